From an optimization exercise on the open Yosys and OpenROAD flow, aimed at small area, a short achievable clock period and few clock cycles; shortcuts taken in it are not production practice.
RTL that was checked went through simulation tests only; none was proved equivalent to the original.
Runs are listed by start time; runs that overlapped did not see each other's results, and the first one shown may already differ from the original design.
Some runs may be left out. An edit can pass the tests and still lose a function that they never use.
For runs 3, 4, 7, 10, 12 to 18 and 21, only the layout was checked, not whether the RTL still works.
Power is estimated from default activity; no workload was simulated.

==> design.v <==
module lz4crc (
    input  wire        clk,
    input  wire        rst,             
    input  wire        cmd_valid,
    output wire        cmd_ready,
    input  wire [7:0]  cmd_op,
    input  wire [31:0] cmd_src,
    input  wire [31:0] cmd_len,
    input  wire [31:0] cmd_dst,
    input  wire [31:0] cmd_cap,
    output reg         done,
    output reg  [7:0]  status,
    output reg  [31:0] result,
    output wire        mem_req,
    output wire        mem_we,
    output wire [29:0] mem_addr,
    output wire [3:0]  mem_wstrb,
    output wire [31:0] mem_wdata,
    input  wire        mem_gnt,
    input  wire        mem_rvalid,
    input  wire [31:0] mem_rdata
);
    localparam [7:0] ST_OK           = 8'h01;
    localparam [7:0] ST_SRC_OVERRUN  = 8'h20;
    localparam [7:0] ST_DST_OVERRUN  = 8'h21;
    localparam [7:0] ST_BAD_OFFSET   = 8'h22;
    localparam [7:0] ST_ILLEGAL_OP   = 8'h30;
    localparam [7:0] ST_BAD_RANGE    = 8'h31;
    localparam [7:0] ST_UNAVAILABLE  = 8'h32;
    localparam [4:0] S_IDLE   = 5'd0,
                     S_CHECK  = 5'd1,
                     S_RREQ   = 5'd2,    
                     S_RWAIT  = 5'd3,    
                     S_WREQ   = 5'd4,    
                     S_CRC    = 5'd5,    
                     S_CRC_B  = 5'd6,    
                     S_TOK    = 5'd7,    
                     S_TOK_B  = 5'd8,
                     S_LEXT   = 5'd9,    
                     S_LEXT_B = 5'd10,
                     S_LCHK   = 5'd11,   
                     S_LIT    = 5'd12,   
                     S_LIT_B  = 5'd13,
                     S_END    = 5'd14,   
                     S_OFF0_B = 5'd16,   
                     S_OFF1   = 5'd17,
                     S_OFF1_B = 5'd18,
                     S_MEXT   = 5'd19,
                     S_MEXT_B = 5'd20,
                     S_MCHK   = 5'd21,   
                     S_MCOPY  = 5'd22,   
                     S_MCOPY_B= 5'd23;
    reg [4:0]  state;
    reg [4:0]  ret_state;       
    reg [7:0]  op_r;
    reg [31:0] src_r, len_r, dst_r, cap_r;
    reg [31:0] ip;              
    reg [31:0] opos;            
    reg [31:0] crc;
    reg [3:0]  mnib;            
    reg [32:0] acc;             
    reg [15:0] offset;
    reg [31:0] cnt;             
    reg [31:0] addr;            
    reg [7:0]  rbyte;           
    reg [7:0]  wbyte;           
    function [31:0] crc_byte;
        input [31:0] c;
        input [7:0]  b;
        integer k;
        reg [31:0] x;
        begin
            x = c ^ {24'd0, b};
            for (k = 0; k < 8; k = k + 1)
                x = (x >> 1) ^ (x[0] ? 32'h82F63B78 : 32'd0);
            crc_byte = x;
        end
    endfunction
    wire        is_crc  = (op_r >= 8'h01) && (op_r <= 8'h04);
    wire        is_comp = (op_r == 8'h10);
    wire        is_dec  = (op_r == 8'h11);
    wire [32:0] src_end = {1'b0, src_r} + {1'b0, len_r};
    wire [32:0] dst_end = {1'b0, dst_r} + {1'b0, cap_r};
    wire        src_wrap = src_end[32] && (src_end[31:0] != 32'd0);
    wire        dst_wrap = dst_end[32] && (dst_end[31:0] != 32'd0);
    wire        overlap  = (len_r != 32'd0) && (cap_r != 32'd0) &&
                           ({1'b0, src_r} < dst_end) && ({1'b0, dst_r} < src_end);
    wire        src_empty = (ip == len_r);
    wire [31:0] src_left  = len_r - ip;
    wire [31:0] dst_left  = cap_r - opos;
    wire [32:0] acc_next  = acc + {25'd0, rbyte};
    wire [33:0] mlen      = {1'b0, acc} + 34'd4;
    assign mem_req   = (state == S_RREQ) || (state == S_WREQ);
    assign mem_we    = (state == S_WREQ);
    assign mem_addr  = addr[31:2];
    assign mem_wstrb = (state == S_WREQ) ? (4'b0001 << addr[1:0]) : 4'b0000;
    assign mem_wdata = {4{wbyte}};
    assign cmd_ready = (state == S_IDLE);
    wire [7:0] rd_lane = mem_rdata[8*addr[1:0] +: 8];
    always @(posedge clk) begin
        if (rst) begin
            state  <= S_IDLE;
            done   <= 1'b0;
            status <= 8'h00;
            result <= 32'd0;
        end else begin
            done <= 1'b0;
            case (state)
                S_IDLE: begin
                    if (cmd_valid) begin
                        op_r  <= cmd_op;
                        src_r <= cmd_src;
                        len_r <= cmd_len;
                        dst_r <= cmd_dst;
                        cap_r <= cmd_cap;
                        state <= S_CHECK;
                    end
                end
                S_CHECK: begin
                    ip   <= 32'd0;
                    opos <= 32'd0;
                    crc  <= 32'hFFFFFFFF;
                    if (is_crc) begin
                        if (src_wrap) finish(ST_BAD_RANGE, 32'd0);
                        else          state <= S_CRC;
                    end else if (is_comp) begin
                        finish(ST_UNAVAILABLE, 32'd0);
                    end else if (is_dec) begin
                        if (src_wrap || dst_wrap || overlap) finish(ST_BAD_RANGE, 32'd0);
                        else                                  state <= S_TOK;
                    end else begin
                        finish(ST_ILLEGAL_OP, 32'd0);
                    end
                end
                S_RREQ: if (mem_gnt) state <= S_RWAIT;
                S_RWAIT: if (mem_rvalid) begin
                    rbyte <= rd_lane;
                    state <= ret_state;
                end
                S_WREQ: if (mem_gnt) begin
                    opos  <= opos + 32'd1;
                    state <= ret_state;
                end
                S_CRC: begin
                    if (src_empty) finish(ST_OK, ~crc);
                    else read_src(S_CRC_B);
                end
                S_CRC_B: begin
                    crc   <= crc_byte(crc, rbyte);
                    state <= S_CRC;
                end
                S_TOK: begin
                    if (src_empty) finish(ST_SRC_OVERRUN, 32'd0);
                    else read_src(S_TOK_B);
                end
                S_TOK_B: begin
                    mnib  <= rbyte[3:0];
                    acc   <= {29'd0, rbyte[7:4]};
                    state <= (rbyte[7:4] == 4'hF) ? S_LEXT : S_LCHK;
                end
                S_LEXT: begin
                    if (src_empty) finish(ST_SRC_OVERRUN, 32'd0);
                    else read_src(S_LEXT_B);
                end
                S_LEXT_B: begin
                    acc   <= (acc_next < acc) ? {33{1'b1}} : acc_next;
                    state <= (rbyte == 8'hFF) ? S_LEXT : S_LCHK;
                end
                S_LCHK: begin
                    if (acc > {1'b0, src_left})      finish(ST_SRC_OVERRUN, 32'd0);
                    else if (acc > {1'b0, dst_left}) finish(ST_DST_OVERRUN, 32'd0);
                    else begin
                        cnt   <= acc[31:0];
                        state <= S_LIT;
                    end
                end
                S_LIT: begin
                    if (cnt == 32'd0) state <= S_END;
                    else read_src(S_LIT_B);
                end
                S_LIT_B: begin
                    cnt <= cnt - 32'd1;
                    write_dst(rbyte, S_LIT);
                end
                S_END: begin
                    if (src_empty) finish(ST_OK, opos);
                    else read_src(S_OFF0_B);
                end
                S_OFF0_B: begin
                    offset[7:0] <= rbyte;
                    state       <= S_OFF1;
                end
                S_OFF1: begin
                    if (src_empty) finish(ST_SRC_OVERRUN, 32'd0);
                    else read_src(S_OFF1_B);
                end
                S_OFF1_B: begin
                    offset[15:8] <= rbyte;
                    acc          <= {29'd0, mnib};
                    state        <= (mnib == 4'hF) ? S_MEXT : S_MCHK;
                end
                S_MEXT: begin
                    if (src_empty) finish(ST_SRC_OVERRUN, 32'd0);
                    else read_src(S_MEXT_B);
                end
                S_MEXT_B: begin
                    acc   <= (acc_next < acc) ? {33{1'b1}} : acc_next;
                    state <= (rbyte == 8'hFF) ? S_MEXT : S_MCHK;
                end
                S_MCHK: begin
                    if (offset == 16'd0 || {16'd0, offset} > opos)
                        finish(ST_BAD_OFFSET, 32'd0);
                    else if (mlen > {2'b00, dst_left})
                        finish(ST_DST_OVERRUN, 32'd0);
                    else begin
                        cnt   <= mlen[31:0];
                        state <= S_MCOPY;
                    end
                end
                S_MCOPY: begin
                    if (cnt == 32'd0) state <= S_TOK;
                    else begin
                        addr      <= dst_r + opos - {16'd0, offset};
                        ret_state <= S_MCOPY_B;
                        state     <= S_RREQ;
                    end
                end
                S_MCOPY_B: begin
                    cnt <= cnt - 32'd1;
                    write_dst(rbyte, S_MCOPY);
                end
                default: state <= S_IDLE;
            endcase
        end
    end
    task finish;
        input [7:0]  code;
        input [31:0] value;
        begin
            status <= code;
            result <= value;
            done   <= 1'b1;
            state  <= S_IDLE;
        end
    endtask
    task read_src;
        input [4:0] nxt;
        begin
            addr      <= src_r + ip;
            ip        <= ip + 32'd1;
            ret_state <= nxt;
            state     <= S_RREQ;
        end
    endtask
    task write_dst;
        input [7:0] b;
        input [4:0] nxt;
        begin
            addr      <= dst_r + opos;
            wbyte     <= b;
            ret_state <= nxt;
            state     <= S_WREQ;
        end
    endtask
endmodule
==> run.sh <==
#!/bin/bash
# synth_recipe.tcl (not shown) runs the flow's synth.tcl, then flattens the netlist and writes it again
# the make line also repeats each setting of config.mk as NAME=value (left out here)
make -C /OpenROAD-flow-scripts/flow DESIGN_CONFIG=/design/flow/config.mk WORK_HOME=/design/flow/orfs CLKGATE_MAP_FILE= SYNTH_SCRIPT=/design/flow/synth_recipe.tcl finish
==> config.mk <==
export PLATFORM = sky130hd
export DESIGN_NAME = lz4crc
export DESIGN_NICKNAME = lz4crc
export VERILOG_FILES = /design/flow/design.v
export SDC_FILE = /design/flow/constraint.sdc
export NUM_CORES = 4
export LEC_CHECK = 0
export CAP_MARGIN = 20
export CORE_MARGIN = 2
export CORE_UTILIZATION = 40
export SLEW_MARGIN = 20
==> constraint.sdc <==
create_clock -name core_clock -period 8.0 [get_ports {clk}]
set_input_delay 1.6000 -clock core_clock [delete_from_list [all_inputs] [get_ports {clk}]]
set_output_delay 1.6000 -clock core_clock [all_outputs]
set_load 0.01 [all_outputs]
==> summary.txt, run 1 <==
clk slew on worst S/H paths = 0.06 ns
Area Overhead vs Synth = 14.6%
Post-CTS Setup Inserts = 0
worst reg2reg startpoint = len_r[0]
cells on worst reg2reg path = 28
fin crit period = 7.26 ns
critical path's largest stage delay = 0.70 ns
Detailed Route Iter0 Violations = 3600
Setup CP Type = reg -> reg
RSZ-0062 raised after global routing = false
Die W = 305 um
reg-to-reg setup timing slack = 0.74 ns
Cell variety after synth = 109
Leakage = 15.8 nW
vias per cell = 6.09
CTS sink cnt = 412
reg-to-reg endpoint = result[18]
TritonCTS Buffers = 50
# DRC = 0
Post-synth EDFFs = 370
Final Hold Fails = 0
met3 Use GR = 3.87%
GR Util met2 = 44.7%
total gr overflow = 0
final setup violating endpoints = 0
Top FF cell, synth = edfxtp_1
critical path's slowest cell = a2111oi_0
vias in the first global route = 30000
worst skew pair latency = 0.63 ns
max-slew violation count = 0
initial core utilization = 40.4%
crit path launch type = flip-flop
first-pass detailed-route iteration total = 6
Hold WS = 0.480 ns
deepest clock path buffer count = 3
Final GP Congestion = 0.997
skew final = 0.0353 ns
max cap viols = 0
Final HPWL DP = 110 mm
VDD IR max = 0.153 mV
drt wl/cell = 25.6 um
buffers added on ports = 278
Fin Setup TNS = 0 ns
standard-cell row count = 110
pwr dens = 151 mW/mm^2
Hold Path Class = reg -> reg
crit-path max FO = 27
Crit. End Element = flip-flop
Synth area leaders = edfxtp_1 31%, ha_1 14%, xnor2_1 6.2%, a21oi_1 3.6%, xor2_1 3.1%
GR Layer Usage met1 = 40.6%
Synth Instances = 3945
Seq/Total Area, Yosys = 32.9%
initial antenna violation count = 2
share of layout cells above drive strength 1 = 5.63%
Final Core Density = 46.2%
worst slew pin tran = 1.12 ns
cts repair resizes = 0
final worst-path cycle share = 90.7%
#FFs+latches synth = 412
first-pass GRT wire length = 199 mm
status = complete, no violations
FFs w/ async S/R, synth = 0%
hold-critical path depth = 2
GRT busiest layer = met2
Final ANT Viol Nets = 0
worst relative slew slack = 25.1%
DIE AREA = 0.0932 mm^2
die outline height = 305 um
crit path DAT = 7.81 ns
largest net degree at the start of global routing = 88
Hold Path End = result[14]
I/O pin total = 283
Yosys Warn Count = 1
FMAX = 138 MHz
clk root buf = clkbuf_16
CP Data Required Time = 8.55 ns
Mapped Area = 0.0363 mm^2
number of antenna diodes = 0
min-delay src = result[14]
Layout Nets = 4726
htree depth = 2
most frequent cells in the layout = 408 x ha_1, 370 x edfxtp_1, 282 x nor2_1
area leader, netlist = edfxtp_1
CORE AREA = 0.0900 mm^2
commonest non-fill, non-tap cell in the layout = ha_1
CTS tree = built
Total Routing Usage GR = 28.3%
Synth Area per Inst = 9.21 um^2
routed vias = 32600
final wirelength = 137 mm
cts hold-fix bufs = 0
Synth top area share = 30.6%
-- critical path, delay by kind of cell (launching register included) --
family | cells | cell delay [ns]
buffers and inverters | 5 | 0.79
adder cells (fa/ha/maj) | 3 | 0.77
flip-flops | 1 | 0.43
AO/OA/AOI/OAI | 15 | 4.31
AND/OR/NAND/NOR | 3 | 0.54
XOR/XNOR | 1 | 0.09
multiplexers | 1 | 0.20
-- power breakdown --
group	switching, mW	internal (mW)
sequential	0.0841	2.39
clock	1.02	1.25
combinational	0.934	0.600
-- flip-flops by register name (all words and copies together), names as in the netlist, 5 cells and up --
register / count
acc: 33
addr: 32
cap_r: 32
cnt: 32
crc: 32
dst_r: 32
ip: 32
len_r: 32
opos: 32
result: 32
src_r: 32
offset: 16
op_r: 8
rbyte: 8
wbyte: 8
ret_state: 5
state: 5
-- layout make-up --
cell class / instances / area (um^2)
clock inverters: 35 / 310
fillers: 8698 / 48400
repair buffers: 319 / 3120
well taps: 1176 / 1470
inverters: 192 / 721
flip-flops and latches: 412 / 12000
clock buffers: 53 / 1260
multi-input cells: 3162 / 22800
-- cell families after synthesis --
family	count (synthesis)	share of synthesized area, %
buf+inv	374	4.65
simple gates	1241	17.6
other cells	1	0.0103
mux	54	1.85
flops	412	32.9
xor+xnor	383	9.23
fa+ha+maj	416	14.5
compound gates	1064	19.3
-- metal layers --
metal / wire [um] / up-vias
li1: - / 15100
met1: 60600 / 15700
met2: 60700 / 1526
met3: 11300 / 193
met4: 4060 / 0
met5: 0 / -
-- worst max-delay path by stage --
| stage | startpoint | end | slack (ns) | depth (start not counted) |
|---|---|---|---|---|
| after floorplan | len_r[0] | cnt[0] | 1.02 | 24 |
| after global placement | len_r[0] | result[31] | 1.03 | 27 |
| after detailed placement | len_r[0] | result[18] | 0.88 | 28 |
| after CTS | len_r[0] | result[18] | 0.85 | 28 |
| after global routing | len_r[0] | result[27] | 0.14 | 28 |
| final | len_r[0] | result[18] | 0.74 | 28 |
-- through the flow --
step,instance area (um^2),setup WS [ns],instances,power [mW]
after global routing,41600,0.143,5349,6.52
after global placement,40000,1.03,5261,4.00
final,41600,0.741,5349,6.29
after floorplan,36300,1.02,3948,3.45
after detailed placement,40000,0.876,5261,4.01
after CTS,41600,0.846,5349,6.29
-- cell usage after synthesis, drive strengths merged (11+ instances only) --
| cell | count |
|---|---|
| ha | 408 |
| edfxtp | 370 |
| nor2 | 288 |
| nand2 | 271 |
| a21oi | 268 |
| xnor2 | 256 |
| o21ai | 235 |
| inv | 192 |
| xor2 | 127 |
| a21o | 114 |
| nor3 | 106 |
| clkbuf | 103 |
| nand3 | 101 |
| nand4 | 94 |
| buf | 79 |
| nand2b | 73 |
| nor4 | 55 |
| nor2b | 50 |
| o21a | 47 |
| a211oi | 43 |
| dfxtp | 42 |
| and3 | 41 |
| mux2i | 40 |
| o22ai | 40 |
| o211ai | 39 |
| a22oi | 33 |
| a31oi | 29 |
| o21bai | 26 |
| or2b | 26 |
| or2 | 25 |
| and2 | 23 |
| a2111oi | 20 |
| or3 | 20 |
| o221ai | 19 |
| o31ai | 17 |
| a211o | 15 |
| and4 | 14 |
| nor3b | 13 |
| a21boi | 12 |
| a311oi | 11 |
Testbench counts, summed over its fixed seeds: cycles 684,729.
==> run 2, diff against run 1 <==
==> design.v (replaced) <==
module lz4crc (
    input  wire        clk,
    input  wire        rst,             
    input  wire        cmd_valid,
    output wire        cmd_ready,
    input  wire [7:0]  cmd_op,
    input  wire [31:0] cmd_src,
    input  wire [31:0] cmd_len,
    input  wire [31:0] cmd_dst,
    input  wire [31:0] cmd_cap,
    output reg         done,
    output reg  [7:0]  status,
    output reg  [31:0] result,
    output wire        mem_req,
    output wire        mem_we,
    output wire [29:0] mem_addr,
    output wire [3:0]  mem_wstrb,
    output wire [31:0] mem_wdata,
    input  wire        mem_gnt,
    input  wire        mem_rvalid,
    input  wire [31:0] mem_rdata
);
    localparam [7:0] ST_OK           = 8'h01;
    localparam [7:0] ST_SRC_OVERRUN  = 8'h20;
    localparam [7:0] ST_DST_OVERRUN  = 8'h21;
    localparam [7:0] ST_BAD_OFFSET   = 8'h22;
    localparam [7:0] ST_ILLEGAL_OP   = 8'h30;
    localparam [7:0] ST_BAD_RANGE    = 8'h31;
    localparam [7:0] ST_UNAVAILABLE  = 8'h32;
    localparam [3:0] S_IDLE  = 4'd0,
                     S_CHECK = 4'd1,
                     S_CRC   = 4'd2,
                     S_TOK   = 4'd3,     
                     S_LEXT  = 4'd4,     
                     S_LCHK  = 4'd5,     
                     S_LIT   = 4'd6,     
                     S_OFF0  = 4'd7,
                     S_OFF1  = 4'd8,
                     S_MEXT  = 4'd9,     
                     S_MCHK  = 4'd10,    
                     S_MCOPY = 4'd11;    
    reg [3:0]  state;
    reg [7:0]  op_r;
    reg [31:0] sa;              
    reg [31:0] s_left;          
    reg [31:0] wp;              
    reg [31:0] c_left;          
    reg [31:0] opos;            
    reg [32:0] acc;             
    reg [3:0]  mnib;
    reg [15:0] offset;
    reg [31:0] crc;
    reg [29:0] rq;              
    reg [1:0]  pos;             
    reg [1:0]  nval;            
    reg [1:0]  outs;            
    reg [2:0]  disc;            
    reg [31:0] w0, w1, w2;
    reg        msrc;            
    reg        per;             
    reg [1:0]  ph;              
    reg [1:0]  mw;              
    reg [3:0]  dh;              
    function [31:0] crc_byte;
        input [31:0] c;
        input [7:0]  b;
        integer k;
        reg [31:0] x;
        begin
            x = c ^ {24'd0, b};
            for (k = 0; k < 8; k = k + 1)
                x = (x >> 1) ^ (x[0] ? 32'h82F63B78 : 32'd0);
            crc_byte = x;
        end
    endfunction
    function [31:0] crc_word;
        input [31:0] c;
        input [31:0] d;
        begin
            crc_word = crc_byte(crc_byte(crc_byte(crc_byte(c, d[7:0]), d[15:8]), d[23:16]), d[31:24]);
        end
    endfunction
    wire [1:0] wl = wp[1:0];
    wire       st_copy = (state == S_LIT) || (state == S_MCOPY);
    wire       st_hdr  = (state == S_TOK) || (state == S_LEXT) || (state == S_OFF0) ||
                         (state == S_OFF1) || (state == S_MEXT);
    wire       use_wl  = st_copy;
    wire       use_per = (state == S_MCOPY) && per;
    wire [1:0] xl      = use_wl ? wl : 2'd0;
    wire [2:0] off3    = offset[2:0];
    wire [63:0] wb = {w1, w0};
    reg  [31:0] xw;
    integer j;
    reg [2:0] d, rel;
    always @(*) begin
        for (j = 0; j < 4; j = j + 1) begin
            d = j[2:0] - {1'b0, xl};
            if (use_per) begin
                rel = {1'b0, ph} + d;           
                case (off3)
                    3'd1: rel = 3'd0;
                    3'd2: rel = {2'b0, rel[0]};
                    3'd3: rel = (rel >= 3'd3) ? rel - 3'd3 : rel;
                    default: rel = {1'b0, rel[1:0]};
                endcase
            end else
                rel = d;
            xw[8*j +: 8] = wb[8*(({1'b0, pos} + rel) & 3'd7) +: 8];
        end
    end
    wire [2:0] room   = 3'd4 - {1'b0, wl};
    wire       acc_lt4 = (acc[32:2] == 31'd0);
    wire [2:0] ncopy  = (acc_lt4 && ({1'b0, acc[1:0]} < room)) ? {1'b0, acc[1:0]} : room;
    wire       s_ge4  = (s_left[31:2] != 30'd0);
    wire [2:0] ncrc   = s_ge4 ? 3'd4 : 3'd1;
    wire [3:0] have   = {nval, 2'b00};                  
    wire [3:0] need_copy = use_per ? ({2'b0, pos} + {1'b0, off3}) : ({2'b0, pos} + {1'b0, ncopy});
    wire [3:0] need_crc  = {2'b0, pos} + {1'b0, ncrc};
    wire [3:0] need_hdr  = {2'b0, pos} + 4'd1;
    wire acc_nz  = (acc != 33'd0);
    wire s_nz    = (s_left != 32'd0);
    wire wr_rdy  = st_copy && acc_nz && (have >= need_copy);
    wire hdr_rdy = st_hdr && s_nz && (have >= need_hdr);
    wire crc_rdy = (state == S_CRC) && s_nz && (have >= need_crc);
    wire [2:0] inwin  = {1'b0, nval} + {1'b0, outs};
    wire [4:0] slow   = {1'b0, s_left[3:0]} + {3'b0, pos};
    wire       s_more = s_nz && ((s_left[31:4] != 28'd0) || (slow > {1'b0, inwin, 2'b00}));
    wire       rd_act = (state != S_IDLE) && (state != S_CHECK);
    wire       rd_ok  = msrc ? (per ? (mw != 2'd0) : (dh != 4'd0)) : s_more;
    wire       rd_rdy = rd_act && !wr_rdy && (inwin < 3'd3) && !disc[2] && rd_ok;
    assign mem_req   = wr_rdy || rd_rdy;
    assign mem_we    = wr_rdy;
    assign mem_addr  = wr_rdy ? wp[31:2] : rq;
    wire [3:0] lanes_n = (ncopy == 3'd1) ? 4'b0001 : (ncopy == 3'd2) ? 4'b0011 :
                         (ncopy == 3'd3) ? 4'b0111 : 4'b1111;
    assign mem_wstrb = wr_rdy ? (lanes_n << wl) : 4'b0000;
    assign mem_wdata = xw;
    assign cmd_ready = (state == S_IDLE);
    wire wr_go = wr_rdy && mem_gnt;
    wire rd_go = rd_rdy && mem_gnt;
    wire       cons   = hdr_rdy || crc_rdy || (wr_go && !use_per);
    wire [2:0] ncons  = st_hdr ? 3'd1 : (state == S_CRC) ? ncrc : ncopy;
    wire [2:0] posn   = {1'b0, pos} + ncons;
    wire       shift  = cons && posn[2];
    wire       load   = mem_rvalid && (disc == 3'd0);
    wire       drop   = mem_rvalid && (disc != 3'd0);
    wire [1:0] nv_s   = nval - {1'b0, shift};
    wire [1:0] outs_n = outs + {1'b0, rd_go} - {1'b0, load};
    wire [2:0] disc_d = disc - {2'b0, drop};
    wire [7:0] hb = xw[7:0];    
    wire [32:0] se = {1'b0, sa} + {1'b0, s_left};
    wire [32:0] de = {1'b0, wp} + {1'b0, c_left};
    wire        src_wrap = se[32] && (se[31:0] != 32'd0);
    wire        dst_wrap = de[32] && (de[31:0] != 32'd0);
    wire        overlap  = (s_left != 32'd0) && (c_left != 32'd0) &&
                           ({1'b0, sa} < de) && ({1'b0, wp} < se);
    wire [31:0] restart  = sa - s_left;
    wire [32:0] accb     = {1'b0, acc[31:0]} + {25'd0, hb};
    wire [32:0] mlen     = {1'b0, acc[31:0]} + 33'd4;
    wire        mlen_big = acc[32] || mlen[32];
    wire [31:0] mstart   = wp - {16'd0, offset};
    wire [4:0]  dh0      = wp[6:2] - mstart[6:2];
    wire [31:0] cl_sub   = c_left - ((state == S_MCHK) ? mlen[31:0] : acc[31:0]);
    always @(posedge clk) begin
        if (rst) begin
            state  <= S_IDLE;
            done   <= 1'b0;
            status <= 8'h00;
            result <= 32'd0;
            nval   <= 2'd0;
            outs   <= 2'd0;
            disc   <= 3'd0;
            msrc   <= 1'b0;
            per    <= 1'b0;
        end else begin
            done <= 1'b0;
            pos  <= cons ? posn[1:0] : pos;
            if (shift) begin
                w0 <= w1;
                w1 <= w2;
            end
            if (load) begin
                case (nv_s)
                    2'd0: w0 <= mem_rdata;
                    2'd1: w1 <= mem_rdata;
                    default: w2 <= mem_rdata;
                endcase
            end
            nval <= nv_s + {1'b0, load};
            outs <= outs_n;
            disc <= disc_d;
            if (rd_go) rq <= rq + 30'd1;
            if (rd_go && msrc) begin
                mw <= mw - 2'd1;
                dh <= dh - 4'd1;
            end
            if (wr_go) begin
                wp   <= wp + {29'd0, ncopy};
                acc  <= acc - {30'd0, ncopy};
                if (({1'b0, wl} + ncopy) == 3'd4 && dh != 4'd15 && !rd_go) dh <= dh + 4'd1;
                if (use_per)
                    case (off3)
                        3'd1: ph <= 2'd0;
                        3'd2: ph <= {1'b0, ph[0] ^ ncopy[0]};
                        3'd3: ph <= (({1'b0, ph} + ncopy) % 3'd3);
                        default: ph <= ph + ncopy[1:0];
                    endcase
            end
            if (cons && state != S_MCOPY)
                s_left <= s_left - {29'd0, ncons};
            case (state)
                S_IDLE: begin
                    if (cmd_valid) begin
                        op_r   <= cmd_op;
                        sa     <= cmd_src;
                        s_left <= cmd_len;
                        wp     <= cmd_dst;
                        c_left <= cmd_cap;
                        state  <= S_CHECK;
                    end
                end
                S_CHECK: begin
                    sa   <= se[31:0];
                    rq   <= sa[31:2];
                    pos  <= sa[1:0];
                    nval <= 2'd0;
                    msrc <= 1'b0;
                    per  <= 1'b0;
                    opos <= 32'd0;
                    crc  <= 32'hFFFFFFFF;
                    if (op_r >= 8'h01 && op_r <= 8'h04) begin
                        if (src_wrap) finish(ST_BAD_RANGE, 32'd0);
                        else          state <= S_CRC;
                    end else if (op_r == 8'h10) begin
                        finish(ST_UNAVAILABLE, 32'd0);
                    end else if (op_r == 8'h11) begin
                        if (src_wrap || dst_wrap || overlap) finish(ST_BAD_RANGE, 32'd0);
                        else                                  state <= S_TOK;
                    end else begin
                        finish(ST_ILLEGAL_OP, 32'd0);
                    end
                end
                S_CRC: begin
                    if (!s_nz) finish(ST_OK, ~crc);
                    else if (crc_rdy)
                        crc <= s_ge4 ? crc_word(crc, xw) : crc_byte(crc, xw[7:0]);
                end
                S_TOK: begin
                    if (!s_nz) finish(ST_SRC_OVERRUN, 32'd0);
                    else if (hdr_rdy) begin
                        mnib  <= hb[3:0];
                        acc   <= {29'd0, hb[7:4]};
                        state <= (hb[7:4] == 4'hF) ? S_LEXT : S_LCHK;
                    end
                end
                S_LEXT, S_MEXT: begin
                    if (!s_nz) finish(ST_SRC_OVERRUN, 32'd0);
                    else if (hdr_rdy) begin
                        acc <= {acc[32] | accb[32], accb[31:0]};
                        if (hb != 8'hFF) state <= (state == S_LEXT) ? S_LCHK : S_MCHK;
                    end
                end
                S_LCHK: begin
                    if (acc > {1'b0, s_left})      finish(ST_SRC_OVERRUN, 32'd0);
                    else if (acc > {1'b0, c_left}) finish(ST_DST_OVERRUN, 32'd0);
                    else begin
                        c_left <= cl_sub;
                        opos   <= opos + acc[31:0];
                        state  <= S_LIT;
                    end
                end
                S_LIT: begin
                    if (!acc_nz) begin
                        if (!s_nz) finish(ST_OK, opos);
                        else       state <= S_OFF0;
                    end
                end
                S_OFF0: begin
                    if (hdr_rdy) begin
                        offset[7:0] <= hb;
                        state       <= S_OFF1;
                    end
                end
                S_OFF1: begin
                    if (!s_nz) finish(ST_SRC_OVERRUN, 32'd0);
                    else if (hdr_rdy) begin
                        offset[15:8] <= hb;
                        acc          <= {29'd0, mnib};
                        state        <= (mnib == 4'hF) ? S_MEXT : S_MCHK;
                    end
                end
                S_MCHK: begin
                    if (offset == 16'd0 || (opos[31:16] == 16'd0 && offset > opos[15:0]))
                        finish(ST_BAD_OFFSET, 32'd0);
                    else if (mlen_big || mlen[31:0] > c_left)
                        finish(ST_DST_OVERRUN, 32'd0);
                    else begin
                        c_left <= cl_sub;
                        opos   <= opos + mlen[31:0];
                        acc    <= {1'b0, mlen[31:0]};
                        rq   <= mstart[31:2];
                        pos  <= mstart[1:0];
                        nval <= 2'd0;
                        outs <= 2'd0;
                        disc <= disc_d + {1'b0, outs_n};
                        msrc <= 1'b1;
                        per  <= (offset[15:3] == 13'd0) && (offset[2:0] <= 3'd4);
                        ph   <= 2'd0;
                        mw   <= (({1'b0, mstart[1:0]} + offset[2:0] - 3'd1) >= 3'd4) ? 2'd2 : 2'd1;
                        dh   <= (offset[15:6] != 10'd0 || dh0[4]) ? 4'd15 : dh0[3:0];
                        state <= S_MCOPY;
                    end
                end
                S_MCOPY: begin
                    if (!acc_nz) begin
                        rq   <= restart[31:2];
                        pos  <= restart[1:0];
                        nval <= 2'd0;
                        outs <= 2'd0;
                        disc <= disc_d + {1'b0, outs_n};
                        msrc <= 1'b0;
                        per  <= 1'b0;
                        state <= S_TOK;
                    end
                end
                default: state <= S_IDLE;
            endcase
        end
    end
    task finish;
        input [7:0]  code;
        input [31:0] value;
        begin
            status <= code;
            result <= value;
            done   <= 1'b1;
            state  <= S_IDLE;
            nval   <= 2'd0;
            outs   <= 2'd0;
            disc   <= disc_d + {1'b0, outs_n};
            msrc   <= 1'b0;
            per    <= 1'b0;
        end
    endtask
endmodule
==> run 2 against run 1 <==
The layout now fails its checks (setup timing). Largest cell class unchanged. Critical path type unchanged. Cell count is 34% higher. Via count is 25% higher. Routed wire length is 22% higher. Hold slack worse by 0.022 ns. First-iteration DRC count is 1.4% lower. Utilization is 4.2 points higher. Cell area is 34% higher. Synthesized cell count is 27% higher.
==> summary.txt, run 2 <==
status = failed layout checks
SO Viols = setup timing
most frequent cells in the layout = 533 x nand2_1, 456 x buf_4, 431 x nor2_1
crit path DAT = 9.30 ns (+1.49 ns)
FFs w/ async S/R, synth = 0% (unchanged)
max reg flops = 33 (unchanged)
TritonCTS Buffers = 56 (+12%)
CP Data Required Time = 8.40 ns (-0.15 ns)
Detailed Route Iter0 Violations = 3550 (-1.4%)
# fillers = 10400 (+20%)
Hold WS = 0.457 ns (-0.0222 ns)
Top FF cell, synth = edfxtp_1
CTS tree = built
Seq/Total Area, Yosys = 28.7% (-4.2 points)
Critical path origin = state[3]
worst slew pin tran = 1.15 ns (+0.0352 ns)
post-synthesis mux area share = 6.61% (+4.8 points)
crit-path max FO = 6 (-78%)
final instance area = 0.0556 mm^2 (+34%)
Most flops, register = acc
DIE AREA = 0.113 mm^2 (+22%)
complex-gate fraction of the synthesized area = 16.4% (-2.9 points)
Layout Nets = 6252 (+32%)
crit-path most repeated cell = buf_6
worst relative slew slack = 22.5% (-2.7 points)
Hold Path Class = reg -> reg
Adder-Cell Fraction of Synth Area = 12.9% (-1.6 points)
first-pass detailed-route iteration total = 6 (unchanged)
# DRC = 0 (unchanged)
Final HPWL DP = 132 mm (+20%)
Synth area leaders = edfxtp_1 26%, ha_1 12%, xnor2_1 7.9%, nand2_1 4.6%, a21oi_1 4.0%
total gr overflow = 0 (unchanged)
Synth top area share = 26.4% (-4.2 points)
area leader, netlist = edfxtp_1
fin crit period = 8.90 ns (+1.64 ns)
Final ANT Viol Nets = 0 (unchanged)
vias per cell = 5.67 (-6.8%)
Post-synth EDFFs = 389 (+5.1%)
DP Area = 0.0520 mm^2 (+30%)
min-delay src = result[27]
max-slew violation count = 0 (unchanged)
top-count cell post-synth = nand2_1
Hold Path End = result[27]
#FFs+latches synth = 439 (+6.6%)
buffers added on ports = 278 (unchanged)
post-synthesis xor/xnor area fraction = 14.4% (+5.2 points)
worst reg2reg startpoint = state[3]
Final Hold Fails = 0 (unchanged)
drt wl/cell = 23.2 um (-9.1%)
Setup CP Type = reg -> reg
synth cell count leaders = 542 x nand2_1, 437 x nor2_1, 417 x ha_1
critical path's slowest cell = fa_2
skew final = 0.0299 ns (-0.00542 ns)
Yosys Warn Count = 1 (unchanged)
max cap viols = 0 (unchanged)
worst skew pair latency = 0.70 ns (+0.07 ns)
Crit. End Element = flip-flop
min setup slack post-route = -0.900 ns (-1.64 ns)
initial core utilization = 40.2% (-0.20 points)
Mapped Area = 0.0443 mm^2 (+22%)
critical path's largest stage delay = 0.66 ns (-0.04 ns)
commonest non-fill, non-tap cell in the layout = nand2_1
Final GP Congestion = 0.987 (-1.0%)
crit path launch type = flip-flop
standard-cell row count = 122 (+11%)
hold-critical path depth = 2 (unchanged)
initial antenna violation count = 1 (-1)
simple-gate share of the synthesized area = 16.3% (-1.3 points)
vias in the first global route = 40000 (+33%)
reg-to-reg setup timing slack = -0.90 ns (-1.64 ns)
final cell count without fillers = 7172 (+34%)
clk root buf = clkbuf_16
I/O pin total = 283 (unchanged)
CTS sink cnt = 439 (+6.6%)
first-pass GRT wire length = 249 mm (+25%)
final worst-path cycle share = 111% (+21 points)
Synth Area per Inst = 8.85 um^2 (-3.9%)
largest net degree at the start of global routing = 89 (+1.1%)
cells on worst reg2reg path = 42 (+50%)
Total Routing Usage GR = 28.8% (+0.50 points)
FMAX = 112 MHz (-18%)
Area Overhead vs Synth = 25.7%
clk slew on worst S/H paths = 0.06 ns (about the same)
Die W = 337 um (+10%)
htree depth = 2 (unchanged)
final setup violating endpoints = 32 (+32)
reg-to-reg endpoint = crc[21]
Synth Instances = 5002 (+27%)
CORE AREA = 0.110 mm^2 (+22%)
RSZ-0062 raised after global routing = true
share of layout cells above drive strength 1 = 16.4% (+11 points)
die outline height = 337 um (+10%)
deepest clock path buffer count = 3 (unchanged)
largest family of logic cells by synthesized area = compound AO/OA/AOI/OAI gates
final wirelength = 167 mm (+22%)
Cell variety after synth = 96 (-12%)
routed vias = 40700 (+25%)
Inst Count DP = 6983 (+33%)
run 2: changes by cell type in the layout (fill, tap and decap cells not counted), sizes merged, moves of 52 or more:
| cell | change |
|---|---|
| o21ai | +104 |
| mux4 | +52 |
| nand2 | +272 |
| mux2i | +84 |
| a21oi | +83 |
| buf | +475 |
| nor2 | +150 |
| xnor2 | +160 |
| inv | +122 |
| xor2 | +76 |
run 2: per-stage QoR:
step | utilization [%] | setup slack, ns | setup TNS [ns]
floorplan | - | -1.17 | -25.67
global placement | 47.1 | -1.06 | -26.57
detailed placement | 47.1 | -1.19 | -30.72
CTS | 49.9 | -0.860 | -20.98
global route | 50.5 | -1.26 | -33.16
finish | 50.5 | -0.900 | -22.21
run 2: worst max path at each step:
stage / endpoint / cells past startpoint / slack (ns)
floorplan: crc[6] / 39 / -1.17
global placement: crc[6] / 42 / -1.06
detailed placement: crc[3] / 41 / -1.19
CTS: crc[10] / 40 / -0.86
global route: crc[11] / 41 / -1.26
finish: crc[21] / 42 / -0.90
run 2: cell type report:
class	instances	area [um^2]	share of cell area, %
antenna	1	2.50	0.00450
clock buffer	76	1550	2.78
clock inverter	28	295	0.531
inverter	318	1200	2.16
multi-input combinational	4027	31000	55.7
sequential	439	12700	22.8
tap	1488	1860	3.35
timing repair buffer	795	7020	12.6
run 2: critical path, delay by kind of cell (launching register included):
kind,cells,cell delay [ns]
AO/OA/AOI/OAI,7,0.95
XOR/XNOR,12,3.14
adder cells (fa/ha/maj),5,1.84
buffers and inverters,11,1.31
flip-flops,1,0.36
multiplexers,1,0.34
AND/OR/NAND/NOR,6,0.66
run 2: what timing repair did:
action | CTS | global route
hold buffers | 0 | 0
pin swaps | 65 | 49
setup buffers | 60 | 28
resized for setup | 127 | 63
setup endpoints to repair | 66 | 117
run 2: cells by family (layout without fill, tap and decap cells):
group / Yosys count / in the layout
AO/OA/AOI/OAI: 1162 / 1162
XOR/XNOR: 647 / 647
adder cells (fa/ha/maj): 442 / 442
buffers and inverters: 539 / 1217
flip-flops: 439 / 439
multiplexers: 213 / 213
other: 1 / 5
AND/OR/NAND/NOR: 1559 / 1559
run 2: per-layer routing:
layer | global-route usage (%) | vias to the layer above | wire, um
li1 | - | 19200 | -
met1 | 38.3 | 19700 | 71300
met2 | 47.9 | 1448 | 77800
met3 | 3.43 | 283 | 10500
met4 | 11.1 | 0 | 7070
met5 | 0 | - | 0
Testbench counts for the RTL of run 2, summed over its fixed seeds: cycles 84,217.
Power of run 2 is not shown: default switching activity piles up to over one toggle a cycle in this logic, so the estimate is an artifact.
==> run 3, diff against run 2 <==
==> design.v (replaced) <==
module lz4crc (
    input  wire        clk,
    input  wire        rst,             
    input  wire        cmd_valid,
    output wire        cmd_ready,
    input  wire [7:0]  cmd_op,
    input  wire [31:0] cmd_src,
    input  wire [31:0] cmd_len,
    input  wire [31:0] cmd_dst,
    input  wire [31:0] cmd_cap,
    output reg         done,
    output reg  [7:0]  status,
    output reg  [31:0] result,
    output wire        mem_req,
    output wire        mem_we,
    output wire [29:0] mem_addr,
    output wire [3:0]  mem_wstrb,
    output wire [31:0] mem_wdata,
    input  wire        mem_gnt,
    input  wire        mem_rvalid,
    input  wire [31:0] mem_rdata
);
    localparam [7:0] ST_OK           = 8'h01;
    localparam [7:0] ST_SRC_OVERRUN  = 8'h20;
    localparam [7:0] ST_DST_OVERRUN  = 8'h21;
    localparam [7:0] ST_BAD_OFFSET   = 8'h22;
    localparam [7:0] ST_ILLEGAL_OP   = 8'h30;
    localparam [7:0] ST_BAD_RANGE    = 8'h31;
    localparam [7:0] ST_UNAVAILABLE  = 8'h32;
    localparam [1:0] K_ILL = 2'd0, K_CRC = 2'd1, K_COMP = 2'd2, K_DEC = 2'd3;
    localparam [3:0] S_IDLE  = 4'd0,
                     S_CHECK = 4'd1,
                     S_CRC   = 4'd2,
                     S_TOK   = 4'd3,     
                     S_LEXT  = 4'd4,     
                     S_LCHK  = 4'd5,     
                     S_LIT   = 4'd6,     
                     S_MEXT  = 4'd7,     
                     S_MCHK  = 4'd8,     
                     S_MCOPY = 4'd9,     
                     S_CHK2  = 4'd10;    
    reg [3:0]  state;
    reg [1:0]  kind;
    reg [31:0] sa;              
    reg [31:0] s_left;          
    reg [31:0] wp;              
    reg [31:0] c_left;          
    reg [31:0] opos;            
    reg [32:0] acc;             
    reg [3:0]  mnib;
    reg [15:0] offset;
    reg        se32, de32;      
    reg [29:0] rq;              
    reg [1:0]  pos;             
    reg [1:0]  nval;            
    reg [1:0]  outs;            
    reg [2:0]  disc;            
    reg [31:0] w0, w1, w2;
    reg        msrc;            
    reg        per;             
    reg [1:0]  ph;              
    reg [1:0]  mw;              
    reg [3:0]  dh;              
    function [31:0] crc_f32;
        input [31:0] c;
        integer k;
        reg [31:0] x;
        begin
            x = c;
            for (k = 0; k < 32; k = k + 1)
                x = (x >> 1) ^ (x[0] ? 32'h82F63B78 : 32'd0);
            crc_f32 = x;
        end
    endfunction
    wire [1:0] wl      = wp[1:0];
    wire       st_lit  = (state == S_LIT);
    wire       st_copy = st_lit || (state == S_MCOPY);
    wire       acc_nz  = (acc != 33'd0);
    wire       st_off  = st_lit && !acc_nz;             
    wire       st_ext  = (state == S_LEXT) || (state == S_MEXT);
    wire       st_hdr1 = (state == S_TOK) || st_ext;    
    wire       use_per = (state == S_MCOPY) && per;
    wire [1:0] xl      = wl;
    wire [2:0] off3    = offset[2:0];
    wire [63:0] wb = {w1, w0};
    wire [31:0] y  = wb[8*pos +: 32];
    reg  [31:0] xw;
    integer j;
    reg [2:0] d, rel;
    always @(*) begin
        for (j = 0; j < 4; j = j + 1) begin
            d = j[2:0] - {1'b0, xl};
            if (use_per) begin
                rel = {1'b0, ph} + d;
                case (off3)
                    3'd1: rel = 3'd0;
                    3'd2: rel = {2'b0, rel[0]};
                    3'd3: rel = (rel >= 3'd3) ? rel - 3'd3 : rel;
                    default: rel = {1'b0, rel[1:0]};
                endcase
            end else
                rel = d;
            xw[8*j +: 8] = y[8*rel[1:0] +: 8];
        end
    end
    wire [2:0] room    = 3'd4 - {1'b0, wl};
    wire       acc_lt4 = (acc[32:2] == 31'd0);
    wire [2:0] ncopy   = (acc_lt4 && ({1'b0, acc[1:0]} < room)) ? {1'b0, acc[1:0]} : room;
    wire       s_ge4   = (s_left[31:2] != 30'd0);
    wire       s_nz    = (s_left != 32'd0);
    wire       s_one   = (s_left == 32'd1);
    wire [3:0] have    = {nval, 2'b00};                 
    wire [2:0] nhdr    = st_off ? 3'd2 : (state == S_CRC) ? (s_ge4 ? 3'd4 : 3'd1) : 3'd1;
    wire [2:0] nwr     = use_per ? off3 : ncopy;
    wire [2:0] nhdr_c  = (st_copy && acc_nz) ? ncopy : nhdr;    
    wire [2:0] nneed   = st_copy && acc_nz ? nwr : nhdr;
    wire       have_ok = (have >= ({2'b0, pos} + {1'b0, nneed}));
    wire wr_rdy  = st_copy && acc_nz && have_ok;
    wire hdr_rdy = (st_hdr1 || (state == S_CRC) || (st_off && !s_one)) && s_nz && have_ok;
    wire [2:0] inwin  = {1'b0, nval} + {1'b0, outs};
    wire [5:0] fetched = {1'b0, inwin, 2'b00};
    wire [5:0] s_low  = {2'b0, s_left[3:0]} + {4'b0, pos};
    wire       s_more = s_nz && ((s_left[31:4] != 28'd0) || (s_low > fetched));
    wire [5:0] a_low  = {2'b0, acc[3:0]} + {4'b0, pos} + (msrc ? 6'd0 : 6'd2);
    wire       a_more = (acc[32:4] != 29'd0) || (a_low > fetched);
    wire [5:0] h_low  = {4'b0, pos} + {3'b0, nhdr};
    wire       h_more = (h_low > fetched);
    reg        lim_ok;
    always @(*) begin
        case (state)
            S_LIT:   lim_ok = a_more;       
            S_MEXT:  lim_ok = h_more;
            S_MCHK:  lim_ok = 1'b0;
            default: lim_ok = 1'b1;
        endcase
    end
    wire       rd_act = (state != S_IDLE) && (state != S_CHECK) && (state != S_CHK2);
    wire       rd_ok  = msrc ? (per ? (mw != 2'd0) : ((dh != 4'd0) && a_more)) : (s_more && lim_ok);
    wire       rd_rdy = rd_act && !wr_rdy && (inwin < 3'd3) && !disc[2] && rd_ok;
    assign mem_req   = wr_rdy || rd_rdy;
    assign mem_we    = wr_rdy;
    assign mem_addr  = wr_rdy ? wp[31:2] : rq;
    wire [3:0] lanes_n = (ncopy == 3'd1) ? 4'b0001 : (ncopy == 3'd2) ? 4'b0011 :
                         (ncopy == 3'd3) ? 4'b0111 : 4'b1111;
    assign mem_wstrb = wr_rdy ? (lanes_n << wl) : 4'b0000;
    assign mem_wdata = xw;
    assign cmd_ready = (state == S_IDLE);
    wire wr_go = wr_rdy && mem_gnt;
    wire rd_go = rd_rdy && mem_gnt;
    wire       cons   = hdr_rdy || (wr_go && !use_per);
    wire [2:0] ncons  = nhdr_c;
    wire [2:0] posn   = {1'b0, pos} + ncons;
    wire       shift  = cons && posn[2];
    wire       load   = mem_rvalid && (disc == 3'd0);
    wire       drop   = mem_rvalid && (disc != 3'd0);
    wire [1:0] nv_s   = nval - {1'b0, shift};
    wire [1:0] outs_n = outs + {1'b0, rd_go} - {1'b0, load};
    wire [2:0] disc_d = disc - {2'b0, drop};
    wire [2:0] disc_n = disc_d + {1'b0, outs_n};
    wire [7:0] hb = y[7:0];    
    wire        chk      = (state == S_CHECK);
    wire [32:0] sas      = chk ? ({1'b0, sa} + {1'b0, s_left}) : ({1'b0, sa} - {1'b0, s_left});
    wire [32:0] opa      = {1'b0, opos} + {1'b0, acc[31:0]};        
    wire [32:0] cla      = {1'b0, c_left} - {1'b0, acc[31:0]};
    wire        acc_gt_c = acc[32] || cla[32];
    wire        acc_gt_s = acc[32] || (acc[31:0] > s_left);
    wire [31:0] sln      = s_left - {29'd0, nhdr_c};
    wire        src_wrap = se32 && (sa != 32'd0);
    wire        dst_wrap = de32 && (opos != 32'd0);
    wire        overlap  = (s_left != 32'd0) && (c_left != 32'd0) &&
                           ({1'b0, rq, pos} < {de32, opos}) && ({1'b0, wp} < {se32, sa});
    wire [32:0] acc_sum  = {1'b0, acc[31:0]} + (st_copy ? {30'h3FFFFFFF, ~ncopy + 3'd1} : {25'd0, hb});
    wire [31:0] mstart   = wp - {16'd0, offset};
    wire [4:0]  dh0      = wp[6:2] - mstart[6:2];
    wire        bad_off  = (offset == 16'd0) || (opos[31:16] == 16'd0 && offset > opos[15:0]);
    wire        crc_tail = !s_ge4;
    wire [31:0] crc_in   = crc_tail ? {c_left[7:0] ^ hb, 24'd0} : (c_left ^ y);
    wire [31:0] crc_nx   = crc_f32(crc_in) ^ (crc_tail ? {8'd0, c_left[31:8]} : 32'd0);
    always @(posedge clk) begin
        if (rst) begin
            state  <= S_IDLE;
            done   <= 1'b0;
            status <= 8'h00;
            result <= 32'd0;
            nval   <= 2'd0;
            outs   <= 2'd0;
            disc   <= 3'd0;
            msrc   <= 1'b0;
            per    <= 1'b0;
        end else begin
            done <= 1'b0;
            if (cons) pos <= posn[1:0];
            if (shift) begin
                w0 <= w1;
                w1 <= w2;
            end
            if (load) begin
                case (nv_s)
                    2'd0: w0 <= mem_rdata;
                    2'd1: w1 <= mem_rdata;
                    default: w2 <= mem_rdata;
                endcase
            end
            nval <= nv_s + {1'b0, load};
            outs <= outs_n;
            disc <= disc_d;
            if (rd_go) rq <= rq + 30'd1;
            if (rd_go && msrc) begin
                mw <= mw - 2'd1;
                dh <= dh - 4'd1;
            end
            if (wr_go) begin
                wp  <= wp + {29'd0, ncopy};
                acc <= acc_sum;
                if (({1'b0, wl} + ncopy) == 3'd4 && dh != 4'd15) dh <= dh + 4'd1;
                if (use_per)
                    case (off3)
                        3'd1: ph <= 2'd0;
                        3'd2: ph <= {1'b0, ph[0] ^ ncopy[0]};
                        3'd3: ph <= (({1'b0, ph} + ncopy) >= 3'd6) ? ({1'b0, ph} + ncopy - 3'd6) :
                                    (({1'b0, ph} + ncopy) >= 3'd3) ? ({1'b0, ph} + ncopy - 3'd3) :
                                    ({1'b0, ph} + ncopy);
                        default: ph <= ph + ncopy[1:0];
                    endcase
            end
            if (cons && state != S_MCOPY)
                s_left <= sln;
            case (state)
                S_IDLE: begin
                    if (cmd_valid) begin
                        kind   <= (cmd_op >= 8'h01 && cmd_op <= 8'h04) ? K_CRC :
                                  (cmd_op == 8'h10) ? K_COMP : (cmd_op == 8'h11) ? K_DEC : K_ILL;
                        sa     <= cmd_src;
                        s_left <= cmd_len;
                        wp     <= cmd_dst;
                        opos   <= cmd_dst;
                        acc    <= {1'b0, cmd_cap};
                        state  <= S_CHECK;
                    end
                end
                S_CHECK: begin
                    sa     <= sas[31:0];
                    se32   <= sas[32];
                    opos   <= opa[31:0];
                    de32   <= opa[32];
                    c_left <= acc[31:0];
                    rq     <= sa[31:2];
                    pos    <= sa[1:0];
                    state  <= S_CHK2;
                end
                S_CHK2: begin
                    nval   <= 2'd0;
                    msrc   <= 1'b0;
                    per    <= 1'b0;
                    opos   <= 32'd0;
                    if (kind == K_CRC) c_left <= 32'hFFFFFFFF;
                    case (kind)
                        K_CRC: begin
                            if (src_wrap) finish(ST_BAD_RANGE, 32'd0);
                            else          state <= S_CRC;
                        end
                        K_COMP: finish(ST_UNAVAILABLE, 32'd0);
                        K_DEC: begin
                            if (src_wrap || dst_wrap || overlap) finish(ST_BAD_RANGE, 32'd0);
                            else                                  state <= S_TOK;
                        end
                        default: finish(ST_ILLEGAL_OP, 32'd0);
                    endcase
                end
                S_CRC: begin
                    if (!s_nz) finish(ST_OK, ~c_left);
                    else if (hdr_rdy) c_left <= crc_nx;
                end
                S_TOK: begin
                    if (!s_nz) finish(ST_SRC_OVERRUN, 32'd0);
                    else if (hdr_rdy) begin
                        mnib  <= hb[3:0];
                        acc   <= {29'd0, hb[7:4]};
                        state <= (hb[7:4] == 4'hF) ? S_LEXT : S_LCHK;
                    end
                end
                S_LEXT, S_MEXT: begin
                    if (!s_nz) finish(ST_SRC_OVERRUN, 32'd0);
                    else if (hdr_rdy) begin
                        acc <= {acc[32] | acc_sum[32], acc_sum[31:0]};
                        if (hb != 8'hFF) state <= (state == S_LEXT) ? S_LCHK : S_MCHK;
                    end
                end
                S_LCHK: begin
                    c_left <= cla[31:0];
                    opos   <= opa[31:0];
                    if (acc_gt_s)      finish(ST_SRC_OVERRUN, 32'd0);
                    else if (acc_gt_c) finish(ST_DST_OVERRUN, 32'd0);
                    else               state <= S_LIT;
                end
                S_LIT: begin
                    if (!acc_nz) begin
                        if (!s_nz)      finish(ST_OK, opos);
                        else if (s_one) finish(ST_SRC_OVERRUN, 32'd0);
                        else if (hdr_rdy) begin
                            offset <= y[15:0];
                            acc    <= {29'd0, mnib} + 33'd4;
                            state  <= (mnib == 4'hF) ? S_MEXT : S_MCHK;
                        end
                    end
                end
                S_MCHK: begin
                    c_left <= cla[31:0];
                    opos   <= opa[31:0];
                    rq   <= mstart[31:2];
                    pos  <= mstart[1:0];
                    nval <= 2'd0;
                    outs <= 2'd0;
                    disc <= disc_n;
                    msrc <= 1'b1;
                    per  <= (offset[15:3] == 13'd0) && (offset[2:0] <= 3'd4);
                    ph   <= 2'd0;
                    mw   <= (({1'b0, mstart[1:0]} + offset[2:0] - 3'd1) >= 3'd4) ? 2'd2 : 2'd1;
                    dh   <= (offset[15:6] != 10'd0 || dh0[4]) ? 4'd15 : dh0[3:0];
                    if (bad_off)       finish(ST_BAD_OFFSET, 32'd0);
                    else if (acc_gt_c) finish(ST_DST_OVERRUN, 32'd0);
                    else               state <= S_MCOPY;
                end
                S_MCOPY: begin
                    if (!acc_nz) begin
                        rq   <= sas[31:2];
                        pos  <= sas[1:0];    
                        nval <= 2'd0;
                        outs <= 2'd0;
                        disc <= disc_n;
                        msrc <= 1'b0;
                        per  <= 1'b0;
                        state <= S_TOK;
                    end
                end
                default: state <= S_IDLE;
            endcase
        end
    end
    task finish;
        input [7:0]  code;
        input [31:0] value;
        begin
            status <= code;
            result <= value;
            done   <= 1'b1;
            state  <= S_IDLE;
            nval   <= 2'd0;
            outs   <= 2'd0;
            disc   <= disc_n;
            msrc   <= 1'b0;
            per    <= 1'b0;
        end
    endtask
endmodule
==> run 3 against run 2 <==
The run now finishes clean. Die area fell by 13%. Cell count decreased by 18%. Utilization shrank 3.2 points. Synthesized cell count shrank 14%. Cell area fell by 19%. Hold slack improved by 0.0018 ns. Worst setup slack better by 1.2 ns. Critical path type is now reg -> out. Largest cell class unchanged.
==> summary.txt, run 3 <==
status = complete, no violations
worst skew pair latency = 0.66 ns (-0.04 ns)
post-synthesis xor/xnor area fraction = 16.2% (+1.7 points)
Seq/Total Area, Yosys = 30.4% (+1.7 points)
crit path launch type = flip-flop
Crit. End Element = output port
FFs w/ async S/R, synth = 0% (unchanged)
CP Data Required Time = 6.40 ns (-2.00 ns)
Synth Area per Inst = 8.98 um^2 (+1.4%)
skew final = 0.0382 ns (+0.00828 ns)
Setup CP Type = reg -> out
max-slew violation count = 0 (unchanged)
fin crit period = 7.67 ns (-1.23 ns)
FMAX = 130 MHz (+16%)
Synth Instances = 4284 (-14%)
Top FF cell, synth = edfxtp_1
final setup violating endpoints = 0 (-100%)
# fillers = 9201 (-12%)
Mapped Area = 0.0385 mm^2 (-13%)
max reg flops = 33 (unchanged)
final wirelength = 148 mm (-11%)
TritonCTS Buffers = 52 (-7.1%)
complex-gate fraction of the synthesized area = 17.1% (+0.71 points)
initial antenna violation count = 9 (+8)
Hold Path Class = reg -> reg
DP Area = 0.0431 mm^2 (-17%)
Layout Nets = 5074 (-19%)
clk slew on worst S/H paths = 0.06 ns (about the same)
largest net degree at the start of global routing = 78 (-12%)
share of layout cells above drive strength 1 = 7.49% (-8.9 points)
DIE AREA = 0.0986 mm^2 (-13%)
top-count cell post-synth = nand2_1
first-pass GRT wire length = 217 mm (-13%)
Total Routing Usage GR = 29.3% (+0.47 points)
crit-path max FO = 50 (+44)
Adder-Cell Fraction of Synth Area = 11.4% (-1.5 points)
vias per cell = 5.88 (+3.6%)
# DRC = 0 (unchanged)
Post-synth EDFFs = 353 (-9.3%)
simple-gate share of the synthesized area = 14.8% (-1.5 points)
final instance area = 0.0449 mm^2 (-19%)
synth cell count leaders = 455 x nand2_1, 417 x xnor2_1, 353 x edfxtp_1
Hold WS = 0.459 ns (+0.00178 ns)
initial core utilization = 40.4% (+0.25 points)
area leader, netlist = edfxtp_1
total gr overflow = 0 (unchanged)
first-pass detailed-route iteration total = 7 (+1)
CORE AREA = 0.0952 mm^2 (-14%)
CTS tree = built
Synth top area share = 27.6% (+1.2 points)
largest family of logic cells by synthesized area = compound AO/OA/AOI/OAI gates
htree depth = 2 (unchanged)
most frequent cells in the layout = 454 x nand2_1, 417 x xnor2_1, 353 x edfxtp_1
Die W = 314 um (-6.7%)
buffers added on ports = 282 (+1.4%)
#FFs+latches synth = 407 (-7.3%)
Most flops, register = acc
commonest non-fill, non-tap cell in the layout = nand2_1
crit path DAT = 6.07 ns (-3.23 ns)
vias in the first global route = 33100 (-17%)
drt wl/cell = 25.3 um (+8.7%)
clk root buf = clkbuf_16
Area Overhead vs Synth = 16.9%
Detailed Route Iter0 Violations = 3838 (+8.1%)
deepest clock path buffer count = 3 (unchanged)
Final ANT Viol Nets = 0 (unchanged)
worst slew pin tran = 1.21 ns (+0.0536 ns)
routed vias = 34500 (-15%)
final worst-path cycle share = 95.8% (-15 points)
Synth area leaders = edfxtp_1 28%, ha_1 10%, xnor2_1 9.5%, nand2_1 4.4%, o21ai_0 4.3%
max cap viols = 0 (unchanged)
Yosys Warn Count = 1 (unchanged)
Cell variety after synth = 83 (-14%)
Final Hold Fails = 0 (unchanged)
Final GP Congestion = 0.995 (+0.78%)
Final HPWL DP = 116 mm (-12%)
worst relative slew slack = 18.8% (-3.7 points)
die outline height = 314 um (-6.7%)
post-synthesis mux area share = 5.61% (-1.0 points)
I/O pin total = 283 (unchanged)
standard-cell row count = 113 (-7.4%)
CTS sink cnt = 407 (-7.3%)
-- run 3: what timing repair did --
action	in CTS	in global routing
hold buffers	0	0
setup endpoints to repair	0	26
resized for setup	0	6
setup buffers	0	1
-- run 3: kinds of logic after synthesis --
group,Yosys count
flops,407
fa+ha+maj,337
mux,145
xor+xnor,628
compound gates,1070
buf+inv,461
simple gates,1236
-- run 3: stage by stage --
stage	setup slack [ns]	utilization (%)	setup TNS, ns	instances
after floorplan	0.116	-	0	4284
after global placement	0.721	45.3	0	5774
after detailed placement	0.588	45.3	0	5774
after CTS	0.255	47.2	0	5872
after global routing	-0.0139	47.2	-0.0139	5873
final	0.334	47.2	0	5875
-- run 3: worst max-delay path, cell delays in order, from the launching register on --
cell and delay [ns]:
edfxtp_1 0.52, nor4_2 0.30, buf_4 0.20, nand2_1 0.11, nor2_1 0.40, and4_2 0.44, buf_4 0.51, nor2_1 0.22
a21oi_1 0.28, xnor2_1 0.16, ha_1 0.25, nand2_1 0.06, nor2_1 0.03, o21ai_0 0.19, nand2b_1 0.10, nand2_1 0.15
clkinvlp_4 0.27, buf_4 0.31, o21ai_0 0.30, clkdlybuf4s50_1 0.60
-- run 3: layer usage --
layer / wire length [um] / up-vias / GRT usage [%]
met5: 63 / - / 0
met4: 7140 / 10 / 13.0
met3: 12800 / 320 / 5.08
met2: 67700 / 1672 / 47.2
met1: 60700 / 16500 / 38.5
li1: - / 16000 / -
-- run 3: path summary, 6_finish.rpt --
kind         slack [ns]  startpoint            to  depth (start not counted)
max                0.33  s_left[17]  mem_addr[17]                         19
min                0.46   status[3]     status[3]                          1
max reg2reg        0.62      pos[0]    c_left[20]                         19
min reg2reg        0.46   status[3]     status[3]                          1
-- run 3: layout make-up --
type	instances	area, um^2	share of cell area (%)
repair buffers	393	3660	8.14
inverters	294	1110	2.48
clock inverters	38	380	0.846
flip-flops and latches	407	11700	26.0
diodes	2	5.00	0.0111
clock buffers	60	1390	3.10
multi-input cells	3416	25100	55.9
well taps	1265	1580	3.52
Power of run 3 is left out for the same reason.
==> run 4, diff against run 3 <==
--- a/config.mk
+++ b/config.mk
@@ -8,4 +8,5 @@
 export CAP_MARGIN = 20
 export CORE_MARGIN = 2
 export CORE_UTILIZATION = 40
+export SETUP_SLACK_MARGIN = 2.5
 export SLEW_MARGIN = 20
==> run 4 against run 3 <==
Cell count is 7.9% higher. Still clean on timing, DRC and antenna. Highest routed layer unchanged. Critical endpoint is now mem_addr[5]. Synthesized cell count stayed put. Utilization is 9.9 points higher.
==> summary.txt, run 4 <==
Die W = 314 um (unchanged)
initial core utilization = 40.4% (unchanged)
Area Overhead vs Synth = 41.4%
total gr overflow = 0 (unchanged)
Setup CP Type = reg -> out
min-delay src = status[2]
routed vias = 37900 (+9.7%)
cts hold-fix bufs = 0 (unchanged)
Most flops, register = acc
Seq/Total Area, Yosys = 30.4% (unchanged)
max reg flops = 33 (unchanged)
I/O pin total = 283 (unchanged)
# fillers = 8162 (-11%)
Final ANT Viol Nets = 0 (unchanged)
Layout Nets = 5540 (+9.2%)
CP Data Required Time = 6.40 ns (about the same)
vias per cell = 5.98 (+1.7%)
crit-path max FO = 6 (-88%)
FMAX = 151 MHz (+15%)
final instance area = 0.0544 mm^2 (+21%)
first-pass detailed-route iteration total = 7 (unchanged)
deepest clock path buffer count = 3 (unchanged)
crit path launch type = flip-flop
Final GP Congestion = 0.979 (-1.6%)
skew final = 0.0329 ns (-0.00525 ns)
most frequent cells in the layout = 389 x buf_4, 356 x nand2_1, 353 x edfxtp_1
Synth top area share = 27.6% (unchanged)
initial antenna violation count = 6 (-3)
top-count cell post-synth = nand2_1
reg-to-reg setup timing slack = 1.40 ns (+0.78 ns)
fin crit period = 6.64 ns (-1.03 ns)
Fin Setup TNS = 0 ns (unchanged)
die outline height = 314 um (unchanged)
register area = 0.0117 mm^2 (about the same)
vias in the first global route = 36000 (+8.7%)
Crit. End Element = output port
post-placement setup slack = 0.737 ns (+0.148 ns)
htree depth = 2 (unchanged)
commonest non-fill, non-tap cell in the layout = buf_4
Final HPWL DP = 118 mm (+1.3%)
largest net degree at the start of global routing = 106 (+36%)
worst slew pin tran = 1.18 ns (-0.0271 ns)
final worst-path cycle share = 83.0% (-13 points)
final wirelength = 167 mm (+13%)
CTS tree = built
max cap viols = 0 (unchanged)
DP Area = 0.0435 mm^2 (+0.94%)
cells on worst reg2reg path = 39 (+20)
clk root buf = clkbuf_16
CTS sink cnt = 407 (unchanged)
Hold Path Class = reg -> reg
Detailed Route Iter0 Violations = 3951 (+2.9%)
reg-to-reg endpoint = disc[2]
CORE AREA = 0.0952 mm^2 (unchanged)
buffers added on ports = 282 (unchanged)
synth cell count leaders = 455 x nand2_1, 417 x xnor2_1, 353 x edfxtp_1
#FFs+latches synth = 407 (unchanged)
Synth Area per Inst = 8.98 um^2 (unchanged)
Synth area leaders = edfxtp_1 28%, ha_1 10%, xnor2_1 9.5%, nand2_1 4.4%, o21ai_0 4.3%
max-slew violation count = 0 (unchanged)
DIE AREA = 0.0986 mm^2 (unchanged)
area of the multi-input gates = 0.0295 mm^2 (+17%)
first-pass GRT wire length = 237 mm (+9.2%)
Hold WS = 0.459 ns (+0.000276 ns)
final setup violating endpoints = 0 (unchanged)
Post-synth EDFFs = 353 (unchanged)
Hold Path End = status[2]
Top FF cell, synth = edfxtp_1
# DRC = 0 (unchanged)
FFs w/ async S/R, synth = 0% (unchanged)
crit path DAT = 5.04 ns (-1.03 ns)
share of layout cells above drive strength 1 = 28.5% (+21 points)
worst reg2reg startpoint = acc[11]
worst relative slew slack = 20.6% (+1.8 points)
drt wl/cell = 26.4 um (+4.5%)
clk slew on worst S/H paths = 0.06 ns (about the same)
standard-cell row count = 113 (unchanged)
Cell variety after synth = 83 (unchanged)
Yosys Warn Count = 1 (unchanged)
Synth Instances = 4284 (unchanged)
area leader, netlist = edfxtp_1
Total Routing Usage GR = 32.2% (+2.9 points)
Mapped Area = 0.0385 mm^2 (unchanged)
hold-critical path depth = 1 (unchanged)
TritonCTS Buffers = 52 (unchanged)
min setup slack post-route = 1.36 ns (+1.03 ns)
status = complete, no violations
RSZ-0062 raised after global routing = true
worst skew pair latency = 0.69 ns (+0.03 ns)
Final Hold Fails = 0 (unchanged)
[run 4: what timing repair did]
action	4_1_cts	5_1_grt
cloned	24	2
pin swaps	213	226
resized for setup	881	440
setup buffers	315	141
endpoints found under the setup margin	437	391
[run 4: how the worst max path moves through the flow]
stage | startpoint | endpoint | slack (ns) | depth (start not counted)
floorplan | s_left[10] | disc[2] | 1.83 | 38
CTS | acc[29] | mem_addr[5] | 1.49 | 27
global route | acc[11] | disc[2] | 1.18 | 37
global placement | pos[0] | c_left[17] | 0.92 | 19
finish | s_left[7] | mem_addr[5] | 1.36 | 24
detailed placement | acc[24] | disc[2] | 0.74 | 32
[run 4: logic make-up after synthesis]
group           count (synthesis)  share of synthesized area [%]
compound gates               1070                           17.1
xor+xnor                      628                           16.2
fa+ha+maj                     337                           11.4
buf+inv                       461                           4.57
flops                         407                           30.4
mux                           145                           5.61
simple gates                 1236                           14.8
[run 4: area by class of cell]
type	count	share of cell area (%)
Multi-Input combinational cell	3417	54.2
Sequential cell	407	21.5
Timing Repair Buffer	858	15.9
Tap cell	1265	2.91
Clock buffer	65	2.62
Inverter	294	2.10
Clock inverter	32	0.771
Antenna cell	1	0.00460
[run 4: layer usage]
| layer | share of wire [%] | wire length (um) | vias to the layer above | track usage [%] |
|---|---|---|---|---|
| met4 | 7.0 | 11800 | 6 | 18.1 |
| met1 | 39 | 64700 | 18400 | 40.9 |
| met3 | 8.4 | 14100 | 495 | 5.57 |
| met2 | 46 | 76700 | 1990 | 51.9 |
| li1 | - | - | 17000 | - |
| met5 | 0.027 | 45 | - | 0 |
[run 4: critical path: stages, from the launching register on]
cell and delay (ns):
edfxtp_1 0.47, inv_1 0.33, nand4_1 0.29, nor3_4 0.29, and4_4 0.35, o22ai_4 0.09
buf_4 0.16, a21oi_2 0.12, ha_2 0.20, inv_2 0.04, fa_2 0.35, xnor2_2 0.14
ha_1 0.27, nand2_1 0.05, nor2_1 0.07, o21ai_1 0.09, nand2b_1 0.14, nand2_4 0.08
buf_12 0.16, inv_8 0.08, buf_12 0.14, buf_16 0.16, nand2_4 0.05, nand2_2 0.08
buf_6 0.12
[run 4: metrics by stage]
stage,util [%],instances
6_report,57.2,6339
5_1_grt,57.2,6338
4_1_cts,54.0,6194
3_5_place_dp,45.7,5758
3_3_place_gp,45.7,5758
2_1_floorplan,-,4284
Power of run 4 is left out for the same reason.
==> run 5, diff against run 4 <==
--- a/design.v
+++ b/design.v
@@ -61,21 +61,133 @@
     reg [1:0]  ph;              
     reg [1:0]  mw;              
     reg [3:0]  dh;              
+    reg        az, alt4, ahi;   
+    reg        snz, sone, sge4, shi;    
     function [31:0] crc_f32;
-        input [31:0] c;
-        integer k;
-        reg [31:0] x;
+        input [31:0] x;
         begin
-            x = c;
-            for (k = 0; k < 32; k = k + 1)
-                x = (x >> 1) ^ (x[0] ? 32'h82F63B78 : 32'd0);
-            crc_f32 = x;
+            crc_f32[0] = ((((x[1] ^ x[2]) ^ (x[4] ^ x[5])) ^ ((x[6] ^ x[7]) ^ (x[9] ^ (x[11] ^ x[14])))) ^ (((x[15] ^ x[16]) ^ (x[20] ^ x[23])) ^ ((x[24] ^ x[25]) ^ (x[26] ^ (x[27] ^ x[28])))));
+            crc_f32[1] = ((((x[2] ^ x[3]) ^ (x[5] ^ x[6])) ^ ((x[7] ^ x[8]) ^ (x[10] ^ (x[12] ^ x[15])))) ^ (((x[16] ^ x[17]) ^ (x[21] ^ x[24])) ^ ((x[25] ^ x[26]) ^ (x[27] ^ (x[28] ^ x[29])))));
+            crc_f32[2] = ((((x[3] ^ x[4]) ^ (x[6] ^ x[7])) ^ ((x[8] ^ x[9]) ^ (x[11] ^ (x[13] ^ x[16])))) ^ (((x[17] ^ x[18]) ^ (x[22] ^ x[25])) ^ ((x[26] ^ x[27]) ^ (x[28] ^ (x[29] ^ x[30])))));
+            crc_f32[3] = ((((x[0] ^ x[4]) ^ (x[5] ^ x[7])) ^ ((x[8] ^ x[9]) ^ (x[10] ^ (x[12] ^ x[14])))) ^ (((x[17] ^ x[18]) ^ (x[19] ^ (x[23] ^ x[26]))) ^ ((x[27] ^ x[28]) ^ (x[29] ^ (x[30] ^ x[31])))));
+            crc_f32[4] = ((((x[0] ^ x[2]) ^ (x[4] ^ x[7])) ^ ((x[8] ^ x[10]) ^ (x[13] ^ x[14]))) ^ (((x[16] ^ x[18]) ^ (x[19] ^ x[23])) ^ ((x[25] ^ x[26]) ^ (x[29] ^ (x[30] ^ x[31])))));
+            crc_f32[5] = (((x[0] ^ (x[2] ^ x[3])) ^ ((x[4] ^ x[6]) ^ (x[7] ^ x[8]))) ^ (((x[16] ^ x[17]) ^ (x[19] ^ x[23])) ^ ((x[25] ^ x[28]) ^ (x[30] ^ x[31]))));
+            crc_f32[6] = ((((x[2] ^ x[3]) ^ (x[6] ^ x[8])) ^ ((x[11] ^ x[14]) ^ (x[15] ^ x[16]))) ^ (((x[17] ^ x[18]) ^ (x[23] ^ x[25])) ^ ((x[27] ^ x[28]) ^ (x[29] ^ x[31]))));
+            crc_f32[7] = ((((x[0] ^ x[1]) ^ (x[2] ^ x[3])) ^ ((x[5] ^ x[6]) ^ (x[11] ^ (x[12] ^ x[14])))) ^ (((x[17] ^ x[18]) ^ (x[19] ^ x[20])) ^ ((x[23] ^ x[25]) ^ (x[27] ^ (x[29] ^ x[30])))));
+            crc_f32[8] = ((((x[1] ^ x[2]) ^ (x[3] ^ x[4])) ^ ((x[6] ^ x[7]) ^ (x[12] ^ (x[13] ^ x[15])))) ^ (((x[18] ^ x[19]) ^ (x[20] ^ x[21])) ^ ((x[24] ^ x[26]) ^ (x[28] ^ (x[30] ^ x[31])))));
+            crc_f32[9] = ((((x[0] ^ x[1]) ^ (x[3] ^ x[6])) ^ ((x[8] ^ x[9]) ^ (x[11] ^ (x[13] ^ x[15])))) ^ (((x[19] ^ x[21]) ^ (x[22] ^ x[23])) ^ ((x[24] ^ x[26]) ^ (x[28] ^ (x[29] ^ x[31])))));
+            crc_f32[10] = (((x[5] ^ x[6]) ^ (x[10] ^ (x[11] ^ x[12]))) ^ ((x[15] ^ (x[22] ^ x[26])) ^ (x[28] ^ (x[29] ^ x[30]))));
+            crc_f32[11] = (((x[0] ^ (x[6] ^ x[7])) ^ (x[11] ^ (x[12] ^ x[13]))) ^ ((x[16] ^ (x[23] ^ x[27])) ^ (x[29] ^ (x[30] ^ x[31]))));
+            crc_f32[12] = ((((x[2] ^ x[4]) ^ (x[5] ^ x[6])) ^ ((x[8] ^ x[9]) ^ (x[11] ^ (x[12] ^ x[13])))) ^ (((x[15] ^ x[16]) ^ (x[17] ^ (x[20] ^ x[23]))) ^ ((x[25] ^ x[26]) ^ (x[27] ^ (x[30] ^ x[31])))));
+            crc_f32[13] = ((((x[0] ^ x[1]) ^ (x[2] ^ x[3])) ^ ((x[4] ^ x[10]) ^ (x[11] ^ x[12]))) ^ (((x[13] ^ x[15]) ^ (x[17] ^ x[18])) ^ ((x[20] ^ x[21]) ^ (x[23] ^ (x[25] ^ x[31])))));
+            crc_f32[14] = ((((x[3] ^ x[6]) ^ (x[7] ^ x[9])) ^ ((x[12] ^ x[13]) ^ (x[15] ^ x[18]))) ^ (((x[19] ^ x[20]) ^ (x[21] ^ x[22])) ^ ((x[23] ^ x[25]) ^ (x[27] ^ x[28]))));
+            crc_f32[15] = ((((x[0] ^ x[4]) ^ (x[7] ^ x[8])) ^ ((x[10] ^ x[13]) ^ (x[14] ^ x[16]))) ^ (((x[19] ^ x[20]) ^ (x[21] ^ x[22])) ^ ((x[23] ^ x[24]) ^ (x[26] ^ (x[28] ^ x[29])))));
+            crc_f32[16] = ((((x[0] ^ x[1]) ^ (x[5] ^ x[8])) ^ ((x[9] ^ x[11]) ^ (x[14] ^ (x[15] ^ x[17])))) ^ (((x[20] ^ x[21]) ^ (x[22] ^ x[23])) ^ ((x[24] ^ x[25]) ^ (x[27] ^ (x[29] ^ x[30])))));
+            crc_f32[17] = ((((x[1] ^ x[2]) ^ (x[6] ^ x[9])) ^ ((x[10] ^ x[12]) ^ (x[15] ^ (x[16] ^ x[18])))) ^ (((x[21] ^ x[22]) ^ (x[23] ^ x[24])) ^ ((x[25] ^ x[26]) ^ (x[28] ^ (x[30] ^ x[31])))));
+            crc_f32[18] = ((((x[0] ^ x[1]) ^ (x[3] ^ x[4])) ^ ((x[5] ^ x[6]) ^ (x[9] ^ (x[10] ^ x[13])))) ^ (((x[14] ^ x[15]) ^ (x[17] ^ x[19])) ^ ((x[20] ^ x[22]) ^ (x[28] ^ (x[29] ^ x[31])))));
+            crc_f32[19] = (((x[9] ^ x[10]) ^ (x[18] ^ (x[21] ^ x[24]))) ^ ((x[25] ^ (x[26] ^ x[27])) ^ (x[28] ^ (x[29] ^ x[30]))));
+            crc_f32[20] = (((x[10] ^ x[11]) ^ (x[19] ^ (x[22] ^ x[25]))) ^ ((x[26] ^ (x[27] ^ x[28])) ^ (x[29] ^ (x[30] ^ x[31]))));
+            crc_f32[21] = ((((x[1] ^ x[2]) ^ (x[4] ^ x[5])) ^ ((x[6] ^ x[7]) ^ (x[9] ^ x[12]))) ^ (((x[14] ^ x[15]) ^ (x[16] ^ x[24])) ^ ((x[25] ^ x[29]) ^ (x[30] ^ x[31]))));
+            crc_f32[22] = ((((x[0] ^ x[1]) ^ (x[3] ^ x[4])) ^ ((x[8] ^ x[9]) ^ (x[10] ^ (x[11] ^ x[13])))) ^ (((x[14] ^ x[17]) ^ (x[20] ^ x[23])) ^ ((x[24] ^ x[27]) ^ (x[28] ^ (x[30] ^ x[31])))));
+            crc_f32[23] = (((x[6] ^ (x[7] ^ x[10])) ^ (x[12] ^ (x[16] ^ x[18]))) ^ ((x[20] ^ (x[21] ^ x[23])) ^ ((x[26] ^ x[27]) ^ (x[29] ^ x[31]))));
+            crc_f32[24] = ((((x[0] ^ x[1]) ^ (x[2] ^ (x[4] ^ x[5]))) ^ ((x[6] ^ x[8]) ^ (x[9] ^ (x[13] ^ x[14])))) ^ (((x[15] ^ x[16]) ^ (x[17] ^ (x[19] ^ x[20]))) ^ ((x[21] ^ (x[22] ^ x[23])) ^ (x[25] ^ (x[26] ^ x[30])))));
+            crc_f32[25] = ((((x[1] ^ x[2]) ^ (x[3] ^ (x[5] ^ x[6]))) ^ ((x[7] ^ x[9]) ^ (x[10] ^ (x[14] ^ x[15])))) ^ (((x[16] ^ x[17]) ^ (x[18] ^ (x[20] ^ x[21]))) ^ ((x[22] ^ (x[23] ^ x[24])) ^ (x[26] ^ (x[27] ^ x[31])))));
+            crc_f32[26] = (((x[0] ^ (x[1] ^ x[3])) ^ ((x[5] ^ x[8]) ^ (x[9] ^ x[10]))) ^ (((x[14] ^ x[17]) ^ (x[18] ^ x[19])) ^ ((x[20] ^ x[21]) ^ (x[22] ^ x[26]))));
+            crc_f32[27] = ((((x[0] ^ x[1]) ^ (x[2] ^ x[4])) ^ ((x[6] ^ x[9]) ^ (x[10] ^ x[11]))) ^ (((x[15] ^ x[18]) ^ (x[19] ^ x[20])) ^ ((x[21] ^ x[22]) ^ (x[23] ^ x[27]))));
+            crc_f32[28] = ((((x[0] ^ x[1]) ^ (x[2] ^ x[3])) ^ ((x[5] ^ x[7]) ^ (x[10] ^ x[11]))) ^ (((x[12] ^ x[16]) ^ (x[19] ^ x[20])) ^ ((x[21] ^ x[22]) ^ (x[23] ^ (x[24] ^ x[28])))));
+            crc_f32[29] = ((((x[1] ^ x[2]) ^ (x[3] ^ x[4])) ^ ((x[6] ^ x[8]) ^ (x[11] ^ x[12]))) ^ (((x[13] ^ x[17]) ^ (x[20] ^ x[21])) ^ ((x[22] ^ x[23]) ^ (x[24] ^ (x[25] ^ x[29])))));
+            crc_f32[30] = ((((x[0] ^ x[2]) ^ (x[3] ^ x[4])) ^ ((x[5] ^ x[7]) ^ (x[9] ^ (x[12] ^ x[13])))) ^ (((x[14] ^ x[18]) ^ (x[21] ^ x[22])) ^ ((x[23] ^ x[24]) ^ (x[25] ^ (x[26] ^ x[30])))));
+            crc_f32[31] = ((((x[0] ^ x[1]) ^ (x[3] ^ x[4])) ^ ((x[5] ^ x[6]) ^ (x[8] ^ (x[10] ^ x[13])))) ^ (((x[14] ^ x[15]) ^ (x[19] ^ (x[22] ^ x[23]))) ^ ((x[24] ^ x[25]) ^ (x[26] ^ (x[27] ^ x[31])))));
         end
     endfunction
+    function [1:0] per_rel;
+        input [1:0] j;
+        input [2:0] off;
+        input [1:0] ph;
+        input [1:0] wl;
+        case ({j, off, ph, wl})
+            {2'd0, 3'd2, 2'd1, 2'd0}: per_rel = 2'd1;
+            {2'd0, 3'd2, 2'd3, 2'd0}: per_rel = 2'd1;
+            {2'd0, 3'd3, 2'd1, 2'd0}: per_rel = 2'd1;
+            {2'd0, 3'd3, 2'd2, 2'd0}: per_rel = 2'd2;
+            {2'd0, 3'd4, 2'd1, 2'd0}: per_rel = 2'd1;
+            {2'd0, 3'd4, 2'd2, 2'd0}: per_rel = 2'd2;
+            {2'd0, 3'd4, 2'd3, 2'd0}: per_rel = 2'd3;
+            {2'd1, 3'd2, 2'd0, 2'd0}: per_rel = 2'd1;
+            {2'd1, 3'd2, 2'd1, 2'd1}: per_rel = 2'd1;
+            {2'd1, 3'd2, 2'd2, 2'd0}: per_rel = 2'd1;
+            {2'd1, 3'd2, 2'd3, 2'd1}: per_rel = 2'd1;
+            {2'd1, 3'd3, 2'd0, 2'd0}: per_rel = 2'd1;
+            {2'd1, 3'd3, 2'd1, 2'd0}: per_rel = 2'd2;
+            {2'd1, 3'd3, 2'd1, 2'd1}: per_rel = 2'd1;
+            {2'd1, 3'd3, 2'd2, 2'd1}: per_rel = 2'd2;
+            {2'd1, 3'd3, 2'd3, 2'd0}: per_rel = 2'd1;
+            {2'd1, 3'd4, 2'd0, 2'd0}: per_rel = 2'd1;
+            {2'd1, 3'd4, 2'd1, 2'd0}: per_rel = 2'd2;
+            {2'd1, 3'd4, 2'd1, 2'd1}: per_rel = 2'd1;
+            {2'd1, 3'd4, 2'd2, 2'd0}: per_rel = 2'd3;
+            {2'd1, 3'd4, 2'd2, 2'd1}: per_rel = 2'd2;
+            {2'd1, 3'd4, 2'd3, 2'd1}: per_rel = 2'd3;
+            {2'd2, 3'd2, 2'd0, 2'd1}: per_rel = 2'd1;
+            {2'd2, 3'd2, 2'd1, 2'd0}: per_rel = 2'd1;
+            {2'd2, 3'd2, 2'd1, 2'd2}: per_rel = 2'd1;
+            {2'd2, 3'd2, 2'd2, 2'd1}: per_rel = 2'd1;
+            {2'd2, 3'd2, 2'd3, 2'd0}: per_rel = 2'd1;
+            {2'd2, 3'd2, 2'd3, 2'd2}: per_rel = 2'd1;
+            {2'd2, 3'd3, 2'd0, 2'd0}: per_rel = 2'd2;
+            {2'd2, 3'd3, 2'd0, 2'd1}: per_rel = 2'd1;
+            {2'd2, 3'd3, 2'd1, 2'd1}: per_rel = 2'd2;
+            {2'd2, 3'd3, 2'd1, 2'd2}: per_rel = 2'd1;
+            {2'd2, 3'd3, 2'd2, 2'd0}: per_rel = 2'd1;
+            {2'd2, 3'd3, 2'd2, 2'd2}: per_rel = 2'd2;
+            {2'd2, 3'd3, 2'd3, 2'd0}: per_rel = 2'd2;
+            {2'd2, 3'd3, 2'd3, 2'd1}: per_rel = 2'd1;
+            {2'd2, 3'd4, 2'd0, 2'd0}: per_rel = 2'd2;
+            {2'd2, 3'd4, 2'd0, 2'd1}: per_rel = 2'd1;
+            {2'd2, 3'd4, 2'd1, 2'd0}: per_rel = 2'd3;
+            {2'd2, 3'd4, 2'd1, 2'd1}: per_rel = 2'd2;
+            {2'd2, 3'd4, 2'd1, 2'd2}: per_rel = 2'd1;
+            {2'd2, 3'd4, 2'd2, 2'd1}: per_rel = 2'd3;
+            {2'd2, 3'd4, 2'd2, 2'd2}: per_rel = 2'd2;
+            {2'd2, 3'd4, 2'd3, 2'd0}: per_rel = 2'd1;
+            {2'd2, 3'd4, 2'd3, 2'd2}: per_rel = 2'd3;
+            {2'd3, 3'd2, 2'd0, 2'd0}: per_rel = 2'd1;
+            {2'd3, 3'd2, 2'd0, 2'd2}: per_rel = 2'd1;
+            {2'd3, 3'd2, 2'd1, 2'd1}: per_rel = 2'd1;
+            {2'd3, 3'd2, 2'd1, 2'd3}: per_rel = 2'd1;
+            {2'd3, 3'd2, 2'd2, 2'd0}: per_rel = 2'd1;
+            {2'd3, 3'd2, 2'd2, 2'd2}: per_rel = 2'd1;
+            {2'd3, 3'd2, 2'd3, 2'd1}: per_rel = 2'd1;
+            {2'd3, 3'd2, 2'd3, 2'd3}: per_rel = 2'd1;
+            {2'd3, 3'd3, 2'd0, 2'd1}: per_rel = 2'd2;
+            {2'd3, 3'd3, 2'd0, 2'd2}: per_rel = 2'd1;
+            {2'd3, 3'd3, 2'd1, 2'd0}: per_rel = 2'd1;
+            {2'd3, 3'd3, 2'd1, 2'd2}: per_rel = 2'd2;
+            {2'd3, 3'd3, 2'd1, 2'd3}: per_rel = 2'd1;
+            {2'd3, 3'd3, 2'd2, 2'd0}: per_rel = 2'd2;
+            {2'd3, 3'd3, 2'd2, 2'd1}: per_rel = 2'd1;
+            {2'd3, 3'd3, 2'd2, 2'd3}: per_rel = 2'd2;
+            {2'd3, 3'd3, 2'd3, 2'd1}: per_rel = 2'd2;
+            {2'd3, 3'd3, 2'd3, 2'd2}: per_rel = 2'd1;
+            {2'd3, 3'd4, 2'd0, 2'd0}: per_rel = 2'd3;
+            {2'd3, 3'd4, 2'd0, 2'd1}: per_rel = 2'd2;
+            {2'd3, 3'd4, 2'd0, 2'd2}: per_rel = 2'd1;
+            {2'd3, 3'd4, 2'd1, 2'd1}: per_rel = 2'd3;
+            {2'd3, 3'd4, 2'd1, 2'd2}: per_rel = 2'd2;
+            {2'd3, 3'd4, 2'd1, 2'd3}: per_rel = 2'd1;
+            {2'd3, 3'd4, 2'd2, 2'd0}: per_rel = 2'd1;
+            {2'd3, 3'd4, 2'd2, 2'd2}: per_rel = 2'd3;
+            {2'd3, 3'd4, 2'd2, 2'd3}: per_rel = 2'd2;
+            {2'd3, 3'd4, 2'd3, 2'd0}: per_rel = 2'd2;
+            {2'd3, 3'd4, 2'd3, 2'd1}: per_rel = 2'd1;
+            {2'd3, 3'd4, 2'd3, 2'd3}: per_rel = 2'd3;
+            default: per_rel = 2'd0;
+        endcase
+    endfunction
     wire [1:0] wl      = wp[1:0];
     wire       st_lit  = (state == S_LIT);
     wire       st_copy = st_lit || (state == S_MCOPY);
-    wire       acc_nz  = (acc != 33'd0);
+    wire       acc_nz  = !az;
     wire       st_off  = st_lit && !acc_nz;             
     wire       st_ext  = (state == S_LEXT) || (state == S_MEXT);
     wire       st_hdr1 = (state == S_TOK) || st_ext;    
@@ -90,41 +202,314 @@
     always @(*) begin
         for (j = 0; j < 4; j = j + 1) begin
             d = j[2:0] - {1'b0, xl};
-            if (use_per) begin
-                rel = {1'b0, ph} + d;
-                case (off3)
-                    3'd1: rel = 3'd0;
-                    3'd2: rel = {2'b0, rel[0]};
-                    3'd3: rel = (rel >= 3'd3) ? rel - 3'd3 : rel;
-                    default: rel = {1'b0, rel[1:0]};
-                endcase
-            end else
-                rel = d;
+            rel = use_per ? {1'b0, per_rel(j[1:0], off3, ph, xl)} : d;
             xw[8*j +: 8] = y[8*rel[1:0] +: 8];
         end
     end
     wire [2:0] room    = 3'd4 - {1'b0, wl};
-    wire       acc_lt4 = (acc[32:2] == 31'd0);
+    wire       acc_lt4 = alt4;
     wire [2:0] ncopy   = (acc_lt4 && ({1'b0, acc[1:0]} < room)) ? {1'b0, acc[1:0]} : room;
-    wire       s_ge4   = (s_left[31:2] != 30'd0);
-    wire       s_nz    = (s_left != 32'd0);
-    wire       s_one   = (s_left == 32'd1);
+    wire       s_ge4   = sge4;
+    wire       s_nz    = snz;
+    wire       s_one   = sone;
     wire [3:0] have    = {nval, 2'b00};                 
     wire [2:0] nhdr    = st_off ? 3'd2 : (state == S_CRC) ? (s_ge4 ? 3'd4 : 3'd1) : 3'd1;
     wire [2:0] nwr     = use_per ? off3 : ncopy;
     wire [2:0] nhdr_c  = (st_copy && acc_nz) ? ncopy : nhdr;    
     wire [2:0] nneed   = st_copy && acc_nz ? nwr : nhdr;
-    wire       have_ok = (have >= ({2'b0, pos} + {1'b0, nneed}));
+    function fits4;
+        input [1:0] p;
+        input [2:0] n;
+        case (p)
+            2'd0: fits4 = 1'b1;
+            2'd1: fits4 = (n <= 3'd3);
+            2'd2: fits4 = (n <= 3'd2);
+            default: fits4 = (n <= 3'd1);
+        endcase
+    endfunction
+    function fits3;
+        input [1:0] p;
+        input [2:0] n;
+        case (p)
+            2'd0: fits3 = (n <= 3'd3);
+            2'd1: fits3 = (n <= 3'd2);
+            2'd2: fits3 = (n <= 3'd1);
+            default: fits3 = (n == 3'd0);
+        endcase
+    endfunction
+    wire       have_ok = nval[1] || (nval[0] && fits4(pos, nneed));
     wire wr_rdy  = st_copy && acc_nz && have_ok;
     wire hdr_rdy = (st_hdr1 || (state == S_CRC) || (st_off && !s_one)) && s_nz && have_ok;
-    wire [2:0] inwin  = {1'b0, nval} + {1'b0, outs};
-    wire [5:0] fetched = {1'b0, inwin, 2'b00};
-    wire [5:0] s_low  = {2'b0, s_left[3:0]} + {4'b0, pos};
-    wire       s_more = s_nz && ((s_left[31:4] != 28'd0) || (s_low > fetched));
-    wire [5:0] a_low  = {2'b0, acc[3:0]} + {4'b0, pos} + (msrc ? 6'd0 : 6'd2);
-    wire       a_more = (acc[32:4] != 29'd0) || (a_low > fetched);
-    wire [5:0] h_low  = {4'b0, pos} + {3'b0, nhdr};
-    wire       h_more = (h_low > fetched);
+    function gt_thr;
+        input [3:0] v;
+        input [1:0] nv;
+        input [1:0] no;
+        input [1:0] p;
+        input [1:0] e;
+        case ({nv, no, p, e})
+            {2'd0, 2'd0, 2'd0, 2'd0}: gt_thr = (v > 4'd0);
+            {2'd0, 2'd0, 2'd0, 2'd1}: gt_thr = 1'b1;
+            {2'd0, 2'd0, 2'd0, 2'd2}: gt_thr = 1'b1;
+            {2'd0, 2'd0, 2'd0, 2'd3}: gt_thr = 1'b1;
+            {2'd0, 2'd0, 2'd1, 2'd0}: gt_thr = 1'b1;
+            {2'd0, 2'd0, 2'd1, 2'd1}: gt_thr = 1'b1;
+            {2'd0, 2'd0, 2'd1, 2'd2}: gt_thr = 1'b1;
+            {2'd0, 2'd0, 2'd1, 2'd3}: gt_thr = 1'b1;
+            {2'd0, 2'd0, 2'd2, 2'd0}: gt_thr = 1'b1;
+            {2'd0, 2'd0, 2'd2, 2'd1}: gt_thr = 1'b1;
+            {2'd0, 2'd0, 2'd2, 2'd2}: gt_thr = 1'b1;
+            {2'd0, 2'd0, 2'd2, 2'd3}: gt_thr = 1'b1;
+            {2'd0, 2'd0, 2'd3, 2'd0}: gt_thr = 1'b1;
+            {2'd0, 2'd0, 2'd3, 2'd1}: gt_thr = 1'b1;
+            {2'd0, 2'd0, 2'd3, 2'd2}: gt_thr = 1'b1;
+            {2'd0, 2'd0, 2'd3, 2'd3}: gt_thr = 1'b1;
+            {2'd0, 2'd1, 2'd0, 2'd0}: gt_thr = (v > 4'd4);
+            {2'd0, 2'd1, 2'd0, 2'd1}: gt_thr = (v > 4'd3);
+            {2'd0, 2'd1, 2'd0, 2'd2}: gt_thr = (v > 4'd2);
+            {2'd0, 2'd1, 2'd0, 2'd3}: gt_thr = (v > 4'd1);
+            {2'd0, 2'd1, 2'd1, 2'd0}: gt_thr = (v > 4'd3);
+            {2'd0, 2'd1, 2'd1, 2'd1}: gt_thr = (v > 4'd2);
+            {2'd0, 2'd1, 2'd1, 2'd2}: gt_thr = (v > 4'd1);
+            {2'd0, 2'd1, 2'd1, 2'd3}: gt_thr = (v > 4'd0);
+            {2'd0, 2'd1, 2'd2, 2'd0}: gt_thr = (v > 4'd2);
+            {2'd0, 2'd1, 2'd2, 2'd1}: gt_thr = (v > 4'd1);
+            {2'd0, 2'd1, 2'd2, 2'd2}: gt_thr = (v > 4'd0);
+            {2'd0, 2'd1, 2'd2, 2'd3}: gt_thr = 1'b1;
+            {2'd0, 2'd1, 2'd3, 2'd0}: gt_thr = (v > 4'd1);
+            {2'd0, 2'd1, 2'd3, 2'd1}: gt_thr = (v > 4'd0);
+            {2'd0, 2'd1, 2'd3, 2'd2}: gt_thr = 1'b1;
+            {2'd0, 2'd1, 2'd3, 2'd3}: gt_thr = 1'b1;
+            {2'd0, 2'd2, 2'd0, 2'd0}: gt_thr = (v > 4'd8);
+            {2'd0, 2'd2, 2'd0, 2'd1}: gt_thr = (v > 4'd7);
+            {2'd0, 2'd2, 2'd0, 2'd2}: gt_thr = (v > 4'd6);
+            {2'd0, 2'd2, 2'd0, 2'd3}: gt_thr = (v > 4'd5);
+            {2'd0, 2'd2, 2'd1, 2'd0}: gt_thr = (v > 4'd7);
+            {2'd0, 2'd2, 2'd1, 2'd1}: gt_thr = (v > 4'd6);
+            {2'd0, 2'd2, 2'd1, 2'd2}: gt_thr = (v > 4'd5);
+            {2'd0, 2'd2, 2'd1, 2'd3}: gt_thr = (v > 4'd4);
+            {2'd0, 2'd2, 2'd2, 2'd0}: gt_thr = (v > 4'd6);
+            {2'd0, 2'd2, 2'd2, 2'd1}: gt_thr = (v > 4'd5);
+            {2'd0, 2'd2, 2'd2, 2'd2}: gt_thr = (v > 4'd4);
+            {2'd0, 2'd2, 2'd2, 2'd3}: gt_thr = (v > 4'd3);
+            {2'd0, 2'd2, 2'd3, 2'd0}: gt_thr = (v > 4'd5);
+            {2'd0, 2'd2, 2'd3, 2'd1}: gt_thr = (v > 4'd4);
+            {2'd0, 2'd2, 2'd3, 2'd2}: gt_thr = (v > 4'd3);
+            {2'd0, 2'd2, 2'd3, 2'd3}: gt_thr = (v > 4'd2);
+            {2'd0, 2'd3, 2'd0, 2'd0}: gt_thr = (v > 4'd12);
+            {2'd0, 2'd3, 2'd0, 2'd1}: gt_thr = (v > 4'd11);
+            {2'd0, 2'd3, 2'd0, 2'd2}: gt_thr = (v > 4'd10);
+            {2'd0, 2'd3, 2'd0, 2'd3}: gt_thr = (v > 4'd9);
+            {2'd0, 2'd3, 2'd1, 2'd0}: gt_thr = (v > 4'd11);
+            {2'd0, 2'd3, 2'd1, 2'd1}: gt_thr = (v > 4'd10);
+            {2'd0, 2'd3, 2'd1, 2'd2}: gt_thr = (v > 4'd9);
+            {2'd0, 2'd3, 2'd1, 2'd3}: gt_thr = (v > 4'd8);
+            {2'd0, 2'd3, 2'd2, 2'd0}: gt_thr = (v > 4'd10);
+            {2'd0, 2'd3, 2'd2, 2'd1}: gt_thr = (v > 4'd9);
+            {2'd0, 2'd3, 2'd2, 2'd2}: gt_thr = (v > 4'd8);
+            {2'd0, 2'd3, 2'd2, 2'd3}: gt_thr = (v > 4'd7);
+            {2'd0, 2'd3, 2'd3, 2'd0}: gt_thr = (v > 4'd9);
+            {2'd0, 2'd3, 2'd3, 2'd1}: gt_thr = (v > 4'd8);
+            {2'd0, 2'd3, 2'd3, 2'd2}: gt_thr = (v > 4'd7);
+            {2'd0, 2'd3, 2'd3, 2'd3}: gt_thr = (v > 4'd6);
+            {2'd1, 2'd0, 2'd0, 2'd0}: gt_thr = (v > 4'd4);
+            {2'd1, 2'd0, 2'd0, 2'd1}: gt_thr = (v > 4'd3);
+            {2'd1, 2'd0, 2'd0, 2'd2}: gt_thr = (v > 4'd2);
+            {2'd1, 2'd0, 2'd0, 2'd3}: gt_thr = (v > 4'd1);
+            {2'd1, 2'd0, 2'd1, 2'd0}: gt_thr = (v > 4'd3);
+            {2'd1, 2'd0, 2'd1, 2'd1}: gt_thr = (v > 4'd2);
+            {2'd1, 2'd0, 2'd1, 2'd2}: gt_thr = (v > 4'd1);
+            {2'd1, 2'd0, 2'd1, 2'd3}: gt_thr = (v > 4'd0);
+            {2'd1, 2'd0, 2'd2, 2'd0}: gt_thr = (v > 4'd2);
+            {2'd1, 2'd0, 2'd2, 2'd1}: gt_thr = (v > 4'd1);
+            {2'd1, 2'd0, 2'd2, 2'd2}: gt_thr = (v > 4'd0);
+            {2'd1, 2'd0, 2'd2, 2'd3}: gt_thr = 1'b1;
+            {2'd1, 2'd0, 2'd3, 2'd0}: gt_thr = (v > 4'd1);
+            {2'd1, 2'd0, 2'd3, 2'd1}: gt_thr = (v > 4'd0);
+            {2'd1, 2'd0, 2'd3, 2'd2}: gt_thr = 1'b1;
+            {2'd1, 2'd0, 2'd3, 2'd3}: gt_thr = 1'b1;
+            {2'd1, 2'd1, 2'd0, 2'd0}: gt_thr = (v > 4'd8);
+            {2'd1, 2'd1, 2'd0, 2'd1}: gt_thr = (v > 4'd7);
+            {2'd1, 2'd1, 2'd0, 2'd2}: gt_thr = (v > 4'd6);
+            {2'd1, 2'd1, 2'd0, 2'd3}: gt_thr = (v > 4'd5);
+            {2'd1, 2'd1, 2'd1, 2'd0}: gt_thr = (v > 4'd7);
+            {2'd1, 2'd1, 2'd1, 2'd1}: gt_thr = (v > 4'd6);
+            {2'd1, 2'd1, 2'd1, 2'd2}: gt_thr = (v > 4'd5);
+            {2'd1, 2'd1, 2'd1, 2'd3}: gt_thr = (v > 4'd4);
+            {2'd1, 2'd1, 2'd2, 2'd0}: gt_thr = (v > 4'd6);
+            {2'd1, 2'd1, 2'd2, 2'd1}: gt_thr = (v > 4'd5);
+            {2'd1, 2'd1, 2'd2, 2'd2}: gt_thr = (v > 4'd4);
+            {2'd1, 2'd1, 2'd2, 2'd3}: gt_thr = (v > 4'd3);
+            {2'd1, 2'd1, 2'd3, 2'd0}: gt_thr = (v > 4'd5);
+            {2'd1, 2'd1, 2'd3, 2'd1}: gt_thr = (v > 4'd4);
+            {2'd1, 2'd1, 2'd3, 2'd2}: gt_thr = (v > 4'd3);
+            {2'd1, 2'd1, 2'd3, 2'd3}: gt_thr = (v > 4'd2);
+            {2'd1, 2'd2, 2'd0, 2'd0}: gt_thr = (v > 4'd12);
+            {2'd1, 2'd2, 2'd0, 2'd1}: gt_thr = (v > 4'd11);
+            {2'd1, 2'd2, 2'd0, 2'd2}: gt_thr = (v > 4'd10);
+            {2'd1, 2'd2, 2'd0, 2'd3}: gt_thr = (v > 4'd9);
+            {2'd1, 2'd2, 2'd1, 2'd0}: gt_thr = (v > 4'd11);
+            {2'd1, 2'd2, 2'd1, 2'd1}: gt_thr = (v > 4'd10);
+            {2'd1, 2'd2, 2'd1, 2'd2}: gt_thr = (v > 4'd9);
+            {2'd1, 2'd2, 2'd1, 2'd3}: gt_thr = (v > 4'd8);
+            {2'd1, 2'd2, 2'd2, 2'd0}: gt_thr = (v > 4'd10);
+            {2'd1, 2'd2, 2'd2, 2'd1}: gt_thr = (v > 4'd9);
+            {2'd1, 2'd2, 2'd2, 2'd2}: gt_thr = (v > 4'd8);
+            {2'd1, 2'd2, 2'd2, 2'd3}: gt_thr = (v > 4'd7);
+            {2'd1, 2'd2, 2'd3, 2'd0}: gt_thr = (v > 4'd9);
+            {2'd1, 2'd2, 2'd3, 2'd1}: gt_thr = (v > 4'd8);
+            {2'd1, 2'd2, 2'd3, 2'd2}: gt_thr = (v > 4'd7);
+            {2'd1, 2'd2, 2'd3, 2'd3}: gt_thr = (v > 4'd6);
+            {2'd1, 2'd3, 2'd0, 2'd0}: gt_thr = 1'b0;
+            {2'd1, 2'd3, 2'd0, 2'd1}: gt_thr = 1'b0;
+            {2'd1, 2'd3, 2'd0, 2'd2}: gt_thr = (v > 4'd14);
+            {2'd1, 2'd3, 2'd0, 2'd3}: gt_thr = (v > 4'd13);
+            {2'd1, 2'd3, 2'd1, 2'd0}: gt_thr = 1'b0;
+            {2'd1, 2'd3, 2'd1, 2'd1}: gt_thr = (v > 4'd14);
+            {2'd1, 2'd3, 2'd1, 2'd2}: gt_thr = (v > 4'd13);
+            {2'd1, 2'd3, 2'd1, 2'd3}: gt_thr = (v > 4'd12);
+            {2'd1, 2'd3, 2'd2, 2'd0}: gt_thr = (v > 4'd14);
+            {2'd1, 2'd3, 2'd2, 2'd1}: gt_thr = (v > 4'd13);
+            {2'd1, 2'd3, 2'd2, 2'd2}: gt_thr = (v > 4'd12);
+            {2'd1, 2'd3, 2'd2, 2'd3}: gt_thr = (v > 4'd11);
+            {2'd1, 2'd3, 2'd3, 2'd0}: gt_thr = (v > 4'd13);
+            {2'd1, 2'd3, 2'd3, 2'd1}: gt_thr = (v > 4'd12);
+            {2'd1, 2'd3, 2'd3, 2'd2}: gt_thr = (v > 4'd11);
+            {2'd1, 2'd3, 2'd3, 2'd3}: gt_thr = (v > 4'd10);
+            {2'd2, 2'd0, 2'd0, 2'd0}: gt_thr = (v > 4'd8);
+            {2'd2, 2'd0, 2'd0, 2'd1}: gt_thr = (v > 4'd7);
+            {2'd2, 2'd0, 2'd0, 2'd2}: gt_thr = (v > 4'd6);
+            {2'd2, 2'd0, 2'd0, 2'd3}: gt_thr = (v > 4'd5);
+            {2'd2, 2'd0, 2'd1, 2'd0}: gt_thr = (v > 4'd7);
+            {2'd2, 2'd0, 2'd1, 2'd1}: gt_thr = (v > 4'd6);
+            {2'd2, 2'd0, 2'd1, 2'd2}: gt_thr = (v > 4'd5);
+            {2'd2, 2'd0, 2'd1, 2'd3}: gt_thr = (v > 4'd4);
+            {2'd2, 2'd0, 2'd2, 2'd0}: gt_thr = (v > 4'd6);
+            {2'd2, 2'd0, 2'd2, 2'd1}: gt_thr = (v > 4'd5);
+            {2'd2, 2'd0, 2'd2, 2'd2}: gt_thr = (v > 4'd4);
+            {2'd2, 2'd0, 2'd2, 2'd3}: gt_thr = (v > 4'd3);
+            {2'd2, 2'd0, 2'd3, 2'd0}: gt_thr = (v > 4'd5);
+            {2'd2, 2'd0, 2'd3, 2'd1}: gt_thr = (v > 4'd4);
+            {2'd2, 2'd0, 2'd3, 2'd2}: gt_thr = (v > 4'd3);
+            {2'd2, 2'd0, 2'd3, 2'd3}: gt_thr = (v > 4'd2);
+            {2'd2, 2'd1, 2'd0, 2'd0}: gt_thr = (v > 4'd12);
+            {2'd2, 2'd1, 2'd0, 2'd1}: gt_thr = (v > 4'd11);
+            {2'd2, 2'd1, 2'd0, 2'd2}: gt_thr = (v > 4'd10);
+            {2'd2, 2'd1, 2'd0, 2'd3}: gt_thr = (v > 4'd9);
+            {2'd2, 2'd1, 2'd1, 2'd0}: gt_thr = (v > 4'd11);
+            {2'd2, 2'd1, 2'd1, 2'd1}: gt_thr = (v > 4'd10);
+            {2'd2, 2'd1, 2'd1, 2'd2}: gt_thr = (v > 4'd9);
+            {2'd2, 2'd1, 2'd1, 2'd3}: gt_thr = (v > 4'd8);
+            {2'd2, 2'd1, 2'd2, 2'd0}: gt_thr = (v > 4'd10);
+            {2'd2, 2'd1, 2'd2, 2'd1}: gt_thr = (v > 4'd9);
+            {2'd2, 2'd1, 2'd2, 2'd2}: gt_thr = (v > 4'd8);
+            {2'd2, 2'd1, 2'd2, 2'd3}: gt_thr = (v > 4'd7);
+            {2'd2, 2'd1, 2'd3, 2'd0}: gt_thr = (v > 4'd9);
+            {2'd2, 2'd1, 2'd3, 2'd1}: gt_thr = (v > 4'd8);
+            {2'd2, 2'd1, 2'd3, 2'd2}: gt_thr = (v > 4'd7);
+            {2'd2, 2'd1, 2'd3, 2'd3}: gt_thr = (v > 4'd6);
+            {2'd2, 2'd2, 2'd0, 2'd0}: gt_thr = 1'b0;
+            {2'd2, 2'd2, 2'd0, 2'd1}: gt_thr = 1'b0;
+            {2'd2, 2'd2, 2'd0, 2'd2}: gt_thr = (v > 4'd14);
+            {2'd2, 2'd2, 2'd0, 2'd3}: gt_thr = (v > 4'd13);
+            {2'd2, 2'd2, 2'd1, 2'd0}: gt_thr = 1'b0;
+            {2'd2, 2'd2, 2'd1, 2'd1}: gt_thr = (v > 4'd14);
+            {2'd2, 2'd2, 2'd1, 2'd2}: gt_thr = (v > 4'd13);
+            {2'd2, 2'd2, 2'd1, 2'd3}: gt_thr = (v > 4'd12);
+            {2'd2, 2'd2, 2'd2, 2'd0}: gt_thr = (v > 4'd14);
+            {2'd2, 2'd2, 2'd2, 2'd1}: gt_thr = (v > 4'd13);
+            {2'd2, 2'd2, 2'd2, 2'd2}: gt_thr = (v > 4'd12);
+            {2'd2, 2'd2, 2'd2, 2'd3}: gt_thr = (v > 4'd11);
+            {2'd2, 2'd2, 2'd3, 2'd0}: gt_thr = (v > 4'd13);
+            {2'd2, 2'd2, 2'd3, 2'd1}: gt_thr = (v > 4'd12);
+            {2'd2, 2'd2, 2'd3, 2'd2}: gt_thr = (v > 4'd11);
+            {2'd2, 2'd2, 2'd3, 2'd3}: gt_thr = (v > 4'd10);
+            {2'd2, 2'd3, 2'd0, 2'd0}: gt_thr = 1'b0;
+            {2'd2, 2'd3, 2'd0, 2'd1}: gt_thr = 1'b0;
+            {2'd2, 2'd3, 2'd0, 2'd2}: gt_thr = 1'b0;
+            {2'd2, 2'd3, 2'd0, 2'd3}: gt_thr = 1'b0;
+            {2'd2, 2'd3, 2'd1, 2'd0}: gt_thr = 1'b0;
+            {2'd2, 2'd3, 2'd1, 2'd1}: gt_thr = 1'b0;
+            {2'd2, 2'd3, 2'd1, 2'd2}: gt_thr = 1'b0;
+            {2'd2, 2'd3, 2'd1, 2'd3}: gt_thr = 1'b0;
+            {2'd2, 2'd3, 2'd2, 2'd0}: gt_thr = 1'b0;
+            {2'd2, 2'd3, 2'd2, 2'd1}: gt_thr = 1'b0;
+            {2'd2, 2'd3, 2'd2, 2'd2}: gt_thr = 1'b0;
+            {2'd2, 2'd3, 2'd2, 2'd3}: gt_thr = 1'b0;
+            {2'd2, 2'd3, 2'd3, 2'd0}: gt_thr = 1'b0;
+            {2'd2, 2'd3, 2'd3, 2'd1}: gt_thr = 1'b0;
+            {2'd2, 2'd3, 2'd3, 2'd2}: gt_thr = 1'b0;
+            {2'd2, 2'd3, 2'd3, 2'd3}: gt_thr = (v > 4'd14);
+            {2'd3, 2'd0, 2'd0, 2'd0}: gt_thr = (v > 4'd12);
+            {2'd3, 2'd0, 2'd0, 2'd1}: gt_thr = (v > 4'd11);
+            {2'd3, 2'd0, 2'd0, 2'd2}: gt_thr = (v > 4'd10);
+            {2'd3, 2'd0, 2'd0, 2'd3}: gt_thr = (v > 4'd9);
+            {2'd3, 2'd0, 2'd1, 2'd0}: gt_thr = (v > 4'd11);
+            {2'd3, 2'd0, 2'd1, 2'd1}: gt_thr = (v > 4'd10);
+            {2'd3, 2'd0, 2'd1, 2'd2}: gt_thr = (v > 4'd9);
+            {2'd3, 2'd0, 2'd1, 2'd3}: gt_thr = (v > 4'd8);
+            {2'd3, 2'd0, 2'd2, 2'd0}: gt_thr = (v > 4'd10);
+            {2'd3, 2'd0, 2'd2, 2'd1}: gt_thr = (v > 4'd9);
+            {2'd3, 2'd0, 2'd2, 2'd2}: gt_thr = (v > 4'd8);
+            {2'd3, 2'd0, 2'd2, 2'd3}: gt_thr = (v > 4'd7);
+            {2'd3, 2'd0, 2'd3, 2'd0}: gt_thr = (v > 4'd9);
+            {2'd3, 2'd0, 2'd3, 2'd1}: gt_thr = (v > 4'd8);
+            {2'd3, 2'd0, 2'd3, 2'd2}: gt_thr = (v > 4'd7);
+            {2'd3, 2'd0, 2'd3, 2'd3}: gt_thr = (v > 4'd6);
+            {2'd3, 2'd1, 2'd0, 2'd0}: gt_thr = 1'b0;
+            {2'd3, 2'd1, 2'd0, 2'd1}: gt_thr = 1'b0;
+            {2'd3, 2'd1, 2'd0, 2'd2}: gt_thr = (v > 4'd14);
+            {2'd3, 2'd1, 2'd0, 2'd3}: gt_thr = (v > 4'd13);
+            {2'd3, 2'd1, 2'd1, 2'd0}: gt_thr = 1'b0;
+            {2'd3, 2'd1, 2'd1, 2'd1}: gt_thr = (v > 4'd14);
+            {2'd3, 2'd1, 2'd1, 2'd2}: gt_thr = (v > 4'd13);
+            {2'd3, 2'd1, 2'd1, 2'd3}: gt_thr = (v > 4'd12);
+            {2'd3, 2'd1, 2'd2, 2'd0}: gt_thr = (v > 4'd14);
+            {2'd3, 2'd1, 2'd2, 2'd1}: gt_thr = (v > 4'd13);
+            {2'd3, 2'd1, 2'd2, 2'd2}: gt_thr = (v > 4'd12);
+            {2'd3, 2'd1, 2'd2, 2'd3}: gt_thr = (v > 4'd11);
+            {2'd3, 2'd1, 2'd3, 2'd0}: gt_thr = (v > 4'd13);
+            {2'd3, 2'd1, 2'd3, 2'd1}: gt_thr = (v > 4'd12);
+            {2'd3, 2'd1, 2'd3, 2'd2}: gt_thr = (v > 4'd11);
+            {2'd3, 2'd1, 2'd3, 2'd3}: gt_thr = (v > 4'd10);
+            {2'd3, 2'd2, 2'd0, 2'd0}: gt_thr = 1'b0;
+            {2'd3, 2'd2, 2'd0, 2'd1}: gt_thr = 1'b0;
+            {2'd3, 2'd2, 2'd0, 2'd2}: gt_thr = 1'b0;
+            {2'd3, 2'd2, 2'd0, 2'd3}: gt_thr = 1'b0;
+            {2'd3, 2'd2, 2'd1, 2'd0}: gt_thr = 1'b0;
+            {2'd3, 2'd2, 2'd1, 2'd1}: gt_thr = 1'b0;
+            {2'd3, 2'd2, 2'd1, 2'd2}: gt_thr = 1'b0;
+            {2'd3, 2'd2, 2'd1, 2'd3}: gt_thr = 1'b0;
+            {2'd3, 2'd2, 2'd2, 2'd0}: gt_thr = 1'b0;
+            {2'd3, 2'd2, 2'd2, 2'd1}: gt_thr = 1'b0;
+            {2'd3, 2'd2, 2'd2, 2'd2}: gt_thr = 1'b0;
+            {2'd3, 2'd2, 2'd2, 2'd3}: gt_thr = 1'b0;
+            {2'd3, 2'd2, 2'd3, 2'd0}: gt_thr = 1'b0;
+            {2'd3, 2'd2, 2'd3, 2'd1}: gt_thr = 1'b0;
+            {2'd3, 2'd2, 2'd3, 2'd2}: gt_thr = 1'b0;
+            {2'd3, 2'd2, 2'd3, 2'd3}: gt_thr = (v > 4'd14);
+            {2'd3, 2'd3, 2'd0, 2'd0}: gt_thr = 1'b0;
+            {2'd3, 2'd3, 2'd0, 2'd1}: gt_thr = 1'b0;
+            {2'd3, 2'd3, 2'd0, 2'd2}: gt_thr = 1'b0;
+            {2'd3, 2'd3, 2'd0, 2'd3}: gt_thr = 1'b0;
+            {2'd3, 2'd3, 2'd1, 2'd0}: gt_thr = 1'b0;
+            {2'd3, 2'd3, 2'd1, 2'd1}: gt_thr = 1'b0;
+            {2'd3, 2'd3, 2'd1, 2'd2}: gt_thr = 1'b0;
+            {2'd3, 2'd3, 2'd1, 2'd3}: gt_thr = 1'b0;
+            {2'd3, 2'd3, 2'd2, 2'd0}: gt_thr = 1'b0;
+            {2'd3, 2'd3, 2'd2, 2'd1}: gt_thr = 1'b0;
+            {2'd3, 2'd3, 2'd2, 2'd2}: gt_thr = 1'b0;
+            {2'd3, 2'd3, 2'd2, 2'd3}: gt_thr = 1'b0;
+            {2'd3, 2'd3, 2'd3, 2'd0}: gt_thr = 1'b0;
+            {2'd3, 2'd3, 2'd3, 2'd1}: gt_thr = 1'b0;
+            {2'd3, 2'd3, 2'd3, 2'd2}: gt_thr = 1'b0;
+            {2'd3, 2'd3, 2'd3, 2'd3}: gt_thr = 1'b0;
+            default: gt_thr = 1'b0;
+        endcase
+    endfunction
+    wire       s_more = s_nz && (shi || gt_thr(s_left[3:0], nval, outs, pos, 2'd0));
+    wire       a_more = ahi || gt_thr(acc[3:0], nval, outs, pos, msrc ? 2'd0 : 2'd2);
+    wire       h_more = gt_thr(4'd0, nval, outs, pos, 2'd1);
+    wire       w_room = (nval == 2'd0) ? (outs != 2'd3) : (nval == 2'd1) ? !outs[1] : (nval == 2'd2) ? (outs == 2'd0) : 1'b0;
     reg        lim_ok;
     always @(*) begin
         case (state)
@@ -136,7 +521,7 @@
     end
     wire       rd_act = (state != S_IDLE) && (state != S_CHECK) && (state != S_CHK2);
     wire       rd_ok  = msrc ? (per ? (mw != 2'd0) : ((dh != 4'd0) && a_more)) : (s_more && lim_ok);
-    wire       rd_rdy = rd_act && !wr_rdy && (inwin < 3'd3) && !disc[2] && rd_ok;
+    wire       rd_rdy = rd_act && !wr_rdy && w_room && !disc[2] && rd_ok;
     assign mem_req   = wr_rdy || rd_rdy;
     assign mem_we    = wr_rdy;
     assign mem_addr  = wr_rdy ? wp[31:2] : rq;
@@ -150,7 +535,7 @@
     wire       cons   = hdr_rdy || (wr_go && !use_per);
     wire [2:0] ncons  = nhdr_c;
     wire [2:0] posn   = {1'b0, pos} + ncons;
-    wire       shift  = cons && posn[2];
+    wire       shift  = cons && !fits3(pos, ncons);
     wire       load   = mem_rvalid && (disc == 3'd0);
     wire       drop   = mem_rvalid && (disc != 3'd0);
     wire [1:0] nv_s   = nval - {1'b0, shift};
@@ -171,7 +556,8 @@
                            ({1'b0, rq, pos} < {de32, opos}) && ({1'b0, wp} < {se32, sa});
     wire [32:0] acc_sum  = {1'b0, acc[31:0]} + (st_copy ? {30'h3FFFFFFF, ~ncopy + 3'd1} : {25'd0, hb});
     wire [31:0] mstart   = wp - {16'd0, offset};
-    wire [4:0]  dh0      = wp[6:2] - mstart[6:2];
+    wire [6:0]  dh0      = ({1'b0, offset[5:0]} + 7'd3 - {5'd0, wl}) >> 2;    
+    wire [1:0]  ms_lo    = wl - offset[1:0];                                    
     wire        bad_off  = (offset == 16'd0) || (opos[31:16] == 16'd0 && offset > opos[15:0]);
     wire        crc_tail = !s_ge4;
     wire [31:0] crc_in   = crc_tail ? {c_left[7:0] ^ hb, 24'd0} : (c_left ^ y);
@@ -195,11 +581,9 @@
                 w1 <= w2;
             end
             if (load) begin
-                case (nv_s)
-                    2'd0: w0 <= mem_rdata;
-                    2'd1: w1 <= mem_rdata;
-                    default: w2 <= mem_rdata;
-                endcase
+                if ((nval == 2'd0) || (nval == 2'd1 && shift)) w0 <= mem_rdata;
+                if ((nval == 2'd1 && !shift) || (nval == 2'd2 && shift)) w1 <= mem_rdata;
+                if ((nval == 2'd2 && !shift) || (nval == 2'd3 && shift)) w2 <= mem_rdata;
             end
             nval <= nv_s + {1'b0, load};
             outs <= outs_n;
@@ -211,7 +595,7 @@
             end
             if (wr_go) begin
                 wp  <= wp + {29'd0, ncopy};
-                acc <= acc_sum;
+                set_acc(acc_sum);
                 if (({1'b0, wl} + ncopy) == 3'd4 && dh != 4'd15) dh <= dh + 4'd1;
                 if (use_per)
                     case (off3)
@@ -224,17 +608,17 @@
                     endcase
             end
             if (cons && state != S_MCOPY)
-                s_left <= sln;
+                set_sl(sln);
             case (state)
                 S_IDLE: begin
                     if (cmd_valid) begin
                         kind   <= (cmd_op >= 8'h01 && cmd_op <= 8'h04) ? K_CRC :
                                   (cmd_op == 8'h10) ? K_COMP : (cmd_op == 8'h11) ? K_DEC : K_ILL;
                         sa     <= cmd_src;
-                        s_left <= cmd_len;
+                        set_sl(cmd_len);
                         wp     <= cmd_dst;
                         opos   <= cmd_dst;
-                        acc    <= {1'b0, cmd_cap};
+                        set_acc({1'b0, cmd_cap});
                         state  <= S_CHECK;
                     end
                 end
@@ -275,14 +659,14 @@
                     if (!s_nz) finish(ST_SRC_OVERRUN, 32'd0);
                     else if (hdr_rdy) begin
                         mnib  <= hb[3:0];
-                        acc   <= {29'd0, hb[7:4]};
+                        set_acc({29'd0, hb[7:4]});
                         state <= (hb[7:4] == 4'hF) ? S_LEXT : S_LCHK;
                     end
                 end
                 S_LEXT, S_MEXT: begin
                     if (!s_nz) finish(ST_SRC_OVERRUN, 32'd0);
                     else if (hdr_rdy) begin
-                        acc <= {acc[32] | acc_sum[32], acc_sum[31:0]};
+                        set_acc({acc[32] | acc_sum[32], acc_sum[31:0]});
                         if (hb != 8'hFF) state <= (state == S_LEXT) ? S_LCHK : S_MCHK;
                     end
                 end
@@ -299,7 +683,7 @@
                         else if (s_one) finish(ST_SRC_OVERRUN, 32'd0);
                         else if (hdr_rdy) begin
                             offset <= y[15:0];
-                            acc    <= {29'd0, mnib} + 33'd4;
+                            set_acc({29'd0, mnib} + 33'd4);
                             state  <= (mnib == 4'hF) ? S_MEXT : S_MCHK;
                         end
                     end
@@ -315,7 +699,7 @@
                     msrc <= 1'b1;
                     per  <= (offset[15:3] == 13'd0) && (offset[2:0] <= 3'd4);
                     ph   <= 2'd0;
-                    mw   <= (({1'b0, mstart[1:0]} + offset[2:0] - 3'd1) >= 3'd4) ? 2'd2 : 2'd1;
+                    mw   <= (({1'b0, ms_lo} + offset[2:0] - 3'd1) >= 3'd4) ? 2'd2 : 2'd1;
                     dh   <= (offset[15:6] != 10'd0 || dh0[4]) ? 4'd15 : dh0[3:0];
                     if (bad_off)       finish(ST_BAD_OFFSET, 32'd0);
                     else if (acc_gt_c) finish(ST_DST_OVERRUN, 32'd0);
@@ -337,6 +721,25 @@
             endcase
         end
     end
+    task set_acc;
+        input [32:0] v;
+        begin
+            acc  <= v;
+            az   <= (v == 33'd0);
+            alt4 <= (v[32:2] == 31'd0);
+            ahi  <= (v[32:4] != 29'd0);
+        end
+    endtask
+    task set_sl;
+        input [31:0] v;
+        begin
+            s_left <= v;
+            snz    <= (v != 32'd0);
+            sone   <= (v == 32'd1);
+            sge4   <= (v[31:2] != 30'd0);
+            shi    <= (v[31:4] != 28'd0);
+        end
+    endtask
     task finish;
         input [7:0]  code;
         input [31:0] value;
--- a/config.mk
+++ b/config.mk
@@ -8,5 +8,4 @@
 export CAP_MARGIN = 20
 export CORE_MARGIN = 2
 export CORE_UTILIZATION = 40
-export SETUP_SLACK_MARGIN = 2.5
 export SLEW_MARGIN = 20
==> run 5 against run 4 <==
Still clean. Via count up 3.6%. Critical path depth unchanged. Worst setup slack got worse by 0.38 ns. Hold slack lost 0.00096 ns. Fmax down 5.5%. Sequential cell count increased by 7. Sequential share of layout area is 3.5 points higher. Utilization decreased by 11 points. First-iteration DRC count increased by 13%. Non-clock buffer count fell by 502. Critical endpoint is now az.
==> summary.txt, run 5 <==
delay-heaviest family, CP = simple AND/OR/NAND/NOR gates
#FFs+latches synth = 414 (+1.7%)
die outline height = 326 um (+3.8%)
Fin Setup TNS = 0 ns (unchanged)
Post-synth EDFFs = 360 (+2.0%)
crit-path most repeated cell = inv_1
RSZ-0062 raised after global routing = false
Crit. End Element = flip-flop
largest family of logic cells by synthesized area = compound AO/OA/AOI/OAI gates
worst relative slew slack = 26.5% (+5.9 points)
Adder-Cell Fraction of Synth Area = 9.53% (-1.9 points)
area leader, netlist = edfxtp_1
CP Data Required Time = 8.50 ns (+2.10 ns)
Cell variety after synth = 116 (+40%)
routed vias = 39300 (+3.6%)
Final HPWL DP = 133 mm (+13%)
critical path's slowest cell = edfxtp_1
final worst-path cycle share = 87.8% (+4.8 points)
Synth Instances = 4764 (+11%)
post-synthesis xor/xnor area fraction = 13.5% (-2.6 points)
DIE AREA = 0.106 mm^2 (+7.8%)
complex-gate fraction of the synthesized area = 20.5% (+3.4 points)
Final GP Congestion = 1.01 (+3.3%)
crit path cell chain = inv_1 -> ha_1 -> inv_1 -> ha_1 -> o21bai_1 -> a21oi_1 -> nor2_1 -> inv_1 -> ha_1 -> nor2_1 -> a21o_1 -> inv_1 -> fa_1 -> nor2b_1 -> o21ai_0 -> o2111a_1 -> a311oi_1 -> nand4_1 -> nor4b_1 -> nand4_1 -> nor4_1 -> nand4_1 -> or3_1 -> o41ai_2
critical path's largest stage delay = 0.61 ns (+0.14 ns)
crit-path max FO = 11 (+5)
standard-cell row count = 118 (+4.4%)
Most flops, register = acc
Layout Nets = 5430 (-2.0%)
deepest clock path buffer count = 3 (unchanged)
clk slew on worst S/H paths = 0.07 ns (about the same)
Seq/Total Area, Yosys = 28.6% (-1.7 points)
cts hold-fix bufs = 0 (unchanged)
cts repair resizes = 0 (-100%)
status = complete, no violations
Synth area leaders = edfxtp_1 26%, ha_1 9.0%, xnor2_1 7.8%, o21ai_0 4.7%, a21oi_1 4.6%
total gr overflow = 0 (unchanged)
Hold Path Class = reg -> reg
Setup CP Type = reg -> reg
FMAX = 142 MHz (-5.5%)
final wirelength = 173 mm (+3.3%)
# DRC = 0 (unchanged)
synth cell count leaders = 425 x nand2_1, 389 x o21ai_0, 381 x a21oi_1
skew final = 0.0421 ns (+0.00919 ns)
GR Layer Usage met1 = 42.4% (+1.5 points)
CTS tree = built
max cap viols = 0 (unchanged)
top-count cell post-synth = nand2_1
I/O pin total = 283 (unchanged)
clk root buf = clkbuf_16
Die W = 326 um (+3.8%)
buffers added on ports = 282 (unchanged)
max reg flops = 33 (unchanged)
fin crit period = 7.02 ns (+0.383 ns)
Post-CTS Setup Inserts = 0 (-100%)
max-slew violation count = 0 (unchanged)
Detailed Route Iter0 Violations = 4477 (+13%)
first-pass GRT wire length = 252 mm (+6.1%)
CTS sink cnt = 414 (+1.7%)
GRT busiest layer = met2
commonest non-fill, non-tap cell in the layout = nand2_1
Area Overhead vs Synth = 14.6%
TritonCTS Buffers = 55 (+5.8%)
share of layout cells above drive strength 1 = 7.95% (-21 points)
most frequent cells in the layout = 423 x nand2_1, 389 x o21ai_0, 379 x a21oi_1
reg-to-reg setup timing slack = 0.98 ns (-0.42 ns)
drt wl/cell = 27.1 um (+2.7%)
first-pass detailed-route iteration total = 6 (-1)
Synth Area per Inst = 8.71 um^2 (-2.9%)
worst slew pin tran = 1.10 ns (-0.0783 ns)
met3 Use GR = 5.71% (+0.14 points)
crit path launch type = flip-flop
FFs w/ async S/R, synth = 0% (unchanged)
Final Hold Fails = 0 (unchanged)
CP Buf/Inv Count = 4 (-4)
initial antenna violation count = 8 (+2)
Synth top area share = 26.0% (-1.5 points)
simple-gate share of the synthesized area = 16.8% (+2.0 points)
htree depth = 2 (unchanged)
crit path DAT = 7.53 ns (+2.49 ns)
largest net degree at the start of global routing = 96 (-9.4%)
worst skew pair latency = 0.69 ns (about the same)
GR Util met2 = 48.4% (-3.5 points)
post-synthesis mux area share = 6.29% (+0.68 points)
CORE AREA = 0.103 mm^2 (+8.5%)
initial core utilization = 40.2% (-0.19 points)
final setup violating endpoints = 0 (unchanged)
Total Routing Usage GR = 31.5% (-0.67 points)
vias in the first global route = 36800 (+2.2%)
Final ANT Viol Nets = 0 (unchanged)
Mapped Area = 0.0415 mm^2 (+7.9%)
Top FF cell, synth = edfxtp_1
Yosys Warn Count = 1 (unchanged)
vias per cell = 6.16 (+3.0%)
run 5: metal layers:
layer / share of wire [%] / vias up
met3: 9.1 / 386
met1: 41 / 18900
met5: 0.027 / -
met4: 5.9 / 6
met2: 44 / 1999
li1: - / 17900
run 5: path summary, 6_finish.rpt:
kind / endpoint / cells after the start / start
setup / recovery: az / 24 / wp[0]
hold / removal: status[2] / 1 / status[2]
setup reg to reg: az / 24 / wp[0]
hold reg to reg: status[2] / 1 / status[2]
run 5: per-stage QoR:
| step | area (um^2) | utilization (%) | hold WS (ns) | worst slack (ns) | instances |
|---|---|---|---|---|---|
| floorplan | 41500 | - | 0.485 | 0.322 | 4764 |
| global placement | 45700 | 44.3 | 0.443 | 1.23 | 6269 |
| detailed placement | 45700 | 44.3 | 0.446 | 1.08 | 6269 |
| CTS | 47500 | 46.1 | 0.462 | 1.05 | 6370 |
| global route | 47600 | 46.1 | 0.479 | 0.524 | 6373 |
| finish | 47600 | 46.1 | 0.458 | 0.978 | 6374 |
run 5: cell type report:
| class | count | area [um^2] |
|---|---|---|
| fill | 10100 | 55600 |
| tap | 1380 | 1730 |
| timing repair buffer | 356 | 3410 |
| inverter | 241 | 912 |
| multi-input combinational | 3880 | 27800 |
| antenna | 2 | 5.00 |
| clock buffer | 70 | 1530 |
| sequential | 414 | 11900 |
| clock inverter | 31 | 263 |
run 5: logic make-up after synthesis:
| group | Yosys count |
|---|---|
| fa+ha+maj | 311 |
| buf+inv | 470 |
| mux | 206 |
| flops | 414 |
| compound gates | 1356 |
| simple gates | 1425 |
| xor+xnor | 582 |
run 5: worst reg2reg max path: stages (launching register included):
cell      delay, ns
edfxtp_1       0.61
inv_1          0.26
ha_1           0.36
inv_1          0.06
ha_1           0.29
o21bai_1       0.16
a21oi_1        0.11
nor2_1         0.39
inv_1          0.17
ha_1           0.35
nor2_1         0.12
a21o_1         0.13
inv_1          0.07
fa_1           0.45
nor2b_1        0.23
o21ai_0        0.16
o2111a_1       0.27
a311oi_1       0.38
nand4_1        0.15
nor4b_1        0.54
nand4_1        0.19
nor4_1         0.41
nand4_1        0.14
or3_1          0.48
o41ai_2        0.36
Testbench counts for the RTL of run 5, summed over its fixed seeds: cycles 82,207.
Power of run 5 is not shown: the default activity estimate is doubtful for this run.
==> run 6, diff against run 5 <==
--- a/config.mk
+++ b/config.mk
@@ -8,4 +8,5 @@
 export CAP_MARGIN = 20
 export CORE_MARGIN = 2
 export CORE_UTILIZATION = 40
+export SETUP_SLACK_MARGIN = 1.5
 export SLEW_MARGIN = 20
==> run 6 against run 5 <==
Cell area rose by 0.38%. Clock skew fell by 0.0076 ns. Cell count rose by 0.11%. Via count fell by 0.20%. Sequential cell count did not move. Non-clock buffer count rose by 7. Critical endpoint unchanged. Global-route usage rose by 0.50 points. Worst setup slack improved by 0.68 ns. Hold slack improved by 0.0024 ns.
==> summary.txt, run 6 <==
status = complete, no violations
Synth area leaders = edfxtp_1 26%, ha_1 9.0%, xnor2_1 7.8%, o21ai_0 4.7%, a21oi_1 4.6%
cts hold-fix bufs = 0 (unchanged)
Mapped Area = 0.0415 mm^2 (unchanged)
Seq/Total Area, Yosys = 28.6% (unchanged)
Total Routing Usage GR = 32.0% (+0.50 points)
Area Overhead vs Synth = 15.1%
area leader, netlist = edfxtp_1
drt wl/cell = 27.7 um (+2.0%)
synth cell count leaders = 425 x nand2_1, 389 x o21ai_0, 381 x a21oi_1
CTS tree = built
Layout Nets = 5436 (+0.11%)
register area = 0.0119 mm^2 (about the same)
clk slew on worst S/H paths = 0.06 ns (about the same)
TritonCTS Buffers = 53 (-3.6%)
CP Data Required Time = 8.49 ns (about the same)
Setup CP Type = reg -> reg
Cell variety after synth = 116 (unchanged)
final wirelength = 176 mm (+2.1%)
CORE AREA = 0.103 mm^2 (unchanged)
deepest clock path buffer count = 3 (unchanged)
first-pass detailed-route iteration total = 6 (unchanged)
initial core utilization = 40.2% (unchanged)
# DRC = 0 (unchanged)
most frequent cells in the layout = 423 x nand2_1, 387 x o21ai_0, 378 x a21oi_1
fin crit period = 6.35 ns (-0.677 ns)
max reg flops = 33 (unchanged)
FMAX = 158 MHz (+11%)
Detailed Route Iter0 Violations = 4469 (-0.18%)
vias in the first global route = 36900 (+0.26%)
worst skew pair latency = 0.68 ns (about the same)
skew final = 0.0345 ns (-0.00763 ns)
Final ANT Viol Nets = 0 (unchanged)
first-pass GRT wire length = 254 mm (+0.90%)
die outline height = 326 um (unchanged)
RSZ-0062 raised after global routing = false
# fillers = 10100 (+0.060%)
crit path launch type = flip-flop
CTS sink cnt = 414 (unchanged)
Crit. End Element = flip-flop
clk root buf = clkbuf_16
Top FF cell, synth = edfxtp_1
Final GP Congestion = 0.992 (-1.9%)
Synth Area per Inst = 8.71 um^2 (unchanged)
largest net degree at the start of global routing = 88 (-8.3%)
standard-cell row count = 118 (unchanged)
final setup violating endpoints = 0 (unchanged)
max cap viols = 0 (unchanged)
crit path DAT = 6.84 ns (-0.69 ns)
Synth Instances = 4764 (unchanged)
FFs w/ async S/R, synth = 0% (unchanged)
Yosys Warn Count = 1 (unchanged)
buffers added on ports = 282 (unchanged)
Most flops, register = acc
Final Hold Fails = 0 (unchanged)
Hold Path Class = reg -> reg
max-slew violation count = 0 (unchanged)
area of the multi-input gates = 0.0280 mm^2 (+0.48%)
routed vias = 39200 (-0.20%)
Final HPWL DP = 136 mm (+2.2%)
vias per cell = 6.14 (-0.31%)
worst relative slew slack = 25.6% (-0.93 points)
Synth top area share = 26.0% (unchanged)
share of layout cells above drive strength 1 = 8.54% (+0.59 points)
Die W = 326 um (unchanged)
final worst-path cycle share = 79.3% (-8.5 points)
Fin Setup TNS = 0 ns (unchanged)
crit-path max FO = 14 (+3)
#FFs+latches synth = 414 (unchanged)
htree depth = 2 (unchanged)
total gr overflow = 0 (unchanged)
initial antenna violation count = 4 (-4)
Post-synth EDFFs = 360 (unchanged)
DIE AREA = 0.106 mm^2 (unchanged)
commonest non-fill, non-tap cell in the layout = nand2_1
top-count cell post-synth = nand2_1
worst slew pin tran = 1.11 ns (+0.00539 ns)
I/O pin total = 283 (unchanged)
-- run 6: cell count changes in the layout (fill, tap and decap cells not counted), sizes merged --
cell | before | now
bufinv | 3 | 6
clkinv | 22 | 25
clkbuf | 70 | 68
and2 | 30 | 31
inv | 244 | 239
buf | 74 | 81
-- run 6: per-layer routing --
metal / track usage (%) / part of all wire, %
met4: 17.3 / 6.3
met3: 5.31 / 8.9
met1: 43.2 / 42
met5: 0 / 0.016
met2: 48.9 / 43
-- run 6: worst max-delay path, cell delays in order (launching register included) --
cell and delay (ns):
edfxtp_1 0.91, ha_1 0.39, o21bai_1 0.17, a21oi_1 0.12, nor2_2 0.28, inv_1 0.17
ha_1 0.37, nor2_1 0.06, a21o_1 0.18, ha_1 0.29, a211o_1 0.32, a21o_1 0.24
o311a_1 0.38, nor4b_2 0.29, nor2_1 0.16, o31ai_4 0.31, mux2_2 0.39, nor4_4 0.19
nand4_1 0.12, or3_1 0.47, o41ai_2 0.35
-- run 6: final timing paths --
| kind | startpoint | end | slack [ns] | cells after the start |
|---|---|---|---|---|
| hold reg to reg | status[7] | status[7] | 0.46 | 1 |
| setup reg to reg | acc[1] | az | 1.65 | 20 |
| hold / removal | status[7] | status[7] | 0.46 | 1 |
| setup / recovery | acc[1] | az | 1.65 | 20 |
-- run 6: repair_timing --
| item | in CTS | in global routing |
|---|---|---|
| hold endpoints to repair | 0 | 0 |
| endpoints found under the setup margin | 39 | 48 |
| setup buffers | 1 | 5 |
| gates cloned | 0 | 1 |
| pin swaps | 0 | 2 |
| resized for setup | 6 | 24 |
-- run 6: metrics by stage --
step                setup WS, ns  hold slack (ns)  instances  util (%)  cell area [um^2]
CTS                         1.50            0.468       6372      46.1             47600
finish                      1.65            0.461       6381      46.3             47800
detailed placement          1.00            0.448       6271      44.3             45800
floorplan                   1.88            0.485       4764         -             41500
global route                1.50            0.482       6379      46.3             47800
global placement            1.10            0.444       6271      44.3             45800
-- run 6: area by class of cell --
cell class | instances | share of cell area, %
Sequential cell | 414 | 24.9
Timing Repair Buffer | 363 | 7.22
Antenna cell | 2 | 0.0105
Multi-Input combinational cell | 3881 | 58.6
Clock inverter | 32 | 0.731
Clock buffer | 68 | 3.05
Tap cell | 1380 | 3.61
Inverter | 241 | 1.90
-- run 6: logic make-up (layout without fill, tap and decap cells) --
logic type | Yosys count | in the layout | share of synthesized area [%]
muxes | 206 | 206 | 6.29
AOI/OAI and AO/OA | 1356 | 1356 | 20.5
buffers and inverters | 470 | 704 | 4.63
and+or+nand+nor | 1425 | 1426 | 16.8
DFF | 414 | 414 | 28.6
xor gates and xnor gates | 582 | 582 | 13.5
other | 0 | 2 | 0
adders and majority gates | 311 | 311 | 9.53
Power of run 6 is not shown: the default activity estimate is doubtful for this run.
==> run 7, diff against run 6 <==
--- a/design.v
+++ b/design.v
@@ -207,6 +207,8 @@
         end
     end
     wire [2:0] room    = 3'd4 - {1'b0, wl};
+    wire       acc_lo8 = (acc[32:3] == 30'd0);
+    wire [2:0] acc_d3  = acc[2:0] - ncopy;
     wire       acc_lt4 = alt4;
     wire [2:0] ncopy   = (acc_lt4 && ({1'b0, acc[1:0]} < room)) ? {1'b0, acc[1:0]} : room;
     wire       s_ge4   = sge4;
@@ -525,6 +527,9 @@
     assign mem_req   = wr_rdy || rd_rdy;
     assign mem_we    = wr_rdy;
     assign mem_addr  = wr_rdy ? wp[31:2] : rq;
+    wire [29:0] addr_inc = mem_addr + 30'd1;
+    wire [2:0]  wl_n     = {1'b0, wl} + ncopy;
+    wire        wp_c     = wl_n[2];
     wire [3:0] lanes_n = (ncopy == 3'd1) ? 4'b0001 : (ncopy == 3'd2) ? 4'b0011 :
                          (ncopy == 3'd3) ? 4'b0111 : 4'b1111;
     assign mem_wstrb = wr_rdy ? (lanes_n << wl) : 4'b0000;
@@ -544,9 +549,16 @@
     wire [2:0] disc_n = disc_d + {1'b0, outs_n};
     wire [7:0] hb = y[7:0];    
     wire        chk      = (state == S_CHECK);
-    wire [32:0] sas      = chk ? ({1'b0, sa} + {1'b0, s_left}) : ({1'b0, sa} - {1'b0, s_left});
-    wire [32:0] opa      = {1'b0, opos} + {1'b0, acc[31:0]};        
-    wire [32:0] cla      = {1'b0, c_left} - {1'b0, acc[31:0]};
+    wire        mchk     = (state == S_MCHK);
+    wire [31:0] sas_a    = mchk ? wp : sa;
+    wire [31:0] sas_b    = mchk ? {16'd0, offset} : s_left;
+    wire [32:0] sas      = chk ? ({1'b0, sas_a} + {1'b0, sas_b}) : ({1'b0, sas_a} - {1'b0, sas_b});
+    wire        st_tok   = (state == S_TOK);
+    wire [31:0] lopnd    = st_tok ? {28'd0, hb[7:4]} : acc[31:0];
+    wire [32:0] opa      = {1'b0, opos} + {1'b0, lopnd};            
+    wire [32:0] cla      = {1'b0, c_left} - {1'b0, lopnd};
+    wire        tok_gt_s = !shi && (s_left[3:0] <= hb[7:4]);
+    wire        tok_gt_c = (c_left[31:4] == 28'd0) && (c_left[3:0] < hb[7:4]);
     wire        acc_gt_c = acc[32] || cla[32];
     wire        acc_gt_s = acc[32] || (acc[31:0] > s_left);
     wire [31:0] sln      = s_left - {29'd0, nhdr_c};
@@ -555,7 +567,7 @@
     wire        overlap  = (s_left != 32'd0) && (c_left != 32'd0) &&
                            ({1'b0, rq, pos} < {de32, opos}) && ({1'b0, wp} < {se32, sa});
     wire [32:0] acc_sum  = {1'b0, acc[31:0]} + (st_copy ? {30'h3FFFFFFF, ~ncopy + 3'd1} : {25'd0, hb});
-    wire [31:0] mstart   = wp - {16'd0, offset};
+    wire [31:0] mstart   = sas[31:0];
     wire [6:0]  dh0      = ({1'b0, offset[5:0]} + 7'd3 - {5'd0, wl}) >> 2;    
     wire [1:0]  ms_lo    = wl - offset[1:0];                                    
     wire        bad_off  = (offset == 16'd0) || (opos[31:16] == 16'd0 && offset > opos[15:0]);
@@ -588,14 +600,17 @@
             nval <= nv_s + {1'b0, load};
             outs <= outs_n;
             disc <= disc_d;
-            if (rd_go) rq <= rq + 30'd1;
+            if (rd_go) rq <= addr_inc;
             if (rd_go && msrc) begin
                 mw <= mw - 2'd1;
                 dh <= dh - 4'd1;
             end
             if (wr_go) begin
-                wp  <= wp + {29'd0, ncopy};
-                set_acc(acc_sum);
+                wp  <= {wp_c ? addr_inc : wp[31:2], wl_n[1:0]};
+                acc  <= acc_sum;
+                az   <= acc_lo8 && (acc[2:0] <= room);
+                alt4 <= acc_lo8 && !acc_d3[2];
+                ahi  <= (acc[32:4] != 29'd0);    
                 if (({1'b0, wl} + ncopy) == 3'd4 && dh != 4'd15) dh <= dh + 4'd1;
                 if (use_per)
                     case (off3)
@@ -660,7 +675,14 @@
                     else if (hdr_rdy) begin
                         mnib  <= hb[3:0];
                         set_acc({29'd0, hb[7:4]});
-                        state <= (hb[7:4] == 4'hF) ? S_LEXT : S_LCHK;
+                        if (hb[7:4] == 4'hF) state <= S_LEXT;
+                        else begin
+                            c_left <= cla[31:0];
+                            opos   <= opa[31:0];
+                            if (tok_gt_s)      finish(ST_SRC_OVERRUN, 32'd0);
+                            else if (tok_gt_c) finish(ST_DST_OVERRUN, 32'd0);
+                            else               state <= S_LIT;
+                        end
                     end
                 end
                 S_LEXT, S_MEXT: begin
--- a/config.mk
+++ b/config.mk
@@ -8,5 +8,5 @@
 export CAP_MARGIN = 20
 export CORE_MARGIN = 2
 export CORE_UTILIZATION = 40
-export SETUP_SLACK_MARGIN = 1.5
+export SETUP_SLACK_MARGIN = 2.5
 export SLEW_MARGIN = 20
==> run 7 against run 6 <==
Largest cell class unchanged. Critical path type unchanged. Utilization up 2.2 points. Area after synthesis increased by 2.5%. Cell count rose by 4.5%. Critical path depth is 3 higher. Worst setup slack better by 0.79 ns. Still clean on timing, DRC and antenna. Global-route usage rose by 1.4 points. Hold slack lost 0.0016 ns. Cell area up 7.0%. Synthesized cell count grew 3.7%. Sequential cell count is the same.
==> summary.txt, run 7 <==
share of layout cells above drive strength 1 = 12.5% (+4.0 points)
Crit. End Element = flip-flop
htree depth = 2 (unchanged)
initial core utilization = 40.3% (+0.13 points)
Top FF cell, synth = edfxtp_1
#FFs+latches synth = 414 (unchanged)
Synth Area per Inst = 8.61 um^2 (-1.2%)
Synth top area share = 25.4% (-0.63 points)
reg-to-reg setup timing slack = 2.44 ns (+0.79 ns)
largest family of logic cells by synthesized area = compound AO/OA/AOI/OAI gates
worst skew pair latency = 0.67 ns (about the same)
crit path launch type = flip-flop
largest net degree at the start of global routing = 82 (-6.8%)
Area Overhead vs Synth = 20.1%
skew final = 0.0375 ns (+0.00305 ns)
routed vias = 41700 (+6.5%)
total gr overflow = 0 (unchanged)
Yosys Warn Count = 1 (unchanged)
Post-synth EDFFs = 360 (unchanged)
Cell variety after synth = 122 (+5.2%)
worst reg2reg startpoint = wp[0]
vias per cell = 6.25 (+1.9%)
top-count cell post-synth = nand2_1
Final GP Congestion = 1.01 (+1.4%)
Die W = 330 um (+1.2%)
commonest non-fill, non-tap cell in the layout = nand2_1
complex-gate fraction of the synthesized area = 21.4% (+0.84 points)
final setup violating endpoints = 0 (unchanged)
DIE AREA = 0.109 mm^2 (+2.4%)
Layout Nets = 5702 (+4.9%)
Mapped Area = 0.0425 mm^2 (+2.5%)
Final HPWL DP = 142 mm (+4.8%)
CP Data Required Time = 8.40 ns (-0.09 ns)
first-pass GRT wire length = 269 mm (+6.0%)
first-pass detailed-route iteration total = 25 (+19)
worst slew pin tran = 1.11 ns (+0.00258 ns)
Synth area leaders = edfxtp_1 25%, ha_1 8.5%, xnor2_1 7.1%, mux2i_1 5.0%, nand2_1 4.5%
Setup CP Type = reg -> reg
I/O pin total = 283 (unchanged)
# DRC = 0 (unchanged)
synth cell count leaders = 512 x nand2_1, 382 x a21oi_1, 376 x o21ai_0
Synth Instances = 4941 (+3.7%)
max-slew violation count = 0 (unchanged)
Adder-Cell Fraction of Synth Area = 8.90% (-0.62 points)
FMAX = 180 MHz (+14%)
drt wl/cell = 28.4 um (+2.7%)
clk slew on worst S/H paths = 0.06 ns (about the same)
post-synthesis xor/xnor area fraction = 11.3% (-2.2 points)
crit-path max FO = 7 (-7)
Seq/Total Area, Yosys = 28.0% (-0.69 points)
Fin Setup TNS = 0 ns (unchanged)
standard-cell row count = 119 (+0.85%)
FFs w/ async S/R, synth = 0% (unchanged)
TritonCTS Buffers = 52 (-1.9%)
min-delay src = status[2]
max reg flops = 33 (unchanged)
die outline height = 330 um (+1.2%)
most frequent cells in the layout = 505 x nand2_1, 364 x a21oi_1, 360 x edfxtp_1
Final ANT Viol Nets = 0 (unchanged)
area leader, netlist = edfxtp_1
final worst-path cycle share = 69.4% (-9.9 points)
Hold Path Class = reg -> reg
Total Routing Usage GR = 33.4% (+1.4 points)
Final Hold Fails = 0 (unchanged)
post-synthesis mux area share = 7.76% (+1.5 points)
simple-gate share of the synthesized area = 17.7% (+0.91 points)
Detailed Route Iter0 Violations = 4727 (+5.8%)
vias in the first global route = 39100 (+5.8%)
fin crit period = 5.56 ns (-0.790 ns)
CTS tree = built
Critical path origin = wp[0]
Most flops, register = acc
CORE AREA = 0.105 mm^2 (+2.1%)
clk root buf = clkbuf_16
status = complete, no violations
CTS sink cnt = 414 (unchanged)
deepest clock path buffer count = 3 (unchanged)
crit path DAT = 5.96 ns (-0.88 ns)
worst relative slew slack = 26.0% (+0.40 points)
max cap viols = 0 (unchanged)
RSZ-0062 raised after global routing = true
initial antenna violation count = 10 (+6)
# fillers = 10100 (+0.77%)
final wirelength = 189 mm (+7.3%)
buffers added on ports = 282 (unchanged)
==> run 7: cell count changes after synthesis, sizes merged, moves of 15 or more <==
cell     change
xor2        -48
buf         +41
a22oi       -15
mux2        -43
nand2       +83
a221o       +21
a21o        +35
xnor2       -29
a22o        -31
o2bb2ai     +31
mux2i       +99
==> run 7: stage by stage <==
step                      hold WS [ns]  instance area (um^2)  setup slack, ns  cells  utilization, %
after floorplan                  0.490                 42800             2.34   4941               -
after global placement           0.445                 46900             1.61   6435            44.5
after detailed placement         0.445                 47000             1.45   6436            44.5
after CTS                        0.460                 49900             2.33   6598            47.3
after global routing             0.473                 51100             2.30   6665            48.5
final                            0.459                 51100             2.44   6670            48.5
==> run 7: routing by layer <==
layer  track usage [%]  routed length [um]
met1              43.9               76900
met2              52.4               83500
met3              5.49               16500
met4              18.7               12400
met5                 0                  76
==> run 7: cell type report <==
class                           instances  area, um^2  share of cell area, %
Multi-Input combinational cell       4021       29700                   58.1
Sequential cell                       414       11900                   23.3
Timing Repair Buffer                  500        4960                   9.70
Tap cell                             1391        1740                   3.41
Clock buffer                           62        1440                   2.83
Inverter                              243         948                   1.86
Clock inverter                         34         403                  0.789
Antenna cell                            5        12.5                 0.0245
==> run 7: what timing repair did <==
action	in CTS	in global routing
gates resized for setup	115	133
setup buffers	59	61
setup endpoints to repair	177	124
hold buffers	0	0
pin swaps	27	33
gates cloned	7	6
==> run 7: path summary, 6_finish.rpt <==
| path | endpoint | depth (start not counted) |
|---|---|---|
| max | ahi | 23 |
| min | status[2] | 1 |
| max reg2reg | ahi | 23 |
| min reg2reg | status[2] | 1 |
==> run 7: cells by family after synthesis <==
kind of cell             Yosys count
buffers and inverters            507
XOR/XNOR                         507
AND/OR/NAND/NOR                 1555
multiplexers                     272
flip-flops                       414
adder cells (fa/ha/maj)          298
AO/OA/AOI/OAI                   1388
==> run 7: critical path, cell delays in order (launching register included) <==
cell       delay, ns
edfxtp_1        0.51
clkinv_8        0.08
ha_4            0.29
inv_4           0.04
ha_4            0.26
nand2b_4        0.06
a21o_1          0.19
nand2_4         0.10
mux2i_4         0.29
ha_2            0.23
xnor2_2         0.07
o21ai_2         0.18
ha_4            0.23
nor2b_4         0.13
o31a_4          0.34
o311ai_4        0.28
nand4_1         0.20
buf_4           0.21
xor2_4          0.16
a2111oi_4       0.33
nand4bb_1       0.14
nand4bb_1       0.19
or4_4           0.56
o31a_1          0.25
Power of run 7 is left out: the tool's default activity adds up to more than one toggle a clock period on the data nets, which glitch-free logic cannot reach.
==> run 8, diff against run 7 <==
--- a/design.v
+++ b/design.v
@@ -58,6 +58,9 @@
     reg [31:0] w0, w1, w2;
     reg        msrc;            
     reg        per;             
+    reg        pf;              
+    reg [1:0]  spos;            
+    reg [1:0]  sf;              
     reg [1:0]  ph;              
     reg [1:0]  mw;              
     reg [3:0]  dh;              
@@ -522,8 +525,12 @@
         endcase
     end
     wire       rd_act = (state != S_IDLE) && (state != S_CHECK) && (state != S_CHK2);
-    wire       rd_ok  = msrc ? (per ? (mw != 2'd0) : ((dh != 4'd0) && a_more)) : (s_more && lim_ok);
-    wire       rd_rdy = rd_act && !wr_rdy && w_room && !disc[2] && rd_ok;
+    wire       pf_ok  = s_nz && (shi || gt_thr(s_left[3:0], sf, 2'd0, spos, 2'd0));
+    wire       rd_ok  = msrc ? (per ? (mw != 2'd0) : pf ? pf_ok : ((dh != 4'd0) && a_more)) : (s_more && lim_ok);
+    wire       w_full3 = (nval == 2'd3) ? (outs == 2'd0) : (nval == 2'd2) ? (outs == 2'd1) :
+                         (nval == 2'd1) ? (outs == 2'd2) : (outs == 2'd3);
+    wire       h_shift = hdr_rdy && !fits3(pos, nhdr);
+    wire       rd_rdy = rd_act && !wr_rdy && (w_room || (w_full3 && h_shift)) && !disc[2] && rd_ok;
     assign mem_req   = wr_rdy || rd_rdy;
     assign mem_we    = wr_rdy;
     assign mem_addr  = wr_rdy ? wp[31:2] : rq;
@@ -540,7 +547,8 @@
     wire       cons   = hdr_rdy || (wr_go && !use_per);
     wire [2:0] ncons  = nhdr_c;
     wire [2:0] posn   = {1'b0, pos} + ncons;
-    wire       shift  = cons && !fits3(pos, ncons);
+    wire       xdrop  = (state == S_MCOPY) && !acc_nz && pf && (pos != 2'd0);
+    wire       shift  = (cons && !fits3(pos, ncons)) || xdrop;
     wire       load   = mem_rvalid && (disc == 3'd0);
     wire       drop   = mem_rvalid && (disc != 3'd0);
     wire [1:0] nv_s   = nval - {1'b0, shift};
@@ -550,11 +558,13 @@
     wire [7:0] hb = y[7:0];    
     wire        chk      = (state == S_CHECK);
     wire        mchk     = (state == S_MCHK);
-    wire [31:0] sas_a    = mchk ? wp : sa;
-    wire [31:0] sas_b    = mchk ? {16'd0, offset} : s_left;
+    wire [15:0] offv     = st_off ? y[15:0] : offset;
+    wire        mchk2    = mchk || st_off;
+    wire [31:0] sas_a    = mchk2 ? wp : sa;
+    wire [31:0] sas_b    = mchk2 ? {16'd0, offv} : s_left;
     wire [32:0] sas      = chk ? ({1'b0, sas_a} + {1'b0, sas_b}) : ({1'b0, sas_a} - {1'b0, sas_b});
     wire        st_tok   = (state == S_TOK);
-    wire [31:0] lopnd    = st_tok ? {28'd0, hb[7:4]} : acc[31:0];
+    wire [31:0] lopnd    = st_tok ? {28'd0, hb[7:4]} : st_off ? {27'd0, {1'b0, mnib} + 5'd4} : acc[31:0];
     wire [32:0] opa      = {1'b0, opos} + {1'b0, lopnd};            
     wire [32:0] cla      = {1'b0, c_left} - {1'b0, lopnd};
     wire        tok_gt_s = !shi && (s_left[3:0] <= hb[7:4]);
@@ -568,9 +578,9 @@
                            ({1'b0, rq, pos} < {de32, opos}) && ({1'b0, wp} < {se32, sa});
     wire [32:0] acc_sum  = {1'b0, acc[31:0]} + (st_copy ? {30'h3FFFFFFF, ~ncopy + 3'd1} : {25'd0, hb});
     wire [31:0] mstart   = sas[31:0];
-    wire [6:0]  dh0      = ({1'b0, offset[5:0]} + 7'd3 - {5'd0, wl}) >> 2;    
-    wire [1:0]  ms_lo    = wl - offset[1:0];                                    
-    wire        bad_off  = (offset == 16'd0) || (opos[31:16] == 16'd0 && offset > opos[15:0]);
+    wire [6:0]  dh0      = ({1'b0, offv[5:0]} + 7'd3 - {5'd0, wl}) >> 2;      
+    wire [1:0]  ms_lo    = wl - offv[1:0];                                      
+    wire        bad_off  = (offv == 16'd0) || (opos[31:16] == 16'd0 && offv > opos[15:0]);
     wire        crc_tail = !s_ge4;
     wire [31:0] crc_in   = crc_tail ? {c_left[7:0] ^ hb, 24'd0} : (c_left ^ y);
     wire [31:0] crc_nx   = crc_f32(crc_in) ^ (crc_tail ? {8'd0, c_left[31:8]} : 32'd0);
@@ -585,6 +595,7 @@
             disc   <= 3'd0;
             msrc   <= 1'b0;
             per    <= 1'b0;
+            pf     <= 1'b0;
         end else begin
             done <= 1'b0;
             if (cons) pos <= posn[1:0];
@@ -601,6 +612,7 @@
             outs <= outs_n;
             disc <= disc_d;
             if (rd_go) rq <= addr_inc;
+            if (rd_go && pf) sf <= sf + 2'd1;
             if (rd_go && msrc) begin
                 mw <= mw - 2'd1;
                 dh <= dh - 4'd1;
@@ -610,7 +622,7 @@
                 acc  <= acc_sum;
                 az   <= acc_lo8 && (acc[2:0] <= room);
                 alt4 <= acc_lo8 && !acc_d3[2];
-                ahi  <= (acc[32:4] != 29'd0);    
+                ahi  <= (acc[32:5] != 28'd0) || (acc[4] && (acc[3:0] >= {1'b0, ncopy}));
                 if (({1'b0, wl} + ncopy) == 3'd4 && dh != 4'd15) dh <= dh + 4'd1;
                 if (use_per)
                     case (off3)
@@ -706,29 +718,24 @@
                         else if (hdr_rdy) begin
                             offset <= y[15:0];
                             set_acc({29'd0, mnib} + 33'd4);
-                            state  <= (mnib == 4'hF) ? S_MEXT : S_MCHK;
+                            if (mnib == 4'hF) state <= S_MEXT;
+                            else              match_start;
                         end
                     end
                 end
-                S_MCHK: begin
-                    c_left <= cla[31:0];
-                    opos   <= opa[31:0];
-                    rq   <= mstart[31:2];
-                    pos  <= mstart[1:0];
-                    nval <= 2'd0;
-                    outs <= 2'd0;
-                    disc <= disc_n;
-                    msrc <= 1'b1;
-                    per  <= (offset[15:3] == 13'd0) && (offset[2:0] <= 3'd4);
-                    ph   <= 2'd0;
-                    mw   <= (({1'b0, ms_lo} + offset[2:0] - 3'd1) >= 3'd4) ? 2'd2 : 2'd1;
-                    dh   <= (offset[15:6] != 10'd0 || dh0[4]) ? 4'd15 : dh0[3:0];
-                    if (bad_off)       finish(ST_BAD_OFFSET, 32'd0);
-                    else if (acc_gt_c) finish(ST_DST_OVERRUN, 32'd0);
-                    else               state <= S_MCOPY;
-                end
+                S_MCHK: match_start;
                 S_MCOPY: begin
-                    if (!acc_nz) begin
+                    if (!acc_nz && pf) begin
+                        pos   <= spos;
+                        msrc  <= 1'b0;
+                        pf    <= 1'b0;
+                        state <= S_TOK;
+                    end else if (acc_nz && !per && !pf && !a_more) begin
+                        pf   <= 1'b1;
+                        rq   <= sas[31:2];
+                        spos <= sas[1:0];
+                        sf   <= 2'd0;
+                    end else if (!acc_nz) begin
                         rq   <= sas[31:2];
                         pos  <= sas[1:0];    
                         nval <= 2'd0;
@@ -743,6 +750,26 @@
             endcase
         end
     end
+    task match_start;
+        begin
+                        c_left <= cla[31:0];
+                        opos   <= opa[31:0];
+                        rq   <= mstart[31:2];
+                        pos  <= mstart[1:0];
+                        nval <= 2'd0;
+                        outs <= 2'd0;
+                        disc <= disc_n;
+                        msrc <= 1'b1;
+                        pf   <= 1'b0;
+                        per  <= (offv[15:3] == 13'd0) && (offv[2:0] <= 3'd4);
+                        ph   <= 2'd0;
+                        mw   <= (({1'b0, ms_lo} + offv[2:0] - 3'd1) >= 3'd4) ? 2'd2 : 2'd1;
+                        dh   <= (offv[15:6] != 10'd0 || dh0[4]) ? 4'd15 : dh0[3:0];
+                        if (bad_off)       finish(ST_BAD_OFFSET, 32'd0);
+                        else if (acc_gt_c) finish(ST_DST_OVERRUN, 32'd0);
+                        else               state <= S_MCOPY;
+        end
+    endtask
     task set_acc;
         input [32:0] v;
         begin
--- a/config.mk
+++ b/config.mk
@@ -7,6 +7,6 @@
 export LEC_CHECK = 0
 export CAP_MARGIN = 20
 export CORE_MARGIN = 2
-export CORE_UTILIZATION = 40
-export SETUP_SLACK_MARGIN = 2.5
+export CORE_UTILIZATION = 55
+export SETUP_SLACK_MARGIN = 3.0
 export SLEW_MARGIN = 20
==> run 8 against run 7 <==
Fmax is 0.96% lower. Critical path type unchanged. Critical path depth is 1 lower. Cell count is 1.8% lower. Clock-buffer cell count is 2 higher. Non-clock buffer count is 159 higher. Clock skew is 0.0076 ns lower. Register-to-register slack worse by 0.05 ns.
==> summary.txt, run 8 <==
status = complete, no violations
final setup violating endpoints = 0 (unchanged)
vias per cell = 6.75 (+7.9%)
post-placement setup slack = 1.32 ns (-0.133 ns)
Total Routing Usage GR = 44.9% (+11 points)
FFs w/ async S/R, synth = 0% (unchanged)
final wirelength = 185 mm (-2.1%)
initial antenna violation count = 14 (+4)
# fillers = 6247 (-38%)
commonest non-fill, non-tap cell in the layout = nand2_1
crit-path most repeated cell = ha_4
worst relative slew slack = 15.6% (-10 points)
routed vias = 44200 (+6.0%)
CP Buf/Inv Count = 2 (-1)
synth cell count leaders = 597 x nand2_1, 405 x o21ai_0, 379 x a21oi_1
buffers added on ports = 282 (unchanged)
register area = 0.0120 mm^2 (+1.1%)
htree depth = 2 (unchanged)
Final GP Congestion = 1.04 (+3.3%)
Synth area leaders = edfxtp_1 26%, ha_1 8.7%, xnor2_1 7.5%, nand2_1 5.3%, o21ai_0 4.8%
worst skew pair latency = 0.65 ns (-0.02 ns)
CTS sink cnt = 419 (+1.2%)
critical path's largest stage delay = 0.60 ns (+0.04 ns)
vias in the first global route = 41100 (+5.1%)
TritonCTS Buffers = 51 (-1.9%)
RSZ-0062 raised after global routing = true
FMAX = 178 MHz (-0.96%)
crit path launch type = flip-flop
Setup CP Type = reg -> reg
Post-synth EDFFs = 364 (+1.1%)
share of layout cells above drive strength 1 = 18.6% (+6.1 points)
largest net degree at the start of global routing = 95 (+16%)
Hold Path Class = reg -> reg
Die W = 281 um (-15%)
cts hold-fix bufs = 0 (unchanged)
Detailed Route Iter0 Violations = 6501 (+38%)
CTS tree = built
Yosys Warn Count = 1 (unchanged)
DIE AREA = 0.0791 mm^2 (-27%)
worst slew pin tran = 1.27 ns (+0.155 ns)
Final Hold Fails = 0 (unchanged)
max reg flops = 33 (unchanged)
Synth top area share = 25.8% (+0.43 points)
min setup slack post-route = 2.39 ns (-0.0539 ns)
first-pass detailed-route iteration total = 8 (-68%)
DP Area = 0.0464 mm^2 (-1.3%)
critical path's slowest cell = or4b_4
crit-path max FO = 5 (-2)
skew final = 0.0299 ns (-0.00762 ns)
area of the multi-input gates = 0.0304 mm^2 (+2.5%)
reg-to-reg setup timing slack = 2.39 ns (-0.05 ns)
initial core utilization = 55.6% (+15 points)
standard-cell row count = 101 (-15%)
crit path cell chain = clkinv_8 -> ha_4 -> inv_4 -> ha_4 -> nand2b_4 -> a22o_4 -> mux2i_4 -> ha_4 -> xnor2_2 -> a21oi_2 -> ha_4 -> o211ai_1 -> o21ai_4 -> a41oi_4 -> a211oi_4 -> or4_1 -> o2111ai_2 -> o211ai_1 -> or4b_4 -> nor3_4 -> a21oi_2 -> o22a_1
deepest clock path buffer count = 3 (unchanged)
Synth Area per Inst = 8.45 um^2 (-1.8%)
Fin Setup TNS = 0 ns (unchanged)
I/O pin total = 283 (unchanged)
total gr overflow = 0 (unchanged)
most frequent cells in the layout = 559 x nand2_1, 364 x edfxtp_1, 356 x o21ai_0
CP Data Required Time = 8.41 ns (about the same)
#FFs+latches synth = 419 (+1.2%)
crit path DAT = 6.01 ns (+0.05 ns)
Crit. End Element = flip-flop
Cell variety after synth = 119 (-2.5%)
die outline height = 281 um (-15%)
max cap viols = 0 (unchanged)
Final ANT Viol Nets = 0 (unchanged)
Mapped Area = 0.0423 mm^2 (-0.59%)
Seq/Total Area, Yosys = 28.5% (+0.50 points)
final instance area = 0.0526 mm^2 (+3.0%)
Layout Nets = 5945 (+4.3%)
top-count cell post-synth = nand2_1
CORE AREA = 0.0761 mm^2 (-28%)
final worst-path cycle share = 70.1% (+0.67 points)
area leader, netlist = edfxtp_1
Area Overhead vs Synth = 24.4%
Final HPWL DP = 132 mm (-7.2%)
fin crit period = 5.61 ns (+0.0539 ns)
drt wl/cell = 28.3 um (-0.31%)
Most flops, register = acc
Top FF cell, synth = edfxtp_1
max-slew violation count = 0 (unchanged)
clk root buf = clkbuf_16
# DRC = 0 (unchanged)
Synth Instances = 5004 (+1.3%)
clk slew on worst S/H paths = 0.06 ns (about the same)
first-pass GRT wire length = 263 mm (-2.1%)
delay-heaviest family, CP = compound AO/OA/AOI/OAI gates
## run 8: layout make-up
cell class,instances,share of cell area [%]
Multi-Input combinational cell,4080,57.8
Sequential cell,419,22.9
Timing Repair Buffer,659,11.7
Clock buffer,64,2.64
Tap cell,1030,2.45
Inverter,258,1.95
Clock inverter,27,0.449
Antenna cell,14,0.0666
Timing Repair inverter,1,0.0143
## run 8: final timing paths
| path | start | end | depth (start not counted) |
|---|---|---|---|
| max reg2reg | wp[0] | ahi | 22 |
| min reg2reg | status[6] | status[6] | 1 |
| max | wp[0] | ahi | 22 |
| min | status[6] | status[6] | 1 |
## run 8: stage by stage
stage	hold WS, ns	utilization, %	cells
6_report	0.457	69.2	6552
5_1_grt	0.474	69.1	6540
4_1_cts	0.462	67.1	6447
3_5_place_dp	0.447	60.9	6149
3_3_place_gp	0.443	60.9	6149
2_1_floorplan	0.467	-	5004
## run 8: layer usage
metal	GRT usage (%)	vias up	share of wire [%]
li1	-	19300	-
met1	55.0	20800	36
met2	67.1	3179	42
met3	12.5	898	12
met4	34.2	12	9.3
met5	0	-	0.038
## run 8: cells by family after synthesis
| kind of cell | count (synthesis) | share of synthesized area (%) |
|---|---|---|
| AO/OA/AOI/OAI | 1417 | 21.2 |
| flip-flops | 419 | 28.5 |
| XOR/XNOR | 520 | 11.4 |
| buffers and inverters | 509 | 5.00 |
| multiplexers | 251 | 7.13 |
| AND/OR/NAND/NOR | 1585 | 17.7 |
| adder cells (fa/ha/maj) | 303 | 9.12 |
## run 8: worst reg2reg max path, stage by stage, from the launching register on
cell and delay [ns]:
edfxtp_1 0.52, clkinv_8 0.08, ha_4 0.28, inv_4 0.04, ha_4 0.27, nand2b_4 0.06, a22o_4 0.25, mux2i_4 0.31
ha_4 0.19, xnor2_2 0.07, a21oi_2 0.23, ha_4 0.25, o211ai_1 0.31, o21ai_4 0.14, a41oi_4 0.36, a211oi_4 0.12
or4_1 0.56, o2111ai_2 0.10, o211ai_1 0.13, or4b_4 0.60, nor3_4 0.21, a21oi_2 0.07, o22a_1 0.23
## run 8: timing repair
item,in CTS,in global routing
setup buffers,196,87
resized for setup,505,247
hold endpoints to repair,0,0
setup endpoints to repair,333,253
cloned,11,4
pin swaps,124,94
Testbench counts for the RTL of run 8, summed over its fixed seeds: cycles 77,454.
Power of run 8 is left out for the same reason.
==> run 9, diff against run 8 <==
--- a/config.mk
+++ b/config.mk
@@ -7,6 +7,8 @@
 export LEC_CHECK = 0
 export CAP_MARGIN = 20
 export CORE_MARGIN = 2
-export CORE_UTILIZATION = 55
-export SETUP_SLACK_MARGIN = 3.0
+export CORE_UTILIZATION = 40
+export CTS_BUF_LIST = sky130_fd_sc_hd__clkbuf_8
+export CTS_CLUSTER_SIZE = 30
+export SETUP_SLACK_MARGIN = 2.0
 export SLEW_MARGIN = 20
==> run 9 against run 8 <==
Still clean. Critical path depth fell by 7. Die area rose by 37%. Clock skew rose by 0.0041 ns. First-iteration DRC count fell by 26%. Sequential cell count did not move.
==> summary.txt, run 9 <==
Seq/Total Area, Yosys = 28.5% (unchanged)
Yosys Warn Count = 1 (unchanged)
Mapped Area = 0.0423 mm^2 (unchanged)
Crit. End Element = output port
# fillers = 10500 (+67%)
fin crit period = 5.88 ns (+0.275 ns)
Final GP Congestion = 1.04 (-0.30%)
CTS sink cnt = 419 (unchanged)
Cell variety after synth = 119 (unchanged)
area leader, netlist = edfxtp_1
crit-path max FO = 11 (+6)
RSZ-0062 raised after global routing = true
final worst-path cycle share = 73.6% (+3.4 points)
max reg flops = 33 (unchanged)
total gr overflow = 0 (unchanged)
most frequent cells in the layout = 594 x nand2_1, 395 x o21ai_0, 371 x a21oi_1
initial antenna violation count = 5 (-9)
Post-synth EDFFs = 364 (unchanged)
#FFs+latches synth = 419 (unchanged)
share of layout cells above drive strength 1 = 10.5% (-8.2 points)
Synth top area share = 25.8% (unchanged)
Total Routing Usage GR = 33.6% (-11 points)
Synth area leaders = edfxtp_1 26%, ha_1 8.7%, xnor2_1 7.5%, nand2_1 5.3%, o21ai_0 4.8%
Detailed Route Iter0 Violations = 4799 (-26%)
Die W = 329 um (+17%)
crit path DAT = 4.28 ns (-1.73 ns)
cts hold-fix bufs = 0 (unchanged)
reg-to-reg setup timing slack = 2.21 ns (-0.18 ns)
Layout Nets = 5751 (-3.3%)
Synth Area per Inst = 8.45 um^2 (unchanged)
Hold Path Class = reg -> reg
critical path's slowest cell = clkdlybuf4s50_1
worst skew pair latency = 0.79 ns (+0.14 ns)
final cell count without fillers = 6736 (+2.8%)
FMAX = 170 MHz (-4.7%)
I/O pin total = 283 (unchanged)
buffers added on ports = 282 (unchanged)
delay-heaviest family, CP = buffers and inverters
CP Data Required Time = 6.40 ns (-2.01 ns)
commonest non-fill, non-tap cell in the layout = nand2_1
final wirelength = 188 mm (+1.2%)
clk slew on worst S/H paths = 0.07 ns (about the same)
CTS tree = built
Most flops, register = acc
first-pass detailed-route iteration total = 8 (unchanged)
initial core utilization = 40.2% (-15 points)
final instance area = 0.0494 mm^2 (-6.1%)
Final Hold Fails = 0 (unchanged)
largest net degree at the start of global routing = 108 (+14%)
crit path cell chain = buf_6 -> clkinv_4 -> ha_4 -> inv_1 -> ha_1 -> nand2b_1 -> a22o_4 -> a221o_1 -> o2111ai_4 -> nand3_4 -> buf_12 -> buf_4 -> mux2i_2 -> inv_2 -> clkdlybuf4s50_1
FFs w/ async S/R, synth = 0% (unchanged)
status = complete, no violations
die outline height = 329 um (+17%)
worst slew pin tran = 1.17 ns (-0.0916 ns)
skew final = 0.0340 ns (+0.00415 ns)
vias in the first global route = 39200 (-4.5%)
max cap viols = 0 (unchanged)
DIE AREA = 0.108 mm^2 (+37%)
Top FF cell, synth = edfxtp_1
vias per cell = 6.18 (-8.3%)
Final ANT Viol Nets = 0 (unchanged)
htree depth = 3 (+1)
crit path launch type = flip-flop
Area Overhead vs Synth = 16.9%
clk root buf = clkbuf_8
routed vias = 41600 (-5.8%)
Inst Count DP = 6525 (+6.1%)
TritonCTS Buffers = 82 (+61%)
max-slew violation count = 0 (unchanged)
Setup CP Type = reg -> out
critical path's largest stage delay = 0.56 ns (-0.04 ns)
DP Area = 0.0466 mm^2 (+0.56%)
Final HPWL DP = 142 mm (+8.0%)
drt wl/cell = 27.9 um (-1.6%)
final setup violating endpoints = 0 (unchanged)
CP Buf/Inv Count = 7 (+5)
top-count cell post-synth = nand2_1
Fin Setup TNS = 0 ns (unchanged)
Final Core Density = 47.0% (-22 points)
Synth Instances = 5004 (unchanged)
deepest clock path buffer count = 3 (unchanged)
# DRC = 0 (unchanged)
worst relative slew slack = 21.0% (+5.4 points)
standard-cell row count = 119 (+18%)
synth cell count leaders = 597 x nand2_1, 405 x o21ai_0, 379 x a21oi_1
CORE AREA = 0.105 mm^2 (+38%)
first-pass GRT wire length = 268 mm (+1.9%)
==> run 9: cell counts after synthesis <==
Identical to the previous run, type by type.
==> run 9: cells by family after synthesis <==
family	Yosys count	synth area share, %
buf+inv	509	5.00
flops	419	28.5
fa+ha+maj	303	9.12
simple gates	1585	17.7
compound gates	1417	21.2
xor+xnor	520	11.4
mux	251	7.13
==> run 9: area by class of cell <==
cell class,instances,area (um^2),share of cell area (%)
inverters,258,985,1.99
multi-input cells,4078,28800,58.3
flip-flops and latches,419,12000,24.4
repair buffers,437,4120,8.33
clock buffers,85,1170,2.37
clock inverters,63,532,1.08
diodes,5,12.5,0.0253
well taps,1391,1740,3.52
==> run 9: final timing paths <==
check        startpoint           to  depth (start not counted)
max               wp[0]  mem_addr[3]                         15
max reg2reg    state[2]   result[24]                         19
min           status[6]    status[6]                          1
min reg2reg   status[6]    status[6]                          1
==> run 9: timing repair <==
item	in CTS	in global routing
gates resized for setup	62	81
pin swaps	7	14
setup buffers	24	30
endpoints found under the setup margin	123	102
cloned	2	1
==> run 9: per-layer routing <==
metal	global-route usage (%)	vias to the layer above	part of all wire, %
li1	-	18900	-
met1	43.2	20000	40
met2	51.7	2264	44
met3	6.35	522	9.3
met4	21.2	2	7.4
met5	0	-	0.0069
==> run 9: metrics by stage <==
step                      worst slack [ns]  hold slack, ns
after detailed placement              1.44           0.446
final                                 2.12           0.458
after global routing                  1.91           0.474
after floorplan                       1.80           0.467
after global placement                1.51           0.445
after CTS                             1.99           0.461
Power of run 9 is left out for the same reason.
==> run 10, diff against run 9 <==
--- a/design.v
+++ b/design.v
@@ -700,11 +700,14 @@
                 S_LEXT, S_MEXT: begin
                     if (!s_nz) finish(ST_SRC_OVERRUN, 32'd0);
                     else if (hdr_rdy) begin
-                        set_acc({acc[32] | acc_sum[32], acc_sum[31:0]});
+                        acc <= {acc[32] | acc_sum[32], acc_sum[31:0]};    
                         if (hb != 8'hFF) state <= (state == S_LEXT) ? S_LCHK : S_MCHK;
                     end
                 end
                 S_LCHK: begin
+                    az   <= (acc == 33'd0);
+                    alt4 <= (acc[32:2] == 31'd0);
+                    ahi  <= (acc[32:4] != 29'd0);
                     c_left <= cla[31:0];
                     opos   <= opa[31:0];
                     if (acc_gt_s)      finish(ST_SRC_OVERRUN, 32'd0);
@@ -723,7 +726,12 @@
                         end
                     end
                 end
-                S_MCHK: match_start;
+                S_MCHK: begin
+                    az   <= 1'b0;                    
+                    alt4 <= 1'b0;
+                    ahi  <= (acc[32:4] != 29'd0);
+                    match_start;
+                end
                 S_MCOPY: begin
                     if (!acc_nz && pf) begin
                         pos   <= spos;
--- a/config.mk
+++ b/config.mk
@@ -8,7 +8,5 @@
 export CAP_MARGIN = 20
 export CORE_MARGIN = 2
 export CORE_UTILIZATION = 40
-export CTS_BUF_LIST = sky130_fd_sc_hd__clkbuf_8
-export CTS_CLUSTER_SIZE = 30
-export SETUP_SLACK_MARGIN = 2.0
+export SETUP_SLACK_MARGIN = 2.5
 export SLEW_MARGIN = 20
==> run 10 against run 9 <==
Routed wire length is 0.34% lower. Cell area is 3.3% higher. Sequential share of layout area is 0.77 points lower. Clock skew is 0.023 ns higher. Fmax is 3.7% higher. Non-clock buffer count is 63 higher. Still clean. Largest cell class unchanged. Critical endpoint is now rq[28]. Cell count is 0.56% lower. Hold slack better by 0.0038 ns.
==> summary.txt, run 10 <==
status = complete, no violations
Synth Area per Inst = 8.55 um^2 (+1.2%)
routed vias = 41800 (+0.34%)
reg-to-reg endpoint = rq[28]
final wirelength = 187 mm (-0.34%)
synth cell count leaders = 581 x nand2_1, 390 x o21ai_0, 373 x a21oi_1
Cell variety after synth = 119 (unchanged)
crit-path max FO = 5 (-6)
Hold Path Class = reg -> reg
Top FF cell, synth = edfxtp_1
Final ANT Viol Nets = 0 (unchanged)
DIE AREA = 0.109 mm^2 (+0.45%)
Fin Setup TNS = 0 ns (unchanged)
Die W = 330 um (+0.22%)
RSZ-0062 raised after global routing = true
first-pass detailed-route iteration total = 6 (-2)
Synth top area share = 25.7% (-0.12 points)
first-pass GRT wire length = 269 mm (about the same)
Post-synth EDFFs = 364 (unchanged)
max-slew violation count = 0 (unchanged)
final setup violating endpoints = 0 (unchanged)
TritonCTS Buffers = 54 (-34%)
most frequent cells in the layout = 566 x nand2_1, 374 x o21ai_0, 364 x edfxtp_1
share of layout cells above drive strength 1 = 13.2% (+2.8 points)
critical path's slowest cell = mux4_2
Crit. End Element = flip-flop
#FFs+latches synth = 419 (unchanged)
fin crit period = 5.67 ns (-0.212 ns)
crit path DAT = 6.12 ns (+1.84 ns)
area leader, netlist = edfxtp_1
Most flops, register = acc
post-placement setup slack = 0.839 ns (-0.605 ns)
CORE AREA = 0.105 mm^2 (+0.14%)
Seq/Total Area, Yosys = 28.3% (-0.13 points)
Detailed Route Iter0 Violations = 4823 (+0.50%)
CP Data Required Time = 8.45 ns (+2.05 ns)
hold-critical path depth = 1 (unchanged)
total gr overflow = 0 (unchanged)
Yosys Warn Count = 1 (unchanged)
CTS tree = built
largest net degree at the start of global routing = 116 (+7.4%)
# DRC = 0 (unchanged)
Mapped Area = 0.0425 mm^2 (+0.45%)
FMAX = 176 MHz (+3.7%)
drt wl/cell = 27.9 um (+0.22%)
Synth area leaders = edfxtp_1 26%, ha_1 8.6%, xnor2_1 7.3%, nand2_1 5.1%, o21ai_0 4.6%
Area Overhead vs Synth = 20.2%
buffers added on ports = 282 (unchanged)
Final HPWL DP = 141 mm (-0.78%)
vias in the first global route = 39200 (-0.14%)
Hold Path End = result[2]
skew final = 0.0572 ns (+0.0232 ns)
Final Hold Fails = 0 (unchanged)
crit path launch type = flip-flop
clk root buf = clkbuf_16
CTS sink cnt = 419 (unchanged)
Setup CP Type = reg -> reg
cts hold-fix bufs = 0 (unchanged)
Synth Instances = 4966 (-0.76%)
deepest clock path buffer count = 3 (unchanged)
min-delay src = result[2]
cells on worst reg2reg path = 24 (+5)
max cap viols = 0 (unchanged)
commonest non-fill, non-tap cell in the layout = nand2_1
worst reg2reg startpoint = pos[0]
I/O pin total = 283 (unchanged)
standard-cell row count = 119 (unchanged)
Total Routing Usage GR = 33.2% (-0.32 points)
worst slew pin tran = 1.23 ns (+0.0538 ns)
vias per cell = 6.24 (+0.91%)
initial core utilization = 40.4% (+0.12 points)
critical path's largest stage delay = 0.56 ns (about the same)
top-count cell post-synth = nand2_1
htree depth = 2 (-1)
final worst-path cycle share = 70.9% (-2.6 points)
Final GP Congestion = 0.993 (-4.2%)
FFs w/ async S/R, synth = 0% (unchanged)
worst relative slew slack = 17.4% (-3.6 points)
crit path cell chain = buf_6 -> buf_12 -> buf_16 -> mux4_2 -> mux2i_4 -> inv_2 -> o32a_1 -> nor3b_4 -> and3_4 -> a41oi_2 -> or3_1 -> o211ai_1 -> ha_1 -> and3_4 -> and4_4 -> and3_4 -> o311ai_4 -> a31oi_4 -> a21oi_2 -> o31a_1 -> o21a_1 -> xnor2_2 -> nor2_1 -> a221o_1
Layout Nets = 5734 (-0.30%)
max reg flops = 33 (unchanged)
worst skew pair latency = 0.69 ns (-0.10 ns)
clk slew on worst S/H paths = 0.07 ns (about the same)
initial antenna violation count = 3 (-2)
min setup slack post-route = 2.33 ns (+0.212 ns)
crit-path most repeated cell = and3_4
die outline height = 330 um (+0.22%)
reg-to-reg setup timing slack = 2.33 ns (+0.12 ns)
run 10: cell families after synthesis:
kind of cell               after synthesis  synth area share (%)
AOI/OAI and AO/OA                     1416                  21.3
DFF                                    419                  28.3
xor gates and xnor gates               521                  11.8
muxes                                  236                  6.81
adders and majority gates              302                  9.05
and+or+nand+nor                       1558                  17.5
buffers and inverters                  514                  5.18
run 10: per-layer routing:
metal / routed length (um) / vias up / global-route usage (%)
met2: 82200 / 2217 / 51.7
met5: 7 / - / 0
met1: 76800 / 20300 / 44.4
met3: 17400 / 463 / 6.29
met4: 10600 / 2 / 15.8
li1: - / 18800 / -
run 10: timing repair:
| item | in CTS | in global routing |
|---|---|---|
| gates resized for setup | 227 | 171 |
| cloned | 10 | 1 |
| pin swaps | 34 | 67 |
| hold endpoints to repair | 0 | 0 |
| setup buffers | 69 | 55 |
| setup endpoints to repair | 224 | 159 |
run 10: worst max path at each step:
stage	start	endpoint	slack, ns	depth (start not counted)
floorplan	pos[0]	rq[28]	2.53	25
global placement	pos[0]	rq[28]	0.85	22
detailed placement	pos[0]	rq[28]	0.84	22
CTS	pos[1]	rq[28]	2.30	22
global route	pos[0]	rq[28]	2.17	24
finish	pos[0]	rq[28]	2.33	24
run 10: stage by stage:
stage | hold WS, ns | area [um^2] | utilization [%] | std cells
3_3_place_gp | 0.446 | 46600 | 44.3 | 6460
4_1_cts | 0.468 | 50000 | 47.5 | 6641
6_report | 0.462 | 51100 | 48.5 | 6698
3_5_place_dp | 0.446 | 46600 | 44.3 | 6460
2_1_floorplan | 0.493 | 42500 | - | 4966
5_1_grt | 0.480 | 51100 | 48.5 | 6697
run 10: layout make-up:
class	count	area [um^2]
fill	10100	54200
multi-input combinational	4037	29600
sequential	419	12000
timing repair buffer	500	4780
tap	1391	1740
clock buffer	70	1540
inverter	248	966
clock inverter	32	373
antenna	1	2.50
run 10: critical path, delay by kind of cell, from the launching register on:
| family | cells | cell delay (ns) |
|---|---|---|
| AO/OA/AOI/OAI | 9 | 1.87 |
| AND/OR/NAND/NOR | 7 | 1.56 |
| multiplexers | 2 | 0.78 |
| buffers and inverters | 4 | 0.49 |
| flip-flops | 1 | 0.40 |
| adder cells (fa/ha/maj) | 1 | 0.19 |
| XOR/XNOR | 1 | 0.16 |
Power of run 10 is left out for the same reason.
==> run 11, diff against run 10 <==
--- a/design.v
+++ b/design.v
@@ -700,14 +700,11 @@
                 S_LEXT, S_MEXT: begin
                     if (!s_nz) finish(ST_SRC_OVERRUN, 32'd0);
                     else if (hdr_rdy) begin
-                        acc <= {acc[32] | acc_sum[32], acc_sum[31:0]};    
+                        set_acc({acc[32] | acc_sum[32], acc_sum[31:0]});
                         if (hb != 8'hFF) state <= (state == S_LEXT) ? S_LCHK : S_MCHK;
                     end
                 end
                 S_LCHK: begin
-                    az   <= (acc == 33'd0);
-                    alt4 <= (acc[32:2] == 31'd0);
-                    ahi  <= (acc[32:4] != 29'd0);
                     c_left <= cla[31:0];
                     opos   <= opa[31:0];
                     if (acc_gt_s)      finish(ST_SRC_OVERRUN, 32'd0);
@@ -726,12 +723,7 @@
                         end
                     end
                 end
-                S_MCHK: begin
-                    az   <= 1'b0;                    
-                    alt4 <= 1'b0;
-                    ahi  <= (acc[32:4] != 29'd0);
-                    match_start;
-                end
+                S_MCHK: match_start;
                 S_MCOPY: begin
                     if (!acc_nz && pf) begin
                         pos   <= spos;
--- a/config.mk
+++ b/config.mk
@@ -8,5 +8,5 @@
 export CAP_MARGIN = 20
 export CORE_MARGIN = 2
 export CORE_UTILIZATION = 40
-export SETUP_SLACK_MARGIN = 2.5
+export SETUP_SLACK_MARGIN = 2.0
 export SLEW_MARGIN = 20
==> run 11 against run 10 <==
Largest cell class unchanged. Via count decreased by 0.71%. Die area fell by 0.44%. Critical path type is now reg -> out. Still clean. Global-route usage rose by 0.28 points. Sequential share of layout area up 0.82 points. Cell area is 3.4% lower. Cell count fell by 0.27%. Register-to-register slack worse by 0.17 ns. Utilization down 1.6 points. Area after synthesis is 0.45% lower. Clock-buffer cell count is 11 lower.
==> summary.txt, run 11 <==
FFs w/ async S/R, synth = 0% (unchanged)
area leader, netlist = edfxtp_1
Synth top area share = 25.8% (+0.12 points)
Layout Nets = 5722 (-0.21%)
CORE AREA = 0.105 mm^2 (-0.14%)
Inst Count DP = 6525 (+1.0%)
min setup slack post-route = 2.03 ns (-0.296 ns)
Detailed Route Iter0 Violations = 4660 (-3.4%)
worst skew pair latency = 0.67 ns (-0.02 ns)
max cap viols = 0 (unchanged)
DIE AREA = 0.108 mm^2 (-0.44%)
Final Hold Fails = 0 (unchanged)
Seq/Total Area, Yosys = 28.5% (+0.13 points)
cts hold-fix bufs = 0 (unchanged)
Final HPWL DP = 142 mm (+0.78%)
initial antenna violation count = 5 (+2)
Setup CP Type = reg -> out
Cell variety after synth = 119 (unchanged)
Synth Area per Inst = 8.45 um^2 (-1.2%)
Die W = 329 um (-0.22%)
TritonCTS Buffers = 53 (-1.9%)
CP Data Required Time = 6.40 ns (-2.05 ns)
largest net degree at the start of global routing = 108 (-6.9%)
drt wl/cell = 28.1 um (+0.69%)
final worst-path cycle share = 74.6% (+3.7 points)
Total Routing Usage GR = 33.5% (+0.28 points)
Yosys Warn Count = 1 (unchanged)
share of layout cells above drive strength 1 = 9.76% (-3.5 points)
status = complete, no violations
Area Overhead vs Synth = 16.6%
Synth area leaders = edfxtp_1 26%, ha_1 8.7%, xnor2_1 7.5%, nand2_1 5.3%, o21ai_0 4.8%
standard-cell row count = 119 (unchanged)
RSZ-0062 raised after global routing = true
min-delay src = status[6]
CTS sink cnt = 419 (unchanged)
critical path's largest stage delay = 0.61 ns (+0.05 ns)
crit path launch type = flip-flop
Synth Instances = 5004 (+0.77%)
CTS tree = built
first-pass GRT wire length = 268 mm (about the same)
vias in the first global route = 39000 (-0.40%)
worst slew pin tran = 1.26 ns (+0.0321 ns)
skew final = 0.0214 ns (-0.0358 ns)
max-slew violation count = 0 (unchanged)
vias per cell = 6.21 (-0.45%)
#FFs+latches synth = 419 (unchanged)
Final ANT Viol Nets = 0 (unchanged)
clk slew on worst S/H paths = 0.07 ns (about the same)
fin crit period = 5.97 ns (+0.296 ns)
crit path DAT = 4.37 ns (-1.75 ns)
Final GP Congestion = 1.04 (+4.4%)
crit path cell chain = buf_6 -> clkinv_4 -> ha_4 -> inv_1 -> ha_1 -> nand2b_1 -> a22o_4 -> a221o_1 -> o2111ai_4 -> nand3_4 -> a211oi_2 -> clkdlybuf4s50_1
final wirelength = 188 mm (+0.41%)
delay-heaviest family, CP = compound AO/OA/AOI/OAI gates
buffers added on ports = 282 (unchanged)
crit-path max FO = 16 (+11)
FMAX = 168 MHz (-5.0%)
final setup violating endpoints = 0 (unchanged)
Post-synth EDFFs = 364 (unchanged)
Critical path origin = wp[0]
synth cell count leaders = 597 x nand2_1, 405 x o21ai_0, 379 x a21oi_1
I/O pin total = 283 (unchanged)
routed vias = 41500 (-0.71%)
top-count cell post-synth = nand2_1
worst relative slew slack = 15.5% (-1.9 points)
Crit. End Element = output port
Most flops, register = acc
critical path's slowest cell = clkdlybuf4s50_1
initial core utilization = 40.2% (-0.12 points)
max reg flops = 33 (unchanged)
clk root buf = clkbuf_16
Hold WS = 0.457 ns (-0.00550 ns)
die outline height = 329 um (-0.22%)
Fin Setup TNS = 0 ns (unchanged)
commonest non-fill, non-tap cell in the layout = nand2_1
# DRC = 0 (unchanged)
htree depth = 2 (unchanged)
total gr overflow = 0 (unchanged)
most frequent cells in the layout = 594 x nand2_1, 397 x o21ai_0, 371 x a21oi_1
Mapped Area = 0.0423 mm^2 (-0.45%)
Top FF cell, synth = edfxtp_1
final cell count without fillers = 6680 (-0.27%)
deepest clock path buffer count = 3 (unchanged)
post-placement setup slack = 1.44 ns (+0.605 ns)
first-pass detailed-route iteration total = 7 (+1)
Hold Path Class = reg -> reg
CP Buf/Inv Count = 4 (unchanged)
worst reg2reg startpoint = pos[0]
==> run 11: changes by cell type in the layout (fill, tap and decap cells not counted), moves of 29 or more <==
cell             change
clkdlybuf4s50_1     +38
buf_4               -39
a21oi_2             -34
o2bb2ai_1           -29
a22o_1              +35
a21oi_1             +47
==> run 11: worst paths after layout <==
check | slack [ns] | to | depth (start not counted)
worst min-delay path | 0.46 | status[6] | 1
worst min register to register | 0.46 | status[6] | 1
worst max register to register | 2.16 | az | 17
worst max-delay path | 2.03 | mem_wstrb[2] | 12
==> run 11: timing repair <==
| item | in CTS | in global routing |
|---|---|---|
| setup buffers | 16 | 38 |
| gates resized for setup | 49 | 71 |
| cloned | 3 | 0 |
| pin swaps | 7 | 19 |
| setup endpoints to repair | 119 | 101 |
| endpoints found under the hold margin | 0 | 0 |
==> run 11: routing by layer <==
layer	GRT usage (%)	part of all wire (%)
met1	43.2	40
met2	51.9	44
met4	20.8	7.2
met3	6.25	9.2
met5	0	0.020
==> run 11: area by class of cell <==
type | count | area [um^2]
fillers | 10500 | 55800
multi-input cells | 4078 | 28700
flip-flops and latches | 419 | 12000
repair buffers | 437 | 4100
well taps | 1391 | 1740
clock buffers | 59 | 1370
inverters | 258 | 986
clock inverters | 35 | 335
diodes | 3 | 7.51
==> run 11: cells by family after synthesis <==
logic type	share of synthesized area (%)
buf+inv	5.00
compound gates	21.2
xor+xnor	11.4
flops	28.5
fa+ha+maj	9.12
simple gates	17.7
mux	7.13
==> run 11: metrics by stage <==
stage / cell area, um^2 / utilization [%]
floorplan: 42300 / -
global placement: 46600 / 44.4
detailed placement: 46600 / 44.4
CTS: 48700 / 46.4
global route: 49300 / 46.9
finish: 49300 / 46.9
Testbench counts for the RTL of run 11, summed over its fixed seeds: cycles 77,454.
Power of run 11 is left out for the same reason.
==> run 12, diff against run 11 <==
--- a/design.v
+++ b/design.v
@@ -38,7 +38,8 @@
                      S_MEXT  = 4'd7,     
                      S_MCHK  = 4'd8,     
                      S_MCOPY = 4'd9,     
-                     S_CHK2  = 4'd10;    
+                     S_CHK2  = 4'd10,    
+                     S_CHK3  = 4'd11;    
     reg [3:0]  state;
     reg [1:0]  kind;
     reg [31:0] sa;              
@@ -50,6 +51,7 @@
     reg [3:0]  mnib;
     reg [15:0] offset;
     reg        se32, de32;      
+    reg        dlt;             
     reg [29:0] rq;              
     reg [1:0]  pos;             
     reg [1:0]  nval;            
@@ -213,7 +215,160 @@
     wire       acc_lo8 = (acc[32:3] == 30'd0);
     wire [2:0] acc_d3  = acc[2:0] - ncopy;
     wire       acc_lt4 = alt4;
-    wire [2:0] ncopy   = (acc_lt4 && ({1'b0, acc[1:0]} < room)) ? {1'b0, acc[1:0]} : room;
+    function [2:0] ncopy_f;
+            input [1:0] wl;
+            input lt4;
+            input [1:0] a;
+            case ({wl, lt4, a})
+                {2'd0, 1'd0, 2'd0}: ncopy_f = 3'd4;
+                {2'd0, 1'd0, 2'd1}: ncopy_f = 3'd4;
+                {2'd0, 1'd0, 2'd2}: ncopy_f = 3'd4;
+                {2'd0, 1'd0, 2'd3}: ncopy_f = 3'd4;
+                {2'd0, 1'd1, 2'd0}: ncopy_f = 3'd0;
+                {2'd0, 1'd1, 2'd1}: ncopy_f = 3'd1;
+                {2'd0, 1'd1, 2'd2}: ncopy_f = 3'd2;
+                {2'd0, 1'd1, 2'd3}: ncopy_f = 3'd3;
+                {2'd1, 1'd0, 2'd0}: ncopy_f = 3'd3;
+                {2'd1, 1'd0, 2'd1}: ncopy_f = 3'd3;
+                {2'd1, 1'd0, 2'd2}: ncopy_f = 3'd3;
+                {2'd1, 1'd0, 2'd3}: ncopy_f = 3'd3;
+                {2'd1, 1'd1, 2'd0}: ncopy_f = 3'd0;
+                {2'd1, 1'd1, 2'd1}: ncopy_f = 3'd1;
+                {2'd1, 1'd1, 2'd2}: ncopy_f = 3'd2;
+                {2'd1, 1'd1, 2'd3}: ncopy_f = 3'd3;
+                {2'd2, 1'd0, 2'd0}: ncopy_f = 3'd2;
+                {2'd2, 1'd0, 2'd1}: ncopy_f = 3'd2;
+                {2'd2, 1'd0, 2'd2}: ncopy_f = 3'd2;
+                {2'd2, 1'd0, 2'd3}: ncopy_f = 3'd2;
+                {2'd2, 1'd1, 2'd0}: ncopy_f = 3'd0;
+                {2'd2, 1'd1, 2'd1}: ncopy_f = 3'd1;
+                {2'd2, 1'd1, 2'd2}: ncopy_f = 3'd2;
+                {2'd2, 1'd1, 2'd3}: ncopy_f = 3'd2;
+                {2'd3, 1'd0, 2'd0}: ncopy_f = 3'd1;
+                {2'd3, 1'd0, 2'd1}: ncopy_f = 3'd1;
+                {2'd3, 1'd0, 2'd2}: ncopy_f = 3'd1;
+                {2'd3, 1'd0, 2'd3}: ncopy_f = 3'd1;
+                {2'd3, 1'd1, 2'd0}: ncopy_f = 3'd0;
+                {2'd3, 1'd1, 2'd1}: ncopy_f = 3'd1;
+                {2'd3, 1'd1, 2'd2}: ncopy_f = 3'd1;
+                {2'd3, 1'd1, 2'd3}: ncopy_f = 3'd1;
+                default: ncopy_f = 3'd4;
+            endcase
+        endfunction
+    function [3:0] strb_f;
+            input [1:0] wl;
+            input [2:0] n;
+            case ({wl, n})
+                {2'd0, 3'd0}: strb_f = 4'd0;
+                {2'd0, 3'd1}: strb_f = 4'd1;
+                {2'd0, 3'd2}: strb_f = 4'd3;
+                {2'd0, 3'd3}: strb_f = 4'd7;
+                {2'd0, 3'd4}: strb_f = 4'd15;
+                {2'd1, 3'd0}: strb_f = 4'd0;
+                {2'd1, 3'd1}: strb_f = 4'd2;
+                {2'd1, 3'd2}: strb_f = 4'd6;
+                {2'd1, 3'd3}: strb_f = 4'd14;
+                {2'd1, 3'd4}: strb_f = 4'd14;
+                {2'd2, 3'd0}: strb_f = 4'd0;
+                {2'd2, 3'd1}: strb_f = 4'd4;
+                {2'd2, 3'd2}: strb_f = 4'd12;
+                {2'd2, 3'd3}: strb_f = 4'd12;
+                {2'd2, 3'd4}: strb_f = 4'd12;
+                {2'd3, 3'd0}: strb_f = 4'd0;
+                {2'd3, 3'd1}: strb_f = 4'd8;
+                {2'd3, 3'd2}: strb_f = 4'd8;
+                {2'd3, 3'd3}: strb_f = 4'd8;
+                {2'd3, 3'd4}: strb_f = 4'd8;
+                default: strb_f = 4'd0;
+            endcase
+        endfunction
+    function le_room;
+            input [2:0] a;
+            input [1:0] wl;
+            case ({a, wl})
+                {3'd0, 2'd0}: le_room = 1'd1;
+                {3'd0, 2'd1}: le_room = 1'd1;
+                {3'd0, 2'd2}: le_room = 1'd1;
+                {3'd0, 2'd3}: le_room = 1'd1;
+                {3'd1, 2'd0}: le_room = 1'd1;
+                {3'd1, 2'd1}: le_room = 1'd1;
+                {3'd1, 2'd2}: le_room = 1'd1;
+                {3'd1, 2'd3}: le_room = 1'd1;
+                {3'd2, 2'd0}: le_room = 1'd1;
+                {3'd2, 2'd1}: le_room = 1'd1;
+                {3'd2, 2'd2}: le_room = 1'd1;
+                {3'd2, 2'd3}: le_room = 1'd0;
+                {3'd3, 2'd0}: le_room = 1'd1;
+                {3'd3, 2'd1}: le_room = 1'd1;
+                {3'd3, 2'd2}: le_room = 1'd0;
+                {3'd3, 2'd3}: le_room = 1'd0;
+                {3'd4, 2'd0}: le_room = 1'd1;
+                {3'd4, 2'd1}: le_room = 1'd0;
+                {3'd4, 2'd2}: le_room = 1'd0;
+                {3'd4, 2'd3}: le_room = 1'd0;
+                {3'd5, 2'd0}: le_room = 1'd0;
+                {3'd5, 2'd1}: le_room = 1'd0;
+                {3'd5, 2'd2}: le_room = 1'd0;
+                {3'd5, 2'd3}: le_room = 1'd0;
+                {3'd6, 2'd0}: le_room = 1'd0;
+                {3'd6, 2'd1}: le_room = 1'd0;
+                {3'd6, 2'd2}: le_room = 1'd0;
+                {3'd6, 2'd3}: le_room = 1'd0;
+                {3'd7, 2'd0}: le_room = 1'd0;
+                {3'd7, 2'd1}: le_room = 1'd0;
+                {3'd7, 2'd2}: le_room = 1'd0;
+                {3'd7, 2'd3}: le_room = 1'd0;
+                default: le_room = 1'd0;
+            endcase
+        endfunction
+    function sub_lt4;
+            input [2:0] a;
+            input [2:0] n;
+            case ({a, n})
+                {3'd0, 3'd0}: sub_lt4 = 1'd1;
+                {3'd0, 3'd1}: sub_lt4 = 1'd0;
+                {3'd0, 3'd2}: sub_lt4 = 1'd0;
+                {3'd0, 3'd3}: sub_lt4 = 1'd0;
+                {3'd0, 3'd4}: sub_lt4 = 1'd0;
+                {3'd1, 3'd0}: sub_lt4 = 1'd1;
+                {3'd1, 3'd1}: sub_lt4 = 1'd1;
+                {3'd1, 3'd2}: sub_lt4 = 1'd0;
+                {3'd1, 3'd3}: sub_lt4 = 1'd0;
+                {3'd1, 3'd4}: sub_lt4 = 1'd0;
+                {3'd2, 3'd0}: sub_lt4 = 1'd1;
+                {3'd2, 3'd1}: sub_lt4 = 1'd1;
+                {3'd2, 3'd2}: sub_lt4 = 1'd1;
+                {3'd2, 3'd3}: sub_lt4 = 1'd0;
+                {3'd2, 3'd4}: sub_lt4 = 1'd0;
+                {3'd3, 3'd0}: sub_lt4 = 1'd1;
+                {3'd3, 3'd1}: sub_lt4 = 1'd1;
+                {3'd3, 3'd2}: sub_lt4 = 1'd1;
+                {3'd3, 3'd3}: sub_lt4 = 1'd1;
+                {3'd3, 3'd4}: sub_lt4 = 1'd0;
+                {3'd4, 3'd0}: sub_lt4 = 1'd0;
+                {3'd4, 3'd1}: sub_lt4 = 1'd1;
+                {3'd4, 3'd2}: sub_lt4 = 1'd1;
+                {3'd4, 3'd3}: sub_lt4 = 1'd1;
+                {3'd4, 3'd4}: sub_lt4 = 1'd1;
+                {3'd5, 3'd0}: sub_lt4 = 1'd0;
+                {3'd5, 3'd1}: sub_lt4 = 1'd0;
+                {3'd5, 3'd2}: sub_lt4 = 1'd1;
+                {3'd5, 3'd3}: sub_lt4 = 1'd1;
+                {3'd5, 3'd4}: sub_lt4 = 1'd1;
+                {3'd6, 3'd0}: sub_lt4 = 1'd0;
+                {3'd6, 3'd1}: sub_lt4 = 1'd0;
+                {3'd6, 3'd2}: sub_lt4 = 1'd0;
+                {3'd6, 3'd3}: sub_lt4 = 1'd1;
+                {3'd6, 3'd4}: sub_lt4 = 1'd1;
+                {3'd7, 3'd0}: sub_lt4 = 1'd0;
+                {3'd7, 3'd1}: sub_lt4 = 1'd0;
+                {3'd7, 3'd2}: sub_lt4 = 1'd0;
+                {3'd7, 3'd3}: sub_lt4 = 1'd0;
+                {3'd7, 3'd4}: sub_lt4 = 1'd1;
+                default: sub_lt4 = 1'd0;
+            endcase
+        endfunction
+    wire [2:0] ncopy   = ncopy_f(wl, acc_lt4, acc[1:0]);
     wire       s_ge4   = sge4;
     wire       s_nz    = snz;
     wire       s_one   = sone;
@@ -524,7 +679,7 @@
             default: lim_ok = 1'b1;
         endcase
     end
-    wire       rd_act = (state != S_IDLE) && (state != S_CHECK) && (state != S_CHK2);
+    wire       rd_act = (state != S_IDLE) && (state != S_CHECK) && (state != S_CHK2) && (state != S_CHK3);
     wire       pf_ok  = s_nz && (shi || gt_thr(s_left[3:0], sf, 2'd0, spos, 2'd0));
     wire       rd_ok  = msrc ? (per ? (mw != 2'd0) : pf ? pf_ok : ((dh != 4'd0) && a_more)) : (s_more && lim_ok);
     wire       w_full3 = (nval == 2'd3) ? (outs == 2'd0) : (nval == 2'd2) ? (outs == 2'd1) :
@@ -537,9 +692,10 @@
     wire [29:0] addr_inc = mem_addr + 30'd1;
     wire [2:0]  wl_n     = {1'b0, wl} + ncopy;
     wire        wp_c     = wl_n[2];
+    wire [3:0] lanes_x = strb_f(wl, ncopy);
     wire [3:0] lanes_n = (ncopy == 3'd1) ? 4'b0001 : (ncopy == 3'd2) ? 4'b0011 :
                          (ncopy == 3'd3) ? 4'b0111 : 4'b1111;
-    assign mem_wstrb = wr_rdy ? (lanes_n << wl) : 4'b0000;
+    assign mem_wstrb = wr_rdy ? lanes_x : 4'b0000;
     assign mem_wdata = xw;
     assign cmd_ready = (state == S_IDLE);
     wire wr_go = wr_rdy && mem_gnt;
@@ -560,8 +716,12 @@
     wire        mchk     = (state == S_MCHK);
     wire [15:0] offv     = st_off ? y[15:0] : offset;
     wire        mchk2    = mchk || st_off;
-    wire [31:0] sas_a    = mchk2 ? wp : sa;
-    wire [31:0] sas_b    = mchk2 ? {16'd0, offv} : s_left;
+    wire        chk2     = (state == S_CHK2);
+    wire        chk3     = (state == S_CHK3);
+    wire        lchk     = (state == S_LCHK);
+    wire [31:0] sas_a    = mchk2 ? wp : chk3 ? opos : lchk ? s_left : sa;
+    wire [31:0] sas_b    = mchk2 ? {16'd0, offv} : chk2 ? wp : chk3 ? {rq, pos} : lchk ? acc[31:0] : s_left;
+    wire        sas_pos  = !sas[32] && (sas[31:0] != 32'd0);    
     wire [32:0] sas      = chk ? ({1'b0, sas_a} + {1'b0, sas_b}) : ({1'b0, sas_a} - {1'b0, sas_b});
     wire        st_tok   = (state == S_TOK);
     wire [31:0] lopnd    = st_tok ? {28'd0, hb[7:4]} : st_off ? {27'd0, {1'b0, mnib} + 5'd4} : acc[31:0];
@@ -570,12 +730,12 @@
     wire        tok_gt_s = !shi && (s_left[3:0] <= hb[7:4]);
     wire        tok_gt_c = (c_left[31:4] == 28'd0) && (c_left[3:0] < hb[7:4]);
     wire        acc_gt_c = acc[32] || cla[32];
-    wire        acc_gt_s = acc[32] || (acc[31:0] > s_left);
+    wire        acc_gt_s = acc[32] || sas[32];                  
     wire [31:0] sln      = s_left - {29'd0, nhdr_c};
     wire        src_wrap = se32 && (sa != 32'd0);
     wire        dst_wrap = de32 && (opos != 32'd0);
     wire        overlap  = (s_left != 32'd0) && (c_left != 32'd0) &&
-                           ({1'b0, rq, pos} < {de32, opos}) && ({1'b0, wp} < {se32, sa});
+                           (de32 || sas_pos) && dlt;              
     wire [32:0] acc_sum  = {1'b0, acc[31:0]} + (st_copy ? {30'h3FFFFFFF, ~ncopy + 3'd1} : {25'd0, hb});
     wire [31:0] mstart   = sas[31:0];
     wire [6:0]  dh0      = ({1'b0, offv[5:0]} + 7'd3 - {5'd0, wl}) >> 2;      
@@ -620,8 +780,8 @@
             if (wr_go) begin
                 wp  <= {wp_c ? addr_inc : wp[31:2], wl_n[1:0]};
                 acc  <= acc_sum;
-                az   <= acc_lo8 && (acc[2:0] <= room);
-                alt4 <= acc_lo8 && !acc_d3[2];
+                az   <= acc_lo8 && le_room(acc[2:0], wl);
+                alt4 <= acc_lo8 && sub_lt4(acc[2:0], ncopy);
                 ahi  <= (acc[32:5] != 28'd0) || (acc[4] && (acc[3:0] >= {1'b0, ncopy}));
                 if (({1'b0, wl} + ncopy) == 3'd4 && dh != 4'd15) dh <= dh + 4'd1;
                 if (use_per)
@@ -660,6 +820,10 @@
                     state  <= S_CHK2;
                 end
                 S_CHK2: begin
+                    dlt   <= se32 || sas_pos;
+                    state <= S_CHK3;
+                end
+                S_CHK3: begin
                     nval   <= 2'd0;
                     msrc   <= 1'b0;
                     per    <= 1'b0;
@@ -700,11 +864,14 @@
                 S_LEXT, S_MEXT: begin
                     if (!s_nz) finish(ST_SRC_OVERRUN, 32'd0);
                     else if (hdr_rdy) begin
-                        set_acc({acc[32] | acc_sum[32], acc_sum[31:0]});
+                        acc <= {acc[32] | acc_sum[32], acc_sum[31:0]};    
                         if (hb != 8'hFF) state <= (state == S_LEXT) ? S_LCHK : S_MCHK;
                     end
                 end
                 S_LCHK: begin
+                    az   <= (acc == 33'd0);
+                    alt4 <= (acc[32:2] == 31'd0);
+                    ahi  <= (acc[32:4] != 29'd0);
                     c_left <= cla[31:0];
                     opos   <= opa[31:0];
                     if (acc_gt_s)      finish(ST_SRC_OVERRUN, 32'd0);
@@ -723,7 +890,12 @@
                         end
                     end
                 end
-                S_MCHK: match_start;
+                S_MCHK: begin
+                    az   <= 1'b0;                    
+                    alt4 <= 1'b0;
+                    ahi  <= (acc[32:4] != 29'd0);
+                    match_start;
+                end
                 S_MCOPY: begin
                     if (!acc_nz && pf) begin
                         pos   <= spos;
--- a/config.mk
+++ b/config.mk
@@ -8,5 +8,7 @@
 export CAP_MARGIN = 20
 export CORE_MARGIN = 2
 export CORE_UTILIZATION = 40
+export CTS_BUF_LIST = sky130_fd_sc_hd__clkbuf_8
+export CTS_CLUSTER_SIZE = 30
 export SETUP_SLACK_MARGIN = 2.0
 export SLEW_MARGIN = 20
==> run 12 against run 11 <==
Routed wire length up 3.0%. Still clean on timing, DRC and antenna. Area after synthesis decreased by 1.2%. First-iteration DRC count increased by 28%. Global-route usage up 1.1 points. Worst setup slack lost 0.45 ns.
==> summary.txt, run 12 <==
status = complete, no violations
total gr overflow = 0 (unchanged)
Adder-Cell Fraction of Synth Area = 6.54% (-2.6 points)
Seq/Total Area, Yosys = 29.1% (+0.62 points)
standard-cell row count = 118 (-0.84%)
crit path DAT = 7.12 ns (+2.75 ns)
Fin Setup TNS = 0 ns (unchanged)
max cap viols = 0 (unchanged)
#FFs+latches synth = 424 (+1.2%)
Synth top area share = 26.2% (+0.40 points)
crit-path most repeated cell = buf_4
synth cell count leaders = 743 x nand2_1, 429 x o21ai_0, 410 x a21oi_1
routed vias = 43200 (+4.0%)
CTS tree = built
worst slew pin tran = 1.12 ns (-0.135 ns)
vias in the first global route = 40200 (+3.1%)
I/O pin total = 283 (unchanged)
FFs w/ async S/R, synth = 0% (unchanged)
Final Hold Fails = 0 (unchanged)
post-synthesis xor/xnor area fraction = 11.3% (-0.15 points)
vias per cell = 6.28 (+1.1%)
Top FF cell, synth = edfxtp_1
clk slew on worst S/H paths = 0.06 ns (about the same)
register area = 0.0122 mm^2 (+0.94%)
Most flops, register = acc
commonest non-fill, non-tap cell in the layout = nand2_1
critical path's largest stage delay = 0.53 ns (-0.08 ns)
Cell variety after synth = 112 (-5.9%)
Die W = 327 um (-0.62%)
CP Buf/Inv Count = 10 (+6)
first-pass GRT wire length = 276 mm (+3.0%)
Setup CP Type = reg -> reg
fin crit period = 6.42 ns (+0.452 ns)
htree depth = 3 (+1)
DIE AREA = 0.107 mm^2 (-1.2%)
FMAX = 156 MHz (-7.0%)
Crit. End Element = flip-flop
Synth Instances = 5064 (+1.2%)
DR WL met2 = 83.3 mm (+1.8%)
max reg flops = 33 (unchanged)
top-count cell post-synth = nand2_1
largest net degree at the start of global routing = 104 (-3.7%)
Final HPWL DP = 147 mm (+3.4%)
Final ANT Viol Nets = 0 (unchanged)
Post-synth EDFFs = 365 (+0.27%)
first-pass detailed-route iteration total = 6 (-1)
RSZ-0062 raised after global routing = true
# fillers = 10000 (-4.2%)
Detailed Route Iter0 Violations = 5966 (+28%)
DR top layer = met5
initial core utilization = 40.3% (+0.12 points)
die outline height = 327 um (-0.62%)
share of layout cells above drive strength 1 = 13.5% (+3.8 points)
worst skew pair latency = 0.80 ns (+0.13 ns)
worst relative slew slack = 22.9% (+7.4 points)
max-slew violation count = 0 (unchanged)
Synth area leaders = edfxtp_1 26%, xnor2_1 7.7%, nand2_1 6.7%, ha_1 6.1%, mux2i_1 5.2%
final worst-path cycle share = 80.3% (+5.6 points)
Final GP Congestion = 1.05 (+1.3%)
largest family of logic cells by synthesized area = compound AO/OA/AOI/OAI gates
Total Routing Usage GR = 34.6% (+1.1 points)
TritonCTS Buffers = 84 (+58%)
most frequent cells in the layout = 730 x nand2_1, 406 x o21ai_0, 383 x nor2_1
initial antenna violation count = 10 (+5)
met3 WL post-DR = 20.8 mm (+20%)
drt wl/cell = 28.1 um (+0.13%)
buffers added on ports = 282 (unchanged)
CORE AREA = 0.103 mm^2 (-1.5%)
delay-heaviest family, CP = compound AO/OA/AOI/OAI gates
Yosys Warn Count = 1 (unchanged)
deepest clock path buffer count = 3 (unchanged)
area of the multi-input gates = 0.0290 mm^2 (+0.84%)
critical path's slowest cell = a222oi_1
crit path launch type = flip-flop
cts hold-fix bufs = 0 (unchanged)
Hold Path Class = reg -> reg
CTS sink cnt = 424 (+1.2%)
# DRC = 0 (unchanged)
Area Overhead vs Synth = 21.3%
Mapped Area = 0.0418 mm^2 (-1.2%)
Layout Nets = 5801 (+1.4%)
area leader, netlist = edfxtp_1
crit-path max FO = 12 (-4)
skew final = 0.0592 ns (+0.0378 ns)
reg-to-reg setup timing slack = 1.58 ns (-0.58 ns)
met1 WL = 77.9 mm (+3.9%)
simple-gate share of the synthesized area = 18.0% (+0.34 points)
final setup violating endpoints = 0 (unchanged)
clk root buf = clkbuf_8
final wirelength = 193 mm (+3.0%)
CP Data Required Time = 8.70 ns (+2.30 ns)
complex-gate fraction of the synthesized area = 22.2% (+1.0 points)
Synth Area per Inst = 8.25 um^2 (-2.4%)
post-synthesis mux area share = 8.15% (+1.0 points)
[run 12: cell type report]
class / count / share of cell area [%]
well taps: 1380 / 3.41
multi-input cells: 4157 / 57.2
diodes: 7 / 0.0346
clock buffers: 88 / 2.39
inverters: 172 / 1.33
repair buffers: 577 / 10.8
flip-flops and latches: 424 / 24.0
clock inverters: 66 / 0.766
[run 12: final timing paths]
check            start          to  cells past startpoint
min          status[7]   status[7]                      1
min reg2reg  status[7]   status[7]                      1
max reg2reg     pos[0]  result[24]                     28
max             pos[0]  result[24]                     28
[run 12: through the flow]
step / util, % / worst slack (ns) / hold slack (ns) / instance area, um^2 / cells
finish: 48.9 / 1.58 / 0.466 / 50600 / 6871
global route: 48.9 / 1.44 / 0.486 / 50600 / 6867
CTS: 47.8 / 1.68 / 0.461 / 49500 / 6821
detailed placement: 45.0 / 0.409 / 0.443 / 46600 / 6597
global placement: 45.0 / 0.471 / 0.450 / 46600 / 6596
floorplan: - / 2.02 / 0.499 / 41800 / 5064
[run 12: logic make-up (layout without fill, tap and decap cells)]
family | count (synthesis) | after routing
and+or+nand+nor | 1652 | 1653
buffers and inverters | 484 | 903
muxes | 288 | 288
other | 0 | 7
xor gates and xnor gates | 532 | 532
DFF | 424 | 424
adders and majority gates | 213 | 213
AOI/OAI and AO/OA | 1471 | 1471
[run 12: repair_timing]
| item | in CTS | in global routing |
|---|---|---|
| pin swaps | 60 | 103 |
| setup endpoints to repair | 125 | 105 |
| gates resized for setup | 139 | 169 |
| setup buffers | 64 | 39 |
| cloned | 6 | 4 |
[run 12: metal layers]
metal | vias to the layer above | global-route usage (%)
met5 | - | 0
met4 | 14 | 17.1
met3 | 538 | 7.51
met2 | 2694 | 52.7
met1 | 20600 | 46.3
li1 | 19300 | -
Power of run 12 is not shown: the default activity estimate is doubtful for this run.
==> run 13, diff against run 12 <==
--- a/config.mk
+++ b/config.mk
@@ -8,7 +8,7 @@
 export CAP_MARGIN = 20
 export CORE_MARGIN = 2
 export CORE_UTILIZATION = 40
-export CTS_BUF_LIST = sky130_fd_sc_hd__clkbuf_8
-export CTS_CLUSTER_SIZE = 30
+export GPL_ROUTABILITY_DRIVEN = 0
+export GPL_TIMING_DRIVEN = 1
 export SETUP_SLACK_MARGIN = 2.0
 export SLEW_MARGIN = 20
==> run 13 against run 12 <==
Cell count down 1.0%. Sequential cell count unchanged. Cell area is 0.31% higher. Global-route usage fell by 1.1 points. Register-to-register slack barely moved. Routed wire length fell by 3.0%. Clock skew decreased by 0.026 ns. Non-clock buffer count shrank 15. Via count up 0.32%. Utilization up 0.15 points. Hold slack worse by 0.0087 ns.
==> summary.txt, run 13 <==
status = complete, no violations
met3 Use GR = 8.62% (+1.1 points)
crit path launch type = flip-flop
DIE AREA = 0.107 mm^2 (unchanged)
reg-to-reg setup timing slack = 1.58 ns (about the same)
Top FF cell, synth = edfxtp_1
htree depth = 2 (-1)
vias per cell = 6.37 (+1.4%)
drt wl/cell = 27.6 um (-2.0%)
Total Routing Usage GR = 33.5% (-1.1 points)
top-count cell post-synth = nand2_1
Adder-Cell Fraction of Synth Area = 6.54% (unchanged)
CTS sink cnt = 424 (unchanged)
Detailed Route Iter0 Violations = 6259 (+4.9%)
worst reg2reg startpoint = pos[1]
largest net degree at the start of global routing = 95 (-8.7%)
post-synthesis mux area share = 8.15% (unchanged)
critical path's slowest cell = mux4_2
#FFs+latches synth = 424 (unchanged)
first-pass detailed-route iteration total = 12 (+6)
commonest non-fill, non-tap cell in the layout = nand2_1
crit path DAT = 7.03 ns (-0.09 ns)
Critical Path Sink = status[7]
Setup CP Type = reg -> reg
Area Overhead vs Synth = 21.6%
critical path's largest stage delay = 0.63 ns (+0.10 ns)
Critical path origin = pos[1]
post-synthesis xor/xnor area fraction = 11.3% (unchanged)
Post-synth EDFFs = 365 (unchanged)
Final Hold Fails = 0 (unchanged)
Fin Setup TNS = 0 ns (unchanged)
Yosys Warn Count = 1 (unchanged)
crit-path max FO = 5 (-7)
final wirelength = 188 mm (-3.0%)
die outline height = 327 um (unchanged)
GR Util met2 = 49.2% (-3.5 points)
I/O pin total = 283 (unchanged)
GRT busiest layer = met2
Final HPWL DP = 141 mm (-4.3%)
Die W = 327 um (unchanged)
Mapped Area = 0.0418 mm^2 (unchanged)
share of layout cells above drive strength 1 = 13.1% (-0.43 points)
max reg flops = 33 (unchanged)
routed vias = 43300 (+0.32%)
total gr overflow = 0 (unchanged)
Synth area leaders = edfxtp_1 26%, xnor2_1 7.7%, nand2_1 6.7%, ha_1 6.1%, mux2i_1 5.2%
vias in the first global route = 39700 (-1.3%)
RSZ-0062 raised after global routing = true
CP Data Required Time = 8.61 ns (-0.09 ns)
FFs w/ async S/R, synth = 0% (unchanged)
complex-gate fraction of the synthesized area = 22.2% (unchanged)
Seq/Total Area, Yosys = 29.1% (unchanged)
Cell variety after synth = 112 (unchanged)
deepest clock path buffer count = 3 (unchanged)
Layout Nets = 5756 (-0.78%)
simple-gate share of the synthesized area = 18.0% (unchanged)
# DRC = 0 (unchanged)
skew final = 0.0335 ns (-0.0258 ns)
cts hold-fix bufs = 0 (unchanged)
most frequent cells in the layout = 729 x nand2_1, 406 x o21ai_0, 384 x nor2_1
crit-path most repeated cell = buf_6
worst relative slew slack = 18.2% (-4.7 points)
buffers added on ports = 282 (unchanged)
# fillers = 9857 (-1.9%)
worst skew pair latency = 0.69 ns (-0.11 ns)
synth cell count leaders = 743 x nand2_1, 429 x o21ai_0, 410 x a21oi_1
clk slew on worst S/H paths = 0.06 ns (about the same)
area leader, netlist = edfxtp_1
CORE AREA = 0.103 mm^2 (unchanged)
reg-to-reg endpoint = status[7]
initial antenna violation count = 9 (-1)
final worst-path cycle share = 80.3% (about the same)
final setup violating endpoints = 0 (unchanged)
clk root buf = clkbuf_16
FMAX = 156 MHz (about the same)
Synth Area per Inst = 8.25 um^2 (unchanged)
Final Core Density = 49.1% (+0.15 points)
Most flops, register = acc
max cap viols = 0 (unchanged)
max-slew violation count = 0 (unchanged)
cells on worst reg2reg path = 29 (+3.6%)
GR Layer Usage met1 = 44.1% (-2.3 points)
Final ANT Viol Nets = 0 (unchanged)
initial core utilization = 40.3% (unchanged)
Hold Path Class = reg -> reg
CTS tree = built
Crit. End Element = flip-flop
fin crit period = 6.42 ns (+0.00251 ns)
largest family of logic cells by synthesized area = compound AO/OA/AOI/OAI gates
TritonCTS Buffers = 55 (-35%)
standard-cell row count = 118 (unchanged)
Synth Instances = 5064 (unchanged)
Synth top area share = 26.2% (unchanged)
first-pass GRT wire length = 269 mm (-2.6%)
worst slew pin tran = 1.20 ns (+0.0714 ns)
==> run 13: cell counts after synthesis <==
No cell type changed its count.
==> run 13: worst min-delay path by stage <==
| stage | startpoint | end | slack (ns) | depth (start not counted) |
|---|---|---|---|---|
| after detailed placement | status[3] | status[3] | 0.44 | 1 |
| after global routing | status[2] | status[2] | 0.48 | 1 |
| after CTS | status[3] | status[3] | 0.46 | 1 |
| after floorplan | status[2] | status[2] | 0.50 | 1 |
| final | status[3] | status[3] | 0.46 | 1 |
| after global placement | status[7] | status[7] | 0.45 | 1 |
==> run 13: repair_timing <==
action / in CTS / in global routing
setup endpoints to repair: 132 / 93
gates resized for setup: 181 / 139
setup buffers: 80 / 46
hold endpoints to repair: 0 / 0
cloned: 6 / 3
pin swaps: 72 / 84
==> run 13: area by class of cell <==
cell class / instances / area, um^2 / area share, %
Inverter: 172 / 676 / 1.33
Clock buffer: 61 / 1420 / 2.79
Tap cell: 1380 / 1730 / 3.40
Sequential cell: 424 / 12200 / 23.9
Timing Repair Buffer: 562 / 5390 / 10.6
Clock inverter: 43 / 485 / 0.956
Multi-Input combinational cell: 4156 / 28900 / 57.0
Antenna cell: 2 / 5.00 / 0.00985
==> run 13: cell families (layout without fill, tap and decap cells) <==
logic type	count (synthesis)	in the layout
mux	288	288
simple gates	1652	1652
fa+ha+maj	213	213
flops	424	424
buf+inv	484	838
other cells	0	2
xor+xnor	532	532
compound gates	1471	1471
==> run 13: per-layer routing <==
metal	vias to the layer above	part of all wire, %
li1	19200	-
met1	20400	39
met2	2997	41
met3	714	13
met4	14	7.6
met5	-	0.074
==> run 13: critical path: cells and delay by family (launching register included) <==
kind                       cells  cell delay, ns
buffers and inverters          9            1.36
xor gates and xnor gates       1            0.11
and+or+nand+nor                7            1.27
muxes                          1            0.63
adders and majority gates      1            0.35
DFF                            1            0.37
AOI/OAI and AO/OA             10            2.25
==> run 13: metrics by stage <==
| stage | std cells | hold WS, ns | area (um^2) | setup slack, ns |
|---|---|---|---|---|
| 6_report | 6800 | 0.457 | 50800 | 1.58 |
| 5_1_grt | 6798 | 0.482 | 50800 | 1.30 |
| 4_1_cts | 6748 | 0.464 | 49700 | 1.83 |
| 3_5_place_dp | 6558 | 0.445 | 46300 | 0.583 |
| 3_3_place_gp | 6558 | 0.445 | 46300 | 0.691 |
| 2_1_floorplan | 5064 | 0.499 | 41800 | 2.02 |
Power of run 13 is not shown: the default activity estimate is doubtful for this run.
==> run 14, diff against run 13 <==
--- a/config.mk
+++ b/config.mk
@@ -7,8 +7,6 @@
 export LEC_CHECK = 0
 export CAP_MARGIN = 20
 export CORE_MARGIN = 2
-export CORE_UTILIZATION = 40
-export GPL_ROUTABILITY_DRIVEN = 0
-export GPL_TIMING_DRIVEN = 1
+export CORE_UTILIZATION = 55
 export SETUP_SLACK_MARGIN = 2.0
 export SLEW_MARGIN = 20
==> run 14 against run 13 <==
Cell count shrank 5.6%. Clock-buffer cell count grew 3. Synthesized cell count is the same. Routed wire length shrank 5.2%. Hold slack gained 0.0024 ns. Area after synthesis is the same. Critical path depth is the same. Critical endpoint is now result[2]. Register-to-register slack lost 0.26 ns. Highest routed layer unchanged. Sequential share of layout area grew 0.20 points. Utilization grew 18 points. Still clean on timing, DRC and antenna. Via count grew 0.23%.
==> summary.txt, run 14 <==
crit-path most repeated cell = buf_4
area leader, netlist = edfxtp_1
critical path's largest stage delay = 0.47 ns (-0.16 ns)
most frequent cells in the layout = 730 x nand2_1, 410 x o21ai_0, 389 x a21oi_1
final wirelength = 178 mm (-5.2%)
Setup CP Type = reg -> reg
largest net degree at the start of global routing = 93 (-2.1%)
Synth top area share = 26.2% (unchanged)
vias in the first global route = 39700 (-0.081%)
deepest clock path buffer count = 3 (unchanged)
TritonCTS Buffers = 54 (-1.8%)
commonest non-fill, non-tap cell in the layout = nand2_1
total gr overflow = 0 (unchanged)
CP Data Required Time = 8.60 ns (about the same)
crit-path max FO = 6 (+1)
max-slew violation count = 0 (unchanged)
worst relative slew slack = 22.4% (+4.2 points)
Post-synth EDFFs = 365 (unchanged)
Layout Nets = 5784 (+0.49%)
FMAX = 150 MHz (-3.9%)
Crit. End Element = flip-flop
Mapped Area = 0.0418 mm^2 (unchanged)
worst slew pin tran = 1.13 ns (-0.0647 ns)
Total Routing Usage GR = 43.6% (+10 points)
post-synthesis mux area share = 8.15% (unchanged)
Hold Path End = status[6]
standard-cell row count = 101 (-14%)
Detailed Route Iter0 Violations = 6200 (-0.94%)
#FFs+latches synth = 424 (unchanged)
largest family of logic cells by synthesized area = compound AO/OA/AOI/OAI gates
hold-critical path depth = 1 (unchanged)
clk root buf = clkbuf_16
DIE AREA = 0.0781 mm^2 (-27%)
drt wl/cell = 27.7 um (+0.37%)
I/O pin total = 283 (unchanged)
Yosys Warn Count = 1 (unchanged)
skew final = 0.0349 ns (+0.00140 ns)
share of layout cells above drive strength 1 = 13.0% (-0.095 points)
Area Overhead vs Synth = 20.7%
max reg flops = 33 (unchanged)
min-delay src = status[6]
die outline height = 280 um (-15%)
final worst-path cycle share = 83.5% (+3.2 points)
Final GP Congestion = 1.09
Cell variety after synth = 112 (unchanged)
CORE AREA = 0.0756 mm^2 (-27%)
CTS tree = built
Final Hold Fails = 0 (unchanged)
top-count cell post-synth = nand2_1
Synth area leaders = edfxtp_1 26%, xnor2_1 7.7%, nand2_1 6.7%, ha_1 6.1%, mux2i_1 5.2%
complex-gate fraction of the synthesized area = 22.2% (unchanged)
max cap viols = 0 (unchanged)
# DRC = 0 (unchanged)
crit path DAT = 7.28 ns (+0.25 ns)
Hold Path Class = reg -> reg
CTS sink cnt = 424 (unchanged)
htree depth = 2 (unchanged)
Seq/Total Area, Yosys = 29.1% (unchanged)
Adder-Cell Fraction of Synth Area = 6.54% (unchanged)
reg-to-reg endpoint = result[2]
Final ANT Viol Nets = 0 (unchanged)
simple-gate share of the synthesized area = 18.0% (unchanged)
buffers added on ports = 282 (unchanged)
Top FF cell, synth = edfxtp_1
cells on worst reg2reg path = 29 (unchanged)
post-synthesis xor/xnor area fraction = 11.3% (unchanged)
initial antenna violation count = 5 (-4)
critical path's slowest cell = a222oi_1
Most flops, register = acc
worst skew pair latency = 0.67 ns (-0.02 ns)
synth cell count leaders = 743 x nand2_1, 429 x o21ai_0, 410 x a21oi_1
Final HPWL DP = 133 mm (-5.4%)
crit path launch type = flip-flop
vias per cell = 6.76 (+6.1%)
status = complete, no violations
fin crit period = 6.68 ns (+0.259 ns)
Fin Setup TNS = 0 ns (unchanged)
Synth Instances = 5064 (unchanged)
clk slew on worst S/H paths = 0.07 ns (about the same)
first-pass detailed-route iteration total = 8 (-4)
worst reg2reg startpoint = state[3]
RSZ-0062 raised after global routing = true
final setup violating endpoints = 0 (unchanged)
FFs w/ async S/R, synth = 0% (unchanged)
initial core utilization = 55.3% (+15 points)
Die W = 280 um (-15%)
first-pass GRT wire length = 257 mm (-4.6%)
routed vias = 43400 (+0.23%)
Synth Area per Inst = 8.25 um^2 (unchanged)
reg-to-reg setup timing slack = 1.32 ns (-0.26 ns)
[run 14: how the worst max path moves through the flow]
stage                         from          to  slack, ns  cells after the start
final                     state[3]   result[2]       1.32                     29
after floorplan           state[0]  result[10]       2.02                     30
after CTS                 state[2]  result[27]       1.71                     27
after detailed placement    pos[1]  result[30]       0.33                     23
after global placement      pos[1]  result[30]       0.41                     23
after global routing      state[3]  result[27]       1.31                     30
[run 14: metal layers]
layer  vias to the layer above  wire (um)  GRT usage (%)
met5                         -         58              0
met3                       665      22500           9.67
met2                      3096      75700           66.4
met1                     20400      66600           57.0
li1                      19300          -              -
met4                         4      13100           25.6
[run 14: per-stage QoR]
step | hold WS (ns) | setup WS (ns) | util (%) | instance area [um^2] | std cells
5_1_grt | 0.474 | 1.31 | 66.7 | 50400 | 6421
3_5_place_dp | 0.449 | 0.331 | 60.7 | 45900 | 6164
2_1_floorplan | 0.499 | 2.02 | - | 41800 | 5064
3_3_place_gp | 0.444 | 0.407 | 60.7 | 45900 | 6164
6_report | 0.459 | 1.32 | 66.7 | 50400 | 6421
4_1_cts | 0.463 | 1.71 | 65.2 | 49300 | 6355
[run 14: layout make-up]
class | instances | area [um^2]
Inverter | 172 | 668
Antenna cell | 1 | 2.50
Tap cell | 978 | 1220
Multi-Input combinational cell | 4157 | 28900
Clock inverter | 35 | 388
Timing Repair Buffer | 590 | 5630
Sequential cell | 424 | 12200
Clock buffer | 64 | 1440
Fill cell | 6499 | 25200
[run 14: logic make-up (layout without fill, tap and decap cells)]
family                     after synthesis  in the layout
xor gates and xnor gates               532            532
AOI/OAI and AO/OA                     1471           1472
muxes                                  288            288
adders and majority gates              213            213
and+or+nand+nor                       1652           1652
DFF                                    424            424
buffers and inverters                  484            861
other                                    0              1
[run 14: worst max-delay path, delay by kind of cell (launching register included)]
kind | cells | cell delay (ns)
DFF | 1 | 0.36
AOI/OAI and AO/OA | 12 | 2.56
adders and majority gates | 1 | 0.40
xor gates and xnor gates | 2 | 0.35
buffers and inverters | 9 | 1.49
and+or+nand+nor | 5 | 1.42
[run 14: what timing repair did]
item	CTS	global route
setup endpoints to repair	133	82
endpoints found under the hold margin	0	0
pin swaps	62	77
hold buffers	0	0
setup buffers	83	63
cloned	9	2
resized for setup	153	135
Power of run 14 is not shown: the default activity estimate is doubtful for this run.
==> run 15, diff against run 14 <==
--- a/design.v
+++ b/design.v
@@ -52,6 +52,7 @@
     reg [15:0] offset;
     reg        se32, de32;      
     reg        dlt;             
+    reg [4:1]  hav;             
     reg [29:0] rq;              
     reg [1:0]  pos;             
     reg [1:0]  nval;            
@@ -397,7 +398,15 @@
             default: fits3 = (n == 3'd0);
         endcase
     endfunction
-    wire       have_ok = nval[1] || (nval[0] && fits4(pos, nneed));
+    wire       have_ok = (nneed == 3'd1) ? hav[1] : (nneed == 3'd2) ? hav[2] :
+                         (nneed == 3'd3) ? hav[3] : (nneed == 3'd4) ? hav[4] : 1'b1;
+    function [4:1] hav_f;
+        input [1:0] nv;
+        input [1:0] p;
+        integer k;
+        for (k = 1; k <= 4; k = k + 1)
+            hav_f[k] = ({nv, 2'b00} >= {2'b00, p} + k);
+    endfunction
     wire wr_rdy  = st_copy && acc_nz && have_ok;
     wire hdr_rdy = (st_hdr1 || (state == S_CRC) || (st_off && !s_one)) && s_nz && have_ok;
     function gt_thr;
@@ -708,6 +717,8 @@
     wire       load   = mem_rvalid && (disc == 3'd0);
     wire       drop   = mem_rvalid && (disc != 3'd0);
     wire [1:0] nv_s   = nval - {1'b0, shift};
+    wire [1:0] nval_g = nv_s + {1'b0, load};
+    wire [1:0] pos_g  = cons ? posn[1:0] : pos;
     wire [1:0] outs_n = outs + {1'b0, rd_go} - {1'b0, load};
     wire [2:0] disc_d = disc - {2'b0, drop};
     wire [2:0] disc_n = disc_d + {1'b0, outs_n};
@@ -727,8 +738,7 @@
     wire [31:0] lopnd    = st_tok ? {28'd0, hb[7:4]} : st_off ? {27'd0, {1'b0, mnib} + 5'd4} : acc[31:0];
     wire [32:0] opa      = {1'b0, opos} + {1'b0, lopnd};            
     wire [32:0] cla      = {1'b0, c_left} - {1'b0, lopnd};
-    wire        tok_gt_s = !shi && (s_left[3:0] <= hb[7:4]);
-    wire        tok_gt_c = (c_left[31:4] == 28'd0) && (c_left[3:0] < hb[7:4]);
+    wire        tok_fast = shi && (c_left[31:4] != 28'd0);
     wire        acc_gt_c = acc[32] || cla[32];
     wire        acc_gt_s = acc[32] || sas[32];                  
     wire [31:0] sln      = s_left - {29'd0, nhdr_c};
@@ -751,6 +761,8 @@
             status <= 8'h00;
             result <= 32'd0;
             nval   <= 2'd0;
+            hav    <= 4'd0;
+            hav    <= 4'd0;
             outs   <= 2'd0;
             disc   <= 3'd0;
             msrc   <= 1'b0;
@@ -758,7 +770,8 @@
             pf     <= 1'b0;
         end else begin
             done <= 1'b0;
-            if (cons) pos <= posn[1:0];
+            pos  <= pos_g;
+            hav  <= hav_f(nval_g, pos_g);
             if (shift) begin
                 w0 <= w1;
                 w1 <= w2;
@@ -768,7 +781,7 @@
                 if ((nval == 2'd1 && !shift) || (nval == 2'd2 && shift)) w1 <= mem_rdata;
                 if ((nval == 2'd2 && !shift) || (nval == 2'd3 && shift)) w2 <= mem_rdata;
             end
-            nval <= nv_s + {1'b0, load};
+            nval <= nval_g;
             outs <= outs_n;
             disc <= disc_d;
             if (rd_go) rq <= addr_inc;
@@ -817,6 +830,7 @@
                     c_left <= acc[31:0];
                     rq     <= sa[31:2];
                     pos    <= sa[1:0];
+                    hav    <= hav_f(nval_g, sa[1:0]);
                     state  <= S_CHK2;
                 end
                 S_CHK2: begin
@@ -825,6 +839,7 @@
                 end
                 S_CHK3: begin
                     nval   <= 2'd0;
+            hav    <= 4'd0;
                     msrc   <= 1'b0;
                     per    <= 1'b0;
                     opos   <= 32'd0;
@@ -852,12 +867,11 @@
                         mnib  <= hb[3:0];
                         set_acc({29'd0, hb[7:4]});
                         if (hb[7:4] == 4'hF) state <= S_LEXT;
+                        else if (!tok_fast)  state <= S_LCHK;
                         else begin
                             c_left <= cla[31:0];
                             opos   <= opa[31:0];
-                            if (tok_gt_s)      finish(ST_SRC_OVERRUN, 32'd0);
-                            else if (tok_gt_c) finish(ST_DST_OVERRUN, 32'd0);
-                            else               state <= S_LIT;
+                            state  <= S_LIT;
                         end
                     end
                 end
@@ -899,6 +913,7 @@
                 S_MCOPY: begin
                     if (!acc_nz && pf) begin
                         pos   <= spos;
+                        hav   <= hav_f(nval_g, spos);
                         msrc  <= 1'b0;
                         pf    <= 1'b0;
                         state <= S_TOK;
@@ -911,6 +926,7 @@
                         rq   <= sas[31:2];
                         pos  <= sas[1:0];    
                         nval <= 2'd0;
+                        hav  <= 4'd0;
                         outs <= 2'd0;
                         disc <= disc_n;
                         msrc <= 1'b0;
@@ -929,6 +945,7 @@
                         rq   <= mstart[31:2];
                         pos  <= mstart[1:0];
                         nval <= 2'd0;
+                        hav  <= 4'd0;
                         outs <= 2'd0;
                         disc <= disc_n;
                         msrc <= 1'b1;
@@ -970,6 +987,7 @@
             done   <= 1'b1;
             state  <= S_IDLE;
             nval   <= 2'd0;
+            hav    <= 4'd0;
             outs   <= 2'd0;
             disc   <= disc_n;
             msrc   <= 1'b0;
--- a/config.mk
+++ b/config.mk
@@ -7,6 +7,8 @@
 export LEC_CHECK = 0
 export CAP_MARGIN = 20
 export CORE_MARGIN = 2
-export CORE_UTILIZATION = 55
+export CORE_UTILIZATION = 40
+export CTS_BUF_LIST = sky130_fd_sc_hd__clkbuf_8
+export CTS_CLUSTER_SIZE = 30
 export SETUP_SLACK_MARGIN = 2.0
 export SLEW_MARGIN = 20
==> run 15 against run 14 <==
Area after synthesis hardly changed. Via count hardly changed. Fmax is 5.5% lower. Routed wire length is 8.7% higher. Cell count is 6.9% higher. Utilization is 18 points lower. Cell area is 0.98% higher. Critical path type unchanged. Clock skew is 0.013 ns higher. Non-clock buffer count is 25 higher. Clock-buffer cell count is 25 higher. Critical path depth is 15 higher.
==> summary.txt, run 15 <==
FMAX = 141 MHz (-5.5%)
Final ANT Viol Nets = 0 (unchanged)
Most flops, register = acc
status = complete, no violations
reg-to-reg setup timing slack = 0.93 ns (-0.39 ns)
Hold Path Class = reg -> reg
area leader, netlist = edfxtp_1
crit-path most repeated cell = buf_6
first-pass GRT wire length = 275 mm (+7.2%)
DIE AREA = 0.107 mm^2 (+37%)
vias per cell = 6.33 (-6.4%)
max reg flops = 33 (unchanged)
routed vias = 43400 (+0.085%)
Final HPWL DP = 146 mm (+9.4%)
RSZ-0062 raised after global routing = true
deepest clock path buffer count = 3 (unchanged)
Hold Path End = status[3]
initial antenna violation count = 10 (+5)
final setup violating endpoints = 0 (unchanged)
Final GP Congestion = 1.03 (-5.1%)
synth cell count leaders = 592 x nand2_1, 426 x a21oi_1, 419 x nor2_1
Final Hold Fails = 0 (unchanged)
worst reg2reg startpoint = pos[0]
hold-critical path depth = 1 (unchanged)
Layout Nets = 5798 (+0.24%)
Yosys Warn Count = 1 (unchanged)
commonest non-fill, non-tap cell in the layout = nand2_1
first-pass detailed-route iteration total = 6 (-2)
# DRC = 0 (unchanged)
TritonCTS Buffers = 83 (+54%)
CTS sink cnt = 428 (+0.94%)
top-count cell post-synth = nand2_1
share of layout cells above drive strength 1 = 14.3% (+1.3 points)
cells on worst reg2reg path = 44 (+52%)
critical path's slowest cell = mux4_2
drt wl/cell = 28.2 um (+1.7%)
crit path DAT = 7.73 ns (+0.45 ns)
crit path launch type = flip-flop
vias in the first global route = 39800 (+0.25%)
Synth Instances = 5011 (-1.0%)
worst skew pair latency = 0.81 ns (+0.14 ns)
worst slew pin tran = 1.09 ns (-0.0390 ns)
total gr overflow = 0 (unchanged)
final wirelength = 193 mm (+8.7%)
CP Data Required Time = 8.66 ns (+0.06 ns)
initial core utilization = 40.3% (-15 points)
Die W = 327 um (+17%)
die outline height = 327 um (+17%)
#FFs+latches synth = 428 (+0.94%)
Crit. End Element = flip-flop
critical path's largest stage delay = 0.64 ns (+0.17 ns)
most frequent cells in the layout = 576 x nand2_1, 411 x a21oi_1, 405 x nor2_1
Total Routing Usage GR = 34.6% (-9.0 points)
FFs w/ async S/R, synth = 0% (unchanged)
Synth top area share = 26.2% (about the same)
htree depth = 3 (+1)
fin crit period = 7.07 ns (+0.388 ns)
standard-cell row count = 118 (+17%)
reg-to-reg endpoint = result[14]
Mapped Area = 0.0418 mm^2 (about the same)
clk slew on worst S/H paths = 0.07 ns (about the same)
Detailed Route Iter0 Violations = 5792 (-6.6%)
CORE AREA = 0.104 mm^2 (+37%)
largest net degree at the start of global routing = 132 (+42%)
buffers added on ports = 282 (unchanged)
max-slew violation count = 0 (unchanged)
cts hold-fix bufs = 0 (unchanged)
max cap viols = 0 (unchanged)
crit-path max FO = 7 (+1)
skew final = 0.0479 ns (+0.0131 ns)
min-delay src = status[3]
CTS tree = built
Synth Area per Inst = 8.34 um^2 (+1.2%)
Post-synth EDFFs = 365 (unchanged)
Inst Count DP = 6560 (+6.4%)
I/O pin total = 283 (unchanged)
Setup CP Type = reg -> reg
Synth area leaders = edfxtp_1 26%, xnor2_1 8.0%, ha_1 6.1%, nand2_1 5.3%, a21oi_1 5.1%
Cell variety after synth = 101 (-9.8%)
worst relative slew slack = 26.9% (+4.5 points)
Top FF cell, synth = edfxtp_1
clk root buf = clkbuf_8
final cell count without fillers = 6867 (+6.9%)
Area Overhead vs Synth = 21.7%
Fin Setup TNS = 0 ns (unchanged)
Seq/Total Area, Yosys = 29.2% (+0.16 points)
final worst-path cycle share = 88.4% (+4.8 points)
run 15: cells by family after synthesis:
group | count (synthesis) | share of synthesized area, %
muxes | 286 | 8.33
DFF | 428 | 29.2
AOI/OAI and AO/OA | 1452 | 22.2
xor gates and xnor gates | 522 | 10.9
and+or+nand+nor | 1641 | 18.3
adders and majority gates | 215 | 6.59
buffers and inverters | 467 | 4.45
run 15: worst max-delay path by stage:
stage / from / end / cells after the start
finish: pos[0] / result[14] / 44
global route: pos[0] / result[16] / 38
CTS: pos[0] / result[9] / 43
detailed placement: pos[0] / result[14] / 25
global placement: pos[0] / result[20] / 26
floorplan: pos[0] / result[16] / 28
run 15: final cells by class:
cell class	count	area [um^2]
flip-flops and latches	428	12200
clock buffers	89	1220
repair buffers	615	5850
multi-input cells	4116	28700
fillers	10100	52800
inverters	168	663
clock inverters	65	423
diodes	6	15.0
well taps	1380	1730
run 15: critical path: cells and delay by family, from the launching register on:
kind | cells | cell delay, ns
simple gates | 6 | 1.35
mux | 1 | 0.64
buf+inv | 31 | 3.00
flops | 1 | 0.39
compound gates | 6 | 1.53
run 15: timing repair:
action	4_1_cts	5_1_grt
pin swaps	58	50
setup buffers	98	41
resized for setup	156	98
setup endpoints to repair	152	115
hold endpoints to repair	0	0
gates cloned	6	2
run 15: metal layers:
layer | global-route usage, % | part of all wire [%]
met1 | 46.5 | 40
met2 | 53.0 | 43
met3 | 6.86 | 10
met4 | 16.8 | 5.9
met5 | 0 | 0.026
run 15: stage by stage:
| step | hold WS [ns] | utilization [%] | setup slack [ns] | area (um^2) |
|---|---|---|---|---|
| CTS | 0.461 | 48.3 | 1.22 | 50100 |
| detailed placement | 0.447 | 45.2 | 0.407 | 46900 |
| finish | 0.457 | 49.1 | 0.930 | 50900 |
| global route | 0.481 | 49.1 | 0.778 | 50900 |
| floorplan | 0.494 | - | 1.93 | 42000 |
| global placement | 0.443 | 45.2 | 0.454 | 46900 |
Power of run 15 is left out: the tool's default activity adds up to more than one toggle a clock period on the data nets, which glitch-free logic cannot reach.
==> run 16, diff against run 15 <==
--- a/design.v
+++ b/design.v
@@ -39,7 +39,8 @@
                      S_MCHK  = 4'd8,     
                      S_MCOPY = 4'd9,     
                      S_CHK2  = 4'd10,    
-                     S_CHK3  = 4'd11;    
+                     S_CHK3  = 4'd11,    
+                     S_DONE  = 4'd12;    
     reg [3:0]  state;
     reg [1:0]  kind;
     reg [31:0] sa;              
@@ -52,6 +53,7 @@
     reg [15:0] offset;
     reg        se32, de32;      
     reg        dlt;             
+    reg [2:0]  fcode;           
     reg [4:1]  hav;             
     reg [29:0] rq;              
     reg [1:0]  pos;             
@@ -688,7 +690,8 @@
             default: lim_ok = 1'b1;
         endcase
     end
-    wire       rd_act = (state != S_IDLE) && (state != S_CHECK) && (state != S_CHK2) && (state != S_CHK3);
+    wire       rd_act = (state != S_IDLE) && (state != S_CHECK) && (state != S_CHK2) && (state != S_CHK3) &&
+                         (state != S_DONE);
     wire       pf_ok  = s_nz && (shi || gt_thr(s_left[3:0], sf, 2'd0, spos, 2'd0));
     wire       rd_ok  = msrc ? (per ? (mw != 2'd0) : pf ? pf_ok : ((dh != 4'd0) && a_more)) : (s_more && lim_ok);
     wire       w_full3 = (nval == 2'd3) ? (outs == 2'd0) : (nval == 2'd2) ? (outs == 2'd1) :
@@ -730,9 +733,8 @@
     wire        chk2     = (state == S_CHK2);
     wire        chk3     = (state == S_CHK3);
     wire        lchk     = (state == S_LCHK);
-    wire [31:0] sas_a    = mchk2 ? wp : chk3 ? opos : lchk ? s_left : sa;
-    wire [31:0] sas_b    = mchk2 ? {16'd0, offv} : chk2 ? wp : chk3 ? {rq, pos} : lchk ? acc[31:0] : s_left;
-    wire        sas_pos  = !sas[32] && (sas[31:0] != 32'd0);    
+    wire [31:0] sas_a    = (mchk2 || chk2) ? wp : chk3 ? {rq, pos} : lchk ? s_left : sa;
+    wire [31:0] sas_b    = mchk2 ? {16'd0, offv} : chk2 ? sa : chk3 ? opos : lchk ? acc[31:0] : s_left;
     wire [32:0] sas      = chk ? ({1'b0, sas_a} + {1'b0, sas_b}) : ({1'b0, sas_a} - {1'b0, sas_b});
     wire        st_tok   = (state == S_TOK);
     wire [31:0] lopnd    = st_tok ? {28'd0, hb[7:4]} : st_off ? {27'd0, {1'b0, mnib} + 5'd4} : acc[31:0];
@@ -745,7 +747,7 @@
     wire        src_wrap = se32 && (sa != 32'd0);
     wire        dst_wrap = de32 && (opos != 32'd0);
     wire        overlap  = (s_left != 32'd0) && (c_left != 32'd0) &&
-                           (de32 || sas_pos) && dlt;              
+                           (de32 || sas[32]) && dlt;              
     wire [32:0] acc_sum  = {1'b0, acc[31:0]} + (st_copy ? {30'h3FFFFFFF, ~ncopy + 3'd1} : {25'd0, hb});
     wire [31:0] mstart   = sas[31:0];
     wire [6:0]  dh0      = ({1'b0, offv[5:0]} + 7'd3 - {5'd0, wl}) >> 2;      
@@ -834,7 +836,7 @@
                     state  <= S_CHK2;
                 end
                 S_CHK2: begin
-                    dlt   <= se32 || sas_pos;
+                    dlt   <= se32 || sas[32];                 
                     state <= S_CHK3;
                 end
                 S_CHK3: begin
@@ -934,6 +936,26 @@
                         state <= S_TOK;
                     end
                 end
+                S_DONE: begin
+                    case (fcode)
+                        3'd0: status <= ST_OK;
+                        3'd1: status <= ST_SRC_OVERRUN;
+                        3'd2: status <= ST_DST_OVERRUN;
+                        3'd3: status <= ST_BAD_OFFSET;
+                        3'd4: status <= ST_ILLEGAL_OP;
+                        3'd5: status <= ST_BAD_RANGE;
+                        default: status <= ST_UNAVAILABLE;
+                    endcase
+                    result <= (fcode != 3'd0) ? 32'd0 : (kind == K_CRC) ? ~c_left : opos;
+                    done   <= 1'b1;
+                    state  <= S_IDLE;
+                    nval   <= 2'd0;
+                    hav    <= 4'd0;
+                    outs   <= 2'd0;
+                    disc   <= disc_n;
+                    msrc   <= 1'b0;
+                    per    <= 1'b0;
+                end
                 default: state <= S_IDLE;
             endcase
         end
@@ -980,18 +1002,18 @@
     endtask
     task finish;
         input [7:0]  code;
-        input [31:0] value;
+        input [31:0] value;     
         begin
-            status <= code;
-            result <= value;
-            done   <= 1'b1;
-            state  <= S_IDLE;
-            nval   <= 2'd0;
-            hav    <= 4'd0;
-            outs   <= 2'd0;
-            disc   <= disc_n;
-            msrc   <= 1'b0;
-            per    <= 1'b0;
+            state <= S_DONE;
+            case (code)
+                ST_OK:          fcode <= 3'd0;
+                ST_SRC_OVERRUN: fcode <= 3'd1;
+                ST_DST_OVERRUN: fcode <= 3'd2;
+                ST_BAD_OFFSET:  fcode <= 3'd3;
+                ST_ILLEGAL_OP:  fcode <= 3'd4;
+                ST_BAD_RANGE:   fcode <= 3'd5;
+                default:        fcode <= 3'd6;
+            endcase
         end
     endtask
 endmodule
==> run 16 against run 15 <==
Hold slack improved by 0.017 ns. Fmax rose by 14%. Clock-buffer cell count fell by 1. Sequential cell count fell by 1. Area after synthesis barely moved. Sequential share of layout area rose by 0.82 points. Highest routed layer unchanged.
==> summary.txt, run 16 <==
status = complete, no violations
CORE AREA = 0.104 mm^2 (unchanged)
critical path's largest stage delay = 0.55 ns (-0.09 ns)
CP Buf/Inv Count = 3 (-90%)
Setup CP Type = reg -> reg
clk slew on worst S/H paths = 0.06 ns (about the same)
Synth top area share = 26.4% (+0.22 points)
max cap viols = 0 (unchanged)
drt wl/cell = 28.1 um (-0.30%)
Cell variety after synth = 111 (+9.9%)
CP Data Required Time = 8.43 ns (-0.23 ns)
DIE AREA = 0.107 mm^2 (about the same)
crit-path max FO = 10 (+3)
TritonCTS Buffers = 84 (+1.2%)
Final HPWL DP = 142 mm (-2.6%)
Inst Count DP = 6435 (-1.9%)
Mapped Area = 0.0418 mm^2 (about the same)
I/O pin total = 283 (unchanged)
initial antenna violation count = 9 (-1)
standard-cell row count = 118 (unchanged)
Synth Area per Inst = 8.45 um^2 (+1.3%)
worst reg2reg startpoint = pos[0]
worst relative slew slack = 23.5% (-3.4 points)
Total Routing Usage GR = 33.8% (-0.76 points)
critical path's slowest cell = mux4_2
clk root buf = clkbuf_8
Synth area leaders = edfxtp_1 26%, xnor2_1 7.7%, ha_1 6.0%, nand2_1 5.5%, o21ai_0 5.0%
htree depth = 3 (unchanged)
Yosys Warn Count = 1 (unchanged)
initial core utilization = 40.3% (about the same)
worst skew pair latency = 0.81 ns (about the same)
deepest clock path buffer count = 3 (unchanged)
Top FF cell, synth = edfxtp_1
Final Hold Fails = 0 (unchanged)
final cell count without fillers = 6674 (-2.8%)
delay-heaviest family, CP = compound AO/OA/AOI/OAI gates
Final GP Congestion = 1.01 (-2.0%)
largest family of logic cells by synthesized area = compound AO/OA/AOI/OAI gates
CTS tree = built
FMAX = 161 MHz (+14%)
first-pass detailed-route iteration total = 6 (unchanged)
Area Overhead vs Synth = 17.9%
largest net degree at the start of global routing = 89 (-33%)
max reg flops = 33 (unchanged)
Fin Setup TNS = 0 ns (unchanged)
Final ANT Viol Nets = 0 (unchanged)
worst slew pin tran = 1.14 ns (+0.0472 ns)
Adder-Cell Fraction of Synth Area = 6.41% (-0.17 points)
post-synthesis xor/xnor area fraction = 11.2% (+0.27 points)
area leader, netlist = edfxtp_1
complex-gate fraction of the synthesized area = 22.1% (-0.046 points)
min-delay src = status[1]
top-count cell post-synth = nand2_1
commonest non-fill, non-tap cell in the layout = nand2_1
Crit. End Element = flip-flop
RSZ-0062 raised after global routing = true
hold-critical path depth = 2 (+1)
#FFs+latches synth = 427 (-0.23%)
vias in the first global route = 39600 (-0.47%)
Seq/Total Area, Yosys = 29.3% (+0.030 points)
fin crit period = 6.19 ns (-0.876 ns)
final setup violating endpoints = 0 (unchanged)
Critical path origin = pos[0]
final wirelength = 187 mm (-3.1%)
# fillers = 10200 (+1.0%)
total gr overflow = 0 (unchanged)
CTS sink cnt = 427 (-0.23%)
FFs w/ async S/R, synth = 0% (unchanged)
cts hold-fix bufs = 0 (unchanged)
buffers added on ports = 278 (-1.4%)
# DRC = 0 (unchanged)
Critical Path Stages = 24 (-45%)
crit path cell chain = buf_12 -> mux4_2 -> buf_6 -> or4_4 -> o41ai_2 -> a31o_4 -> o2111ai_4 -> and4b_2 -> buf_4 -> and2_4 -> nor2_1 -> xnor2_1 -> ha_1 -> nand2_1 -> nor2_1 -> a211oi_2 -> o21ai_2 -> a22oi_2 -> o211ai_1 -> and2_1 -> a221o_1 -> a211oi_2 -> nor2_2 -> a2111oi_4
crit path DAT = 6.62 ns (-1.11 ns)
cells on worst reg2reg path = 24 (-45%)
die outline height = 327 um (about the same)
Hold Path Class = reg -> reg
Die W = 327 um (about the same)
most frequent cells in the layout = 609 x nand2_1, 409 x o21ai_0, 368 x edfxtp_1
share of layout cells above drive strength 1 = 12.4% (-1.9 points)
first-pass GRT wire length = 270 mm (-1.8%)
Post-synth EDFFs = 368 (+0.82%)
crit path launch type = flip-flop
final worst-path cycle share = 77.4% (-11 points)
skew final = 0.0664 ns (+0.0185 ns)
routed vias = 42200 (-2.9%)
Detailed Route Iter0 Violations = 5630 (-2.8%)
simple-gate share of the synthesized area = 17.2% (-1.1 points)
Synth Instances = 4944 (-1.3%)
area of the multi-input gates = 0.0282 mm^2 (-1.8%)
Layout Nets = 5605 (-3.3%)
post-synthesis mux area share = 8.92% (+0.59 points)
register area = 0.0123 mm^2 (about the same)
synth cell count leaders = 612 x nand2_1, 421 x o21ai_0, 368 x edfxtp_1
Most flops, register = acc
max-slew violation count = 0 (unchanged)
vias per cell = 6.32 (about the same)
## run 16: changes by cell type in the layout (fill, tap and decap cells not counted), sizes merged, moves of 23 or more
| cell | delta |
|---|---|
| o21ai | +50 |
| a221o | -23 |
| a21oi | -98 |
| a22oi | +39 |
| nor2 | -53 |
| buf | -108 |
| a31oi | +28 |
## run 16: repair_timing
action                                  4_1_cts  5_1_grt
endpoints found under the setup margin      110       80
pin swaps                                    24       37
resized for setup                            94       72
setup buffers                                52       28
cloned                                        3        0
## run 16: worst paths after layout
kind	endpoint	slack, ns
max	fcode[2]	1.81
max reg2reg	fcode[2]	1.81
min	status[1]	0.47
min reg2reg	status[1]	0.47
## run 16: metal layers
| layer | up-vias | global-route usage, % | wire (um) |
|---|---|---|---|
| li1 | 18800 | - | - |
| met1 | 20200 | 45.8 | 76900 |
| met2 | 2577 | 50.6 | 79200 |
| met3 | 583 | 6.65 | 19000 |
| met4 | 6 | 18.5 | 12200 |
| met5 | - | 0 | 43 |
## run 16: cells by family (layout without fill, tap and decap cells)
group,Yosys count,count (layout)
XOR/XNOR,528,528
multiplexers,306,306
AO/OA/AOI/OAI,1442,1442
flip-flops,427,427
adder cells (fa/ha/maj),209,209
buffers and inverters,494,837
other,1,8
AND/OR/NAND/NOR,1537,1537
## run 16: through the flow
| stage | cell area, um^2 | worst slack, ns | hold WS, ns | util, % |
|---|---|---|---|---|
| final | 49300 | 1.81 | 0.474 | 47.5 |
| after global routing | 49200 | 1.64 | 0.483 | 47.5 |
| after CTS | 48700 | 1.88 | 0.471 | 47.0 |
| after detailed placement | 46200 | 0.470 | 0.452 | 44.6 |
| after global placement | 46200 | 0.686 | 0.453 | 44.6 |
| after floorplan | 41800 | 2.02 | 0.476 | - |
## run 16: worst reg2reg max path, delay by kind of cell, from the launching register on
kind                       cells  cell delay [ns]
adders and majority gates      1             0.31
xor gates and xnor gates       1             0.26
muxes                          1             0.55
AOI/OAI and AO/OA             10             2.31
DFF                            1             0.47
and+or+nand+nor                8             1.49
buffers and inverters          3             0.47
## run 16: cell type report
cell class	count	area share (%)
antenna	4	0.0203
clock buffer	88	2.46
clock inverter	64	0.930
inverter	183	1.42
multi-input combinational	4026	57.3
sequential	427	24.9
tap	1380	3.51
timing repair buffer	502	9.48
Power of run 16 is left out for the same reason.
==> run 17, diff against run 16 <==
--- a/design.v
+++ b/design.v
@@ -39,7 +39,6 @@
                      S_MCHK  = 4'd8,     
                      S_MCOPY = 4'd9,     
                      S_CHK2  = 4'd10,    
-                     S_CHK3  = 4'd11,    
                      S_DONE  = 4'd12;    
     reg [3:0]  state;
     reg [1:0]  kind;
@@ -52,9 +51,8 @@
     reg [3:0]  mnib;
     reg [15:0] offset;
     reg        se32, de32;      
-    reg        dlt;             
-    reg [2:0]  fcode;           
     reg [4:1]  hav;             
+    reg [2:0]  fcode;           
     reg [29:0] rq;              
     reg [1:0]  pos;             
     reg [1:0]  nval;            
@@ -218,160 +216,7 @@
     wire       acc_lo8 = (acc[32:3] == 30'd0);
     wire [2:0] acc_d3  = acc[2:0] - ncopy;
     wire       acc_lt4 = alt4;
-    function [2:0] ncopy_f;
-            input [1:0] wl;
-            input lt4;
-            input [1:0] a;
-            case ({wl, lt4, a})
-                {2'd0, 1'd0, 2'd0}: ncopy_f = 3'd4;
-                {2'd0, 1'd0, 2'd1}: ncopy_f = 3'd4;
-                {2'd0, 1'd0, 2'd2}: ncopy_f = 3'd4;
-                {2'd0, 1'd0, 2'd3}: ncopy_f = 3'd4;
-                {2'd0, 1'd1, 2'd0}: ncopy_f = 3'd0;
-                {2'd0, 1'd1, 2'd1}: ncopy_f = 3'd1;
-                {2'd0, 1'd1, 2'd2}: ncopy_f = 3'd2;
-                {2'd0, 1'd1, 2'd3}: ncopy_f = 3'd3;
-                {2'd1, 1'd0, 2'd0}: ncopy_f = 3'd3;
-                {2'd1, 1'd0, 2'd1}: ncopy_f = 3'd3;
-                {2'd1, 1'd0, 2'd2}: ncopy_f = 3'd3;
-                {2'd1, 1'd0, 2'd3}: ncopy_f = 3'd3;
-                {2'd1, 1'd1, 2'd0}: ncopy_f = 3'd0;
-                {2'd1, 1'd1, 2'd1}: ncopy_f = 3'd1;
-                {2'd1, 1'd1, 2'd2}: ncopy_f = 3'd2;
-                {2'd1, 1'd1, 2'd3}: ncopy_f = 3'd3;
-                {2'd2, 1'd0, 2'd0}: ncopy_f = 3'd2;
-                {2'd2, 1'd0, 2'd1}: ncopy_f = 3'd2;
-                {2'd2, 1'd0, 2'd2}: ncopy_f = 3'd2;
-                {2'd2, 1'd0, 2'd3}: ncopy_f = 3'd2;
-                {2'd2, 1'd1, 2'd0}: ncopy_f = 3'd0;
-                {2'd2, 1'd1, 2'd1}: ncopy_f = 3'd1;
-                {2'd2, 1'd1, 2'd2}: ncopy_f = 3'd2;
-                {2'd2, 1'd1, 2'd3}: ncopy_f = 3'd2;
-                {2'd3, 1'd0, 2'd0}: ncopy_f = 3'd1;
-                {2'd3, 1'd0, 2'd1}: ncopy_f = 3'd1;
-                {2'd3, 1'd0, 2'd2}: ncopy_f = 3'd1;
-                {2'd3, 1'd0, 2'd3}: ncopy_f = 3'd1;
-                {2'd3, 1'd1, 2'd0}: ncopy_f = 3'd0;
-                {2'd3, 1'd1, 2'd1}: ncopy_f = 3'd1;
-                {2'd3, 1'd1, 2'd2}: ncopy_f = 3'd1;
-                {2'd3, 1'd1, 2'd3}: ncopy_f = 3'd1;
-                default: ncopy_f = 3'd4;
-            endcase
-        endfunction
-    function [3:0] strb_f;
-            input [1:0] wl;
-            input [2:0] n;
-            case ({wl, n})
-                {2'd0, 3'd0}: strb_f = 4'd0;
-                {2'd0, 3'd1}: strb_f = 4'd1;
-                {2'd0, 3'd2}: strb_f = 4'd3;
-                {2'd0, 3'd3}: strb_f = 4'd7;
-                {2'd0, 3'd4}: strb_f = 4'd15;
-                {2'd1, 3'd0}: strb_f = 4'd0;
-                {2'd1, 3'd1}: strb_f = 4'd2;
-                {2'd1, 3'd2}: strb_f = 4'd6;
-                {2'd1, 3'd3}: strb_f = 4'd14;
-                {2'd1, 3'd4}: strb_f = 4'd14;
-                {2'd2, 3'd0}: strb_f = 4'd0;
-                {2'd2, 3'd1}: strb_f = 4'd4;
-                {2'd2, 3'd2}: strb_f = 4'd12;
-                {2'd2, 3'd3}: strb_f = 4'd12;
-                {2'd2, 3'd4}: strb_f = 4'd12;
-                {2'd3, 3'd0}: strb_f = 4'd0;
-                {2'd3, 3'd1}: strb_f = 4'd8;
-                {2'd3, 3'd2}: strb_f = 4'd8;
-                {2'd3, 3'd3}: strb_f = 4'd8;
-                {2'd3, 3'd4}: strb_f = 4'd8;
-                default: strb_f = 4'd0;
-            endcase
-        endfunction
-    function le_room;
-            input [2:0] a;
-            input [1:0] wl;
-            case ({a, wl})
-                {3'd0, 2'd0}: le_room = 1'd1;
-                {3'd0, 2'd1}: le_room = 1'd1;
-                {3'd0, 2'd2}: le_room = 1'd1;
-                {3'd0, 2'd3}: le_room = 1'd1;
-                {3'd1, 2'd0}: le_room = 1'd1;
-                {3'd1, 2'd1}: le_room = 1'd1;
-                {3'd1, 2'd2}: le_room = 1'd1;
-                {3'd1, 2'd3}: le_room = 1'd1;
-                {3'd2, 2'd0}: le_room = 1'd1;
-                {3'd2, 2'd1}: le_room = 1'd1;
-                {3'd2, 2'd2}: le_room = 1'd1;
-                {3'd2, 2'd3}: le_room = 1'd0;
-                {3'd3, 2'd0}: le_room = 1'd1;
-                {3'd3, 2'd1}: le_room = 1'd1;
-                {3'd3, 2'd2}: le_room = 1'd0;
-                {3'd3, 2'd3}: le_room = 1'd0;
-                {3'd4, 2'd0}: le_room = 1'd1;
-                {3'd4, 2'd1}: le_room = 1'd0;
-                {3'd4, 2'd2}: le_room = 1'd0;
-                {3'd4, 2'd3}: le_room = 1'd0;
-                {3'd5, 2'd0}: le_room = 1'd0;
-                {3'd5, 2'd1}: le_room = 1'd0;
-                {3'd5, 2'd2}: le_room = 1'd0;
-                {3'd5, 2'd3}: le_room = 1'd0;
-                {3'd6, 2'd0}: le_room = 1'd0;
-                {3'd6, 2'd1}: le_room = 1'd0;
-                {3'd6, 2'd2}: le_room = 1'd0;
-                {3'd6, 2'd3}: le_room = 1'd0;
-                {3'd7, 2'd0}: le_room = 1'd0;
-                {3'd7, 2'd1}: le_room = 1'd0;
-                {3'd7, 2'd2}: le_room = 1'd0;
-                {3'd7, 2'd3}: le_room = 1'd0;
-                default: le_room = 1'd0;
-            endcase
-        endfunction
-    function sub_lt4;
-            input [2:0] a;
-            input [2:0] n;
-            case ({a, n})
-                {3'd0, 3'd0}: sub_lt4 = 1'd1;
-                {3'd0, 3'd1}: sub_lt4 = 1'd0;
-                {3'd0, 3'd2}: sub_lt4 = 1'd0;
-                {3'd0, 3'd3}: sub_lt4 = 1'd0;
-                {3'd0, 3'd4}: sub_lt4 = 1'd0;
-                {3'd1, 3'd0}: sub_lt4 = 1'd1;
-                {3'd1, 3'd1}: sub_lt4 = 1'd1;
-                {3'd1, 3'd2}: sub_lt4 = 1'd0;
-                {3'd1, 3'd3}: sub_lt4 = 1'd0;
-                {3'd1, 3'd4}: sub_lt4 = 1'd0;
-                {3'd2, 3'd0}: sub_lt4 = 1'd1;
-                {3'd2, 3'd1}: sub_lt4 = 1'd1;
-                {3'd2, 3'd2}: sub_lt4 = 1'd1;
-                {3'd2, 3'd3}: sub_lt4 = 1'd0;
-                {3'd2, 3'd4}: sub_lt4 = 1'd0;
-                {3'd3, 3'd0}: sub_lt4 = 1'd1;
-                {3'd3, 3'd1}: sub_lt4 = 1'd1;
-                {3'd3, 3'd2}: sub_lt4 = 1'd1;
-                {3'd3, 3'd3}: sub_lt4 = 1'd1;
-                {3'd3, 3'd4}: sub_lt4 = 1'd0;
-                {3'd4, 3'd0}: sub_lt4 = 1'd0;
-                {3'd4, 3'd1}: sub_lt4 = 1'd1;
-                {3'd4, 3'd2}: sub_lt4 = 1'd1;
-                {3'd4, 3'd3}: sub_lt4 = 1'd1;
-                {3'd4, 3'd4}: sub_lt4 = 1'd1;
-                {3'd5, 3'd0}: sub_lt4 = 1'd0;
-                {3'd5, 3'd1}: sub_lt4 = 1'd0;
-                {3'd5, 3'd2}: sub_lt4 = 1'd1;
-                {3'd5, 3'd3}: sub_lt4 = 1'd1;
-                {3'd5, 3'd4}: sub_lt4 = 1'd1;
-                {3'd6, 3'd0}: sub_lt4 = 1'd0;
-                {3'd6, 3'd1}: sub_lt4 = 1'd0;
-                {3'd6, 3'd2}: sub_lt4 = 1'd0;
-                {3'd6, 3'd3}: sub_lt4 = 1'd1;
-                {3'd6, 3'd4}: sub_lt4 = 1'd1;
-                {3'd7, 3'd0}: sub_lt4 = 1'd0;
-                {3'd7, 3'd1}: sub_lt4 = 1'd0;
-                {3'd7, 3'd2}: sub_lt4 = 1'd0;
-                {3'd7, 3'd3}: sub_lt4 = 1'd0;
-                {3'd7, 3'd4}: sub_lt4 = 1'd1;
-                default: sub_lt4 = 1'd0;
-            endcase
-        endfunction
-    wire [2:0] ncopy   = ncopy_f(wl, acc_lt4, acc[1:0]);
+    wire [2:0] ncopy   = (acc_lt4 && ({1'b0, acc[1:0]} < room)) ? {1'b0, acc[1:0]} : room;
     wire       s_ge4   = sge4;
     wire       s_nz    = snz;
     wire       s_one   = sone;
@@ -690,7 +535,7 @@
             default: lim_ok = 1'b1;
         endcase
     end
-    wire       rd_act = (state != S_IDLE) && (state != S_CHECK) && (state != S_CHK2) && (state != S_CHK3) &&
+    wire       rd_act = (state != S_IDLE) && (state != S_CHECK) && (state != S_CHK2) &&
                          (state != S_DONE);
     wire       pf_ok  = s_nz && (shi || gt_thr(s_left[3:0], sf, 2'd0, spos, 2'd0));
     wire       rd_ok  = msrc ? (per ? (mw != 2'd0) : pf ? pf_ok : ((dh != 4'd0) && a_more)) : (s_more && lim_ok);
@@ -704,10 +549,9 @@
     wire [29:0] addr_inc = mem_addr + 30'd1;
     wire [2:0]  wl_n     = {1'b0, wl} + ncopy;
     wire        wp_c     = wl_n[2];
-    wire [3:0] lanes_x = strb_f(wl, ncopy);
     wire [3:0] lanes_n = (ncopy == 3'd1) ? 4'b0001 : (ncopy == 3'd2) ? 4'b0011 :
                          (ncopy == 3'd3) ? 4'b0111 : 4'b1111;
-    assign mem_wstrb = wr_rdy ? lanes_x : 4'b0000;
+    assign mem_wstrb = wr_rdy ? (lanes_n << wl) : 4'b0000;
     assign mem_wdata = xw;
     assign cmd_ready = (state == S_IDLE);
     wire wr_go = wr_rdy && mem_gnt;
@@ -730,11 +574,8 @@
     wire        mchk     = (state == S_MCHK);
     wire [15:0] offv     = st_off ? y[15:0] : offset;
     wire        mchk2    = mchk || st_off;
-    wire        chk2     = (state == S_CHK2);
-    wire        chk3     = (state == S_CHK3);
-    wire        lchk     = (state == S_LCHK);
-    wire [31:0] sas_a    = (mchk2 || chk2) ? wp : chk3 ? {rq, pos} : lchk ? s_left : sa;
-    wire [31:0] sas_b    = mchk2 ? {16'd0, offv} : chk2 ? sa : chk3 ? opos : lchk ? acc[31:0] : s_left;
+    wire [31:0] sas_a    = mchk2 ? wp : sa;
+    wire [31:0] sas_b    = mchk2 ? {16'd0, offv} : s_left;
     wire [32:0] sas      = chk ? ({1'b0, sas_a} + {1'b0, sas_b}) : ({1'b0, sas_a} - {1'b0, sas_b});
     wire        st_tok   = (state == S_TOK);
     wire [31:0] lopnd    = st_tok ? {28'd0, hb[7:4]} : st_off ? {27'd0, {1'b0, mnib} + 5'd4} : acc[31:0];
@@ -742,12 +583,12 @@
     wire [32:0] cla      = {1'b0, c_left} - {1'b0, lopnd};
     wire        tok_fast = shi && (c_left[31:4] != 28'd0);
     wire        acc_gt_c = acc[32] || cla[32];
-    wire        acc_gt_s = acc[32] || sas[32];                  
+    wire        acc_gt_s = acc[32] || (acc[31:0] > s_left);
     wire [31:0] sln      = s_left - {29'd0, nhdr_c};
     wire        src_wrap = se32 && (sa != 32'd0);
     wire        dst_wrap = de32 && (opos != 32'd0);
     wire        overlap  = (s_left != 32'd0) && (c_left != 32'd0) &&
-                           (de32 || sas[32]) && dlt;              
+                           ({1'b0, rq, pos} < {de32, opos}) && ({1'b0, wp} < {se32, sa});
     wire [32:0] acc_sum  = {1'b0, acc[31:0]} + (st_copy ? {30'h3FFFFFFF, ~ncopy + 3'd1} : {25'd0, hb});
     wire [31:0] mstart   = sas[31:0];
     wire [6:0]  dh0      = ({1'b0, offv[5:0]} + 7'd3 - {5'd0, wl}) >> 2;      
@@ -764,7 +605,6 @@
             result <= 32'd0;
             nval   <= 2'd0;
             hav    <= 4'd0;
-            hav    <= 4'd0;
             outs   <= 2'd0;
             disc   <= 3'd0;
             msrc   <= 1'b0;
@@ -795,8 +635,8 @@
             if (wr_go) begin
                 wp  <= {wp_c ? addr_inc : wp[31:2], wl_n[1:0]};
                 acc  <= acc_sum;
-                az   <= acc_lo8 && le_room(acc[2:0], wl);
-                alt4 <= acc_lo8 && sub_lt4(acc[2:0], ncopy);
+                az   <= acc_lo8 && (acc[2:0] <= room);
+                alt4 <= acc_lo8 && !acc_d3[2];
                 ahi  <= (acc[32:5] != 28'd0) || (acc[4] && (acc[3:0] >= {1'b0, ncopy}));
                 if (({1'b0, wl} + ncopy) == 3'd4 && dh != 4'd15) dh <= dh + 4'd1;
                 if (use_per)
@@ -836,10 +676,6 @@
                     state  <= S_CHK2;
                 end
                 S_CHK2: begin
-                    dlt   <= se32 || sas[32];                 
-                    state <= S_CHK3;
-                end
-                S_CHK3: begin
                     nval   <= 2'd0;
             hav    <= 4'd0;
                     msrc   <= 1'b0;
--- a/config.mk
+++ b/config.mk
@@ -8,7 +8,5 @@
 export CAP_MARGIN = 20
 export CORE_MARGIN = 2
 export CORE_UTILIZATION = 40
-export CTS_BUF_LIST = sky130_fd_sc_hd__clkbuf_8
-export CTS_CLUSTER_SIZE = 30
 export SETUP_SLACK_MARGIN = 2.0
 export SLEW_MARGIN = 20
==> run 17 against run 16 <==
Sequential cell count down 5. Non-clock buffer count down 29. Fmax up 4.3%. Still clean on timing, DRC and antenna. Largest cell class unchanged. Global-route usage up 0.058 points. Sequential share of layout area down 0.31 points. Cell area up 0.22%. Clock-buffer cell count down 17.
==> summary.txt, run 17 <==
Fin Setup TNS = 0 ns (unchanged)
final worst-path cycle share = 74.2% (-3.2 points)
status = complete, no violations
Inst Count DP = 6541 (+1.6%)
# DRC = 0 (unchanged)
crit path launch type = flip-flop
clk slew on worst S/H paths = 0.07 ns (about the same)
post-placement setup slack = 1.20 ns (+0.727 ns)
FFs w/ async S/R, synth = 0% (unchanged)
CP Data Required Time = 6.40 ns (-2.03 ns)
initial core utilization = 40.4% (+0.11 points)
worst slew pin tran = 1.19 ns (+0.0483 ns)
largest net degree at the start of global routing = 145 (+63%)
Hold Path Class = reg -> reg
Post-synth EDFFs = 367 (-0.27%)
Seq/Total Area, Yosys = 28.9% (-0.34 points)
deepest clock path buffer count = 3 (unchanged)
DIE AREA = 0.107 mm^2 (+0.28%)
vias per cell = 6.29 (-0.48%)
I/O pin total = 283 (unchanged)
top-count cell post-synth = nand2_1
Area Overhead vs Synth = 17.8% (about the same)
buffers added on ports = 278 (unchanged)
drt wl/cell = 28.1 um (+0.11%)
FMAX = 168 MHz (+4.3%)
Detailed Route Iter0 Violations = 5282 (-6.2%)
clk root buf = clkbuf_16
vias in the first global route = 39200 (-0.97%)
Synth Instances = 5049 (+2.1%)
share of layout cells above drive strength 1 = 9.29% (-3.1 points)
Yosys Warn Count = 1 (unchanged)
Most flops, register = acc
cts hold-fix bufs = 0 (unchanged)
CORE AREA = 0.104 mm^2 (unchanged)
max reg flops = 33 (unchanged)
TritonCTS Buffers = 53 (-37%)
#FFs+latches synth = 422 (-1.2%)
die outline height = 328 um (+0.14%)
final wirelength = 189 mm (+1.1%)
skew final = 0.0274 ns (-0.0390 ns)
max-slew violation count = 0 (unchanged)
CTS tree = built
Total Routing Usage GR = 33.9% (+0.058 points)
Crit. End Element = output port
initial antenna violation count = 3 (-6)
Synth Area per Inst = 8.30 um^2 (-1.8%)
Synth area leaders = edfxtp_1 26%, ha_1 8.7%, xnor2_1 8.0%, nand2_1 5.5%, a21oi_1 5.1%
fin crit period = 5.94 ns (-0.256 ns)
CTS sink cnt = 422 (-1.2%)
Mapped Area = 0.0419 mm^2 (+0.28%)
routed vias = 42400 (+0.54%)
min setup slack post-route = 2.06 ns (+0.256 ns)
commonest non-fill, non-tap cell in the layout = nand2_1
max cap viols = 0 (unchanged)
final setup violating endpoints = 0 (unchanged)
Final Hold Fails = 0 (unchanged)
worst skew pair latency = 0.69 ns (-0.12 ns)
Final HPWL DP = 144 mm (+1.7%)
Top FF cell, synth = edfxtp_1
synth cell count leaders = 610 x nand2_1, 423 x a21oi_1, 412 x nor2_1
htree depth = 2 (-1)
Synth top area share = 26.3% (-0.15 points)
Final ANT Viol Nets = 0 (unchanged)
crit path DAT = 4.34 ns (-2.28 ns)
Final GP Congestion = 1.00 (-1.2%)
most frequent cells in the layout = 601 x nand2_1, 409 x a21oi_1, 405 x nor2_1
RSZ-0062 raised after global routing = true
Setup CP Type = reg -> out
first-pass detailed-route iteration total = 6 (unchanged)
crit-path max FO = 29 (+19)
standard-cell row count = 118 (unchanged)
first-pass GRT wire length = 270 mm (about the same)
area leader, netlist = edfxtp_1
Cell variety after synth = 107 (-3.6%)
final cell count without fillers = 6742 (+1.0%)
Layout Nets = 5791 (+3.3%)
# fillers = 10200 (+0.24%)
total gr overflow = 0 (unchanged)
Die W = 328 um (+0.14%)
worst relative slew slack = 20.2% (-3.4 points)
## run 17: path summary, 6_finish.rpt
kind	start	endpoint	slack [ns]	depth (start not counted)
setup / recovery	wp[1]	mem_wstrb[2]	2.06	15
hold / removal	status[4]	status[4]	0.47	2
setup reg to reg	wp[1]	acc[2]	2.08	32
hold reg to reg	status[4]	status[4]	0.47	2
## run 17: per-stage QoR
stage	cell area [um^2]	hold WS [ns]	utilization (%)
2_1_floorplan	41900	0.476	-
3_3_place_gp	46100	0.448	44.5
3_5_place_dp	46100	0.458	44.5
4_1_cts	48600	0.465	46.9
5_1_grt	49400	0.490	47.6
6_report	49400	0.466	47.6
## run 17: layer usage
layer / up-vias / track usage [%] / part of all wire, %
li1: 19000 / - / -
met1: 20400 / 46.2 / 41
met2: 2555 / 52.8 / 44
met3: 470 / 5.87 / 10
met4: 2 / 14.3 / 5.1
met5: - / 0 / 0.0079
## run 17: worst max-delay path: stages, from the launching register on
cell and delay (ns):
edfxtp_1 0.35, buf_6 0.11, clkinvlp_4 0.09, ha_4 0.29, inv_1 0.08, ha_4 0.23, nor3b_4 0.15, nor4_1 0.47
o21ai_0 0.21, a21oi_2 0.21, o21ba_4 0.22, o21ai_4 0.07, buf_12 0.18, bufbuf_16 0.33, a221oi_4 0.30, dlygate4sd2_1 0.32
## run 17: layout make-up
cell class | instances | area, um^2 | share of cell area [%]
Multi-Input combinational cell | 4127 | 28400 | 57.5
Sequential cell | 422 | 12100 | 24.6
Timing Repair Buffer | 473 | 4410 | 8.93
Tap cell | 1380 | 1730 | 3.50
Clock buffer | 71 | 1470 | 2.97
Inverter | 241 | 947 | 1.92
Clock inverter | 26 | 292 | 0.591
Timing Repair inverter | 1 | 5.00 | 0.0101
Antenna cell | 1 | 2.50 | 0.00507
## run 17: timing repair
| action | 4_1_cts | 5_1_grt |
|---|---|---|
| setup buffers | 45 | 52 |
| gates resized for setup | 115 | 75 |
| cloned | 3 | 3 |
| endpoints found under the setup margin | 122 | 110 |
| pin swaps | 7 | 13 |
## run 17: logic make-up after synthesis
family / after synthesis / share of synthesized area, %
AOI/OAI and AO/OA: 1435 / 21.4
xor gates and xnor gates: 537 / 11.4
adders and majority gates: 301 / 9.12
buffers and inverters: 505 / 4.98
DFF: 422 / 28.9
muxes: 187 / 5.74
other: 1 / 0.00895
and+or+nand+nor: 1661 / 18.5
Power of run 17 is left out for the same reason.
==> run 18, diff against run 17 <==
--- a/config.mk
+++ b/config.mk
@@ -8,5 +8,5 @@
 export CAP_MARGIN = 20
 export CORE_MARGIN = 2
 export CORE_UTILIZATION = 40
-export SETUP_SLACK_MARGIN = 2.0
+export SETUP_SLACK_MARGIN = 2.5
 export SLEW_MARGIN = 20
==> run 18 against run 17 <==
Register-to-register slack improved by 0.35 ns. Sequential cell count stayed put. Worst setup slack better by 0.23 ns. Critical path type unchanged.
==> summary.txt, run 18 <==
status = complete, no violations
CP Data Required Time = 6.40 ns (about the same)
standard-cell row count = 118 (unchanged)
final worst-path cycle share = 71.4% (-2.9 points)
max-slew violation count = 0 (unchanged)
Final Hold Fails = 0 (unchanged)
number of antenna diodes = 0 (-1)
crit path launch type = flip-flop
Final HPWL DP = 145 mm (+0.45%)
Area Overhead vs Synth = 23.6%
final setup violating endpoints = 0 (unchanged)
Yosys Warn Count = 1 (unchanged)
die outline height = 328 um (unchanged)
Final GP Congestion = 1.02 (+2.0%)
Layout Nets = 5923 (+2.3%)
htree depth = 2 (unchanged)
Most flops, register = acc
drt wl/cell = 28.5 um (+1.3%)
Post-synth EDFFs = 367 (unchanged)
vias in the first global route = 39900 (+1.8%)
clk slew on worst S/H paths = 0.06 ns (about the same)
Hold Path Class = reg -> reg
skew final = 0.0270 ns (-0.000422 ns)
worst relative slew slack = 25.3% (+5.2 points)
cts hold-fix bufs = 0 (unchanged)
Mapped Area = 0.0419 mm^2 (unchanged)
Synth Area per Inst = 8.30 um^2 (unchanged)
FFs w/ async S/R, synth = 0% (unchanged)
Total Routing Usage GR = 34.6% (+0.74 points)
I/O pin total = 283 (unchanged)
# DRC = 0 (unchanged)
top-count cell post-synth = nand2_1
DIE AREA = 0.107 mm^2 (unchanged)
fin crit period = 5.71 ns (-0.229 ns)
CORE AREA = 0.104 mm^2 (unchanged)
Die W = 328 um (unchanged)
Synth Instances = 5049 (unchanged)
area leader, netlist = edfxtp_1
DR top layer = met5
CTS sink cnt = 422 (unchanged)
synth cell count leaders = 610 x nand2_1, 423 x a21oi_1, 412 x nor2_1
deepest clock path buffer count = 3 (unchanged)
Detailed Route Iter0 Violations = 5534 (+4.8%)
clk root buf = clkbuf_16
crit-path max FO = 5 (-83%)
Top FF cell, synth = edfxtp_1
Setup CP Type = reg -> out
first-pass GRT wire length = 276 mm (+2.0%)
DR WL met2 = 84.9 mm (+2.2%)
max cap viols = 0 (unchanged)
first-pass detailed-route iteration total = 8 (+2)
Cell variety after synth = 107 (unchanged)
largest net degree at the start of global routing = 77 (-47%)
routed vias = 43400 (+2.4%)
Synth area leaders = edfxtp_1 26%, ha_1 8.7%, xnor2_1 8.0%, nand2_1 5.5%, a21oi_1 5.1%
total gr overflow = 0 (unchanged)
worst slew pin tran = 1.12 ns (-0.0715 ns)
worst skew pair latency = 0.69 ns (about the same)
vias per cell = 6.32 (+0.38%)
# fillers = 10000 (-1.7%)
share of layout cells above drive strength 1 = 15.1% (+5.8 points)
most frequent cells in the layout = 553 x nand2_1, 399 x nor2_1, 393 x a21oi_1
Final ANT Viol Nets = 0 (unchanged)
FMAX = 175 MHz (+4.0%)
initial core utilization = 40.4% (unchanged)
met1 WL = 78.3 mm (+0.88%)
buffers added on ports = 278 (unchanged)
#FFs+latches synth = 422 (unchanged)
commonest non-fill, non-tap cell in the layout = nand2_1
Fin Setup TNS = 0 ns (unchanged)
initial antenna violation count = 5 (+2)
TritonCTS Buffers = 53 (unchanged)
crit path DAT = 4.11 ns (-0.23 ns)
CTS tree = built
RSZ-0062 raised after global routing = true
Seq/Total Area, Yosys = 28.9% (unchanged)
final wirelength = 196 mm (+3.3%)
Crit. End Element = output port
met3 WL post-DR = 20.3 mm (+5.8%)
Synth top area share = 26.3% (unchanged)
max reg flops = 33 (unchanged)
[run 18: changes by cell type in the layout (fill, tap and decap cells not counted), moves of 16 or more]
| cell | delta |
|---|---|
| nand2_4 | +32 |
| nand2_2 | +16 |
| buf_6 | +42 |
| a21oi_1 | -16 |
| dlygate4sd2_1 | -29 |
| o21ai_0 | -18 |
| nand2_1 | -48 |
| buf_4 | +97 |
[run 18: through the flow]
stage	cell area (um^2)	hold WS (ns)	setup WS (ns)	util, %	std cells
after detailed placement	46200	0.455	1.00	44.6	6547
after global placement	46200	0.446	1.20	44.5	6546
final	51800	0.455	2.29	50.0	6876
after global routing	51800	0.490	2.20	50.0	6876
after CTS	49900	0.463	2.37	48.1	6774
after floorplan	42000	0.476	2.50	-	5052
[run 18: final timing paths]
check            start            to  slack [ns]  cells past startpoint
min reg2reg  status[1]     status[1]        0.45                      2
min          status[1]     status[1]        0.45                      2
max              wp[1]  mem_addr[10]        2.29                     17
max reg2reg      wp[1]       acc[13]        2.43                     30
[run 18: metal layers]
| layer | global-route usage, % | vias to the layer above |
|---|---|---|
| met2 | 53.3 | 2627 |
| met3 | 7.29 | 618 |
| met4 | 17.7 | 6 |
| li1 | - | 19300 |
| met5 | 0 | - |
| met1 | 45.8 | 20900 |
[run 18: cells by family (layout without fill, tap and decap cells)]
family | after synthesis | after routing | synth area share [%]
AO/OA/AOI/OAI | 1435 | 1436 | 21.4
XOR/XNOR | 537 | 537 | 11.4
adder cells (fa/ha/maj) | 301 | 301 | 9.12
buffers and inverters | 505 | 948 | 4.98
flip-flops | 422 | 422 | 28.9
multiplexers | 187 | 187 | 5.74
other | 1 | 4 | 0.00895
AND/OR/NAND/NOR | 1661 | 1661 | 18.5
[run 18: what timing repair did]
item / 4_1_cts / 5_1_grt
cloned: 5 / 5
setup buffers: 122 / 96
endpoints found under the setup margin: 237 / 214
resized for setup: 375 / 255
pin swaps: 41 / 92
[run 18: cell type report]
cell class | instances | area (um^2) | area share, %
multi-input combinational | 4126 | 29400 | 56.8
sequential | 422 | 12100 | 23.4
timing repair buffer | 604 | 5730 | 11.1
tap | 1380 | 1730 | 3.33
clock buffer | 70 | 1500 | 2.90
inverter | 241 | 961 | 1.85
clock inverter | 30 | 256 | 0.495
timing repair inverter | 3 | 61.3 | 0.118
[run 18: critical path: stages, from the launching register on]
cell and delay [ns]:
edfxtp_1 0.35, buf_6 0.11, clkinvlp_4 0.10, ha_4 0.30
inv_4 0.04, ha_4 0.26, nor3b_4 0.30, nor4_4 0.08
o211a_1 0.25, or4_4 0.42, and3_4 0.18, o21ai_4 0.15
buf_12 0.18, buf_12 0.12, buf_16 0.13, mux2i_4 0.25
inv_2 0.08, buf_6 0.12
Power of run 18 is left out for the same reason.
==> run 19, diff against run 18 <==
==> design.v: back to that of run 8 <==
--- a/config.mk
+++ b/config.mk
@@ -8,5 +8,5 @@
 export CAP_MARGIN = 20
 export CORE_MARGIN = 2
 export CORE_UTILIZATION = 40
-export SETUP_SLACK_MARGIN = 2.5
+export SETUP_SLACK_MARGIN = 1.75
 export SLEW_MARGIN = 20
==> run 19 against run 18 <==
Register-to-register slack lost 0.45 ns. Critical path depth decreased by 6. Synthesized cell count fell by 0.89%. First-iteration DRC count is 11% lower. Non-clock buffer count down 189. Sequential cell count decreased by 3. Critical endpoint is now mem_addr[2].
==> summary.txt, run 19 <==
met3 WL post-DR = 16.2 mm (-20%)
CTS sink cnt = 419 (-0.71%)
first-pass GRT wire length = 262 mm (-4.8%)
htree depth = 2 (unchanged)
Synth top area share = 25.8% (-0.45 points)
crit path DAT = 4.58 ns (+0.47 ns)
final setup violating endpoints = 0 (unchanged)
largest net degree at the start of global routing = 68 (-12%)
Die W = 329 um (+0.45%)
I/O pin total = 283 (unchanged)
vias in the first global route = 39100 (-2.0%)
Most flops, register = acc
initial antenna violation count = 6 (+1)
Final ANT Viol Nets = 0 (unchanged)
most frequent cells in the layout = 594 x nand2_1, 402 x o21ai_0, 373 x a21oi_1
FMAX = 162 MHz (-7.6%)
clk root buf = clkbuf_16
Fin Setup TNS = 0 ns (unchanged)
total gr overflow = 0 (unchanged)
hold-critical path depth = 1 (-1)
worst skew pair latency = 0.68 ns (about the same)
buffers added on ports = 282 (+1.4%)
# DRC = 0 (unchanged)
TritonCTS Buffers = 54 (+1.9%)
CORE AREA = 0.105 mm^2 (+1.4%)
Final Core Density = 46.8% (-3.2 points)
#FFs+latches synth = 419 (-0.71%)
Crit. End Element = output port
deepest clock path buffer count = 3 (unchanged)
DR WL met2 = 80.7 mm (-5.0%)
synth cell count leaders = 597 x nand2_1, 405 x o21ai_0, 379 x a21oi_1
Yosys Warn Count = 1 (unchanged)
crit path launch type = flip-flop
area leader, netlist = edfxtp_1
crit-path max FO = 13 (+8)
max-slew violation count = 0 (unchanged)
Final HPWL DP = 140 mm (-3.4%)
Top FF cell, synth = edfxtp_1
fin crit period = 6.18 ns (+0.467 ns)
Final Hold Fails = 0 (unchanged)
met1 WL = 74.4 mm (-5.0%)
worst slew pin tran = 1.31 ns (+0.197 ns)
# fillers = 10400 (+4.0%)
share of layout cells above drive strength 1 = 9.28% (-5.8 points)
Synth area leaders = edfxtp_1 26%, ha_1 8.7%, xnor2_1 7.5%, nand2_1 5.3%, o21ai_0 4.8%
first-pass detailed-route iteration total = 6 (-2)
DIE AREA = 0.108 mm^2 (+0.89%)
Layout Nets = 5701 (-3.7%)
max reg flops = 33 (unchanged)
top-count cell post-synth = nand2_1
status = complete, no violations
standard-cell row count = 119 (+0.85%)
Total Routing Usage GR = 32.5% (-2.1 points)
clk slew on worst S/H paths = 0.06 ns (about the same)
CP Data Required Time = 6.40 ns (about the same)
skew final = 0.0223 ns (-0.00464 ns)
RSZ-0062 raised after global routing = true
Seq/Total Area, Yosys = 28.5% (-0.47 points)
final worst-path cycle share = 77.2% (+5.8 points)
die outline height = 329 um (+0.45%)
worst relative slew slack = 11.7% (-14 points)
vias per cell = 6.23 (-1.3%)
Detailed Route Iter0 Violations = 4921 (-11%)
FFs w/ async S/R, synth = 0% (unchanged)
routed vias = 41500 (-4.3%)
drt wl/cell = 27.4 um (-3.6%)
DR top layer = met5
Cell variety after synth = 119 (+11%)
Mapped Area = 0.0423 mm^2 (+0.90%)
commonest non-fill, non-tap cell in the layout = nand2_1
cells on worst reg2reg path = 25 (-17%)
CTS tree = built
Setup CP Type = reg -> out
Synth Instances = 5004 (-0.89%)
Area Overhead vs Synth = 16.3%
Post-synth EDFFs = 364 (-0.82%)
Hold Path Class = reg -> reg
max cap viols = 0 (unchanged)
initial core utilization = 40.2% (-0.21 points)
cts hold-fix bufs = 0 (unchanged)
Synth Area per Inst = 8.45 um^2 (+1.8%)
final wirelength = 183 mm (-6.6%)
Final GP Congestion = 1.01 (-0.93%)
[run 19: worst max-delay path, stage by stage (launching register included)]
cell             delay (ns)
dfxtp_2                0.51
buf_4                  0.27
and4bb_1               0.40
nand2_2                0.24
buf_4                  0.25
o211ai_1               0.24
a31o_2                 0.43
nand3_4                0.27
buf_4                  0.30
mux2i_2                0.28
inv_1                  0.19
clkdlybuf4s50_1        0.53
[run 19: kinds of logic (layout without fill, tap and decap cells)]
kind of cell	Yosys count	in the layout	synth area share, %
mux	251	251	7.13
compound gates	1417	1417	21.2
other cells	0	3	0
xor+xnor	520	520	11.4
flops	419	419	28.5
buf+inv	509	775	5.00
simple gates	1585	1587	17.7
fa+ha+maj	303	303	9.12
[run 19: through the flow]
stage               hold slack (ns)  instance area (um^2)  setup slack, ns  std cells
CTS                           0.464                 48700             1.64       6646
global route                  0.475                 49200             1.73       6663
global placement              0.449                 46600             1.10       6532
detailed placement            0.446                 46600            0.861       6532
finish                        0.454                 49200             1.82       6666
floorplan                     0.467                 42300             1.75       5004
[run 19: what timing repair did]
action	4_1_cts	5_1_grt
gates resized for setup	25	58
setup buffers	11	16
pin swaps	3	11
gates cloned	1	1
endpoints found under the hold margin	0	0
setup endpoints to repair	121	111
[run 19: per-layer routing]
metal | GRT usage, % | vias to the layer above
met5 | 0 | -
met4 | 17.4 | 10
met3 | 5.90 | 484
met2 | 51.2 | 2143
met1 | 42.4 | 20100
li1 | - | 18800
[run 19: cell type report]
cell class                 count  area [um^2]  area share [%]
tap                         1391         1740            3.54
clock buffer                  69         1530            3.11
timing repair buffer         415         3860            7.85
multi-input combinational   4078        28700            58.3
inverter                     258          986            2.01
clock inverter                33          350           0.712
antenna                        3         7.51          0.0153
sequential                   419        12000            24.5
[run 19: path summary, 6_finish.rpt]
path / to / startpoint / slack, ns
max: mem_addr[2] / state[1] / 1.82
max reg2reg: se32 / pos[0] / 1.98
min reg2reg: status[3] / status[3] / 0.45
min: status[3] / status[3] / 0.45
Testbench counts for the RTL of run 19, summed over its fixed seeds: cycles 77,454.
Power of run 19 is left out for the same reason.
==> run 20, diff against run 19 <==
--- a/config.mk
+++ b/config.mk
@@ -8,5 +8,5 @@
 export CAP_MARGIN = 20
 export CORE_MARGIN = 2
 export CORE_UTILIZATION = 40
-export SETUP_SLACK_MARGIN = 1.75
+export SETUP_SLACK_MARGIN = 2.25
 export SLEW_MARGIN = 20
==> run 20 against run 19 <==
Still clean. Via count increased by 0.70%. Die area unchanged. Non-clock buffer count increased by 76. Synthesized cell count unchanged. Sequential share of layout area decreased by 0.54 points. Global-route usage increased by 1.2 points. Worst setup slack improved by 0.40 ns. Critical path type is now reg -> reg.
==> summary.txt, run 20 <==
Layout Nets = 5777 (+1.3%)
worst skew pair latency = 0.69 ns (about the same)
TritonCTS Buffers = 54 (unchanged)
skew final = 0.0398 ns (+0.0175 ns)
clk root buf = clkbuf_16
final worst-path cycle share = 72.2% (-5.0 points)
Seq/Total Area, Yosys = 28.5% (unchanged)
Final GP Congestion = 1.03 (+1.4%)
crit path launch type = flip-flop
drt wl/cell = 28.0 um (+2.0%)
htree depth = 2 (unchanged)
crit-path max FO = 8 (-5)
Synth Area per Inst = 8.45 um^2 (unchanged)
crit path cell chain = buf_6 -> buf_6 -> buf_12 -> buf_2 -> mux4_2 -> mux2_2 -> a221oi_2 -> nand3_2 -> nor2_4 -> and3_4 -> nor2_4 -> o31ai_2 -> a31oi_1 -> ha_1 -> and3_4 -> nand2_2 -> or2_4 -> o221a_4 -> a311oi_4 -> a21oi_2 -> o21bai_1 -> xnor2_1 -> a2bb2oi_1 -> o211ai_1
critical path's largest stage delay = 0.54 ns (about the same)
FFs w/ async S/R, synth = 0% (unchanged)
critical path's slowest cell = mux4_2
# DRC = 0 (unchanged)
first-pass GRT wire length = 271 mm (+3.2%)
vias in the first global route = 39600 (+1.2%)
die outline height = 329 um (unchanged)
worst slew pin tran = 1.07 ns (-0.241 ns)
Detailed Route Iter0 Violations = 5053 (+2.7%)
I/O pin total = 283 (unchanged)
Area Overhead vs Synth = 19.0%
Hold Path Class = reg -> reg
Final HPWL DP = 144 mm (+2.4%)
Fin Setup TNS = 0 ns (unchanged)
RSZ-0062 raised after global routing = true
fin crit period = 5.77 ns (-0.403 ns)
final setup violating endpoints = 0 (unchanged)
worst reg2reg startpoint = pos[0]
worst relative slew slack = 27.7% (+16 points)
#FFs+latches synth = 419 (unchanged)
crit path DAT = 6.16 ns (+1.58 ns)
standard-cell row count = 119 (unchanged)
initial core utilization = 40.2% (unchanged)
Final Hold Fails = 0 (unchanged)
share of layout cells above drive strength 1 = 11.6% (+2.3 points)
Critical path origin = pos[0]
max cap viols = 0 (unchanged)
deepest clock path buffer count = 3 (unchanged)
clk slew on worst S/H paths = 0.06 ns (about the same)
status = complete, no violations
first-pass detailed-route iteration total = 7 (+1)
DIE AREA = 0.108 mm^2 (unchanged)
CORE AREA = 0.105 mm^2 (unchanged)
CTS tree = built
area leader, netlist = edfxtp_1
largest net degree at the start of global routing = 69 (+1.5%)
Final ANT Viol Nets = 0 (unchanged)
synth cell count leaders = 597 x nand2_1, 405 x o21ai_0, 379 x a21oi_1
Cell variety after synth = 119 (unchanged)
Crit. End Element = flip-flop
Post-synth EDFFs = 364 (unchanged)
commonest non-fill, non-tap cell in the layout = nand2_1
Yosys Warn Count = 1 (unchanged)
CP Data Required Time = 8.39 ns (+1.99 ns)
CTS sink cnt = 419 (unchanged)
min-delay src = status[2]
vias per cell = 6.21 (-0.39%)
Mapped Area = 0.0423 mm^2 (unchanged)
Die W = 329 um (unchanged)
Total Routing Usage GR = 33.7% (+1.2 points)
max-slew violation count = 0 (unchanged)
Synth area leaders = edfxtp_1 26%, ha_1 8.7%, xnor2_1 7.5%, nand2_1 5.3%, o21ai_0 4.8%
max reg flops = 33 (unchanged)
FMAX = 173 MHz (+7.0%)
Synth Instances = 5004 (unchanged)
top-count cell post-synth = nand2_1
Setup CP Type = reg -> reg
Most flops, register = acc
routed vias = 41800 (+0.70%)
buffers added on ports = 282 (unchanged)
most frequent cells in the layout = 592 x nand2_1, 394 x o21ai_0, 365 x a21oi_1
final wirelength = 189 mm (+3.2%)
Top FF cell, synth = edfxtp_1
total gr overflow = 0 (unchanged)
Synth top area share = 25.8% (unchanged)
# fillers = 10300 (-0.77%)
initial antenna violation count = 5 (-1)
[run 20: final cells by class]
cell class / count / area (um^2) / area share [%]
inverter: 258 / 1000 / 2.00
antenna: 4 / 10.0 / 0.0199
sequential: 419 / 12000 / 23.9
clock buffer: 66 / 1430 / 2.84
timing repair buffer: 491 / 4560 / 9.06
multi-input combinational: 4078 / 29100 / 57.9
tap: 1391 / 1740 / 3.46
clock inverter: 32 / 412 / 0.818
[run 20: what timing repair did]
item | 4_1_cts | 5_1_grt
hold buffers | 0 | 0
resized for setup | 124 | 102
setup buffers | 56 | 49
cloned | 2 | 0
setup endpoints to repair | 162 | 115
pin swaps | 38 | 59
[run 20: critical path, delay by kind of cell, from the launching register on]
family	cells	cell delay, ns
flip-flops	1	0.45
buffers and inverters	4	0.53
AND/OR/NAND/NOR	7	1.22
multiplexers	2	0.95
XOR/XNOR	1	0.17
adder cells (fa/ha/maj)	1	0.35
AO/OA/AOI/OAI	9	1.82
[run 20: path summary, 6_finish.rpt]
kind	endpoint	slack (ns)	depth (start not counted)
min	status[2]	0.46	1
min reg2reg	status[2]	0.46	1
max reg2reg	rq[26]	2.23	24
max	rq[26]	2.23	24
[run 20: cell families (layout without fill, tap and decap cells)]
| family | after synthesis | count (layout) | synth area share (%) |
|---|---|---|---|
| AOI/OAI and AO/OA | 1417 | 1417 | 21.2 |
| muxes | 251 | 251 | 7.13 |
| and+or+nand+nor | 1585 | 1587 | 17.7 |
| DFF | 419 | 419 | 28.5 |
| xor gates and xnor gates | 520 | 520 | 11.4 |
| adders and majority gates | 303 | 303 | 9.12 |
| other | 0 | 4 | 0 |
| buffers and inverters | 509 | 847 | 5.00 |
[run 20: layer usage]
metal / track usage (%) / vias up / share of wire [%] / wire (um)
li1: - / 19000 / - / -
met5: 0 / - / 0.012 / 23
met3: 6.07 / 519 / 9.0 / 17100
met1: 43.1 / 20000 / 40 / 74700
met2: 53.2 / 2295 / 44 / 83500
met4: 20.1 / 4 / 7.1 / 13400
[run 20: stage by stage]
step	util, %	instances	setup slack, ns	cell area, um^2	hold WS, ns
floorplan	-	5004	1.80	42300	0.467
global placement	44.4	6530	1.32	46600	0.444
detailed placement	44.4	6530	1.12	46600	0.446
CTS	47.1	6686	2.22	49500	0.460
global route	47.9	6735	2.06	50300	0.473
finish	47.9	6739	2.23	50300	0.458
Power of run 20 is left out for the same reason.
==> run 21, diff against run 20 <==
--- a/design.v
+++ b/design.v
@@ -700,11 +700,14 @@
                 S_LEXT, S_MEXT: begin
                     if (!s_nz) finish(ST_SRC_OVERRUN, 32'd0);
                     else if (hdr_rdy) begin
-                        set_acc({acc[32] | acc_sum[32], acc_sum[31:0]});
+                        acc <= {acc[32] | acc_sum[32], acc_sum[31:0]};    
                         if (hb != 8'hFF) state <= (state == S_LEXT) ? S_LCHK : S_MCHK;
                     end
                 end
                 S_LCHK: begin
+                    az   <= (acc == 33'd0);
+                    alt4 <= (acc[32:2] == 31'd0);
+                    ahi  <= (acc[32:4] != 29'd0);
                     c_left <= cla[31:0];
                     opos   <= opa[31:0];
                     if (acc_gt_s)      finish(ST_SRC_OVERRUN, 32'd0);
@@ -723,7 +726,12 @@
                         end
                     end
                 end
-                S_MCHK: match_start;
+                S_MCHK: begin
+                    az   <= 1'b0;                    
+                    alt4 <= 1'b0;
+                    ahi  <= (acc[32:4] != 29'd0);
+                    match_start;
+                end
                 S_MCOPY: begin
                     if (!acc_nz && pf) begin
                         pos   <= spos;
--- a/config.mk
+++ b/config.mk
@@ -8,5 +8,5 @@
 export CAP_MARGIN = 20
 export CORE_MARGIN = 2
 export CORE_UTILIZATION = 40
-export SETUP_SLACK_MARGIN = 2.25
+export SETUP_SLACK_MARGIN = 2.0
 export SLEW_MARGIN = 20
==> run 21 against run 20 <==
Still clean. Utilization shrank 0.66 points. Cell area shrank 1.2%. Hold slack gained 0.0018 ns. Synthesized cell count shrank 0.76%. Via count shrank 1.2%. Die area grew 0.45%. Non-clock buffer count shrank 33. Worst setup slack lost 0.20 ns. Clock skew grew 0.030 ns. Cell count shrank 1.3%. Area after synthesis grew 0.45%. Critical endpoint is now mem_addr[5]. Highest routed layer unchanged.
==> summary.txt, run 21 <==
DR top layer = met5
Seq/Total Area, Yosys = 28.3% (-0.13 points)
worst relative slew slack = 21.4% (-6.3 points)
Hold WS = 0.460 ns (+0.00183 ns)
final setup violating endpoints = 0 (unchanged)
Yosys Warn Count = 1 (unchanged)
clk slew on worst S/H paths = 0.06 ns (about the same)
max-slew violation count = 0 (unchanged)
initial antenna violation count = 1 (-4)
Area Overhead vs Synth = 17.0%
vias per cell = 6.22 (+0.13%)
largest net degree at the start of global routing = 97 (+41%)
buffers added on ports = 282 (unchanged)
max reg flops = 33 (unchanged)
crit path DAT = 4.37 ns (-1.79 ns)
Hold Path End = status[3]
Critical Path Stages = 16 (-33%)
most frequent cells in the layout = 577 x nand2_1, 383 x o21ai_0, 364 x edfxtp_1
worst slew pin tran = 1.17 ns (+0.0932 ns)
Final ANT Viol Nets = 0 (unchanged)
CTS tree = built
area leader, netlist = edfxtp_1
crit-path max FO = 22 (+14)
max cap viols = 0 (unchanged)
worst reg2reg startpoint = pos[0]
Final Core Density = 47.2% (-0.66 points)
status = complete, no violations
htree depth = 2 (unchanged)
deepest clock path buffer count = 3 (unchanged)
vias in the first global route = 38600 (-2.4%)
min-delay src = status[3]
CP Data Required Time = 6.40 ns (-1.99 ns)
Final HPWL DP = 143 mm (-0.39%)
cells on worst reg2reg path = 25 (+4.2%)
reg-to-reg endpoint = rq[28]
critical path's largest stage delay = 0.56 ns (+0.02 ns)
DIE AREA = 0.109 mm^2 (+0.45%)
Post-synth EDFFs = 364 (unchanged)
total gr overflow = 0 (unchanged)
worst skew pair latency = 0.71 ns (+0.02 ns)
#FFs+latches synth = 419 (unchanged)
clk root buf = clkbuf_16
Hold Path Class = reg -> reg
fin crit period = 5.97 ns (+0.196 ns)
crit path launch type = flip-flop
hold-critical path depth = 1 (unchanged)
Final GP Congestion = 1.02 (-0.59%)
synth cell count leaders = 581 x nand2_1, 390 x o21ai_0, 373 x a21oi_1
crit path cell chain = buf_8 -> clkinvlp_4 -> ha_2 -> inv_1 -> ha_1 -> nand2b_1 -> a21o_1 -> a221oi_2 -> nor3_2 -> o21a_2 -> nand2_8 -> inv_8 -> buf_12 -> mux2i_4 -> inv_1 -> clkdlybuf4s50_1
cts hold-fix bufs = 0 (unchanged)
Final Hold Fails = 0 (unchanged)
Mapped Area = 0.0425 mm^2 (+0.45%)
number of antenna diodes = 0 (-4)
Synth top area share = 25.7% (-0.12 points)
TritonCTS Buffers = 54 (unchanged)
first-pass detailed-route iteration total = 8 (+1)
Synth area leaders = edfxtp_1 26%, ha_1 8.6%, xnor2_1 7.3%, nand2_1 5.1%, o21ai_0 4.6%
Die W = 330 um (+0.22%)
CP Buf/Inv Count = 7 (+3)
FMAX = 168 MHz (-3.3%)
Crit. End Element = output port
crit-path most repeated cell = inv_1
Detailed Route Iter0 Violations = 4738 (-6.2%)
skew final = 0.0695 ns (+0.0297 ns)
share of layout cells above drive strength 1 = 9.97% (-1.7 points)
reg-to-reg setup timing slack = 2.08 ns (-0.15 ns)
Layout Nets = 5689 (-1.5%)
CORE AREA = 0.105 mm^2 (+0.14%)
RSZ-0062 raised after global routing = true
met1 WL = 76.3 mm (+2.1%)
delay-heaviest family, CP = buffers and inverters
Setup CP Type = reg -> out
top-count cell post-synth = nand2_1
Most flops, register = acc
Synth Instances = 4966 (-0.76%)
Fin Setup TNS = 0 ns (unchanged)
DP Area = 0.0467 mm^2 (+0.20%)
met3 WL post-DR = 17.2 mm (+1.0%)
critical path's slowest cell = clkdlybuf4s50_1
drt wl/cell = 27.8 um (-0.57%)
Synth Area per Inst = 8.55 um^2 (+1.2%)
Top FF cell, synth = edfxtp_1
DR WL met2 = 80.7 mm (-3.4%)
commonest non-fill, non-tap cell in the layout = nand2_1
# DRC = 0 (unchanged)
Total Routing Usage GR = 32.9% (-0.89 points)
die outline height = 330 um (+0.22%)
initial core utilization = 40.4% (+0.12 points)
routed vias = 41300 (-1.2%)
final wirelength = 185 mm (-1.9%)
FFs w/ async S/R, synth = 0% (unchanged)
Cell variety after synth = 119 (unchanged)
standard-cell row count = 119 (unchanged)
CTS sink cnt = 419 (unchanged)
final worst-path cycle share = 74.6% (+2.5 points)
I/O pin total = 283 (unchanged)
final instance area = 0.0497 mm^2 (-1.2%)
first-pass GRT wire length = 265 mm (-2.1%)
## run 21: cell types whose count changed in the layout (fill, tap and decap cells not counted), moves of 12 or more
cell	previous run	this run
nor2b_1	37	63
o21ai_1	41	17
nand2b_1	43	56
a221o_1	11	25
o2bb2ai_1	4	33
nand2_1	592	577
a22o_1	37	2
o21a_1	35	54
mux2_2	36	22
nor2_2	22	9
a211oi_1	50	65
buf_4	187	154
and2_1	35	23
## run 21: final cells by class
| type | instances | area [um^2] |
|---|---|---|
| fillers | 10200 | 55600 |
| inverters | 248 | 958 |
| well taps | 1391 | 1740 |
| flip-flops and latches | 419 | 12000 |
| clock buffers | 72 | 1530 |
| multi-input cells | 4034 | 28800 |
| clock inverters | 27 | 220 |
| repair buffers | 458 | 4400 |
## run 21: cell families after synthesis
kind of cell	share of synthesized area, %
AND/OR/NAND/NOR	17.5
flip-flops	28.3
adder cells (fa/ha/maj)	9.05
multiplexers	6.81
XOR/XNOR	11.8
buffers and inverters	5.18
AO/OA/AOI/OAI	21.3
## run 21: what timing repair did
action | CTS | global route
pin swaps | 11 | 25
gates resized for setup | 61 | 78
setup endpoints to repair | 133 | 131
endpoints found under the hold margin | 0 | 0
cloned | 4 | 1
setup buffers | 29 | 37
## run 21: stage by stage
| stage | worst slack (ns) | cells |
|---|---|---|
| 6_report | 2.03 | 6649 |
| 5_1_grt | 1.95 | 6649 |
| 4_1_cts | 1.85 | 6611 |
| 3_5_place_dp | 1.08 | 6479 |
| 3_3_place_gp | 1.25 | 6478 |
| 2_1_floorplan | 2.36 | 4966 |
## run 21: how the worst max path moves through the flow
| stage | start | end | slack (ns) |
|---|---|---|---|
| CTS | wp[1] | mem_wstrb[2] | 1.85 |
| finish | wp[1] | mem_addr[5] | 2.03 |
| detailed placement | pos[0] | rq[28] | 1.08 |
| floorplan | rst | opos[0] | 2.36 |
| global route | wp[1] | sge4 | 1.95 |
| global placement | pos[0] | rq[28] | 1.25 |
## run 21: metal layers
metal / GRT usage, % / vias up
met3: 5.78 / 475
met1: 44.1 / 19900
met4: 16.7 / 2
li1: - / 18700
met2: 50.8 / 2249
met5: 0 / -
Power of run 21 is left out for the same reason.
==> run 22, diff against run 21 <==
--- a/design.v
+++ b/design.v
@@ -700,14 +700,11 @@
                 S_LEXT, S_MEXT: begin
                     if (!s_nz) finish(ST_SRC_OVERRUN, 32'd0);
                     else if (hdr_rdy) begin
-                        acc <= {acc[32] | acc_sum[32], acc_sum[31:0]};    
+                        set_acc({acc[32] | acc_sum[32], acc_sum[31:0]});
                         if (hb != 8'hFF) state <= (state == S_LEXT) ? S_LCHK : S_MCHK;
                     end
                 end
                 S_LCHK: begin
-                    az   <= (acc == 33'd0);
-                    alt4 <= (acc[32:2] == 31'd0);
-                    ahi  <= (acc[32:4] != 29'd0);
                     c_left <= cla[31:0];
                     opos   <= opa[31:0];
                     if (acc_gt_s)      finish(ST_SRC_OVERRUN, 32'd0);
@@ -726,12 +723,7 @@
                         end
                     end
                 end
-                S_MCHK: begin
-                    az   <= 1'b0;                    
-                    alt4 <= 1'b0;
-                    ahi  <= (acc[32:4] != 29'd0);
-                    match_start;
-                end
+                S_MCHK: match_start;
                 S_MCOPY: begin
                     if (!acc_nz && pf) begin
                         pos   <= spos;
--- a/config.mk
+++ b/config.mk
@@ -8,5 +8,7 @@
 export CAP_MARGIN = 20
 export CORE_MARGIN = 2
 export CORE_UTILIZATION = 40
+export CTS_BUF_LIST = sky130_fd_sc_hd__clkbuf_4 sky130_fd_sc_hd__clkbuf_8
+export CTS_CLUSTER_SIZE = 20
 export SETUP_SLACK_MARGIN = 2.0
 export SLEW_MARGIN = 20
==> run 22 against run 21 <==
Critical path depth fell by 1. Clock-buffer cell count rose by 39. Die area fell by 0.44%. Register-to-register slack improved by 0.13 ns. Critical endpoint is now mem_addr[3]. Non-clock buffer count fell by 22. Clock skew fell by 0.034 ns. Utilization fell by 0.13 points. Global-route usage rose by 0.73 points. Still clean on timing, DRC and antenna.
==> summary.txt, run 22 <==
most frequent cells in the layout = 594 x nand2_1, 395 x o21ai_0, 371 x a21oi_1
area leader, netlist = edfxtp_1
Seq/Total Area, Yosys = 28.5% (+0.13 points)
Area Overhead vs Synth = 17.0% (about the same)
max reg flops = 33 (unchanged)
worst skew pair latency = 0.79 ns (+0.08 ns)
Post-synth EDFFs = 364 (unchanged)
die outline height = 329 um (-0.22%)
Mapped Area = 0.0423 mm^2 (-0.45%)
initial core utilization = 40.2% (-0.12 points)
Synth top area share = 25.8% (+0.12 points)
final worst-path cycle share = 73.6% (-1.0 points)
final cell count without fillers = 6734 (+1.3%)
total gr overflow = 0 (unchanged)
initial antenna violation count = 5 (+4)
critical path's largest stage delay = 0.55 ns (about the same)
vias in the first global route = 39200 (+1.4%)
Setup CP Type = reg -> out
Die W = 329 um (-0.22%)
TritonCTS Buffers = 82 (+52%)
standard-cell row count = 119 (unchanged)
CTS tree = built
#FFs+latches synth = 419 (unchanged)
share of layout cells above drive strength 1 = 10.9% (+0.95 points)
first-pass detailed-route iteration total = 7 (-1)
final instance area = 0.0495 mm^2 (-0.42%)
fin crit period = 5.89 ns (-0.0796 ns)
hold-critical path depth = 1 (unchanged)
largest net degree at the start of global routing = 108 (+11%)
CTS sink cnt = 419 (unchanged)
Cell variety after synth = 119 (unchanged)
routed vias = 41700 (+0.81%)
Total Routing Usage GR = 33.6% (+0.73 points)
synth cell count leaders = 597 x nand2_1, 405 x o21ai_0, 379 x a21oi_1
max-slew violation count = 0 (unchanged)
top-count cell post-synth = nand2_1
htree depth = 3 (+1)
commonest non-fill, non-tap cell in the layout = nand2_1
Top FF cell, synth = edfxtp_1
Final HPWL DP = 142 mm (-0.39%)
cts hold-fix bufs = 0 (unchanged)
Fin Setup TNS = 0 ns (unchanged)
# DRC = 0 (unchanged)
crit path launch type = flip-flop
Hold Path Class = reg -> reg
DP Area = 0.0466 mm^2 (-0.22%)
Synth Instances = 5004 (+0.77%)
status = complete, no violations
worst relative slew slack = 13.7% (-7.7 points)
Final GP Congestion = 1.04 (+1.7%)
vias per cell = 6.19 (-0.46%)
critical path's slowest cell = clkdlybuf4s50_1
skew final = 0.0353 ns (-0.0342 ns)
Final Hold Fails = 0 (unchanged)
CP Data Required Time = 6.40 ns (about the same)
Crit. End Element = output port
worst slew pin tran = 1.29 ns (+0.121 ns)
max cap viols = 0 (unchanged)
FMAX = 170 MHz (+1.4%)
drt wl/cell = 27.9 um (+0.11%)
crit-path max FO = 11 (-50%)
Final ANT Viol Nets = 0 (unchanged)
FFs w/ async S/R, synth = 0% (unchanged)
RSZ-0062 raised after global routing = true
crit path DAT = 4.29 ns (-0.08 ns)
Yosys Warn Count = 1 (unchanged)
final wirelength = 188 mm (+1.4%)
Layout Nets = 5750 (+1.1%)
DIE AREA = 0.108 mm^2 (-0.44%)
Synth Area per Inst = 8.45 um^2 (-1.2%)
cells on worst reg2reg path = 19 (-24%)
Most flops, register = acc
clk slew on worst S/H paths = 0.07 ns (about the same)
Inst Count DP = 6525 (+0.71%)
first-pass GRT wire length = 269 mm (+1.2%)
buffers added on ports = 282 (unchanged)
clk root buf = clkbuf_8
I/O pin total = 283 (unchanged)
CORE AREA = 0.105 mm^2 (-0.14%)
Synth area leaders = edfxtp_1 26%, ha_1 8.7%, xnor2_1 7.5%, nand2_1 5.3%, o21ai_0 4.8%
crit path cell chain = buf_6 -> clkinv_4 -> ha_4 -> inv_1 -> ha_1 -> nand2b_1 -> a22o_4 -> a221o_1 -> o2111ai_4 -> nand3_4 -> buf_12 -> buf_4 -> mux2i_2 -> inv_2 -> clkdlybuf4s50_1
final setup violating endpoints = 0 (unchanged)
deepest clock path buffer count = 3 (unchanged)
Detailed Route Iter0 Violations = 4946 (+4.4%)
run 22: final timing paths:
kind / slack, ns / to / startpoint
worst max register to register: 2.21 / result[24] / state[2]
worst min-delay path: 0.46 / status[6] / status[6]
worst min register to register: 0.46 / status[6] / status[6]
worst max-delay path: 2.11 / mem_addr[3] / wp[0]
run 22: repair_timing:
item,4_1_cts,5_1_grt
pin swaps,7,14
gates resized for setup,62,81
endpoints found under the setup margin,122,102
setup buffers,24,30
gates cloned,2,1
run 22: cell type report:
cell class | count | area [um^2]
fill | 10400 | 55600
inverter | 258 | 985
clock buffer | 111 | 1370
sequential | 419 | 12000
tap | 1391 | 1740
timing repair buffer | 436 | 4110
multi-input combinational | 4078 | 28800
antenna | 3 | 7.51
clock inverter | 38 | 413
run 22: logic make-up (layout without fill, tap and decap cells):
group                      Yosys count  after routing  synth area share [%]
other                                0              3                     0
buffers and inverters              509            843                  5.00
muxes                              251            251                  7.13
AOI/OAI and AO/OA                 1417           1417                  21.2
DFF                                419            419                  28.5
adders and majority gates          303            303                  9.12
xor gates and xnor gates           520            520                  11.4
and+or+nand+nor                   1585           1587                  17.7
run 22: layer usage:
metal,vias up,track usage [%],share of wire [%]
li1,18900,-,-
met1,20000,43.4,40
met2,2257,51.8,44
met3,552,6.20,8.9
met4,2,21.0,7.4
met5,-,0,0.0069
run 22: worst max-delay path: cells and delay by family, from the launching register on:
| family | cells | cell delay (ns) |
|---|---|---|
| DFF | 1 | 0.34 |
| AOI/OAI and AO/OA | 3 | 0.83 |
| and+or+nand+nor | 2 | 0.21 |
| buffers and inverters | 7 | 1.37 |
| adders and majority gates | 2 | 0.57 |
| muxes | 1 | 0.17 |
run 22: per-stage QoR:
| stage | utilization (%) | hold WS, ns | worst slack [ns] |
|---|---|---|---|
| finish | 47.1 | 0.457 | 2.11 |
| global placement | 44.4 | 0.445 | 1.51 |
| floorplan | - | 0.467 | 1.80 |
| global route | 47.1 | 0.474 | 1.92 |
| CTS | 46.5 | 0.461 | 2.00 |
| detailed placement | 44.4 | 0.446 | 1.44 |
Testbench counts for the RTL of run 22, summed over its fixed seeds: cycles 77,454.
Power of run 22 is left out for the same reason.
==> run 23, diff against run 22 <==
--- a/design.v
+++ b/design.v
@@ -550,6 +550,10 @@
     wire       xdrop  = (state == S_MCOPY) && !acc_nz && pf && (pos != 2'd0);
     wire       shift  = (cons && !fits3(pos, ncons)) || xdrop;
     wire       load   = mem_rvalid && (disc == 3'd0);
+    wire       fwd    = wr_go && msrc && !per && !pf && (dh == 4'd0) && (wl == 2'd0) &&
+                        (ncopy == 3'd4) && (outs == 2'd0) && a_more && (nv_s != 2'd3);
+    wire       wld    = load || fwd;
+    wire [31:0] wdat  = fwd ? xw : mem_rdata;
     wire       drop   = mem_rvalid && (disc != 3'd0);
     wire [1:0] nv_s   = nval - {1'b0, shift};
     wire [1:0] outs_n = outs + {1'b0, rd_go} - {1'b0, load};
@@ -603,15 +607,15 @@
                 w0 <= w1;
                 w1 <= w2;
             end
-            if (load) begin
-                if ((nval == 2'd0) || (nval == 2'd1 && shift)) w0 <= mem_rdata;
-                if ((nval == 2'd1 && !shift) || (nval == 2'd2 && shift)) w1 <= mem_rdata;
-                if ((nval == 2'd2 && !shift) || (nval == 2'd3 && shift)) w2 <= mem_rdata;
+            if (wld) begin
+                if ((nval == 2'd0) || (nval == 2'd1 && shift)) w0 <= wdat;
+                if ((nval == 2'd1 && !shift) || (nval == 2'd2 && shift)) w1 <= wdat;
+                if ((nval == 2'd2 && !shift) || (nval == 2'd3 && shift)) w2 <= wdat;
             end
-            nval <= nv_s + {1'b0, load};
+            nval <= nv_s + {1'b0, wld};
             outs <= outs_n;
             disc <= disc_d;
-            if (rd_go) rq <= addr_inc;
+            if (rd_go || fwd) rq <= addr_inc;
             if (rd_go && pf) sf <= sf + 2'd1;
             if (rd_go && msrc) begin
                 mw <= mw - 2'd1;
@@ -623,7 +627,7 @@
                 az   <= acc_lo8 && (acc[2:0] <= room);
                 alt4 <= acc_lo8 && !acc_d3[2];
                 ahi  <= (acc[32:5] != 28'd0) || (acc[4] && (acc[3:0] >= {1'b0, ncopy}));
-                if (({1'b0, wl} + ncopy) == 3'd4 && dh != 4'd15) dh <= dh + 4'd1;
+                if (({1'b0, wl} + ncopy) == 3'd4 && dh != 4'd15 && !fwd) dh <= dh + 4'd1;
                 if (use_per)
                     case (off3)
                         3'd1: ph <= 2'd0;
@@ -700,11 +704,14 @@
                 S_LEXT, S_MEXT: begin
                     if (!s_nz) finish(ST_SRC_OVERRUN, 32'd0);
                     else if (hdr_rdy) begin
-                        set_acc({acc[32] | acc_sum[32], acc_sum[31:0]});
+                        acc <= {acc[32] | acc_sum[32], acc_sum[31:0]};    
                         if (hb != 8'hFF) state <= (state == S_LEXT) ? S_LCHK : S_MCHK;
                     end
                 end
                 S_LCHK: begin
+                    az   <= (acc == 33'd0);
+                    alt4 <= (acc[32:2] == 31'd0);
+                    ahi  <= (acc[32:4] != 29'd0);
                     c_left <= cla[31:0];
                     opos   <= opa[31:0];
                     if (acc_gt_s)      finish(ST_SRC_OVERRUN, 32'd0);
@@ -723,7 +730,12 @@
                         end
                     end
                 end
-                S_MCHK: match_start;
+                S_MCHK: begin
+                    az   <= 1'b0;                    
+                    alt4 <= 1'b0;
+                    ahi  <= (acc[32:4] != 29'd0);
+                    match_start;
+                end
                 S_MCOPY: begin
                     if (!acc_nz && pf) begin
                         pos   <= spos;
--- a/config.mk
+++ b/config.mk
@@ -8,7 +8,5 @@
 export CAP_MARGIN = 20
 export CORE_MARGIN = 2
 export CORE_UTILIZATION = 40
-export CTS_BUF_LIST = sky130_fd_sc_hd__clkbuf_4 sky130_fd_sc_hd__clkbuf_8
-export CTS_CLUSTER_SIZE = 20
-export SETUP_SLACK_MARGIN = 2.0
+export SETUP_SLACK_MARGIN = 2.25
 export SLEW_MARGIN = 20
==> run 23 against run 22 <==
Critical path depth fell by 7. Largest cell class unchanged. Still clean on timing, DRC and antenna. Cell count barely moved. Hold slack improved by 0.0053 ns.
==> summary.txt, run 23 <==
status = complete, no violations
vias in the first global route = 39500 (+0.76%)
final worst-path cycle share = 71.1% (-2.5 points)
Post-synth EDFFs = 364 (unchanged)
CP Data Required Time = 6.40 ns (about the same)
Die W = 332 um (+0.84%)
# DRC = 0 (unchanged)
CTS sink cnt = 419 (unchanged)
fin crit period = 5.69 ns (-0.204 ns)
Crit. End Element = output port
final setup violating endpoints = 0 (unchanged)
Adder-Cell Fraction of Synth Area = 9.00% (-0.12 points)
reg-to-reg setup timing slack = 2.38 ns (+0.17 ns)
Detailed Route Iter0 Violations = 5334 (+7.8%)
simple-gate share of the synthesized area = 17.3% (-0.42 points)
register area = 0.0121 mm^2 (about the same)
worst slew pin tran = 1.17 ns (-0.120 ns)
Cell variety after synth = 128 (+7.6%)
Synth top area share = 25.4% (-0.43 points)
max reg flops = 33 (unchanged)
Final ANT Viol Nets = 0 (unchanged)
crit path DAT = 4.09 ns (-0.20 ns)
initial antenna violation count = 1 (-4)
Yosys Warn Count = 1 (unchanged)
Mapped Area = 0.0430 mm^2 (+1.7%)
max cap viols = 0 (unchanged)
Synth area leaders = edfxtp_1 25%, ha_1 8.6%, xnor2_1 7.2%, nand2_1 5.0%, mux2i_1 4.7%
Final HPWL DP = 146 mm (+2.2%)
TritonCTS Buffers = 55 (-33%)
worst reg2reg startpoint = az
Layout Nets = 5756 (+0.10%)
first-pass detailed-route iteration total = 6 (-1)
crit path launch type = flip-flop
synth cell count leaders = 573 x nand2_1, 372 x o21ai_0, 364 x edfxtp_1
post-synthesis xor/xnor area fraction = 11.0% (-0.45 points)
Seq/Total Area, Yosys = 28.0% (-0.48 points)
deepest clock path buffer count = 3 (unchanged)
Synth Area per Inst = 8.64 um^2 (+2.2%)
Total Routing Usage GR = 33.7% (+0.092 points)
skew final = 0.0419 ns (+0.00666 ns)
largest family of logic cells by synthesized area = compound AO/OA/AOI/OAI gates
hold-critical path depth = 1 (unchanged)
worst skew pair latency = 0.70 ns (-0.09 ns)
Area Overhead vs Synth = 19.4%
area of the multi-input gates = 0.0298 mm^2 (+3.5%)
max-slew violation count = 0 (unchanged)
CORE AREA = 0.107 mm^2 (+1.7%)
reg-to-reg endpoint = result[27]
die outline height = 332 um (+0.84%)
clk slew on worst S/H paths = 0.07 ns (about the same)
Final Hold Fails = 0 (unchanged)
Top FF cell, synth = edfxtp_1
first-pass GRT wire length = 277 mm (+3.0%)
crit-path max FO = 8 (-3)
clk root buf = clkbuf_16
commonest non-fill, non-tap cell in the layout = nand2_1
most frequent cells in the layout = 560 x nand2_1, 364 x edfxtp_1, 350 x o21ai_0
buffers added on ports = 282 (unchanged)
htree depth = 2 (-1)
DIE AREA = 0.110 mm^2 (+1.7%)
drt wl/cell = 28.7 um (+2.9%)
Setup CP Type = reg -> out
complex-gate fraction of the synthesized area = 20.9% (-0.34 points)
Critical path origin = offset[1]
Synth Instances = 4978 (-0.52%)
Hold Path Class = reg -> reg
FFs w/ async S/R, synth = 0% (unchanged)
Most flops, register = acc
standard-cell row count = 120 (+0.84%)
final wirelength = 193 mm (+2.8%)
total gr overflow = 0 (unchanged)
number of antenna diodes = 0 (-3)
cells on worst reg2reg path = 18 (-1)
worst relative slew slack = 20.0% (+6.3 points)
RSZ-0062 raised after global routing = true
post-synthesis mux area share = 8.45% (+1.3 points)
area leader, netlist = edfxtp_1
#FFs+latches synth = 419 (unchanged)
Critical Path Sink = mem_wdata[11]
# fillers = 10300 (-1.4%)
I/O pin total = 283 (unchanged)
initial core utilization = 40.2% (about the same)
routed vias = 42400 (+1.8%)
Fin Setup TNS = 0 ns (unchanged)
largest net degree at the start of global routing = 125 (+16%)
vias per cell = 6.30 (+1.9%)
top-count cell post-synth = nand2_1
share of layout cells above drive strength 1 = 13.3% (+2.3 points)
FMAX = 176 MHz (+3.6%)
Final GP Congestion = 1.03 (-0.94%)
CTS tree = built
## run 23: cell count changes after synthesis, sizes merged, moves of 13 or more
cell,before,now
xor2,138,119
o21a,36,49
nor2b,40,67
nand2,599,575
inv,255,306
nor2,383,340
o21ai,440,383
a21oi,387,343
mux2i,183,214
and2,39,26
## run 23: worst max-delay path, stage by stage (launching register included)
cell and delay [ns]:
edfxtp_1 0.66, nor2_2 0.42, and2_1 0.22, nor2_1 0.18, or2_2 0.32, a21boi_1 0.21, buf_4 0.26, mux4_2 0.61
clkdlybuf4s50_1 0.52
## run 23: metal layers
| layer | global-route usage [%] | wire, um |
|---|---|---|
| met1 | 45.6 | 79300 |
| met2 | 51.6 | 83000 |
| met3 | 6.84 | 19700 |
| met4 | 15.5 | 10900 |
| met5 | 0 | 13 |
## run 23: per-stage QoR
step	util, %	area, um^2	cells	hold slack, ns	worst slack (ns)
2_1_floorplan	-	43100	4978	0.495	2.27
3_5_place_dp	44.3	47400	6514	0.446	1.03
6_report	48.0	51300	6728	0.462	2.31
5_1_grt	48.0	51300	6728	0.485	2.21
3_3_place_gp	44.3	47400	6514	0.445	1.15
4_1_cts	47.2	50400	6693	0.461	2.24
## run 23: how the worst min path moves through the flow
stage,startpoint,endpoint
final,status[6],status[6]
after global routing,status[7],status[7]
after CTS,status[6],status[6]
after detailed placement,status[2],status[2]
after global placement,status[7],status[7]
after floorplan,status[1],status[1]
## run 23: timing repair
item,in CTS,in global routing
setup endpoints to repair,345,272
pin swaps,22,39
hold buffers,0,0
endpoints found under the hold margin,0,0
setup buffers,72,34
gates cloned,5,1
resized for setup,186,132
## run 23: layout make-up
cell class              count  area share, %
multi-input cells        4005           58.1
flip-flops and latches    419           23.5
repair buffers            492           9.11
well taps                1403           3.42
clock buffers              64           2.85
inverters                 306           2.30
clock inverters            38          0.714
repair inverters            1         0.0219
## run 23: logic make-up (layout without fill, tap and decap cells)
| group | count (synthesis) | after routing |
|---|---|---|
| buffers and inverters | 557 | 901 |
| DFF | 419 | 419 |
| AOI/OAI and AO/OA | 1361 | 1362 |
| muxes | 292 | 292 |
| adders and majority gates | 304 | 304 |
| xor gates and xnor gates | 501 | 501 |
| and+or+nand+nor | 1544 | 1546 |
Testbench counts for the RTL of run 23, summed over its fixed seeds: cycles 72,177.
Power of run 23 is left out for the same reason.
==> run 24, diff against run 23 <==
--- a/design.v
+++ b/design.v
@@ -704,14 +704,11 @@
                 S_LEXT, S_MEXT: begin
                     if (!s_nz) finish(ST_SRC_OVERRUN, 32'd0);
                     else if (hdr_rdy) begin
-                        acc <= {acc[32] | acc_sum[32], acc_sum[31:0]};    
+                        set_acc({acc[32] | acc_sum[32], acc_sum[31:0]});
                         if (hb != 8'hFF) state <= (state == S_LEXT) ? S_LCHK : S_MCHK;
                     end
                 end
                 S_LCHK: begin
-                    az   <= (acc == 33'd0);
-                    alt4 <= (acc[32:2] == 31'd0);
-                    ahi  <= (acc[32:4] != 29'd0);
                     c_left <= cla[31:0];
                     opos   <= opa[31:0];
                     if (acc_gt_s)      finish(ST_SRC_OVERRUN, 32'd0);
@@ -730,12 +727,7 @@
                         end
                     end
                 end
-                S_MCHK: begin
-                    az   <= 1'b0;                    
-                    alt4 <= 1'b0;
-                    ahi  <= (acc[32:4] != 29'd0);
-                    match_start;
-                end
+                S_MCHK: match_start;
                 S_MCOPY: begin
                     if (!acc_nz && pf) begin
                         pos   <= spos;
--- a/config.mk
+++ b/config.mk
@@ -8,5 +8,5 @@
 export CAP_MARGIN = 20
 export CORE_MARGIN = 2
 export CORE_UTILIZATION = 40
-export SETUP_SLACK_MARGIN = 2.25
+export SETUP_SLACK_MARGIN = 2.0
 export SLEW_MARGIN = 20
==> run 24 against run 23 <==
Utilization fell by 0.64 points. Clock skew fell by 0.0058 ns. Critical path depth up 18. Synthesized cell count down 0.34%. Clock-buffer cell count up 15. Register-to-register slack got worse by 0.54 ns. Cell count down 1.0%. Still clean on timing, DRC and antenna. Fmax is 7.7% lower.
==> summary.txt, run 24 <==
most frequent cells in the layout = 547 x nand2_1, 409 x o21ai_0, 366 x xnor2_1
Synth Area per Inst = 8.55 um^2 (-1.0%)
max-slew violation count = 0 (unchanged)
clk slew on worst S/H paths = 0.07 ns (about the same)
deepest clock path buffer count = 3 (unchanged)
Top FF cell, synth = edfxtp_1
Total Routing Usage GR = 31.8% (-1.9 points)
Critical path origin = wp[0]
CTS tree = built
buffers added on ports = 282 (unchanged)
Area Overhead vs Synth = 17.6%
I/O pin total = 283 (unchanged)
Synth area leaders = edfxtp_1 26%, ha_1 8.7%, xnor2_1 7.6%, o21ai_0 5.1%, nand2_1 4.9%
Final HPWL DP = 138 mm (-5.6%)
CP Data Required Time = 8.40 ns (+2.00 ns)
top-count cell post-synth = nand2_1
drt wl/cell = 27.2 um (-5.3%)
Final Hold Fails = 0 (unchanged)
crit path DAT = 6.56 ns (+2.47 ns)
die outline height = 330 um (-0.67%)
commonest non-fill, non-tap cell in the layout = nand2_1
final worst-path cycle share = 77.0% (+5.9 points)
critical path's slowest cell = or4b_4
Hold Path Class = reg -> reg
skew final = 0.0362 ns (-0.00577 ns)
crit-path most repeated cell = ha_4
vias per cell = 6.20 (-1.7%)
final wirelength = 181 mm (-6.2%)
FFs w/ async S/R, synth = 0% (unchanged)
reg-to-reg endpoint = ahi
routed vias = 41300 (-2.7%)
Most flops, register = acc
largest net degree at the start of global routing = 82 (-34%)
min-delay src = status[6]
DIE AREA = 0.109 mm^2 (-1.3%)
Yosys Warn Count = 1 (unchanged)
CTS sink cnt = 419 (unchanged)
first-pass detailed-route iteration total = 5 (-1)
fin crit period = 6.16 ns (+0.474 ns)
area of the multi-input gates = 0.0290 mm^2 (-2.9%)
Cell variety after synth = 112 (-13%)
Die W = 330 um (-0.67%)
Final GP Congestion = 1.00 (-2.6%)
#FFs+latches synth = 419 (unchanged)
max reg flops = 33 (unchanged)
Mapped Area = 0.0424 mm^2 (-1.4%)
crit-path max FO = 4 (-4)
crit path launch type = flip-flop
Seq/Total Area, Yosys = 28.4% (+0.38 points)
FMAX = 162 MHz (-7.7%)
reg-to-reg setup timing slack = 1.84 ns (-0.54 ns)
Crit. End Element = flip-flop
# DRC = 0 (unchanged)
cells on worst reg2reg path = 26 (+8)
clk root buf = clkbuf_16
CORE AREA = 0.105 mm^2 (-1.5%)
TritonCTS Buffers = 53 (-3.6%)
total gr overflow = 0 (unchanged)
hold-critical path depth = 1 (unchanged)
vias in the first global route = 38800 (-1.7%)
RSZ-0062 raised after global routing = true
Fin Setup TNS = 0 ns (unchanged)
worst reg2reg startpoint = wp[0]
CP Buf/Inv Count = 4 (+2)
htree depth = 2 (unchanged)
first-pass GRT wire length = 259 mm (-6.4%)
worst relative slew slack = 24.4% (+4.4 points)
register area = 0.0120 mm^2 (-0.14%)
Synth Instances = 4961 (-0.34%)
delay-heaviest family, CP = simple AND/OR/NAND/NOR gates
Synth top area share = 25.8% (+0.35 points)
area leader, netlist = edfxtp_1
synth cell count leaders = 550 x nand2_1, 429 x o21ai_0, 372 x nor2_1
max cap viols = 0 (unchanged)
final setup violating endpoints = 0 (unchanged)
Detailed Route Iter0 Violations = 4874 (-8.6%)
standard-cell row count = 119 (-0.83%)
status = complete, no violations
worst slew pin tran = 1.13 ns (-0.0326 ns)
# fillers = 10200 (-0.53%)
Setup CP Type = reg -> reg
share of layout cells above drive strength 1 = 11.1% (-2.2 points)
initial antenna violation count = 5 (+4)
critical path's largest stage delay = 0.54 ns (-0.12 ns)
initial core utilization = 40.3% (+0.072 points)
worst skew pair latency = 0.68 ns (-0.02 ns)
Hold Path End = status[6]
Final ANT Viol Nets = 0 (unchanged)
Post-synth EDFFs = 364 (unchanged)
Layout Nets = 5703 (-0.92%)
run 24: cell count changes after synthesis, moves of 30 or more:
cell | previous run | this run
o21ai_0 | 372 | 429
mux2_2 | 29 | 72
nor2b_1 | 67 | 35
o221ai_2 | 30 | 0
nor2_1 | 329 | 372
inv_1 | 303 | 238
o221ai_1 | 10 | 44
run 24: what timing repair did:
| item | CTS | global route |
|---|---|---|
| setup endpoints to repair | 119 | 105 |
| pin swaps | 20 | 14 |
| gates resized for setup | 81 | 74 |
| setup buffers | 28 | 48 |
| hold buffers | 0 | 0 |
| endpoints found under the hold margin | 0 | 0 |
| gates cloned | 2 | 5 |
run 24: layer usage:
metal | vias to the layer above | routed length (um) | global-route usage [%]
li1 | 18800 | - | -
met1 | 19800 | 74700 | 43.1
met2 | 2272 | 78000 | 48.8
met3 | 474 | 17700 | 5.67
met4 | 4 | 10500 | 15.6
met5 | - | 28 | 0
run 24: layout make-up:
| class | count | share of cell area [%] |
|---|---|---|
| multi-input combinational | 4043 | 58.1 |
| antenna | 1 | 0.00502 |
| clock buffer | 79 | 3.19 |
| inverter | 244 | 1.89 |
| timing repair buffer | 465 | 8.83 |
| tap | 1391 | 3.49 |
| clock inverter | 19 | 0.414 |
| sequential | 419 | 24.1 |
run 24: how the worst max path moves through the flow:
stage,endpoint,slack [ns],depth (start not counted)
after global routing,ahi,1.68,26
after CTS,ahi,1.99,26
after floorplan,ahi,2.02,26
after detailed placement,ahi,1.21,25
final,ahi,1.84,26
after global placement,ahi,1.33,25
run 24: cell families after synthesis:
family,synth area share (%)
adder cells (fa/ha/maj),9.15
buffers and inverters,4.91
flip-flops,28.4
multiplexers,9.03
AND/OR/NAND/NOR,16.9
AO/OA/AOI/OAI,20.5
XOR/XNOR,11.2
run 24: through the flow:
step | utilization [%] | cells | instance area [um^2] | worst slack [ns] | hold WS, ns
2_1_floorplan | - | 4961 | 42600 | 2.02 | 0.499
3_3_place_gp | 44.4 | 6479 | 46800 | 1.33 | 0.444
3_5_place_dp | 44.4 | 6479 | 46800 | 1.21 | 0.443
4_1_cts | 46.7 | 6607 | 49200 | 1.99 | 0.459
5_1_grt | 47.4 | 6660 | 49900 | 1.68 | 0.472
6_report | 47.4 | 6661 | 49900 | 1.84 | 0.452
Testbench counts for the RTL of run 24, summed over its fixed seeds: cycles 72,177.
Power of run 24 is left out for the same reason.
==> run 25, diff against run 24 <==
--- a/design.v
+++ b/design.v
@@ -704,11 +704,14 @@
                 S_LEXT, S_MEXT: begin
                     if (!s_nz) finish(ST_SRC_OVERRUN, 32'd0);
                     else if (hdr_rdy) begin
-                        set_acc({acc[32] | acc_sum[32], acc_sum[31:0]});
+                        acc <= {acc[32] | acc_sum[32], acc_sum[31:0]};    
                         if (hb != 8'hFF) state <= (state == S_LEXT) ? S_LCHK : S_MCHK;
                     end
                 end
                 S_LCHK: begin
+                    az   <= (acc == 33'd0);
+                    alt4 <= (acc[32:2] == 31'd0);
+                    ahi  <= (acc[32:4] != 29'd0);
                     c_left <= cla[31:0];
                     opos   <= opa[31:0];
                     if (acc_gt_s)      finish(ST_SRC_OVERRUN, 32'd0);
@@ -727,7 +730,12 @@
                         end
                     end
                 end
-                S_MCHK: match_start;
+                S_MCHK: begin
+                    az   <= 1'b0;                    
+                    alt4 <= 1'b0;
+                    ahi  <= (acc[32:4] != 29'd0);
+                    match_start;
+                end
                 S_MCOPY: begin
                     if (!acc_nz && pf) begin
                         pos   <= spos;
--- a/config.mk
+++ b/config.mk
@@ -8,5 +8,5 @@
 export CAP_MARGIN = 20
 export CORE_MARGIN = 2
 export CORE_UTILIZATION = 40
-export SETUP_SLACK_MARGIN = 2.0
+export SETUP_SLACK_MARGIN = 2.5
 export SLEW_MARGIN = 20
==> run 25 against run 24 <==
Still clean. Utilization up 2.3 points. Cell area up 6.5%. Cell count up 3.0%. Hold slack better by 0.0029 ns. Routed wire length up 10%. Worst setup slack better by 0.48 ns. Highest routed layer unchanged.
==> summary.txt, run 25 <==
Synth top area share = 25.4% (-0.35 points)
# DRC = 0 (unchanged)
simple-gate share of the synthesized area = 17.3% (+0.39 points)
max reg flops = 33 (unchanged)
Seq/Total Area, Yosys = 28.0% (-0.38 points)
post-synthesis mux area share = 8.45% (-0.58 points)
share of layout cells above drive strength 1 = 17.0% (+5.9 points)
crit path launch type = flip-flop
Inst Count DP = 6536 (+0.88%)
Detailed Route Iter0 Violations = 5439 (+12%)
critical path's largest stage delay = 0.64 ns (+0.10 ns)
crit path cell chain = buf_4 -> buf_12 -> buf_4 -> mux4_2 -> mux2i_4 -> mux2_2 -> nand3b_1 -> buf_4 -> o31a_4 -> o21ai_0 -> nand3_2 -> ha_4 -> and3_1 -> nand2_2 -> nor4_4 -> o2bb2ai_4 -> o41ai_4 -> o21ai_2 -> a31o_1 -> buf_4 -> a41o_1 -> nor3_1
largest net degree at the start of global routing = 92 (+12%)
die outline height = 332 um (+0.67%)
RSZ-0062 raised after global routing = true
TritonCTS Buffers = 54 (+1.9%)
Synth Instances = 4978 (+0.34%)
FFs w/ async S/R, synth = 0% (unchanged)
skew final = 0.0381 ns (+0.00188 ns)
total gr overflow = 0 (unchanged)
cts hold-fix bufs = 0 (unchanged)
Top FF cell, synth = edfxtp_1
largest family of logic cells by synthesized area = compound AO/OA/AOI/OAI gates
buffers added on ports = 282 (unchanged)
Cell variety after synth = 128 (+14%)
final cell count without fillers = 6862 (+3.0%)
Die W = 332 um (+0.67%)
status = complete, no violations
Hold Path Class = reg -> reg
Most flops, register = acc
max-slew violation count = 0 (unchanged)
commonest non-fill, non-tap cell in the layout = nand2_1
initial antenna violation count = 9 (+4)
Synth Area per Inst = 8.64 um^2 (+1.0%)
fin crit period = 5.68 ns (-0.482 ns)
crit-path max FO = 7 (+3)
Crit. End Element = flip-flop
top-count cell post-synth = nand2_1
DIE AREA = 0.110 mm^2 (+1.4%)
Fin Setup TNS = 0 ns (unchanged)
crit-path most repeated cell = buf_4
first-pass detailed-route iteration total = 8 (+3)
worst relative slew slack = 21.2% (-3.1 points)
worst slew pin tran = 1.17 ns (+0.0346 ns)
drt wl/cell = 29.1 um (+7.2%)
Final GP Congestion = 0.999 (about the same)
Total Routing Usage GR = 34.6% (+2.8 points)
first-pass GRT wire length = 284 mm (+9.7%)
complex-gate fraction of the synthesized area = 20.9% (+0.33 points)
Final ANT Viol Nets = 0 (unchanged)
Mapped Area = 0.0430 mm^2 (+1.4%)
routed vias = 43400 (+5.0%)
I/O pin total = 283 (unchanged)
CORE AREA = 0.107 mm^2 (+1.6%)
final worst-path cycle share = 71.0% (-6.0 points)
Adder-Cell Fraction of Synth Area = 9.00% (-0.15 points)
Final Hold Fails = 0 (unchanged)
critical path's slowest cell = mux4_2
deepest clock path buffer count = 3 (unchanged)
final setup violating endpoints = 0 (unchanged)
clk root buf = clkbuf_16
FMAX = 176 MHz (+8.5%)
post-synthesis xor/xnor area fraction = 11.0% (-0.18 points)
htree depth = 2 (unchanged)
Post-synth EDFFs = 364 (unchanged)
Area Overhead vs Synth = 23.5%
vias in the first global route = 40500 (+4.5%)
synth cell count leaders = 573 x nand2_1, 372 x o21ai_0, 364 x edfxtp_1
reg-to-reg setup timing slack = 2.32 ns (+0.48 ns)
Final HPWL DP = 148 mm (+7.4%)
CTS tree = built
most frequent cells in the layout = 555 x nand2_1, 364 x edfxtp_1, 343 x xnor2_1
crit path DAT = 6.10 ns (-0.46 ns)
worst skew pair latency = 0.69 ns (about the same)
clk slew on worst S/H paths = 0.07 ns (about the same)
max cap viols = 0 (unchanged)
Synth area leaders = edfxtp_1 25%, ha_1 8.6%, xnor2_1 7.2%, nand2_1 5.0%, mux2i_1 4.7%
CP Data Required Time = 8.42 ns (+0.02 ns)
Setup CP Type = reg -> reg
CTS sink cnt = 419 (unchanged)
standard-cell row count = 120 (+0.84%)
vias per cell = 6.32 (+2.0%)
final wirelength = 200 mm (+10%)
initial core utilization = 40.2% (-0.072 points)
Yosys Warn Count = 1 (unchanged)
area leader, netlist = edfxtp_1
#FFs+latches synth = 419 (unchanged)
Layout Nets = 5886 (+3.2%)
[run 25: changes by cell type in the layout (fill, tap and decap cells not counted), moves of 23 or more]
| cell | previous run | this run |
|---|---|---|
| o221ai_1 | 43 | 10 |
| nor2_1 | 353 | 313 |
| a21oi_1 | 355 | 317 |
| xnor2_1 | 366 | 343 |
| buf_6 | 8 | 39 |
| buf_4 | 163 | 262 |
| o21ai_0 | 409 | 336 |
| o221ai_2 | 1 | 30 |
| nor2b_1 | 34 | 65 |
| inv_1 | 231 | 296 |
| mux2_2 | 72 | 19 |
| clkdlybuf4s50_1 | 277 | 233 |
[run 25: path summary, 6_finish.rpt]
path	startpoint	endpoint	cells after the start
worst max-delay path	pos[1]	se32	22
worst min-delay path	status[4]	status[4]	1
worst max register to register	pos[1]	se32	22
worst min register to register	status[4]	status[4]	1
[run 25: critical path, delay by kind of cell, from the launching register on]
kind,cells,cell delay (ns)
AOI/OAI and AO/OA,7,1.54
and+or+nand+nor,6,1.10
DFF,1,0.45
buffers and inverters,5,0.79
muxes,3,1.20
adders and majority gates,1,0.32
[run 25: routing by layer]
metal	up-vias	global-route usage, %	routed length (um)
met1	20900	45.3	78800
met3	597	6.36	20500
met2	2741	53.0	86000
met5	-	0	23
li1	19200	-	-
met4	4	20.9	14600
[run 25: cell families after synthesis]
kind of cell	after synthesis
adders and majority gates	304
buffers and inverters	557
xor gates and xnor gates	501
and+or+nand+nor	1544
DFF	419
muxes	292
AOI/OAI and AO/OA	1361
[run 25: timing repair]
item,CTS,global route
setup buffers,137,68
setup endpoints to repair,381,286
cloned,14,2
pin swaps,56,46
resized for setup,342,214
[run 25: through the flow]
step	hold WS [ns]	instance area, um^2	setup WS (ns)	util (%)
finish	0.455	53100	2.32	49.7
global route	0.491	53100	2.25	49.7
CTS	0.463	51800	2.36	48.4
detailed placement	0.449	47500	1.03	44.5
global placement	0.444	47500	1.19	44.5
floorplan	0.495	43100	2.51	-
[run 25: area by class of cell]
type	count	area (um^2)
multi-input combinational	4009	30400
sequential	419	12100
clock inverter	42	409
inverter	306	1190
timing repair buffer	614	5810
tap	1403	1760
fill	10200	53800
clock buffer	60	1440
timing repair inverter	6	86.3
antenna	3	7.51
Testbench counts for the RTL of run 25, summed over its fixed seeds: cycles 72,177.
Power of run 25 is left out for the same reason.

## separate check: timing with driven ports
No port has a modelled driver above. Below, the same layouts with a new extraction and two added sets of constraints.
Step 1 (the two cells are an assumption about what drives the block):
set clk [get_ports {clk}]
set_driving_cell -lib_cell sky130_fd_sc_hd__clkbuf_16 $clk
set_driving_cell -lib_cell sky130_fd_sc_hd__buf_2 [delete_from_list [all_inputs] $clk]
Step 2 adds t to the input delays and takes it off the output delays; t is the mean of the earliest and latest rising clock arrival at the registers after step 1. Input paths then give back, and output paths get back, about the clock's delay inside the block.
Slacks: no drivers / after step 1 / after step 2; pairs: no drivers / after step 1.
run | shift t [ns] | setup slack, ns | worst setup path after step 2 | clock arrival spread, ns | pins driven straight from the clock port
run 1 | 0.680 | 0.741 / 0.741 / 0.741 | register to register | 0.037 / 0.037 | 1
run 2 | 0.754 | -0.900 / -0.900 / -0.900 | register to register | 0.032 / 0.031 | 1
run 3 | 0.708 | 0.334 / 0.266 / 0.623 | register to register | 0.038 / 0.038 | 1
run 4 | 0.742 | 1.360 / 1.287 / 1.403 | register to register | 0.033 / 0.033 | 1
run 5 | 0.736 | 0.978 / 0.926 / 0.978 | register to register | 0.043 / 0.043 | 1
run 6 | 0.733 | 1.654 / 1.654 / 1.654 | register to register | 0.034 / 0.034 | 1
run 7 | 0.729 | 2.444 / 2.438 / 2.052 | input to register | 0.038 / 0.038 | 1
run 8 | 0.714 | 2.390 / 2.322 / 2.390 | register to register | 0.030 / 0.030 | 1
run 9 | 0.842 | 2.115 / 2.045 / 2.209 | register to register | 0.034 / 0.034 | 1
run 10 | 0.740 | 2.327 / 2.327 / 2.327 | register to register | 0.057 / 0.057 | 1
run 11 | 0.734 | 2.031 / 1.956 / 2.157 | register to register | 0.021 / 0.021 | 1
run 12 | 0.838 | 1.579 / 1.579 / 1.579 | register to register | 0.059 / 0.059 | 1
run 13 | 0.738 | 1.577 / 1.577 / 1.577 | register to register | 0.033 / 0.034 | 1
run 14 | 0.724 | 1.318 / 1.318 / 1.318 | register to register | 0.036 / 0.036 | 1
run 15 | 0.860 | 0.930 / 0.930 / 0.930 | register to register | 0.048 / 0.048 | 1
run 16 | 0.849 | 1.806 / 1.806 / 1.806 | register to register | 0.067 / 0.067 | 1
run 17 | 0.745 | 2.062 / 1.990 / 2.082 | register to register | 0.028 / 0.028 | 1
run 18 | 0.748 | 2.290 / 2.217 / 2.427 | register to register | 0.031 / 0.031 | 1
run 19 | 0.740 | 1.824 / 1.751 / 1.976 | register to register | 0.023 / 0.023 | 1
run 20 | 0.743 | 2.227 / 2.227 / 2.227 | register to register | 0.040 / 0.040 | 1
run 21 | 0.742 | 2.030 / 1.959 / 2.081 | register to register | 0.070 / 0.071 | 1
run 22 | 0.841 | 2.110 / 2.039 / 2.210 | register to register | 0.035 / 0.035 | 1
run 23 | 0.758 | 2.314 / 2.238 / 2.377 | register to register | 0.042 / 0.042 | 1
run 24 | 0.736 | 1.840 / 1.840 / 1.840 | register to register | 0.036 / 0.036 | 1
run 25 | 0.742 | 2.322 / 2.322 / 2.322 | register to register | 0.038 / 0.038 | 1
For run 7, which loses most, drivers alone change the setup slack by -0.006 ns; drivers and shift together by -0.392 ns.
